From an optimization exercise on the open Yosys and OpenROAD flow, aimed at small area, a short achievable clock period and few clock cycles per item; shortcuts taken in it are not production practice.
RTL that was checked went through simulation tests only; none was proved equivalent to the original.
Order is by start time. A run may have started before the one above it ended, and the first run may already hold edits.
Some runs may be left out. An edit can pass the tests and still lose a function that they never use.
Function not checked in runs 2, 8, 10 to 15, 17, 20, 21, 23, 25, 26, 28, 38 and 39: the RTL went through the layout flow alone.
No activity file was given, so power comes from the tool's default toggle rates.

==> design/flow/run.sh <==
#!/bin/bash
# synth_recipe.tcl (not shown) runs the flow's synth.tcl, then flattens the netlist and writes it again
# the make line also repeats each setting of config.mk as NAME=value (left out here)
make -C /OpenROAD-flow-scripts/flow DESIGN_CONFIG=/design/flow/config.mk WORK_HOME=/design/flow/orfs CLKGATE_MAP_FILE= SYNTH_SCRIPT=/design/flow/synth_recipe.tcl finish
==> design/flow/config.mk <==
export PLATFORM = sky130hd
export DESIGN_NAME = aes256_core
export DESIGN_NICKNAME = aes256_core
export VERILOG_FILES = /design/flow/design.v
export SDC_FILE = /design/flow/constraint.sdc
export NUM_CORES = 8
export LEC_CHECK = 0
export CAP_MARGIN = 20
export CORE_MARGIN = 2
export CORE_UTILIZATION = 40
export SLEW_MARGIN = 20
==> design/flow/constraint.sdc <==
create_clock -name core_clock -period 10.0 [get_ports {clk}]
set_input_delay 2.0000 -clock core_clock [delete_from_list [all_inputs] [get_ports {clk}]]
set_output_delay 2.0000 -clock core_clock [all_outputs]
set_load 0.01 [all_outputs]
==> design/flow/design.v <==
module aes_sbox (
    input  wire [7:0] a,
    output reg  [7:0] y
);
    always @(*) begin
        case (a)
            8'h00: y = 8'h63;
            8'h01: y = 8'h7c;
            8'h02: y = 8'h77;
            8'h03: y = 8'h7b;
            8'h04: y = 8'hf2;
            8'h05: y = 8'h6b;
            8'h06: y = 8'h6f;
            8'h07: y = 8'hc5;
            8'h08: y = 8'h30;
            8'h09: y = 8'h01;
            8'h0a: y = 8'h67;
            8'h0b: y = 8'h2b;
            8'h0c: y = 8'hfe;
            8'h0d: y = 8'hd7;
            8'h0e: y = 8'hab;
            8'h0f: y = 8'h76;
            8'h10: y = 8'hca;
            8'h11: y = 8'h82;
            8'h12: y = 8'hc9;
            8'h13: y = 8'h7d;
            8'h14: y = 8'hfa;
            8'h15: y = 8'h59;
            8'h16: y = 8'h47;
            8'h17: y = 8'hf0;
            8'h18: y = 8'had;
            8'h19: y = 8'hd4;
            8'h1a: y = 8'ha2;
            8'h1b: y = 8'haf;
            8'h1c: y = 8'h9c;
            8'h1d: y = 8'ha4;
            8'h1e: y = 8'h72;
            8'h1f: y = 8'hc0;
            8'h20: y = 8'hb7;
            8'h21: y = 8'hfd;
            8'h22: y = 8'h93;
            8'h23: y = 8'h26;
            8'h24: y = 8'h36;
            8'h25: y = 8'h3f;
            8'h26: y = 8'hf7;
            8'h27: y = 8'hcc;
            8'h28: y = 8'h34;
            8'h29: y = 8'ha5;
            8'h2a: y = 8'he5;
            8'h2b: y = 8'hf1;
            8'h2c: y = 8'h71;
            8'h2d: y = 8'hd8;
            8'h2e: y = 8'h31;
            8'h2f: y = 8'h15;
            8'h30: y = 8'h04;
            8'h31: y = 8'hc7;
            8'h32: y = 8'h23;
            8'h33: y = 8'hc3;
            8'h34: y = 8'h18;
            8'h35: y = 8'h96;
            8'h36: y = 8'h05;
            8'h37: y = 8'h9a;
            8'h38: y = 8'h07;
            8'h39: y = 8'h12;
            8'h3a: y = 8'h80;
            8'h3b: y = 8'he2;
            8'h3c: y = 8'heb;
            8'h3d: y = 8'h27;
            8'h3e: y = 8'hb2;
            8'h3f: y = 8'h75;
            8'h40: y = 8'h09;
            8'h41: y = 8'h83;
            8'h42: y = 8'h2c;
            8'h43: y = 8'h1a;
            8'h44: y = 8'h1b;
            8'h45: y = 8'h6e;
            8'h46: y = 8'h5a;
            8'h47: y = 8'ha0;
            8'h48: y = 8'h52;
            8'h49: y = 8'h3b;
            8'h4a: y = 8'hd6;
            8'h4b: y = 8'hb3;
            8'h4c: y = 8'h29;
            8'h4d: y = 8'he3;
            8'h4e: y = 8'h2f;
            8'h4f: y = 8'h84;
            8'h50: y = 8'h53;
            8'h51: y = 8'hd1;
            8'h52: y = 8'h00;
            8'h53: y = 8'hed;
            8'h54: y = 8'h20;
            8'h55: y = 8'hfc;
            8'h56: y = 8'hb1;
            8'h57: y = 8'h5b;
            8'h58: y = 8'h6a;
            8'h59: y = 8'hcb;
            8'h5a: y = 8'hbe;
            8'h5b: y = 8'h39;
            8'h5c: y = 8'h4a;
            8'h5d: y = 8'h4c;
            8'h5e: y = 8'h58;
            8'h5f: y = 8'hcf;
            8'h60: y = 8'hd0;
            8'h61: y = 8'hef;
            8'h62: y = 8'haa;
            8'h63: y = 8'hfb;
            8'h64: y = 8'h43;
            8'h65: y = 8'h4d;
            8'h66: y = 8'h33;
            8'h67: y = 8'h85;
            8'h68: y = 8'h45;
            8'h69: y = 8'hf9;
            8'h6a: y = 8'h02;
            8'h6b: y = 8'h7f;
            8'h6c: y = 8'h50;
            8'h6d: y = 8'h3c;
            8'h6e: y = 8'h9f;
            8'h6f: y = 8'ha8;
            8'h70: y = 8'h51;
            8'h71: y = 8'ha3;
            8'h72: y = 8'h40;
            8'h73: y = 8'h8f;
            8'h74: y = 8'h92;
            8'h75: y = 8'h9d;
            8'h76: y = 8'h38;
            8'h77: y = 8'hf5;
            8'h78: y = 8'hbc;
            8'h79: y = 8'hb6;
            8'h7a: y = 8'hda;
            8'h7b: y = 8'h21;
            8'h7c: y = 8'h10;
            8'h7d: y = 8'hff;
            8'h7e: y = 8'hf3;
            8'h7f: y = 8'hd2;
            8'h80: y = 8'hcd;
            8'h81: y = 8'h0c;
            8'h82: y = 8'h13;
            8'h83: y = 8'hec;
            8'h84: y = 8'h5f;
            8'h85: y = 8'h97;
            8'h86: y = 8'h44;
            8'h87: y = 8'h17;
            8'h88: y = 8'hc4;
            8'h89: y = 8'ha7;
            8'h8a: y = 8'h7e;
            8'h8b: y = 8'h3d;
            8'h8c: y = 8'h64;
            8'h8d: y = 8'h5d;
            8'h8e: y = 8'h19;
            8'h8f: y = 8'h73;
            8'h90: y = 8'h60;
            8'h91: y = 8'h81;
            8'h92: y = 8'h4f;
            8'h93: y = 8'hdc;
            8'h94: y = 8'h22;
            8'h95: y = 8'h2a;
            8'h96: y = 8'h90;
            8'h97: y = 8'h88;
            8'h98: y = 8'h46;
            8'h99: y = 8'hee;
            8'h9a: y = 8'hb8;
            8'h9b: y = 8'h14;
            8'h9c: y = 8'hde;
            8'h9d: y = 8'h5e;
            8'h9e: y = 8'h0b;
            8'h9f: y = 8'hdb;
            8'ha0: y = 8'he0;
            8'ha1: y = 8'h32;
            8'ha2: y = 8'h3a;
            8'ha3: y = 8'h0a;
            8'ha4: y = 8'h49;
            8'ha5: y = 8'h06;
            8'ha6: y = 8'h24;
            8'ha7: y = 8'h5c;
            8'ha8: y = 8'hc2;
            8'ha9: y = 8'hd3;
            8'haa: y = 8'hac;
            8'hab: y = 8'h62;
            8'hac: y = 8'h91;
            8'had: y = 8'h95;
            8'hae: y = 8'he4;
            8'haf: y = 8'h79;
            8'hb0: y = 8'he7;
            8'hb1: y = 8'hc8;
            8'hb2: y = 8'h37;
            8'hb3: y = 8'h6d;
            8'hb4: y = 8'h8d;
            8'hb5: y = 8'hd5;
            8'hb6: y = 8'h4e;
            8'hb7: y = 8'ha9;
            8'hb8: y = 8'h6c;
            8'hb9: y = 8'h56;
            8'hba: y = 8'hf4;
            8'hbb: y = 8'hea;
            8'hbc: y = 8'h65;
            8'hbd: y = 8'h7a;
            8'hbe: y = 8'hae;
            8'hbf: y = 8'h08;
            8'hc0: y = 8'hba;
            8'hc1: y = 8'h78;
            8'hc2: y = 8'h25;
            8'hc3: y = 8'h2e;
            8'hc4: y = 8'h1c;
            8'hc5: y = 8'ha6;
            8'hc6: y = 8'hb4;
            8'hc7: y = 8'hc6;
            8'hc8: y = 8'he8;
            8'hc9: y = 8'hdd;
            8'hca: y = 8'h74;
            8'hcb: y = 8'h1f;
            8'hcc: y = 8'h4b;
            8'hcd: y = 8'hbd;
            8'hce: y = 8'h8b;
            8'hcf: y = 8'h8a;
            8'hd0: y = 8'h70;
            8'hd1: y = 8'h3e;
            8'hd2: y = 8'hb5;
            8'hd3: y = 8'h66;
            8'hd4: y = 8'h48;
            8'hd5: y = 8'h03;
            8'hd6: y = 8'hf6;
            8'hd7: y = 8'h0e;
            8'hd8: y = 8'h61;
            8'hd9: y = 8'h35;
            8'hda: y = 8'h57;
            8'hdb: y = 8'hb9;
            8'hdc: y = 8'h86;
            8'hdd: y = 8'hc1;
            8'hde: y = 8'h1d;
            8'hdf: y = 8'h9e;
            8'he0: y = 8'he1;
            8'he1: y = 8'hf8;
            8'he2: y = 8'h98;
            8'he3: y = 8'h11;
            8'he4: y = 8'h69;
            8'he5: y = 8'hd9;
            8'he6: y = 8'h8e;
            8'he7: y = 8'h94;
            8'he8: y = 8'h9b;
            8'he9: y = 8'h1e;
            8'hea: y = 8'h87;
            8'heb: y = 8'he9;
            8'hec: y = 8'hce;
            8'hed: y = 8'h55;
            8'hee: y = 8'h28;
            8'hef: y = 8'hdf;
            8'hf0: y = 8'h8c;
            8'hf1: y = 8'ha1;
            8'hf2: y = 8'h89;
            8'hf3: y = 8'h0d;
            8'hf4: y = 8'hbf;
            8'hf5: y = 8'he6;
            8'hf6: y = 8'h42;
            8'hf7: y = 8'h68;
            8'hf8: y = 8'h41;
            8'hf9: y = 8'h99;
            8'hfa: y = 8'h2d;
            8'hfb: y = 8'h0f;
            8'hfc: y = 8'hb0;
            8'hfd: y = 8'h54;
            8'hfe: y = 8'hbb;
            8'hff: y = 8'h16;
            default: y = 8'h00;
        endcase
    end
endmodule
module aes_inv_sbox (
    input  wire [7:0] a,
    output reg  [7:0] y
);
    always @(*) begin
        case (a)
            8'h00: y = 8'h52;
            8'h01: y = 8'h09;
            8'h02: y = 8'h6a;
            8'h03: y = 8'hd5;
            8'h04: y = 8'h30;
            8'h05: y = 8'h36;
            8'h06: y = 8'ha5;
            8'h07: y = 8'h38;
            8'h08: y = 8'hbf;
            8'h09: y = 8'h40;
            8'h0a: y = 8'ha3;
            8'h0b: y = 8'h9e;
            8'h0c: y = 8'h81;
            8'h0d: y = 8'hf3;
            8'h0e: y = 8'hd7;
            8'h0f: y = 8'hfb;
            8'h10: y = 8'h7c;
            8'h11: y = 8'he3;
            8'h12: y = 8'h39;
            8'h13: y = 8'h82;
            8'h14: y = 8'h9b;
            8'h15: y = 8'h2f;
            8'h16: y = 8'hff;
            8'h17: y = 8'h87;
            8'h18: y = 8'h34;
            8'h19: y = 8'h8e;
            8'h1a: y = 8'h43;
            8'h1b: y = 8'h44;
            8'h1c: y = 8'hc4;
            8'h1d: y = 8'hde;
            8'h1e: y = 8'he9;
            8'h1f: y = 8'hcb;
            8'h20: y = 8'h54;
            8'h21: y = 8'h7b;
            8'h22: y = 8'h94;
            8'h23: y = 8'h32;
            8'h24: y = 8'ha6;
            8'h25: y = 8'hc2;
            8'h26: y = 8'h23;
            8'h27: y = 8'h3d;
            8'h28: y = 8'hee;
            8'h29: y = 8'h4c;
            8'h2a: y = 8'h95;
            8'h2b: y = 8'h0b;
            8'h2c: y = 8'h42;
            8'h2d: y = 8'hfa;
            8'h2e: y = 8'hc3;
            8'h2f: y = 8'h4e;
            8'h30: y = 8'h08;
            8'h31: y = 8'h2e;
            8'h32: y = 8'ha1;
            8'h33: y = 8'h66;
            8'h34: y = 8'h28;
            8'h35: y = 8'hd9;
            8'h36: y = 8'h24;
            8'h37: y = 8'hb2;
            8'h38: y = 8'h76;
            8'h39: y = 8'h5b;
            8'h3a: y = 8'ha2;
            8'h3b: y = 8'h49;
            8'h3c: y = 8'h6d;
            8'h3d: y = 8'h8b;
            8'h3e: y = 8'hd1;
            8'h3f: y = 8'h25;
            8'h40: y = 8'h72;
            8'h41: y = 8'hf8;
            8'h42: y = 8'hf6;
            8'h43: y = 8'h64;
            8'h44: y = 8'h86;
            8'h45: y = 8'h68;
            8'h46: y = 8'h98;
            8'h47: y = 8'h16;
            8'h48: y = 8'hd4;
            8'h49: y = 8'ha4;
            8'h4a: y = 8'h5c;
            8'h4b: y = 8'hcc;
            8'h4c: y = 8'h5d;
            8'h4d: y = 8'h65;
            8'h4e: y = 8'hb6;
            8'h4f: y = 8'h92;
            8'h50: y = 8'h6c;
            8'h51: y = 8'h70;
            8'h52: y = 8'h48;
            8'h53: y = 8'h50;
            8'h54: y = 8'hfd;
            8'h55: y = 8'hed;
            8'h56: y = 8'hb9;
            8'h57: y = 8'hda;
            8'h58: y = 8'h5e;
            8'h59: y = 8'h15;
            8'h5a: y = 8'h46;
            8'h5b: y = 8'h57;
            8'h5c: y = 8'ha7;
            8'h5d: y = 8'h8d;
            8'h5e: y = 8'h9d;
            8'h5f: y = 8'h84;
            8'h60: y = 8'h90;
            8'h61: y = 8'hd8;
            8'h62: y = 8'hab;
            8'h63: y = 8'h00;
            8'h64: y = 8'h8c;
            8'h65: y = 8'hbc;
            8'h66: y = 8'hd3;
            8'h67: y = 8'h0a;
            8'h68: y = 8'hf7;
            8'h69: y = 8'he4;
            8'h6a: y = 8'h58;
            8'h6b: y = 8'h05;
            8'h6c: y = 8'hb8;
            8'h6d: y = 8'hb3;
            8'h6e: y = 8'h45;
            8'h6f: y = 8'h06;
            8'h70: y = 8'hd0;
            8'h71: y = 8'h2c;
            8'h72: y = 8'h1e;
            8'h73: y = 8'h8f;
            8'h74: y = 8'hca;
            8'h75: y = 8'h3f;
            8'h76: y = 8'h0f;
            8'h77: y = 8'h02;
            8'h78: y = 8'hc1;
            8'h79: y = 8'haf;
            8'h7a: y = 8'hbd;
            8'h7b: y = 8'h03;
            8'h7c: y = 8'h01;
            8'h7d: y = 8'h13;
            8'h7e: y = 8'h8a;
            8'h7f: y = 8'h6b;
            8'h80: y = 8'h3a;
            8'h81: y = 8'h91;
            8'h82: y = 8'h11;
            8'h83: y = 8'h41;
            8'h84: y = 8'h4f;
            8'h85: y = 8'h67;
            8'h86: y = 8'hdc;
            8'h87: y = 8'hea;
            8'h88: y = 8'h97;
            8'h89: y = 8'hf2;
            8'h8a: y = 8'hcf;
            8'h8b: y = 8'hce;
            8'h8c: y = 8'hf0;
            8'h8d: y = 8'hb4;
            8'h8e: y = 8'he6;
            8'h8f: y = 8'h73;
            8'h90: y = 8'h96;
            8'h91: y = 8'hac;
            8'h92: y = 8'h74;
            8'h93: y = 8'h22;
            8'h94: y = 8'he7;
            8'h95: y = 8'had;
            8'h96: y = 8'h35;
            8'h97: y = 8'h85;
            8'h98: y = 8'he2;
            8'h99: y = 8'hf9;
            8'h9a: y = 8'h37;
            8'h9b: y = 8'he8;
            8'h9c: y = 8'h1c;
            8'h9d: y = 8'h75;
            8'h9e: y = 8'hdf;
            8'h9f: y = 8'h6e;
            8'ha0: y = 8'h47;
            8'ha1: y = 8'hf1;
            8'ha2: y = 8'h1a;
            8'ha3: y = 8'h71;
            8'ha4: y = 8'h1d;
            8'ha5: y = 8'h29;
            8'ha6: y = 8'hc5;
            8'ha7: y = 8'h89;
            8'ha8: y = 8'h6f;
            8'ha9: y = 8'hb7;
            8'haa: y = 8'h62;
            8'hab: y = 8'h0e;
            8'hac: y = 8'haa;
            8'had: y = 8'h18;
            8'hae: y = 8'hbe;
            8'haf: y = 8'h1b;
            8'hb0: y = 8'hfc;
            8'hb1: y = 8'h56;
            8'hb2: y = 8'h3e;
            8'hb3: y = 8'h4b;
            8'hb4: y = 8'hc6;
            8'hb5: y = 8'hd2;
            8'hb6: y = 8'h79;
            8'hb7: y = 8'h20;
            8'hb8: y = 8'h9a;
            8'hb9: y = 8'hdb;
            8'hba: y = 8'hc0;
            8'hbb: y = 8'hfe;
            8'hbc: y = 8'h78;
            8'hbd: y = 8'hcd;
            8'hbe: y = 8'h5a;
            8'hbf: y = 8'hf4;
            8'hc0: y = 8'h1f;
            8'hc1: y = 8'hdd;
            8'hc2: y = 8'ha8;
            8'hc3: y = 8'h33;
            8'hc4: y = 8'h88;
            8'hc5: y = 8'h07;
            8'hc6: y = 8'hc7;
            8'hc7: y = 8'h31;
            8'hc8: y = 8'hb1;
            8'hc9: y = 8'h12;
            8'hca: y = 8'h10;
            8'hcb: y = 8'h59;
            8'hcc: y = 8'h27;
            8'hcd: y = 8'h80;
            8'hce: y = 8'hec;
            8'hcf: y = 8'h5f;
            8'hd0: y = 8'h60;
            8'hd1: y = 8'h51;
            8'hd2: y = 8'h7f;
            8'hd3: y = 8'ha9;
            8'hd4: y = 8'h19;
            8'hd5: y = 8'hb5;
            8'hd6: y = 8'h4a;
            8'hd7: y = 8'h0d;
            8'hd8: y = 8'h2d;
            8'hd9: y = 8'he5;
            8'hda: y = 8'h7a;
            8'hdb: y = 8'h9f;
            8'hdc: y = 8'h93;
            8'hdd: y = 8'hc9;
            8'hde: y = 8'h9c;
            8'hdf: y = 8'hef;
            8'he0: y = 8'ha0;
            8'he1: y = 8'he0;
            8'he2: y = 8'h3b;
            8'he3: y = 8'h4d;
            8'he4: y = 8'hae;
            8'he5: y = 8'h2a;
            8'he6: y = 8'hf5;
            8'he7: y = 8'hb0;
            8'he8: y = 8'hc8;
            8'he9: y = 8'heb;
            8'hea: y = 8'hbb;
            8'heb: y = 8'h3c;
            8'hec: y = 8'h83;
            8'hed: y = 8'h53;
            8'hee: y = 8'h99;
            8'hef: y = 8'h61;
            8'hf0: y = 8'h17;
            8'hf1: y = 8'h2b;
            8'hf2: y = 8'h04;
            8'hf3: y = 8'h7e;
            8'hf4: y = 8'hba;
            8'hf5: y = 8'h77;
            8'hf6: y = 8'hd6;
            8'hf7: y = 8'h26;
            8'hf8: y = 8'he1;
            8'hf9: y = 8'h69;
            8'hfa: y = 8'h14;
            8'hfb: y = 8'h63;
            8'hfc: y = 8'h55;
            8'hfd: y = 8'h21;
            8'hfe: y = 8'h0c;
            8'hff: y = 8'h7d;
            default: y = 8'h00;
        endcase
    end
endmodule
module aes_mixcol (
    input  wire [31:0] c,
    output wire [31:0] y
);
    wire [7:0] a0 = c[7:0];
    wire [7:0] a1 = c[15:8];
    wire [7:0] a2 = c[23:16];
    wire [7:0] a3 = c[31:24];
    wire [7:0] x0 = {a0[6:0], 1'b0} ^ (a0[7] ? 8'h1b : 8'h00);
    wire [7:0] x1 = {a1[6:0], 1'b0} ^ (a1[7] ? 8'h1b : 8'h00);
    wire [7:0] x2 = {a2[6:0], 1'b0} ^ (a2[7] ? 8'h1b : 8'h00);
    wire [7:0] x3 = {a3[6:0], 1'b0} ^ (a3[7] ? 8'h1b : 8'h00);
    assign y[7:0]   = x0 ^ (x1 ^ a1) ^ a2 ^ a3;
    assign y[15:8]  = a0 ^ x1 ^ (x2 ^ a2) ^ a3;
    assign y[23:16] = a0 ^ a1 ^ x2 ^ (x3 ^ a3);
    assign y[31:24] = (x0 ^ a0) ^ a1 ^ a2 ^ x3;
endmodule
module aes_inv_mixcol (
    input  wire [31:0] c,
    output wire [31:0] y
);
    wire [7:0] a [0:3];
    wire [7:0] m2 [0:3];
    wire [7:0] m4 [0:3];
    wire [7:0] m8 [0:3];
    wire [7:0] m9 [0:3];
    wire [7:0] mb [0:3];
    wire [7:0] md [0:3];
    wire [7:0] me [0:3];
    genvar i;
    generate
        for (i = 0; i < 4; i = i + 1) begin : g_mul
            assign a[i]  = c[8*i+7:8*i];
            assign m2[i] = {a[i][6:0], 1'b0}  ^ (a[i][7]  ? 8'h1b : 8'h00);
            assign m4[i] = {m2[i][6:0], 1'b0} ^ (m2[i][7] ? 8'h1b : 8'h00);
            assign m8[i] = {m4[i][6:0], 1'b0} ^ (m4[i][7] ? 8'h1b : 8'h00);
            assign m9[i] = m8[i] ^ a[i];
            assign mb[i] = m8[i] ^ m2[i] ^ a[i];
            assign md[i] = m8[i] ^ m4[i] ^ a[i];
            assign me[i] = m8[i] ^ m4[i] ^ m2[i];
        end
    endgenerate
    assign y[7:0]   = me[0] ^ mb[1] ^ md[2] ^ m9[3];
    assign y[15:8]  = m9[0] ^ me[1] ^ mb[2] ^ md[3];
    assign y[23:16] = md[0] ^ m9[1] ^ me[2] ^ mb[3];
    assign y[31:24] = mb[0] ^ md[1] ^ m9[2] ^ me[3];
endmodule
module aes256_core (
    input  wire         clk,
    input  wire         rst,
    input  wire         start,
    input  wire [1:0]   op,
    input  wire [255:0] key,
    input  wire [127:0] din,
    output wire         ready,
    output reg          done,
    output reg          err,
    output wire [127:0] dout
);
    localparam [1:0] OP_KEYEXP = 2'b00;
    localparam [1:0] OP_ENC    = 2'b01;
    localparam [1:0] OP_DEC    = 2'b10;
    localparam [1:0] S_IDLE = 2'd0;
    localparam [1:0] S_KEY  = 2'd1;
    localparam [1:0] S_ENC  = 2'd2;
    localparam [1:0] S_DEC  = 2'd3;
    reg [1:0]   state;
    reg         key_valid;
    reg [3:0]   rnd;           
    reg [1:0]   col;           
    reg [5:0]   widx;          
    reg [7:0]   rcon;          
    reg [255:0] kwin;          
    reg [31:0]  rk [0:59];     
    reg [127:0] s;             
    assign ready = (state == S_IDLE);
    assign dout  = s;
    wire [31:0] kprev  = kwin[255:224];               
    wire        kfirst = (widx[2:0] == 3'd0);         
    wire [31:0] krot   = {kprev[7:0], kprev[31:8]};   
    wire [31:0] ksub_in = kfirst ? krot : kprev;
    wire [31:0] ksub;
    genvar gi;
    generate
        for (gi = 0; gi < 4; gi = gi + 1) begin : g_ksbox
            aes_sbox u_sbox (.a(ksub_in[8*gi+7:8*gi]), .y(ksub[8*gi+7:8*gi]));
        end
    endgenerate
    wire [31:0] kt = kfirst            ? (ksub ^ {24'h0, rcon}) :
                     (widx[2:0] == 3'd4) ? ksub : kprev;
    wire [31:0] knew = kwin[31:0] ^ kt;
    wire [127:0] sr, isr;
    generate
        for (gi = 0; gi < 16; gi = gi + 1) begin : g_shift
            assign sr[8*gi+7:8*gi] =
                s[8*((gi % 4) + 4*(((gi / 4) + (gi % 4)) % 4)) +: 8];
            assign isr[8*gi+7:8*gi] =
                s[8*((gi % 4) + 4*(((gi / 4) + 4 - (gi % 4)) % 4)) +: 8];
        end
    endgenerate
    wire [127:0] cur = (col != 2'd0) ? s : ((state == S_DEC) ? isr : sr);
    wire [31:0]  cin = cur[31:0];
    wire [31:0]  rkw = rk[{rnd, col}];               
    wire [31:0] sb, isb, mc, imc;
    generate
        for (gi = 0; gi < 4; gi = gi + 1) begin : g_bytes
            aes_sbox     u_sbox  (.a(cin[8*gi+7:8*gi]), .y(sb[8*gi+7:8*gi]));
            aes_inv_sbox u_isbox (.a(cin[8*gi+7:8*gi]), .y(isb[8*gi+7:8*gi]));
        end
    endgenerate
    aes_mixcol     u_mc  (.c(sb),         .y(mc));
    aes_inv_mixcol u_imc (.c(isb ^ rkw),  .y(imc));
    wire last_enc = (rnd == 4'd14);
    wire last_dec = (rnd == 4'd0);
    wire [31:0] enc_col = (last_enc ? sb : mc) ^ rkw;
    wire [31:0] dec_col = last_dec ? (isb ^ rkw) : imc;
    wire [31:0] new_col = (state == S_DEC) ? dec_col : enc_col;
    integer k;
    always @(posedge clk) begin
        if (rst) begin
            state     <= S_IDLE;
            key_valid <= 1'b0;
            done      <= 1'b0;
            err       <= 1'b0;
        end else begin
            done <= 1'b0;
            case (state)
                S_IDLE: begin
                    if (start) begin
                        case (op)
                            OP_KEYEXP: begin
                                for (k = 0; k < 8; k = k + 1)
                                    rk[k] <= key[32*k +: 32];
                                kwin      <= key;
                                widx      <= 6'd8;
                                rcon      <= 8'h01;
                                key_valid <= 1'b1;
                                state     <= S_KEY;
                            end
                            OP_ENC, OP_DEC: begin
                                col <= 2'd0;
                                if (!key_valid) begin
                                    done <= 1'b1;
                                    err  <= 1'b1;
                                end else if (op == OP_ENC) begin
                                    s     <= din ^ {rk[3], rk[2], rk[1], rk[0]};
                                    rnd   <= 4'd1;
                                    state <= S_ENC;
                                end else begin
                                    s     <= din ^ {rk[59], rk[58], rk[57], rk[56]};
                                    rnd   <= 4'd13;
                                    state <= S_DEC;
                                end
                            end
                            default: ;
                        endcase
                    end
                end
                S_KEY: begin
                    rk[widx] <= knew;
                    kwin     <= {knew, kwin[255:32]};
                    widx     <= widx + 6'd1;
                    if (kfirst)
                        rcon <= {rcon[6:0], 1'b0};
                    if (widx == 6'd59) begin
                        done  <= 1'b1;
                        err   <= 1'b0;
                        state <= S_IDLE;
                    end
                end
                S_ENC, S_DEC: begin
                    s   <= {new_col, cur[127:32]};
                    col <= col + 2'd1;
                    if (col == 2'd3) begin
                        if ((state == S_ENC && last_enc) || (state == S_DEC && last_dec)) begin
                            done  <= 1'b1;
                            err   <= 1'b0;
                            state <= S_IDLE;
                        end else if (state == S_ENC) begin
                            rnd <= rnd + 4'd1;
                        end else begin
                            rnd <= rnd - 4'd1;
                        end
                    end
                end
            endcase
        end
    end
endmodule
==> impl_metrics.csv, run 1 <==
group,metric,value,unit
worst_setup_path,cp_top_family,"compound AO/OA/AOI/OAI gates",
placed_design,numPortBuffers,519,
synthesis,ys_top_cells_by_count,"edfxtp_1, nand2_1, o21ai_0",
die,initial_core_util,40.2,%
power_and_ir_drop,p_per_area,166,nW/um2
worst_setup_path,critPathLaunchType,"flop",
clocking,htree_levels,5,
grt,grt_max_degree,159,
worst_setup_path,arrival,9.13,ns
timing,setup_tns,0,ns
synthesis,synth_top_area_share,51.0,%
placed_design,dp_hpwl,480,mm
timing,finClkSkew,0.126,ns
hold_path,min_path_type,"reg -> reg",
timing,layout_setup_ws,1.53,ns
routing,viasPerCell,6.93,
worst_setup_path,crit_fanout,30,
final_layout,fill_cells,32600,
clocking,clk-insertion-delay-late,0.95,ns
placed_design,dp.cells,17000,
synthesis,ys_warn_count,4,
die,core,359000,um2
placed_design,place_area,156000,um2
worst_setup_path,cp-end-kind,"flop",
routing,drc,0,
synthesis,syn-num-nets,12800,
flow_run,maxCapViolCount,0,
worst_setup_path,crit_chain,"inv_1 > ha_4 > buf_4 > mux2_2 > clkinv_1 > ha_2 > nor2_1 > a221o_1 > o21ai_0 > a2111oi_1 > a311oi_2 > xnor2_2 > xnor2_1 > xnor3_1 > xnor2_1 > xor2_1 > xnor2_1 > a221o_1",
worst_setup_path,max_stage_delay,1.10,ns
synthesis,synth-compound-area-share,15.7,%
placed_design,routabilityCongestion,1.09,
timing,fin_crit_sh,84.7,%
clocking,cts_tree,"done",
final_layout,design_area,164000,um2
synthesis,synth_area_leader_cell,"edfxtp_1",
grt,grt-ovfl-total,0,
clocking,root_buffer,"clkbuf_16",
die,num_rows,220,
routing,ant_nets,0,
die,fp.dieH,605,um
routing,wl_per_cell,39.7,um
worst_setup_path,required,10.66,ns
timing,grt_setup_unrepaired,"no",
synthesis,syn_avg_cell_area,11.7,um2
worst_setup_path,critical_path_class,"reg -> reg",
final_layout,register_area,73700,um2
synthesis,yosys.area_share.simple,9.91,%
worst_setup_path,crit_path_frequent_cell,"xnor2_1",
timing,fmax,118,MHz
power_and_ir_drop,p_leak,53.5,nW
timing,slew_viol_final,0,
clocking,ctsHoldBuffers,0,
timing,worstMarginPinSlew,1.38,ns
power_and_ir_drop,vdd_ir_drop_max,0.140,mV
synthesis,synth-adder-area-share,1.30,%
grt,antenna_found_initial,81,
clocking,clk_pin_slew,0.07,ns
clocking,cts_buffer_depth,4,
worst_setup_path,cp_slowest_cell,"a2111oi_1",
clocking,cts_setup_buffers,0,
grt,grt_pass1_vias,111000,
synthesis,synth_edf_count,2452,
worst_setup_path,crit_buf_inv,3,
timing,maxSlewHeadroom,5.68,%
timing,hold_viol_final,0,
routing,drt_iter0_drc,22900,
timing,finalSetupViolations,0,
run_status,outcome,"complete, no violations",
synthesis,ys.flop_type,"edfxtp_1",
routing,vias,121000,
final_layout,fin_cells,17500,
die,die_w,605,um
timing,whs,0.448,ns
final_layout,area_growth,13.8,%
synthesis,synth_comb_area_leader,"compound AO/OA/AOI/OAI gates",
die,ios,520,
grt,grt_usage,36.9,%
synthesis,syn_area,144000,um2
synthesis,ys_top_cells_by_area,"edfxtp_1, mux4_2, nand2_1",
synthesis,synth.most_common_cell,"edfxtp_1",
synthesis,ys_async_sr_fraction,0,%
clocking,post_cts_resized,0,
placed_design,pre_cts_ws,1.87,ns
clocking,clock_sinks,2457,
final_layout,multi_input_area,66200,um2
worst_setup_path,rrSetupSlack,1.53,ns
clocking,cts_buffers,269,
grt,grt_pass1_wl,942,mm
routing,dr.pass1.iters,17,
synthesis,ys_types,107,
die,dieArea,366000,um2
synthesis,synth_seq_cells,2457,
routing,wirelength,695,mm
timing,post-route-min-period,8.47,ns
synthesis,synth_xor_area_share,3.86,%
final_layout,drive_above_1_share,16.5,%
final_layout,fin_nets,13000,
synthesis,synth_seq_area_share,51.1,%
synthesis,synth_cells,12300,
synthesis,synthMuxAreaShare,14.2,%
==> state kept, by name, summed over array words and instances (netlist names) <==
name,flops
s,128
key_valid,1
rnd,4
done,1
col,2
widx,6
rcon,8
state,2
rk,2048
err,1
kwin,256
==> final cells by class <==
type | instances | share of cell area, %
clock inverters | 153 | 0.776
clock buffers | 331 | 4.29
flip-flops and latches | 2457 | 44.9
multi-input cells | 8601 | 40.3
diodes | 48 | 0.0731
repair buffers | 1030 | 5.76
well taps | 4773 | 3.64
inverters | 95 | 0.228
==> worst paths after layout <==
kind / depth (start not counted) / to / start
worst max-delay path: 18 / s[101] / col[0]
worst min-delay path: 2 / kwin[183] / kwin[215]
worst max register to register: 18 / s[101] / col[0]
worst min register to register: 2 / kwin[183] / kwin[215]
==> layout by cell type, fill, tap and decap left out, types with 216 or more instances in the layout <==
cell type and n:
edfxtp_1 2452, nand2_1 1555, o21ai_0 819, a21oi_1 755, nor2_1 735, mux4_2 702
clkdlybuf4s50_1 519, buf_4 476, xnor2_1 334, nor3_1 296, clkbuf_16 272, mux2i_1 216
==> metrics by stage <==
stage | power (mW) | util (%)
6_report | 27.2 | 45.7
5_1_grt | 27.9 | 45.7
4_1_cts | 27.1 | 45.7
3_5_place_dp | 17.6 | 43.3
3_3_place_gp | 17.6 | 43.3
2_1_floorplan | 15.3 | -
==> power by group <==
group / internal, mW / switching (mW)
Sequential: 11.7 / 0.0938
Combinational: 2.02 / 3.86
Clock: 5.35 / 4.25
Total: 19.0 / 8.20
==> worst register-to-register path, stage by stage (launching register included) <==
cell and delay, ns:
edfxtp_1 0.44, inv_1 0.13, ha_4 0.46, buf_4 0.52, mux2_2 0.47, clkinv_1 0.65, ha_2 0.63, nor2_1 0.65
a221o_1 0.28, o21ai_0 0.15, a2111oi_1 1.10, a311oi_2 0.34, xnor2_2 0.29, xnor2_1 0.58, xnor3_1 0.54, xnor2_1 0.38
xor2_1 0.22, xnor2_1 0.09, a221o_1 0.32
==> layer usage <==
metal | part of all wire, % | wire length [um] | GRT usage [%] | vias to the layer above
met5 | 0.081 | 564 | 0 | -
met4 | 7.9 | 54700 | 23.0 | 52
met3 | 13 | 92300 | 11.7 | 2017
met2 | 42 | 294000 | 53.5 | 9983
met1 | 36 | 253000 | 47.9 | 60800
li1 | - | - | - | 48400
==> kinds of logic after synthesis <==
family / count (synthesis)
multiplexers: 1151
flip-flops: 2457
XOR/XNOR: 566
AND/OR/NAND/NOR: 3317
AO/OA/AOI/OAI: 3418
adder cells (fa/ha/maj): 149
buffers and inverters: 1236
Testbench counts, summed over its fixed seeds: cycles 45,480, blocks 768.
==> run 2: changes to the inputs <==
==> design/flow/design.v (replaced) <==
module aes_sbox_a (input wire [7:0] x, input wire dec, output wire [11:0] m);
    wire t9 = x[0] ^ x[6];
    wire t10 = x[5] ^ t9;
    wire t11 = x[1] ^ x[2];
    wire t12 = x[7] ^ t10;
    wire t13 = x[1] ^ t10;
    wire t14 = t11 ^ t12;
    wire t15 = x[4] ^ t10;
    wire t16 = x[3] ^ t9;
    wire t17 = t11 ^ t16;
    wire t18 = x[0] ^ x[1];
    wire t19 = x[3] ^ x[4];
    wire t20 = t18 ^ t19;
    wire t21 = x[7] ^ t20;
    wire t22 = x[4] ^ x[6];
    wire t23 = t18 ^ t22;
    wire t24 = x[3] ^ x[6];
    wire t25 = t18 ^ t24;
    wire t26 = x[4] ^ x[7];
    wire t27 = x[0] ^ x[3];
    wire t28 = x[4] ^ t27;
    wire t29 = x[5] ^ t23;
    wire t30 = x[7] ^ t22;
    wire t31 = x[2] ^ x[5];
    wire t32 = x[7] ^ t31;
    wire t33 = ~t22;
    wire t34 = ~t25;
    wire t35 = ~t23;
    wire t36 = ~t28;
    wire t37 = ~t30;
    wire t38 = ~t32;
    wire t39 = dec ? t33 : t13;
    wire t40 = dec ? t34 : t12;
    wire t41 = dec ? t26 : t14;
    wire t42 = dec ? t35 : t15;
    wire t43 = dec ? t36 : t10;
    wire t44 = dec ? t29 : t17;
    wire t45 = dec ? t37 : t21;
    wire t46 = dec ? t38 : x[0];
    wire t47 = t39 ^ t43;
    wire t48 = t40 ^ t44;
    wire t49 = t41 ^ t45;
    wire t50 = t42 ^ t46;
    wire t51 = t47 ^ t48;
    wire t52 = t48 ^ t50;
    wire t53 = t47 ^ t49;
    wire t54 = t39 ^ t41;
    wire t55 = t40 ^ t42;
    wire t56 = t43 ^ t45;
    wire t57 = t44 ^ t46;
    wire t58 = t54 ^ t55;
    wire t59 = t56 ^ t57;
    wire t60 = t58 & t59;
    wire t61 = t54 & t56;
    wire t62 = t60 ^ t61;
    wire t63 = t55 & t57;
    wire t64 = t60 ^ t63;
    wire t65 = t62 ^ t64;
    wire t66 = t39 ^ t40;
    wire t67 = t43 ^ t44;
    wire t68 = t66 & t67;
    wire t69 = t39 & t43;
    wire t70 = t68 ^ t69;
    wire t71 = t40 & t44;
    wire t72 = t68 ^ t71;
    wire t73 = t64 ^ t70;
    wire t74 = t65 ^ t72;
    wire t75 = t41 ^ t42;
    wire t76 = t45 ^ t46;
    wire t77 = t75 & t76;
    wire t78 = t41 & t45;
    wire t79 = t77 ^ t78;
    wire t80 = t42 & t46;
    wire t81 = t77 ^ t80;
    wire t82 = t64 ^ t79;
    wire t83 = t65 ^ t81;
    wire t84 = t51 ^ t73;
    wire t85 = t48 ^ t74;
    wire t86 = t52 ^ t82;
    wire t87 = t53 ^ t83;
    wire t88 = t84 ^ t86;
    wire t89 = t85 ^ t87;
    wire t90 = t88 ^ t89;
    wire t91 = t84 ^ t85;
    wire t92 = t86 ^ t87;
    wire t93 = t91 & t92;
    wire t94 = t84 & t86;
    wire t95 = t93 ^ t94;
    wire t96 = t85 & t87;
    wire t97 = t93 ^ t96;
    wire t98 = t88 ^ t95;
    wire t99 = t90 ^ t97;
    wire t100 = t98 ^ t99;
    wire t101 = t92 & t100;
    wire t102 = t86 & t99;
    wire t103 = t101 ^ t102;
    wire t104 = t87 & t98;
    wire t105 = t101 ^ t104;
    wire t106 = t91 & t100;
    wire t107 = t84 & t99;
    wire t108 = t106 ^ t107;
    wire t109 = t85 & t98;
    wire t110 = t106 ^ t109;
    assign m[0] = t39;
    assign m[1] = t40;
    assign m[2] = t41;
    assign m[3] = t42;
    assign m[4] = t43;
    assign m[5] = t44;
    assign m[6] = t45;
    assign m[7] = t46;
    assign m[8] = t103;
    assign m[9] = t105;
    assign m[10] = t108;
    assign m[11] = t110;
endmodule
module aes_sbox_b (input wire [11:0] m, input wire dec, output wire [7:0] y);
    wire t13 = m[8] ^ m[10];
    wire t14 = m[9] ^ m[11];
    wire t15 = m[4] ^ m[6];
    wire t16 = m[5] ^ m[7];
    wire t17 = t13 ^ t14;
    wire t18 = t15 ^ t16;
    wire t19 = t17 & t18;
    wire t20 = t13 & t15;
    wire t21 = t19 ^ t20;
    wire t22 = t14 & t16;
    wire t23 = t19 ^ t22;
    wire t24 = t21 ^ t23;
    wire t25 = m[8] ^ m[9];
    wire t26 = m[4] ^ m[5];
    wire t27 = t25 & t26;
    wire t28 = m[4] & m[8];
    wire t29 = t27 ^ t28;
    wire t30 = m[5] & m[9];
    wire t31 = t27 ^ t30;
    wire t32 = t23 ^ t29;
    wire t33 = t24 ^ t31;
    wire t34 = m[10] ^ m[11];
    wire t35 = m[6] ^ m[7];
    wire t36 = t34 & t35;
    wire t37 = m[6] & m[10];
    wire t38 = t36 ^ t37;
    wire t39 = m[7] & m[11];
    wire t40 = t36 ^ t39;
    wire t41 = t23 ^ t38;
    wire t42 = t24 ^ t40;
    wire t43 = m[0] ^ m[2];
    wire t44 = m[1] ^ m[3];
    wire t45 = t43 ^ t44;
    wire t46 = t17 & t45;
    wire t47 = t13 & t43;
    wire t48 = t46 ^ t47;
    wire t49 = t14 & t44;
    wire t50 = t46 ^ t49;
    wire t51 = t48 ^ t50;
    wire t52 = m[0] ^ m[1];
    wire t53 = t25 & t52;
    wire t54 = m[0] & m[8];
    wire t55 = t53 ^ t54;
    wire t56 = m[1] & m[9];
    wire t57 = t53 ^ t56;
    wire t58 = t50 ^ t55;
    wire t59 = t51 ^ t57;
    wire t60 = m[2] ^ m[3];
    wire t61 = t34 & t60;
    wire t62 = m[2] & m[10];
    wire t63 = t61 ^ t62;
    wire t64 = m[3] & m[11];
    wire t65 = t61 ^ t64;
    wire t66 = t50 ^ t63;
    wire t67 = t51 ^ t65;
    wire t68 = t32 ^ t66;
    wire t69 = t33 ^ t42;
    wire t70 = t41 ^ t68;
    wire t71 = t42 ^ t59;
    wire t72 = t58 ^ t69;
    wire t73 = t32 ^ t33;
    wire t74 = t58 ^ t73;
    wire t75 = t67 ^ t68;
    wire t76 = t71 ^ t75;
    wire t77 = t69 ^ t70;
    wire t78 = t41 ^ t66;
    wire t79 = ~t72;
    wire t80 = ~t74;
    wire t81 = ~t71;
    wire t82 = ~t78;
    wire t83 = t32 ^ t58;
    wire t84 = t42 ^ t66;
    wire t85 = t33 ^ t83;
    wire t86 = t41 ^ t59;
    wire t87 = t67 ^ t84;
    wire t88 = t41 ^ t85;
    wire t89 = t85 ^ t87;
    wire t90 = t42 ^ t58;
    wire t91 = t32 ^ t86;
    wire t92 = t87 ^ t91;
    wire t93 = t83 ^ t84;
    wire t94 = t86 ^ t93;
    wire t95 = t33 ^ t58;
    wire t96 = dec ? t67 : t79;
    wire t97 = dec ? t83 : t80;
    wire t98 = dec ? t88 : t76;
    wire t99 = dec ? t89 : t77;
    wire t100 = dec ? t90 : t70;
    wire t101 = dec ? t92 : t81;
    wire t102 = dec ? t94 : t82;
    wire t103 = dec ? t95 : t68;
    assign y[0] = t96;
    assign y[1] = t97;
    assign y[2] = t98;
    assign y[3] = t99;
    assign y[4] = t100;
    assign y[5] = t101;
    assign y[6] = t102;
    assign y[7] = t103;
endmodule
module aes_sboxf_a (input wire [7:0] x, output wire [11:0] m);
    wire t8 = x[0] ^ x[6];
    wire t9 = x[5] ^ t8;
    wire t10 = x[1] ^ x[2];
    wire t11 = x[7] ^ t9;
    wire t12 = x[1] ^ t9;
    wire t13 = t10 ^ t11;
    wire t14 = x[4] ^ t9;
    wire t15 = x[3] ^ t8;
    wire t16 = t10 ^ t15;
    wire t17 = x[0] ^ x[1];
    wire t18 = x[3] ^ x[4];
    wire t19 = t17 ^ t18;
    wire t20 = x[7] ^ t19;
    wire t21 = t9 ^ t12;
    wire t22 = t11 ^ t16;
    wire t23 = t13 ^ t20;
    wire t24 = x[0] ^ t14;
    wire t25 = t21 ^ t22;
    wire t26 = t22 ^ t24;
    wire t27 = t21 ^ t23;
    wire t28 = t12 ^ t13;
    wire t29 = t11 ^ t14;
    wire t30 = t9 ^ t20;
    wire t31 = x[0] ^ t16;
    wire t32 = t28 ^ t29;
    wire t33 = t30 ^ t31;
    wire t34 = t32 & t33;
    wire t35 = t28 & t30;
    wire t36 = t34 ^ t35;
    wire t37 = t29 & t31;
    wire t38 = t34 ^ t37;
    wire t39 = t36 ^ t38;
    wire t40 = t11 ^ t12;
    wire t41 = t9 ^ t16;
    wire t42 = t40 & t41;
    wire t43 = t9 & t12;
    wire t44 = t42 ^ t43;
    wire t45 = t11 & t16;
    wire t46 = t42 ^ t45;
    wire t47 = t38 ^ t44;
    wire t48 = t39 ^ t46;
    wire t49 = t13 ^ t14;
    wire t50 = x[0] ^ t20;
    wire t51 = t49 & t50;
    wire t52 = t13 & t20;
    wire t53 = t51 ^ t52;
    wire t54 = x[0] & t14;
    wire t55 = t51 ^ t54;
    wire t56 = t38 ^ t53;
    wire t57 = t39 ^ t55;
    wire t58 = t25 ^ t47;
    wire t59 = t22 ^ t48;
    wire t60 = t26 ^ t56;
    wire t61 = t27 ^ t57;
    wire t62 = t58 ^ t60;
    wire t63 = t59 ^ t61;
    wire t64 = t62 ^ t63;
    wire t65 = t58 ^ t59;
    wire t66 = t60 ^ t61;
    wire t67 = t65 & t66;
    wire t68 = t58 & t60;
    wire t69 = t67 ^ t68;
    wire t70 = t59 & t61;
    wire t71 = t67 ^ t70;
    wire t72 = t62 ^ t69;
    wire t73 = t64 ^ t71;
    wire t74 = t72 ^ t73;
    wire t75 = t66 & t74;
    wire t76 = t60 & t73;
    wire t77 = t75 ^ t76;
    wire t78 = t61 & t72;
    wire t79 = t75 ^ t78;
    wire t80 = t65 & t74;
    wire t81 = t58 & t73;
    wire t82 = t80 ^ t81;
    wire t83 = t59 & t72;
    wire t84 = t80 ^ t83;
    assign m[0] = t12;
    assign m[1] = t11;
    assign m[2] = t13;
    assign m[3] = t14;
    assign m[4] = t9;
    assign m[5] = t16;
    assign m[6] = t20;
    assign m[7] = x[0];
    assign m[8] = t77;
    assign m[9] = t79;
    assign m[10] = t82;
    assign m[11] = t84;
endmodule
module aes_sboxf_b (input wire [11:0] m, output wire [7:0] y);
    wire t12 = m[8] ^ m[10];
    wire t13 = m[9] ^ m[11];
    wire t14 = m[4] ^ m[6];
    wire t15 = m[5] ^ m[7];
    wire t16 = t12 ^ t13;
    wire t17 = t14 ^ t15;
    wire t18 = t16 & t17;
    wire t19 = t12 & t14;
    wire t20 = t18 ^ t19;
    wire t21 = t13 & t15;
    wire t22 = t18 ^ t21;
    wire t23 = t20 ^ t22;
    wire t24 = m[8] ^ m[9];
    wire t25 = m[4] ^ m[5];
    wire t26 = t24 & t25;
    wire t27 = m[4] & m[8];
    wire t28 = t26 ^ t27;
    wire t29 = m[5] & m[9];
    wire t30 = t26 ^ t29;
    wire t31 = t22 ^ t28;
    wire t32 = t23 ^ t30;
    wire t33 = m[10] ^ m[11];
    wire t34 = m[6] ^ m[7];
    wire t35 = t33 & t34;
    wire t36 = m[6] & m[10];
    wire t37 = t35 ^ t36;
    wire t38 = m[7] & m[11];
    wire t39 = t35 ^ t38;
    wire t40 = t22 ^ t37;
    wire t41 = t23 ^ t39;
    wire t42 = m[0] ^ m[2];
    wire t43 = m[1] ^ m[3];
    wire t44 = t42 ^ t43;
    wire t45 = t16 & t44;
    wire t46 = t12 & t42;
    wire t47 = t45 ^ t46;
    wire t48 = t13 & t43;
    wire t49 = t45 ^ t48;
    wire t50 = t47 ^ t49;
    wire t51 = m[0] ^ m[1];
    wire t52 = t24 & t51;
    wire t53 = m[0] & m[8];
    wire t54 = t52 ^ t53;
    wire t55 = m[1] & m[9];
    wire t56 = t52 ^ t55;
    wire t57 = t49 ^ t54;
    wire t58 = t50 ^ t56;
    wire t59 = m[2] ^ m[3];
    wire t60 = t33 & t59;
    wire t61 = m[2] & m[10];
    wire t62 = t60 ^ t61;
    wire t63 = m[3] & m[11];
    wire t64 = t60 ^ t63;
    wire t65 = t49 ^ t62;
    wire t66 = t50 ^ t64;
    wire t67 = t31 ^ t65;
    wire t68 = t32 ^ t41;
    wire t69 = t40 ^ t67;
    wire t70 = t41 ^ t58;
    wire t71 = t57 ^ t68;
    wire t72 = t31 ^ t32;
    wire t73 = t57 ^ t72;
    wire t74 = t66 ^ t67;
    wire t75 = t70 ^ t74;
    wire t76 = t68 ^ t69;
    wire t77 = t40 ^ t65;
    wire t78 = ~t71;
    wire t79 = ~t73;
    wire t80 = ~t70;
    wire t81 = ~t77;
    assign y[0] = t78;
    assign y[1] = t79;
    assign y[2] = t75;
    assign y[3] = t76;
    assign y[4] = t69;
    assign y[5] = t80;
    assign y[6] = t81;
    assign y[7] = t67;
endmodule
module aes_mixcol (
    input  wire [31:0] c,
    output wire [31:0] y
);
    wire [7:0] a0 = c[7:0];
    wire [7:0] a1 = c[15:8];
    wire [7:0] a2 = c[23:16];
    wire [7:0] a3 = c[31:24];
    wire [7:0] x0 = {a0[6:0], 1'b0} ^ (a0[7] ? 8'h1b : 8'h00);
    wire [7:0] x1 = {a1[6:0], 1'b0} ^ (a1[7] ? 8'h1b : 8'h00);
    wire [7:0] x2 = {a2[6:0], 1'b0} ^ (a2[7] ? 8'h1b : 8'h00);
    wire [7:0] x3 = {a3[6:0], 1'b0} ^ (a3[7] ? 8'h1b : 8'h00);
    assign y[7:0]   = x0 ^ (x1 ^ a1) ^ a2 ^ a3;
    assign y[15:8]  = a0 ^ x1 ^ (x2 ^ a2) ^ a3;
    assign y[23:16] = a0 ^ a1 ^ x2 ^ (x3 ^ a3);
    assign y[31:24] = (x0 ^ a0) ^ a1 ^ a2 ^ x3;
endmodule
module aes_inv_mixcol (
    input  wire [31:0] c,
    output wire [31:0] y
);
    wire [7:0] a [0:3];
    wire [7:0] m2 [0:3];
    wire [7:0] m4 [0:3];
    wire [7:0] m8 [0:3];
    wire [7:0] m9 [0:3];
    wire [7:0] mb [0:3];
    wire [7:0] md [0:3];
    wire [7:0] me [0:3];
    genvar i;
    generate
        for (i = 0; i < 4; i = i + 1) begin : g_mul
            assign a[i]  = c[8*i+7:8*i];
            assign m2[i] = {a[i][6:0], 1'b0}  ^ (a[i][7]  ? 8'h1b : 8'h00);
            assign m4[i] = {m2[i][6:0], 1'b0} ^ (m2[i][7] ? 8'h1b : 8'h00);
            assign m8[i] = {m4[i][6:0], 1'b0} ^ (m4[i][7] ? 8'h1b : 8'h00);
            assign m9[i] = m8[i] ^ a[i];
            assign mb[i] = m8[i] ^ m2[i] ^ a[i];
            assign md[i] = m8[i] ^ m4[i] ^ a[i];
            assign me[i] = m8[i] ^ m4[i] ^ m2[i];
        end
    endgenerate
    assign y[7:0]   = me[0] ^ mb[1] ^ md[2] ^ m9[3];
    assign y[15:8]  = m9[0] ^ me[1] ^ mb[2] ^ md[3];
    assign y[23:16] = md[0] ^ m9[1] ^ me[2] ^ mb[3];
    assign y[31:24] = mb[0] ^ md[1] ^ m9[2] ^ me[3];
endmodule
module aes256_core (
    input  wire         clk,
    input  wire         rst,
    input  wire         start,
    input  wire [1:0]   op,
    input  wire [255:0] key,
    input  wire [127:0] din,
    output wire         ready,
    output reg          done,
    output reg          err,
    output reg  [127:0] dout
);
    function [127:0] sig;
        input [127:0] a;
        sig = {a[63:32], a[95:64], a[127:96], a[31:0]};
    endfunction
    reg [255:0] ks;          
    reg [255:0] ke;          
    reg         kv;          
    reg         wpend;       
    reg         wact;        
    reg         v1, d1, x1;  
    reg [3:0]   c1;          
    reg [127:0] s1;          
    reg [255:0] k1;          
    reg         v2, d2, x2;
    reg [3:0]   c2;
    reg [191:0] m2;          
    reg [47:0]  q2;          
    reg [255:0] k2;
    wire last2 = (c2 == 4'd13);
    wire free2 = !v2 || last2;      
    assign ready = free2 && !wpend && !wact;
    wire [127:0] sr;
    wire [191:0] ma;
    wire [47:0]  qa;
    genvar gi;
    generate
        for (gi = 0; gi < 16; gi = gi + 1) begin : g_a
            assign sr[8*gi+7:8*gi] =
                s1[8*((gi % 4) + 4*(((gi / 4) + (gi % 4)) % 4)) +: 8];
            aes_sbox_a u_sa (.x(sr[8*gi+7:8*gi]), .dec(d1), .m(ma[12*gi+11:12*gi]));
        end
        for (gi = 0; gi < 4; gi = gi + 1) begin : g_ka
            aes_sboxf_a u_ka (.x(k1[224+8*gi+7:224+8*gi]), .m(qa[12*gi+11:12*gi]));
        end
    endgenerate
    wire [127:0] b;
    wire [31:0]  sw;
    generate
        for (gi = 0; gi < 16; gi = gi + 1) begin : g_b
            aes_sbox_b u_sb (.m(m2[12*gi+11:12*gi]), .dec(d2), .y(b[8*gi+7:8*gi]));
        end
        for (gi = 0; gi < 4; gi = gi + 1) begin : g_kb
            aes_sboxf_b u_kb (.m(q2[12*gi+11:12*gi]), .y(sw[8*gi+7:8*gi]));
        end
    endgenerate
    wire [127:0] rk  = k2[255:128];
    wire [127:0] rks = sig(rk);
    wire [127:0] ns_e, ns_d;
    generate
        for (gi = 0; gi < 4; gi = gi + 1) begin : g_mc
            wire [31:0] mc, imc;
            aes_mixcol     u_mc  (.c(b[32*gi+31:32*gi]), .y(mc));
            aes_inv_mixcol u_imc (.c(b[32*gi+31:32*gi] ^ rks[32*gi+31:32*gi]), .y(imc));
            assign ns_e[32*gi+31:32*gi] = mc ^ rk[32*gi+31:32*gi];
            assign ns_d[32*gi+31:32*gi] = imc;
        end
    endgenerate
    wire [127:0] ns  = d2 ? ns_d : ns_e;
    wire [127:0] res = (d2 ? sig(b) : b) ^ rk;
    wire [7:0]  rcon = d2 ? (8'h40 >> c2[3:1]) : (8'h01 << c2[3:1]);
    wire [31:0] t    = c2[0] ? sw : ({sw[7:0], sw[31:8]} ^ {24'h0, rcon});
    wire [31:0] l0 = k2[31:0], l1 = k2[63:32], l2 = k2[95:64], l3 = k2[127:96];
    wire [31:0] n0 = l0 ^ t;
    wire [31:0] n1 = l1 ^ (d2 ? l0 : n0);
    wire [31:0] n2 = l2 ^ (d2 ? l1 : n1);
    wire [31:0] n3 = l3 ^ (d2 ? l2 : n2);
    wire [255:0] nk = {n3, n2, n1, n0, k2[255:128]};
    wire acc   = start && ready;
    wire blk   = acc && (op != 2'b00);
    wire launch = blk && kv;
    wire wlaunch = wpend && free2;
    always @(posedge clk) begin
        v2 <= v1; d2 <= d1; x2 <= x1; c2 <= c1;
        m2 <= ma; q2 <= qa; k2 <= k1;
        dout <= res;
        done <= 1'b0;
        err  <= 1'b0;
        if (launch) begin
            v1 <= 1'b1; d1 <= op[1]; x1 <= 1'b0; c1 <= 4'd0;
            s1 <= op[1] ? sig(din ^ ke[255:128]) : (din ^ ks[127:0]);
            k1 <= op[1] ? {ke[127:0], ke[255:128]} : ks;
        end else if (wlaunch) begin
            v1 <= 1'b1; d1 <= 1'b0; x1 <= 1'b1; c1 <= 4'd0;
            k1 <= ks;
        end else begin
            v1 <= v2 && !last2; d1 <= d2; x1 <= x2; c1 <= c2 + 4'd1;
            s1 <= ns;
            k1 <= nk;
        end
        if (acc && op == 2'b00) begin
            ks    <= key;
            kv    <= 1'b1;
            wpend <= 1'b1;
        end
        if (wlaunch) begin
            wpend <= 1'b0;
            wact  <= 1'b1;
        end
        if (blk && !kv) begin
            done <= 1'b1;
            err  <= 1'b1;
        end
        if (v2 && last2) begin
            done <= 1'b1;
            if (x2) begin
                ke   <= k2;
                wact <= 1'b0;
            end
        end
        if (rst) begin
            v1 <= 1'b0; v2 <= 1'b0;
            kv <= 1'b0; wpend <= 1'b0; wact <= 1'b0;
            done <= 1'b0;
        end
    end
endmodule
==> design/flow/flow/run.sh (new file) <==
#!/bin/bash
# Own flow: the standard layout, but synthesis maps with an ABC script
# suited to XOR-heavy logic (flow/abc.script) and skips the full/half adder
# extraction. Everything else (registers, flattening, renaming, all layout
# steps) is the standard flow's.
set -euo pipefail
W=$(pwd)
SYN=$FLOW_HOME/scripts/synth.tcl
# 1) synthesis script: ORFS synth.tcl with the two changes
sed -e 's|^\(\s*\)\[env_var_exists_and_non_empty ADDER_MAP_FILE\] &&|\10 \&\& [env_var_exists_and_non_empty ADDER_MAP_FILE] \&\&|' \
    -e "s|^\(\s*\)log_cmd abc {\*}\$abc_args|\1log_cmd abc -script $W/flow/abc.script {*}[lrange \$abc_args 2 end]|" \
    "$SYN" > "$W/synth_own.tcl"
grep -q '0 && \[env_var_exists_and_non_empty ADDER_MAP_FILE\]' "$W/synth_own.tcl"
grep -q "log_cmd abc -script $W/flow/abc.script" "$W/synth_own.tcl"
sed "s|source \$::env(SCRIPTS_DIR)/synth.tcl|source $W/synth_own.tcl|" synth_recipe.tcl > "$W/synth_recipe_own.tcl"
grep -q "source $W/synth_own.tcl" "$W/synth_recipe_own.tcl"
# 2) the standard layout command with that synthesis script
sed "s|SYNTH_SCRIPT=[^ ]*|SYNTH_SCRIPT=$W/synth_recipe_own.tcl|" standard.sh > "$W/standard_own.sh"
grep -q "SYNTH_SCRIPT=$W/synth_recipe_own.tcl" "$W/standard_own.sh"
bash "$W/standard_own.sh" > "$W/flow_make.log" 2>&1
==> design/flow/flow/abc.script (new file) <==
strash
&get -n
&dch -x
&nf -R 1000
&put
buffer -c
topo
stime -c
upsize -c
dnsize -c
==> design/flow/standard.sh (new file) <==
#!/bin/bash
# synth_recipe.tcl (not shown) runs the flow's synth.tcl, then flattens the netlist and writes it again
# the make line also repeats each setting of config.mk as NAME=value (left out here)
make -C /OpenROAD-flow-scripts/flow DESIGN_CONFIG=/design/flow/config.mk WORK_HOME=/design/flow/orfs CLKGATE_MAP_FILE= SYNTH_SCRIPT=/design/flow/synth_recipe.tcl "${@:-finish}"
removed: design/flow/run.sh
==> impl_metrics.csv, run 2 <==
group,metric,value,unit
run_status,outcome,"finished with violations",
run_status,so_faults,"max-capacitance violations, max-slew violations",
worst_setup_path,cp_slowest_cell,"and2_1",
worst_setup_path,arrival,6.35,ns
clocking,ctsHoldBuffers,0,
synthesis,ys_types,64,
clocking,cts_buffers,169,
die,ios,520,
synthesis,synth_seq_cells,1535,
timing,slew_viol_final,5,
timing,post-route-min-period,5.83,ns
flow_run,maxCapViolCount,1,
die,core,235000,um2
synthesis,syn_area,94700,um2
final_layout,final_common_cell,"xnor2_1",
timing,worstMarginPinSlew,1.51,ns
synthesis,synth_edf_count,640,
synthesis,synth_comb_area_leader,"XOR/XNOR gates",
synthesis,ys_top_cells_by_area,"xnor2_1, edfxtp_1, dfxtp_1",
grt,antenna_found_initial,43,
worst_setup_path,max_stage_delay,0.61,ns
grt,grt_pass1_vias,67100,
synthesis,synth_seq_area_share,39.2,%
worst_setup_path,crit_fanout,5,
routing,wl_met2,152,mm
timing,fin_crit_sh,58.3,%
worst_setup_path,critPathLaunchType,"flop",
clocking,root_buffer,"clkbuf_16",
synthesis,syn-num-nets,9675,
clocking,clk-insertion-delay-late,0.88,ns
timing,grt_setup_unrepaired,"no",
synthesis,synth_top_area_share,25.1,%
worst_setup_path,cp_top_family,"XOR/XNOR gates",
synthesis,synth-compound-area-share,9.06,%
routing,route.top_layer_used,"met5",
placed_design,pre_cts_ws,3.94,ns
placed_design,dp_hpwl,283,mm
clocking,post_cts_resized,0,
grt,grt_pass1_wl,496,mm
die,initial_core_util,40.2,%
die,num_rows,178,
final_layout,fin_nets,10200,
routing,drc,0,
placed_design,numPortBuffers,519,
timing,fmax,171,MHz
worst_setup_path,crit_path_frequent_cell,"xnor2_1",
synthesis,yosys.area_share.simple,6.00,%
hold_path,min_path_type,"reg -> reg",
worst_setup_path,critical_path_class,"reg -> reg",
timing,finClkSkew,0.0701,ns
worst_setup_path,crit_buf_inv,0,
clocking,clock_sinks,1535,
routing,ant_nets,0,
placed_design,dp.cells,12800,
timing,hold_viol_final,0,
timing,finalSetupViolations,0,
clocking,htree_levels,4,
synthesis,ys_top_cells_by_count,"xnor2_1, xor2_1, dfxtp_1",
routing,drt_iter0_drc,8369,
routing,met1Wirelength,155,mm
routing,wl_met3,35.2,mm
timing,setup_tns,0,ns
grt,grt_max_degree,136,
final_layout,area_growth,16.0,%
final_layout,fin_cells,13100,
worst_setup_path,crit_chain,"xnor2_2 > xnor2_1 > nor2_1 > xor2_2 > xnor2_2 > xor2_1 > xnor2_1 > a21oi_1 > o21ai_1 > and2_1 > xnor2_2 > xnor2_1 > xnor2_2 > xnor2_1 > xnor2_1 > xnor2_1 > xnor2_1 > o21ai_0 > nand2_1",
synthesis,syn_avg_cell_area,10.2,um2
routing,dr.pass1.iters,8,
worst_setup_path,cp-end-kind,"flop",
clocking,cts_buffer_depth,3,
die,fp.dieH,491,um
final_layout,fin_util,46.7,%
synthesis,ys_async_sr_fraction,0,%
routing,viasPerCell,5.27,
final_layout,drive_above_1_share,7.34,%
synthesis,synth.most_common_cell,"xnor2_1",
clocking,cts_setup_buffers,0,
grt,grt-ovfl-total,0,
timing,layout_setup_ws,4.17,ns
synthesis,synth_xor_area_share,40.6,%
clocking,clk_pin_slew,0.06,ns
synthesis,synth_area_leader_cell,"xnor2_1",
placed_design,routabilityCongestion,1.04,
clocking,cts_tree,"done",
synthesis,ys_warn_count,2,
grt,grt_usage,28.7,%
routing,wirelength,357,mm
die,die_w,491,um
die,dieArea,241000,um2
synthesis,synthMuxAreaShare,3.46,%
synthesis,synth_cells,9286,
synthesis,synth-adder-area-share,0,%
routing,wl_per_cell,27.2,um
synthesis,ys.flop_type,"dfxtp_1",
routing,vias,69200,
worst_setup_path,required,10.51,ns
timing,maxSlewHeadroom,-1.18,%
final_layout,layout_common_cells,"xnor2_1, xor2_1, dfxtp_1, nor2_1, edfxtp_1",
==> run 2: changes by cell type after synthesis, moves of 195 or more <==
cell	delta
a211oi_1	-195
mux2_2	-196
o21ai_0	-365
edfxtp_1	-1812
o211ai_1	-200
dfxtp_1	+890
clkbuf_1	-395
xnor2_1	+2363
buf_2	-237
mux4_2	-702
nor3_1	-291
nand3_1	-208
xor2_1	+1022
nand2_1	-973
==> run 2: final cells by class <==
cell class / instances / area, um2
Tap cell: 3150 / 3940
Sequential cell: 1535 / 37100
Inverter: 106 / 408
Clock buffer: 217 / 4690
Timing Repair Buffer: 651 / 6290
Clock inverter: 100 / 1230
Multi-Input combinational cell: 7337 / 56100
Fill cell: 21800 / 126000
Antenna cell: 29 / 72.6
==> run 2: path summary, 6_finish.rpt <==
kind / start / end / slack, ns / cells after the start
max: m2[58] / s1[36] / 4.17 / 19
min: k1[99] / k2[99] / 0.30 / 0
max reg2reg: m2[58] / s1[36] / 4.17 / 19
min reg2reg: k1[99] / k2[99] / 0.30 / 0
==> run 2: per-layer routing <==
layer | track usage, % | vias up
met5 | 0 | -
met4 | 10.8 | 14
met3 | 6.44 | 510
met2 | 42.8 | 3144
met1 | 40.4 | 33800
li1 | - | 31800
==> run 2: cell families after synthesis <==
| group | after synthesis |
|---|---|
| DFF | 1535 |
| buffers and inverters | 414 |
| xor gates and xnor gates | 4125 |
| and+or+nand+nor | 1439 |
| muxes | 327 |
| AOI/OAI and AO/OA | 1446 |
==> run 2: metrics by stage <==
step | instance area [um2] | hold WS (ns)
final | 110000 | 0.304
after global routing | 110000 | 0.311
after CTS | 110000 | 0.296
after detailed placement | 104000 | 0.312
after global placement | 104000 | 0.310
after floorplan | 94700 | 0.310
==> run 2: worst register-to-register path: cells and delay by family, from the launching register on <==
family / cells / cell delay (ns)
AO/OA/AOI/OAI: 3 / 0.59
XOR/XNOR: 13 / 3.48
flip-flops: 1 / 0.45
AND/OR/NAND/NOR: 3 / 0.96
Power of run 2 is left out: the tool's default activity adds up to more than one toggle a clock period on the data nets, which glitch-free logic cannot reach.
==> run 3: changes to the inputs <==
--- a/design/flow/design.v
+++ b/design/flow/design.v
@@ -404,33 +404,19 @@
     assign y[31:24] = (x0 ^ a0) ^ a1 ^ a2 ^ x3;
 endmodule
-module aes_inv_mixcol (
+module aes_inv_mixcol_pre (
     input  wire [31:0] c,
     output wire [31:0] y
 );
-    wire [7:0] a [0:3];
-    wire [7:0] m2 [0:3];
-    wire [7:0] m4 [0:3];
-    wire [7:0] m8 [0:3];
-    wire [7:0] m9 [0:3];
-    wire [7:0] mb [0:3];
-    wire [7:0] md [0:3];
-    wire [7:0] me [0:3];
-    genvar i;
-    generate
-        for (i = 0; i < 4; i = i + 1) begin : g_mul
-            assign a[i]  = c[8*i+7:8*i];
-            assign m2[i] = {a[i][6:0], 1'b0}  ^ (a[i][7]  ? 8'h1b : 8'h00);
-            assign m4[i] = {m2[i][6:0], 1'b0} ^ (m2[i][7] ? 8'h1b : 8'h00);
-            assign m8[i] = {m4[i][6:0], 1'b0} ^ (m4[i][7] ? 8'h1b : 8'h00);
-            assign m9[i] = m8[i] ^ a[i];
-            assign mb[i] = m8[i] ^ m2[i] ^ a[i];
-            assign md[i] = m8[i] ^ m4[i] ^ a[i];
-            assign me[i] = m8[i] ^ m4[i] ^ m2[i];
+    function [7:0] x4;   
+        input [7:0] a;
+        reg   [7:0] t;
+        begin
+            t  = {a[6:0], 1'b0} ^ (a[7] ? 8'h1b : 8'h00);
+            x4 = {t[6:0], 1'b0} ^ (t[7] ? 8'h1b : 8'h00);
         end
-    endgenerate
-    assign y[7:0]   = me[0] ^ mb[1] ^ md[2] ^ m9[3];
-    assign y[15:8]  = m9[0] ^ me[1] ^ mb[2] ^ md[3];
-    assign y[23:16] = md[0] ^ m9[1] ^ me[2] ^ mb[3];
-    assign y[31:24] = mb[0] ^ md[1] ^ m9[2] ^ me[3];
+    endfunction
+    wire [7:0] u = x4(c[7:0]  ^ c[23:16]);
+    wire [7:0] v = x4(c[15:8] ^ c[31:24]);
+    assign y = {c[31:24] ^ v, c[23:16] ^ u, c[15:8] ^ v, c[7:0] ^ u};
 endmodule
 module aes256_core (
@@ -464,11 +450,16 @@
     reg [47:0]  q2;          
     reg [255:0] k2;
-    wire last2 = (c2 == 4'd13);
-    wire free2 = !v2 || last2;      
-    assign ready = free2 && !wpend && !wact;
+    reg         v3, d3, x3;
+    reg [3:0]   c3;
+    reg [127:0] u3;          
+    reg [31:0]  w3;          
+    reg [255:0] k3;
+    wire last3 = (c3 == 4'd13);
+    wire free3 = !v3 || last3;      
+    assign ready = free3 && !wpend && !wact;
+    genvar gi;
     wire [127:0] sr;
     wire [191:0] ma;
     wire [47:0]  qa;
-    genvar gi;
     generate
         for (gi = 0; gi < 16; gi = gi + 1) begin : g_a
@@ -491,33 +482,33 @@
         end
     endgenerate
-    wire [127:0] rk  = k2[255:128];
-    wire [127:0] rks = sig(rk);
-    wire [127:0] ns_e, ns_d;
+    wire [127:0] ub = d2 ? (b ^ sig(k2[255:128])) : b;
+    wire [127:0] rk = k3[255:128];
+    wire [127:0] ns;
     generate
         for (gi = 0; gi < 4; gi = gi + 1) begin : g_mc
-            wire [31:0] mc, imc;
-            aes_mixcol     u_mc  (.c(b[32*gi+31:32*gi]), .y(mc));
-            aes_inv_mixcol u_imc (.c(b[32*gi+31:32*gi] ^ rks[32*gi+31:32*gi]), .y(imc));
-            assign ns_e[32*gi+31:32*gi] = mc ^ rk[32*gi+31:32*gi];
-            assign ns_d[32*gi+31:32*gi] = imc;
+            wire [31:0] pre, mc;
+            aes_inv_mixcol_pre u_pre (.c(u3[32*gi+31:32*gi]), .y(pre));
+            aes_mixcol u_mc (.c(d3 ? pre : u3[32*gi+31:32*gi]), .y(mc));
+            assign ns[32*gi+31:32*gi] = mc ^ (d3 ? 32'h0 : rk[32*gi+31:32*gi]);
         end
     endgenerate
-    wire [127:0] ns  = d2 ? ns_d : ns_e;
-    wire [127:0] res = (d2 ? sig(b) : b) ^ rk;
-    wire [7:0]  rcon = d2 ? (8'h40 >> c2[3:1]) : (8'h01 << c2[3:1]);
-    wire [31:0] t    = c2[0] ? sw : ({sw[7:0], sw[31:8]} ^ {24'h0, rcon});
-    wire [31:0] l0 = k2[31:0], l1 = k2[63:32], l2 = k2[95:64], l3 = k2[127:96];
+    wire [127:0] res = d3 ? sig(u3) : (u3 ^ rk);
+    wire [7:0]  rcon = d3 ? (8'h40 >> c3[3:1]) : (8'h01 << c3[3:1]);
+    wire [31:0] t    = c3[0] ? w3 : ({w3[7:0], w3[31:8]} ^ {24'h0, rcon});
+    wire [31:0] l0 = k3[31:0], l1 = k3[63:32], l2 = k3[95:64], l3 = k3[127:96];
     wire [31:0] n0 = l0 ^ t;
-    wire [31:0] n1 = l1 ^ (d2 ? l0 : n0);
-    wire [31:0] n2 = l2 ^ (d2 ? l1 : n1);
-    wire [31:0] n3 = l3 ^ (d2 ? l2 : n2);
-    wire [255:0] nk = {n3, n2, n1, n0, k2[255:128]};
-    wire acc   = start && ready;
-    wire blk   = acc && (op != 2'b00);
-    wire launch = blk && kv;
-    wire wlaunch = wpend && free2;
+    wire [31:0] n1 = l1 ^ (d3 ? l0 : n0);
+    wire [31:0] n2 = l2 ^ (d3 ? l1 : n1);
+    wire [31:0] n3 = l3 ^ (d3 ? l2 : n2);
+    wire [255:0] nk = {n3, n2, n1, n0, k3[255:128]};
+    wire acc     = start && ready;
+    wire blk     = acc && (op != 2'b00);
+    wire launch  = blk && kv;
+    wire wlaunch = wpend && free3;
     always @(posedge clk) begin
         v2 <= v1; d2 <= d1; x2 <= x1; c2 <= c1;
         m2 <= ma; q2 <= qa; k2 <= k1;
+        v3 <= v2; d3 <= d2; x3 <= x2; c3 <= c2;
+        u3 <= ub; w3 <= sw; k3 <= k2;
         dout <= res;
         done <= 1'b0;
@@ -531,5 +522,5 @@
             k1 <= ks;
         end else begin
-            v1 <= v2 && !last2; d1 <= d2; x1 <= x2; c1 <= c2 + 4'd1;
+            v1 <= v3 && !last3; d1 <= d3; x1 <= x3; c1 <= c3 + 4'd1;
             s1 <= ns;
             k1 <= nk;
@@ -548,13 +539,13 @@
             err  <= 1'b1;
         end
-        if (v2 && last2) begin
+        if (v3 && last3) begin
             done <= 1'b1;
-            if (x2) begin
-                ke   <= k2;
+            if (x3) begin
+                ke   <= k3;
                 wact <= 1'b0;
             end
         end
         if (rst) begin
-            v1 <= 1'b0; v2 <= 1'b0;
+            v1 <= 1'b0; v2 <= 1'b0; v3 <= 1'b0;
             kv <= 1'b0; wpend <= 1'b0; wact <= 1'b0;
             done <= 1'b0;
--- a/design/flow/config.mk
+++ b/design/flow/config.mk
@@ -9,3 +9,4 @@
 export CORE_MARGIN = 2
 export CORE_UTILIZATION = 40
+export SETUP_SLACK_MARGIN = 5
 export SLEW_MARGIN = 20
==> impl_metrics.csv, run 3 <==
group,metric,value,unit
worst_setup_path,rrSetupSlack,5.10,ns
routing,drt_iter0_drc,8136,
placed_design,dp_hpwl,287,mm
clocking,clock_sinks,1958,
synthesis,ys_top_cells_by_area,"dfxtp_1, xnor2_1, edfxtp_1",
grt,grt_use_met1,42.0,%
die,num_rows,179,
clocking,cts_tree,"done",
die,initial_core_util,40.1,%
synthesis,syn_area,95100,um2
synthesis,synth_area_leader_cell,"dfxtp_1",
timing,fmax,204,MHz
synthesis,ys_async_sr_fraction,0,%
synthesis,synth_seq_area_share,47.9,%
clocking,cts_setup_buffers,0,
die,die_w,492,um
flow_run,maxCapViolCount,0,
placed_design,dp.cells,12500,
synthesis,synth_seq_cells,1958,
synthesis,synth_cells,9030,
clocking,clk-insertion-delay-late,0.92,ns
final_layout,fin_nets,9913,
routing,wl_per_cell,28.1,um
clocking,clk_pin_slew,0.07,ns
final_layout,area_growth,17.2,%
timing,maxSlewHeadroom,8.51,%
die,ios,520,
worst_setup_path,arrival,5.50,ns
routing,vias,67800,
timing,fin_crit_sh,49.0,%
worst_setup_path,cp-end-kind,"flop",
die,core,237000,um2
hold_path,min_path_type,"reg -> reg",
timing,slew_viol_final,0,
run_status,outcome,"complete, no violations",
grt,grt_use_met3,6.24,%
routing,viasPerCell,5.25,
synthesis,ys_top_cells_by_count,"xnor2_1, dfxtp_1, xor2_1",
synthesis,synth_edf_count,640,
timing,grt_setup_unrepaired,"no",
placed_design,routabilityCongestion,1.02,
worst_setup_path,crit_fanout,78,
clocking,cts_buffers,209,
synthesis,syn_avg_cell_area,10.5,um2
clocking,cts_buffer_depth,3,
routing,wirelength,363,mm
timing,whs,0.267,ns
synthesis,ys_warn_count,2,
worst_setup_path,required,10.60,ns
timing,hold_viol_final,0,
final_layout,drive_above_1_share,5.43,%
synthesis,ys.flop_type,"dfxtp_1",
timing,finClkSkew,0.0923,ns
worst_setup_path,critPathLaunchType,"flop",
synthesis,syn-num-nets,9419,
grt,grt_pass1_wl,497,mm
synthesis,synth.most_common_cell,"xnor2_1",
timing,worstMarginPinSlew,1.36,ns
clocking,htree_levels,4,
synthesis,ys_types,67,
final_layout,layout_common_cells,"xnor2_1, dfxtp_1, xor2_1, nor2_1, nand2_1",
placed_design,numPortBuffers,519,
final_layout,final_common_cell,"xnor2_1",
grt,grt_busiest_layer,"met1",
grt,grt_max_degree,182,
synthesis,synth_top_area_share,27.7,%
timing,finalSetupViolations,0,
die,dieArea,242000,um2
grt,grt_pass1_vias,64600,
grt,grt_use_met2,41.6,%
final_layout,fin_cells,12900,
routing,drc,0,
clocking,root_buffer,"clkbuf_16",
routing,ant_nets,0,
die,fp.dieH,492,um
timing,post-route-min-period,4.90,ns
grt,grt-ovfl-total,0,
timing,setup_tns,0,ns
grt,grt_usage,29.1,%
worst_setup_path,critical_path_class,"reg -> reg",
grt,antenna_found_initial,109,
routing,dr.pass1.iters,5,
clocking,ctsHoldBuffers,0,
-- run 3: critical path: stages, from the launching register on --
cell	delay, ns
dfxtp_4	0.80
buf_4	0.67
buf_6	0.53
nand2_1	0.17
a22oi_1	0.30
xnor2_1	0.37
xnor2_1	0.19
xnor2_1	0.19
o21ai_0	1.06
nand2_1	0.13
-- run 3: metrics by stage --
| step | setup slack [ns] | utilization (%) | instance area (um2) |
|---|---|---|---|
| after floorplan | 1.00 | - | 95200 |
| after global placement | 4.19 | 43.7 | 104000 |
| after detailed placement | 4.13 | 43.8 | 104000 |
| after CTS | 5.03 | 46.9 | 111000 |
| after global routing | 5.02 | 47.0 | 111000 |
| final | 5.10 | 47.0 | 111000 |
-- run 3: cell families after synthesis --
logic type	count (synthesis)	share of synthesized area [%]
flip-flops	1958	47.9
AND/OR/NAND/NOR	1627	7.10
multiplexers	358	3.81
AO/OA/AOI/OAI	1356	8.63
buffers and inverters	409	1.69
XOR/XNOR	3322	30.8
-- run 3: final cells by class --
class	count	area (um2)
fill	21700	126000
multi-input combinational	6663	48000
sequential	1958	45600
clock buffer	273	5940
timing repair buffer	587	5840
tap	3167	3960
clock inverter	126	1590
inverter	105	398
antenna	51	128
-- run 3: timing repair --
item	in CTS	in global routing
pin swaps	0	0
setup endpoints to repair	1	73
resized for setup	4	8
-- run 3: final timing paths --
| path | from | depth (start not counted) | endpoint |
|---|---|---|---|
| max | d3 | 9 | s1[56] |
| max reg2reg | d3 | 9 | s1[56] |
| min reg2reg | k1[137] | 0 | k2[137] |
| min | k1[137] | 0 | k2[137] |
-- run 3: metal layers --
metal / part of all wire (%) / wire length [um]
met1: 45 / 163000
met3: 8.8 / 31800
met5: 0.018 / 66
met2: 42 / 151000
met4: 4.8 / 17300
Testbench counts for the RTL of run 3, summed over its fixed seeds: cycles 12,192, blocks 768.
Power of run 3 is left out for the same reason.
==> run 4: changes to the inputs <==
--- a/design/flow/flow/run.sh
+++ b/design/flow/flow/run.sh
@@ -16,5 +16,9 @@
 grep -q "source $W/synth_own.tcl" "$W/synth_recipe_own.tcl"
 # 2) the standard layout command with that synthesis script
-sed "s|SYNTH_SCRIPT=[^ ]*|SYNTH_SCRIPT=$W/synth_recipe_own.tcl|" standard.sh > "$W/standard_own.sh"
+# timing repair aims this far below the clock period (ns)
+MARGIN=$(cat "$W/flow/setup_margin")
+sed -e "s|SYNTH_SCRIPT=[^ ]*|SYNTH_SCRIPT=$W/synth_recipe_own.tcl|" \
+    -e "s|\"\${@:-finish}\"|SETUP_SLACK_MARGIN=$MARGIN \"\${@:-finish}\"|" standard.sh > "$W/standard_own.sh"
+grep -q "SETUP_SLACK_MARGIN=$MARGIN" "$W/standard_own.sh"
 grep -q "SYNTH_SCRIPT=$W/synth_recipe_own.tcl" "$W/standard_own.sh"
 bash "$W/standard_own.sh" > "$W/flow_make.log" 2>&1
==> design/flow/flow/setup_margin (new file) <==
6.5
--- a/design/flow/config.mk
+++ b/design/flow/config.mk
@@ -9,4 +9,3 @@
 export CORE_MARGIN = 2
 export CORE_UTILIZATION = 40
-export SETUP_SLACK_MARGIN = 5
 export SLEW_MARGIN = 20
==> impl_metrics.csv, run 4 <==
group,metric,value,unit
synthesis,syn-num-nets,9419,
synthesis,synth_area_leader_cell,"dfxtp_1",
die,ios,520,
placed_design,routabilityCongestion,0.999,
timing,fmax,242,MHz
final_layout,drive_above_1_share,14.1,%
placed_design,dp_hpwl,289,mm
timing,hold_viol_final,0,
grt,grt_pass1_wl,519,mm
routing,wl_per_cell,29.2,um
clocking,cts_buffers,211,
die,fp.dieH,492,um
timing,grt_setup_unrepaired,"yes",
timing,worstMarginPinSlew,1.22,ns
flow_run,maxCapViolCount,0,
placed_design,numPortBuffers,519,
timing,finalSetupViolations,0,
run_status,outcome,"complete, no violations",
grt,grt_usage,30.6,%
die,die_w,492,um
clocking,htree_levels,4,
routing,vias,70400,
synthesis,syn_avg_cell_area,10.5,um2
synthesis,synth_cells,9030,
routing,dr.pass1.iters,6,
grt,antenna_found_initial,60,
timing,maxSlewHeadroom,17.5,%
worst_setup_path,critPathLaunchType,"flop",
timing,fin_crit_sh,41.4,%
clocking,clk_pin_slew,0.06,ns
synthesis,ys.flop_type,"dfxtp_1",
worst_setup_path,required,8.00,ns
grt,grt_max_degree,154,
grt,grt-ovfl-total,0,
clocking,cts_tree,"done",
die,initial_core_util,40.1,%
synthesis,synth_seq_area_share,47.9,%
clocking,root_buffer,"clkbuf_16",
synthesis,ys_warn_count,2,
grt,grt_pass1_vias,67100,
synthesis,synth.most_common_cell,"xnor2_1",
die,dieArea,242000,um2
routing,drt_iter0_drc,8173,
clocking,clk-insertion-delay-late,0.94,ns
synthesis,ys_types,67,
final_layout,fin_nets,10200,
die,num_rows,179,
routing,wirelength,386,mm
synthesis,synth_edf_count,640,
clocking,clock_sinks,1958,
final_layout,final_common_cell,"xnor2_1",
final_layout,area_growth,24.5,%
timing,finClkSkew,0.128,ns
synthesis,synth_top_area_share,27.7,%
routing,ant_nets,0,
worst_setup_path,crit_fanout,2,
synthesis,ys_top_cells_by_count,"xnor2_1, dfxtp_1, xor2_1",
routing,drc,0,
final_layout,fill_cells,21200,
worst_setup_path,cp-end-kind,"primary output",
synthesis,ys_async_sr_fraction,0,%
timing,post-route-min-period,4.14,ns
worst_setup_path,arrival,2.14,ns
timing,slew_viol_final,0,
synthesis,syn_area,95100,um2
final_layout,layout_common_cells,"xnor2_1, dfxtp_1, xor2_1, nor2_1, edfxtp_1",
timing,setup_tns,0,ns
synthesis,synth_seq_cells,1958,
final_layout,fin_util,50.0,%
die,core,237000,um2
synthesis,ys_top_cells_by_area,"dfxtp_1, xnor2_1, edfxtp_1",
clocking,cts_buffer_depth,3,
routing,viasPerCell,5.33,
worst_setup_path,critical_path_class,"reg -> out",
clocking,ctsHoldBuffers,0,
hold_path,min_path_type,"reg -> reg",
run 4: cell types whose count changed in the layout (fill, tap and decap cells not counted), sizes merged, moves of 5 or more:
cell,before,now
buf,69,389
bufbuf,0,8
clkdlybuf4s15,0,49
clkdlybuf4s50,518,386
clkinv,81,86
diode,51,28
dlygate4sd2,0,51
run 4: cells by family after synthesis:
kind of cell	count (synthesis)	synth area share, %
AOI/OAI and AO/OA	1356	8.63
xor gates and xnor gates	3322	30.8
buffers and inverters	409	1.69
DFF	1958	47.9
muxes	358	3.81
and+or+nand+nor	1627	7.10
run 4: repair_timing:
item                                    CTS  global route
setup buffers                           165           131
endpoints found under the setup margin  820           299
gates cloned                             18             4
pin swaps                                85           186
resized for setup                       631           378
run 4: cell type report:
type | count | area, um2 | area share, %
Inverter | 105 | 405 | 0.342
Timing Repair Buffer | 889 | 8900 | 7.51
Clock inverter | 137 | 1690 | 1.42
Sequential cell | 1958 | 45600 | 38.5
Clock buffer | 267 | 5940 | 5.01
Antenna cell | 28 | 70.1 | 0.0591
Tap cell | 3167 | 3960 | 3.34
Multi-Input combinational cell | 6667 | 51900 | 43.8
run 4: worst max-delay path, cell delays in order, from the launching register on:
cell and delay [ns]:
dfxtp_4 0.34, nor2b_4 0.13, and2_4 0.18, nand2_4 0.06
a21oi_4 0.16, nor2b_4 0.22, buf_6 0.13
run 4: path summary, 6_finish.rpt:
check,from,to,slack [ns],depth (start not counted)
setup / recovery,c3[2],ready,5.86,6
hold / removal,k2[80],k3[80],0.26,0
setup reg to reg,d3,k1[229],6.20,17
hold reg to reg,k2[80],k3[80],0.26,0
run 4: stage by stage:
step                cell area (um2)  hold WS, ns  setup WS [ns]  std cells
floorplan                     95700        0.310           1.00       9030
global placement             104000        0.312           4.17      12500
detailed placement           104000        0.312           4.16      12500
CTS                          115000        0.257           5.83      13100
global route                 118000        0.252           5.78      13200
finish                       118000        0.260           5.86      13200
run 4: routing by layer:
metal / part of all wire, % / wire, um / GRT usage (%)
met5: 0.0093 / 36 / 0
met2: 42 / 164000 / 44.8
met4: 5.2 / 20300 / 13.6
met3: 9.3 / 35800 / 5.90
met1: 43 / 167000 / 43.4
Power of run 4 is left out for the same reason.
==> run 5: changes to the inputs <==
--- a/design/flow/flow/run.sh
+++ b/design/flow/flow/run.sh
@@ -16,9 +16,5 @@
 grep -q "source $W/synth_own.tcl" "$W/synth_recipe_own.tcl"
 # 2) the standard layout command with that synthesis script
-# timing repair aims this far below the clock period (ns)
-MARGIN=$(cat "$W/flow/setup_margin")
-sed -e "s|SYNTH_SCRIPT=[^ ]*|SYNTH_SCRIPT=$W/synth_recipe_own.tcl|" \
-    -e "s|\"\${@:-finish}\"|SETUP_SLACK_MARGIN=$MARGIN \"\${@:-finish}\"|" standard.sh > "$W/standard_own.sh"
-grep -q "SETUP_SLACK_MARGIN=$MARGIN" "$W/standard_own.sh"
+sed "s|SYNTH_SCRIPT=[^ ]*|SYNTH_SCRIPT=$W/synth_recipe_own.tcl|" standard.sh > "$W/standard_own.sh"
 grep -q "SYNTH_SCRIPT=$W/synth_recipe_own.tcl" "$W/standard_own.sh"
 bash "$W/standard_own.sh" > "$W/flow_make.log" 2>&1
removed: design/flow/flow/setup_margin
==> impl_metrics.csv, run 5 <==
group,metric,value,unit
worst_setup_path,critical_path_class,"reg -> out",
timing,slew_viol_final,0,
timing,grt_setup_unrepaired,"no",
timing,worstMarginPinSlew,1.36,ns
clocking,clk-insertion-delay-late,0.90,ns
worst_setup_path,cp-end-kind,"primary output",
routing,drc,0,
die,initial_core_util,40.1,%
synthesis,syn_area,95100,um2
synthesis,synth_area_leader_cell,"dfxtp_1",
placed_design,place_area,104000,um2
hold_path,min_path_type,"reg -> reg",
timing,maxSlewHeadroom,8.78,%
synthesis,synth.most_common_cell,"xnor2_1",
placed_design,dp_hpwl,278,mm
grt,antenna_found_initial,44,
worst_setup_path,crit_fanout,9,
timing,whs,0.305,ns
die,num_rows,179,
synthesis,ys_types,67,
routing,viasPerCell,5.24,
synthesis,synth_edf_count,640,
grt,grt_max_degree,166,
final_layout,area_growth,16.6,%
synthesis,ys_warn_count,2,
flow_run,maxCapViolCount,0,
worst_setup_path,rrSetupSlack,5.10,ns
grt,grt-ovfl-total,0,
grt,grt_busiest_layer,"met2",
die,ios,520,
worst_setup_path,critPathLaunchType,"flop",
synthesis,syn-num-nets,9419,
worst_setup_path,crit_path_frequent_cell,"nor2b_1",
timing,fmax,193,MHz
grt,grt_pass1_vias,65000,
routing,dr.pass1.iters,8,
worst_setup_path,max_stage_delay,0.60,ns
final_layout,fin_util,46.8,%
synthesis,yosys.area_share.simple,7.10,%
worst_setup_path,crit_chain,"nor2b_1 > and2_1 > nand2_1 > a21oi_1 > nor2b_1 > clkdlybuf4s50_1",
die,die_w,492,um
routing,drt_iter0_drc,7563,
grt,grt_pass1_wl,485,mm
worst_setup_path,arrival,3.17,ns
clocking,cts_buffers,205,
timing,finalSetupViolations,0,
routing,wl_per_cell,27.2,um
timing,fin_crit_sh,51.7,%
final_layout,final_common_cell,"xnor2_1",
clocking,cts_setup_buffers,0,
placed_design,routabilityCongestion,1.05,
grt,grt_use_met2,42.3,%
die,dieArea,242000,um2
synthesis,synth_cells,9030,
synthesis,synth_comb_area_leader,"XOR/XNOR gates",
synthesis,syn_avg_cell_area,10.5,um2
synthesis,synth_seq_cells,1958,
timing,setup_tns,0,ns
die,fp.dieH,492,um
synthesis,synth_seq_area_share,47.9,%
final_layout,layout_common_cells,"xnor2_1, dfxtp_1, xor2_1, nor2_1, nand2_1",
synthesis,synth-compound-area-share,8.63,%
run_status,outcome,"complete, no violations",
worst_setup_path,cp_slowest_cell,"clkdlybuf4s50_1",
routing,vias,67400,
clocking,cts_tree,"done",
synthesis,synthMuxAreaShare,3.81,%
placed_design,numPortBuffers,519,
synthesis,synth_top_area_share,27.7,%
final_layout,fin_nets,9894,
clocking,clock_sinks,1958,
timing,post-route-min-period,5.17,ns
synthesis,synth-adder-area-share,0,%
synthesis,ys_async_sr_fraction,0,%
clocking,htree_levels,4,
clocking,clk_pin_slew,0.06,ns
worst_setup_path,required,8.00,ns
synthesis,synth_xor_area_share,30.8,%
synthesis,ys.flop_type,"dfxtp_1",
routing,ant_nets,0,
clocking,cts_buffer_depth,3,
clocking,ctsHoldBuffers,0,
grt,grt_use_met3,4.68,%
final_layout,design_area,111000,um2
clocking,root_buffer,"clkbuf_16",
timing,hold_viol_final,0,
grt,grt_usage,28.2,%
clocking,post_cts_resized,0,
timing,finClkSkew,0.0578,ns
synthesis,ys_top_cells_by_count,"xnor2_1, dfxtp_1, xor2_1",
synthesis,ys_top_cells_by_area,"dfxtp_1, xnor2_1, edfxtp_1",
final_layout,drive_above_1_share,5.18,%
grt,grt_use_met1,40.1,%
die,core,237000,um2
routing,wirelength,351,mm
-- run 5: cell counts after synthesis --
No cell type changed its count.
-- run 5: cell families (layout without fill, tap and decap cells) --
logic type / count (synthesis) / count (layout)
AO/OA/AOI/OAI: 1356 / 1356
XOR/XNOR: 3322 / 3322
buffers and inverters: 409 / 1067
flip-flops: 1958 / 1958
multiplexers: 358 / 358
other: 0 / 24
AND/OR/NAND/NOR: 1627 / 1627
-- run 5: critical path: cells and delay by family, from the launching register on --
kind,cells,cell delay [ns]
buf+inv,1,0.60
simple gates,4,1.02
compound gates,1,0.19
flops,1,0.46
-- run 5: cell type report --
cell class              count  area (um2)
flip-flops and latches   1958       45600
fillers                 21600      126000
diodes                     24        60.1
repair buffers            572        5680
multi-input cells        6663       48000
well taps                3167        3960
inverters                 105         399
clock buffers             280        5960
clock inverters           110        1230
-- run 5: metrics by stage --
stage                     setup WS [ns]  instances
after floorplan                   0.627       9030
after global placement             4.63      12500
after detailed placement           4.63      12500
after CTS                          4.78      12900
after global routing               4.60      12900
final                              4.83      12900
-- run 5: routing by layer --
layer | routed length [um] | part of all wire (%)
met5 | 149 | 0.042
met4 | 15400 | 4.4
met3 | 27200 | 7.8
met2 | 152000 | 43
met1 | 156000 | 44
-- run 5: worst paths after layout --
check / endpoint / depth (start not counted) / from
worst max register to register: s1[33] / 10 / d3
worst min-delay path: k2[39] / 0 / k1[39]
worst max-delay path: ready / 6 / c3[2]
worst min register to register: k2[39] / 0 / k1[39]
Power of run 5 is left out for the same reason.
==> run 6: changes to the inputs <==
--- a/design/flow/design.v
+++ b/design/flow/design.v
@@ -427,5 +427,5 @@
     input  wire [255:0] key,
     input  wire [127:0] din,
-    output wire         ready,
+    output reg          ready,
     output reg          done,
     output reg          err,
@@ -457,5 +457,4 @@
     wire last3 = (c3 == 4'd13);
     wire free3 = !v3 || last3;      
-    assign ready = free3 && !wpend && !wact;
     genvar gi;
     wire [127:0] sr;
@@ -497,8 +496,12 @@
     wire [31:0] t    = c3[0] ? w3 : ({w3[7:0], w3[31:8]} ^ {24'h0, rcon});
     wire [31:0] l0 = k3[31:0], l1 = k3[63:32], l2 = k3[95:64], l3 = k3[127:96];
+    wire [31:0] p1 = l1 ^ l0;
+    wire [31:0] p2 = d3 ? (l2 ^ l1) : (l2 ^ l1 ^ l0);
+    wire [31:0] p3 = d3 ? (l3 ^ l2) : (l3 ^ l2 ^ l1 ^ l0);
+    wire [31:0] te = d3 ? 32'h0 : t;
     wire [31:0] n0 = l0 ^ t;
-    wire [31:0] n1 = l1 ^ (d3 ? l0 : n0);
-    wire [31:0] n2 = l2 ^ (d3 ? l1 : n1);
-    wire [31:0] n3 = l3 ^ (d3 ? l2 : n2);
+    wire [31:0] n1 = p1 ^ te;
+    wire [31:0] n2 = p2 ^ te;
+    wire [31:0] n3 = p3 ^ te;
     wire [255:0] nk = {n3, n2, n1, n0, k3[255:128]};
     wire acc     = start && ready;
@@ -506,4 +509,9 @@
     wire launch  = blk && kv;
     wire wlaunch = wpend && free3;
+    wire ldec    = op[1] && !wpend;
+    wire [127:0] s_new = ldec ? sig(din ^ ke[255:128]) : (din ^ ks[127:0]);
+    wire [255:0] k_new = ldec ? {ke[127:0], ke[255:128]} : ks;
+    wire wpend_n = wlaunch ? 1'b0 : (acc && op == 2'b00) ? 1'b1 : wpend;
+    wire wact_n  = (v3 && last3 && x3) ? 1'b0 : wlaunch ? 1'b1 : wact;
     always @(posedge clk) begin
         v2 <= v1; d2 <= d1; x2 <= x1; c2 <= c1;
@@ -514,25 +522,25 @@
         done <= 1'b0;
         err  <= 1'b0;
+        if (free3) begin
+            s1 <= s_new;
+            k1 <= k_new;
+        end else begin
+            s1 <= ns;
+            k1 <= nk;
+        end
         if (launch) begin
             v1 <= 1'b1; d1 <= op[1]; x1 <= 1'b0; c1 <= 4'd0;
-            s1 <= op[1] ? sig(din ^ ke[255:128]) : (din ^ ks[127:0]);
-            k1 <= op[1] ? {ke[127:0], ke[255:128]} : ks;
         end else if (wlaunch) begin
             v1 <= 1'b1; d1 <= 1'b0; x1 <= 1'b1; c1 <= 4'd0;
-            k1 <= ks;
         end else begin
             v1 <= v3 && !last3; d1 <= d3; x1 <= x3; c1 <= c3 + 4'd1;
-            s1 <= ns;
-            k1 <= nk;
         end
+        ready <= !wpend_n && !wact_n && (!v2 || c2 == 4'd13);
         if (acc && op == 2'b00) begin
-            ks    <= key;
-            kv    <= 1'b1;
-            wpend <= 1'b1;
-        end
-        if (wlaunch) begin
-            wpend <= 1'b0;
-            wact  <= 1'b1;
+            ks <= key;
+            kv <= 1'b1;
         end
+        wpend <= wpend_n;
+        wact  <= wact_n;
         if (blk && !kv) begin
             done <= 1'b1;
@@ -542,6 +550,5 @@
             done <= 1'b1;
             if (x3) begin
-                ke   <= k3;
-                wact <= 1'b0;
+                ke <= k3;
             end
         end
@@ -550,4 +557,5 @@
             kv <= 1'b0; wpend <= 1'b0; wact <= 1'b0;
             done <= 1'b0;
+            ready <= 1'b1;
         end
     end
--- a/design/flow/flow/run.sh
+++ b/design/flow/flow/run.sh
@@ -16,5 +16,9 @@
 grep -q "source $W/synth_own.tcl" "$W/synth_recipe_own.tcl"
 # 2) the standard layout command with that synthesis script
-sed "s|SYNTH_SCRIPT=[^ ]*|SYNTH_SCRIPT=$W/synth_recipe_own.tcl|" standard.sh > "$W/standard_own.sh"
+# timing repair aims this far below the clock period (ns)
+MARGIN=$(cat "$W/flow/setup_margin")
+sed -e "s|SYNTH_SCRIPT=[^ ]*|SYNTH_SCRIPT=$W/synth_recipe_own.tcl|" \
+    -e "s|\"\${@:-finish}\"|SETUP_SLACK_MARGIN=$MARGIN \"\${@:-finish}\"|" standard.sh > "$W/standard_own.sh"
+grep -q "SETUP_SLACK_MARGIN=$MARGIN" "$W/standard_own.sh"
 grep -q "SYNTH_SCRIPT=$W/synth_recipe_own.tcl" "$W/standard_own.sh"
 bash "$W/standard_own.sh" > "$W/flow_make.log" 2>&1
==> design/flow/flow/setup_margin (new file) <==
7.0
==> impl_metrics.csv, run 6 <==
group,metric,value,unit
die,num_rows,176,
die,die_w,485,um
worst_setup_path,crit_chain,"xnor2_1 > xnor2_1 > nand2_1 > o21ai_1 > xnor2_1 > nand2_1 > xor2_4 > xnor2_2 > xnor2_2 > or2_4 > a21oi_2 > o22ai_2 > xnor2_2 > nor2_2 > o31ai_1",
synthesis,ys_top_cells_by_area,"dfxtp_1, xnor2_1, edfxtp_1",
hold_path,worstHoldStart,"k1[36]",
die,dieArea,235000,um2
clocking,cts_buffers,206,
placed_design,routabilityCongestion,1.01,
final_layout,layout_common_cells,"xnor2_1, dfxtp_1, nand2_1, xor2_1, nor2_1",
routing,viasPerCell,5.27,
flow_run,maxCapViolCount,0,
synthesis,synth.most_common_cell,"xnor2_1",
grt,grt-ovfl-total,0,
synthesis,synth_cells,9140,
clocking,cts_buffer_depth,3,
final_layout,final_common_cell,"xnor2_1",
die,ios,520,
synthesis,syn_area,92500,um2
synthesis,synth_seq_cells,1959,
final_layout,drive_above_1_share,20.8,%
routing,dr.pass1.iters,6,
grt,grt_usage,30.6,%
routing,drt_iter0_drc,7902,
synthesis,syn_avg_cell_area,10.1,um2
worst_setup_path,reg2reg_depth,15,
worst_setup_path,crit_path_start,"s1[111]",
timing,hold_viol_final,0,
worst_setup_path,cp_slowest_cell,"dfxtp_1",
timing,finalSetupViolations,0,
timing,finClkSkew,0.0676,ns
synthesis,ys_async_sr_fraction,0,%
grt,antenna_found_initial,60,
synthesis,synth_area_leader_cell,"dfxtp_1",
timing,worstMarginPinSlew,1.20,ns
worst_setup_path,rrSetupSlack,6.38,ns
worst_setup_path,arrival,4.41,ns
worst_setup_path,reg2reg_from,"s1[111]",
timing,fin_crit_sh,36.2,%
routing,drc,0,
grt,grt_max_degree,110,
worst_setup_path,max_stage_delay,0.74,ns
placed_design,numPortBuffers,519,
clocking,cts_tree,"done",
clocking,clk_pin_slew,0.06,ns
synthesis,synth_top_area_share,31.3,%
clocking,clk-insertion-delay-late,0.92,ns
timing,post-route-min-period,3.62,ns
timing,maxSlewHeadroom,19.3,%
clocking,root_buffer,"clkbuf_16",
routing,vias,70400,
worst_setup_path,critical_path_class,"reg -> reg",
worst_setup_path,crit_fanout,5,
timing,fmax,276,MHz
routing,wl_per_cell,28.6,um
routing,ant_nets,0,
clocking,htree_levels,4,
worst_setup_path,r2r_end,"m2[118]",
worst_setup_path,critPathLaunchType,"flop",
run_status,outcome,"complete, no violations",
synthesis,ys_types,59,
hold_path,whs_endpoint,"k2[36]",
synthesis,ys_top_cells_by_count,"xnor2_1, dfxtp_1, nand2_1",
synthesis,synth_seq_area_share,47.9,%
grt,grt_pass1_vias,67200,
final_layout,area_growth,30.4,%
timing,grt_setup_unrepaired,"yes",
synthesis,ys_warn_count,2,
hold_path,min_path_type,"reg -> reg",
timing,slew_viol_final,0,
synthesis,syn-num-nets,9529,
clocking,clock_sinks,1959,
hold_path,min_path_cells,0,
synthesis,ys.flop_type,"dfxtp_1",
die,fp.dieH,485,um
grt,grt_pass1_wl,507,mm
final_layout,fin_nets,10500,
die,core,230000,um2
clocking,ctsHoldBuffers,0,
timing,setup_tns,0,ns
worst_setup_path,cp-end-kind,"flop",
synthesis,synth_edf_count,512,
routing,wirelength,382,mm
placed_design,dp_hpwl,272,mm
die,initial_core_util,40.2,%
worst_setup_path,required,10.79,ns
run 6: changes by cell type in the layout (fill, tap and decap cells not counted), moves of 128 or more:
cell,previous run,this run
buf_4,46,402
nand2_1,644,977
xnor2_2,18,351
xor2_1,1027,721
xnor2_1,2266,2064
dfxtp_2,1,165
xor2_2,8,165
a221o_1,154,0
a21oi_1,441,291
buf_6,1,144
mux2i_1,334,192
clkdlybuf4s50_1,518,387
edfxtp_1,640,512
run 6: critical path, delay by kind of cell, from the launching register on:
kind | cells | cell delay (ns)
AND/OR/NAND/NOR | 4 | 0.61
flip-flops | 1 | 0.74
AO/OA/AOI/OAI | 4 | 0.77
XOR/XNOR | 7 | 1.35
run 6: worst max path at each step:
stage | endpoint | slack, ns | cells after the start
finish | m2[118] | 6.38 | 15
global route | m2[118] | 6.16 | 16
CTS | m2[118] | 6.49 | 16
detailed placement | s1[6] | 4.78 | 7
global placement | s1[91] | 4.87 | 8
floorplan | ready | 0.93 | 5
run 6: kinds of logic after synthesis:
kind of cell           share of synthesized area [%]
AND/OR/NAND/NOR                                 8.21
flip-flops                                      47.9
XOR/XNOR                                        32.3
buffers and inverters                           1.70
multiplexers                                    2.27
AO/OA/AOI/OAI                                   7.54
run 6: layout make-up:
class | instances | area, um2
clock inverter | 108 | 1440
fill | 20000 | 109000
multi-input combinational | 6787 | 53500
antenna | 40 | 100
clock buffer | 285 | 5900
inverter | 119 | 459
tap | 3026 | 3790
sequential | 1959 | 44800
timing repair buffer | 1047 | 10700
run 6: routing by layer:
| metal | global-route usage (%) | vias up | wire, um | share of wire, % |
|---|---|---|---|---|
| met1 | 41.9 | 34800 | 158000 | 41 |
| met2 | 47.1 | 3424 | 169000 | 44 |
| li1 | - | 31600 | - | - |
| met4 | 13.9 | 14 | 21200 | 5.5 |
| met3 | 5.02 | 675 | 33700 | 8.8 |
| met5 | 0.367 | - | 102 | 0.027 |
run 6: timing repair:
action / CTS / global route
pin swaps: 199 / 293
setup buffers: 237 / 208
gates cloned: 29 / 18
gates resized for setup: 1383 / 717
setup endpoints to repair: 968 / 610
hold endpoints to repair: 0 / 0
run 6: stage by stage:
| stage | cell area, um2 | utilization, % | std cells | hold slack (ns) | worst slack (ns) |
|---|---|---|---|---|---|
| after floorplan | 92500 | - | 9140 | 0.310 | 0.928 |
| after global placement | 101000 | 43.9 | 12400 | 0.310 | 4.87 |
| after detailed placement | 101000 | 43.9 | 12400 | 0.312 | 4.78 |
| after CTS | 114000 | 49.7 | 13100 | 0.283 | 6.49 |
| after global routing | 121000 | 52.4 | 13300 | 0.291 | 6.16 |
| final | 121000 | 52.5 | 13400 | 0.284 | 6.38 |
Testbench counts for the RTL of run 6, summed over its fixed seeds: cycles 12,192, blocks 768.
Power of run 6 is left out for the same reason.
==> run 7: changes to the inputs <==
==> design/flow/flow/setup_margin (replaced) <==
6.5
==> impl_metrics.csv, run 7 <==
group,metric,value,unit
run_status,outcome,"complete, no violations",
synthesis,ys_top_cells_by_area,"dfxtp_1, xnor2_1, edfxtp_1",
clocking,ctsHoldBuffers,0,
grt,grt_pass1_vias,64600,
routing,viasPerCell,5.14,
synthesis,synth_area_leader_cell,"dfxtp_1",
synthesis,ys_warn_count,2,
synthesis,ys_top_cells_by_count,"xnor2_1, dfxtp_1, nand2_1",
timing,grt_setup_unrepaired,"yes",
grt,grt-ovfl-total,0,
worst_setup_path,crit_fanout,32,
hold_path,whs_endpoint,"k2[37]",
worst_setup_path,cp_slowest_cell,"o21ai_0",
clocking,cts_buffer_depth,3,
final_layout,area_growth,20.2,%
grt,grt_max_degree,152,
final_layout,fin_util,48.3,%
synthesis,ys.flop_type,"dfxtp_1",
worst_setup_path,crit_path_frequent_cell,"o21ai_0",
final_layout,final_common_cell,"xnor2_1",
routing,vias,66600,
worst_setup_path,r2r_end,"s1[6]",
placed_design,pre_cts_ws,4.76,ns
routing,wl_per_cell,26.4,um
final_layout,fill_cells,21000,
worst_setup_path,max_stage_delay,0.69,ns
worst_setup_path,critPathLaunchType,"flop",
timing,setup_tns,0,ns
worst_setup_path,critical_path_class,"reg -> reg",
worst_setup_path,required,10.68,ns
final_layout,layout_common_cells,"xnor2_1, dfxtp_1, nand2_1, xor2_1, nor2_1",
routing,wirelength,343,mm
synthesis,synth_top_area_share,31.3,%
timing,layout_setup_ws,6.46,ns
synthesis,syn_avg_cell_area,10.1,um2
placed_design,routabilityCongestion,0.990,
grt,grt_pass1_wl,473,mm
die,initial_core_util,40.2,%
placed_design,numPortBuffers,519,
worst_setup_path,crit_chain,"inv_8 > buf_4 > a21oi_1 > o21ai_0 > xor2_1 > xor2_1 > xnor2_1 > o21ai_0 > o21ai_0",
timing,worstMarginPinSlew,1.10,ns
final_layout,drive_above_1_share,9.19,%
clocking,htree_levels,4,
timing,post-route-min-period,3.54,ns
clocking,clk-insertion-delay-late,0.87,ns
clocking,clk_pin_slew,0.07,ns
clocking,cts_tree,"done",
timing,whs,0.310,ns
flow_run,maxCapViolCount,0,
synthesis,synth.most_common_cell,"xnor2_1",
timing,fmax,282,MHz
synthesis,syn-num-nets,9529,
hold_path,worstHoldStart,"k1[37]",
worst_setup_path,cp_top_family,"compound AO/OA/AOI/OAI gates",
timing,finClkSkew,0.0394,ns
die,dieArea,235000,um2
routing,ant_nets,0,
timing,finalSetupViolations,0,
clocking,root_buffer,"clkbuf_16",
grt,antenna_found_initial,56,
final_layout,fin_nets,10100,
placed_design,dp_hpwl,263,mm
timing,maxSlewHeadroom,26.1,%
die,num_rows,176,
synthesis,ys_async_sr_fraction,0,%
clocking,cts_buffers,204,
worst_setup_path,rrSetupSlack,6.46,ns
worst_setup_path,crit_cells,9,
worst_setup_path,reg2reg_from,"d3",
routing,drc,0,
worst_setup_path,arrival,4.22,ns
worst_setup_path,reg2reg_depth,9,
worst_setup_path,cp-end-kind,"flop",
timing,slew_viol_final,0,
synthesis,syn_area,92500,um2
die,ios,520,
hold_path,min_path_type,"reg -> reg",
routing,dr.pass1.iters,6,
die,die_w,485,um
synthesis,synth_seq_area_share,47.9,%
synthesis,synth_cells,9140,
grt,grt_usage,28.1,%
routing,drt_iter0_drc,6908,
hold_path,min_path_cells,0,
worst_setup_path,crit_buf_inv,2,
synthesis,synth_edf_count,512,
synthesis,ys_types,59,
die,fp.dieH,485,um
timing,fin_crit_sh,35.4,%
synthesis,synth_seq_cells,1959,
timing,hold_viol_final,0,
die,core,230000,um2
clocking,clock_sinks,1959,
## run 7: changes by cell type in the layout (fill, tap and decap cells not counted), sizes merged, moves of 8 or more
cell | before | now
clkdlybuf4s15 | 0 | 86
clkbuf | 301 | 273
inv | 134 | 143
bufbuf | 11 | 3
diode | 40 | 27
buf | 633 | 152
dlygate4sd2 | 0 | 34
## run 7: worst max-delay path by stage
stage / startpoint / end / slack [ns]
after floorplan: start / ready / 0.93
after global placement: op[1] / s1[91] / 4.78
after detailed placement: op[1] / s1[91] / 4.76
after CTS: s1[60] / m2[143] / 6.48
after global routing: s1[104] / m2[118] / 6.32
final: d3 / s1[6] / 6.46
## run 7: logic make-up (layout without fill, tap and decap cells)
| group | Yosys count | in the layout | share of synthesized area [%] |
|---|---|---|---|
| xor+xnor | 3401 | 3401 | 32.3 |
| flops | 1959 | 1959 | 47.9 |
| simple gates | 1893 | 1895 | 8.21 |
| compound gates | 1277 | 1277 | 7.54 |
| buf+inv | 402 | 1173 | 1.70 |
| mux | 208 | 208 | 2.27 |
| other cells | 0 | 27 | 0 |
## run 7: area by class of cell
| cell class | count | area, um2 | share of cell area (%) |
|---|---|---|---|
| Sequential cell | 1959 | 44500 | 40.0 |
| Timing Repair Buffer | 666 | 6760 | 6.08 |
| Clock inverter | 119 | 1330 | 1.19 |
| Inverter | 119 | 454 | 0.409 |
| Antenna cell | 27 | 67.6 | 0.0608 |
| Clock buffer | 269 | 5830 | 5.25 |
| Tap cell | 3026 | 3790 | 3.41 |
| Multi-Input combinational cell | 6781 | 48400 | 43.6 |
## run 7: repair_timing
action	4_1_cts	5_1_grt
gates cloned	8	2
resized for setup	454	252
pin swaps	11	51
setup buffers	23	72
setup endpoints to repair	638	255
## run 7: per-stage QoR
step	area [um2]	std cells
finish	111000	13000
global route	111000	12900
CTS	109000	12900
detailed placement	101000	12400
global placement	101000	12400
floorplan	92500	9140
## run 7: worst register-to-register path: stages, from the launching register on
cell,delay [ns]
dfxtp_4,0.46
inv_8,0.33
buf_4,0.45
a21oi_1,0.08
o21ai_0,0.15
xor2_1,0.33
xor2_1,0.48
xnor2_1,0.17
o21ai_0,0.70
o21ai_0,0.21
## run 7: layer usage
layer	vias up	global-route usage (%)	part of all wire, %
met5	-	0.306	0.025
met4	12	13.2	5.3
met3	538	5.13	7.9
met2	2720	43.1	44
met1	32500	38.3	43
li1	30800	-	-
Power of run 7 is left out for the same reason.
==> run 8: changes to the inputs <==
--- a/design/flow/design.v
+++ b/design/flow/design.v
@@ -456,5 +456,6 @@
     reg [255:0] k3;
     wire last3 = (c3 == 4'd13);
-    wire free3 = !v3 || last3;      
+    reg  free3;                     
+    reg  fin3;                      
     genvar gi;
     wire [127:0] sr;
@@ -513,9 +514,11 @@
     wire [255:0] k_new = ldec ? {ke[127:0], ke[255:128]} : ks;
     wire wpend_n = wlaunch ? 1'b0 : (acc && op == 2'b00) ? 1'b1 : wpend;
-    wire wact_n  = (v3 && last3 && x3) ? 1'b0 : wlaunch ? 1'b1 : wact;
+    wire wact_n  = fin3 ? 1'b0 : wlaunch ? 1'b1 : wact;
     always @(posedge clk) begin
         v2 <= v1; d2 <= d1; x2 <= x1; c2 <= c1;
         m2 <= ma; q2 <= qa; k2 <= k1;
         v3 <= v2; d3 <= d2; x3 <= x2; c3 <= c2;
+        free3 <= !v2 || (c2 == 4'd13);
+        fin3  <= v2 && (c2 == 4'd13) && x2;
         u3 <= ub; w3 <= sw; k3 <= k2;
         dout <= res;
@@ -547,12 +550,11 @@
             err  <= 1'b1;
         end
-        if (v3 && last3) begin
+        if (v3 && last3)
             done <= 1'b1;
-            if (x3) begin
-                ke <= k3;
-            end
-        end
+        if (fin3)
+            ke <= k3;
         if (rst) begin
             v1 <= 1'b0; v2 <= 1'b0; v3 <= 1'b0;
+            free3 <= 1'b1; fin3 <= 1'b0;
             kv <= 1'b0; wpend <= 1'b0; wact <= 1'b0;
             done <= 1'b0;
==> design/flow/flow/run.sh (replaced) <==
#!/bin/bash
# Own flow: the standard layout (standard.sh) with three changes:
#  - synthesis maps with an ABC script suited to XOR-heavy logic
#    (flow/abc.script) and skips the full/half adder extraction; registers,
#    flattening and renaming are the standard synthesis's;
#  - timing repair aims SETUP_SLACK_MARGIN ns below the clock period;
#  - ports are buffered with a plain buffer cell.
set -euo pipefail
W=$(pwd)
MARGIN=6.5
SYN=$FLOW_HOME/scripts/synth.tcl
sed -e 's|^\(\s*\)\[env_var_exists_and_non_empty ADDER_MAP_FILE\] &&|\10 \&\& [env_var_exists_and_non_empty ADDER_MAP_FILE] \&\&|' \
    -e "s|^\(\s*\)log_cmd abc {\*}\$abc_args|\1log_cmd abc -script $W/flow/abc.script {*}[lrange \$abc_args 2 end]|" \
    "$SYN" > "$W/synth_own.tcl"
grep -q '0 && \[env_var_exists_and_non_empty ADDER_MAP_FILE\]' "$W/synth_own.tcl"
grep -q "log_cmd abc -script $W/flow/abc.script" "$W/synth_own.tcl"
sed "s|source \$::env(SCRIPTS_DIR)/synth.tcl|source $W/synth_own.tcl|" synth_recipe.tcl > "$W/synth_recipe_own.tcl"
grep -q "source $W/synth_own.tcl" "$W/synth_recipe_own.tcl"
sed -e "s|SYNTH_SCRIPT=[^ ]*|SYNTH_SCRIPT=$W/synth_recipe_own.tcl|" \
    -e "s|\"\${@:-finish}\"|SETUP_SLACK_MARGIN=$MARGIN \"\${@:-finish}\"|" standard.sh > "$W/standard_own.sh"
grep -q "SYNTH_SCRIPT=$W/synth_recipe_own.tcl" "$W/standard_own.sh"
grep -q "SETUP_SLACK_MARGIN=$MARGIN" "$W/standard_own.sh"
export BUFFER_PORTS_ARGS="-buffer_cell sky130_fd_sc_hd__buf_1"
bash "$W/standard_own.sh" > "$W/flow_make.log" 2>&1
removed: design/flow/flow/setup_margin
==> impl_metrics.csv, run 8 <==
group,metric,value,unit
run_status,outcome,"complete, no violations",
worst_setup_path,crit_fanout,4,
routing,ant_nets,0,
clocking,htree_levels,4,
synthesis,ys_top_cells_by_area,"dfxtp_1, xnor2_1, edfxtp_1",
clocking,cts_buffer_depth,3,
synthesis,synth_area_leader_cell,"dfxtp_1",
routing,wl_per_cell,27.7,um
synthesis,ys_top_cells_by_count,"xnor2_1, dfxtp_1, xor2_1",
timing,worstMarginPinSlew,1.15,ns
timing,fmax,280,MHz
die,die_w,485,um
synthesis,synth_seq_area_share,48.0,%
timing,finalSetupViolations,0,
routing,dr.pass1.iters,6,
synthesis,ys_warn_count,2,
placed_design,routabilityCongestion,1.02,
grt,grt_usage,29.5,%
clocking,clk-insertion-delay-late,0.89,ns
clocking,root_buffer,"clkbuf_16",
routing,drt_iter0_drc,7456,
worst_setup_path,r2r_end,"m2[176]",
worst_setup_path,cp-end-kind,"flop",
synthesis,syn_avg_cell_area,10.1,um2
worst_setup_path,reg2reg_from,"s1[48]",
hold_path,whs_endpoint,"k2[186]",
synthesis,synth_seq_cells,1961,
grt,grt-ovfl-total,0,
grt,antenna_found_initial,84,
die,num_rows,176,
hold_path,min_path_type,"reg -> reg",
timing,finClkSkew,0.0542,ns
synthesis,synthMuxAreaShare,1.60,%
final_layout,drive_above_1_share,10.1,%
die,ios,520,
synthesis,synth-adder-area-share,0,%
die,initial_core_util,40.2,%
routing,wirelength,360,mm
synthesis,synth.most_common_cell,"xnor2_1",
worst_setup_path,critical_path_class,"reg -> reg",
worst_setup_path,reg2reg_depth,17,
die,core,230000,um2
timing,post-route-min-period,3.57,ns
placed_design,dp_hpwl,281,mm
synthesis,syn-num-nets,9548,
worst_setup_path,critPathLaunchType,"flop",
clocking,ctsHoldBuffers,0,
timing,fin_crit_sh,35.7,%
clocking,cts_buffers,206,
timing,slew_viol_final,0,
synthesis,synth_xor_area_share,31.8,%
timing,setup_tns,0,ns
hold_path,worstHoldStart,"k1[186]",
die,dieArea,235000,um2
synthesis,syn_area,92400,um2
timing,maxSlewHeadroom,20.8,%
clocking,clk_pin_slew,0.07,ns
grt,grt_max_degree,215,
synthesis,synth_edf_count,512,
placed_design,numPortBuffers,519,
synthesis,ys.flop_type,"dfxtp_1",
timing,grt_setup_unrepaired,"yes",
worst_setup_path,rrSetupSlack,6.43,ns
routing,viasPerCell,5.23,
final_layout,layout_common_cells,"xnor2_1, dfxtp_1, xor2_1, nand2_1, nor2_1",
synthesis,synth_cells,9159,
synthesis,ys_types,60,
grt,grt_pass1_wl,490,mm
synthesis,synth-compound-area-share,8.72,%
die,fp.dieH,485,um
final_layout,fin_util,47.1,%
worst_setup_path,arrival,4.32,ns
worst_setup_path,required,10.75,ns
final_layout,fin_cells,13000,
synthesis,synth_top_area_share,31.4,%
clocking,clock_sinks,1961,
grt,grt_pass1_vias,64900,
hold_path,min_path_cells,0,
final_layout,final_common_cell,"xnor2_1",
placed_design,dp.cells,12500,
synthesis,yosys.area_share.simple,8.03,%
flow_run,maxCapViolCount,0,
routing,drc,0,
timing,hold_viol_final,0,
routing,vias,68000,
synthesis,ys_async_sr_fraction,0,%
final_layout,fin_nets,10100,
clocking,cts_tree,"done",
final_layout,area_growth,17.1,%
synthesis,synth_comb_area_leader,"XOR/XNOR gates",
run 8: cell count changes after synthesis, moves of 31 or more:
| cell | before | now |
|---|---|---|
| or3_1 | 31 | 0 |
| xnor2_1 | 2459 | 2321 |
| o22ai_1 | 16 | 188 |
| nand2_1 | 1005 | 896 |
| xor2_1 | 928 | 989 |
| nor2_1 | 692 | 829 |
| mux2i_1 | 195 | 88 |
| mux2_2 | 13 | 52 |
| o21ai_0 | 618 | 562 |
run 8: worst max-delay path by stage:
stage          slack (ns)    from      end
6_report             6.43  s1[48]  m2[176]
2_1_floorplan        1.25   start    ready
3_5_place_dp         5.18   op[1]   s1[28]
5_1_grt              6.24  s1[48]  m2[176]
3_3_place_gp         5.13   op[1]   s1[28]
4_1_cts              6.49  s1[22]  m2[131]
run 8: worst max-delay path, cell delays in order (launching register included):
cell and delay (ns):
dfxtp_4 0.39, xor2_4 0.21, xnor2_4 0.24, xor2_2 0.22
xor2_2 0.21, o21ai_4 0.11, xnor2_2 0.21, xnor2_1 0.16
nor2_2 0.10, xnor2_4 0.30, xor2_4 0.24, xor2_2 0.18
nand2_1 0.08, o21ai_1 0.14, nand2_2 0.13, xor2_2 0.24
nand2_2 0.10, a31o_1 0.19
run 8: layer usage:
layer,share of wire [%],wire (um),global-route usage (%)
met1,45,160000,42.4
met2,42,151000,42.8
met3,8.2,29400,4.90
met4,5.2,18800,14.4
met5,0.044,160,0
run 8: layout make-up:
type | instances | area (um2)
fill | 21400 | 122000
sequential | 1961 | 44500
tap | 3026 | 3790
inverter | 128 | 484
timing repair buffer | 674 | 3600
antenna | 36 | 90.1
clock inverter | 117 | 1430
clock buffer | 271 | 5950
multi-input combinational | 6780 | 48400
run 8: cell families (layout without fill, tap and decap cells):
family | count (synthesis) | in the layout
compound gates | 1424 | 1424
xor+xnor | 3334 | 3334
buf+inv | 420 | 1190
flops | 1961 | 1961
mux | 141 | 141
other cells | 0 | 36
simple gates | 1879 | 1881
run 8: what timing repair did:
item                       in CTS  in global routing
setup endpoints to repair     315                179
setup buffers                  18                 83
resized for setup             189                266
pin swaps                      12                 81
gates cloned                    5                  3
run 8: per-stage QoR:
stage | setup WS [ns] | area, um2 | hold slack [ns]
6_report | 6.43 | 108000 | 0.312
5_1_grt | 6.24 | 108000 | 0.322
4_1_cts | 6.49 | 106000 | 0.317
3_5_place_dp | 5.18 | 97500 | 0.312
3_3_place_gp | 5.13 | 97500 | 0.310
2_1_floorplan | 1.25 | 92400 | 0.310
Power of run 8 is left out for the same reason.
==> run 9: changes to the inputs <==
--- a/design/flow/design.v
+++ b/design/flow/design.v
@@ -456,6 +456,5 @@
     reg [255:0] k3;
     wire last3 = (c3 == 4'd13);
-    reg  free3;                     
-    reg  fin3;                      
+    wire free3 = !v3 || last3;      
     genvar gi;
     wire [127:0] sr;
@@ -514,11 +513,9 @@
     wire [255:0] k_new = ldec ? {ke[127:0], ke[255:128]} : ks;
     wire wpend_n = wlaunch ? 1'b0 : (acc && op == 2'b00) ? 1'b1 : wpend;
-    wire wact_n  = fin3 ? 1'b0 : wlaunch ? 1'b1 : wact;
+    wire wact_n  = (v3 && last3 && x3) ? 1'b0 : wlaunch ? 1'b1 : wact;
     always @(posedge clk) begin
         v2 <= v1; d2 <= d1; x2 <= x1; c2 <= c1;
         m2 <= ma; q2 <= qa; k2 <= k1;
         v3 <= v2; d3 <= d2; x3 <= x2; c3 <= c2;
-        free3 <= !v2 || (c2 == 4'd13);
-        fin3  <= v2 && (c2 == 4'd13) && x2;
         u3 <= ub; w3 <= sw; k3 <= k2;
         dout <= res;
@@ -550,11 +547,12 @@
             err  <= 1'b1;
         end
-        if (v3 && last3)
+        if (v3 && last3) begin
             done <= 1'b1;
-        if (fin3)
-            ke <= k3;
+            if (x3) begin
+                ke <= k3;
+            end
+        end
         if (rst) begin
             v1 <= 1'b0; v2 <= 1'b0; v3 <= 1'b0;
-            free3 <= 1'b1; fin3 <= 1'b0;
             kv <= 1'b0; wpend <= 1'b0; wact <= 1'b0;
             done <= 1'b0;
==> impl_metrics.csv, run 9 <==
group,metric,value,unit
run_status,outcome,"complete, no violations",
timing,finClkSkew,0.0441,ns
final_layout,fill_cells,21200,
timing,grt_setup_unrepaired,"yes",
synthesis,syn_area,92500,um2
timing,worstMarginPinSlew,1.20,ns
die,num_rows,176,
routing,viasPerCell,5.18,
routing,drt_iter0_drc,7012,
die,initial_core_util,40.2,%
routing,dr.pass1.iters,6,
synthesis,synth_top_area_share,31.3,%
synthesis,synth_edf_count,512,
final_layout,drive_above_1_share,9.18,%
grt,grt_pass1_vias,64100,
clocking,cts_buffers,206,
timing,fmax,285,MHz
die,ios,520,
clocking,ctsHoldBuffers,0,
synthesis,synth_seq_cells,1959,
synthesis,ys_top_cells_by_area,"dfxtp_1, xnor2_1, edfxtp_1",
final_layout,final_common_cell,"xnor2_1",
clocking,clock_sinks,1959,
flow_run,maxCapViolCount,0,
worst_setup_path,critical_path_class,"reg -> reg",
worst_setup_path,crit_fanout,99,
synthesis,ys_top_cells_by_count,"xnor2_1, dfxtp_1, nand2_1",
synthesis,ys_types,59,
synthesis,synth_seq_area_share,47.9,%
final_layout,area_growth,17.0,%
synthesis,synth.most_common_cell,"xnor2_1",
grt,grt_max_degree,176,
synthesis,syn_avg_cell_area,10.1,um2
final_layout,multi_input_area,48600,um2
timing,post-route-min-period,3.51,ns
synthesis,synth_area_leader_cell,"dfxtp_1",
synthesis,ys_warn_count,2,
clocking,htree_levels,4,
clocking,clk_pin_slew,0.06,ns
grt,grt_pass1_wl,471,mm
hold_path,min_path_type,"reg -> reg",
worst_setup_path,cp-end-kind,"flop",
synthesis,syn-num-nets,9529,
worst_setup_path,crit_path_frequent_cell,"xnor2_1",
synthesis,synth_cells,9140,
timing,fin_crit_sh,35.1,%
synthesis,ys.flop_type,"dfxtp_1",
final_layout,register_area,44500,um2
worst_setup_path,arrival,4.26,ns
grt,grt_usage,28.1,%
worst_setup_path,critPathLaunchType,"flop",
placed_design,routabilityCongestion,1.03,
final_layout,layout_common_cells,"xnor2_1, dfxtp_1, nand2_1, xor2_1, nor2_1",
worst_setup_path,cp_slowest_cell,"dfxtp_4",
clocking,cts_tree,"done",
final_layout,fin_nets,10100,
timing,slew_viol_final,0,
synthesis,ys_async_sr_fraction,0,%
routing,vias,67100,
die,dieArea,235000,um2
routing,drc,0,
worst_setup_path,crit_chain,"buf_4 > buf_12 > o21ai_0 > a21oi_1 > xnor2_1 > xnor2_1 > xor2_1 > xnor2_1 > xnor2_1 > o21ai_0",
timing,setup_tns,0,ns
timing,hold_viol_final,0,
worst_setup_path,required,10.75,ns
routing,wl_per_cell,26.8,um
placed_design,dp_hpwl,266,mm
clocking,root_buffer,"clkbuf_16",
routing,ant_nets,0,
timing,maxSlewHeadroom,19.1,%
die,core,230000,um2
clocking,clk-insertion-delay-late,0.90,ns
die,die_w,485,um
clocking,cts_buffer_depth,3,
timing,finalSetupViolations,0,
grt,grt-ovfl-total,0,
die,fp.dieH,485,um
worst_setup_path,max_stage_delay,0.57,ns
routing,wirelength,347,mm
grt,antenna_found_initial,55,
placed_design,numPortBuffers,519,
==> run 9: repair_timing <==
action,CTS,global route
pin swaps,18,63
setup endpoints to repair,371,249
setup buffers,27,66
resized for setup,180,261
gates cloned,5,8
==> run 9: cell families after synthesis <==
logic type / after synthesis / share of synthesized area [%]
xor gates and xnor gates: 3401 / 32.3
and+or+nand+nor: 1893 / 8.21
AOI/OAI and AO/OA: 1277 / 7.54
muxes: 208 / 2.27
buffers and inverters: 402 / 1.70
DFF: 1959 / 47.9
==> run 9: worst max-delay path, delay by kind of cell (launching register included) <==
kind                      cells  cell delay [ns]
xor gates and xnor gates      5             1.64
buffers and inverters         2             0.51
DFF                           1             0.57
AOI/OAI and AO/OA             3             0.56
==> run 9: final cells by class <==
type	count	share of cell area (%)
Tap cell	3026	3.50
Multi-Input combinational cell	6785	44.9
Sequential cell	1959	41.1
Antenna cell	24	0.0555
Clock buffer	279	5.56
Clock inverter	112	1.17
Inverter	119	0.415
Timing Repair Buffer	664	3.26
==> run 9: final timing paths <==
kind / startpoint / end / slack [ns] / depth (start not counted)
worst min register to register: k2[104] / k3[104] / 0.31 / 0
worst min-delay path: k2[104] / k3[104] / 0.31 / 0
worst max-delay path: d3 / s1[99] / 6.49 / 10
worst max register to register: d3 / s1[99] / 6.49 / 10
==> run 9: routing by layer <==
layer,track usage (%),routed length [um]
met5,0,239
met4,11.6,15900
met3,4.49,26100
met2,43.4,153000
met1,38.9,151000
==> run 9: metrics by stage <==
stage               instance area, um2  hold slack [ns]  cells  worst slack (ns)  utilization [%]
floorplan                        92500            0.310   9140             0.928                -
global placement                 97600            0.310  12400              4.81             42.4
detailed placement               97600            0.312  12400              4.78             42.4
CTS                             106000            0.305  12900              6.38             46.1
global route                    108000            0.322  13000              6.31             47.0
finish                          108000            0.313  13000              6.49             47.1
Testbench counts for the RTL of run 9, summed over its fixed seeds: cycles 12,192, blocks 768.
Power of run 9 is left out for the same reason.
==> run 10: changes to the inputs <==
--- a/design/flow/design.v
+++ b/design/flow/design.v
@@ -456,5 +456,6 @@
     reg [255:0] k3;
     wire last3 = (c3 == 4'd13);
-    wire free3 = !v3 || last3;      
+    reg  free3;                     
+    reg  fin3;                      
     genvar gi;
     wire [127:0] sr;
@@ -513,9 +514,11 @@
     wire [255:0] k_new = ldec ? {ke[127:0], ke[255:128]} : ks;
     wire wpend_n = wlaunch ? 1'b0 : (acc && op == 2'b00) ? 1'b1 : wpend;
-    wire wact_n  = (v3 && last3 && x3) ? 1'b0 : wlaunch ? 1'b1 : wact;
+    wire wact_n  = fin3 ? 1'b0 : wlaunch ? 1'b1 : wact;
     always @(posedge clk) begin
         v2 <= v1; d2 <= d1; x2 <= x1; c2 <= c1;
         m2 <= ma; q2 <= qa; k2 <= k1;
         v3 <= v2; d3 <= d2; x3 <= x2; c3 <= c2;
+        free3 <= !v2 || (c2 == 4'd13);
+        fin3  <= v2 && (c2 == 4'd13) && x2;
         u3 <= ub; w3 <= sw; k3 <= k2;
         dout <= res;
@@ -547,12 +550,11 @@
             err  <= 1'b1;
         end
-        if (v3 && last3) begin
+        if (v3 && last3)
             done <= 1'b1;
-            if (x3) begin
-                ke <= k3;
-            end
-        end
+        if (fin3)
+            ke <= k3;
         if (rst) begin
             v1 <= 1'b0; v2 <= 1'b0; v3 <= 1'b0;
+            free3 <= 1'b1; fin3 <= 1'b0;
             kv <= 1'b0; wpend <= 1'b0; wact <= 1'b0;
             done <= 1'b0;
--- a/design/flow/config.mk
+++ b/design/flow/config.mk
@@ -9,3 +9,5 @@
 export CORE_MARGIN = 2
 export CORE_UTILIZATION = 40
+export CTS_BUF_LIST = sky130_fd_sc_hd__clkbuf_4 sky130_fd_sc_hd__clkbuf_8 sky130_fd_sc_hd__clkbuf_16
+export CTS_CLUSTER_SIZE = 30
 export SLEW_MARGIN = 20
==> impl_metrics.csv, run 10 <==
group,metric,value,unit
synthesis,synth.most_common_cell,"xnor2_1",
run_status,outcome,"complete, no violations",
synthesis,ys_top_cells_by_area,"dfxtp_1, xnor2_1, edfxtp_1",
final_layout,fill_cells,21400,
die,core,230000,um2
routing,vias,67900,
timing,maxSlewHeadroom,19.1,%
synthesis,syn-num-nets,9548,
final_layout,area_growth,17.2,%
clocking,clk_pin_slew,0.07,ns
hold_path,worstHoldStart,"k1[186]",
worst_setup_path,reg2reg_from,"s1[48]",
timing,grt_setup_unrepaired,"yes",
timing,setup_tns,0,ns
synthesis,ys_async_sr_fraction,0,%
clocking,clock_sinks,1961,
clocking,clk-insertion-delay-late,0.89,ns
routing,ant_nets,0,
worst_setup_path,crit_buf_inv,0,
routing,viasPerCell,5.23,
final_layout,final_common_cell,"xnor2_1",
synthesis,ys_top_cells_by_count,"xnor2_1, dfxtp_1, xor2_1",
die,die_w,485,um
grt,grt-ovfl-total,0,
final_layout,layout_common_cells,"xnor2_1, dfxtp_1, xor2_1, nand2_1, nor2_1",
routing,dr.pass1.iters,7,
synthesis,synth_top_area_share,31.4,%
hold_path,min_path_cells,0,
placed_design,numPortBuffers,519,
worst_setup_path,max_stage_delay,0.40,ns
clocking,cts_buffers,206,
routing,wl_per_cell,27.7,um
routing,wirelength,360,mm
synthesis,ys_warn_count,2,
worst_setup_path,crit_cells,17,
placed_design,routabilityCongestion,1.02,
grt,grt_pass1_wl,490,mm
die,num_rows,176,
grt,grt_max_degree,215,
synthesis,synth_seq_cells,1961,
final_layout,drive_above_1_share,10.3,%
placed_design,place_area,97500,um2
worst_setup_path,critical_path_class,"reg -> reg",
clocking,cts_buffer_depth,3,
timing,finClkSkew,0.0538,ns
timing,fin_crit_sh,35.8,%
synthesis,synth_edf_count,512,
worst_setup_path,crit_chain,"xor2_4 > xnor2_4 > xor2_2 > xor2_2 > o21ai_4 > xnor2_2 > xnor2_1 > nor2_2 > xnor2_4 > xor2_4 > xor2_2 > nand2_1 > o21ai_1 > nand2_2 > xor2_2 > nand2_2 > a31o_1",
timing,hold_viol_final,0,
synthesis,syn_avg_cell_area,10.1,um2
die,fp.dieH,485,um
placed_design,dp.cells,12500,
hold_path,whs_endpoint,"k2[186]",
worst_setup_path,crit_path_frequent_cell,"xor2_2",
worst_setup_path,critPathLaunchType,"flop",
synthesis,syn_area,92400,um2
synthesis,ys.flop_type,"dfxtp_1",
clocking,htree_levels,4,
clocking,cts_tree,"done",
worst_setup_path,rrSetupSlack,6.42,ns
worst_setup_path,cp-end-kind,"flop",
timing,slew_viol_final,0,
grt,antenna_found_initial,82,
final_layout,fin_util,47.1,%
placed_design,dp_hpwl,281,mm
worst_setup_path,reg2reg_depth,17,
routing,drt_iter0_drc,7589,
final_layout,fin_nets,10100,
grt,grt_pass1_vias,64900,
synthesis,synth_area_leader_cell,"dfxtp_1",
final_layout,fin_cells,13000,
final_layout,design_area,108000,um2
worst_setup_path,required,10.75,ns
die,initial_core_util,40.2,%
die,dieArea,235000,um2
timing,fmax,280,MHz
worst_setup_path,cp_slowest_cell,"dfxtp_4",
grt,grt_usage,29.5,%
worst_setup_path,r2r_end,"m2[176]",
routing,drc,0,
synthesis,synth_cells,9159,
timing,finalSetupViolations,0,
synthesis,ys_types,60,
timing,post-route-min-period,3.58,ns
synthesis,synth_seq_area_share,48.0,%
die,ios,520,
timing,worstMarginPinSlew,1.18,ns
hold_path,min_path_type,"reg -> reg",
worst_setup_path,crit_fanout,4,
worst_setup_path,cp_top_family,"XOR/XNOR gates",
flow_run,maxCapViolCount,0,
clocking,root_buffer,"clkbuf_16",
worst_setup_path,arrival,4.32,ns
==> run 10: cell count changes in the layout (fill, tap and decap cells not counted), sizes merged, moves of 31 or more <==
| cell | change |
|---|---|
| nor2 | +139 |
| xnor2 | -128 |
| xor2 | +62 |
| mux2 | +39 |
| o22ai | +171 |
| mux2i | -106 |
| o21ai | -45 |
| or3 | -31 |
| nand2 | -111 |
==> run 10: worst max-delay path by stage <==
stage	start	end	slack [ns]
3_5_place_dp	op[1]	s1[28]	5.18
3_3_place_gp	op[1]	s1[28]	5.13
6_report	s1[48]	m2[176]	6.42
5_1_grt	s1[48]	m2[176]	6.24
2_1_floorplan	start	ready	1.25
4_1_cts	s1[22]	m2[131]	6.49
==> run 10: routing by layer <==
layer	vias to the layer above	GRT usage (%)	share of wire, %
met5	-	0	0.045
met4	24	14.5	5.4
met3	563	4.94	8.1
met2	2999	42.7	42
met1	33300	42.3	45
li1	31100	-	-
==> run 10: metrics by stage <==
stage	worst slack, ns	hold slack, ns
final	6.42	0.313
after global routing	6.24	0.322
after floorplan	1.25	0.310
after CTS	6.49	0.316
after detailed placement	5.18	0.312
after global placement	5.13	0.310
==> run 10: repair_timing <==
item	CTS	global route
hold buffers	0	0
cloned	5	3
setup buffers	18	83
resized for setup	189	266
pin swaps	12	81
endpoints found under the setup margin	315	179
==> run 10: cells by family (layout without fill, tap and decap cells) <==
kind of cell              count (synthesis)  count (layout)  share of synthesized area (%)
muxes                                   141             141                           1.60
other                                     0              37                              0
buffers and inverters                   420            1190                           1.78
DFF                                    1961            1961                           48.0
AOI/OAI and AO/OA                      1424            1424                           8.72
xor gates and xnor gates               3334            3334                           31.8
and+or+nand+nor                        1879            1881                           8.03
==> run 10: area by class of cell <==
| class | count | area, um2 | share of cell area, % |
|---|---|---|---|
| diodes | 37 | 92.6 | 0.0855 |
| clock buffers | 271 | 6040 | 5.57 |
| clock inverters | 117 | 1430 | 1.32 |
| inverters | 128 | 484 | 0.447 |
| multi-input cells | 6780 | 48300 | 44.6 |
| flip-flops and latches | 1961 | 44500 | 41.1 |
| well taps | 3026 | 3790 | 3.50 |
| repair buffers | 674 | 3600 | 3.33 |
==> run 10: worst reg2reg max path, delay by kind of cell, from the launching register on <==
kind	cells	cell delay [ns]
flops	1	0.40
xor+xnor	10	2.23
simple gates	4	0.41
compound gates	3	0.44
Power of run 10 is left out for the same reason.
==> run 11: changes to the inputs <==
--- a/design/flow/config.mk
+++ b/design/flow/config.mk
@@ -9,5 +9,6 @@
 export CORE_MARGIN = 2
 export CORE_UTILIZATION = 40
-export CTS_BUF_LIST = sky130_fd_sc_hd__clkbuf_4 sky130_fd_sc_hd__clkbuf_8 sky130_fd_sc_hd__clkbuf_16
-export CTS_CLUSTER_SIZE = 30
+export CTS_BUF_LIST = sky130_fd_sc_hd__clkbuf_16
+export CTS_CLUSTER_DIAMETER = 60
+export CTS_CLUSTER_SIZE = 25
 export SLEW_MARGIN = 20
==> impl_metrics.csv, run 11 <==
group,metric,value,unit
worst_setup_path,required,10.68,ns
routing,wirelength,359,mm
timing,fin_crit_sh,35.2,%
flow_run,maxCapViolCount,0,
timing,grt_setup_unrepaired,"yes",
timing,worstMarginPinSlew,1.19,ns
clocking,clock_sinks,1961,
worst_setup_path,arrival,4.20,ns
placed_design,routabilityCongestion,1.02,
final_layout,drive_above_1_share,9.66,%
routing,viasPerCell,5.24,
timing,finClkSkew,0.0604,ns
synthesis,ys.flop_type,"dfxtp_1",
routing,drc,0,
clocking,clk_pin_slew,0.09,ns
worst_setup_path,crit_buf_inv,2,
timing,slew_viol_final,0,
clocking,clk-insertion-delay-late,0.86,ns
timing,finalSetupViolations,0,
routing,wl_per_cell,27.8,um
final_layout,final_common_cell,"xnor2_1",
timing,maxSlewHeadroom,18.6,%
routing,dr.pass1.iters,5,
worst_setup_path,max_stage_delay,0.88,ns
worst_setup_path,critPathLaunchType,"flop",
synthesis,syn_area,92400,um2
synthesis,ys_types,60,
synthesis,ys_async_sr_fraction,0,%
worst_setup_path,cp_top_family,"multiplexers",
synthesis,syn-num-nets,9548,
clocking,cts_tree,"done",
synthesis,ys_top_cells_by_area,"dfxtp_1, xnor2_1, edfxtp_1",
routing,vias,67700,
worst_setup_path,crit_chain,"buf_4 > buf_8 > nor2b_1 > nand3_1 > xnor2_1 > mux2i_1 > xor2_1 > nor2_1 > xnor2_1 > o22ai_1",
timing,setup_tns,0,ns
die,ios,520,
final_layout,fill_cells,21600,
routing,ant_nets,0,
hold_path,min_path_type,"reg -> reg",
worst_setup_path,crit_fanout,47,
worst_setup_path,crit_path_frequent_cell,"xnor2_1",
grt,grt_usage,29.4,%
synthesis,synth_cells,9159,
worst_setup_path,cp_slowest_cell,"mux2i_1",
clocking,htree_levels,4,
run_status,outcome,"complete, no violations",
grt,grt-ovfl-total,0,
final_layout,area_growth,15.6,%
final_layout,register_area,44500,um2
worst_setup_path,cp-end-kind,"flop",
timing,post-route-min-period,3.52,ns
grt,grt_max_degree,215,
die,dieArea,235000,um2
die,initial_core_util,40.2,%
clocking,cts_buffers,158,
grt,grt_pass1_vias,64300,
placed_design,dp_hpwl,281,mm
die,num_rows,176,
synthesis,synth.most_common_cell,"xnor2_1",
synthesis,synth_seq_cells,1961,
final_layout,layout_common_cells,"xnor2_1, dfxtp_1, xor2_1, nand2_1, nor2_1",
die,core,230000,um2
worst_setup_path,critical_path_class,"reg -> reg",
final_layout,multi_input_area,48600,um2
die,die_w,485,um
synthesis,synth_top_area_share,31.4,%
placed_design,numPortBuffers,519,
die,fp.dieH,485,um
synthesis,ys_top_cells_by_count,"xnor2_1, dfxtp_1, xor2_1",
synthesis,ys_warn_count,2,
synthesis,synth_seq_area_share,48.0,%
grt,antenna_found_initial,77,
final_layout,fin_nets,10100,
timing,fmax,284,MHz
timing,hold_viol_final,0,
clocking,cts_buffer_depth,3,
clocking,root_buffer,"clkbuf_16",
clocking,ctsHoldBuffers,0,
synthesis,synth_edf_count,512,
synthesis,synth_area_leader_cell,"dfxtp_1",
grt,grt_pass1_wl,488,mm
routing,drt_iter0_drc,7569,
synthesis,syn_avg_cell_area,10.1,um2
-- run 11: path summary, 6_finish.rpt --
check	slack [ns]	from	cells past startpoint	to
max	6.48	d3	10	k1[199]
max reg2reg	6.48	d3	10	k1[199]
min reg2reg	0.32	k1[137]	0	k2[137]
min	0.32	k1[137]	0	k2[137]
-- run 11: repair_timing --
item,in CTS,in global routing
endpoints found under the setup margin,319,190
cloned,6,3
pin swaps,15,91
setup buffers,24,87
gates resized for setup,197,276
-- run 11: per-layer routing --
layer	up-vias	wire, um	global-route usage (%)
met5	-	114	0
met4	16	18100	13.6
met3	480	28600	4.72
met2	2887	151000	42.5
met1	33300	161000	42.6
li1	31000	-	-
-- run 11: worst register-to-register path: cells and delay by family (launching register included) --
kind,cells,cell delay [ns]
and+or+nand+nor,3,0.75
buffers and inverters,2,0.33
xor gates and xnor gates,3,0.82
DFF,1,0.41
muxes,1,0.88
AOI/OAI and AO/OA,1,0.17
-- run 11: cell type report --
class / count / share of cell area (%)
diodes: 35 / 0.0820
clock buffers: 163 / 3.82
clock inverters: 135 / 1.54
inverters: 128 / 0.453
multi-input cells: 6780 / 45.5
flip-flops and latches: 1961 / 41.7
well taps: 3026 / 3.54
repair buffers: 685 / 3.43
-- run 11: kinds of logic (layout without fill, tap and decap cells) --
logic type / Yosys count / after routing / synth area share [%]
AND/OR/NAND/NOR: 1879 / 1881 / 8.03
XOR/XNOR: 3334 / 3334 / 31.8
multiplexers: 141 / 141 / 1.60
buffers and inverters: 420 / 1111 / 1.78
flip-flops: 1961 / 1961 / 48.0
other: 0 / 35 / 0
AO/OA/AOI/OAI: 1424 / 1424 / 8.72
-- run 11: stage by stage --
step | area, um2 | worst slack, ns | std cells | utilization [%] | hold slack, ns
floorplan | 92400 | 1.25 | 9159 | - | 0.310
global placement | 97500 | 5.13 | 12500 | 42.4 | 0.310
detailed placement | 97500 | 5.18 | 12500 | 42.4 | 0.312
CTS | 104000 | 6.47 | 12800 | 45.4 | 0.320
global route | 107000 | 6.30 | 12900 | 46.4 | 0.322
finish | 107000 | 6.48 | 12900 | 46.5 | 0.317
Power of run 11 is left out for the same reason.
==> run 12: changes to the inputs <==
--- a/design/flow/config.mk
+++ b/design/flow/config.mk
@@ -10,5 +10,5 @@
 export CORE_UTILIZATION = 40
 export CTS_BUF_LIST = sky130_fd_sc_hd__clkbuf_16
-export CTS_CLUSTER_DIAMETER = 60
-export CTS_CLUSTER_SIZE = 25
+export CTS_CLUSTER_DIAMETER = 50
+export CTS_CLUSTER_SIZE = 30
 export SLEW_MARGIN = 20
==> impl_metrics.csv, run 12 <==
group,metric,value,unit
final_layout,final_common_cell,"xnor2_1",
run_status,outcome,"complete, no violations",
flow_run,maxCapViolCount,0,
hold_path,whs_endpoint,"k3[23]",
timing,fin_crit_sh,34.6,%
clocking,clk-insertion-delay-late,0.90,ns
final_layout,drive_above_1_share,10.5,%
synthesis,synth_edf_count,512,
die,dieArea,235000,um2
final_layout,area_growth,17.6,%
hold_path,min_path_type,"reg -> reg",
timing,whs,0.300,ns
clocking,clk_pin_slew,0.09,ns
worst_setup_path,reg2reg_depth,15,
final_layout,fin_nets,10200,
synthesis,ys_types,60,
die,die_w,485,um
worst_setup_path,cp-end-kind,"flop",
clocking,cts_buffer_depth,3,
timing,worstMarginPinSlew,1.22,ns
grt,grt-ovfl-total,0,
final_layout,layout_common_cells,"xnor2_1, dfxtp_1, xor2_1, nand2_1, nor2_1",
timing,finalSetupViolations,0,
worst_setup_path,critPathLaunchType,"flop",
synthesis,ys_async_sr_fraction,0,%
timing,grt_setup_unrepaired,"yes",
worst_setup_path,r2r_end,"m2[131]",
placed_design,numPortBuffers,519,
timing,post-route-min-period,3.46,ns
grt,antenna_found_initial,89,
die,fp.dieH,485,um
synthesis,synth_seq_cells,1961,
die,ios,520,
worst_setup_path,crit_chain,"xor2_2 > xnor2_2 > xor2_2 > xor2_1 > o21ai_4 > xnor2_2 > a21oi_1 > mux2_4 > xnor2_4 > xor2_2 > nand2_1 > mux2i_2 > xnor2_2 > nand2_1 > xnor2_1",
die,num_rows,176,
routing,viasPerCell,5.24,
routing,drt_iter0_drc,7651,
clocking,htree_levels,4,
timing,fmax,289,MHz
synthesis,synth.most_common_cell,"xnor2_1",
grt,grt_usage,29.5,%
routing,wl_per_cell,27.7,um
die,initial_core_util,40.2,%
synthesis,ys_warn_count,2,
grt,grt_pass1_vias,64900,
clocking,root_buffer,"clkbuf_16",
synthesis,ys_top_cells_by_area,"dfxtp_1, xnor2_1, edfxtp_1",
worst_setup_path,critical_path_class,"reg -> reg",
worst_setup_path,cp_slowest_cell,"dfxtp_4",
worst_setup_path,reg2reg_from,"s1[16]",
synthesis,ys_top_cells_by_count,"xnor2_1, dfxtp_1, xor2_1",
grt,grt_max_degree,215,
synthesis,synth_seq_area_share,48.0,%
timing,finClkSkew,0.0574,ns
routing,wl_met3,30.3,mm
worst_setup_path,arrival,4.20,ns
routing,route.top_layer_used,"met5",
synthesis,synth_cells,9159,
worst_setup_path,max_stage_delay,0.38,ns
timing,hold_viol_final,0,
hold_path,worstHoldStart,"k2[23]",
die,core,230000,um2
routing,drc,0,
timing,setup_tns,0,ns
worst_setup_path,rrSetupSlack,6.54,ns
placed_design,routabilityCongestion,1.02,
worst_setup_path,crit_fanout,6,
synthesis,synth_top_area_share,31.4,%
synthesis,synth_area_leader_cell,"dfxtp_1",
timing,slew_viol_final,0,
clocking,ctsHoldBuffers,0,
routing,wirelength,360,mm
routing,ant_nets,0,
routing,met1Wirelength,160,mm
clocking,cts_buffers,201,
final_layout,fill_cells,21400,
synthesis,syn-num-nets,9548,
synthesis,syn_area,92400,um2
hold_path,min_path_cells,0,
placed_design,dp_hpwl,281,mm
synthesis,ys.flop_type,"dfxtp_1",
clocking,cts_tree,"done",
routing,dr.pass1.iters,5,
clocking,clock_sinks,1961,
routing,vias,68100,
timing,maxSlewHeadroom,18.0,%
routing,wl_met2,150,mm
synthesis,syn_avg_cell_area,10.1,um2
worst_setup_path,required,10.74,ns
grt,grt_pass1_wl,490,mm
run 12: cell counts after synthesis:
Identical to the previous run, type by type.
run 12: routing by layer:
metal  vias to the layer above  track usage, %
met5                         -               0
met4                        20            14.6
met3                       542            5.14
met2                      3032            42.5
met1                     33400            42.3
li1                      31100               -
run 12: cell type report:
type	count	area (um2)	area share, %
Clock inverter	178	2450	2.25
Inverter	128	484	0.446
Multi-Input combinational cell	6780	48400	44.6
Antenna cell	37	92.6	0.0852
Timing Repair Buffer	689	3720	3.42
Sequential cell	1961	44500	41.0
Clock buffer	206	5150	4.74
Tap cell	3026	3790	3.48
run 12: how the worst max path moves through the flow:
| stage | from | endpoint | slack, ns | cells past startpoint |
|---|---|---|---|---|
| after floorplan | start | ready | 1.25 | 5 |
| after global routing | s1[48] | m2[178] | 6.36 | 17 |
| after CTS | s1[126] | m2[46] | 6.44 | 16 |
| after global placement | op[1] | s1[28] | 5.13 | 9 |
| after detailed placement | op[1] | s1[28] | 5.18 | 9 |
| final | s1[16] | m2[131] | 6.54 | 15 |
run 12: repair_timing:
action,CTS,global route
setup buffers,37,78
pin swaps,25,82
gates resized for setup,198,269
cloned,6,3
endpoints found under the setup margin,284,178
run 12: stage by stage:
step / area [um2] / util [%] / instances / setup slack, ns
2_1_floorplan: 92400 / - / 9159 / 1.25
3_3_place_gp: 97500 / 42.4 / 12500 / 5.13
3_5_place_dp: 97500 / 42.4 / 12500 / 5.18
4_1_cts: 106000 / 46.3 / 12900 / 6.44
5_1_grt: 109000 / 47.2 / 13000 / 6.36
6_report: 109000 / 47.3 / 13000 / 6.54
run 12: worst max-delay path: cells and delay by family, from the launching register on:
kind,cells,cell delay (ns)
AOI/OAI and AO/OA,2,0.23
DFF,1,0.38
xor gates and xnor gates,9,1.89
and+or+nand+nor,2,0.20
muxes,2,0.62
run 12: logic make-up (layout without fill, tap and decap cells):
logic type	count (synthesis)	after routing	synth area share (%)
XOR/XNOR	3334	3334	31.8
flip-flops	1961	1961	48.0
AND/OR/NAND/NOR	1879	1881	8.03
AO/OA/AOI/OAI	1424	1424	8.72
buffers and inverters	420	1201	1.78
multiplexers	141	141	1.60
other	0	37	0
Power of run 12 is left out for the same reason.
==> run 13: changes to the inputs <==
--- a/design/flow/design.v
+++ b/design/flow/design.v
@@ -445,4 +445,5 @@
     reg [127:0] s1;          
     reg [255:0] k1;          
+    reg         f1;          
     reg         v2, d2, x2;
     reg [3:0]   c2;
@@ -459,4 +460,6 @@
     reg  fin3;                      
     genvar gi;
+    wire         kdec = d1 && f1;
+    wire [31:0]  kw7  = kdec ? ke[127:96] : k1[255:224];
     wire [127:0] sr;
     wire [191:0] ma;
@@ -469,5 +472,5 @@
         end
         for (gi = 0; gi < 4; gi = gi + 1) begin : g_ka
-            aes_sboxf_a u_ka (.x(k1[224+8*gi+7:224+8*gi]), .m(qa[12*gi+11:12*gi]));
+            aes_sboxf_a u_ka (.x(kw7[8*gi+7:8*gi]), .m(qa[12*gi+11:12*gi]));
         end
     endgenerate
@@ -512,10 +515,9 @@
     wire ldec    = op[1] && !wpend;
     wire [127:0] s_new = ldec ? sig(din ^ ke[255:128]) : (din ^ ks[127:0]);
-    wire [255:0] k_new = ldec ? {ke[127:0], ke[255:128]} : ks;
     wire wpend_n = wlaunch ? 1'b0 : (acc && op == 2'b00) ? 1'b1 : wpend;
     wire wact_n  = fin3 ? 1'b0 : wlaunch ? 1'b1 : wact;
     always @(posedge clk) begin
         v2 <= v1; d2 <= d1; x2 <= x1; c2 <= c1;
-        m2 <= ma; q2 <= qa; k2 <= k1;
+        m2 <= ma; q2 <= qa; k2 <= kdec ? {ke[127:0], ke[255:128]} : k1;
         v3 <= v2; d3 <= d2; x3 <= x2; c3 <= c2;
         free3 <= !v2 || (c2 == 4'd13);
@@ -527,5 +529,5 @@
         if (free3) begin
             s1 <= s_new;
-            k1 <= k_new;
+            k1 <= ks;
         end else begin
             s1 <= ns;
@@ -533,9 +535,9 @@
         end
         if (launch) begin
-            v1 <= 1'b1; d1 <= op[1]; x1 <= 1'b0; c1 <= 4'd0;
+            v1 <= 1'b1; d1 <= op[1]; x1 <= 1'b0; c1 <= 4'd0; f1 <= 1'b1;
         end else if (wlaunch) begin
-            v1 <= 1'b1; d1 <= 1'b0; x1 <= 1'b1; c1 <= 4'd0;
+            v1 <= 1'b1; d1 <= 1'b0; x1 <= 1'b1; c1 <= 4'd0; f1 <= 1'b1;
         end else begin
-            v1 <= v3 && !last3; d1 <= d3; x1 <= x3; c1 <= c3 + 4'd1;
+            v1 <= v3 && !last3; d1 <= d3; x1 <= x3; c1 <= c3 + 4'd1; f1 <= 1'b0;
         end
         ready <= !wpend_n && !wact_n && (!v2 || c2 == 4'd13);
--- a/design/flow/flow/run.sh
+++ b/design/flow/flow/run.sh
@@ -5,5 +5,6 @@
 #    flattening and renaming are the standard synthesis's;
 #  - timing repair aims SETUP_SLACK_MARGIN ns below the clock period;
-#  - ports are buffered with a plain buffer cell.
+#  - ports are buffered with a plain buffer cell, and the delay cells are
+#    not used as buffers.
 set -euo pipefail
 W=$(pwd)
@@ -22,3 +23,10 @@
 grep -q "SETUP_SLACK_MARGIN=$MARGIN" "$W/standard_own.sh"
 export BUFFER_PORTS_ARGS="-buffer_cell sky130_fd_sc_hd__buf_1"
+DLY=""
+for c in clkdlybuf4s15_1 clkdlybuf4s15_2 clkdlybuf4s18_1 clkdlybuf4s18_2 clkdlybuf4s25_1 \
+         clkdlybuf4s25_2 clkdlybuf4s50_1 clkdlybuf4s50_2 dlygate4sd1_1 dlygate4sd2_1 \
+         dlygate4sd3_1 dlymetal6s2s_1 dlymetal6s4s_1 dlymetal6s6s_1; do
+  DLY="$DLY sky130_fd_sc_hd__$c"
+done
+export DONT_USE_CELLS="$DLY"
 bash "$W/standard_own.sh" > "$W/flow_make.log" 2>&1
--- a/design/flow/config.mk
+++ b/design/flow/config.mk
@@ -9,6 +9,3 @@
 export CORE_MARGIN = 2
 export CORE_UTILIZATION = 40
-export CTS_BUF_LIST = sky130_fd_sc_hd__clkbuf_16
-export CTS_CLUSTER_DIAMETER = 50
-export CTS_CLUSTER_SIZE = 30
 export SLEW_MARGIN = 20
==> impl_metrics.csv, run 13 <==
group,metric,value,unit
synthesis,synth.most_common_cell,"xnor2_1",
grt,grt-ovfl-total,0,
synthesis,ys_types,63,
clocking,clk_pin_slew,0.06,ns
timing,maxSlewHeadroom,21.7,%
grt,grt_pass1_wl,463,mm
final_layout,final_common_cell,"xnor2_1",
grt,antenna_found_initial,45,
die,core,235000,um2
grt,grt_max_degree,150,
worst_setup_path,critical_path_class,"reg -> reg",
clocking,cts_buffer_depth,3,
worst_setup_path,crit_fanout,4,
hold_path,min_path_type,"reg -> reg",
die,num_rows,178,
grt,grt_usage,27.1,%
routing,viasPerCell,5.08,
synthesis,synth_seq_area_share,47.1,%
placed_design,routabilityCongestion,0.994,
synthesis,syn-num-nets,9434,
timing,post-route-min-period,3.70,ns
synthesis,ys_top_cells_by_count,"xnor2_1, dfxtp_1, xor2_1",
die,ios,520,
timing,worstMarginPinSlew,1.18,ns
synthesis,syn_area,94300,um2
clocking,clk-insertion-delay-late,0.90,ns
routing,drt_iter0_drc,6145,
synthesis,syn_avg_cell_area,10.4,um2
routing,drc,0,
timing,slew_viol_final,0,
die,fp.dieH,489,um
timing,grt_setup_unrepaired,"yes",
worst_setup_path,required,10.81,ns
synthesis,synth_seq_cells,1962,
flow_run,maxCapViolCount,0,
placed_design,numPortBuffers,519,
synthesis,synth_area_leader_cell,"dfxtp_1",
synthesis,synth_cells,9045,
worst_setup_path,cp-end-kind,"flop",
routing,ant_nets,0,
final_layout,drive_above_1_share,15.9,%
timing,setup_tns,0,ns
routing,wl_per_cell,25.8,um
grt,grt_use_met1,37.7,%
placed_design,dp_hpwl,254,mm
timing,fmax,271,MHz
clocking,cts_buffers,209,
synthesis,ys_top_cells_by_area,"dfxtp_1, xnor2_1, edfxtp_1",
routing,dr.pass1.iters,5,
clocking,clock_sinks,1962,
routing,wirelength,340,mm
die,initial_core_util,40.2,%
clocking,root_buffer,"clkbuf_16",
grt,grt_busiest_layer,"met2",
die,dieArea,240000,um2
timing,finalSetupViolations,0,
final_layout,fin_util,48.1,%
worst_setup_path,cp_top_family,"XOR/XNOR gates",
placed_design,dp.cells,12500,
worst_setup_path,crit_chain,"nand2_8 > buf_12 > buf_8 > buf_6 > mux2i_4 > xor2_4 > xnor2_4 > xnor2_4 > xnor2_2 > buf_4 > nor2_4 > xor2_4 > xnor2_2 > xnor2_1 > inv_1 > nand2_2 > xor2_2 > buf_4 > nand2_2 > o22ai_2",
final_layout,fill_cells,21500,
synthesis,synth_edf_count,512,
final_layout,layout_common_cells,"xnor2_1, dfxtp_1, xor2_1, nand2_1, nor2_1",
die,die_w,489,um
clocking,cts_tree,"done",
final_layout,area_growth,19.7,%
final_layout,fin_cells,13200,
synthesis,ys_async_sr_fraction,0,%
timing,finClkSkew,0.0947,ns
synthesis,synth_top_area_share,30.8,%
worst_setup_path,crit_buf_inv,6,
synthesis,ys_warn_count,2,
final_layout,fin_nets,10200,
worst_setup_path,arrival,4.50,ns
run_status,outcome,"complete, no violations",
worst_setup_path,max_stage_delay,0.36,ns
timing,hold_viol_final,0,
worst_setup_path,cp_slowest_cell,"dfxtp_4",
worst_setup_path,critPathLaunchType,"flop",
grt,grt_pass1_vias,64600,
grt,grt_use_met3,3.85,%
clocking,htree_levels,4,
routing,vias,66800,
synthesis,ys.flop_type,"dfxtp_1",
grt,grt_use_met2,41.6,%
timing,fin_crit_sh,37.0,%
run 13: area by class of cell:
class	instances	area [um2]	share of cell area, %
clock inverters	120	1500	1.32
well taps	3150	3940	3.49
multi-input cells	6691	51600	45.7
diodes	12	30.0	0.0266
repair buffers	809	4870	4.31
inverters	133	509	0.451
flip-flops and latches	1962	44500	39.4
clock buffers	279	5930	5.26
run 13: path summary, 6_finish.rpt:
kind	from	end	slack, ns	cells past startpoint
setup / recovery	f1	q2[23]	6.30	20
hold reg to reg	k2[18]	k3[18]	0.26	0
setup reg to reg	f1	q2[23]	6.30	20
hold / removal	k2[18]	k3[18]	0.26	0
run 13: through the flow:
step / hold WS (ns) / setup slack (ns) / area, um2
after CTS: 0.253 / 6.36 / 110000
final: 0.258 / 6.30 / 113000
after global placement: 0.310 / 4.44 / 99700
after detailed placement: 0.312 / 4.47 / 99700
after floorplan: 0.310 / 1.25 / 94400
after global routing: 0.254 / 6.18 / 113000
run 13: logic make-up (layout without fill, tap and decap cells):
logic type,after synthesis,count (layout),share of synthesized area [%]
muxes,498,498,5.96
DFF,1962,1962,47.1
other,0,12,0
AOI/OAI and AO/OA,1095,1095,6.36
buffers and inverters,394,1341,1.62
and+or+nand+nor,1731,1733,7.33
adders and majority gates,1,1,0.0106
xor gates and xnor gates,3364,3364,31.6
run 13: metal layers:
metal	vias up	wire, um	share of wire [%]
met3	544	23000	6.8
met4	10	17300	5.1
met5	-	64	0.019
li1	30900	-	-
met2	2515	149000	44
met1	32800	150000	44
run 13: repair_timing:
item,in CTS,in global routing
setup buffers,105,125
hold buffers,0,0
gates resized for setup,260,355
setup endpoints to repair,164,100
endpoints found under the hold margin,0,0
gates cloned,12,6
pin swaps,83,156
Power of run 13 is left out for the same reason.
==> run 14: changes to the inputs <==
--- a/design/flow/design.v
+++ b/design/flow/design.v
@@ -445,5 +445,4 @@
     reg [127:0] s1;          
     reg [255:0] k1;          
-    reg         f1;          
     reg         v2, d2, x2;
     reg [3:0]   c2;
@@ -460,6 +459,4 @@
     reg  fin3;                      
     genvar gi;
-    wire         kdec = d1 && f1;
-    wire [31:0]  kw7  = kdec ? ke[127:96] : k1[255:224];
     wire [127:0] sr;
     wire [191:0] ma;
@@ -472,5 +469,5 @@
         end
         for (gi = 0; gi < 4; gi = gi + 1) begin : g_ka
-            aes_sboxf_a u_ka (.x(kw7[8*gi+7:8*gi]), .m(qa[12*gi+11:12*gi]));
+            aes_sboxf_a u_ka (.x(k1[224+8*gi+7:224+8*gi]), .m(qa[12*gi+11:12*gi]));
         end
     endgenerate
@@ -515,9 +512,10 @@
     wire ldec    = op[1] && !wpend;
     wire [127:0] s_new = ldec ? sig(din ^ ke[255:128]) : (din ^ ks[127:0]);
+    wire [255:0] k_new = ldec ? {ke[127:0], ke[255:128]} : ks;
     wire wpend_n = wlaunch ? 1'b0 : (acc && op == 2'b00) ? 1'b1 : wpend;
     wire wact_n  = fin3 ? 1'b0 : wlaunch ? 1'b1 : wact;
     always @(posedge clk) begin
         v2 <= v1; d2 <= d1; x2 <= x1; c2 <= c1;
-        m2 <= ma; q2 <= qa; k2 <= kdec ? {ke[127:0], ke[255:128]} : k1;
+        m2 <= ma; q2 <= qa; k2 <= k1;
         v3 <= v2; d3 <= d2; x3 <= x2; c3 <= c2;
         free3 <= !v2 || (c2 == 4'd13);
@@ -529,5 +527,5 @@
         if (free3) begin
             s1 <= s_new;
-            k1 <= ks;
+            k1 <= k_new;
         end else begin
             s1 <= ns;
@@ -535,9 +533,9 @@
         end
         if (launch) begin
-            v1 <= 1'b1; d1 <= op[1]; x1 <= 1'b0; c1 <= 4'd0; f1 <= 1'b1;
+            v1 <= 1'b1; d1 <= op[1]; x1 <= 1'b0; c1 <= 4'd0;
         end else if (wlaunch) begin
-            v1 <= 1'b1; d1 <= 1'b0; x1 <= 1'b1; c1 <= 4'd0; f1 <= 1'b1;
+            v1 <= 1'b1; d1 <= 1'b0; x1 <= 1'b1; c1 <= 4'd0;
         end else begin
-            v1 <= v3 && !last3; d1 <= d3; x1 <= x3; c1 <= c3 + 4'd1; f1 <= 1'b0;
+            v1 <= v3 && !last3; d1 <= d3; x1 <= x3; c1 <= c3 + 4'd1;
         end
         ready <= !wpend_n && !wact_n && (!v2 || c2 == 4'd13);
--- a/design/flow/config.mk
+++ b/design/flow/config.mk
@@ -9,3 +9,6 @@
 export CORE_MARGIN = 2
 export CORE_UTILIZATION = 40
+export CTS_BUF_LIST = sky130_fd_sc_hd__clkbuf_16
+export CTS_CLUSTER_DIAMETER = 45
+export CTS_CLUSTER_SIZE = 35
 export SLEW_MARGIN = 20
==> impl_metrics.csv, run 14 <==
group,metric,value,unit
routing,drt_iter0_drc,7595,
timing,post-route-min-period,3.48,ns
synthesis,syn-num-nets,9548,
synthesis,ys_types,60,
clocking,clock_sinks,1961,
grt,grt_pass1_vias,65200,
synthesis,synth_cells,9159,
timing,hold_viol_final,0,
final_layout,final_common_cell,"xnor2_1",
die,die_w,485,um
routing,route.top_layer_used,"met5",
synthesis,ys_async_sr_fraction,0,%
grt,grt_pass1_wl,491,mm
clocking,htree_levels,4,
grt,grt-ovfl-total,0,
grt,grt_max_degree,215,
routing,wl_met3,28.8,mm
routing,viasPerCell,5.24,
timing,worstMarginPinSlew,1.19,ns
routing,vias,68500,
worst_setup_path,r2r_end,"s1[46]",
clocking,clk_pin_slew,0.09,ns
grt,grt_usage,29.5,%
worst_setup_path,required,10.80,ns
clocking,cts_tree,"done",
synthesis,synth_top_area_share,31.4,%
routing,dr.pass1.iters,6,
synthesis,ys_top_cells_by_area,"dfxtp_1, xnor2_1, edfxtp_1",
worst_setup_path,arrival,4.28,ns
die,fp.dieH,485,um
die,num_rows,176,
flow_run,maxCapViolCount,0,
worst_setup_path,critPathLaunchType,"flop",
routing,wirelength,360,mm
synthesis,synth.most_common_cell,"xnor2_1",
timing,finClkSkew,0.0722,ns
timing,grt_setup_unrepaired,"yes",
synthesis,ys.flop_type,"dfxtp_1",
synthesis,synth_area_leader_cell,"dfxtp_1",
synthesis,syn_avg_cell_area,10.1,um2
grt,antenna_found_initial,81,
worst_setup_path,crit_path_end,"s1[46]",
worst_setup_path,crit_fanout,7,
die,initial_core_util,40.2,%
synthesis,ys_warn_count,2,
placed_design,numPortBuffers,519,
synthesis,ys_top_cells_by_count,"xnor2_1, dfxtp_1, xor2_1",
routing,wl_met2,152,mm
placed_design,dp_hpwl,281,mm
timing,fin_crit_sh,34.8,%
timing,finalSetupViolations,0,
synthesis,syn_area,92400,um2
final_layout,layout_common_cells,"xnor2_1, dfxtp_1, xor2_1, nand2_1, nor2_1",
timing,fmax,287,MHz
worst_setup_path,crit_path_start,"u3[55]",
worst_setup_path,rrSetupSlack,6.52,ns
synthesis,synth_seq_cells,1961,
routing,wl_per_cell,27.6,um
timing,slew_viol_final,0,
final_layout,drive_above_1_share,11.0,%
worst_setup_path,reg2reg_from,"u3[55]",
routing,met1Wirelength,161,mm
hold_path,min_path_type,"reg -> reg",
timing,setup_tns,0,ns
clocking,clk-insertion-delay-late,0.94,ns
routing,ant_nets,0,
worst_setup_path,reg2reg_depth,8,
placed_design,routabilityCongestion,1.02,
timing,maxSlewHeadroom,18.7,%
die,dieArea,235000,um2
run_status,outcome,"complete, no violations",
clocking,root_buffer,"clkbuf_16",
final_layout,fill_cells,21400,
synthesis,synth_edf_count,512,
final_layout,fin_nets,10200,
die,ios,520,
die,core,230000,um2
routing,drc,0,
synthesis,synth_seq_area_share,48.0,%
worst_setup_path,critical_path_class,"reg -> reg",
final_layout,area_growth,18.6,%
clocking,cts_buffer_depth,3,
clocking,cts_buffers,237,
worst_setup_path,cp-end-kind,"flop",
[run 14: changes by cell type after synthesis, moves of 21 or more]
| cell | previous run | this run |
|---|---|---|
| mux2_2 | 408 | 52 |
| o22ai_1 | 82 | 188 |
| nand2_1 | 793 | 896 |
| a31oi_1 | 14 | 84 |
| nor2_1 | 771 | 829 |
| a21oi_1 | 300 | 353 |
| o21ai_0 | 510 | 562 |
| xnor2_1 | 2359 | 2321 |
| xor2_1 | 968 | 989 |
[run 14: timing repair]
action	CTS	global route
hold buffers	0	0
setup endpoints to repair	258	175
resized for setup	218	272
setup buffers	27	75
cloned	5	3
pin swaps	23	84
[run 14: worst min-delay path by stage]
stage                       start      end  cells after the start
after floorplan             c1[0]    c2[0]                      0
after global placement    k1[212]  k2[212]                      0
after detailed placement   k2[14]   k3[14]                      0
after CTS                  k2[23]   k3[23]                      0
after global routing       k2[23]   k3[23]                      0
final                      k2[23]   k3[23]                      0
[run 14: final cells by class]
cell class / instances / area (um2) / share of cell area, %
multi-input combinational: 6780 / 48500 / 44.2
clock inverter: 214 / 2540 / 2.32
timing repair buffer: 675 / 3600 / 3.28
inverter: 128 / 484 / 0.442
antenna: 29 / 72.6 / 0.0662
sequential: 1961 / 44600 / 40.7
clock buffer: 242 / 6060 / 5.53
tap: 3026 / 3790 / 3.46
[run 14: through the flow]
step | util [%] | hold WS (ns) | setup slack, ns | area, um2 | cells
global placement | 42.4 | 0.310 | 5.13 | 97500 | 12500
floorplan | - | 0.310 | 1.25 | 92400 | 9159
global route | 47.6 | 0.301 | 6.30 | 110000 | 13000
finish | 47.7 | 0.284 | 6.52 | 110000 | 13100
detailed placement | 42.4 | 0.312 | 5.18 | 97500 | 12500
CTS | 46.7 | 0.281 | 6.47 | 107000 | 12900
[run 14: cells by family after synthesis]
group | Yosys count | share of synthesized area [%]
simple gates | 1879 | 8.03
xor+xnor | 3334 | 31.8
buf+inv | 420 | 1.78
mux | 141 | 1.60
flops | 1961 | 48.0
compound gates | 1424 | 8.72
[run 14: per-layer routing]
layer | up-vias | GRT usage (%)
met5 | - | 0
met2 | 3037 | 42.7
met1 | 33600 | 42.5
met4 | 12 | 14.1
li1 | 31200 | -
met3 | 553 | 4.87
[run 14: worst max-delay path, stage by stage, from the launching register on]
cell,delay (ns)
dfxtp_1,0.68
xnor2_2,0.28
o21ai_0,0.21
a21oi_1,0.11
xnor2_1,0.72
xor2_1,0.32
xnor2_1,0.70
a31o_2,0.25
o22ai_1,0.07
Power of run 14 is left out for the same reason.
==> run 15: changes to the inputs <==
--- a/design/flow/config.mk
+++ b/design/flow/config.mk
@@ -10,5 +10,5 @@
 export CORE_UTILIZATION = 40
 export CTS_BUF_LIST = sky130_fd_sc_hd__clkbuf_16
-export CTS_CLUSTER_DIAMETER = 45
-export CTS_CLUSTER_SIZE = 35
+export CTS_CLUSTER_DIAMETER = 50
+export CTS_CLUSTER_SIZE = 30
 export SLEW_MARGIN = 20
==> impl_metrics.csv, run 15 <==
group,metric,value,unit
final_layout,area_growth,17.6,%
grt,grt_max_degree,215,
timing,post-route-min-period,3.46,ns
synthesis,synth.most_common_cell,"xnor2_1",
worst_setup_path,cp_slowest_cell,"dfxtp_4",
synthesis,synth_seq_cells,1961,
final_layout,fin_nets,10200,
synthesis,synth_edf_count,512,
routing,vias,68100,
final_layout,fin_util,47.3,%
die,ios,520,
die,initial_core_util,40.2,%
clocking,htree_levels,4,
worst_setup_path,reg2reg_depth,15,
clocking,cts_buffer_depth,3,
synthesis,syn_area,92400,um2
routing,ant_nets,0,
routing,dr.pass1.iters,5,
timing,finalSetupViolations,0,
synthesis,ys_async_sr_fraction,0,%
timing,fmax,289,MHz
grt,grt_usage,29.5,%
routing,wl_per_cell,27.7,um
hold_path,min_path_cells,0,
worst_setup_path,crit_chain,"xor2_2 > xnor2_2 > xor2_2 > xor2_1 > o21ai_4 > xnor2_2 > a21oi_1 > mux2_4 > xnor2_4 > xor2_2 > nand2_1 > mux2i_2 > xnor2_2 > nand2_1 > xnor2_1",
synthesis,synth_top_area_share,31.4,%
timing,setup_tns,0,ns
synthesis,ys.flop_type,"dfxtp_1",
grt,antenna_found_initial,89,
hold_path,worstHoldStart,"k2[23]",
timing,worstMarginPinSlew,1.22,ns
die,core,230000,um2
hold_path,min_path_type,"reg -> reg",
clocking,clk-insertion-delay-late,0.90,ns
worst_setup_path,rrSetupSlack,6.54,ns
worst_setup_path,crit_fanout,6,
routing,wirelength,360,mm
synthesis,ys_top_cells_by_area,"dfxtp_1, xnor2_1, edfxtp_1",
clocking,ctsHoldBuffers,0,
clocking,clk_pin_slew,0.09,ns
synthesis,synth_cells,9159,
final_layout,drive_above_1_share,10.5,%
timing,finClkSkew,0.0574,ns
final_layout,fill_cells,21400,
die,dieArea,235000,um2
clocking,cts_tree,"done",
grt,grt_pass1_vias,64900,
placed_design,numPortBuffers,519,
die,num_rows,176,
worst_setup_path,arrival,4.20,ns
worst_setup_path,required,10.74,ns
synthesis,syn_avg_cell_area,10.1,um2
synthesis,synth_seq_area_share,48.0,%
synthesis,syn-num-nets,9548,
placed_design,dp_hpwl,281,mm
worst_setup_path,max_stage_delay,0.38,ns
synthesis,ys_warn_count,2,
synthesis,synth_area_leader_cell,"dfxtp_1",
synthesis,ys_top_cells_by_count,"xnor2_1, dfxtp_1, xor2_1",
worst_setup_path,r2r_end,"m2[131]",
timing,maxSlewHeadroom,18.0,%
routing,drc,0,
clocking,clock_sinks,1961,
flow_run,maxCapViolCount,0,
worst_setup_path,critical_path_class,"reg -> reg",
placed_design,routabilityCongestion,1.02,
worst_setup_path,cp-end-kind,"flop",
final_layout,final_common_cell,"xnor2_1",
timing,fin_crit_sh,34.6,%
timing,slew_viol_final,0,
routing,viasPerCell,5.24,
run_status,outcome,"complete, no violations",
synthesis,ys_types,60,
worst_setup_path,reg2reg_from,"s1[16]",
die,die_w,485,um
worst_setup_path,critPathLaunchType,"flop",
timing,hold_viol_final,0,
timing,grt_setup_unrepaired,"yes",
hold_path,whs_endpoint,"k3[23]",
grt,grt_pass1_wl,490,mm
routing,drt_iter0_drc,7651,
clocking,cts_buffers,201,
grt,grt-ovfl-total,0,
final_layout,layout_common_cells,"xnor2_1, dfxtp_1, xor2_1, nand2_1, nor2_1",
die,fp.dieH,485,um
clocking,root_buffer,"clkbuf_16",
## run 15: timing repair
action | 4_1_cts | 5_1_grt
setup endpoints to repair | 284 | 178
pin swaps | 25 | 82
gates cloned | 6 | 3
resized for setup | 198 | 269
setup buffers | 37 | 78
## run 15: cells by family after synthesis
kind of cell | share of synthesized area, %
xor gates and xnor gates | 31.8
DFF | 48.0
and+or+nand+nor | 8.03
AOI/OAI and AO/OA | 8.72
buffers and inverters | 1.78
muxes | 1.60
## run 15: layer usage
| layer | share of wire, % | global-route usage, % | up-vias |
|---|---|---|---|
| met3 | 8.4 | 5.14 | 542 |
| li1 | - | - | 31100 |
| met1 | 44 | 42.3 | 33400 |
| met5 | 0.039 | 0 | - |
| met4 | 5.4 | 14.6 | 20 |
| met2 | 42 | 42.5 | 3032 |
## run 15: worst max-delay path: cells and delay by family (launching register included)
| kind | cells | cell delay, ns |
|---|---|---|
| and+or+nand+nor | 2 | 0.20 |
| AOI/OAI and AO/OA | 2 | 0.23 |
| xor gates and xnor gates | 9 | 1.89 |
| DFF | 1 | 0.38 |
| muxes | 2 | 0.62 |
## run 15: worst max path at each step
stage	from	endpoint	slack, ns	cells past startpoint
2_1_floorplan	start	ready	1.25	5
6_report	s1[16]	m2[131]	6.54	15
3_5_place_dp	op[1]	s1[28]	5.18	9
5_1_grt	s1[48]	m2[178]	6.36	17
4_1_cts	s1[126]	m2[46]	6.44	16
3_3_place_gp	op[1]	s1[28]	5.13	9
## run 15: per-stage QoR
step | hold slack, ns | instance area, um2 | setup slack (ns) | cells
after CTS | 0.305 | 106000 | 6.44 | 12900
after floorplan | 0.310 | 92400 | 1.25 | 9159
after detailed placement | 0.312 | 97500 | 5.18 | 12500
after global placement | 0.310 | 97500 | 5.13 | 12500
after global routing | 0.314 | 109000 | 6.36 | 13000
final | 0.300 | 109000 | 6.54 | 13000
## run 15: layout make-up
class	instances	area [um2]	share of cell area (%)
multi-input combinational	6780	48400	44.6
sequential	1961	44500	41.0
clock buffer	206	5150	4.74
tap	3026	3790	3.48
timing repair buffer	689	3720	3.42
clock inverter	178	2450	2.25
inverter	128	484	0.446
antenna	37	92.6	0.0852
Power of run 15 is left out for the same reason.
==> run 16: changes to the inputs <==
--- a/design/flow/design.v
+++ b/design/flow/design.v
@@ -453,9 +453,8 @@
     reg [3:0]   c3;
     reg [127:0] u3;          
-    reg [31:0]  w3;          
-    reg [255:0] k3;
+    reg [255:0] k3;          
     wire last3 = (c3 == 4'd13);
     reg  free3;                     
-    reg  fin3;                      
+    reg  fin2;                      
     genvar gi;
     wire [127:0] sr;
@@ -483,5 +482,17 @@
     endgenerate
     wire [127:0] ub = d2 ? (b ^ sig(k2[255:128])) : b;
-    wire [127:0] rk = k3[255:128];
+    wire [7:0]  rcon = d2 ? (8'h40 >> c2[3:1]) : (8'h01 << c2[3:1]);
+    wire [31:0] t    = c2[0] ? sw : ({sw[7:0], sw[31:8]} ^ {24'h0, rcon});
+    wire [31:0] l0 = k2[31:0], l1 = k2[63:32], l2 = k2[95:64], l3 = k2[127:96];
+    wire [31:0] p1 = l1 ^ l0;
+    wire [31:0] p2 = d2 ? (l2 ^ l1) : (l2 ^ l1 ^ l0);
+    wire [31:0] p3 = d2 ? (l3 ^ l2) : (l3 ^ l2 ^ l1 ^ l0);
+    wire [31:0] te = d2 ? 32'h0 : t;
+    wire [31:0] n0 = l0 ^ t;
+    wire [31:0] n1 = p1 ^ te;
+    wire [31:0] n2 = p2 ^ te;
+    wire [31:0] n3 = p3 ^ te;
+    wire [255:0] nk = {n3, n2, n1, n0, k2[255:128]};
+    wire [127:0] rk = k3[127:0];    
     wire [127:0] ns;
     generate
@@ -494,16 +505,4 @@
     endgenerate
     wire [127:0] res = d3 ? sig(u3) : (u3 ^ rk);
-    wire [7:0]  rcon = d3 ? (8'h40 >> c3[3:1]) : (8'h01 << c3[3:1]);
-    wire [31:0] t    = c3[0] ? w3 : ({w3[7:0], w3[31:8]} ^ {24'h0, rcon});
-    wire [31:0] l0 = k3[31:0], l1 = k3[63:32], l2 = k3[95:64], l3 = k3[127:96];
-    wire [31:0] p1 = l1 ^ l0;
-    wire [31:0] p2 = d3 ? (l2 ^ l1) : (l2 ^ l1 ^ l0);
-    wire [31:0] p3 = d3 ? (l3 ^ l2) : (l3 ^ l2 ^ l1 ^ l0);
-    wire [31:0] te = d3 ? 32'h0 : t;
-    wire [31:0] n0 = l0 ^ t;
-    wire [31:0] n1 = p1 ^ te;
-    wire [31:0] n2 = p2 ^ te;
-    wire [31:0] n3 = p3 ^ te;
-    wire [255:0] nk = {n3, n2, n1, n0, k3[255:128]};
     wire acc     = start && ready;
     wire blk     = acc && (op != 2'b00);
@@ -514,5 +513,5 @@
     wire [255:0] k_new = ldec ? {ke[127:0], ke[255:128]} : ks;
     wire wpend_n = wlaunch ? 1'b0 : (acc && op == 2'b00) ? 1'b1 : wpend;
-    wire wact_n  = fin3 ? 1'b0 : wlaunch ? 1'b1 : wact;
+    wire wact_n  = (v3 && last3 && x3) ? 1'b0 : wlaunch ? 1'b1 : wact;
     always @(posedge clk) begin
         v2 <= v1; d2 <= d1; x2 <= x1; c2 <= c1;
@@ -520,6 +519,6 @@
         v3 <= v2; d3 <= d2; x3 <= x2; c3 <= c2;
         free3 <= !v2 || (c2 == 4'd13);
-        fin3  <= v2 && (c2 == 4'd13) && x2;
-        u3 <= ub; w3 <= sw; k3 <= k2;
+        fin2  <= v1 && (c1 == 4'd13) && x1;
+        u3 <= ub; k3 <= nk;
         dout <= res;
         done <= 1'b0;
@@ -530,5 +529,5 @@
         end else begin
             s1 <= ns;
-            k1 <= nk;
+            k1 <= k3;
         end
         if (launch) begin
@@ -552,9 +551,9 @@
         if (v3 && last3)
             done <= 1'b1;
-        if (fin3)
-            ke <= k3;
+        if (fin2)
+            ke <= k2;
         if (rst) begin
             v1 <= 1'b0; v2 <= 1'b0; v3 <= 1'b0;
-            free3 <= 1'b1; fin3 <= 1'b0;
+            free3 <= 1'b1; fin2 <= 1'b0;
             kv <= 1'b0; wpend <= 1'b0; wact <= 1'b0;
             done <= 1'b0;
--- a/design/flow/config.mk
+++ b/design/flow/config.mk
@@ -10,5 +10,5 @@
 export CORE_UTILIZATION = 40
 export CTS_BUF_LIST = sky130_fd_sc_hd__clkbuf_16
-export CTS_CLUSTER_DIAMETER = 50
+export CTS_CLUSTER_DIAMETER = 80
 export CTS_CLUSTER_SIZE = 30
 export SLEW_MARGIN = 20
==> impl_metrics.csv, run 16 <==
group,metric,value,unit
run_status,outcome,"complete, no violations",
placed_design,pre_cts_ws,5.49,ns
die,dieArea,234000,um2
die,ios,520,
worst_setup_path,r2r_end,"k3[161]",
hold_path,worstHoldStart,"k1[35]",
synthesis,synth_top_area_share,30.8,%
synthesis,ys_top_cells_by_count,"xnor2_1, dfxtp_1, nand2_1",
final_layout,fill_cells,21600,
timing,fmax,271,MHz
routing,viasPerCell,5.25,
synthesis,syn-num-nets,9667,
timing,post-route-min-period,3.70,ns
worst_setup_path,reg2reg_depth,10,
synthesis,synth.most_common_cell,"xnor2_1",
worst_setup_path,cp_top_family,"XOR/XNOR gates",
routing,dr.pass1.iters,6,
grt,grt_max_degree,159,
die,initial_core_util,40.2,%
worst_setup_path,cp_slowest_cell,"xor2_1",
clocking,clk_pin_slew,0.11,ns
worst_setup_path,crit_fanout,4,
timing,maxSlewHeadroom,14.6,%
synthesis,syn_area,92100,um2
grt,antenna_found_initial,95,
final_layout,area_growth,13.2,%
timing,slew_viol_final,0,
worst_setup_path,rrSetupSlack,6.30,ns
worst_setup_path,crit_chain,"xnor2_1 > or2_2 > xnor2_1 > xnor2_1 > xnor2_1 > xnor2_1 > xnor2_1 > o21ai_1 > nand2_1 > xor2_1",
clocking,cts_tree,"done",
final_layout,layout_common_cells,"xnor2_1, dfxtp_1, nand2_1, xor2_1, nor2_1",
worst_setup_path,crit_buf_inv,0,
timing,fin_crit_sh,37.0,%
routing,drt_iter0_drc,7911,
timing,layout_setup_ws,6.30,ns
synthesis,ys_top_cells_by_area,"dfxtp_1, xnor2_1, edfxtp_1",
timing,finClkSkew,0.0820,ns
final_layout,drive_above_1_share,7.76,%
worst_setup_path,crit_path_frequent_cell,"xnor2_1",
synthesis,ys_async_sr_fraction,0,%
die,die_w,484,um
worst_setup_path,cp-end-kind,"flop",
hold_path,min_path_type,"reg -> reg",
synthesis,ys_warn_count,2,
clocking,clock_sinks,1929,
final_layout,final_common_cell,"xnor2_1",
worst_setup_path,required,10.67,ns
final_layout,fin_nets,10100,
routing,drc,0,
placed_design,numPortBuffers,519,
clocking,ctsHoldBuffers,0,
synthesis,syn_avg_cell_area,9.93,um2
synthesis,synth_edf_count,512,
routing,wirelength,353,mm
timing,setup_tns,0,ns
synthesis,ys_types,60,
die,core,229000,um2
synthesis,synth_seq_area_share,47.5,%
die,num_rows,176,
grt,grt-ovfl-total,0,
worst_setup_path,critPathLaunchType,"flop",
routing,vias,67700,
worst_setup_path,max_stage_delay,0.66,ns
grt,grt_pass1_wl,478,mm
hold_path,min_path_cells,0,
synthesis,synth_area_leader_cell,"dfxtp_1",
die,fp.dieH,484,um
grt,grt_pass1_vias,64000,
placed_design,routabilityCongestion,1.03,
worst_setup_path,reg2reg_from,"q2[21]",
grt,grt_usage,28.6,%
timing,finalSetupViolations,0,
flow_run,maxCapViolCount,0,
synthesis,synth_seq_cells,1929,
timing,grt_setup_unrepaired,"yes",
clocking,clk-insertion-delay-late,0.86,ns
timing,hold_viol_final,0,
synthesis,synth_cells,9278,
routing,wl_per_cell,27.4,um
worst_setup_path,arrival,4.36,ns
synthesis,ys.flop_type,"dfxtp_1",
clocking,cts_buffer_depth,3,
clocking,root_buffer,"clkbuf_16",
clocking,htree_levels,3,
timing,worstMarginPinSlew,1.27,ns
worst_setup_path,critical_path_class,"reg -> reg",
clocking,cts_buffers,112,
routing,ant_nets,0,
hold_path,whs_endpoint,"k2[35]",
placed_design,dp_hpwl,275,mm
[run 16: cell count changes in the layout (fill, tap and decap cells not counted), moves of 24 or more]
cell / previous run / this run
xor2_1: 914 / 890
buf_4: 137 / 97
clkinv_8: 39 / 14
o21ai_0: 556 / 416
nand2_1: 890 / 1210
a31oi_1: 82 / 200
o22ai_1: 186 / 76
clkbuf_16: 209 / 119
xnor2_1: 2214 / 2295
[run 16: worst max-delay path by stage]
stage | depth (start not counted) | to | startpoint | slack [ns]
after floorplan | 5 | ready | start | 1.26
after global placement | 4 | ks[117] | op[1] | 5.56
after detailed placement | 13 | m2[130] | d1 | 5.49
after CTS | 13 | m2[130] | d1 | 6.40
after global routing | 13 | k3[195] | q2[20] | 6.35
final | 10 | k3[161] | q2[21] | 6.30
[run 16: cell families (layout without fill, tap and decap cells)]
group           after synthesis  in the layout  share of synthesized area [%]
compound gates             1251           1251                           7.73
xor+xnor                   3376           3376                           32.3
fa+ha+maj                     1              1                         0.0109
buf+inv                     406            973                           1.74
flops                      1929           1929                           47.5
mux                         116            116                           1.33
other cells                   0             31                              0
simple gates               2199           2199                           9.45
[run 16: repair_timing]
item | 4_1_cts | 5_1_grt
setup buffers | 19 | 56
resized for setup | 117 | 237
pin swaps | 6 | 56
cloned | 2 | 6
endpoints found under the setup margin | 203 | 146
[run 16: area by class of cell]
cell class | count | area, um2 | area share (%)
Timing Repair Buffer | 644 | 3310 | 3.17
Antenna cell | 31 | 77.6 | 0.0744
Tap cell | 3026 | 3790 | 3.63
Clock buffer | 113 | 2830 | 2.71
Inverter | 115 | 437 | 0.419
Clock inverter | 101 | 1390 | 1.33
Multi-Input combinational cell | 6943 | 48600 | 46.6
Sequential cell | 1929 | 43900 | 42.0
[run 16: stage by stage]
stage | cells | util [%] | area (um2) | hold WS (ns)
floorplan | 9278 | - | 92200 | 0.310
global placement | 12600 | 42.4 | 97200 | 0.310
detailed placement | 12600 | 42.4 | 97200 | 0.312
CTS | 12800 | 44.6 | 102000 | 0.328
global route | 12900 | 45.4 | 104000 | 0.324
finish | 12900 | 45.5 | 104000 | 0.322
[run 16: metal layers]
metal	wire length (um)	track usage, %	vias to the layer above
met1	153000	40.6	33000
met2	147000	41.6	3219
li1	-	-	30900
met4	21100	14.9	16
met3	31500	4.93	555
met5	114	0	-
[run 16: worst register-to-register path, cell delays in order, from the launching register on]
cell	delay, ns
dfxtp_1	0.49
xnor2_1	0.17
or2_2	0.35
xnor2_1	0.29
xnor2_1	0.25
xnor2_1	0.14
xnor2_1	0.39
xnor2_1	0.13
o21ai_1	0.45
nand2_1	0.20
xor2_1	0.66
Testbench counts for the RTL of run 16, summed over its fixed seeds: cycles 12,192, blocks 768.
Power of run 16 is left out for the same reason.
==> run 17: changes to the inputs <==
--- a/design/flow/design.v
+++ b/design/flow/design.v
@@ -508,15 +508,17 @@
     wire blk     = acc && (op != 2'b00);
     wire launch  = blk && kv;
-    wire wlaunch = wpend && free3;
+    wire wlaunch = wpend && free3 && !v1 && !v2;
+    wire wb      = v2 && x2;                   
+    wire wend    = wb && (c2 == 4'd13);        
     wire ldec    = op[1] && !wpend;
     wire [127:0] s_new = ldec ? sig(din ^ ke[255:128]) : (din ^ ks[127:0]);
     wire [255:0] k_new = ldec ? {ke[127:0], ke[255:128]} : ks;
     wire wpend_n = wlaunch ? 1'b0 : (acc && op == 2'b00) ? 1'b1 : wpend;
-    wire wact_n  = (v3 && last3 && x3) ? 1'b0 : wlaunch ? 1'b1 : wact;
+    wire wact_n  = wend ? 1'b0 : wlaunch ? 1'b1 : wact;
     always @(posedge clk) begin
         v2 <= v1; d2 <= d1; x2 <= x1; c2 <= c1;
         m2 <= ma; q2 <= qa; k2 <= k1;
-        v3 <= v2; d3 <= d2; x3 <= x2; c3 <= c2;
-        free3 <= !v2 || (c2 == 4'd13);
+        v3 <= v2 && !x2; d3 <= d2; x3 <= x2; c3 <= c2;
+        free3 <= !(v2 && !x2) || (c2 == 4'd13);
         fin2  <= v1 && (c1 == 4'd13) && x1;
         u3 <= ub; k3 <= nk;
@@ -524,5 +526,8 @@
         done <= 1'b0;
         err  <= 1'b0;
-        if (free3) begin
+        if (wb) begin
+            s1 <= ns;
+            k1 <= nk;
+        end else if (free3) begin
             s1 <= s_new;
             k1 <= k_new;
@@ -535,8 +540,10 @@
         end else if (wlaunch) begin
             v1 <= 1'b1; d1 <= 1'b0; x1 <= 1'b1; c1 <= 4'd0;
+        end else if (wb) begin
+            v1 <= !wend; d1 <= 1'b0; x1 <= 1'b1; c1 <= c2 + 4'd1;
         end else begin
             v1 <= v3 && !last3; d1 <= d3; x1 <= x3; c1 <= c3 + 4'd1;
         end
-        ready <= !wpend_n && !wact_n && (!v2 || c2 == 4'd13);
+        ready <= !wpend_n && !wact_n && (!(v2 && !x2) || c2 == 4'd13);
         if (acc && op == 2'b00) begin
             ks <= key;
@@ -549,5 +556,5 @@
             err  <= 1'b1;
         end
-        if (v3 && last3)
+        if ((v3 && last3) || wend)
             done <= 1'b1;
         if (fin2)
--- a/design/flow/config.mk
+++ b/design/flow/config.mk
@@ -10,5 +10,5 @@
 export CORE_UTILIZATION = 40
 export CTS_BUF_LIST = sky130_fd_sc_hd__clkbuf_16
-export CTS_CLUSTER_DIAMETER = 80
-export CTS_CLUSTER_SIZE = 30
+export CTS_CLUSTER_DIAMETER = 60
+export CTS_CLUSTER_SIZE = 25
 export SLEW_MARGIN = 20
==> impl_metrics.csv, run 17 <==
group,metric,value,unit
synthesis,syn_avg_cell_area,9.73,um2
worst_setup_path,crit_fanout,5,
routing,wirelength,373,mm
synthesis,synth.most_common_cell,"xnor2_1",
final_layout,final_common_cell,"xnor2_1",
grt,grt_usage,29.5,%
die,core,235000,um2
synthesis,synth-adder-area-share,0,%
worst_setup_path,reg2reg_from,"u3[38]",
die,dieArea,241000,um2
timing,layout_setup_ws,6.45,ns
synthesis,ys_top_cells_by_count,"xnor2_1, dfxtp_1, nand2_1",
timing,post-route-min-period,3.55,ns
routing,ant_nets,0,
clocking,clk-insertion-delay-late,0.87,ns
worst_setup_path,required,10.70,ns
clocking,root_buffer,"clkbuf_16",
grt,grt_max_degree,193,
timing,slew_viol_final,0,
synthesis,syn_area,94800,um2
worst_setup_path,critPathLaunchType,"input port",
timing,maxSlewHeadroom,19.6,%
synthesis,synth_seq_area_share,46.1,%
clocking,cts_buffer_depth,3,
routing,drc,0,
clocking,htree_levels,4,
timing,grt_setup_unrepaired,"yes",
routing,vias,71300,
timing,setup_tns,0,ns
timing,fin_crit_sh,35.5,%
die,ios,520,
routing,dr.pass1.iters,6,
final_layout,fin_nets,10600,
placed_design,pre_cts_ws,5.05,ns
die,num_rows,178,
timing,fmax,282,MHz
worst_setup_path,reg2reg_depth,9,
synthesis,synth_edf_count,512,
final_layout,area_growth,15.7,%
clocking,cts_tree,"done",
worst_setup_path,rrSetupSlack,6.50,ns
final_layout,drive_above_1_share,8.98,%
flow_run,maxCapViolCount,0,
synthesis,synth-compound-area-share,9.52,%
worst_setup_path,arrival,4.25,ns
grt,antenna_found_initial,81,
synthesis,synth_top_area_share,29.9,%
placed_design,dp.cells,13100,
synthesis,ys_types,67,
placed_design,dp_hpwl,287,mm
clocking,clk_pin_slew,0.09,ns
synthesis,ys_top_cells_by_area,"dfxtp_1, xnor2_1, edfxtp_1",
routing,drt_iter0_drc,7873,
routing,wl_per_cell,27.5,um
grt,grt_pass1_wl,506,mm
die,die_w,491,um
timing,finalSetupViolations,0,
die,fp.dieH,491,um
placed_design,numPortBuffers,519,
worst_setup_path,crit_path_start,"op[1]",
synthesis,synth_seq_cells,1929,
timing,finClkSkew,0.0842,ns
routing,viasPerCell,5.25,
grt,grt_pass1_vias,67500,
die,initial_core_util,40.3,%
timing,worstMarginPinSlew,1.20,ns
timing,hold_viol_final,0,
clocking,clock_sinks,1929,
synthesis,ys.flop_type,"dfxtp_1",
synthesis,ys_warn_count,2,
synthesis,syn-num-nets,10100,
synthesis,synth_cells,9747,
synthesis,yosys.area_share.simple,9.31,%
final_layout,layout_common_cells,"xnor2_1, dfxtp_1, nand2_1, xor2_1, nor2_1",
final_layout,fin_cells,13600,
synthesis,ys_async_sr_fraction,0,%
run_status,outcome,"complete, no violations",
grt,grt-ovfl-total,0,
synthesis,synth_comb_area_leader,"XOR/XNOR gates",
worst_setup_path,critical_path_class,"in -> reg",
synthesis,synthMuxAreaShare,1.30,%
synthesis,synth_area_leader_cell,"dfxtp_1",
worst_setup_path,cp-end-kind,"flop",
placed_design,routabilityCongestion,0.990,
clocking,cts_buffers,160,
synthesis,synth_xor_area_share,31.4,%
hold_path,min_path_type,"reg -> reg",
worst_setup_path,crit_path_end,"s1[81]",
worst_setup_path,r2r_end,"s1[36]",
==> run 17: area by class of cell <==
class | instances | area, um2
diodes | 34 | 85.1
flip-flops and latches | 1929 | 43900
repair buffers | 689 | 3790
inverters | 209 | 785
fillers | 22100 | 126000
well taps | 3150 | 3940
clock inverters | 136 | 1940
multi-input cells | 7258 | 51200
clock buffers | 166 | 4150
==> run 17: cells by family after synthesis <==
family	after synthesis
mux	120
xor+xnor	3372
compound gates	1607
flops	1929
simple gates	2156
buf+inv	563
==> run 17: per-layer routing <==
metal	up-vias	part of all wire, %	global-route usage [%]
met5	-	0.035	0
li1	32700	-	-
met1	35000	43	41.6
met2	2963	44	44.4
met3	522	8.1	4.76
met4	20	4.9	12.8
==> run 17: worst max-delay path, cell delays in order <==
cell and delay [ns]:
clkdlybuf4s15_2 0.38, nand2b_4 0.22, buf_12 0.16, buf_4 0.18, mux2i_1 0.28, nor2_1 0.07, a211oi_1 0.86, a21oi_1 0.07
==> run 17: worst min-delay path by stage <==
stage               depth (start not counted)     from      end
floorplan                                   0    k1[0]    k2[0]
global placement                            0  k1[212]  k2[212]
detailed placement                          0    k1[4]    k2[4]
CTS                                         0  k1[200]  k2[200]
global route                                0  k1[133]  k2[133]
finish                                      0  k1[200]  k2[200]
==> run 17: per-stage QoR <==
stage	area, um2	hold WS [ns]	util [%]
finish	110000	0.310	46.6
global placement	99900	0.312	42.4
CTS	107000	0.317	45.6
detailed placement	99900	0.312	42.4
global route	110000	0.322	46.6
floorplan	94800	0.310	-
==> run 17: repair_timing <==
item,4_1_cts,5_1_grt
gates resized for setup,165,281
setup buffers,35,69
hold buffers,0,0
endpoints found under the setup margin,588,261
pin swaps,19,59
gates cloned,8,5
Power of run 17 is left out for the same reason.
==> run 18: changes to the inputs <==
--- a/design/flow/design.v
+++ b/design/flow/design.v
@@ -508,17 +508,15 @@
     wire blk     = acc && (op != 2'b00);
     wire launch  = blk && kv;
-    wire wlaunch = wpend && free3 && !v1 && !v2;
-    wire wb      = v2 && x2;                   
-    wire wend    = wb && (c2 == 4'd13);        
+    wire wlaunch = wpend && free3;
     wire ldec    = op[1] && !wpend;
     wire [127:0] s_new = ldec ? sig(din ^ ke[255:128]) : (din ^ ks[127:0]);
     wire [255:0] k_new = ldec ? {ke[127:0], ke[255:128]} : ks;
     wire wpend_n = wlaunch ? 1'b0 : (acc && op == 2'b00) ? 1'b1 : wpend;
-    wire wact_n  = wend ? 1'b0 : wlaunch ? 1'b1 : wact;
+    wire wact_n  = (v3 && last3 && x3) ? 1'b0 : wlaunch ? 1'b1 : wact;
     always @(posedge clk) begin
         v2 <= v1; d2 <= d1; x2 <= x1; c2 <= c1;
         m2 <= ma; q2 <= qa; k2 <= k1;
-        v3 <= v2 && !x2; d3 <= d2; x3 <= x2; c3 <= c2;
-        free3 <= !(v2 && !x2) || (c2 == 4'd13);
+        v3 <= v2; d3 <= d2; x3 <= x2; c3 <= c2;
+        free3 <= !v2 || (c2 == 4'd13);
         fin2  <= v1 && (c1 == 4'd13) && x1;
         u3 <= ub; k3 <= nk;
@@ -526,8 +524,5 @@
         done <= 1'b0;
         err  <= 1'b0;
-        if (wb) begin
-            s1 <= ns;
-            k1 <= nk;
-        end else if (free3) begin
+        if (free3) begin
             s1 <= s_new;
             k1 <= k_new;
@@ -540,10 +535,8 @@
         end else if (wlaunch) begin
             v1 <= 1'b1; d1 <= 1'b0; x1 <= 1'b1; c1 <= 4'd0;
-        end else if (wb) begin
-            v1 <= !wend; d1 <= 1'b0; x1 <= 1'b1; c1 <= c2 + 4'd1;
         end else begin
             v1 <= v3 && !last3; d1 <= d3; x1 <= x3; c1 <= c3 + 4'd1;
         end
-        ready <= !wpend_n && !wact_n && (!(v2 && !x2) || c2 == 4'd13);
+        ready <= !wpend_n && !wact_n && (!v2 || c2 == 4'd13);
         if (acc && op == 2'b00) begin
             ks <= key;
@@ -556,5 +549,5 @@
             err  <= 1'b1;
         end
-        if ((v3 && last3) || wend)
+        if (v3 && last3)
             done <= 1'b1;
         if (fin2)
==> impl_metrics.csv, run 18 <==
group,metric,value,unit
run_status,outcome,"complete, no violations",
die,initial_core_util,40.2,%
final_layout,fin_nets,10200,
final_layout,drive_above_1_share,8.63,%
hold_path,worstHoldStart,"k1[197]",
synthesis,synth.most_common_cell,"xnor2_1",
die,core,229000,um2
clocking,root_buffer,"clkbuf_16",
placed_design,numPortBuffers,519,
routing,wl_per_cell,27.4,um
flow_run,maxCapViolCount,0,
worst_setup_path,max_stage_delay,0.71,ns
worst_setup_path,crit_path_frequent_cell,"xnor2_1",
grt,antenna_found_initial,87,
placed_design,dp_hpwl,275,mm
worst_setup_path,cp_slowest_cell,"dfxtp_1",
final_layout,final_common_cell,"xnor2_1",
clocking,cts_buffers,153,
synthesis,ys_async_sr_fraction,0,%
timing,setup_tns,0,ns
grt,grt_max_degree,159,
timing,post-route-min-period,3.48,ns
worst_setup_path,critical_path_class,"reg -> reg",
routing,drt_iter0_drc,8019,
routing,vias,68300,
clocking,cts_buffer_depth,3,
synthesis,ys_top_cells_by_area,"dfxtp_1, xnor2_1, edfxtp_1",
clocking,clk-insertion-delay-late,0.86,ns
die,die_w,484,um
hold_path,min_path_type,"reg -> reg",
timing,hold_viol_final,0,
worst_setup_path,arrival,4.19,ns
grt,grt_use_met1,40.5,%
timing,maxSlewHeadroom,21.6,%
final_layout,area_growth,14.6,%
grt,grt_usage,28.7,%
synthesis,ys_top_cells_by_count,"xnor2_1, dfxtp_1, nand2_1",
worst_setup_path,critPathLaunchType,"flop",
worst_setup_path,crit_chain,"xnor2_2 > xnor2_1 > xnor2_1 > nand2_1 > xor2_1 > xnor2_1 > xor2_1 > xnor2_2 > xnor2_1 > o22ai_1",
timing,fin_crit_sh,34.8,%
final_layout,fin_util,46.0,%
grt,grt_pass1_wl,479,mm
final_layout,fin_cells,13000,
worst_setup_path,crit_fanout,4,
synthesis,synth_top_area_share,30.8,%
timing,grt_setup_unrepaired,"yes",
timing,slew_viol_final,0,
timing,finalSetupViolations,0,
synthesis,synth_seq_area_share,47.5,%
clocking,cts_tree,"done",
synthesis,syn-num-nets,9667,
timing,worstMarginPinSlew,1.17,ns
synthesis,ys_types,60,
synthesis,synth_seq_cells,1929,
grt,grt_busiest_layer,"met2",
routing,wirelength,356,mm
worst_setup_path,rrSetupSlack,6.52,ns
routing,drc,0,
worst_setup_path,reg2reg_from,"u3[54]",
synthesis,syn_area,92100,um2
grt,grt_use_met3,4.89,%
grt,grt_pass1_vias,64400,
synthesis,ys_warn_count,2,
timing,finClkSkew,0.0544,ns
clocking,htree_levels,4,
synthesis,synth_area_leader_cell,"dfxtp_1",
final_layout,layout_common_cells,"xnor2_1, dfxtp_1, nand2_1, xor2_1, nor2_1",
timing,fmax,288,MHz
synthesis,synth_cells,9278,
die,ios,520,
synthesis,ys.flop_type,"dfxtp_1",
grt,grt_use_met2,41.9,%
synthesis,syn_avg_cell_area,9.93,um2
routing,dr.pass1.iters,6,
placed_design,dp.cells,12600,
synthesis,synth_edf_count,512,
die,dieArea,234000,um2
die,num_rows,176,
worst_setup_path,required,10.71,ns
routing,viasPerCell,5.26,
grt,grt-ovfl-total,0,
worst_setup_path,crit_path_start,"u3[54]",
clocking,clk_pin_slew,0.09,ns
worst_setup_path,cp-end-kind,"flop",
clocking,clock_sinks,1929,
routing,ant_nets,0,
placed_design,routabilityCongestion,1.03,
die,fp.dieH,484,um
run 18: worst max-delay path: cells and delay by family (launching register included):
kind | cells | cell delay (ns)
xor+xnor | 8 | 2.38
flops | 1 | 0.71
compound gates | 1 | 0.11
simple gates | 1 | 0.10
run 18: kinds of logic after synthesis:
logic type,count (synthesis),synth area share (%)
xor+xnor,3376,32.3
simple gates,2199,9.45
flops,1929,47.5
compound gates,1251,7.73
buf+inv,406,1.74
mux,116,1.33
fa+ha+maj,1,0.0109
run 18: timing repair:
action	in CTS	in global routing
cloned	1	8
pin swaps	8	56
resized for setup	118	241
setup buffers	19	64
setup endpoints to repair	188	131
hold buffers	0	0
run 18: layer usage:
| layer | wire length [um] | up-vias |
|---|---|---|
| met3 | 32200 | 595 |
| met2 | 150000 | 3278 |
| met1 | 152000 | 33400 |
| met4 | 21100 | 8 |
| li1 | - | 31000 |
| met5 | 276 | - |
run 18: path summary, 6_finish.rpt:
path	to	cells past startpoint
max	s1[60]	10
min	k2[197]	0
max reg2reg	s1[60]	10
min reg2reg	k2[197]	0
run 18: final cells by class:
cell class              instances  area, um2
flip-flops and latches       1929      43900
fillers                     21500     124000
clock buffers                 162       4050
inverters                     115        437
repair buffers                653       3360
well taps                    3026       3790
clock inverters               125       1360
diodes                         34       85.1
multi-input cells            6943      48600
run 18: through the flow:
step | instance area (um2) | hold WS [ns] | worst slack (ns)
6_report | 106000 | 0.309 | 6.52
5_1_grt | 106000 | 0.325 | 6.35
4_1_cts | 103000 | 0.314 | 6.43
3_5_place_dp | 97200 | 0.312 | 5.49
3_3_place_gp | 97200 | 0.310 | 5.56
2_1_floorplan | 92200 | 0.310 | 1.26
Testbench counts for the RTL of run 18, summed over its fixed seeds: cycles 12,192, blocks 768.
Power of run 18 is left out for the same reason.
==> run 19: changes to the inputs <==
==> design/flow/flow/abc.script (replaced) <==
strash
&get -n
&dch -x
&nf -R 1000
&put
topo
stime -c
==> impl_metrics.csv, run 19 <==
group,metric,value,unit
run_status,outcome,"complete, no violations",
worst_setup_path,cp-end-kind,"flop",
synthesis,syn-num-nets,9376,
clocking,cts_tree,"done",
routing,wirelength,316,mm
final_layout,fin_nets,10200,
die,dieArea,230000,um2
timing,finalSetupViolations,0,
clocking,clk-insertion-delay-late,0.88,ns
synthesis,synth_cells,8987,
routing,viasPerCell,5.08,
worst_setup_path,reg2reg_depth,16,
synthesis,ys_types,43,
worst_setup_path,r2r_end,"m2[143]",
clocking,cts_buffer_depth,3,
die,num_rows,174,
timing,finClkSkew,0.0681,ns
placed_design,routabilityCongestion,0.932,
synthesis,synth_top_area_share,31.3,%
synthesis,synth.most_common_cell,"xnor2_1",
worst_setup_path,arrival,4.27,ns
worst_setup_path,max_stage_delay,0.39,ns
timing,post-route-min-period,3.49,ns
routing,vias,65900,
worst_setup_path,critPathLaunchType,"flop",
timing,grt_setup_unrepaired,"yes",
die,die_w,480,um
routing,dr.pass1.iters,6,
synthesis,syn_area,90600,um2
timing,maxSlewHeadroom,28.1,%
clocking,htree_levels,4,
hold_path,worstHoldStart,"k1[121]",
final_layout,design_area,106000,um2
grt,antenna_found_initial,40,
synthesis,ys_top_cells_by_area,"dfxtp_1, xnor2_1, edfxtp_1",
routing,drc,0,
synthesis,synth_edf_count,512,
worst_setup_path,critical_path_class,"reg -> reg",
timing,whs,0.300,ns
hold_path,min_path_cells,0,
die,ios,520,
timing,hold_viol_final,0,
routing,ant_nets,0,
clocking,root_buffer,"clkbuf_16",
hold_path,whs_endpoint,"k2[121]",
worst_setup_path,cp_slowest_cell,"dfxtp_4",
worst_setup_path,required,10.79,ns
clocking,cts_buffers,149,
die,core,225000,um2
timing,fin_crit_sh,34.9,%
flow_run,maxCapViolCount,0,
die,initial_core_util,40.3,%
final_layout,final_common_cell,"xnor2_1",
grt,grt-ovfl-total,0,
synthesis,synth_seq_area_share,48.3,%
clocking,clk_pin_slew,0.09,ns
routing,drt_iter0_drc,5815,
final_layout,layout_common_cells,"xnor2_1, dfxtp_1, nand2_1, xor2_1, nor2_1",
placed_design,numPortBuffers,519,
synthesis,synth_seq_cells,1929,
synthesis,ys_async_sr_fraction,0,%
worst_setup_path,reg2reg_from,"s1[56]",
timing,setup_tns,0,ns
grt,grt_pass1_vias,63300,
synthesis,ys_warn_count,2,
timing,worstMarginPinSlew,1.07,ns
synthesis,syn_avg_cell_area,10.1,um2
worst_setup_path,crit_buf_inv,2,
grt,grt_pass1_wl,442,mm
worst_setup_path,rrSetupSlack,6.51,ns
grt,grt_max_degree,195,
hold_path,min_path_type,"reg -> reg",
clocking,clock_sinks,1929,
grt,grt_usage,26.4,%
placed_design,place_area,96800,um2
timing,fmax,287,MHz
worst_setup_path,crit_fanout,4,
die,fp.dieH,480,um
worst_setup_path,cp_top_family,"XOR/XNOR gates",
clocking,ctsHoldBuffers,0,
placed_design,dp_hpwl,238,mm
routing,wl_per_cell,24.3,um
timing,slew_viol_final,0,
synthesis,ys.flop_type,"dfxtp_1",
synthesis,synth_area_leader_cell,"dfxtp_1",
synthesis,ys_top_cells_by_count,"xnor2_1, dfxtp_1, nand2_1",
worst_setup_path,crit_chain,"xor2_2 > xnor2_2 > buf_4 > buf_4 > xor2_1 > o21ai_2 > xnor2_2 > nand2b_1 > xor2_2 > xor2_2 > or2_1 > and2_0 > o21ai_2 > xor2_2 > nand2_1 > a21oi_2",
worst_setup_path,crit_path_frequent_cell,"xor2_2",
final_layout,drive_above_1_share,8.45,%
final_layout,area_growth,17.0,%
## run 19: cell types whose count changed after synthesis, moves of 21 or more
cell      before  now
buf_1         31    0
a21oi_2       21    0
a21oi_1      344  367
inv_1        113    0
mux2_2        51    0
o21ai_0      427  480
clkinv_1       0  115
buf_2         39    0
mux2_1         0   51
o21ai_1       39    0
clkbuf_1     214    0
## run 19: how the worst max path moves through the flow
| stage | startpoint | end | slack [ns] | cells past startpoint |
|---|---|---|---|---|
| after detailed placement | op[1] | s1[14] | 5.14 | 10 |
| after global routing | s1[110] | m2[118] | 6.28 | 14 |
| after floorplan | start | ready | 1.26 | 5 |
| after global placement | op[1] | s1[94] | 5.19 | 10 |
| after CTS | u3[110] | s1[124] | 6.46 | 10 |
| final | s1[56] | m2[143] | 6.51 | 16 |
## run 19: kinds of logic after synthesis
kind of cell	after synthesis	synth area share [%]
fa+ha+maj	1	0.0110
xor+xnor	3376	32.6
compound gates	1251	7.68
mux	116	1.35
buf+inv	115	0.476
simple gates	2199	9.59
flops	1929	48.3
## run 19: metrics by stage
stage	cells	util, %	setup slack [ns]
2_1_floorplan	8987	-	1.26
3_3_place_gp	12500	43.0	5.19
3_5_place_dp	12500	43.0	5.14
4_1_cts	12900	46.1	6.46
5_1_grt	13000	47.1	6.28
6_report	13000	47.1	6.51
## run 19: area by class of cell
type | instances | area (um2)
Inverter | 115 | 453
Tap cell | 2992 | 3740
Timing Repair Buffer | 707 | 3770
Sequential cell | 1929 | 43800
Antenna cell | 13 | 32.5
Clock buffer | 152 | 3800
Fill cell | 21100 | 119000
Clock inverter | 128 | 1670
Multi-Input combinational cell | 6944 | 48700
## run 19: layer usage
| metal | vias up | track usage [%] | wire length, um |
|---|---|---|---|
| li1 | 31200 | - | - |
| met1 | 32000 | 37.1 | 141000 |
| met2 | 2372 | 40.8 | 139000 |
| met3 | 430 | 3.48 | 21100 |
| met4 | 4 | 10.9 | 15300 |
| met5 | - | 0 | 27 |
## run 19: timing repair
action,4_1_cts,5_1_grt
gates resized for setup,231,263
setup buffers,38,102
pin swaps,19,72
cloned,5,1
endpoints found under the setup margin,314,186
Power of run 19 is left out for the same reason.
==> run 20: changes to the inputs <==
--- a/design/flow/design.v
+++ b/design/flow/design.v
@@ -404,19 +404,16 @@
     assign y[31:24] = (x0 ^ a0) ^ a1 ^ a2 ^ x3;
 endmodule
-module aes_inv_mixcol_pre (
+module aes_inv_mixcol_delta (
     input  wire [31:0] c,
     output wire [31:0] y
 );
-    function [7:0] x4;   
+    function [7:0] x2;   
         input [7:0] a;
-        reg   [7:0] t;
-        begin
-            t  = {a[6:0], 1'b0} ^ (a[7] ? 8'h1b : 8'h00);
-            x4 = {t[6:0], 1'b0} ^ (t[7] ? 8'h1b : 8'h00);
-        end
+        x2 = {a[6:0], 1'b0} ^ (a[7] ? 8'h1b : 8'h00);
     endfunction
-    wire [7:0] u = x4(c[7:0]  ^ c[23:16]);
-    wire [7:0] v = x4(c[15:8] ^ c[31:24]);
-    assign y = {c[31:24] ^ v, c[23:16] ^ u, c[15:8] ^ v, c[7:0] ^ u};
+    wire [7:0] u = x2(x2(c[7:0]  ^ c[23:16]));
+    wire [7:0] v = x2(x2(c[15:8] ^ c[31:24]));
+    wire [7:0] t = x2(u ^ v);
+    assign y = {t ^ v, t ^ u, t ^ v, t ^ u};
 endmodule
 module aes256_core (
@@ -498,8 +495,8 @@
     generate
         for (gi = 0; gi < 4; gi = gi + 1) begin : g_mc
-            wire [31:0] pre, mc;
-            aes_inv_mixcol_pre u_pre (.c(u3[32*gi+31:32*gi]), .y(pre));
-            aes_mixcol u_mc (.c(d3 ? pre : u3[32*gi+31:32*gi]), .y(mc));
-            assign ns[32*gi+31:32*gi] = mc ^ (d3 ? 32'h0 : rk[32*gi+31:32*gi]);
+            wire [31:0] dl, mc;
+            aes_inv_mixcol_delta u_dl (.c(u3[32*gi+31:32*gi]), .y(dl));
+            aes_mixcol u_mc (.c(u3[32*gi+31:32*gi]), .y(mc));
+            assign ns[32*gi+31:32*gi] = mc ^ (d3 ? dl : rk[32*gi+31:32*gi]);
         end
     endgenerate
==> design/flow/flow/abc.script (replaced) <==
strash
&get -n
&dch -x
&nf -R 1000
&put
buffer -c
topo
stime -c
upsize -c
dnsize -c
==> impl_metrics.csv, run 20 <==
group,metric,value,unit
clocking,htree_levels,4,
synthesis,synth.most_common_cell,"xnor2_1",
timing,slew_viol_final,0,
synthesis,synth_edf_count,512,
grt,grt-ovfl-total,0,
placed_design,numPortBuffers,519,
grt,antenna_found_initial,99,
final_layout,register_area,43900,um2
synthesis,synth_top_area_share,30.7,%
die,fp.dieH,485,um
grt,grt_max_degree,183,
synthesis,ys.flop_type,"dfxtp_1",
routing,viasPerCell,5.24,
clocking,clock_sinks,1929,
die,ios,520,
synthesis,synth_comb_area_leader,"XOR/XNOR gates",
worst_setup_path,rrSetupSlack,6.36,ns
flow_run,maxCapViolCount,0,
hold_path,min_path_type,"reg -> reg",
worst_setup_path,arrival,4.37,ns
synthesis,ys_async_sr_fraction,0,%
synthesis,synth-adder-area-share,0.0108,%
die,die_w,485,um
clocking,cts_buffer_depth,3,
grt,grt_pass1_wl,481,mm
worst_setup_path,critical_path_class,"reg -> reg",
synthesis,synth_xor_area_share,32.1,%
timing,fmax,275,MHz
routing,drt_iter0_drc,7301,
die,dieArea,235000,um2
routing,vias,68000,
synthesis,syn_avg_cell_area,9.86,um2
final_layout,drive_above_1_share,8.65,%
clocking,clk_pin_slew,0.09,ns
timing,finalSetupViolations,0,
synthesis,syn-num-nets,9769,
synthesis,synthMuxAreaShare,1.11,%
clocking,cts_tree,"done",
routing,ant_nets,0,
grt,grt_pass1_vias,64400,
clocking,root_buffer,"clkbuf_16",
clocking,ctsHoldBuffers,0,
final_layout,fill_cells,21700,
final_layout,final_common_cell,"xnor2_1",
synthesis,synth-compound-area-share,8.32,%
synthesis,ys_top_cells_by_count,"xnor2_1, dfxtp_1, nand2_1",
timing,grt_setup_unrepaired,"yes",
synthesis,syn_area,92400,um2
run_status,outcome,"complete, no violations",
timing,setup_tns,0,ns
timing,fin_crit_sh,36.4,%
routing,drc,0,
worst_setup_path,required,10.73,ns
grt,grt_usage,28.8,%
clocking,clk-insertion-delay-late,0.86,ns
worst_setup_path,cp-end-kind,"flop",
die,core,230000,um2
final_layout,area_growth,14.2,%
timing,hold_viol_final,0,
die,num_rows,176,
synthesis,yosys.area_share.simple,8.91,%
routing,dr.pass1.iters,6,
clocking,cts_buffers,150,
timing,worstMarginPinSlew,1.14,ns
final_layout,layout_common_cells,"xnor2_1, dfxtp_1, nand2_1, xor2_1, nor2_1",
timing,post-route-min-period,3.64,ns
synthesis,synth_area_leader_cell,"dfxtp_1",
final_layout,multi_input_area,48600,um2
timing,finClkSkew,0.0684,ns
synthesis,ys_top_cells_by_area,"dfxtp_1, xnor2_1, edfxtp_1",
worst_setup_path,critPathLaunchType,"flop",
die,initial_core_util,40.2,%
synthesis,ys_types,73,
placed_design,routabilityCongestion,1.03,
synthesis,synth_cells,9380,
synthesis,synth_seq_area_share,47.3,%
final_layout,fin_nets,10200,
synthesis,synth_seq_cells,1929,
timing,maxSlewHeadroom,23.7,%
placed_design,dp_hpwl,275,mm
routing,wl_per_cell,27.3,um
worst_setup_path,crit_fanout,7,
routing,wirelength,355,mm
synthesis,ys_warn_count,2,
## run 20: cell types whose count changed in the layout (fill, tap and decap cells not counted), sizes merged, moves of 10 or more
| cell | delta |
|---|---|
| a21boi | +10 |
| a21oi | -45 |
| and2 | -10 |
| buf | -51 |
| clkinv | -110 |
| diode | +33 |
| inv | +109 |
| mux2i | -21 |
| nand2b | -23 |
| nor2b | -37 |
| o21ai | +111 |
| o21bai | +11 |
| xnor2 | +69 |
| xor2 | -92 |
## run 20: final cells by class
type                    instances  share of cell area (%)
diodes                         46                   0.109
clock buffers                 158                    3.74
clock inverters               121                    1.40
inverters                     117                   0.419
multi-input cells            6928                    46.0
flip-flops and latches       1929                    41.5
well taps                    3026                    3.59
repair buffers                656                    3.17
## run 20: path summary, 6_finish.rpt
path / startpoint / endpoint / cells past startpoint
worst max-delay path: s1[62] / m2[142] / 15
worst min-delay path: k1[178] / k2[178] / 0
worst max register to register: s1[62] / m2[142] / 15
worst min register to register: k1[178] / k2[178] / 0
## run 20: worst max-delay path: stages (launching register included)
cell,delay [ns]
dfxtp_4,0.41
xor2_4,0.20
xnor2_2,0.14
buf_6,0.15
xor2_4,0.15
xor2_2,0.17
o21ai_4,0.27
xnor2_2,0.14
nor2_2,0.14
mux2_4,0.36
xor2_4,0.30
nand2_1,0.22
xnor2_4,0.28
xor2_4,0.21
nor2_1,0.06
o31ai_1,0.29
## run 20: cells by family (layout without fill, tap and decap cells)
group           after synthesis  count (layout)
compound gates             1357            1357
flops                      1929            1929
xor+xnor                   3354            3354
other cells                   0              46
buf+inv                     523            1052
mux                          96              96
simple gates               2120            2120
fa+ha+maj                     1               1
## run 20: stage by stage
stage	utilization, %	std cells	cell area (um2)	setup slack (ns)	hold WS, ns
global route	45.9	13000	106000	6.26	0.327
finish	45.9	13000	106000	6.36	0.314
detailed placement	42.2	12600	97000	5.22	0.312
floorplan	-	9380	92500	1.26	0.310
global placement	42.2	12600	97000	5.28	0.312
CTS	45.0	12900	103000	6.38	0.320
## run 20: what timing repair did
action / 4_1_cts / 5_1_grt
pin swaps: 19 / 62
resized for setup: 146 / 262
setup buffers: 28 / 62
gates cloned: 4 / 3
setup endpoints to repair: 259 / 223
## run 20: per-layer routing
metal  vias to the layer above  wire (um)  GRT usage [%]
li1                      31100          -              -
met1                     33500     155000           40.2
met2                      2779     154000           43.5
met3                       560      24500           4.04
met4                        16      21300           14.6
met5                         -        109              0
Power of run 20 is left out for the same reason.
==> run 21: changes to the inputs <==
--- a/design/flow/design.v
+++ b/design/flow/design.v
@@ -1,3 +1,3 @@
-module aes_sbox_a (input wire [7:0] x, input wire dec, output wire [11:0] m);
+module aes_sbox_a (input wire [7:0] x, input wire dec, output wire [13:0] m);
     wire t9 = x[0] ^ x[6];
     wire t10 = x[5] ^ t9;
@@ -91,15 +91,4 @@
     wire t98 = t88 ^ t95;
     wire t99 = t90 ^ t97;
-    wire t100 = t98 ^ t99;
-    wire t101 = t92 & t100;
-    wire t102 = t86 & t99;
-    wire t103 = t101 ^ t102;
-    wire t104 = t87 & t98;
-    wire t105 = t101 ^ t104;
-    wire t106 = t91 & t100;
-    wire t107 = t84 & t99;
-    wire t108 = t106 ^ t107;
-    wire t109 = t85 & t98;
-    wire t110 = t106 ^ t109;
     assign m[0] = t39;
     assign m[1] = t40;
@@ -110,111 +99,126 @@
     assign m[6] = t45;
     assign m[7] = t46;
-    assign m[8] = t103;
-    assign m[9] = t105;
-    assign m[10] = t108;
-    assign m[11] = t110;
+    assign m[8] = t84;
+    assign m[9] = t85;
+    assign m[10] = t86;
+    assign m[11] = t87;
+    assign m[12] = t98;
+    assign m[13] = t99;
 endmodule
-module aes_sbox_b (input wire [11:0] m, input wire dec, output wire [7:0] y);
-    wire t13 = m[8] ^ m[10];
-    wire t14 = m[9] ^ m[11];
-    wire t15 = m[4] ^ m[6];
-    wire t16 = m[5] ^ m[7];
-    wire t17 = t13 ^ t14;
-    wire t18 = t15 ^ t16;
-    wire t19 = t17 & t18;
-    wire t20 = t13 & t15;
-    wire t21 = t19 ^ t20;
-    wire t22 = t14 & t16;
-    wire t23 = t19 ^ t22;
-    wire t24 = t21 ^ t23;
-    wire t25 = m[8] ^ m[9];
-    wire t26 = m[4] ^ m[5];
-    wire t27 = t25 & t26;
-    wire t28 = m[4] & m[8];
-    wire t29 = t27 ^ t28;
-    wire t30 = m[5] & m[9];
-    wire t31 = t27 ^ t30;
-    wire t32 = t23 ^ t29;
-    wire t33 = t24 ^ t31;
-    wire t34 = m[10] ^ m[11];
-    wire t35 = m[6] ^ m[7];
-    wire t36 = t34 & t35;
-    wire t37 = m[6] & m[10];
-    wire t38 = t36 ^ t37;
-    wire t39 = m[7] & m[11];
-    wire t40 = t36 ^ t39;
-    wire t41 = t23 ^ t38;
-    wire t42 = t24 ^ t40;
-    wire t43 = m[0] ^ m[2];
-    wire t44 = m[1] ^ m[3];
-    wire t45 = t43 ^ t44;
-    wire t46 = t17 & t45;
-    wire t47 = t13 & t43;
-    wire t48 = t46 ^ t47;
-    wire t49 = t14 & t44;
-    wire t50 = t46 ^ t49;
-    wire t51 = t48 ^ t50;
-    wire t52 = m[0] ^ m[1];
-    wire t53 = t25 & t52;
-    wire t54 = m[0] & m[8];
-    wire t55 = t53 ^ t54;
-    wire t56 = m[1] & m[9];
-    wire t57 = t53 ^ t56;
-    wire t58 = t50 ^ t55;
-    wire t59 = t51 ^ t57;
-    wire t60 = m[2] ^ m[3];
-    wire t61 = t34 & t60;
-    wire t62 = m[2] & m[10];
+module aes_sbox_b (input wire [13:0] m, input wire dec, output wire [7:0] y);
+    wire t15 = m[12] ^ m[13];
+    wire t16 = m[10] ^ m[11];
+    wire t17 = t15 & t16;
+    wire t18 = m[10] & m[13];
+    wire t19 = t17 ^ t18;
+    wire t20 = m[11] & m[12];
+    wire t21 = t17 ^ t20;
+    wire t22 = m[8] ^ m[9];
+    wire t23 = t15 & t22;
+    wire t24 = m[8] & m[13];
+    wire t25 = t23 ^ t24;
+    wire t26 = m[9] & m[12];
+    wire t27 = t23 ^ t26;
+    wire t28 = t19 ^ t25;
+    wire t29 = t21 ^ t27;
+    wire t30 = m[4] ^ m[6];
+    wire t31 = m[5] ^ m[7];
+    wire t32 = t28 ^ t29;
+    wire t33 = t30 ^ t31;
+    wire t34 = t32 & t33;
+    wire t35 = t28 & t30;
+    wire t36 = t34 ^ t35;
+    wire t37 = t29 & t31;
+    wire t38 = t34 ^ t37;
+    wire t39 = t36 ^ t38;
+    wire t40 = t19 ^ t21;
+    wire t41 = m[4] ^ m[5];
+    wire t42 = t40 & t41;
+    wire t43 = m[4] & t19;
+    wire t44 = t42 ^ t43;
+    wire t45 = m[5] & t21;
+    wire t46 = t42 ^ t45;
+    wire t47 = t38 ^ t44;
+    wire t48 = t39 ^ t46;
+    wire t49 = t25 ^ t27;
+    wire t50 = m[6] ^ m[7];
+    wire t51 = t49 & t50;
+    wire t52 = m[6] & t25;
+    wire t53 = t51 ^ t52;
+    wire t54 = m[7] & t27;
+    wire t55 = t51 ^ t54;
+    wire t56 = t38 ^ t53;
+    wire t57 = t39 ^ t55;
+    wire t58 = m[0] ^ m[2];
+    wire t59 = m[1] ^ m[3];
+    wire t60 = t58 ^ t59;
+    wire t61 = t32 & t60;
+    wire t62 = t28 & t58;
     wire t63 = t61 ^ t62;
-    wire t64 = m[3] & m[11];
+    wire t64 = t29 & t59;
     wire t65 = t61 ^ t64;
-    wire t66 = t50 ^ t63;
-    wire t67 = t51 ^ t65;
-    wire t68 = t32 ^ t66;
-    wire t69 = t33 ^ t42;
-    wire t70 = t41 ^ t68;
-    wire t71 = t42 ^ t59;
-    wire t72 = t58 ^ t69;
-    wire t73 = t32 ^ t33;
-    wire t74 = t58 ^ t73;
-    wire t75 = t67 ^ t68;
-    wire t76 = t71 ^ t75;
-    wire t77 = t69 ^ t70;
-    wire t78 = t41 ^ t66;
-    wire t79 = ~t72;
-    wire t80 = ~t74;
-    wire t81 = ~t71;
-    wire t82 = ~t78;
-    wire t83 = t32 ^ t58;
-    wire t84 = t42 ^ t66;
-    wire t85 = t33 ^ t83;
-    wire t86 = t41 ^ t59;
-    wire t87 = t67 ^ t84;
-    wire t88 = t41 ^ t85;
-    wire t89 = t85 ^ t87;
-    wire t90 = t42 ^ t58;
-    wire t91 = t32 ^ t86;
-    wire t92 = t87 ^ t91;
-    wire t93 = t83 ^ t84;
-    wire t94 = t86 ^ t93;
-    wire t95 = t33 ^ t58;
-    wire t96 = dec ? t67 : t79;
-    wire t97 = dec ? t83 : t80;
-    wire t98 = dec ? t88 : t76;
-    wire t99 = dec ? t89 : t77;
-    wire t100 = dec ? t90 : t70;
-    wire t101 = dec ? t92 : t81;
-    wire t102 = dec ? t94 : t82;
-    wire t103 = dec ? t95 : t68;
-    assign y[0] = t96;
-    assign y[1] = t97;
-    assign y[2] = t98;
-    assign y[3] = t99;
-    assign y[4] = t100;
-    assign y[5] = t101;
-    assign y[6] = t102;
-    assign y[7] = t103;
+    wire t66 = t63 ^ t65;
+    wire t67 = m[0] ^ m[1];
+    wire t68 = t40 & t67;
+    wire t69 = m[0] & t19;
+    wire t70 = t68 ^ t69;
+    wire t71 = m[1] & t21;
+    wire t72 = t68 ^ t71;
+    wire t73 = t65 ^ t70;
+    wire t74 = t66 ^ t72;
+    wire t75 = m[2] ^ m[3];
+    wire t76 = t49 & t75;
+    wire t77 = m[2] & t25;
+    wire t78 = t76 ^ t77;
+    wire t79 = m[3] & t27;
+    wire t80 = t76 ^ t79;
+    wire t81 = t65 ^ t78;
+    wire t82 = t66 ^ t80;
+    wire t83 = t47 ^ t81;
+    wire t84 = t48 ^ t57;
+    wire t85 = t56 ^ t83;
+    wire t86 = t57 ^ t74;
+    wire t87 = t73 ^ t84;
+    wire t88 = t47 ^ t48;
+    wire t89 = t73 ^ t88;
+    wire t90 = t82 ^ t83;
+    wire t91 = t86 ^ t90;
+    wire t92 = t84 ^ t85;
+    wire t93 = t56 ^ t81;
+    wire t94 = ~t87;
+    wire t95 = ~t89;
+    wire t96 = ~t86;
+    wire t97 = ~t93;
+    wire t98 = t47 ^ t73;
+    wire t99 = t57 ^ t81;
+    wire t100 = t48 ^ t98;
+    wire t101 = t56 ^ t74;
+    wire t102 = t82 ^ t99;
+    wire t103 = t56 ^ t100;
+    wire t104 = t100 ^ t102;
+    wire t105 = t57 ^ t73;
+    wire t106 = t47 ^ t101;
+    wire t107 = t102 ^ t106;
+    wire t108 = t98 ^ t99;
+    wire t109 = t101 ^ t108;
+    wire t110 = t48 ^ t73;
+    wire t111 = dec ? t82 : t94;
+    wire t112 = dec ? t98 : t95;
+    wire t113 = dec ? t103 : t91;
+    wire t114 = dec ? t104 : t92;
+    wire t115 = dec ? t105 : t85;
+    wire t116 = dec ? t107 : t96;
+    wire t117 = dec ? t109 : t97;
+    wire t118 = dec ? t110 : t83;
+    assign y[0] = t111;
+    assign y[1] = t112;
+    assign y[2] = t113;
+    assign y[3] = t114;
+    assign y[4] = t115;
+    assign y[5] = t116;
+    assign y[6] = t117;
+    assign y[7] = t118;
 endmodule
-module aes_sboxf_a (input wire [7:0] x, output wire [11:0] m);
+module aes_sboxf_a (input wire [7:0] x, output wire [13:0] m);
     wire t8 = x[0] ^ x[6];
     wire t9 = x[5] ^ t8;
@@ -283,15 +287,4 @@
     wire t72 = t62 ^ t69;
     wire t73 = t64 ^ t71;
-    wire t74 = t72 ^ t73;
-    wire t75 = t66 & t74;
-    wire t76 = t60 & t73;
-    wire t77 = t75 ^ t76;
-    wire t78 = t61 & t72;
-    wire t79 = t75 ^ t78;
-    wire t80 = t65 & t74;
-    wire t81 = t58 & t73;
-    wire t82 = t80 ^ t81;
-    wire t83 = t59 & t72;
-    wire t84 = t80 ^ t83;
     assign m[0] = t12;
     assign m[1] = t11;
@@ -302,88 +295,103 @@
     assign m[6] = t20;
     assign m[7] = x[0];
-    assign m[8] = t77;
-    assign m[9] = t79;
-    assign m[10] = t82;
-    assign m[11] = t84;
+    assign m[8] = t58;
+    assign m[9] = t59;
+    assign m[10] = t60;
+    assign m[11] = t61;
+    assign m[12] = t72;
+    assign m[13] = t73;
 endmodule
-module aes_sboxf_b (input wire [11:0] m, output wire [7:0] y);
-    wire t12 = m[8] ^ m[10];
-    wire t13 = m[9] ^ m[11];
-    wire t14 = m[4] ^ m[6];
-    wire t15 = m[5] ^ m[7];
-    wire t16 = t12 ^ t13;
-    wire t17 = t14 ^ t15;
-    wire t18 = t16 & t17;
-    wire t19 = t12 & t14;
-    wire t20 = t18 ^ t19;
-    wire t21 = t13 & t15;
-    wire t22 = t18 ^ t21;
-    wire t23 = t20 ^ t22;
-    wire t24 = m[8] ^ m[9];
-    wire t25 = m[4] ^ m[5];
-    wire t26 = t24 & t25;
-    wire t27 = m[4] & m[8];
-    wire t28 = t26 ^ t27;
-    wire t29 = m[5] & m[9];
-    wire t30 = t26 ^ t29;
-    wire t31 = t22 ^ t28;
-    wire t32 = t23 ^ t30;
-    wire t33 = m[10] ^ m[11];
-    wire t34 = m[6] ^ m[7];
-    wire t35 = t33 & t34;
-    wire t36 = m[6] & m[10];
-    wire t37 = t35 ^ t36;
-    wire t38 = m[7] & m[11];
-    wire t39 = t35 ^ t38;
-    wire t40 = t22 ^ t37;
-    wire t41 = t23 ^ t39;
-    wire t42 = m[0] ^ m[2];
-    wire t43 = m[1] ^ m[3];
-    wire t44 = t42 ^ t43;
-    wire t45 = t16 & t44;
-    wire t46 = t12 & t42;
-    wire t47 = t45 ^ t46;
-    wire t48 = t13 & t43;
-    wire t49 = t45 ^ t48;
-    wire t50 = t47 ^ t49;
-    wire t51 = m[0] ^ m[1];
-    wire t52 = t24 & t51;
-    wire t53 = m[0] & m[8];
-    wire t54 = t52 ^ t53;
-    wire t55 = m[1] & m[9];
-    wire t56 = t52 ^ t55;
-    wire t57 = t49 ^ t54;
-    wire t58 = t50 ^ t56;
-    wire t59 = m[2] ^ m[3];
-    wire t60 = t33 & t59;
-    wire t61 = m[2] & m[10];
+module aes_sboxf_b (input wire [13:0] m, output wire [7:0] y);
+    wire t14 = m[12] ^ m[13];
+    wire t15 = m[10] ^ m[11];
+    wire t16 = t14 & t15;
+    wire t17 = m[10] & m[13];
+    wire t18 = t16 ^ t17;
+    wire t19 = m[11] & m[12];
+    wire t20 = t16 ^ t19;
+    wire t21 = m[8] ^ m[9];
+    wire t22 = t14 & t21;
+    wire t23 = m[8] & m[13];
+    wire t24 = t22 ^ t23;
+    wire t25 = m[9] & m[12];
+    wire t26 = t22 ^ t25;
+    wire t27 = t18 ^ t24;
+    wire t28 = t20 ^ t26;
+    wire t29 = m[4] ^ m[6];
+    wire t30 = m[5] ^ m[7];
+    wire t31 = t27 ^ t28;
+    wire t32 = t29 ^ t30;
+    wire t33 = t31 & t32;
+    wire t34 = t27 & t29;
+    wire t35 = t33 ^ t34;
+    wire t36 = t28 & t30;
+    wire t37 = t33 ^ t36;
+    wire t38 = t35 ^ t37;
+    wire t39 = t18 ^ t20;
+    wire t40 = m[4] ^ m[5];
+    wire t41 = t39 & t40;
+    wire t42 = m[4] & t18;
+    wire t43 = t41 ^ t42;
+    wire t44 = m[5] & t20;
+    wire t45 = t41 ^ t44;
+    wire t46 = t37 ^ t43;
+    wire t47 = t38 ^ t45;
+    wire t48 = t24 ^ t26;
+    wire t49 = m[6] ^ m[7];
+    wire t50 = t48 & t49;
+    wire t51 = m[6] & t24;
+    wire t52 = t50 ^ t51;
+    wire t53 = m[7] & t26;
+    wire t54 = t50 ^ t53;
+    wire t55 = t37 ^ t52;
+    wire t56 = t38 ^ t54;
+    wire t57 = m[0] ^ m[2];
+    wire t58 = m[1] ^ m[3];
+    wire t59 = t57 ^ t58;
+    wire t60 = t31 & t59;
+    wire t61 = t27 & t57;
     wire t62 = t60 ^ t61;
-    wire t63 = m[3] & m[11];
+    wire t63 = t28 & t58;
     wire t64 = t60 ^ t63;
-    wire t65 = t49 ^ t62;
-    wire t66 = t50 ^ t64;
-    wire t67 = t31 ^ t65;
-    wire t68 = t32 ^ t41;
-    wire t69 = t40 ^ t67;
-    wire t70 = t41 ^ t58;
-    wire t71 = t57 ^ t68;
-    wire t72 = t31 ^ t32;
-    wire t73 = t57 ^ t72;
-    wire t74 = t66 ^ t67;
-    wire t75 = t70 ^ t74;
-    wire t76 = t68 ^ t69;
-    wire t77 = t40 ^ t65;
-    wire t78 = ~t71;
-    wire t79 = ~t73;
-    wire t80 = ~t70;
-    wire t81 = ~t77;
-    assign y[0] = t78;
-    assign y[1] = t79;
-    assign y[2] = t75;
-    assign y[3] = t76;
-    assign y[4] = t69;
-    assign y[5] = t80;
-    assign y[6] = t81;
-    assign y[7] = t67;
+    wire t65 = t62 ^ t64;
+    wire t66 = m[0] ^ m[1];
+    wire t67 = t39 & t66;
+    wire t68 = m[0] & t18;
+    wire t69 = t67 ^ t68;
+    wire t70 = m[1] & t20;
+    wire t71 = t67 ^ t70;
+    wire t72 = t64 ^ t69;
+    wire t73 = t65 ^ t71;
+    wire t74 = m[2] ^ m[3];
+    wire t75 = t48 & t74;
+    wire t76 = m[2] & t24;
+    wire t77 = t75 ^ t76;
+    wire t78 = m[3] & t26;
+    wire t79 = t75 ^ t78;
+    wire t80 = t64 ^ t77;
+    wire t81 = t65 ^ t79;
+    wire t82 = t46 ^ t80;
+    wire t83 = t47 ^ t56;
+    wire t84 = t55 ^ t82;
+    wire t85 = t56 ^ t73;
+    wire t86 = t72 ^ t83;
+    wire t87 = t46 ^ t47;
+    wire t88 = t72 ^ t87;
+    wire t89 = t81 ^ t82;
+    wire t90 = t85 ^ t89;
+    wire t91 = t83 ^ t84;
+    wire t92 = t55 ^ t80;
+    wire t93 = ~t86;
+    wire t94 = ~t88;
+    wire t95 = ~t85;
+    wire t96 = ~t92;
+    assign y[0] = t93;
+    assign y[1] = t94;
+    assign y[2] = t90;
+    assign y[3] = t91;
+    assign y[4] = t84;
+    assign y[5] = t95;
+    assign y[6] = t96;
+    assign y[7] = t82;
 endmodule
 module aes_mixcol (
@@ -444,6 +452,6 @@
     reg         v2, d2, x2;
     reg [3:0]   c2;
-    reg [191:0] m2;          
-    reg [47:0]  q2;          
+    reg [223:0] m2;          
+    reg [55:0]  q2;          
     reg [255:0] k2;
     reg         v3, d3, x3;
@@ -456,14 +464,14 @@
     genvar gi;
     wire [127:0] sr;
-    wire [191:0] ma;
-    wire [47:0]  qa;
+    wire [223:0] ma;
+    wire [55:0]  qa;
     generate
         for (gi = 0; gi < 16; gi = gi + 1) begin : g_a
             assign sr[8*gi+7:8*gi] =
                 s1[8*((gi % 4) + 4*(((gi / 4) + (gi % 4)) % 4)) +: 8];
-            aes_sbox_a u_sa (.x(sr[8*gi+7:8*gi]), .dec(d1), .m(ma[12*gi+11:12*gi]));
+            aes_sbox_a u_sa (.x(sr[8*gi+7:8*gi]), .dec(d1), .m(ma[14*gi+13:14*gi]));
         end
         for (gi = 0; gi < 4; gi = gi + 1) begin : g_ka
-            aes_sboxf_a u_ka (.x(k1[224+8*gi+7:224+8*gi]), .m(qa[12*gi+11:12*gi]));
+            aes_sboxf_a u_ka (.x(k1[224+8*gi+7:224+8*gi]), .m(qa[14*gi+13:14*gi]));
         end
     endgenerate
@@ -472,8 +480,8 @@
     generate
         for (gi = 0; gi < 16; gi = gi + 1) begin : g_b
-            aes_sbox_b u_sb (.m(m2[12*gi+11:12*gi]), .dec(d2), .y(b[8*gi+7:8*gi]));
+            aes_sbox_b u_sb (.m(m2[14*gi+13:14*gi]), .dec(d2), .y(b[8*gi+7:8*gi]));
         end
         for (gi = 0; gi < 4; gi = gi + 1) begin : g_kb
-            aes_sboxf_b u_kb (.m(q2[12*gi+11:12*gi]), .y(sw[8*gi+7:8*gi]));
+            aes_sboxf_b u_kb (.m(q2[14*gi+13:14*gi]), .y(sw[8*gi+7:8*gi]));
         end
     endgenerate
==> impl_metrics.csv, run 21 <==
group,metric,value,unit
final_layout,area_growth,15.3,%
die,dieArea,238000,um2
timing,finClkSkew,0.0909,ns
routing,dr.pass1.iters,6,
clocking,clk-insertion-delay-late,0.86,ns
worst_setup_path,required,10.75,ns
clocking,root_buffer,"clkbuf_16",
placed_design,routabilityCongestion,0.977,
hold_path,min_path_cells,0,
grt,antenna_found_initial,37,
hold_path,min_path_type,"reg -> reg",
flow_run,maxCapViolCount,0,
clocking,cts_buffers,153,
run_status,outcome,"complete, no violations",
timing,fmax,279,MHz
clocking,clk_pin_slew,0.10,ns
placed_design,dp_hpwl,252,mm
grt,grt_pass1_wl,453,mm
placed_design,numPortBuffers,519,
synthesis,ys_warn_count,2,
timing,post-route-min-period,3.58,ns
timing,setup_tns,0,ns
final_layout,layout_common_cells,"xnor2_1, dfxtp_1, nand2_1, xor2_1, nor2_1",
timing,slew_viol_final,0,
synthesis,synth_seq_cells,1969,
die,fp.dieH,488,um
routing,wirelength,325,mm
clocking,htree_levels,4,
routing,wl_per_cell,24.7,um
routing,vias,66900,
hold_path,whs_endpoint,"k2[208]",
timing,fin_crit_sh,35.8,%
synthesis,ys_top_cells_by_area,"dfxtp_1, xnor2_1, edfxtp_1",
synthesis,ys.flop_type,"dfxtp_1",
synthesis,synth_top_area_share,31.2,%
synthesis,ys_top_cells_by_count,"xnor2_1, dfxtp_1, nand2_1",
die,num_rows,177,
synthesis,syn_area,93600,um2
worst_setup_path,cp-end-kind,"flop",
grt,grt_max_degree,193,
final_layout,drive_above_1_share,9.04,%
routing,drt_iter0_drc,6777,
clocking,clock_sinks,1969,
synthesis,synth.most_common_cell,"xnor2_1",
timing,maxSlewHeadroom,24.5,%
worst_setup_path,reg2reg_from,"q2[26]",
routing,ant_nets,0,
die,ios,520,
die,core,233000,um2
worst_setup_path,critical_path_class,"reg -> reg",
synthesis,synth_cells,9486,
die,die_w,488,um
worst_setup_path,rrSetupSlack,6.42,ns
synthesis,ys_types,49,
grt,grt_pass1_vias,64500,
synthesis,syn-num-nets,9875,
synthesis,synth_area_leader_cell,"dfxtp_1",
final_layout,fill_cells,21700,
worst_setup_path,r2r_end,"k3[193]",
routing,drc,0,
clocking,cts_buffer_depth,3,
timing,finalSetupViolations,0,
synthesis,synth_edf_count,512,
grt,grt-ovfl-total,0,
worst_setup_path,arrival,4.32,ns
worst_setup_path,reg2reg_depth,16,
timing,grt_setup_unrepaired,"yes",
clocking,ctsHoldBuffers,0,
synthesis,ys_async_sr_fraction,0,%
final_layout,fin_nets,10300,
clocking,cts_tree,"done",
synthesis,syn_avg_cell_area,9.87,um2
synthesis,synth_seq_area_share,47.6,%
hold_path,worstHoldStart,"k1[208]",
worst_setup_path,critPathLaunchType,"flop",
grt,grt_usage,26.4,%
timing,hold_viol_final,0,
worst_setup_path,crit_fanout,6,
routing,viasPerCell,5.08,
final_layout,final_common_cell,"xnor2_1",
timing,worstMarginPinSlew,1.12,ns
die,initial_core_util,40.2,%
==> run 21: changes by cell type in the layout (fill, tap and decap cells not counted), moves of 32 or more <==
cell	before	now
a21oi_1	263	196
dfxtp_1	1346	1427
dfxtp_2	54	22
diode_2	46	11
nand2_1	1211	1312
nand2b_1	35	68
nor2_1	794	677
o21ai_0	528	494
xnor2_1	2346	2105
xnor2_2	134	210
xor2_1	800	1079
==> run 21: worst max-delay path, stage by stage (launching register included) <==
cell and delay [ns]:
dfxtp_4 0.37, xnor2_4 0.23, nor2_4 0.09, xnor2_2 0.16, xnor2_2 0.15, buf_6 0.15, nor2_4 0.12, mux2_4 0.34
buf_4 0.15, xnor2_2 0.16, xnor2_2 0.27, xnor2_4 0.14, xnor2_4 0.34, mux2i_4 0.16, xnor2_1 0.24, nand2b_1 0.09
xnor2_1 0.29
==> run 21: how the worst max path moves through the flow <==
| stage | from | to | slack (ns) | cells past startpoint |
|---|---|---|---|---|
| after global placement | op[1] | s1[3] | 5.19 | 10 |
| after floorplan | start | ready | 1.25 | 5 |
| after detailed placement | op[1] | s1[3] | 5.19 | 10 |
| after global routing | q2[41] | k3[203] | 6.30 | 16 |
| after CTS | q2[12] | k3[218] | 6.38 | 15 |
| final | q2[26] | k3[193] | 6.42 | 16 |
==> run 21: final cells by class <==
class | count | area [um2] | area share (%)
Tap cell | 3132 | 3920 | 3.63
Sequential cell | 1969 | 44600 | 41.3
Antenna cell | 11 | 27.5 | 0.0255
Inverter | 117 | 440 | 0.408
Clock inverter | 129 | 1660 | 1.53
Clock buffer | 158 | 3950 | 3.66
Timing Repair Buffer | 651 | 3190 | 2.95
Multi-Input combinational cell | 6999 | 50200 | 46.5
==> run 21: through the flow <==
step                      hold slack (ns)  util, %  instance area, um2  std cells  worst slack (ns)
after floorplan                     0.310        -               93700       9486              1.25
after global placement              0.310     42.3               98500      12800              5.19
after detailed placement            0.312     42.3               98500      12800              5.19
after CTS                           0.288     45.2              105000      13100              6.38
after global routing                0.304     46.4              108000      13200              6.30
final                               0.291     46.4              108000      13200              6.42
==> run 21: repair_timing <==
| item | 4_1_cts | 5_1_grt |
|---|---|---|
| setup buffers | 28 | 57 |
| cloned | 2 | 1 |
| endpoints found under the setup margin | 395 | 260 |
| pin swaps | 33 | 100 |
| resized for setup | 146 | 370 |
==> run 21: routing by layer <==
layer  track usage [%]  part of all wire (%)
met5                 0                 0.032
met4              13.1                   5.9
met3              4.59                   7.2
met2              39.7                    43
met1              36.4                    44
==> run 21: cells by family (layout without fill, tap and decap cells) <==
kind of cell	Yosys count	after routing	share of synthesized area [%]
XOR/XNOR	3469	3469	32.5
AND/OR/NAND/NOR	2183	2184	9.18
flip-flops	1969	1969	47.6
AO/OA/AOI/OAI	1231	1231	7.35
buffers and inverters	519	1055	2.09
multiplexers	115	115	1.29
other	0	11	0
Power of run 21 is left out for the same reason.
==> run 22: changes to the inputs <==
==> design/flow/design.v: back to that of run 16 <==
--- a/design/flow/flow/run.sh
+++ b/design/flow/flow/run.sh
@@ -9,5 +9,5 @@
 set -euo pipefail
 W=$(pwd)
-MARGIN=6.5
+MARGIN=6.2
 SYN=$FLOW_HOME/scripts/synth.tcl
 sed -e 's|^\(\s*\)\[env_var_exists_and_non_empty ADDER_MAP_FILE\] &&|\10 \&\& [env_var_exists_and_non_empty ADDER_MAP_FILE] \&\&|' \
==> impl_metrics.csv, run 22 <==
group,metric,value,unit
run_status,outcome,"complete, no violations",
placed_design,routabilityCongestion,1.02,
clocking,clock_sinks,1929,
grt,grt_use_met3,4.75,%
grt,grt_use_met1,41.1,%
timing,worstMarginPinSlew,1.16,ns
hold_path,min_path_cells,0,
final_layout,fin_util,45.4,%
timing,post-route-min-period,3.76,ns
timing,whs,0.308,ns
worst_setup_path,required,10.68,ns
die,num_rows,176,
worst_setup_path,crit_chain,"xnor2_1 > xnor2_1 > nor2_1 > xor2_1 > xnor2_2 > xnor2_1 > xnor2_1 > o21ai_0 > nor2_1 > xnor2_1",
worst_setup_path,cp_top_family,"XOR/XNOR gates",
timing,fmax,266,MHz
clocking,cts_tree,"done",
timing,grt_setup_unrepaired,"yes",
synthesis,synth_seq_area_share,47.5,%
synthesis,synth_cells,9278,
grt,grt_use_met2,42.9,%
worst_setup_path,cp-end-kind,"flop",
clocking,ctsHoldBuffers,0,
routing,viasPerCell,5.22,
timing,slew_viol_final,0,
synthesis,synth_edf_count,512,
placed_design,numPortBuffers,519,
worst_setup_path,critPathLaunchType,"flop",
routing,vias,67400,
die,fp.dieH,484,um
clocking,htree_levels,4,
worst_setup_path,max_stage_delay,0.70,ns
die,die_w,484,um
synthesis,ys.flop_type,"dfxtp_1",
die,dieArea,234000,um2
routing,drc,0,
die,initial_core_util,40.2,%
synthesis,synth_top_area_share,30.8,%
clocking,cts_buffer_depth,3,
flow_run,maxCapViolCount,0,
synthesis,ys_types,60,
placed_design,pre_cts_ws,5.31,ns
synthesis,synth_area_leader_cell,"dfxtp_1",
synthesis,syn-num-nets,9667,
synthesis,ys_top_cells_by_area,"dfxtp_1, xnor2_1, edfxtp_1",
die,core,229000,um2
die,ios,520,
synthesis,ys_async_sr_fraction,0,%
synthesis,syn_area,92100,um2
worst_setup_path,critical_path_class,"reg -> reg",
final_layout,fin_nets,10100,
worst_setup_path,crit_cells,10,
routing,wl_per_cell,27.1,um
timing,setup_tns,0,ns
synthesis,syn_avg_cell_area,9.93,um2
grt,grt_pass1_vias,64300,
grt,grt_busiest_layer,"met2",
final_layout,final_common_cell,"xnor2_1",
worst_setup_path,cp_slowest_cell,"o21ai_0",
timing,fin_crit_sh,37.6,%
timing,finClkSkew,0.0591,ns
worst_setup_path,reg2reg_depth,10,
routing,dr.pass1.iters,7,
final_layout,drive_above_1_share,5.97,%
worst_setup_path,crit_buf_inv,0,
clocking,root_buffer,"clkbuf_16",
clocking,cts_buffers,160,
clocking,clk_pin_slew,0.09,ns
timing,finalSetupViolations,0,
worst_setup_path,crit_fanout,4,
worst_setup_path,arrival,4.44,ns
grt,grt_pass1_wl,481,mm
grt,grt_usage,28.9,%
grt,grt_max_degree,154,
timing,layout_setup_ws,6.24,ns
clocking,clk-insertion-delay-late,0.88,ns
routing,wirelength,349,mm
synthesis,ys_top_cells_by_count,"xnor2_1, dfxtp_1, nand2_1",
routing,ant_nets,0,
worst_setup_path,crit_path_frequent_cell,"xnor2_1",
timing,hold_viol_final,0,
grt,grt-ovfl-total,0,
final_layout,layout_common_cells,"xnor2_1, dfxtp_1, nand2_1, xor2_1, nor2_1",
synthesis,synth_seq_cells,1929,
placed_design,dp_hpwl,277,mm
grt,antenna_found_initial,83,
synthesis,ys_warn_count,2,
final_layout,area_growth,12.9,%
synthesis,synth.most_common_cell,"xnor2_1",
hold_path,min_path_type,"reg -> reg",
timing,maxSlewHeadroom,22.9,%
routing,drt_iter0_drc,7572,
==> run 22: changes by cell type in the layout (fill, tap and decap cells not counted), sizes merged, moves of 14 or more <==
| cell | change |
|---|---|
| nor2 | +103 |
| dfxtp | -40 |
| o21ai | -76 |
| diode | +17 |
| buf | -80 |
| a21boi | -17 |
| a21oi | +109 |
| xor2 | -167 |
| nor2b | +23 |
| nand2b | -14 |
| nand2 | -100 |
| a211oi | -16 |
| xnor2 | +74 |
==> run 22: area by class of cell <==
cell class	count	area, um2
Tap cell	3026	3790
Sequential cell	1929	43800
Clock inverter	139	1970
Antenna cell	28	70.1
Clock buffer	162	4050
Fill cell	21700	125000
Inverter	115	437
Timing Repair Buffer	571	2580
Multi-Input combinational cell	6943	47400
==> run 22: cell families (layout without fill, tap and decap cells) <==
logic type | Yosys count | in the layout | synth area share [%]
compound gates | 1251 | 1251 | 7.73
xor+xnor | 3376 | 3376 | 32.3
fa+ha+maj | 1 | 1 | 0.0109
buf+inv | 406 | 987 | 1.74
flops | 1929 | 1929 | 47.5
mux | 116 | 116 | 1.33
other cells | 0 | 28 | 0
simple gates | 2199 | 2199 | 9.45
==> run 22: what timing repair did <==
item	CTS	global route
setup endpoints to repair	78	163
gates resized for setup	17	106
setup buffers	1	5
pin swaps	0	3
cloned	3	0
==> run 22: per-stage QoR <==
step | cells | cell area, um2
finish | 12900 | 104000
global route | 12900 | 104000
CTS | 12900 | 103000
detailed placement | 12600 | 97200
global placement | 12600 | 97200
floorplan | 9278 | 92200
==> run 22: path summary, 6_finish.rpt <==
check,end,start,slack (ns)
min,k2[188],k1[188],0.31
max reg2reg,k3[177],q2[34],6.24
min reg2reg,k2[188],k1[188],0.31
max,k3[177],q2[34],6.24
==> run 22: layer usage <==
metal / routed length [um] / vias up / share of wire (%)
li1: - / 31000 / -
met1: 155000 / 33100 / 44
met2: 149000 / 2888 / 43
met3: 28700 / 523 / 8.2
met4: 16600 / 14 / 4.7
met5: 98 / - / 0.028
Testbench counts for the RTL of run 22, summed over its fixed seeds: cycles 12,192, blocks 768.
Power of run 22 is left out for the same reason.
==> run 23: changes to the inputs <==
--- a/design/flow/design.v
+++ b/design/flow/design.v
@@ -391,32 +391,27 @@
     output wire [31:0] y
 );
-    wire [7:0] a0 = c[7:0];
-    wire [7:0] a1 = c[15:8];
-    wire [7:0] a2 = c[23:16];
-    wire [7:0] a3 = c[31:24];
-    wire [7:0] x0 = {a0[6:0], 1'b0} ^ (a0[7] ? 8'h1b : 8'h00);
-    wire [7:0] x1 = {a1[6:0], 1'b0} ^ (a1[7] ? 8'h1b : 8'h00);
-    wire [7:0] x2 = {a2[6:0], 1'b0} ^ (a2[7] ? 8'h1b : 8'h00);
-    wire [7:0] x3 = {a3[6:0], 1'b0} ^ (a3[7] ? 8'h1b : 8'h00);
-    assign y[7:0]   = x0 ^ (x1 ^ a1) ^ a2 ^ a3;
-    assign y[15:8]  = a0 ^ x1 ^ (x2 ^ a2) ^ a3;
-    assign y[23:16] = a0 ^ a1 ^ x2 ^ (x3 ^ a3);
-    assign y[31:24] = (x0 ^ a0) ^ a1 ^ a2 ^ x3;
+    function [7:0] x2;   
+        input [7:0] a;
+        x2 = {a[6:0], 1'b0} ^ (a[7] ? 8'h1b : 8'h00);
+    endfunction
+    wire [7:0] a0 = c[7:0], a1 = c[15:8], a2 = c[23:16], a3 = c[31:24];
+    wire [7:0] t = a0 ^ a1 ^ a2 ^ a3;
+    assign y[7:0]   = a0 ^ t ^ x2(a0 ^ a1);
+    assign y[15:8]  = a1 ^ t ^ x2(a1 ^ a2);
+    assign y[23:16] = a2 ^ t ^ x2(a2 ^ a3);
+    assign y[31:24] = a3 ^ t ^ x2(a3 ^ a0);
 endmodule
-module aes_inv_mixcol_pre (
+module aes_inv_mixcol_delta (
     input  wire [31:0] c,
     output wire [31:0] y
 );
-    function [7:0] x4;   
+    function [7:0] x2;   
         input [7:0] a;
-        reg   [7:0] t;
-        begin
-            t  = {a[6:0], 1'b0} ^ (a[7] ? 8'h1b : 8'h00);
-            x4 = {t[6:0], 1'b0} ^ (t[7] ? 8'h1b : 8'h00);
-        end
+        x2 = {a[6:0], 1'b0} ^ (a[7] ? 8'h1b : 8'h00);
     endfunction
-    wire [7:0] u = x4(c[7:0]  ^ c[23:16]);
-    wire [7:0] v = x4(c[15:8] ^ c[31:24]);
-    assign y = {c[31:24] ^ v, c[23:16] ^ u, c[15:8] ^ v, c[7:0] ^ u};
+    wire [7:0] u = x2(x2(c[7:0]  ^ c[23:16]));
+    wire [7:0] v = x2(x2(c[15:8] ^ c[31:24]));
+    wire [7:0] t = x2(u ^ v);
+    assign y = {t ^ v, t ^ u, t ^ v, t ^ u};
 endmodule
 module aes256_core (
@@ -430,5 +425,5 @@
     output reg          done,
     output reg          err,
-    output reg  [127:0] dout
+    output wire [127:0] dout
 );
     function [127:0] sig;
@@ -446,4 +441,5 @@
     reg [255:0] k1;          
     reg         v2, d2, x2;
+    reg         z2;          
     reg [3:0]   c2;
     reg [191:0] m2;          
@@ -481,5 +477,8 @@
         end
     endgenerate
-    wire [127:0] ub = d2 ? (b ^ sig(k2[255:128])) : b;
+    wire [127:0] rkb = k2[255:128];
+    wire [127:0] bb  = (z2 && d2) ? sig(b) : b;
+    wire [127:0] kb  = z2 ? rkb : d2 ? sig(rkb) : 128'h0;
+    wire [127:0] ub  = bb ^ kb;
     wire [7:0]  rcon = d2 ? (8'h40 >> c2[3:1]) : (8'h01 << c2[3:1]);
     wire [31:0] t    = c2[0] ? sw : ({sw[7:0], sw[31:8]} ^ {24'h0, rcon});
@@ -498,11 +497,11 @@
     generate
         for (gi = 0; gi < 4; gi = gi + 1) begin : g_mc
-            wire [31:0] pre, mc;
-            aes_inv_mixcol_pre u_pre (.c(u3[32*gi+31:32*gi]), .y(pre));
-            aes_mixcol u_mc (.c(d3 ? pre : u3[32*gi+31:32*gi]), .y(mc));
-            assign ns[32*gi+31:32*gi] = mc ^ (d3 ? 32'h0 : rk[32*gi+31:32*gi]);
+            wire [31:0] dl, mc;
+            aes_inv_mixcol_delta u_dl (.c(u3[32*gi+31:32*gi]), .y(dl));
+            aes_mixcol u_mc (.c(u3[32*gi+31:32*gi]), .y(mc));
+            assign ns[32*gi+31:32*gi] = mc ^ (d3 ? dl : rk[32*gi+31:32*gi]);
         end
     endgenerate
-    wire [127:0] res = d3 ? sig(u3) : (u3 ^ rk);
+    assign dout = u3;
     wire acc     = start && ready;
     wire blk     = acc && (op != 2'b00);
@@ -513,7 +512,7 @@
     wire [255:0] k_new = ldec ? {ke[127:0], ke[255:128]} : ks;
     wire wpend_n = wlaunch ? 1'b0 : (acc && op == 2'b00) ? 1'b1 : wpend;
-    wire wact_n  = (v3 && last3 && x3) ? 1'b0 : wlaunch ? 1'b1 : wact;
+    wire wact_n  = (v2 && z2 && x2) ? 1'b0 : wlaunch ? 1'b1 : wact;
     always @(posedge clk) begin
-        v2 <= v1; d2 <= d1; x2 <= x1; c2 <= c1;
+        v2 <= v1; d2 <= d1; x2 <= x1; c2 <= c1; z2 <= (c1 == 4'd13);
         m2 <= ma; q2 <= qa; k2 <= k1;
         v3 <= v2; d3 <= d2; x3 <= x2; c3 <= c2;
@@ -521,5 +520,4 @@
         fin2  <= v1 && (c1 == 4'd13) && x1;
         u3 <= ub; k3 <= nk;
-        dout <= res;
         done <= 1'b0;
         err  <= 1'b0;
@@ -549,5 +547,5 @@
             err  <= 1'b1;
         end
-        if (v3 && last3)
+        if (v2 && z2)
             done <= 1'b1;
         if (fin2)
--- a/design/flow/flow/run.sh
+++ b/design/flow/flow/run.sh
@@ -9,5 +9,5 @@
 set -euo pipefail
 W=$(pwd)
-MARGIN=6.2
+MARGIN=6.5
 SYN=$FLOW_HOME/scripts/synth.tcl
 sed -e 's|^\(\s*\)\[env_var_exists_and_non_empty ADDER_MAP_FILE\] &&|\10 \&\& [env_var_exists_and_non_empty ADDER_MAP_FILE] \&\&|' \
==> impl_metrics.csv, run 23 <==
group,metric,value,unit
final_layout,drive_above_1_share,11.4,%
clocking,root_buffer,"clkbuf_16",
hold_path,worstHoldStart,"k1[166]",
timing,setup_tns,0,ns
worst_setup_path,arrival,4.40,ns
final_layout,fin_util,46.7,%
timing,fmax,274,MHz
timing,slew_viol_final,0,
timing,maxSlewHeadroom,21.8,%
timing,grt_setup_unrepaired,"yes",
clocking,clock_sinks,1802,
worst_setup_path,critPathLaunchType,"flop",
final_layout,fin_nets,9851,
worst_setup_path,cp-end-kind,"flop",
clocking,cts_tree,"done",
worst_setup_path,crit_fanout,7,
final_layout,multi_input_area,47600,um2
final_layout,fill_cells,20600,
routing,wl_per_cell,27.0,um
timing,finalSetupViolations,0,
grt,antenna_found_initial,78,
synthesis,synth.most_common_cell,"xnor2_1",
synthesis,synth_comb_area_leader,"XOR/XNOR gates",
synthesis,ys_warn_count,3,
synthesis,yosys.area_share.simple,9.08,%
final_layout,layout_common_cells,"xnor2_1, nand2_1, dfxtp_1, xor2_1, nor2_1",
die,fp.dieH,474,um
timing,finClkSkew,0.0466,ns
synthesis,synth_seq_cells,1802,
run_status,outcome,"complete, no violations",
final_layout,area_growth,16.1,%
clocking,clk_pin_slew,0.09,ns
routing,drt_iter0_drc,8020,
worst_setup_path,max_stage_delay,0.44,ns
die,dieArea,225000,um2
worst_setup_path,reg2reg_from,"s1[89]",
hold_path,min_path_type,"reg -> reg",
grt,grt_pass1_vias,62400,
synthesis,ys_top_cells_by_area,"dfxtp_1, xnor2_1, edfxtp_1",
final_layout,register_area,41800,um2
synthesis,synth_area_leader_cell,"dfxtp_1",
synthesis,synth_top_area_share,29.2,%
routing,vias,66200,
worst_setup_path,critical_path_class,"reg -> reg",
placed_design,routabilityCongestion,1.01,
grt,grt_max_degree,224,
synthesis,synth_edf_count,512,
final_layout,final_common_cell,"xnor2_1",
worst_setup_path,rrSetupSlack,6.34,ns
grt,grt_usage,29.0,%
synthesis,ys.flop_type,"dfxtp_1",
worst_setup_path,cp_slowest_cell,"dfxtp_2",
die,die_w,474,um
hold_path,whs_endpoint,"k2[166]",
routing,ant_nets,0,
synthesis,ys_top_cells_by_count,"xnor2_1, dfxtp_1, nand2_1",
routing,wirelength,337,mm
die,ios,520,
hold_path,min_path_cells,0,
worst_setup_path,r2r_end,"m2[189]",
clocking,clk-insertion-delay-late,0.88,ns
synthesis,synth_cells,8981,
routing,viasPerCell,5.30,
placed_design,dp_hpwl,264,mm
grt,grt_pass1_wl,462,mm
synthesis,synth_seq_area_share,46.6,%
synthesis,ys_async_sr_fraction,0,%
placed_design,numPortBuffers,519,
worst_setup_path,required,10.75,ns
clocking,cts_buffer_depth,3,
timing,hold_viol_final,0,
grt,grt-ovfl-total,0,
timing,fin_crit_sh,36.6,%
synthesis,synth-compound-area-share,8.63,%
synthesis,syn_area,88300,um2
routing,drc,0,
worst_setup_path,reg2reg_depth,15,
timing,post-route-min-period,3.66,ns
die,num_rows,172,
die,core,220000,um2
flow_run,maxCapViolCount,0,
worst_setup_path,crit_chain,"xor2_2 > xnor2_2 > xnor2_1 > a21oi_4 > xnor2_1 > nand2_1 > xor2_4 > xnor2_2 > xnor2_4 > xor2_1 > nand2_1 > o31a_2 > xor2_2 > nand2_1 > xnor2_1",
clocking,htree_levels,4,
synthesis,ys_types,63,
routing,dr.pass1.iters,6,
synthesis,synth-adder-area-share,0.0227,%
synthesis,synthMuxAreaShare,1.29,%
synthesis,synth_xor_area_share,32.4,%
synthesis,syn-num-nets,9370,
clocking,cts_buffers,148,
die,initial_core_util,40.2,%
timing,worstMarginPinSlew,1.17,ns
synthesis,syn_avg_cell_area,9.84,um2
[run 23: cell count changes in the layout (fill, tap and decap cells not counted), sizes merged, moves of 32 or more]
cell   previous run  this run
a22oi             3        74
a21oi           367       266
nand2          1216      1145
dfxtp          1417      1290
o21ai           480       542
nor2b            61        29
buf             569       653
xnor2          2417      2299
[run 23: repair_timing]
action                                  CTS  global route
pin swaps                                11            46
setup buffers                            42            55
endpoints found under the setup margin  326           144
resized for setup                       562           225
hold buffers                              0             0
cloned                                    1             3
[run 23: worst max path at each step]
stage | endpoint | slack [ns] | from
2_1_floorplan | ready | 0.95 | start
3_3_place_gp | s1[72] | 4.93 | op[1]
3_5_place_dp | s1[88] | 4.94 | op[1]
4_1_cts | m2[189] | 6.44 | s1[88]
5_1_grt | m2[189] | 6.14 | s1[88]
6_report | m2[189] | 6.34 | s1[89]
[run 23: through the flow]
step | cell area [um2] | instances | setup WS [ns] | hold slack, ns
floorplan | 88400 | 8981 | 0.955 | 0.310
global placement | 93100 | 12100 | 4.93 | 0.310
detailed placement | 93100 | 12100 | 4.94 | 0.312
CTS | 101000 | 12400 | 6.44 | 0.316
global route | 103000 | 12500 | 6.14 | 0.325
finish | 103000 | 12500 | 6.34 | 0.312
[run 23: layout make-up]
type	count	share of cell area [%]
multi-input cells	6738	46.4
flip-flops and latches	1802	40.7
clock buffers	153	3.73
well taps	2871	3.50
repair buffers	658	3.41
clock inverters	125	1.71
inverters	114	0.420
diodes	36	0.0879
[run 23: per-layer routing]
layer | track usage, % | up-vias | share of wire [%] | routed length, um
li1 | - | 30200 | - | -
met1 | 40.3 | 32400 | 43 | 144000
met2 | 42.1 | 2993 | 43 | 143000
met3 | 5.55 | 568 | 8.8 | 29800
met4 | 16.2 | 20 | 6.0 | 20100
met5 | 0 | - | 0.039 | 130
[run 23: worst max-delay path, delay by kind of cell, from the launching register on]
family	cells	cell delay, ns
xor+xnor	10	2.05
compound gates	2	0.65
flops	1	0.44
simple gates	3	0.40
[run 23: cell families after synthesis]
group,count (synthesis)
multiplexers,107
AND/OR/NAND/NOR,2055
flip-flops,1802
adder cells (fa/ha/maj),2
AO/OA/AOI/OAI,1319
XOR/XNOR,3253
buffers and inverters,443
Power of run 23 is left out for the same reason.
==> run 24: changes to the inputs <==
--- a/design/flow/design.v
+++ b/design/flow/design.v
@@ -391,27 +391,32 @@
     output wire [31:0] y
 );
-    function [7:0] x2;   
-        input [7:0] a;
-        x2 = {a[6:0], 1'b0} ^ (a[7] ? 8'h1b : 8'h00);
-    endfunction
-    wire [7:0] a0 = c[7:0], a1 = c[15:8], a2 = c[23:16], a3 = c[31:24];
-    wire [7:0] t = a0 ^ a1 ^ a2 ^ a3;
-    assign y[7:0]   = a0 ^ t ^ x2(a0 ^ a1);
-    assign y[15:8]  = a1 ^ t ^ x2(a1 ^ a2);
-    assign y[23:16] = a2 ^ t ^ x2(a2 ^ a3);
-    assign y[31:24] = a3 ^ t ^ x2(a3 ^ a0);
+    wire [7:0] a0 = c[7:0];
+    wire [7:0] a1 = c[15:8];
+    wire [7:0] a2 = c[23:16];
+    wire [7:0] a3 = c[31:24];
+    wire [7:0] x0 = {a0[6:0], 1'b0} ^ (a0[7] ? 8'h1b : 8'h00);
+    wire [7:0] x1 = {a1[6:0], 1'b0} ^ (a1[7] ? 8'h1b : 8'h00);
+    wire [7:0] x2 = {a2[6:0], 1'b0} ^ (a2[7] ? 8'h1b : 8'h00);
+    wire [7:0] x3 = {a3[6:0], 1'b0} ^ (a3[7] ? 8'h1b : 8'h00);
+    assign y[7:0]   = x0 ^ (x1 ^ a1) ^ a2 ^ a3;
+    assign y[15:8]  = a0 ^ x1 ^ (x2 ^ a2) ^ a3;
+    assign y[23:16] = a0 ^ a1 ^ x2 ^ (x3 ^ a3);
+    assign y[31:24] = (x0 ^ a0) ^ a1 ^ a2 ^ x3;
 endmodule
-module aes_inv_mixcol_delta (
+module aes_inv_mixcol_pre (
     input  wire [31:0] c,
     output wire [31:0] y
 );
-    function [7:0] x2;   
+    function [7:0] x4;   
         input [7:0] a;
-        x2 = {a[6:0], 1'b0} ^ (a[7] ? 8'h1b : 8'h00);
+        reg   [7:0] t;
+        begin
+            t  = {a[6:0], 1'b0} ^ (a[7] ? 8'h1b : 8'h00);
+            x4 = {t[6:0], 1'b0} ^ (t[7] ? 8'h1b : 8'h00);
+        end
     endfunction
-    wire [7:0] u = x2(x2(c[7:0]  ^ c[23:16]));
-    wire [7:0] v = x2(x2(c[15:8] ^ c[31:24]));
-    wire [7:0] t = x2(u ^ v);
-    assign y = {t ^ v, t ^ u, t ^ v, t ^ u};
+    wire [7:0] u = x4(c[7:0]  ^ c[23:16]);
+    wire [7:0] v = x4(c[15:8] ^ c[31:24]);
+    assign y = {c[31:24] ^ v, c[23:16] ^ u, c[15:8] ^ v, c[7:0] ^ u};
 endmodule
 module aes256_core (
@@ -497,8 +502,8 @@
     generate
         for (gi = 0; gi < 4; gi = gi + 1) begin : g_mc
-            wire [31:0] dl, mc;
-            aes_inv_mixcol_delta u_dl (.c(u3[32*gi+31:32*gi]), .y(dl));
-            aes_mixcol u_mc (.c(u3[32*gi+31:32*gi]), .y(mc));
-            assign ns[32*gi+31:32*gi] = mc ^ (d3 ? dl : rk[32*gi+31:32*gi]);
+            wire [31:0] pre, mc;
+            aes_inv_mixcol_pre u_pre (.c(u3[32*gi+31:32*gi]), .y(pre));
+            aes_mixcol u_mc (.c(d3 ? pre : u3[32*gi+31:32*gi]), .y(mc));
+            assign ns[32*gi+31:32*gi] = mc ^ (d3 ? 32'h0 : rk[32*gi+31:32*gi]);
         end
     endgenerate
==> impl_metrics.csv, run 24 <==
group,metric,value,unit
final_layout,drive_above_1_share,9.87,%
run_status,outcome,"complete, no violations",
routing,dr.pass1.iters,6,
synthesis,synth.most_common_cell,"xnor2_1",
routing,drt_iter0_drc,7959,
worst_setup_path,max_stage_delay,0.37,ns
worst_setup_path,required,10.75,ns
final_layout,fill_cells,21100,
flow_run,maxCapViolCount,0,
die,dieArea,227000,um2
timing,worstMarginPinSlew,1.27,ns
worst_setup_path,arrival,4.23,ns
final_layout,area_growth,14.5,%
grt,grt_pass1_wl,469,mm
timing,hold_viol_final,0,
die,num_rows,173,
synthesis,ys_top_cells_by_area,"dfxtp_1, xnor2_1, edfxtp_1",
synthesis,ys_types,64,
final_layout,fin_nets,9939,
die,die_w,476,um
final_layout,layout_common_cells,"xnor2_1, nand2_1, dfxtp_1, xor2_1, nor2_1",
placed_design,numPortBuffers,519,
grt,grt_max_degree,185,
grt,grt_pass1_vias,62600,
clocking,cts_tree,"done",
timing,finalSetupViolations,0,
synthesis,ys.flop_type,"dfxtp_1",
synthesis,synth_area_leader_cell,"dfxtp_1",
die,ios,520,
timing,post-route-min-period,3.47,ns
final_layout,register_area,41600,um2
routing,drc,0,
timing,grt_setup_unrepaired,"yes",
routing,wl_per_cell,27.1,um
clocking,cts_buffer_depth,3,
synthesis,syn-num-nets,9448,
worst_setup_path,crit_fanout,58,
final_layout,multi_input_area,47800,um2
timing,fmax,288,MHz
synthesis,ys_top_cells_by_count,"xnor2_1, dfxtp_1, nand2_1",
timing,setup_tns,0,ns
synthesis,syn_area,89300,um2
synthesis,ys_warn_count,2,
worst_setup_path,critPathLaunchType,"input port",
worst_setup_path,cp_slowest_cell,"buf_8",
clocking,clk_pin_slew,0.09,ns
die,fp.dieH,476,um
hold_path,min_path_type,"reg -> reg",
clocking,ctsHoldBuffers,0,
final_layout,final_common_cell,"xnor2_1",
timing,slew_viol_final,0,
synthesis,synth_cells,9059,
timing,fin_crit_sh,34.7,%
routing,viasPerCell,5.26,
clocking,cts_buffers,144,
clocking,htree_levels,4,
timing,maxSlewHeadroom,15.4,%
synthesis,syn_avg_cell_area,9.86,um2
final_layout,fin_cells,12700,
clocking,root_buffer,"clkbuf_16",
grt,antenna_found_initial,81,
worst_setup_path,cp-end-kind,"flop",
timing,finClkSkew,0.0630,ns
worst_setup_path,critical_path_class,"in -> reg",
placed_design,routabilityCongestion,0.991,
placed_design,dp_hpwl,271,mm
die,initial_core_util,40.2,%
synthesis,synth_seq_cells,1802,
routing,vias,66700,
grt,grt-ovfl-total,0,
synthesis,ys_async_sr_fraction,0,%
grt,grt_usage,28.9,%
synthesis,synth_top_area_share,28.9,%
clocking,clock_sinks,1802,
routing,wirelength,344,mm
synthesis,synth_edf_count,512,
synthesis,synth_seq_area_share,46.1,%
routing,ant_nets,0,
worst_setup_path,crit_chain,"clkbuf_2 > inv_1 > nor2_4 > buf_8 > buf_16 > nand2_1 > nand2_1 > o21ai_0 > a21o_1 > o21ai_0",
clocking,clk-insertion-delay-late,0.86,ns
die,core,222000,um2
placed_design,dp.cells,12300,
## run 24: cells by family (layout without fill, tap and decap cells)
family                    count (synthesis)  in the layout  synth area share (%)
xor gates and xnor gates               3286           3286                  32.6
muxes                                   103            103                  1.20
and+or+nand+nor                        2138           2141                  9.40
DFF                                    1802           1802                  46.1
buffers and inverters                   437           1049                  1.97
other                                     0             25                     0
AOI/OAI and AO/OA                      1293           1293                  8.70
## run 24: through the flow
step / hold WS, ns / setup slack (ns) / area, um2 / util (%)
floorplan: 0.310 / 0.955 / 89300 / -
global placement: 0.312 / 4.96 / 94200 / 42.4
detailed placement: 0.312 / 4.91 / 94200 / 42.4
CTS: 0.299 / 6.33 / 101000 / 45.3
global route: 0.315 / 6.37 / 102000 / 46.0
finish: 0.302 / 6.53 / 102000 / 46.1
## run 24: final cells by class
type	instances	share of cell area, %
Clock inverter	123	1.44
Sequential cell	1802	40.6
Multi-Input combinational cell	6823	46.8
Inverter	133	0.499
Timing Repair Buffer	646	3.36
Antenna cell	25	0.0612
Clock buffer	147	3.60
Tap cell	2975	3.64
## run 24: worst max-delay path: cells and delay by family
family / cells / cell delay (ns)
compound gates: 3 / 0.39
buf+inv: 4 / 1.16
simple gates: 3 / 0.48
## run 24: path summary, 6_finish.rpt
path | endpoint | startpoint | depth (start not counted) | slack, ns
worst max-delay path | s1[72] | op[1] | 10 | 6.53
worst min register to register | k2[177] | k1[177] | 0 | 0.30
worst max register to register | k3[203] | k2[240] | 11 | 6.54
worst min-delay path | k2[177] | k1[177] | 0 | 0.30
## run 24: per-layer routing
| metal | routed length (um) | GRT usage, % |
|---|---|---|
| met2 | 146000 | 42.5 |
| met1 | 149000 | 41.2 |
| met4 | 20000 | 14.7 |
| met5 | 57 | 0 |
| met3 | 28800 | 4.06 |
## run 24: repair_timing
| item | CTS | global route |
|---|---|---|
| gates cloned | 6 | 3 |
| setup buffers | 15 | 65 |
| setup endpoints to repair | 508 | 305 |
| resized for setup | 358 | 193 |
| pin swaps | 5 | 30 |
Testbench counts for the RTL of run 24, summed over its fixed seeds: cycles 12,152, blocks 768.
Power of run 24 is left out for the same reason.
==> run 25: changes to the inputs <==
--- a/design/flow/design.v
+++ b/design/flow/design.v
@@ -1,3 +1,3 @@
-module aes_sbox_a (input wire [7:0] x, input wire dec, output wire [11:0] m);
+module aes_sbox_a (input wire [7:0] x, input wire dec, output wire [13:0] m);
     wire t9 = x[0] ^ x[6];
     wire t10 = x[5] ^ t9;
@@ -91,15 +91,4 @@
     wire t98 = t88 ^ t95;
     wire t99 = t90 ^ t97;
-    wire t100 = t98 ^ t99;
-    wire t101 = t92 & t100;
-    wire t102 = t86 & t99;
-    wire t103 = t101 ^ t102;
-    wire t104 = t87 & t98;
-    wire t105 = t101 ^ t104;
-    wire t106 = t91 & t100;
-    wire t107 = t84 & t99;
-    wire t108 = t106 ^ t107;
-    wire t109 = t85 & t98;
-    wire t110 = t106 ^ t109;
     assign m[0] = t39;
     assign m[1] = t40;
@@ -110,109 +99,124 @@
     assign m[6] = t45;
     assign m[7] = t46;
-    assign m[8] = t103;
-    assign m[9] = t105;
-    assign m[10] = t108;
-    assign m[11] = t110;
+    assign m[8] = t84;
+    assign m[9] = t85;
+    assign m[10] = t86;
+    assign m[11] = t87;
+    assign m[12] = t98;
+    assign m[13] = t99;
 endmodule
-module aes_sbox_b (input wire [11:0] m, input wire dec, output wire [7:0] y);
-    wire t13 = m[8] ^ m[10];
-    wire t14 = m[9] ^ m[11];
-    wire t15 = m[4] ^ m[6];
-    wire t16 = m[5] ^ m[7];
-    wire t17 = t13 ^ t14;
-    wire t18 = t15 ^ t16;
-    wire t19 = t17 & t18;
-    wire t20 = t13 & t15;
-    wire t21 = t19 ^ t20;
-    wire t22 = t14 & t16;
-    wire t23 = t19 ^ t22;
-    wire t24 = t21 ^ t23;
-    wire t25 = m[8] ^ m[9];
-    wire t26 = m[4] ^ m[5];
-    wire t27 = t25 & t26;
-    wire t28 = m[4] & m[8];
-    wire t29 = t27 ^ t28;
-    wire t30 = m[5] & m[9];
-    wire t31 = t27 ^ t30;
-    wire t32 = t23 ^ t29;
-    wire t33 = t24 ^ t31;
-    wire t34 = m[10] ^ m[11];
-    wire t35 = m[6] ^ m[7];
-    wire t36 = t34 & t35;
-    wire t37 = m[6] & m[10];
-    wire t38 = t36 ^ t37;
-    wire t39 = m[7] & m[11];
-    wire t40 = t36 ^ t39;
-    wire t41 = t23 ^ t38;
-    wire t42 = t24 ^ t40;
-    wire t43 = m[0] ^ m[2];
-    wire t44 = m[1] ^ m[3];
-    wire t45 = t43 ^ t44;
-    wire t46 = t17 & t45;
-    wire t47 = t13 & t43;
-    wire t48 = t46 ^ t47;
-    wire t49 = t14 & t44;
-    wire t50 = t46 ^ t49;
-    wire t51 = t48 ^ t50;
-    wire t52 = m[0] ^ m[1];
-    wire t53 = t25 & t52;
-    wire t54 = m[0] & m[8];
-    wire t55 = t53 ^ t54;
-    wire t56 = m[1] & m[9];
-    wire t57 = t53 ^ t56;
-    wire t58 = t50 ^ t55;
-    wire t59 = t51 ^ t57;
-    wire t60 = m[2] ^ m[3];
-    wire t61 = t34 & t60;
-    wire t62 = m[2] & m[10];
+module aes_sbox_b (input wire [13:0] m, input wire dec, output wire [7:0] y);
+    wire t15 = m[12] ^ m[13];
+    wire t16 = m[10] ^ m[11];
+    wire t17 = t15 & t16;
+    wire t18 = m[10] & m[13];
+    wire t19 = t17 ^ t18;
+    wire t20 = m[11] & m[12];
+    wire t21 = t17 ^ t20;
+    wire t22 = m[8] ^ m[9];
+    wire t23 = t15 & t22;
+    wire t24 = m[8] & m[13];
+    wire t25 = t23 ^ t24;
+    wire t26 = m[9] & m[12];
+    wire t27 = t23 ^ t26;
+    wire t28 = t19 ^ t25;
+    wire t29 = t21 ^ t27;
+    wire t30 = m[4] ^ m[6];
+    wire t31 = m[5] ^ m[7];
+    wire t32 = t28 ^ t29;
+    wire t33 = t30 ^ t31;
+    wire t34 = t32 & t33;
+    wire t35 = t28 & t30;
+    wire t36 = t34 ^ t35;
+    wire t37 = t29 & t31;
+    wire t38 = t34 ^ t37;
+    wire t39 = t36 ^ t38;
+    wire t40 = t19 ^ t21;
+    wire t41 = m[4] ^ m[5];
+    wire t42 = t40 & t41;
+    wire t43 = m[4] & t19;
+    wire t44 = t42 ^ t43;
+    wire t45 = m[5] & t21;
+    wire t46 = t42 ^ t45;
+    wire t47 = t38 ^ t44;
+    wire t48 = t39 ^ t46;
+    wire t49 = t25 ^ t27;
+    wire t50 = m[6] ^ m[7];
+    wire t51 = t49 & t50;
+    wire t52 = m[6] & t25;
+    wire t53 = t51 ^ t52;
+    wire t54 = m[7] & t27;
+    wire t55 = t51 ^ t54;
+    wire t56 = t38 ^ t53;
+    wire t57 = t39 ^ t55;
+    wire t58 = m[0] ^ m[2];
+    wire t59 = m[1] ^ m[3];
+    wire t60 = t58 ^ t59;
+    wire t61 = t32 & t60;
+    wire t62 = t28 & t58;
     wire t63 = t61 ^ t62;
-    wire t64 = m[3] & m[11];
+    wire t64 = t29 & t59;
     wire t65 = t61 ^ t64;
-    wire t66 = t50 ^ t63;
-    wire t67 = t51 ^ t65;
-    wire t68 = t32 ^ t66;
-    wire t69 = t33 ^ t42;
-    wire t70 = t41 ^ t68;
-    wire t71 = t42 ^ t59;
-    wire t72 = t58 ^ t69;
-    wire t73 = t32 ^ t33;
-    wire t74 = t58 ^ t73;
-    wire t75 = t67 ^ t68;
-    wire t76 = t71 ^ t75;
-    wire t77 = t69 ^ t70;
-    wire t78 = t41 ^ t66;
-    wire t79 = ~t72;
-    wire t80 = ~t74;
-    wire t81 = ~t71;
-    wire t82 = ~t78;
-    wire t83 = t32 ^ t58;
-    wire t84 = t42 ^ t66;
-    wire t85 = t33 ^ t83;
-    wire t86 = t41 ^ t59;
-    wire t87 = t67 ^ t84;
-    wire t88 = t41 ^ t85;
-    wire t89 = t85 ^ t87;
-    wire t90 = t42 ^ t58;
-    wire t91 = t32 ^ t86;
-    wire t92 = t87 ^ t91;
-    wire t93 = t83 ^ t84;
-    wire t94 = t86 ^ t93;
-    wire t95 = t33 ^ t58;
-    wire t96 = dec ? t67 : t79;
-    wire t97 = dec ? t83 : t80;
-    wire t98 = dec ? t88 : t76;
-    wire t99 = dec ? t89 : t77;
-    wire t100 = dec ? t90 : t70;
-    wire t101 = dec ? t92 : t81;
-    wire t102 = dec ? t94 : t82;
-    wire t103 = dec ? t95 : t68;
-    assign y[0] = t96;
-    assign y[1] = t97;
-    assign y[2] = t98;
-    assign y[3] = t99;
-    assign y[4] = t100;
-    assign y[5] = t101;
-    assign y[6] = t102;
-    assign y[7] = t103;
+    wire t66 = t63 ^ t65;
+    wire t67 = m[0] ^ m[1];
+    wire t68 = t40 & t67;
+    wire t69 = m[0] & t19;
+    wire t70 = t68 ^ t69;
+    wire t71 = m[1] & t21;
+    wire t72 = t68 ^ t71;
+    wire t73 = t65 ^ t70;
+    wire t74 = t66 ^ t72;
+    wire t75 = m[2] ^ m[3];
+    wire t76 = t49 & t75;
+    wire t77 = m[2] & t25;
+    wire t78 = t76 ^ t77;
+    wire t79 = m[3] & t27;
+    wire t80 = t76 ^ t79;
+    wire t81 = t65 ^ t78;
+    wire t82 = t66 ^ t80;
+    wire t83 = t47 ^ t81;
+    wire t84 = t48 ^ t57;
+    wire t85 = t56 ^ t83;
+    wire t86 = t57 ^ t74;
+    wire t87 = t73 ^ t84;
+    wire t88 = t47 ^ t48;
+    wire t89 = t73 ^ t88;
+    wire t90 = t82 ^ t83;
+    wire t91 = t86 ^ t90;
+    wire t92 = t84 ^ t85;
+    wire t93 = t56 ^ t81;
+    wire t94 = ~t87;
+    wire t95 = ~t89;
+    wire t96 = ~t86;
+    wire t97 = ~t93;
+    wire t98 = t47 ^ t73;
+    wire t99 = t57 ^ t81;
+    wire t100 = t48 ^ t98;
+    wire t101 = t56 ^ t74;
+    wire t102 = t82 ^ t99;
+    wire t103 = t56 ^ t100;
+    wire t104 = t100 ^ t102;
+    wire t105 = t57 ^ t73;
+    wire t106 = t47 ^ t101;
+    wire t107 = t102 ^ t106;
+    wire t108 = t98 ^ t99;
+    wire t109 = t101 ^ t108;
+    wire t110 = t48 ^ t73;
+    wire t111 = dec ? t82 : t94;
+    wire t112 = dec ? t98 : t95;
+    wire t113 = dec ? t103 : t91;
+    wire t114 = dec ? t104 : t92;
+    wire t115 = dec ? t105 : t85;
+    wire t116 = dec ? t107 : t96;
+    wire t117 = dec ? t109 : t97;
+    wire t118 = dec ? t110 : t83;
+    assign y[0] = t111;
+    assign y[1] = t112;
+    assign y[2] = t113;
+    assign y[3] = t114;
+    assign y[4] = t115;
+    assign y[5] = t116;
+    assign y[6] = t117;
+    assign y[7] = t118;
 endmodule
 module aes_sboxf_a (input wire [7:0] x, output wire [11:0] m);
@@ -391,32 +395,27 @@
     output wire [31:0] y
 );
-    wire [7:0] a0 = c[7:0];
-    wire [7:0] a1 = c[15:8];
-    wire [7:0] a2 = c[23:16];
-    wire [7:0] a3 = c[31:24];
-    wire [7:0] x0 = {a0[6:0], 1'b0} ^ (a0[7] ? 8'h1b : 8'h00);
-    wire [7:0] x1 = {a1[6:0], 1'b0} ^ (a1[7] ? 8'h1b : 8'h00);
-    wire [7:0] x2 = {a2[6:0], 1'b0} ^ (a2[7] ? 8'h1b : 8'h00);
-    wire [7:0] x3 = {a3[6:0], 1'b0} ^ (a3[7] ? 8'h1b : 8'h00);
-    assign y[7:0]   = x0 ^ (x1 ^ a1) ^ a2 ^ a3;
-    assign y[15:8]  = a0 ^ x1 ^ (x2 ^ a2) ^ a3;
-    assign y[23:16] = a0 ^ a1 ^ x2 ^ (x3 ^ a3);
-    assign y[31:24] = (x0 ^ a0) ^ a1 ^ a2 ^ x3;
+    function [7:0] x2;   
+        input [7:0] a;
+        x2 = {a[6:0], 1'b0} ^ (a[7] ? 8'h1b : 8'h00);
+    endfunction
+    wire [7:0] a0 = c[7:0], a1 = c[15:8], a2 = c[23:16], a3 = c[31:24];
+    wire [7:0] t = a0 ^ a1 ^ a2 ^ a3;
+    assign y[7:0]   = a0 ^ t ^ x2(a0 ^ a1);
+    assign y[15:8]  = a1 ^ t ^ x2(a1 ^ a2);
+    assign y[23:16] = a2 ^ t ^ x2(a2 ^ a3);
+    assign y[31:24] = a3 ^ t ^ x2(a3 ^ a0);
 endmodule
-module aes_inv_mixcol_pre (
+module aes_inv_mixcol_delta (
     input  wire [31:0] c,
     output wire [31:0] y
 );
-    function [7:0] x4;   
+    function [7:0] x2;   
         input [7:0] a;
-        reg   [7:0] t;
-        begin
-            t  = {a[6:0], 1'b0} ^ (a[7] ? 8'h1b : 8'h00);
-            x4 = {t[6:0], 1'b0} ^ (t[7] ? 8'h1b : 8'h00);
-        end
+        x2 = {a[6:0], 1'b0} ^ (a[7] ? 8'h1b : 8'h00);
     endfunction
-    wire [7:0] u = x4(c[7:0]  ^ c[23:16]);
-    wire [7:0] v = x4(c[15:8] ^ c[31:24]);
-    assign y = {c[31:24] ^ v, c[23:16] ^ u, c[15:8] ^ v, c[7:0] ^ u};
+    wire [7:0] u = x2(x2(c[7:0]  ^ c[23:16]));
+    wire [7:0] v = x2(x2(c[15:8] ^ c[31:24]));
+    wire [7:0] t = x2(u ^ v);
+    assign y = {t ^ v, t ^ u, t ^ v, t ^ u};
 endmodule
 module aes256_core (
@@ -448,5 +447,5 @@
     reg         z2;          
     reg [3:0]   c2;
-    reg [191:0] m2;          
+    reg [223:0] m2;          
     reg [47:0]  q2;          
     reg [255:0] k2;
@@ -460,5 +459,5 @@
     genvar gi;
     wire [127:0] sr;
-    wire [191:0] ma;
+    wire [223:0] ma;
     wire [47:0]  qa;
     generate
@@ -466,5 +465,5 @@
             assign sr[8*gi+7:8*gi] =
                 s1[8*((gi % 4) + 4*(((gi / 4) + (gi % 4)) % 4)) +: 8];
-            aes_sbox_a u_sa (.x(sr[8*gi+7:8*gi]), .dec(d1), .m(ma[12*gi+11:12*gi]));
+            aes_sbox_a u_sa (.x(sr[8*gi+7:8*gi]), .dec(d1), .m(ma[14*gi+13:14*gi]));
         end
         for (gi = 0; gi < 4; gi = gi + 1) begin : g_ka
@@ -476,5 +475,5 @@
     generate
         for (gi = 0; gi < 16; gi = gi + 1) begin : g_b
-            aes_sbox_b u_sb (.m(m2[12*gi+11:12*gi]), .dec(d2), .y(b[8*gi+7:8*gi]));
+            aes_sbox_b u_sb (.m(m2[14*gi+13:14*gi]), .dec(d2), .y(b[8*gi+7:8*gi]));
         end
         for (gi = 0; gi < 4; gi = gi + 1) begin : g_kb
@@ -502,8 +501,8 @@
     generate
         for (gi = 0; gi < 4; gi = gi + 1) begin : g_mc
-            wire [31:0] pre, mc;
-            aes_inv_mixcol_pre u_pre (.c(u3[32*gi+31:32*gi]), .y(pre));
-            aes_mixcol u_mc (.c(d3 ? pre : u3[32*gi+31:32*gi]), .y(mc));
-            assign ns[32*gi+31:32*gi] = mc ^ (d3 ? 32'h0 : rk[32*gi+31:32*gi]);
+            wire [31:0] dl, mc;
+            aes_inv_mixcol_delta u_dl (.c(u3[32*gi+31:32*gi]), .y(dl));
+            aes_mixcol u_mc (.c(u3[32*gi+31:32*gi]), .y(mc));
+            assign ns[32*gi+31:32*gi] = mc ^ (d3 ? dl : rk[32*gi+31:32*gi]);
         end
     endgenerate
==> impl_metrics.csv, run 25 <==
group,metric,value,unit
routing,wirelength,339,mm
placed_design,place_area,94300,um2
clocking,root_buffer,"clkbuf_16",
worst_setup_path,arrival,4.21,ns
timing,finalSetupViolations,0,
worst_setup_path,critPathLaunchType,"flop",
final_layout,design_area,105000,um2
timing,worstMarginPinSlew,1.21,ns
synthesis,syn_area,89300,um2
die,ios,520,
clocking,clock_sinks,1834,
final_layout,fin_nets,9954,
worst_setup_path,cp_slowest_cell,"dfxtp_2",
die,die_w,477,um
placed_design,dp_hpwl,264,mm
worst_setup_path,crit_chain,"xnor2_2 > nor2_4 > xnor2_4 > xor2_4 > xnor2_2 > nand2_2 > xnor2_4 > xnor2_4 > buf_4 > xnor2_2 > xnor2_1 > xnor2_1 > o21ai_2 > a21oi_2 > xnor2_1",
final_layout,area_growth,17.4,%
worst_setup_path,crit_fanout,3,
clocking,cts_tree,"done",
synthesis,synth_area_leader_cell,"dfxtp_1",
clocking,htree_levels,4,
synthesis,ys_async_sr_fraction,0,%
clocking,clk-insertion-delay-late,0.84,ns
die,dieArea,227000,um2
timing,setup_tns,0,ns
synthesis,synth_seq_cells,1834,
routing,vias,66500,
grt,grt_usage,28.4,%
worst_setup_path,max_stage_delay,0.35,ns
worst_setup_path,critical_path_class,"reg -> reg",
clocking,clk_pin_slew,0.10,ns
flow_run,maxCapViolCount,0,
final_layout,final_common_cell,"xnor2_1",
hold_path,min_path_type,"reg -> reg",
synthesis,synth_seq_area_share,46.9,%
timing,fin_crit_sh,34.9,%
worst_setup_path,required,10.72,ns
timing,layout_setup_ws,6.51,ns
placed_design,routabilityCongestion,1.03,
grt,grt_pass1_vias,62000,
routing,drc,0,
final_layout,fill_cells,20800,
timing,fmax,287,MHz
routing,drt_iter0_drc,7050,
timing,maxSlewHeadroom,18.2,%
timing,slew_viol_final,0,
grt,grt_pass1_wl,460,mm
die,core,222000,um2
synthesis,ys_types,59,
timing,post-route-min-period,3.49,ns
synthesis,ys_warn_count,3,
clocking,cts_buffers,140,
clocking,cts_buffer_depth,3,
final_layout,drive_above_1_share,12.9,%
die,num_rows,173,
routing,viasPerCell,5.25,
synthesis,syn-num-nets,9425,
timing,hold_viol_final,0,
synthesis,synth_top_area_share,29.6,%
synthesis,syn_avg_cell_area,9.88,um2
routing,ant_nets,0,
synthesis,synth_edf_count,512,
final_layout,fin_util,47.2,%
worst_setup_path,cp_top_family,"XOR/XNOR gates",
timing,grt_setup_unrepaired,"yes",
synthesis,ys.flop_type,"dfxtp_1",
synthesis,ys_top_cells_by_area,"dfxtp_1, xnor2_1, edfxtp_1",
worst_setup_path,crit_buf_inv,1,
die,fp.dieH,477,um
timing,finClkSkew,0.0618,ns
synthesis,synth.most_common_cell,"xnor2_1",
placed_design,pre_cts_ws,5.44,ns
grt,antenna_found_initial,43,
grt,grt-ovfl-total,0,
synthesis,synth_cells,9036,
worst_setup_path,cp-end-kind,"flop",
final_layout,layout_common_cells,"xnor2_1, nand2_1, dfxtp_1, xor2_1, nor2_1",
run_status,outcome,"complete, no violations",
placed_design,numPortBuffers,519,
die,initial_core_util,40.2,%
grt,grt_max_degree,178,
routing,dr.pass1.iters,8,
synthesis,ys_top_cells_by_count,"xnor2_1, nand2_1, dfxtp_1",
routing,wl_per_cell,26.7,um
[run 25: worst register-to-register path: cells and delay by family (launching register included)]
| kind | cells | cell delay, ns |
|---|---|---|
| xor+xnor | 10 | 2.14 |
| simple gates | 2 | 0.24 |
| compound gates | 2 | 0.47 |
| buf+inv | 1 | 0.18 |
| flops | 1 | 0.35 |
[run 25: through the flow]
step | std cells | hold slack, ns
6_report | 12700 | 0.311
5_1_grt | 12700 | 0.319
4_1_cts | 12600 | 0.324
3_5_place_dp | 12300 | 0.312
3_3_place_gp | 12300 | 0.311
2_1_floorplan | 9036 | 0.310
[run 25: routing by layer]
layer / part of all wire [%] / vias to the layer above / GRT usage [%]
met1: 43 / 32600 / 39.5
met5: 0.0047 / - / 0
met4: 6.8 / 4 / 17.0
met2: 42 / 2899 / 41.1
li1: - / 30500 / -
met3: 8.1 / 597 / 4.83
[run 25: cell type report]
type	count	area [um2]	area share (%)
Multi-Input combinational cell	6814	49800	47.5
Sequential cell	1834	42300	40.3
Clock buffer	149	3730	3.56
Tap cell	2975	3720	3.55
Timing Repair Buffer	690	3670	3.50
Clock inverter	110	1240	1.18
Inverter	85	319	0.304
Antenna cell	19	47.5	0.0454
[run 25: logic make-up after synthesis]
group | count (synthesis) | share of synthesized area (%)
flops | 1834 | 46.9
buf+inv | 390 | 1.65
mux | 103 | 1.24
compound gates | 1280 | 8.26
simple gates | 2121 | 9.13
xor+xnor | 3308 | 32.9
[run 25: worst paths after layout]
kind                            startpoint       to  slack, ns  depth (start not counted)
worst max-delay path               m2[195]  u3[110]       6.51                         15
worst min-delay path               k1[184]  k2[184]       0.31                          0
worst max register to register     m2[195]  u3[110]       6.51                         15
worst min register to register     k1[184]  k2[184]       0.31                          0
[run 25: what timing repair did]
action,4_1_cts,5_1_grt
pin swaps,47,129
setup buffers,39,90
hold buffers,0,0
setup endpoints to repair,419,353
gates cloned,1,4
resized for setup,523,400
Power of run 25 is left out for the same reason.
==> run 26: changes to the inputs <==
--- a/design/flow/design.v
+++ b/design/flow/design.v
@@ -431,8 +431,4 @@
     output wire [127:0] dout
 );
-    function [127:0] sig;
-        input [127:0] a;
-        sig = {a[63:32], a[95:64], a[127:96], a[31:0]};
-    endfunction
     reg [255:0] ks;          
     reg [255:0] ke;          
@@ -463,5 +459,6 @@
     generate
         for (gi = 0; gi < 16; gi = gi + 1) begin : g_a
-            assign sr[8*gi+7:8*gi] =
+            assign sr[8*gi+7:8*gi] = d1 ?
+                s1[8*((gi % 4) + 4*(((gi / 4) + 4 - (gi % 4)) % 4)) +: 8] :
                 s1[8*((gi % 4) + 4*(((gi / 4) + (gi % 4)) % 4)) +: 8];
             aes_sbox_a u_sa (.x(sr[8*gi+7:8*gi]), .dec(d1), .m(ma[14*gi+13:14*gi]));
@@ -482,7 +479,5 @@
     endgenerate
     wire [127:0] rkb = k2[255:128];
-    wire [127:0] bb  = (z2 && d2) ? sig(b) : b;
-    wire [127:0] kb  = z2 ? rkb : d2 ? sig(rkb) : 128'h0;
-    wire [127:0] ub  = bb ^ kb;
+    wire [127:0] ub  = b ^ ((z2 || d2) ? rkb : 128'h0);
     wire [7:0]  rcon = d2 ? (8'h40 >> c2[3:1]) : (8'h01 << c2[3:1]);
     wire [31:0] t    = c2[0] ? sw : ({sw[7:0], sw[31:8]} ^ {24'h0, rcon});
@@ -513,5 +508,5 @@
     wire wlaunch = wpend && free3;
     wire ldec    = op[1] && !wpend;
-    wire [127:0] s_new = ldec ? sig(din ^ ke[255:128]) : (din ^ ks[127:0]);
+    wire [127:0] s_new = din ^ (ldec ? ke[255:128] : ks[127:0]);
     wire [255:0] k_new = ldec ? {ke[127:0], ke[255:128]} : ks;
     wire wpend_n = wlaunch ? 1'b0 : (acc && op == 2'b00) ? 1'b1 : wpend;
==> impl_metrics.csv, run 26 <==
group,metric,value,unit
run_status,outcome,"complete, no violations",
worst_setup_path,critPathLaunchType,"flop",
timing,worstMarginPinSlew,1.10,ns
placed_design,numPortBuffers,519,
timing,grt_setup_unrepaired,"yes",
grt,antenna_found_initial,46,
hold_path,min_path_type,"reg -> reg",
final_layout,layout_common_cells,"xnor2_1, nand2_1, dfxtp_1, xor2_1, nor2_1",
synthesis,ys_top_cells_by_area,"dfxtp_1, xnor2_1, edfxtp_1",
die,fp.dieH,475,um
timing,hold_viol_final,0,
worst_setup_path,crit_path_start,"d1",
worst_setup_path,crit_fanout,8,
synthesis,synth_cells,8727,
clocking,clock_sinks,1834,
grt,grt_pass1_wl,453,mm
worst_setup_path,crit_buf_inv,8,
synthesis,synth_top_area_share,29.8,%
final_layout,area_growth,19.7,%
timing,setup_tns,0,ns
worst_setup_path,crit_chain,"buf_16 > buf_8 > buf_6 > mux2i_4 > buf_6 > xor2_4 > xor2_2 > buf_4 > buf_6 > mux2_4 > buf_6 > xnor2_4 > xnor2_2 > xnor2_2 > xor2_2 > buf_4 > nor2_2 > o21ai_1 > o21ai_1",
clocking,cts_tree,"done",
final_layout,fin_nets,9786,
worst_setup_path,cp_top_family,"buffers and inverters",
synthesis,ys.flop_type,"dfxtp_1",
routing,wl_met3,20.7,mm
timing,post-route-min-period,3.66,ns
placed_design,routabilityCongestion,0.951,
synthesis,synth.most_common_cell,"xnor2_1",
synthesis,syn-num-nets,9116,
worst_setup_path,arrival,4.39,ns
die,dieArea,225000,um2
worst_setup_path,critical_path_class,"reg -> reg",
grt,grt-ovfl-total,0,
clocking,clk-insertion-delay-late,0.88,ns
synthesis,synth_seq_cells,1834,
clocking,root_buffer,"clkbuf_16",
grt,grt_pass1_vias,61200,
synthesis,ys_async_sr_fraction,0,%
worst_setup_path,reg2reg_from,"d1",
clocking,clk_pin_slew,0.09,ns
synthesis,syn_area,88700,um2
routing,vias,63700,
routing,ant_nets,0,
grt,grt_usage,28.5,%
die,die_w,475,um
hold_path,worstHoldStart,"k1[167]",
final_layout,final_common_cell,"xnor2_1",
clocking,cts_buffer_depth,3,
timing,maxSlewHeadroom,26.6,%
final_layout,drive_above_1_share,15.5,%
timing,fin_crit_sh,36.6,%
timing,slew_viol_final,0,
timing,fmax,273,MHz
synthesis,ys_types,59,
final_layout,fill_cells,20300,
worst_setup_path,cp_slowest_cell,"dfxtp_4",
synthesis,syn_avg_cell_area,10.2,um2
timing,finClkSkew,0.0590,ns
die,core,220000,um2
worst_setup_path,max_stage_delay,0.44,ns
worst_setup_path,crit_path_frequent_cell,"buf_6",
worst_setup_path,crit_cells,19,
synthesis,synth_seq_area_share,47.2,%
grt,grt_max_degree,214,
synthesis,synth_area_leader_cell,"dfxtp_1",
clocking,htree_levels,4,
routing,route.top_layer_used,"met5",
synthesis,synth_edf_count,512,
hold_path,min_path_cells,0,
clocking,ctsHoldBuffers,0,
routing,drt_iter0_drc,5918,
worst_setup_path,required,10.74,ns
routing,wl_per_cell,26.7,um
placed_design,dp_hpwl,261,mm
timing,finalSetupViolations,0,
routing,dr.pass1.iters,6,
die,num_rows,172,
routing,viasPerCell,5.10,
worst_setup_path,reg2reg_depth,19,
clocking,cts_buffers,146,
worst_setup_path,cp-end-kind,"flop",
routing,wirelength,334,mm
die,initial_core_util,40.3,%
routing,met1Wirelength,139,mm
flow_run,maxCapViolCount,0,
die,ios,520,
routing,wl_met2,152,mm
synthesis,ys_warn_count,3,
routing,drc,0,
synthesis,ys_top_cells_by_count,"xnor2_1, dfxtp_1, nand2_1",
==> run 26: what timing repair did <==
action / 4_1_cts / 5_1_grt
gates resized for setup: 575 / 510
cloned: 10 / 4
setup endpoints to repair: 503 / 371
setup buffers: 102 / 119
pin swaps: 49 / 168
==> run 26: layout make-up <==
cell class	count	area (um2)	area share, %
multi-input cells	6544	49800	46.9
flip-flops and latches	1834	42300	39.9
repair buffers	793	4780	4.51
clock buffers	150	3750	3.54
well taps	2958	3700	3.49
clock inverters	120	1500	1.41
inverters	78	293	0.276
diodes	13	32.5	0.0306
==> run 26: worst reg2reg max path: stages (launching register included) <==
cell	delay (ns)
dfxtp_4	0.44
buf_16	0.19
buf_8	0.14
buf_6	0.12
mux2i_4	0.28
buf_6	0.15
xor2_4	0.19
xor2_2	0.13
buf_4	0.16
buf_6	0.10
mux2_4	0.33
buf_6	0.16
xnor2_4	0.12
xnor2_2	0.24
xnor2_2	0.16
xor2_2	0.23
buf_4	0.16
nor2_2	0.03
o21ai_1	0.14
o21ai_1	0.09
==> run 26: logic make-up (layout without fill, tap and decap cells) <==
| group | Yosys count | count (layout) | synth area share, % |
|---|---|---|---|
| AO/OA/AOI/OAI | 982 | 982 | 6.24 |
| XOR/XNOR | 3312 | 3312 | 33.0 |
| other | 0 | 13 | 0 |
| flip-flops | 1834 | 1834 | 47.2 |
| adder cells (fa/ha/maj) | 2 | 2 | 0.0226 |
| AND/OR/NAND/NOR | 1986 | 1988 | 8.78 |
| buffers and inverters | 351 | 1141 | 1.67 |
| multiplexers | 260 | 260 | 3.08 |
==> run 26: final timing paths <==
path                            slack, ns       to
worst min register to register       0.30  k2[167]
worst max register to register       6.34   m2[83]
worst min-delay path                 0.30  k2[167]
worst max-delay path                 6.34   m2[83]
==> run 26: per-stage QoR <==
step / cell area, um2 / util [%] / instances / setup WS, ns / hold slack (ns)
finish: 106000 / 48.3 / 12500 / 6.34 / 0.303
global placement: 93600 / 42.5 / 12000 / 4.77 / 0.310
floorplan: 88700 / - / 8727 / 1.26 / 0.310
CTS: 102000 / 46.4 / 12400 / 6.34 / 0.309
detailed placement: 93600 / 42.6 / 12000 / 4.68 / 0.312
global route: 106000 / 48.3 / 12500 / 6.17 / 0.312
==> run 26: layer usage <==
layer / vias up / track usage (%)
met3: 592 / 3.69
met1: 31200 / 37.5
met4: 14 / 16.4
li1: 29500 / -
met2: 2386 / 45.0
met5: - / 0
Power of run 26 is left out for the same reason.
==> run 27: changes to the inputs <==
==> design/flow/design.v: back to that of run 24 <==
--- a/design/flow/config.mk
+++ b/design/flow/config.mk
@@ -10,5 +10,5 @@
 export CORE_UTILIZATION = 40
 export CTS_BUF_LIST = sky130_fd_sc_hd__clkbuf_16
-export CTS_CLUSTER_DIAMETER = 60
-export CTS_CLUSTER_SIZE = 25
+export CTS_CLUSTER_DIAMETER = 70
+export CTS_CLUSTER_SIZE = 22
 export SLEW_MARGIN = 20
==> impl_metrics.csv, run 27 <==
group,metric,value,unit
worst_setup_path,max_stage_delay,0.41,ns
worst_setup_path,arrival,1.47,ns
grt,grt_pass1_wl,468,mm
clocking,cts_buffer_depth,3,
die,core,222000,um2
flow_run,maxCapViolCount,0,
die,ios,520,
synthesis,ys.flop_type,"dfxtp_1",
clocking,cts_tree,"done",
timing,grt_setup_unrepaired,"yes",
synthesis,synth_seq_area_share,46.1,%
grt,antenna_found_initial,72,
synthesis,syn-num-nets,9448,
routing,ant_nets,0,
final_layout,final_common_cell,"xnor2_1",
clocking,ctsHoldBuffers,0,
timing,slew_viol_final,0,
timing,finalSetupViolations,0,
final_layout,fill_cells,21200,
timing,worstMarginPinSlew,1.29,ns
clocking,clk_pin_slew,0.09,ns
synthesis,syn_avg_cell_area,9.86,um2
placed_design,routabilityCongestion,0.991,
routing,dr.pass1.iters,6,
die,fp.dieH,476,um
grt,grt_pass1_vias,62500,
timing,finClkSkew,0.0602,ns
routing,vias,66300,
placed_design,dp_hpwl,271,mm
synthesis,synth.most_common_cell,"xnor2_1",
routing,drt_iter0_drc,8280,
synthesis,synth_cells,9059,
timing,post-route-min-period,3.47,ns
synthesis,ys_types,64,
final_layout,fin_nets,9909,
synthesis,ys_async_sr_fraction,0,%
clocking,root_buffer,"clkbuf_16",
final_layout,layout_common_cells,"xnor2_1, nand2_1, dfxtp_1, xor2_1, nor2_1",
synthesis,ys_top_cells_by_area,"dfxtp_1, xnor2_1, edfxtp_1",
timing,fin_crit_sh,34.7,%
synthesis,synth_top_area_share,28.9,%
synthesis,synth_edf_count,512,
timing,setup_tns,0,ns
clocking,clock_sinks,1802,
worst_setup_path,cp_top_family,"flip-flops",
synthesis,ys_warn_count,2,
synthesis,synth_area_leader_cell,"dfxtp_1",
timing,maxSlewHeadroom,13.8,%
run_status,outcome,"complete, no violations",
hold_path,min_path_type,"reg -> reg",
clocking,cts_buffers,130,
timing,fmax,288,MHz
clocking,clk-insertion-delay-late,0.86,ns
worst_setup_path,critPathLaunchType,"flop",
timing,hold_viol_final,0,
placed_design,numPortBuffers,519,
worst_setup_path,critical_path_class,"reg -> out",
grt,grt_max_degree,185,
synthesis,synth_seq_cells,1802,
final_layout,drive_above_1_share,9.27,%
routing,wl_per_cell,27.2,um
grt,grt_usage,28.9,%
clocking,htree_levels,4,
worst_setup_path,crit_chain,"buf_2",
final_layout,register_area,41500,um2
die,die_w,476,um
final_layout,multi_input_area,47800,um2
routing,viasPerCell,5.25,
die,dieArea,227000,um2
grt,grt-ovfl-total,0,
synthesis,syn_area,89300,um2
synthesis,ys_top_cells_by_count,"xnor2_1, dfxtp_1, nand2_1",
worst_setup_path,crit_fanout,4,
worst_setup_path,required,8.00,ns
die,num_rows,173,
worst_setup_path,cp-end-kind,"primary output",
final_layout,area_growth,13.5,%
die,initial_core_util,40.2,%
routing,drc,0,
worst_setup_path,cp_slowest_cell,"dfxtp_2",
routing,wirelength,343,mm
worst_setup_path,crit_buf_inv,1,
==> run 27: worst paths after layout <==
kind / start / end / slack [ns] / depth (start not counted)
worst max-delay path: u3[105] / dout[105] / 6.53 / 1
worst min-delay path: k1[213] / k2[213] / 0.31 / 0
worst max register to register: u3[54] / s1[52] / 6.54 / 9
worst min register to register: k1[213] / k2[213] / 0.31 / 0
==> run 27: layout make-up <==
class | instances | share of cell area, %
multi-input cells | 6823 | 47.2
repair buffers | 630 | 3.24
inverters | 133 | 0.504
well taps | 2975 | 3.67
diodes | 26 | 0.0642
clock inverters | 99 | 1.00
flip-flops and latches | 1802 | 41.0
clock buffers | 136 | 3.36
==> run 27: layer usage <==
layer | vias up | GRT usage (%) | wire length, um
li1 | 30400 | - | -
met1 | 32500 | 41.2 | 149000
met2 | 2901 | 42.2 | 145000
met3 | 533 | 4.01 | 27900
met4 | 14 | 15.2 | 20500
met5 | - | 0 | 97
==> run 27: stage by stage <==
step / setup slack, ns / hold WS (ns) / utilization (%) / cells / area (um2)
2_1_floorplan: 0.955 / 0.310 / - / 9059 / 89300
3_3_place_gp: 4.96 / 0.312 / 42.4 / 12300 / 94200
3_5_place_dp: 4.91 / 0.312 / 42.4 / 12300 / 94200
4_1_cts: 6.33 / 0.309 / 44.9 / 12500 / 99700
5_1_grt: 6.37 / 0.321 / 45.6 / 12600 / 101000
6_report: 6.53 / 0.311 / 45.6 / 12600 / 101000
==> run 27: cell families after synthesis <==
kind of cell              synth area share, %
buffers and inverters                    1.97
and+or+nand+nor                          9.40
DFF                                      46.1
muxes                                    1.20
AOI/OAI and AO/OA                        8.70
xor gates and xnor gates                 32.6
==> run 27: repair_timing <==
action                                  CTS  global route
cloned                                    6             3
resized for setup                       337           192
endpoints found under the setup margin  534           329
setup buffers                            12            52
pin swaps                                 5            30
Testbench counts for the RTL of run 27, summed over its fixed seeds: cycles 12,152, blocks 768.
Power of run 27 is left out for the same reason.
==> run 28: changes to the inputs <==
--- a/design/flow/design.v
+++ b/design/flow/design.v
@@ -391,16 +391,14 @@
     output wire [31:0] y
 );
-    wire [7:0] a0 = c[7:0];
-    wire [7:0] a1 = c[15:8];
-    wire [7:0] a2 = c[23:16];
-    wire [7:0] a3 = c[31:24];
-    wire [7:0] x0 = {a0[6:0], 1'b0} ^ (a0[7] ? 8'h1b : 8'h00);
-    wire [7:0] x1 = {a1[6:0], 1'b0} ^ (a1[7] ? 8'h1b : 8'h00);
-    wire [7:0] x2 = {a2[6:0], 1'b0} ^ (a2[7] ? 8'h1b : 8'h00);
-    wire [7:0] x3 = {a3[6:0], 1'b0} ^ (a3[7] ? 8'h1b : 8'h00);
-    assign y[7:0]   = x0 ^ (x1 ^ a1) ^ a2 ^ a3;
-    assign y[15:8]  = a0 ^ x1 ^ (x2 ^ a2) ^ a3;
-    assign y[23:16] = a0 ^ a1 ^ x2 ^ (x3 ^ a3);
-    assign y[31:24] = (x0 ^ a0) ^ a1 ^ a2 ^ x3;
+    function [7:0] x2;   
+        input [7:0] a;
+        x2 = {a[6:0], 1'b0} ^ (a[7] ? 8'h1b : 8'h00);
+    endfunction
+    wire [7:0] a0 = c[7:0], a1 = c[15:8], a2 = c[23:16], a3 = c[31:24];
+    wire [7:0] t = a0 ^ a1 ^ a2 ^ a3;
+    assign y[7:0]   = a0 ^ t ^ x2(a0 ^ a1);
+    assign y[15:8]  = a1 ^ t ^ x2(a1 ^ a2);
+    assign y[23:16] = a2 ^ t ^ x2(a2 ^ a3);
+    assign y[31:24] = a3 ^ t ^ x2(a3 ^ a0);
 endmodule
 module aes_inv_mixcol_pre (
--- a/design/flow/config.mk
+++ b/design/flow/config.mk
@@ -10,5 +10,5 @@
 export CORE_UTILIZATION = 40
 export CTS_BUF_LIST = sky130_fd_sc_hd__clkbuf_16
-export CTS_CLUSTER_DIAMETER = 70
-export CTS_CLUSTER_SIZE = 22
+export CTS_CLUSTER_DIAMETER = 60
+export CTS_CLUSTER_SIZE = 25
 export SLEW_MARGIN = 20
==> impl_metrics.csv, run 28 <==
group,metric,value,unit
run_status,outcome,"complete, no violations",
synthesis,synth_edf_count,512,
final_layout,fill_cells,20800,
worst_setup_path,crit_chain,"xnor2_1 > or2_2 > xnor2_2 > xnor2_2 > xnor2_2 > buf_4 > xnor2_2 > xnor2_2 > nor3_1 > nor3_1 > a21oi_2 > xnor2_1 > nand2_1 > xnor2_2",
grt,grt-ovfl-total,0,
worst_setup_path,required,10.73,ns
clocking,cts_buffer_depth,3,
timing,setup_tns,0,ns
synthesis,syn_area,88800,um2
timing,fin_crit_sh,35.0,%
die,num_rows,172,
grt,grt_max_degree,183,
routing,vias,66400,
synthesis,ys_top_cells_by_area,"dfxtp_1, xnor2_1, edfxtp_1",
final_layout,area_growth,15.5,%
clocking,cts_tree,"done",
clocking,clock_sinks,1802,
timing,finClkSkew,0.0542,ns
synthesis,synth.most_common_cell,"xnor2_1",
clocking,cts_buffers,144,
routing,wirelength,335,mm
worst_setup_path,crit_path_frequent_cell,"xnor2_2",
routing,viasPerCell,5.24,
die,dieArea,226000,um2
synthesis,synth_seq_cells,1802,
routing,wl_met3,25.9,mm
routing,wl_per_cell,26.4,um
worst_setup_path,cp-end-kind,"flop",
timing,grt_setup_unrepaired,"yes",
synthesis,ys_warn_count,3,
synthesis,ys.flop_type,"dfxtp_1",
synthesis,ys_async_sr_fraction,0,%
die,initial_core_util,40.4,%
timing,hold_viol_final,0,
worst_setup_path,cp_slowest_cell,"dfxtp_4",
final_layout,fin_nets,9957,
synthesis,synth_cells,9065,
worst_setup_path,crit_cells,14,
timing,slew_viol_final,0,
timing,fmax,286,MHz
worst_setup_path,cp_top_family,"XOR/XNOR gates",
grt,grt_usage,28.5,%
timing,finalSetupViolations,0,
routing,ant_nets,0,
synthesis,syn_avg_cell_area,9.80,um2
hold_path,whs_endpoint,"k2[76]",
routing,route.top_layer_used,"met5",
worst_setup_path,max_stage_delay,0.51,ns
final_layout,layout_common_cells,"xnor2_1, nand2_1, dfxtp_1, xor2_1, nor2_1",
timing,maxSlewHeadroom,28.5,%
flow_run,maxCapViolCount,0,
hold_path,min_path_type,"reg -> reg",
worst_setup_path,reg2reg_depth,14,
final_layout,final_common_cell,"xnor2_1",
die,die_w,475,um
worst_setup_path,crit_buf_inv,1,
timing,post-route-min-period,3.50,ns
hold_path,min_path_cells,0,
clocking,clk_pin_slew,0.09,ns
routing,drc,0,
grt,antenna_found_initial,61,
grt,grt_pass1_wl,456,mm
final_layout,drive_above_1_share,11.2,%
worst_setup_path,reg2reg_from,"k2[232]",
timing,worstMarginPinSlew,1.06,ns
clocking,clk-insertion-delay-late,0.86,ns
routing,met1Wirelength,146,mm
worst_setup_path,critical_path_class,"reg -> reg",
routing,drt_iter0_drc,7385,
clocking,ctsHoldBuffers,0,
clocking,htree_levels,4,
die,fp.dieH,475,um
worst_setup_path,crit_fanout,7,
synthesis,synth_top_area_share,29.1,%
synthesis,syn-num-nets,9454,
grt,grt_pass1_vias,62200,
worst_setup_path,arrival,4.24,ns
routing,wl_met2,144,mm
synthesis,ys_types,66,
worst_setup_path,critPathLaunchType,"flop",
hold_path,worstHoldStart,"k1[76]",
worst_setup_path,rrSetupSlack,6.50,ns
clocking,root_buffer,"clkbuf_16",
placed_design,routabilityCongestion,0.993,
synthesis,synth_area_leader_cell,"dfxtp_1",
worst_setup_path,r2r_end,"k3[195]",
synthesis,synth_seq_area_share,46.4,%
die,core,220000,um2
die,ios,520,
routing,dr.pass1.iters,6,
synthesis,ys_top_cells_by_count,"xnor2_1, dfxtp_1, nand2_1",
placed_design,numPortBuffers,519,
placed_design,dp_hpwl,262,mm
-- run 28: cell types whose count changed after synthesis, moves of 12 or more --
cell and delta:
a21oi_1 +54, xnor2_1 -36, nand2_1 +34, a21oi_2 -15, clkbuf_1 +15, a21boi_0 -12
-- run 28: what timing repair did --
| item | in CTS | in global routing |
|---|---|---|
| setup buffers | 24 | 78 |
| gates resized for setup | 411 | 276 |
| pin swaps | 8 | 76 |
| cloned | 2 | 3 |
| setup endpoints to repair | 416 | 177 |
| hold endpoints to repair | 0 | 0 |
-- run 28: cell families (layout without fill, tap and decap cells) --
family | Yosys count | after routing | synth area share (%)
AO/OA/AOI/OAI | 1314 | 1314 | 8.71
multiplexers | 101 | 101 | 1.19
adder cells (fa/ha/maj) | 1 | 1 | 0.0113
other | 0 | 25 | 0
AND/OR/NAND/NOR | 2164 | 2166 | 9.57
XOR/XNOR | 3236 | 3236 | 32.2
buffers and inverters | 447 | 1066 | 1.97
flip-flops | 1802 | 1802 | 46.4
-- run 28: worst max path at each step --
stage | from | endpoint | slack [ns]
4_1_cts | d3 | s1[49] | 6.43
5_1_grt | s1[88] | m2[190] | 6.31
2_1_floorplan | start | ready | 0.95
3_3_place_gp | op[1] | s1[90] | 4.88
6_report | k2[232] | k3[195] | 6.50
3_5_place_dp | op[1] | s1[83] | 4.91
-- run 28: metal layers --
layer | vias to the layer above | track usage [%]
li1 | 30500 | -
met1 | 32600 | 40.0
met2 | 2808 | 42.6
met3 | 513 | 4.29
met4 | 8 | 13.7
met5 | - | 0
-- run 28: layout make-up --
| class | instances | area, um2 | area share [%] |
|---|---|---|---|
| multi-input cells | 6818 | 48100 | 46.8 |
| inverters | 141 | 534 | 0.521 |
| clock buffers | 154 | 3850 | 3.76 |
| diodes | 25 | 62.6 | 0.0610 |
| clock inverters | 110 | 1310 | 1.27 |
| well taps | 2958 | 3700 | 3.61 |
| repair buffers | 661 | 3500 | 3.41 |
| flip-flops and latches | 1802 | 41600 | 40.5 |
-- run 28: per-stage QoR --
step | utilization [%] | cells | setup slack (ns) | hold slack, ns | area [um2]
after global placement | 42.6 | 12300 | 4.88 | 0.311 | 93700
after detailed placement | 42.6 | 12300 | 4.91 | 0.312 | 93700
after global routing | 46.6 | 12700 | 6.31 | 0.312 | 103000
final | 46.6 | 12700 | 6.50 | 0.308 | 103000
after floorplan | - | 9065 | 0.955 | 0.310 | 88900
after CTS | 45.6 | 12600 | 6.43 | 0.305 | 100000
Power of run 28 is left out for the same reason.
==> run 29: changes to the inputs <==
--- a/design/flow/design.v
+++ b/design/flow/design.v
@@ -391,14 +391,16 @@
     output wire [31:0] y
 );
-    function [7:0] x2;   
-        input [7:0] a;
-        x2 = {a[6:0], 1'b0} ^ (a[7] ? 8'h1b : 8'h00);
-    endfunction
-    wire [7:0] a0 = c[7:0], a1 = c[15:8], a2 = c[23:16], a3 = c[31:24];
-    wire [7:0] t = a0 ^ a1 ^ a2 ^ a3;
-    assign y[7:0]   = a0 ^ t ^ x2(a0 ^ a1);
-    assign y[15:8]  = a1 ^ t ^ x2(a1 ^ a2);
-    assign y[23:16] = a2 ^ t ^ x2(a2 ^ a3);
-    assign y[31:24] = a3 ^ t ^ x2(a3 ^ a0);
+    wire [7:0] a0 = c[7:0];
+    wire [7:0] a1 = c[15:8];
+    wire [7:0] a2 = c[23:16];
+    wire [7:0] a3 = c[31:24];
+    wire [7:0] x0 = {a0[6:0], 1'b0} ^ (a0[7] ? 8'h1b : 8'h00);
+    wire [7:0] x1 = {a1[6:0], 1'b0} ^ (a1[7] ? 8'h1b : 8'h00);
+    wire [7:0] x2 = {a2[6:0], 1'b0} ^ (a2[7] ? 8'h1b : 8'h00);
+    wire [7:0] x3 = {a3[6:0], 1'b0} ^ (a3[7] ? 8'h1b : 8'h00);
+    assign y[7:0]   = x0 ^ (x1 ^ a1) ^ a2 ^ a3;
+    assign y[15:8]  = a0 ^ x1 ^ (x2 ^ a2) ^ a3;
+    assign y[23:16] = a0 ^ a1 ^ x2 ^ (x3 ^ a3);
+    assign y[31:24] = (x0 ^ a0) ^ a1 ^ a2 ^ x3;
 endmodule
 module aes_inv_mixcol_pre (
--- a/design/flow/config.mk
+++ b/design/flow/config.mk
@@ -10,5 +10,5 @@
 export CORE_UTILIZATION = 40
 export CTS_BUF_LIST = sky130_fd_sc_hd__clkbuf_16
-export CTS_CLUSTER_DIAMETER = 60
-export CTS_CLUSTER_SIZE = 25
+export CTS_CLUSTER_DIAMETER = 90
+export CTS_CLUSTER_SIZE = 20
 export SLEW_MARGIN = 20
==> impl_metrics.csv, run 29 <==
group,metric,value,unit
routing,vias,66400,
timing,setup_tns,0,ns
worst_setup_path,required,10.65,ns
worst_setup_path,crit_path_end,"s1[52]",
timing,post-route-min-period,3.49,ns
worst_setup_path,reg2reg_depth,9,
grt,antenna_found_initial,70,
synthesis,synth_area_leader_cell,"dfxtp_1",
synthesis,synth_cells,9059,
final_layout,layout_common_cells,"xnor2_1, nand2_1, dfxtp_1, xor2_1, nor2_1",
timing,finalSetupViolations,0,
final_layout,final_common_cell,"xnor2_1",
clocking,htree_levels,3,
clocking,clock_sinks,1802,
clocking,clk-insertion-delay-late,0.83,ns
routing,wirelength,343,mm
clocking,root_buffer,"clkbuf_16",
worst_setup_path,crit_fanout,4,
grt,grt_pass1_vias,62400,
final_layout,drive_above_1_share,8.73,%
clocking,cts_tree,"done",
timing,worstMarginPinSlew,1.25,ns
final_layout,fill_cells,21300,
worst_setup_path,max_stage_delay,0.62,ns
synthesis,synth_top_area_share,28.9,%
synthesis,ys_top_cells_by_count,"xnor2_1, dfxtp_1, nand2_1",
synthesis,synth.most_common_cell,"xnor2_1",
timing,fmax,286,MHz
timing,fin_crit_sh,34.9,%
final_layout,fin_nets,9905,
clocking,ctsHoldBuffers,0,
hold_path,min_path_type,"reg -> reg",
synthesis,synth_edf_count,512,
synthesis,syn_avg_cell_area,9.86,um2
worst_setup_path,arrival,4.14,ns
synthesis,ys_top_cells_by_area,"dfxtp_1, xnor2_1, edfxtp_1",
timing,maxSlewHeadroom,16.8,%
timing,grt_setup_unrepaired,"yes",
die,die_w,476,um
routing,wl_per_cell,27.2,um
routing,ant_nets,0,
worst_setup_path,cp_slowest_cell,"xor2_1",
timing,slew_viol_final,0,
synthesis,ys_types,64,
die,fp.dieH,476,um
worst_setup_path,crit_buf_inv,0,
worst_setup_path,cp-end-kind,"flop",
die,num_rows,173,
grt,grt_max_degree,185,
clocking,clk_pin_slew,0.10,ns
worst_setup_path,critical_path_class,"reg -> reg",
synthesis,ys_warn_count,2,
grt,grt_pass1_wl,468,mm
routing,drt_iter0_drc,8306,
die,dieArea,227000,um2
worst_setup_path,cp_top_family,"XOR/XNOR gates",
worst_setup_path,crit_chain,"xor2_1 > xnor2_1 > xnor2_1 > nand2_1 > xor2_1 > xor2_1 > xnor2_1 > xnor2_1 > o22ai_1",
worst_setup_path,r2r_end,"s1[52]",
final_layout,area_growth,12.6,%
worst_setup_path,crit_path_start,"u3[38]",
worst_setup_path,crit_cells,9,
worst_setup_path,rrSetupSlack,6.51,ns
placed_design,numPortBuffers,519,
routing,viasPerCell,5.26,
grt,grt-ovfl-total,0,
synthesis,synth_seq_area_share,46.1,%
timing,finClkSkew,0.0445,ns
synthesis,synth_seq_cells,1802,
synthesis,syn-num-nets,9448,
timing,hold_viol_final,0,
routing,dr.pass1.iters,6,
flow_run,maxCapViolCount,0,
placed_design,routabilityCongestion,0.991,
worst_setup_path,crit_path_frequent_cell,"xnor2_1",
synthesis,ys_async_sr_fraction,0,%
synthesis,syn_area,89300,um2
grt,grt_usage,28.8,%
routing,drc,0,
clocking,cts_buffer_depth,3,
die,core,222000,um2
synthesis,ys.flop_type,"dfxtp_1",
run_status,outcome,"complete, no violations",
placed_design,dp_hpwl,271,mm
worst_setup_path,reg2reg_from,"u3[38]",
die,initial_core_util,40.2,%
worst_setup_path,critPathLaunchType,"flop",
die,ios,520,
clocking,cts_buffers,111,
==> run 29: worst min path at each step <==
stage / slack, ns / endpoint / start / depth (start not counted)
after floorplan: 0.31 / k2[0] / k1[0] / 0
after global placement: 0.31 / k2[175] / k1[175] / 0
after detailed placement: 0.31 / k2[184] / k1[184] / 0
after CTS: 0.32 / k2[184] / k1[184] / 0
after global routing: 0.33 / k2[184] / k1[184] / 0
final: 0.32 / k2[184] / k1[184] / 0
==> run 29: metrics by stage <==
stage	worst slack (ns)	util, %	instance area (um2)	instances	hold slack (ns)
2_1_floorplan	0.955	-	89300	9059	0.310
3_3_place_gp	4.96	42.4	94200	12300	0.312
3_5_place_dp	4.91	42.4	94200	12300	0.312
4_1_cts	6.36	44.5	98800	12500	0.321
5_1_grt	6.34	45.3	101000	12600	0.333
6_report	6.51	45.3	101000	12600	0.316
==> run 29: logic make-up after synthesis <==
kind of cell / synth area share (%)
XOR/XNOR: 32.6
AND/OR/NAND/NOR: 9.40
flip-flops: 46.1
AO/OA/AOI/OAI: 8.70
buffers and inverters: 1.97
multiplexers: 1.20
==> run 29: area by class of cell <==
cell class | count | area, um2 | area share, %
Clock inverter | 97 | 672 | 0.668
Antenna cell | 25 | 62.6 | 0.0622
Clock buffer | 112 | 2800 | 2.79
Timing Repair Buffer | 645 | 3420 | 3.40
Inverter | 133 | 510 | 0.508
Multi-Input combinational cell | 6823 | 47800 | 47.6
Sequential cell | 1802 | 41500 | 41.3
Tap cell | 2975 | 3720 | 3.70
==> run 29: worst register-to-register path, cell delays in order, from the launching register on <==
cell,delay (ns)
dfxtp_4,0.43
xor2_1,0.53
xnor2_1,0.19
xnor2_1,0.21
nand2_1,0.16
xor2_1,0.46
xor2_1,0.62
xnor2_1,0.18
xnor2_1,0.39
o22ai_1,0.15
==> run 29: per-layer routing <==
| metal | global-route usage (%) | vias to the layer above | wire length [um] |
|---|---|---|---|
| met4 | 14.6 | 4 | 19800 |
| li1 | - | 30400 | - |
| met5 | 0 | - | 23 |
| met2 | 42.4 | 2983 | 145000 |
| met1 | 41.3 | 32600 | 150000 |
| met3 | 3.74 | 470 | 27400 |
==> run 29: repair_timing <==
item                       CTS  global route
gates cloned                 6             3
pin swaps                    4            42
setup endpoints to repair  540           306
hold endpoints to repair     0             0
setup buffers               13            66
gates resized for setup    339           194
Testbench counts for the RTL of run 29, summed over its fixed seeds: cycles 12,152, blocks 768.
Power of run 29 is left out for the same reason.
==> run 30: changes to the inputs <==
--- a/design/flow/config.mk
+++ b/design/flow/config.mk
@@ -10,5 +10,5 @@
 export CORE_UTILIZATION = 40
 export CTS_BUF_LIST = sky130_fd_sc_hd__clkbuf_16
-export CTS_CLUSTER_DIAMETER = 90
-export CTS_CLUSTER_SIZE = 20
+export CTS_CLUSTER_DIAMETER = 80
+export CTS_CLUSTER_SIZE = 25
 export SLEW_MARGIN = 20
==> impl_metrics.csv, run 30 <==
group,metric,value,unit
run_status,outcome,"complete, no violations",
grt,grt_usage,28.8,%
routing,drc,0,
worst_setup_path,cp_slowest_cell,"dfxtp_1",
synthesis,ys_warn_count,2,
worst_setup_path,arrival,1.48,ns
synthesis,syn-num-nets,9448,
final_layout,layout_common_cells,"xnor2_1, nand2_1, dfxtp_1, xor2_1, nor2_1",
clocking,clk-insertion-delay-late,0.82,ns
clocking,cts_tree,"done",
clocking,root_buffer,"clkbuf_16",
die,fp.dieH,476,um
synthesis,syn_area,89300,um2
timing,setup_tns,0,ns
grt,grt_max_degree,185,
die,dieArea,227000,um2
clocking,htree_levels,3,
timing,finalSetupViolations,0,
synthesis,synth_seq_cells,1802,
timing,fmax,287,MHz
timing,worstMarginPinSlew,1.25,ns
grt,grt_pass1_vias,62300,
placed_design,dp_hpwl,271,mm
worst_setup_path,crit_cells,1,
placed_design,routabilityCongestion,0.991,
timing,hold_viol_final,0,
routing,wirelength,342,mm
worst_setup_path,crit_chain,"buf_2",
synthesis,ys.flop_type,"dfxtp_1",
clocking,cts_buffers,109,
routing,viasPerCell,5.24,
final_layout,register_area,41500,um2
synthesis,ys_types,64,
synthesis,synth_seq_area_share,46.1,%
worst_setup_path,reg2reg_depth,11,
grt,antenna_found_initial,71,
timing,slew_viol_final,0,
timing,grt_setup_unrepaired,"yes",
synthesis,synth_cells,9059,
timing,post-route-min-period,3.48,ns
die,num_rows,173,
flow_run,maxCapViolCount,0,
placed_design,numPortBuffers,519,
routing,vias,66100,
die,ios,520,
routing,wl_per_cell,27.1,um
final_layout,fin_nets,9915,
clocking,clk_pin_slew,0.10,ns
routing,drt_iter0_drc,8161,
hold_path,min_path_cells,0,
hold_path,min_path_type,"reg -> reg",
synthesis,synth_top_area_share,28.9,%
clocking,ctsHoldBuffers,0,
worst_setup_path,cp-end-kind,"primary output",
worst_setup_path,crit_fanout,3,
grt,grt_pass1_wl,468,mm
timing,finClkSkew,0.0584,ns
synthesis,synth_area_leader_cell,"dfxtp_1",
final_layout,area_growth,13.2,%
die,die_w,476,um
synthesis,syn_avg_cell_area,9.86,um2
timing,fin_crit_sh,34.8,%
synthesis,ys_top_cells_by_area,"dfxtp_1, xnor2_1, edfxtp_1",
worst_setup_path,cp_top_family,"flip-flops",
die,core,222000,um2
routing,ant_nets,0,
worst_setup_path,max_stage_delay,0.44,ns
timing,maxSlewHeadroom,16.6,%
worst_setup_path,critical_path_class,"reg -> out",
synthesis,ys_async_sr_fraction,0,%
final_layout,drive_above_1_share,9.22,%
die,initial_core_util,40.2,%
clocking,clock_sinks,1802,
synthesis,synth_edf_count,512,
final_layout,final_common_cell,"xnor2_1",
worst_setup_path,required,8.00,ns
final_layout,fill_cells,21300,
clocking,cts_buffer_depth,3,
grt,grt-ovfl-total,0,
final_layout,multi_input_area,48000,um2
worst_setup_path,crit_buf_inv,1,
routing,dr.pass1.iters,8,
worst_setup_path,critPathLaunchType,"flop",
synthesis,ys_top_cells_by_count,"xnor2_1, dfxtp_1, nand2_1",
synthesis,synth.most_common_cell,"xnor2_1",
==> run 30: area by class of cell <==
type | instances | share of cell area [%]
antenna | 29 | 0.0718
multi-input combinational | 6822 | 47.5
sequential | 1802 | 41.1
clock buffer | 115 | 2.85
tap | 2975 | 3.68
inverter | 133 | 0.514
timing repair buffer | 658 | 3.42
clock inverter | 93 | 0.954
==> run 30: cells by family after synthesis <==
logic type | share of synthesized area [%]
simple gates | 9.40
mux | 1.20
xor+xnor | 32.6
buf+inv | 1.97
compound gates | 8.70
flops | 46.1
==> run 30: through the flow <==
| step | instance area [um2] | util, % | cells | hold slack (ns) | setup slack (ns) |
|---|---|---|---|---|---|
| 4_1_cts | 99000 | 44.6 | 12500 | 0.315 | 6.37 |
| 3_5_place_dp | 94200 | 42.4 | 12300 | 0.312 | 4.91 |
| 3_3_place_gp | 94200 | 42.4 | 12300 | 0.312 | 4.96 |
| 5_1_grt | 101000 | 45.5 | 12600 | 0.323 | 6.44 |
| 6_report | 101000 | 45.5 | 12600 | 0.316 | 6.52 |
| 2_1_floorplan | 89300 | - | 9059 | 0.310 | 0.955 |
==> run 30: what timing repair did <==
action | CTS | global route
setup buffers | 11 | 81
cloned | 5 | 3
endpoints found under the setup margin | 534 | 163
pin swaps | 4 | 44
resized for setup | 294 | 213
==> run 30: worst paths after layout <==
path / start / end / slack, ns
worst max register to register: k2[248] / k3[210] / 6.52
worst min-delay path: k1[186] / k2[186] / 0.32
worst max-delay path: u3[14] / dout[14] / 6.52
worst min register to register: k1[186] / k2[186] / 0.32
==> run 30: metal layers <==
layer,track usage [%],vias to the layer above,part of all wire (%)
li1,-,30400,-
met1,41.3,32400,44
met2,42.3,2882,42
met3,3.55,505,8.0
met4,14.9,6,5.9
met5,0,-,0.027
Power of run 30 is left out for the same reason.
==> run 31: changes to the inputs <==
--- a/design/flow/config.mk
+++ b/design/flow/config.mk
@@ -10,5 +10,6 @@
 export CORE_UTILIZATION = 40
 export CTS_BUF_LIST = sky130_fd_sc_hd__clkbuf_16
-export CTS_CLUSTER_DIAMETER = 80
-export CTS_CLUSTER_SIZE = 25
+export CTS_CLUSTER_DIAMETER = 70
+export CTS_CLUSTER_SIZE = 22
+export PLACE_DENSITY = 0.7
 export SLEW_MARGIN = 20
==> impl_metrics.csv, run 31 <==
group,metric,value,unit
synthesis,ys_types,64,
routing,wl_per_cell,26.8,um
clocking,clk-insertion-delay-late,0.86,ns
hold_path,min_path_cells,0,
clocking,htree_levels,4,
timing,finClkSkew,0.0491,ns
timing,maxSlewHeadroom,17.5,%
worst_setup_path,rrSetupSlack,6.52,ns
synthesis,yosys.area_share.simple,9.40,%
placed_design,numPortBuffers,519,
die,num_rows,173,
timing,finalSetupViolations,0,
synthesis,synth_edf_count,512,
timing,hold_viol_final,0,
clocking,root_buffer,"clkbuf_16",
final_layout,area_growth,13.4,%
final_layout,drive_above_1_share,9.06,%
worst_setup_path,max_stage_delay,0.70,ns
worst_setup_path,crit_chain,"xor2_1 > nand2_1 > xor2_1 > xor2_1 > xor2_1 > xnor2_1 > xnor2_1 > xnor2_1 > o22ai_1",
timing,post-route-min-period,3.48,ns
synthesis,synthMuxAreaShare,1.20,%
synthesis,synth.most_common_cell,"xnor2_1",
worst_setup_path,cp_slowest_cell,"xnor2_1",
worst_setup_path,critPathLaunchType,"flop",
final_layout,layout_common_cells,"xnor2_1, nand2_1, dfxtp_1, xor2_1, nor2_1",
routing,wirelength,339,mm
die,initial_core_util,40.2,%
worst_setup_path,crit_buf_inv,0,
synthesis,synth-compound-area-share,8.70,%
worst_setup_path,crit_fanout,5,
synthesis,ys_async_sr_fraction,0,%
placed_design,dp.cells,12300,
clocking,cts_buffers,131,
final_layout,fill_cells,20900,
hold_path,min_path_type,"reg -> reg",
grt,grt_pass1_vias,62900,
worst_setup_path,r2r_end,"s1[32]",
die,dieArea,227000,um2
timing,slew_viol_final,0,
worst_setup_path,crit_path_frequent_cell,"xor2_1",
routing,viasPerCell,5.31,
routing,vias,67200,
clocking,ctsHoldBuffers,0,
routing,drt_iter0_drc,8737,
synthesis,ys_warn_count,2,
placed_design,dp_hpwl,267,mm
synthesis,synth_seq_cells,1802,
die,fp.dieH,476,um
die,die_w,476,um
final_layout,fin_nets,9914,
final_layout,final_common_cell,"xnor2_1",
synthesis,ys_top_cells_by_area,"dfxtp_1, xnor2_1, edfxtp_1",
final_layout,fin_cells,12600,
routing,dr.pass1.iters,8,
synthesis,syn-num-nets,9448,
hold_path,whs_endpoint,"k2[187]",
routing,ant_nets,0,
timing,fmax,287,MHz
timing,setup_tns,0,ns
hold_path,worstHoldStart,"k1[187]",
timing,grt_setup_unrepaired,"yes",
placed_design,pre_cts_ws,4.88,ns
grt,antenna_found_initial,62,
worst_setup_path,arrival,4.21,ns
grt,grt-ovfl-total,0,
synthesis,synth_area_leader_cell,"dfxtp_1",
synthesis,synth_comb_area_leader,"XOR/XNOR gates",
worst_setup_path,critical_path_class,"reg -> reg",
worst_setup_path,reg2reg_from,"u3[61]",
synthesis,syn_avg_cell_area,9.86,um2
synthesis,synth_cells,9059,
synthesis,ys_top_cells_by_count,"xnor2_1, dfxtp_1, nand2_1",
timing,fin_crit_sh,34.8,%
synthesis,synth-adder-area-share,0,%
flow_run,maxCapViolCount,0,
grt,grt_max_degree,189,
clocking,clock_sinks,1802,
clocking,cts_buffer_depth,3,
synthesis,ys.flop_type,"dfxtp_1",
placed_design,routabilityCongestion,0.996,
grt,grt_usage,28.5,%
routing,drc,0,
timing,whs,0.313,ns
clocking,clk_pin_slew,0.10,ns
worst_setup_path,required,10.72,ns
synthesis,syn_area,89300,um2
timing,layout_setup_ws,6.52,ns
timing,worstMarginPinSlew,1.24,ns
worst_setup_path,cp_top_family,"XOR/XNOR gates",
run_status,outcome,"complete, no violations",
grt,grt_pass1_wl,464,mm
synthesis,synth_top_area_share,28.9,%
clocking,cts_tree,"done",
die,ios,520,
die,core,222000,um2
synthesis,synth_seq_area_share,46.1,%
synthesis,synth_xor_area_share,32.6,%
worst_setup_path,reg2reg_depth,9,
worst_setup_path,cp-end-kind,"flop",
## run 31: worst max-delay path by stage
stage                      start       to  depth (start not counted)
after CTS                  op[1]   s1[15]                         10
after detailed placement   op[1]   s1[15]                         10
final                     u3[61]   s1[32]                          9
after global placement     op[1]   s1[15]                         10
after floorplan            start    ready                          5
after global routing      s1[17]  m2[130]                         14
## run 31: cell families (layout without fill, tap and decap cells)
family / count (synthesis) / after routing
simple gates: 2138 / 2140
compound gates: 1293 / 1293
buf+inv: 437 / 1009
other cells: 0 / 34
flops: 1802 / 1802
mux: 103 / 103
xor+xnor: 3286 / 3286
## run 31: through the flow
| step | area, um2 | utilization [%] |
|---|---|---|
| 2_1_floorplan | 89300 | - |
| 3_3_place_gp | 94200 | 42.4 |
| 3_5_place_dp | 94200 | 42.4 |
| 4_1_cts | 99600 | 44.9 |
| 5_1_grt | 101000 | 45.6 |
| 6_report | 101000 | 45.6 |
## run 31: what timing repair did
| action | in CTS | in global routing |
|---|---|---|
| endpoints found under the setup margin | 546 | 306 |
| resized for setup | 320 | 196 |
| endpoints found under the hold margin | 0 | 0 |
| setup buffers | 18 | 60 |
| cloned | 4 | 0 |
| pin swaps | 5 | 51 |
## run 31: per-layer routing
| metal | track usage, % | vias up | share of wire (%) |
|---|---|---|---|
| li1 | - | 30400 | - |
| met1 | 38.7 | 32800 | 41 |
| met2 | 42.1 | 3334 | 43 |
| met3 | 4.92 | 634 | 8.9 |
| met4 | 17.8 | 6 | 7.0 |
| met5 | 0 | - | 0.012 |
## run 31: final cells by class
type                       count  area (um2)  share of cell area [%]
multi-input combinational   6822       47700                    47.2
sequential                  1802       41600                    41.1
tap                         2975        3720                    3.68
clock buffer                 136        3400                    3.36
timing repair buffer         635        3260                    3.22
clock inverter               105         962                   0.950
inverter                     133         510                   0.504
antenna                       34        85.1                  0.0840
Power of run 31 is left out for the same reason.
==> run 32: changes to the inputs <==
--- a/design/flow/config.mk
+++ b/design/flow/config.mk
@@ -10,6 +10,5 @@
 export CORE_UTILIZATION = 40
 export CTS_BUF_LIST = sky130_fd_sc_hd__clkbuf_16
-export CTS_CLUSTER_DIAMETER = 70
-export CTS_CLUSTER_SIZE = 22
-export PLACE_DENSITY = 0.7
+export CTS_CLUSTER_DIAMETER = 150
+export CTS_CLUSTER_SIZE = 15
 export SLEW_MARGIN = 20
==> impl_metrics.csv, run 32 <==
group,metric,value,unit
clocking,cts_buffer_depth,3,
die,fp.dieH,476,um
synthesis,ys_async_sr_fraction,0,%
synthesis,synth.most_common_cell,"xnor2_1",
clocking,clk-insertion-delay-late,0.85,ns
worst_setup_path,critical_path_class,"reg -> reg",
routing,viasPerCell,5.26,
placed_design,dp_hpwl,271,mm
final_layout,area_growth,13.3,%
routing,met1Wirelength,149,mm
worst_setup_path,reg2reg_from,"u3[38]",
synthesis,synth_seq_cells,1802,
timing,worstMarginPinSlew,1.23,ns
worst_setup_path,crit_fanout,4,
final_layout,fin_cells,12600,
placed_design,numPortBuffers,519,
timing,slew_viol_final,0,
hold_path,worstHoldStart,"k1[184]",
routing,wirelength,344,mm
grt,grt_pass1_wl,471,mm
synthesis,syn_avg_cell_area,9.86,um2
timing,hold_viol_final,0,
synthesis,ys_top_cells_by_count,"xnor2_1, dfxtp_1, nand2_1",
routing,dr.pass1.iters,6,
timing,fin_crit_sh,34.9,%
timing,setup_tns,0,ns
routing,ant_nets,0,
worst_setup_path,max_stage_delay,0.62,ns
clocking,cts_tree,"done",
placed_design,dp.cells,12300,
clocking,cts_buffers,139,
worst_setup_path,cp_top_family,"XOR/XNOR gates",
die,initial_core_util,40.2,%
die,core,222000,um2
timing,maxSlewHeadroom,17.7,%
clocking,clock_sinks,1802,
synthesis,ys_top_cells_by_area,"dfxtp_1, xnor2_1, edfxtp_1",
worst_setup_path,crit_chain,"xor2_1 > xnor2_1 > xnor2_1 > nand2_1 > xor2_1 > xor2_1 > xor2_1 > a31o_2 > o22ai_1",
synthesis,ys_warn_count,2,
worst_setup_path,crit_path_start,"u3[38]",
routing,drc,0,
timing,fmax,286,MHz
routing,drt_iter0_drc,7840,
synthesis,syn-num-nets,9448,
final_layout,layout_common_cells,"xnor2_1, nand2_1, dfxtp_1, xor2_1, nor2_1",
synthesis,syn_area,89300,um2
synthesis,synth_cells,9059,
routing,wl_per_cell,27.2,um
worst_setup_path,cp-end-kind,"flop",
die,die_w,476,um
synthesis,synth_edf_count,512,
final_layout,fin_nets,9923,
die,dieArea,227000,um2
final_layout,final_common_cell,"xnor2_1",
timing,grt_setup_unrepaired,"yes",
run_status,outcome,"complete, no violations",
die,num_rows,173,
grt,grt-ovfl-total,0,
worst_setup_path,required,10.70,ns
flow_run,maxCapViolCount,0,
grt,grt_pass1_vias,62800,
grt,antenna_found_initial,67,
grt,grt_max_degree,185,
routing,wl_met3,29.0,mm
grt,grt_usage,29.0,%
placed_design,place_area,94200,um2
routing,vias,66500,
routing,route.top_layer_used,"met5",
final_layout,design_area,101000,um2
timing,post-route-min-period,3.49,ns
clocking,htree_levels,4,
worst_setup_path,cp_slowest_cell,"xor2_1",
final_layout,drive_above_1_share,8.91,%
hold_path,min_path_type,"reg -> reg",
synthesis,synth_area_leader_cell,"dfxtp_1",
routing,wl_met2,146,mm
synthesis,ys_types,64,
die,ios,520,
timing,finClkSkew,0.0341,ns
clocking,clk_pin_slew,0.08,ns
timing,finalSetupViolations,0,
worst_setup_path,critPathLaunchType,"flop",
synthesis,ys.flop_type,"dfxtp_1",
clocking,root_buffer,"clkbuf_16",
worst_setup_path,arrival,4.20,ns
synthesis,synth_top_area_share,28.9,%
worst_setup_path,crit_buf_inv,0,
worst_setup_path,crit_path_frequent_cell,"xor2_1",
placed_design,routabilityCongestion,0.991,
synthesis,synth_seq_area_share,46.1,%
run 32: layout make-up:
| cell class | count | area, um2 |
|---|---|---|
| Antenna cell | 30 | 75.1 |
| Clock buffer | 142 | 3550 |
| Clock inverter | 104 | 652 |
| Fill cell | 21300 | 121000 |
| Inverter | 133 | 510 |
| Multi-Input combinational cell | 6823 | 47700 |
| Sequential cell | 1802 | 41600 |
| Tap cell | 2975 | 3720 |
| Timing Repair Buffer | 635 | 3370 |
run 32: layer usage:
layer | vias to the layer above | GRT usage (%)
met4 | 6 | 14.7
met2 | 3058 | 42.6
met1 | 32500 | 41.4
met3 | 509 | 4.18
met5 | - | 0
li1 | 30400 | -
run 32: cells by family (layout without fill, tap and decap cells):
kind of cell    count (synthesis)  after routing  synth area share [%]
buf+inv                       437           1014                  1.97
mux                           103            103                  1.20
simple gates                 2138           2141                  9.40
compound gates               1293           1293                  8.70
flops                        1802           1802                  46.1
xor+xnor                     3286           3286                  32.6
other cells                     0             30                     0
run 32: worst reg2reg max path: stages (launching register included):
cell and delay, ns:
dfxtp_4 0.42, xor2_1 0.55, xnor2_1 0.20, xnor2_1 0.20, nand2_1 0.16, xor2_1 0.44
xor2_1 0.62, xor2_1 0.46, a31o_2 0.22, o22ai_1 0.08
run 32: final timing paths:
check	slack, ns	depth (start not counted)	to
setup / recovery	6.51	9	s1[37]
hold / removal	0.30	0	k2[184]
setup reg to reg	6.51	9	s1[37]
hold reg to reg	0.30	0	k2[184]
run 32: repair_timing:
item,in CTS,in global routing
cloned,6,2
endpoints found under the setup margin,541,314
pin swaps,3,30
setup buffers,13,57
hold buffers,0,0
gates resized for setup,378,187
run 32: stage by stage:
step           utilization [%]  hold WS [ns]  setup WS (ns)
2_1_floorplan                -         0.310          0.955
3_3_place_gp              42.4         0.312           4.96
3_5_place_dp              42.4         0.312           4.91
4_1_cts                   44.8         0.312           6.45
5_1_grt                   45.5         0.321           6.35
6_report                  45.6         0.304           6.51
Power of run 32 is left out for the same reason.
==> run 33: changes to the inputs <==
--- a/design/flow/config.mk
+++ b/design/flow/config.mk
@@ -10,5 +10,5 @@
 export CORE_UTILIZATION = 40
 export CTS_BUF_LIST = sky130_fd_sc_hd__clkbuf_16
-export CTS_CLUSTER_DIAMETER = 150
-export CTS_CLUSTER_SIZE = 15
+export CTS_CLUSTER_DIAMETER = 200
+export CTS_CLUSTER_SIZE = 12
 export SLEW_MARGIN = 20
==> impl_metrics.csv, run 33 <==
group,metric,value,unit
timing,finClkSkew,0.0779,ns
timing,worstMarginPinSlew,1.13,ns
worst_setup_path,arrival,1.47,ns
worst_setup_path,reg2reg_depth,15,
grt,grt_pass1_vias,62900,
synthesis,syn_avg_cell_area,9.86,um2
final_layout,register_area,41600,um2
hold_path,min_path_cells,0,
synthesis,ys_top_cells_by_area,"dfxtp_1, xnor2_1, edfxtp_1",
worst_setup_path,rrSetupSlack,6.55,ns
clocking,cts_buffers,168,
synthesis,ys_warn_count,2,
synthesis,synth_cells,9059,
grt,grt-ovfl-total,0,
worst_setup_path,cp-end-kind,"primary output",
worst_setup_path,r2r_end,"m2[130]",
clocking,clk_pin_slew,0.06,ns
timing,maxSlewHeadroom,24.8,%
timing,hold_viol_final,0,
clocking,cts_buffer_depth,3,
grt,grt_max_degree,185,
worst_setup_path,reg2reg_from,"s1[16]",
timing,whs,0.303,ns
timing,post-route-min-period,3.47,ns
worst_setup_path,crit_buf_inv,1,
synthesis,synth.most_common_cell,"xnor2_1",
routing,drt_iter0_drc,8204,
flow_run,maxCapViolCount,0,
final_layout,layout_common_cells,"xnor2_1, nand2_1, dfxtp_1, xor2_1, nor2_1",
synthesis,synth_seq_cells,1802,
final_layout,fin_nets,9940,
final_layout,multi_input_area,47700,um2
routing,wirelength,345,mm
routing,viasPerCell,5.25,
die,num_rows,173,
grt,grt_usage,29.1,%
placed_design,routabilityCongestion,0.991,
worst_setup_path,crit_fanout,2,
timing,fmax,288,MHz
timing,setup_tns,0,ns
timing,grt_setup_unrepaired,"yes",
placed_design,dp_hpwl,271,mm
placed_design,numPortBuffers,519,
synthesis,syn-num-nets,9448,
synthesis,ys_top_cells_by_count,"xnor2_1, dfxtp_1, nand2_1",
worst_setup_path,cp_top_family,"flip-flops",
die,initial_core_util,40.2,%
worst_setup_path,critPathLaunchType,"flop",
routing,vias,66600,
die,fp.dieH,476,um
synthesis,syn_area,89300,um2
grt,grt_pass1_wl,471,mm
hold_path,min_path_type,"reg -> reg",
clocking,root_buffer,"clkbuf_16",
timing,fin_crit_sh,34.7,%
final_layout,fill_cells,21200,
worst_setup_path,max_stage_delay,0.41,ns
clocking,clk-insertion-delay-late,0.89,ns
final_layout,area_growth,14.2,%
routing,dr.pass1.iters,6,
die,dieArea,227000,um2
final_layout,final_common_cell,"xnor2_1",
die,die_w,476,um
worst_setup_path,cp_slowest_cell,"dfxtp_4",
hold_path,worstHoldStart,"k1[27]",
worst_setup_path,critical_path_class,"reg -> out",
synthesis,synth_seq_area_share,46.1,%
grt,antenna_found_initial,77,
clocking,htree_levels,4,
routing,drc,0,
synthesis,ys_async_sr_fraction,0,%
routing,ant_nets,0,
clocking,clock_sinks,1802,
synthesis,synth_edf_count,512,
routing,wl_per_cell,27.2,um
synthesis,synth_top_area_share,28.9,%
synthesis,ys.flop_type,"dfxtp_1",
clocking,cts_tree,"done",
timing,finalSetupViolations,0,
timing,slew_viol_final,0,
hold_path,whs_endpoint,"k2[27]",
synthesis,synth_area_leader_cell,"dfxtp_1",
final_layout,drive_above_1_share,9.07,%
die,ios,520,
run_status,outcome,"complete, no violations",
die,core,222000,um2
synthesis,ys_types,64,
worst_setup_path,crit_chain,"buf_4",
worst_setup_path,required,8.00,ns
==> run 33: worst max path at each step <==
stage	start	to	slack (ns)	cells past startpoint
after floorplan	start	ready	0.95	5
after global placement	op[1]	s1[19]	4.96	10
after detailed placement	op[1]	s1[19]	4.91	10
after CTS	d3	s1[105]	6.36	9
after global routing	s1[16]	m2[130]	6.33	15
final	u3[23]	dout[23]	6.53	1
==> run 33: logic make-up (layout without fill, tap and decap cells) <==
logic type / count (synthesis) / count (layout) / synth area share, %
and+or+nand+nor: 2138 / 2141 / 9.40
muxes: 103 / 103 / 1.20
AOI/OAI and AO/OA: 1293 / 1293 / 8.70
xor gates and xnor gates: 3286 / 3286 / 32.6
DFF: 1802 / 1802 / 46.1
buffers and inverters: 437 / 1052 / 1.97
other: 0 / 30 / 0
==> run 33: cell type report <==
type                    instances  area share (%)
clock buffers                 168            4.12
inverters                     133           0.501
multi-input cells            6823            46.8
well taps                    2975            3.65
repair buffers                623            3.30
diodes                         30          0.0736
flip-flops and latches       1802            40.8
clock inverters               128           0.805
==> run 33: what timing repair did <==
item                       4_1_cts  5_1_grt
setup endpoints to repair      490      213
pin swaps                        4       24
hold buffers                     0        0
resized for setup              398      183
setup buffers                   13       43
gates cloned                     5        5
==> run 33: per-layer routing <==
layer / track usage (%) / vias up / part of all wire (%)
met5: 0 / - / 0.014
met3: 4.48 / 533 / 8.7
met1: 41.4 / 32500 / 43
met2: 42.6 / 3061 / 42
met4: 14.6 / 6 / 5.7
li1: - / 30400 / -
==> run 33: through the flow <==
step	std cells	area (um2)	worst slack, ns	util, %
after floorplan	9059	89300	0.955	-
after detailed placement	12300	94200	4.91	42.4
final	12700	102000	6.53	45.9
after global placement	12300	94200	4.96	42.4
after global routing	12700	102000	6.33	45.9
after CTS	12600	100000	6.36	45.2
Power of run 33 is left out for the same reason.
==> run 34: changes to the inputs <==
--- a/design/flow/config.mk
+++ b/design/flow/config.mk
@@ -10,5 +10,5 @@
 export CORE_UTILIZATION = 40
 export CTS_BUF_LIST = sky130_fd_sc_hd__clkbuf_16
-export CTS_CLUSTER_DIAMETER = 200
-export CTS_CLUSTER_SIZE = 12
+export CTS_CLUSTER_DIAMETER = 120
+export CTS_CLUSTER_SIZE = 18
 export SLEW_MARGIN = 20
==> impl_metrics.csv, run 34 <==
group,metric,value,unit
routing,ant_nets,0,
placed_design,numPortBuffers,519,
die,core,222000,um2
clocking,cts_tree,"done",
final_layout,fin_nets,9888,
grt,grt-ovfl-total,0,
worst_setup_path,required,10.69,ns
synthesis,syn-num-nets,9448,
synthesis,syn_area,89300,um2
timing,fmax,287,MHz
flow_run,maxCapViolCount,0,
routing,wl_per_cell,27.1,um
clocking,clk-insertion-delay-late,0.82,ns
clocking,ctsHoldBuffers,0,
die,ios,520,
grt,grt_pass1_vias,62300,
timing,grt_setup_unrepaired,"yes",
routing,dr.pass1.iters,6,
hold_path,worstHoldStart,"k1[198]",
timing,worstMarginPinSlew,1.33,ns
clocking,htree_levels,3,
clocking,clock_sinks,1802,
final_layout,drive_above_1_share,8.06,%
worst_setup_path,max_stage_delay,0.61,ns
clocking,root_buffer,"clkbuf_16",
synthesis,ys.flop_type,"dfxtp_1",
timing,maxSlewHeadroom,11.1,%
routing,drc,0,
worst_setup_path,cp-end-kind,"flop",
worst_setup_path,critPathLaunchType,"flop",
worst_setup_path,crit_path_start,"k2[248]",
grt,antenna_found_initial,79,
synthesis,synth_cells,9059,
worst_setup_path,rrSetupSlack,6.52,ns
worst_setup_path,crit_chain,"xnor2_1 > or2_2 > xnor2_1 > xnor2_1 > xnor2_1 > xnor2_1 > xnor2_1 > mux2i_1 > xnor2_2 > nand2_1 > xnor2_1",
worst_setup_path,arrival,4.17,ns
hold_path,min_path_type,"reg -> reg",
clocking,cts_buffers,111,
placed_design,routabilityCongestion,0.991,
clocking,cts_buffer_depth,3,
timing,setup_tns,0,ns
die,dieArea,227000,um2
synthesis,ys_warn_count,2,
grt,grt_max_degree,185,
routing,wl_met2,144,mm
timing,layout_setup_ws,6.52,ns
final_layout,fill_cells,21400,
synthesis,ys_types,64,
placed_design,dp_hpwl,271,mm
synthesis,synth.most_common_cell,"xnor2_1",
synthesis,synth_edf_count,512,
routing,met1Wirelength,150,mm
routing,wirelength,342,mm
worst_setup_path,reg2reg_from,"k2[248]",
worst_setup_path,critical_path_class,"reg -> reg",
timing,slew_viol_final,0,
grt,grt_pass1_wl,468,mm
routing,viasPerCell,5.24,
routing,wl_met3,27.4,mm
worst_setup_path,r2r_end,"k3[210]",
worst_setup_path,crit_path_end,"k3[210]",
die,num_rows,173,
die,fp.dieH,476,um
synthesis,syn_avg_cell_area,9.86,um2
routing,drt_iter0_drc,7780,
worst_setup_path,reg2reg_depth,11,
routing,vias,66000,
timing,fin_crit_sh,34.8,%
final_layout,layout_common_cells,"xnor2_1, nand2_1, dfxtp_1, xor2_1, nor2_1",
synthesis,synth_seq_cells,1802,
synthesis,synth_top_area_share,28.9,%
synthesis,ys_top_cells_by_count,"xnor2_1, dfxtp_1, nand2_1",
timing,finalSetupViolations,0,
worst_setup_path,crit_path_frequent_cell,"xnor2_1",
timing,post-route-min-period,3.48,ns
placed_design,pre_cts_ws,4.91,ns
final_layout,area_growth,12.0,%
die,initial_core_util,40.2,%
run_status,outcome,"complete, no violations",
grt,grt_usage,28.8,%
synthesis,ys_top_cells_by_area,"dfxtp_1, xnor2_1, edfxtp_1",
placed_design,dp.cells,12300,
timing,finClkSkew,0.0748,ns
die,die_w,476,um
worst_setup_path,crit_fanout,7,
synthesis,ys_async_sr_fraction,0,%
timing,hold_viol_final,0,
routing,route.top_layer_used,"met5",
final_layout,fin_cells,12600,
synthesis,synth_seq_area_share,46.1,%
final_layout,final_common_cell,"xnor2_1",
clocking,clk_pin_slew,0.08,ns
synthesis,synth_area_leader_cell,"dfxtp_1",
worst_setup_path,cp_slowest_cell,"dfxtp_2",
hold_path,min_path_cells,0,
==> run 34: cell types whose count changed in the layout (fill, tap and decap cells not counted), moves of 5 or more <==
cell,change
clkbuf_16,-59
dfxtp_4,-36
inv_1,-35
buf_1,+31
dfxtp_1,+20
dfxtp_2,+16
buf_6,-9
buf_2,-7
clkinv_16,-6
xnor2_2,+6
o21ai_1,+5
==> run 34: how the worst min path moves through the flow <==
| stage | end | slack (ns) |
|---|---|---|
| final | k2[198] | 0.32 |
| after global routing | k2[199] | 0.33 |
| after CTS | k2[174] | 0.32 |
| after detailed placement | k2[184] | 0.31 |
| after global placement | k2[175] | 0.31 |
| after floorplan | k2[0] | 0.31 |
==> run 34: repair_timing <==
| action | in CTS | in global routing |
|---|---|---|
| hold endpoints to repair | 0 | 0 |
| cloned | 6 | 2 |
| setup buffers | 12 | 51 |
| endpoints found under the setup margin | 529 | 401 |
| resized for setup | 298 | 169 |
| pin swaps | 6 | 26 |
==> run 34: critical path: cells and delay by family, from the launching register on <==
family	cells	cell delay (ns)
xor+xnor	8	2.04
mux	1	0.27
simple gates	2	0.46
flops	1	0.61
==> run 34: logic make-up (layout without fill, tap and decap cells) <==
| logic type | count (synthesis) | after routing | share of synthesized area [%] |
|---|---|---|---|
| buffers and inverters | 437 | 964 | 1.97 |
| and+or+nand+nor | 2138 | 2141 | 9.40 |
| AOI/OAI and AO/OA | 1293 | 1293 | 8.70 |
| other | 0 | 31 | 0 |
| DFF | 1802 | 1802 | 46.1 |
| muxes | 103 | 103 | 1.20 |
| xor gates and xnor gates | 3286 | 3286 | 32.6 |
==> run 34: area by class of cell <==
class                   instances  area, um2  share of cell area (%)
multi-input cells            6823      47700                    47.7
diodes                         31       77.6                  0.0776
well taps                    2975       3720                    3.72
clock inverters                92        523                   0.523
flip-flops and latches       1802      41500                    41.5
repair buffers                628       3240                    3.24
inverters                     133        510                   0.511
clock buffers                 111       2780                    2.78
==> run 34: metal layers <==
metal | vias to the layer above | global-route usage [%]
met3 | 512 | 3.72
met4 | 12 | 15.2
met5 | - | 0
met1 | 32300 | 41.3
li1 | 30300 | -
met2 | 2894 | 42.1
==> run 34: per-stage QoR <==
step                utilization, %  hold slack (ns)  cell area, um2
global route                  45.0            0.333          100000
CTS                           44.4            0.324           98500
detailed placement            42.4            0.312           94200
global placement              42.4            0.312           94200
finish                        45.0            0.323          100000
floorplan                        -            0.310           89300
Power of run 34 is left out for the same reason.
==> run 35: changes to the inputs <==
==> design/flow/flow/abc.script (replaced) <==
strash
&get -n
&dch -x
&nf -R 1000 -p
&put
buffer -c
topo
stime -c
upsize -c
dnsize -c
==> impl_metrics.csv, run 35 <==
group,metric,value,unit
synthesis,synth_xor_area_share,32.5,%
clocking,clk_pin_slew,0.08,ns
timing,grt_setup_unrepaired,"yes",
final_layout,area_growth,12.2,%
timing,slew_viol_final,0,
timing,setup_tns,0,ns
clocking,cts_buffer_depth,3,
timing,worstMarginPinSlew,1.05,ns
routing,ant_nets,0,
routing,dr.pass1.iters,6,
timing,fin_crit_sh,35.2,%
synthesis,synth_edf_count,512,
routing,viasPerCell,5.26,
final_layout,fill_cells,21100,
die,num_rows,173,
run_status,outcome,"complete, no violations",
die,dieArea,227000,um2
synthesis,ys_top_cells_by_count,"xnor2_1, dfxtp_1, nand2_1",
synthesis,ys.flop_type,"dfxtp_1",
clocking,cts_tree,"done",
synthesis,synth_area_leader_cell,"dfxtp_1",
routing,wl_per_cell,27.7,um
synthesis,ys_warn_count,2,
placed_design,routabilityCongestion,1.01,
synthesis,syn_avg_cell_area,9.88,um2
worst_setup_path,critPathLaunchType,"flop",
synthesis,synth.most_common_cell,"xnor2_1",
clocking,clock_sinks,1802,
worst_setup_path,required,10.68,ns
die,die_w,477,um
worst_setup_path,crit_fanout,4,
die,initial_core_util,40.2,%
worst_setup_path,crit_buf_inv,0,
die,core,222000,um2
grt,grt_pass1_vias,62400,
timing,hold_viol_final,0,
routing,drt_iter0_drc,7730,
worst_setup_path,crit_path_frequent_cell,"xnor2_1",
flow_run,maxCapViolCount,0,
synthesis,ys_types,65,
synthesis,syn_area,89400,um2
die,fp.dieH,477,um
worst_setup_path,max_stage_delay,0.70,ns
synthesis,synthMuxAreaShare,1.22,%
grt,grt_max_degree,165,
timing,fmax,284,MHz
placed_design,pre_cts_ws,4.75,ns
placed_design,dp_hpwl,274,mm
placed_design,numPortBuffers,519,
final_layout,final_common_cell,"xnor2_1",
synthesis,synth-compound-area-share,8.74,%
worst_setup_path,critical_path_class,"reg -> reg",
synthesis,synth_top_area_share,28.9,%
timing,finClkSkew,0.0577,ns
synthesis,ys_async_sr_fraction,0,%
synthesis,synth_seq_cells,1802,
worst_setup_path,cp_slowest_cell,"xnor2_1",
clocking,root_buffer,"clkbuf_16",
worst_setup_path,arrival,4.20,ns
timing,finalSetupViolations,0,
synthesis,syn-num-nets,9442,
grt,grt_usage,29.2,%
clocking,htree_levels,3,
worst_setup_path,cp-end-kind,"flop",
final_layout,drive_above_1_share,8.44,%
hold_path,min_path_type,"reg -> reg",
die,ios,520,
timing,maxSlewHeadroom,30.1,%
worst_setup_path,cp_top_family,"XOR/XNOR gates",
synthesis,synth-adder-area-share,0,%
worst_setup_path,crit_chain,"xnor2_1 > xnor2_1 > nor2_1 > xor2_1 > xnor2_1 > xnor2_1 > a21oi_1 > xor2_1 > nand2_1 > xnor2_1",
synthesis,synth_cells,9053,
routing,wirelength,349,mm
timing,layout_setup_ws,6.48,ns
synthesis,synth_seq_area_share,46.1,%
timing,post-route-min-period,3.52,ns
grt,antenna_found_initial,67,
grt,grt-ovfl-total,0,
synthesis,yosys.area_share.simple,9.60,%
clocking,cts_buffers,111,
final_layout,layout_common_cells,"xnor2_1, dfxtp_1, nand2_1, xor2_1, nor2_1",
final_layout,fin_nets,9889,
routing,drc,0,
clocking,clk-insertion-delay-late,0.82,ns
routing,vias,66200,
synthesis,ys_top_cells_by_area,"dfxtp_1, xnor2_1, edfxtp_1",
synthesis,synth_comb_area_leader,"XOR/XNOR gates",
grt,grt_pass1_wl,471,mm
-- run 35: worst reg2reg max path, delay by kind of cell (launching register included) --
kind | cells | cell delay, ns
flip-flops | 1 | 0.36
XOR/XNOR | 7 | 2.48
AND/OR/NAND/NOR | 2 | 0.24
AO/OA/AOI/OAI | 1 | 0.34
-- run 35: through the flow --
step / cell area [um2] / std cells / hold slack, ns / util [%]
floorplan: 89500 / 9053 / 0.310 / -
global placement: 94400 / 12300 / 0.310 / 42.4
detailed placement: 94400 / 12300 / 0.312 / 42.4
CTS: 98600 / 12500 / 0.307 / 44.3
global route: 100000 / 12600 / 0.326 / 45.1
finish: 100000 / 12600 / 0.314 / 45.1
-- run 35: kinds of logic after synthesis --
kind of cell,count (synthesis)
buffers and inverters,432
AND/OR/NAND/NOR,2143
flip-flops,1802
multiplexers,105
AO/OA/AOI/OAI,1296
XOR/XNOR,3275
-- run 35: worst paths after layout --
| kind | end | slack, ns | cells past startpoint | startpoint |
|---|---|---|---|---|
| max | k3[198] | 6.48 | 10 | q2[11] |
| min | k2[166] | 0.31 | 0 | k1[166] |
| max reg2reg | k3[198] | 6.48 | 10 | q2[11] |
| min reg2reg | k2[166] | 0.31 | 0 | k1[166] |
-- run 35: timing repair --
item                                    CTS  global route
cloned                                    4             6
resized for setup                       290           205
setup buffers                            10            52
hold buffers                              0             0
pin swaps                                 2            39
endpoints found under the setup margin  586           255
-- run 35: area by class of cell --
cell class                 instances  area (um2)  share of cell area (%)
antenna                           24        60.1                  0.0599
clock buffer                     112        2800                    2.79
multi-input combinational       6822       47900                    47.8
sequential                      1802       41500                    41.4
inverter                         129         490                   0.489
tap                             2975        3720                    3.71
clock inverter                    90         503                   0.501
timing repair buffer             634        3290                    3.28
-- run 35: layer usage --
| metal | up-vias | global-route usage (%) | share of wire (%) |
|---|---|---|---|
| li1 | 30300 | - | - |
| met1 | 32500 | 41.6 | 44 |
| met2 | 2897 | 43.1 | 42 |
| met3 | 508 | 4.16 | 8.1 |
| met4 | 10 | 14.2 | 5.5 |
| met5 | - | 0 | 0.019 |
Power of run 35 is left out for the same reason.
==> run 36: changes to the inputs <==
--- a/design/flow/flow/run.sh
+++ b/design/flow/flow/run.sh
@@ -9,5 +9,5 @@
 set -euo pipefail
 W=$(pwd)
-MARGIN=6.5
+MARGIN=6.4
 SYN=$FLOW_HOME/scripts/synth.tcl
 sed -e 's|^\(\s*\)\[env_var_exists_and_non_empty ADDER_MAP_FILE\] &&|\10 \&\& [env_var_exists_and_non_empty ADDER_MAP_FILE] \&\&|' \
==> design/flow/flow/abc.script (replaced) <==
strash
&get -n
&dch -x
&nf -R 1000
&put
buffer -c
topo
stime -c
upsize -c
dnsize -c
==> impl_metrics.csv, run 36 <==
group,metric,value,unit
run_status,outcome,"complete, no violations",
final_layout,fin_cells,12600,
grt,grt_pass1_wl,470,mm
timing,finClkSkew,0.0972,ns
timing,worstMarginPinSlew,1.09,ns
final_layout,drive_above_1_share,6.97,%
grt,antenna_found_initial,60,
worst_setup_path,reg2reg_depth,9,
synthesis,ys_types,64,
timing,hold_viol_final,0,
worst_setup_path,crit_buf_inv,1,
synthesis,syn_area,89300,um2
worst_setup_path,cp_top_family,"flip-flops",
synthesis,ys_warn_count,2,
placed_design,routabilityCongestion,0.991,
timing,fmax,278,MHz
clocking,clk_pin_slew,0.09,ns
grt,grt-ovfl-total,0,
routing,drt_iter0_drc,7560,
worst_setup_path,crit_cells,1,
worst_setup_path,critPathLaunchType,"flop",
clocking,clock_sinks,1802,
hold_path,min_path_type,"reg -> reg",
clocking,cts_buffer_depth,3,
worst_setup_path,rrSetupSlack,6.46,ns
worst_setup_path,required,8.00,ns
final_layout,fin_nets,9857,
synthesis,synth_top_area_share,28.9,%
grt,grt_pass1_vias,62200,
routing,drc,0,
synthesis,synth_seq_cells,1802,
routing,ant_nets,0,
timing,grt_setup_unrepaired,"yes",
placed_design,place_area,94200,um2
worst_setup_path,max_stage_delay,0.59,ns
synthesis,syn-num-nets,9448,
synthesis,ys.flop_type,"dfxtp_1",
flow_run,maxCapViolCount,0,
die,core,222000,um2
final_layout,design_area,99400,um2
clocking,cts_tree,"done",
worst_setup_path,r2r_end,"k3[215]",
synthesis,ys_async_sr_fraction,0,%
grt,grt_usage,29.1,%
timing,setup_tns,0,ns
hold_path,min_path_cells,0,
synthesis,synth_seq_area_share,46.1,%
synthesis,synth_area_leader_cell,"dfxtp_1",
die,die_w,476,um
clocking,root_buffer,"clkbuf_16",
hold_path,worstHoldStart,"k1[218]",
timing,slew_viol_final,0,
clocking,htree_levels,3,
final_layout,fill_cells,21300,
worst_setup_path,reg2reg_from,"k2[248]",
timing,post-route-min-period,3.60,ns
routing,dr.pass1.iters,5,
worst_setup_path,crit_chain,"buf_1",
synthesis,ys_top_cells_by_count,"xnor2_1, dfxtp_1, nand2_1",
final_layout,layout_common_cells,"xnor2_1, dfxtp_1, nand2_1, xor2_1, nor2_1",
final_layout,final_common_cell,"xnor2_1",
clocking,cts_buffers,111,
die,dieArea,227000,um2
hold_path,whs_endpoint,"k2[218]",
routing,viasPerCell,5.24,
synthesis,syn_avg_cell_area,9.86,um2
synthesis,synth_edf_count,512,
synthesis,synth.most_common_cell,"xnor2_1",
worst_setup_path,critical_path_class,"reg -> out",
final_layout,fin_util,44.8,%
timing,maxSlewHeadroom,26.3,%
timing,fin_crit_sh,36.0,%
routing,wl_per_cell,27.3,um
clocking,clk-insertion-delay-late,0.87,ns
timing,finalSetupViolations,0,
placed_design,dp.cells,12300,
die,num_rows,173,
worst_setup_path,cp_slowest_cell,"dfxtp_1",
routing,wirelength,343,mm
die,ios,520,
synthesis,synth_cells,9059,
grt,grt_max_degree,215,
die,fp.dieH,476,um
placed_design,numPortBuffers,519,
final_layout,area_growth,11.4,%
worst_setup_path,cp-end-kind,"primary output",
placed_design,dp_hpwl,275,mm
synthesis,ys_top_cells_by_area,"dfxtp_1, xnor2_1, edfxtp_1",
worst_setup_path,crit_fanout,4,
die,initial_core_util,40.2,%
routing,vias,65800,
worst_setup_path,arrival,1.60,ns
[run 36: through the flow]
stage               hold slack [ns]  setup slack [ns]
floorplan                     0.310             0.955
global placement              0.311              5.37
detailed placement            0.312              5.30
CTS                           0.296              6.37
global route                  0.292              6.25
finish                        0.284              6.40
[run 36: cell families after synthesis]
family	share of synthesized area, %
XOR/XNOR	32.6
multiplexers	1.20
AO/OA/AOI/OAI	8.70
flip-flops	46.1
AND/OR/NAND/NOR	9.40
buffers and inverters	1.97
[run 36: layout make-up]
class	instances	area (um2)	area share (%)
multi-input cells	6821	47600	47.9
flip-flops and latches	1802	41400	41.6
well taps	2975	3720	3.74
repair buffers	599	2850	2.86
clock buffers	112	2800	2.82
clock inverters	91	534	0.537
inverters	133	505	0.508
diodes	23	57.6	0.0579
[run 36: how the worst max path moves through the flow]
| stage | start | to | slack (ns) |
|---|---|---|---|
| 5_1_grt | s1[96] | m2[154] | 6.25 |
| 2_1_floorplan | start | ready | 0.95 |
| 6_report | u3[36] | dout[36] | 6.40 |
| 4_1_cts | u3[70] | dout[70] | 6.37 |
| 3_3_place_gp | op[1] | s1[0] | 5.37 |
| 3_5_place_dp | op[1] | s1[0] | 5.30 |
[run 36: per-layer routing]
layer	up-vias	share of wire, %	track usage [%]
li1	30200	-	-
met1	32200	44	41.6
met2	2883	42	42.1
met3	449	8.1	3.97
met4	0	5.8	15.7
met5	-	0	0
[run 36: repair_timing]
action	4_1_cts	5_1_grt
hold buffers	0	0
endpoints found under the hold margin	0	0
gates cloned	1	1
endpoints found under the setup margin	281	284
gates resized for setup	156	198
pin swaps	0	26
setup buffers	1	32
Power of run 36 is left out for the same reason.
==> run 37: changes to the inputs <==
--- a/design/flow/flow/run.sh
+++ b/design/flow/flow/run.sh
@@ -9,5 +9,5 @@
 set -euo pipefail
 W=$(pwd)
-MARGIN=6.4
+MARGIN=6.6
 SYN=$FLOW_HOME/scripts/synth.tcl
 sed -e 's|^\(\s*\)\[env_var_exists_and_non_empty ADDER_MAP_FILE\] &&|\10 \&\& [env_var_exists_and_non_empty ADDER_MAP_FILE] \&\&|' \
==> impl_metrics.csv, run 37 <==
group,metric,value,unit
die,dieArea,227000,um2
worst_setup_path,critPathLaunchType,"flop",
synthesis,synth_edf_count,512,
clocking,cts_buffer_depth,3,
grt,grt_pass1_wl,473,mm
clocking,cts_tree,"done",
synthesis,ys_top_cells_by_area,"dfxtp_1, xnor2_1, edfxtp_1",
worst_setup_path,crit_buf_inv,1,
clocking,htree_levels,3,
synthesis,synth_xor_area_share,32.6,%
grt,grt_usage,29.3,%
worst_setup_path,arrival,1.41,ns
final_layout,drive_above_1_share,13.3,%
final_layout,fill_cells,21000,
clocking,clk_pin_slew,0.08,ns
final_layout,multi_input_area,49200,um2
die,ios,520,
die,num_rows,173,
routing,ant_nets,0,
worst_setup_path,cp_top_family,"flip-flops",
worst_setup_path,critical_path_class,"reg -> out",
worst_setup_path,cp-end-kind,"primary output",
timing,fmax,293,MHz
die,die_w,476,um
timing,worstMarginPinSlew,1.12,ns
timing,finalSetupViolations,0,
clocking,root_buffer,"clkbuf_16",
routing,vias,67200,
synthesis,synth_comb_area_leader,"XOR/XNOR gates",
synthesis,yosys.area_share.simple,9.40,%
routing,wirelength,350,mm
worst_setup_path,reg2reg_depth,16,
synthesis,ys_top_cells_by_count,"xnor2_1, dfxtp_1, nand2_1",
worst_setup_path,max_stage_delay,0.41,ns
worst_setup_path,required,8.00,ns
worst_setup_path,cp_slowest_cell,"dfxtp_4",
synthesis,ys_async_sr_fraction,0,%
grt,grt_max_degree,176,
timing,finClkSkew,0.119,ns
placed_design,dp_hpwl,274,mm
routing,drt_iter0_drc,8276,
synthesis,syn-num-nets,9448,
die,fp.dieH,476,um
synthesis,synth_top_area_share,28.9,%
timing,hold_viol_final,0,
final_layout,register_area,41800,um2
run_status,outcome,"complete, no violations",
worst_setup_path,rrSetupSlack,6.59,ns
final_layout,fin_nets,10100,
clocking,ctsHoldBuffers,0,
clocking,clock_sinks,1802,
synthesis,synth-compound-area-share,8.70,%
timing,setup_tns,0,ns
placed_design,numPortBuffers,519,
hold_path,min_path_cells,0,
routing,dr.pass1.iters,6,
die,core,222000,um2
hold_path,min_path_type,"reg -> reg",
synthesis,ys_types,64,
clocking,clk-insertion-delay-late,0.87,ns
grt,grt-ovfl-total,0,
worst_setup_path,crit_chain,"buf_6",
synthesis,synth_seq_cells,1802,
timing,fin_crit_sh,34.1,%
flow_run,maxCapViolCount,0,
final_layout,final_common_cell,"xnor2_1",
routing,drc,0,
synthesis,synth_area_leader_cell,"dfxtp_1",
synthesis,syn_avg_cell_area,9.86,um2
synthesis,ys_warn_count,2,
placed_design,routabilityCongestion,1.00,
grt,grt_pass1_vias,62700,
timing,post-route-min-period,3.41,ns
timing,slew_viol_final,0,
synthesis,synth-adder-area-share,0,%
routing,viasPerCell,5.25,
die,initial_core_util,40.2,%
grt,antenna_found_initial,74,
synthesis,synth.most_common_cell,"xnor2_1",
timing,grt_setup_unrepaired,"yes",
synthesis,synth_cells,9059,
timing,maxSlewHeadroom,25.4,%
worst_setup_path,crit_cells,1,
synthesis,ys.flop_type,"dfxtp_1",
synthesis,synth_seq_area_share,46.1,%
final_layout,area_growth,16.3,%
routing,wl_per_cell,27.3,um
synthesis,synthMuxAreaShare,1.20,%
synthesis,syn_area,89300,um2
worst_setup_path,crit_fanout,2,
final_layout,layout_common_cells,"xnor2_1, nand2_1, dfxtp_1, xor2_1, nor2_1",
clocking,cts_buffers,113,
[run 37: cell count changes in the layout (fill, tap and decap cells not counted), sizes merged]
cell / previous run / this run
clkinvlp: 0 / 1
nor3: 5 / 6
nor2: 836 / 837
nand2b: 44 / 45
bufinv: 1 / 0
diode: 23 / 28
inv: 214 / 220
buf: 596 / 821
clkbuf: 114 / 118
[run 37: what timing repair did]
action | 4_1_cts | 5_1_grt
setup buffers | 139 | 121
resized for setup | 649 | 367
pin swaps | 29 | 117
setup endpoints to repair | 728 | 180
gates cloned | 4 | 4
[run 37: per-stage QoR]
| stage | hold WS [ns] | worst slack, ns | cells | cell area, um2 | util, % |
|---|---|---|---|---|---|
| 4_1_cts | 0.313 | 6.47 | 12600 | 101000 | 45.3 |
| 2_1_floorplan | 0.310 | 0.955 | 9059 | 89300 | - |
| 3_3_place_gp | 0.310 | 4.97 | 12300 | 94200 | 42.4 |
| 6_report | 0.304 | 6.59 | 12800 | 104000 | 46.8 |
| 5_1_grt | 0.326 | 6.44 | 12800 | 104000 | 46.8 |
| 3_5_place_dp | 0.312 | 4.93 | 12300 | 94200 | 42.4 |
[run 37: logic make-up (layout without fill, tap and decap cells)]
group           Yosys count  after routing
compound gates         1293           1293
xor+xnor               3286           3286
buf+inv                 437           1170
flops                  1802           1802
mux                     103            103
other cells               0             28
simple gates           2138           2142
[run 37: worst paths after layout]
path / from / to
hold reg to reg: k1[145] / k2[145]
setup reg to reg: s1[62] / m2[142]
setup / recovery: u3[20] / dout[20]
hold / removal: k1[145] / k2[145]
[run 37: area by class of cell]
cell class | instances | share of cell area [%]
multi-input combinational | 6824 | 47.4
inverter | 133 | 0.489
clock buffer | 113 | 2.72
clock inverter | 97 | 0.571
antenna | 28 | 0.0675
timing repair buffer | 827 | 4.91
sequential | 1802 | 40.3
tap | 2975 | 3.58
[run 37: per-layer routing]
layer,routed length (um),vias up,GRT usage (%)
li1,-,30600,-
met1,151000,33100,41.2
met2,152000,2978,43.6
met3,29000,457,4.99
met4,18000,10,13.6
met5,59,-,0
Power of run 37 is left out for the same reason.
==> run 38: changes to the inputs <==
==> design/flow/design.v: back to that of run 23 <==
--- a/design/flow/flow/run.sh
+++ b/design/flow/flow/run.sh
@@ -9,5 +9,5 @@
 set -euo pipefail
 W=$(pwd)
-MARGIN=6.6
+MARGIN=6.5
 SYN=$FLOW_HOME/scripts/synth.tcl
 sed -e 's|^\(\s*\)\[env_var_exists_and_non_empty ADDER_MAP_FILE\] &&|\10 \&\& [env_var_exists_and_non_empty ADDER_MAP_FILE] \&\&|' \
==> impl_metrics.csv, run 38 <==
group,metric,value,unit
synthesis,synth_comb_area_leader,"XOR/XNOR gates",
die,initial_core_util,40.2,%
routing,drt_iter0_drc,8180,
synthesis,syn-num-nets,9370,
die,core,220000,um2
final_layout,drive_above_1_share,9.67,%
synthesis,syn_avg_cell_area,9.84,um2
worst_setup_path,reg2reg_from,"s1[88]",
die,die_w,474,um
die,ios,520,
grt,grt_max_degree,224,
grt,grt_pass1_vias,61800,
worst_setup_path,critical_path_class,"reg -> reg",
hold_path,min_path_type,"reg -> reg",
synthesis,synth.most_common_cell,"xnor2_1",
timing,slew_viol_final,0,
grt,grt_use_met1,40.7,%
timing,grt_setup_unrepaired,"yes",
synthesis,ys_top_cells_by_area,"dfxtp_1, xnor2_1, edfxtp_1",
synthesis,synth_edf_count,512,
worst_setup_path,max_stage_delay,0.44,ns
clocking,htree_levels,3,
synthesis,ys_warn_count,3,
final_layout,area_growth,13.3,%
clocking,root_buffer,"clkbuf_16",
synthesis,synthMuxAreaShare,1.29,%
timing,fin_crit_sh,36.0,%
grt,grt-ovfl-total,0,
worst_setup_path,required,10.70,ns
worst_setup_path,crit_chain,"xor2_2 > xnor2_2 > buf_6 > xor2_2 > xor2_1 > o21ai_4 > xnor2_2 > nand2b_4 > xor2_4 > xnor2_2 > xnor2_4 > xor2_1 > nand2_1 > o31a_2 > xor2_2 > nand2_1 > xnor2_1",
routing,wl_per_cell,27.2,um
timing,maxSlewHeadroom,22.4,%
flow_run,maxCapViolCount,0,
timing,setup_tns,0,ns
synthesis,synth_cells,8981,
worst_setup_path,crit_fanout,6,
routing,wirelength,338,mm
clocking,clk_pin_slew,0.08,ns
worst_setup_path,cp-end-kind,"flop",
timing,fmax,278,MHz
routing,vias,65900,
synthesis,synth_top_area_share,29.2,%
timing,finalSetupViolations,0,
worst_setup_path,arrival,4.30,ns
grt,grt_usage,28.9,%
synthesis,synth_seq_area_share,46.6,%
clocking,cts_buffers,111,
synthesis,synth_xor_area_share,32.4,%
worst_setup_path,crit_path_start,"s1[88]",
routing,drc,0,
worst_setup_path,critPathLaunchType,"flop",
run_status,outcome,"complete, no violations",
timing,finClkSkew,0.0389,ns
die,num_rows,172,
placed_design,routabilityCongestion,1.01,
clocking,cts_tree,"done",
grt,antenna_found_initial,84,
synthesis,ys_types,63,
worst_setup_path,cp_top_family,"XOR/XNOR gates",
synthesis,yosys.area_share.simple,9.08,%
placed_design,numPortBuffers,519,
grt,grt_use_met3,4.57,%
clocking,clock_sinks,1802,
synthesis,ys_top_cells_by_count,"xnor2_1, dfxtp_1, nand2_1",
final_layout,fin_util,45.6,%
grt,grt_busiest_layer,"met2",
final_layout,fin_nets,9797,
synthesis,syn_area,88300,um2
timing,worstMarginPinSlew,1.16,ns
timing,post-route-min-period,3.60,ns
final_layout,final_common_cell,"xnor2_1",
timing,hold_viol_final,0,
grt,grt_pass1_wl,460,mm
synthesis,ys_async_sr_fraction,0,%
clocking,clk-insertion-delay-late,0.81,ns
final_layout,layout_common_cells,"xnor2_1, nand2_1, dfxtp_1, xor2_1, nor2_1",
synthesis,synth-compound-area-share,8.63,%
die,fp.dieH,474,um
routing,viasPerCell,5.31,
hold_path,worstHoldStart,"k1[202]",
worst_setup_path,crit_buf_inv,1,
die,dieArea,225000,um2
synthesis,ys.flop_type,"dfxtp_1",
synthesis,synth-adder-area-share,0.0227,%
placed_design,dp_hpwl,264,mm
routing,ant_nets,0,
clocking,cts_buffer_depth,3,
routing,dr.pass1.iters,8,
worst_setup_path,cp_slowest_cell,"dfxtp_4",
synthesis,synth_seq_cells,1802,
synthesis,synth_area_leader_cell,"dfxtp_1",
grt,grt_use_met2,42.4,%
==> run 38: logic make-up (layout without fill, tap and decap cells) <==
kind of cell	after synthesis	in the layout
muxes	107	107
buffers and inverters	443	960
DFF	1802	1802
AOI/OAI and AO/OA	1319	1319
xor gates and xnor gates	3253	3253
adders and majority gates	2	2
and+or+nand+nor	2055	2057
other	0	40
==> run 38: layer usage <==
metal / wire, um / up-vias
met1: 146000 / 32400
met2: 145000 / 2920
met5: 82 / -
met4: 18600 / 14
li1: - / 30000
met3: 27700 / 481
==> run 38: through the flow <==
| stage | std cells | worst slack [ns] | cell area [um2] | hold slack, ns |
|---|---|---|---|---|
| floorplan | 8981 | 0.955 | 88400 | 0.310 |
| global placement | 12100 | 4.93 | 93100 | 0.310 |
| detailed placement | 12100 | 4.94 | 93100 | 0.312 |
| CTS | 12300 | 6.28 | 97800 | 0.305 |
| global route | 12400 | 6.21 | 100000 | 0.322 |
| finish | 12400 | 6.40 | 100000 | 0.311 |
==> run 38: final cells by class <==
| class | instances | area, um2 |
|---|---|---|
| clock inverters | 92 | 448 |
| fillers | 20800 | 119000 |
| repair buffers | 641 | 3330 |
| clock buffers | 113 | 2830 |
| diodes | 40 | 100 |
| flip-flops and latches | 1802 | 41600 |
| well taps | 2871 | 3590 |
| multi-input cells | 6738 | 47700 |
| inverters | 114 | 430 |
==> run 38: final timing paths <==
kind / endpoint / slack [ns] / depth (start not counted)
worst min-delay path: k2[202] / 0.31 / 0
worst max register to register: m2[189] / 6.40 / 17
worst max-delay path: m2[189] / 6.40 / 17
worst min register to register: k2[202] / 0.31 / 0
==> run 38: worst register-to-register path, cell delays in order (launching register included) <==
cell and delay, ns:
dfxtp_4 0.44, xor2_2 0.20, xnor2_2 0.14, buf_6 0.14
xor2_2 0.17, xor2_1 0.25, o21ai_4 0.11, xnor2_2 0.26
nand2b_4 0.20, xor2_4 0.22, xnor2_2 0.18, xnor2_4 0.18
xor2_1 0.21, nand2_1 0.09, o31a_2 0.33, xor2_2 0.18
nand2_1 0.09, xnor2_1 0.12
==> run 38: what timing repair did <==
item                       in CTS  in global routing
cloned                          1                  4
setup buffers                  17                 62
hold buffers                    0                  0
pin swaps                      11                 52
setup endpoints to repair     375                182
resized for setup             428                279
Power of run 38 is left out for the same reason.
==> run 39: changes to the inputs <==
--- a/design/flow/design.v
+++ b/design/flow/design.v
@@ -391,27 +391,32 @@
     output wire [31:0] y
 );
-    function [7:0] x2;   
-        input [7:0] a;
-        x2 = {a[6:0], 1'b0} ^ (a[7] ? 8'h1b : 8'h00);
-    endfunction
-    wire [7:0] a0 = c[7:0], a1 = c[15:8], a2 = c[23:16], a3 = c[31:24];
-    wire [7:0] t = a0 ^ a1 ^ a2 ^ a3;
-    assign y[7:0]   = a0 ^ t ^ x2(a0 ^ a1);
-    assign y[15:8]  = a1 ^ t ^ x2(a1 ^ a2);
-    assign y[23:16] = a2 ^ t ^ x2(a2 ^ a3);
-    assign y[31:24] = a3 ^ t ^ x2(a3 ^ a0);
+    wire [7:0] a0 = c[7:0];
+    wire [7:0] a1 = c[15:8];
+    wire [7:0] a2 = c[23:16];
+    wire [7:0] a3 = c[31:24];
+    wire [7:0] x0 = {a0[6:0], 1'b0} ^ (a0[7] ? 8'h1b : 8'h00);
+    wire [7:0] x1 = {a1[6:0], 1'b0} ^ (a1[7] ? 8'h1b : 8'h00);
+    wire [7:0] x2 = {a2[6:0], 1'b0} ^ (a2[7] ? 8'h1b : 8'h00);
+    wire [7:0] x3 = {a3[6:0], 1'b0} ^ (a3[7] ? 8'h1b : 8'h00);
+    assign y[7:0]   = x0 ^ (x1 ^ a1) ^ a2 ^ a3;
+    assign y[15:8]  = a0 ^ x1 ^ (x2 ^ a2) ^ a3;
+    assign y[23:16] = a0 ^ a1 ^ x2 ^ (x3 ^ a3);
+    assign y[31:24] = (x0 ^ a0) ^ a1 ^ a2 ^ x3;
 endmodule
-module aes_inv_mixcol_delta (
+module aes_inv_mixcol_pre (
     input  wire [31:0] c,
     output wire [31:0] y
 );
-    function [7:0] x2;   
+    function [7:0] x4;   
         input [7:0] a;
-        x2 = {a[6:0], 1'b0} ^ (a[7] ? 8'h1b : 8'h00);
+        reg   [7:0] t;
+        begin
+            t  = {a[6:0], 1'b0} ^ (a[7] ? 8'h1b : 8'h00);
+            x4 = {t[6:0], 1'b0} ^ (t[7] ? 8'h1b : 8'h00);
+        end
     endfunction
-    wire [7:0] u = x2(x2(c[7:0]  ^ c[23:16]));
-    wire [7:0] v = x2(x2(c[15:8] ^ c[31:24]));
-    wire [7:0] t = x2(u ^ v);
-    assign y = {t ^ v, t ^ u, t ^ v, t ^ u};
+    wire [7:0] u = x4(c[7:0]  ^ c[23:16]);
+    wire [7:0] v = x4(c[15:8] ^ c[31:24]);
+    assign y = {c[31:24] ^ v, c[23:16] ^ u, c[15:8] ^ v, c[7:0] ^ u};
 endmodule
 module aes256_core (
@@ -497,8 +502,8 @@
     generate
         for (gi = 0; gi < 4; gi = gi + 1) begin : g_mc
-            wire [31:0] dl, mc;
-            aes_inv_mixcol_delta u_dl (.c(u3[32*gi+31:32*gi]), .y(dl));
-            aes_mixcol u_mc (.c(u3[32*gi+31:32*gi]), .y(mc));
-            assign ns[32*gi+31:32*gi] = mc ^ (d3 ? dl : rk[32*gi+31:32*gi]);
+            wire [31:0] pre, mc;
+            aes_inv_mixcol_pre u_pre (.c(u3[32*gi+31:32*gi]), .y(pre));
+            aes_mixcol u_mc (.c(d3 ? pre : u3[32*gi+31:32*gi]), .y(mc));
+            assign ns[32*gi+31:32*gi] = mc ^ (d3 ? 32'h0 : rk[32*gi+31:32*gi]);
         end
     endgenerate
@@ -509,6 +514,6 @@
     wire wlaunch = wpend && free3;
     wire ldec    = op[1] && !wpend;
-    wire [127:0] s_new = ldec ? sig(din ^ ke[255:128]) : (din ^ ks[127:0]);
-    wire [255:0] k_new = ldec ? {ke[127:0], ke[255:128]} : ks;
+    wire [127:0] s_new = (ldec ? sig(din) : din) ^ (ldec ? ke[255:128] : ks[127:0]);
+    wire [255:0] k_new = ldec ? {ke[127:0], sig(ke[255:128])} : ks;
     wire wpend_n = wlaunch ? 1'b0 : (acc && op == 2'b00) ? 1'b1 : wpend;
     wire wact_n  = (v2 && z2 && x2) ? 1'b0 : wlaunch ? 1'b1 : wact;
@@ -550,5 +555,5 @@
             done <= 1'b1;
         if (fin2)
-            ke <= k2;
+            ke <= {sig(k2[255:128]), k2[127:0]};
         if (rst) begin
             v1 <= 1'b0; v2 <= 1'b0; v3 <= 1'b0;
==> impl_metrics.csv, run 39 <==
group,metric,value,unit
final_layout,drive_above_1_share,7.97,%
timing,grt_setup_unrepaired,"yes",
hold_path,min_path_cells,0,
clocking,clk_pin_slew,0.09,ns
synthesis,ys_top_cells_by_count,"xnor2_1, dfxtp_1, nand2_1",
die,dieArea,227000,um2
timing,fmax,288,MHz
timing,setup_tns,0,ns
final_layout,fin_cells,12600,
timing,hold_viol_final,0,
final_layout,layout_common_cells,"xnor2_1, dfxtp_1, nand2_1, nor2_1, xor2_1",
worst_setup_path,required,10.66,ns
worst_setup_path,rrSetupSlack,6.52,ns
timing,worstMarginPinSlew,1.11,ns
hold_path,whs_endpoint,"k2[192]",
final_layout,design_area,100000,um2
clocking,clk-insertion-delay-late,0.85,ns
worst_setup_path,r2r_end,"s1[52]",
synthesis,synth.most_common_cell,"xnor2_1",
grt,antenna_found_initial,62,
clocking,cts_tree,"done",
grt,grt_max_degree,201,
synthesis,syn_area,89400,um2
synthesis,synth_top_area_share,28.9,%
routing,viasPerCell,5.27,
timing,maxSlewHeadroom,25.6,%
die,ios,520,
clocking,clock_sinks,1802,
synthesis,synth_seq_cells,1802,
worst_setup_path,arrival,4.14,ns
final_layout,area_growth,11.8,%
routing,wirelength,348,mm
worst_setup_path,critPathLaunchType,"flop",
timing,finalSetupViolations,0,
worst_setup_path,cp-end-kind,"flop",
grt,grt_usage,29.4,%
die,num_rows,173,
routing,wl_per_cell,27.7,um
final_layout,fin_nets,9866,
die,core,222000,um2
die,die_w,477,um
grt,grt_pass1_vias,62300,
placed_design,dp.cells,12300,
synthesis,ys_warn_count,2,
worst_setup_path,crit_fanout,4,
synthesis,synth_cells,9058,
timing,post-route-min-period,3.48,ns
synthesis,synth_area_leader_cell,"dfxtp_1",
timing,fin_crit_sh,34.8,%
routing,drc,0,
worst_setup_path,reg2reg_depth,9,
flow_run,maxCapViolCount,0,
clocking,cts_buffer_depth,3,
routing,drt_iter0_drc,8516,
placed_design,place_area,94500,um2
synthesis,ys_top_cells_by_area,"dfxtp_1, xnor2_1, edfxtp_1",
routing,ant_nets,0,
worst_setup_path,reg2reg_from,"u3[54]",
synthesis,syn_avg_cell_area,9.87,um2
timing,slew_viol_final,0,
final_layout,final_common_cell,"xnor2_1",
timing,finClkSkew,0.0731,ns
synthesis,synth_edf_count,512,
grt,grt-ovfl-total,0,
hold_path,worstHoldStart,"k1[192]",
run_status,outcome,"complete, no violations",
clocking,htree_levels,3,
synthesis,ys.flop_type,"dfxtp_1",
die,initial_core_util,40.2,%
synthesis,synth_seq_area_share,46.1,%
worst_setup_path,critical_path_class,"reg -> reg",
clocking,root_buffer,"clkbuf_16",
die,fp.dieH,477,um
routing,vias,66200,
synthesis,ys_async_sr_fraction,0,%
placed_design,numPortBuffers,519,
grt,grt_pass1_wl,475,mm
synthesis,ys_types,68,
routing,dr.pass1.iters,8,
placed_design,routabilityCongestion,1.03,
synthesis,syn-num-nets,9447,
hold_path,min_path_type,"reg -> reg",
placed_design,dp_hpwl,277,mm
clocking,cts_buffers,112,
[run 39: how the worst max path moves through the flow]
stage          endpoint  startpoint
4_1_cts         k1[150]       op[1]
6_report         s1[52]      u3[54]
3_3_place_gp    k1[211]       op[1]
3_5_place_dp    k1[215]       op[1]
2_1_floorplan     ready       start
5_1_grt         m2[130]      s1[22]
[run 39: metal layers]
layer / global-route usage (%) / share of wire [%] / up-vias / routed length (um)
met1: 41.8 / 43 / 32400 / 152000
met4: 15.0 / 5.7 / 4 / 20000
met5: 0 / 0.0066 / - / 23
li1: - / - / 30300 / -
met2: 43.1 / 42 / 2983 / 147000
met3: 4.45 / 8.6 / 507 / 29800
[run 39: cell families (layout without fill, tap and decap cells)]
family / after synthesis / in the layout / share of synthesized area (%)
flip-flops: 1802 / 1802 / 46.1
other: 0 / 23 / 0
AND/OR/NAND/NOR: 2200 / 2203 / 9.90
buffers and inverters: 411 / 920 / 1.82
AO/OA/AOI/OAI: 1274 / 1274 / 8.43
multiplexers: 126 / 126 / 1.43
XOR/XNOR: 3245 / 3245 / 32.4
[run 39: cell type report]
class | instances | area [um2]
clock inverters | 94 | 517
flip-flops and latches | 1802 | 41500
inverters | 103 | 404
multi-input cells | 6848 | 47900
diodes | 23 | 57.6
repair buffers | 610 | 3060
clock buffers | 113 | 2830
well taps | 2975 | 3720
fillers | 21200 | 122000
[run 39: what timing repair did]
item	4_1_cts	5_1_grt
setup endpoints to repair	468	243
setup buffers	13	21
resized for setup	245	194
pin swaps	4	16
endpoints found under the hold margin	0	0
cloned	5	2
hold buffers	0	0
[run 39: worst max-delay path, cell delays in order (launching register included)]
cell     delay, ns
dfxtp_1       0.42
xor2_1        0.55
xnor2_1       0.23
xnor2_1       0.15
nand2_1       0.11
xor2_1        0.57
xor2_1        0.57
xnor2_1       0.17
xnor2_1       0.43
o21ai_0       0.14
[run 39: per-stage QoR]
step | util [%] | hold slack [ns] | setup WS, ns
2_1_floorplan | - | 0.310 | 0.955
3_3_place_gp | 42.5 | 0.311 | 4.81
3_5_place_dp | 42.5 | 0.312 | 4.74
4_1_cts | 44.4 | 0.301 | 6.39
5_1_grt | 45.0 | 0.322 | 6.42
6_report | 45.0 | 0.304 | 6.52
Power of run 39 is left out for the same reason.
==> run 40: changes to the inputs <==
--- a/design/flow/design.v
+++ b/design/flow/design.v
@@ -514,6 +514,6 @@
     wire wlaunch = wpend && free3;
     wire ldec    = op[1] && !wpend;
-    wire [127:0] s_new = (ldec ? sig(din) : din) ^ (ldec ? ke[255:128] : ks[127:0]);
-    wire [255:0] k_new = ldec ? {ke[127:0], sig(ke[255:128])} : ks;
+    wire [127:0] s_new = ldec ? sig(din ^ ke[255:128]) : (din ^ ks[127:0]);
+    wire [255:0] k_new = ldec ? {ke[127:0], ke[255:128]} : ks;
     wire wpend_n = wlaunch ? 1'b0 : (acc && op == 2'b00) ? 1'b1 : wpend;
     wire wact_n  = (v2 && z2 && x2) ? 1'b0 : wlaunch ? 1'b1 : wact;
@@ -555,5 +555,5 @@
             done <= 1'b1;
         if (fin2)
-            ke <= {sig(k2[255:128]), k2[127:0]};
+            ke <= k2;
         if (rst) begin
             v1 <= 1'b0; v2 <= 1'b0; v3 <= 1'b0;
==> design/flow/flow/abc.script (replaced) <==
strash
&get -n
&dch -x
&nf -R 50
&put
buffer -c
topo
stime -c
upsize -c
dnsize -c
==> impl_metrics.csv, run 40 <==
group,metric,value,unit
routing,viasPerCell,5.24,
worst_setup_path,critical_path_class,"reg -> out",
synthesis,ys.flop_type,"dfxtp_1",
die,die_w,476,um
routing,drt_iter0_drc,7778,
placed_design,numPortBuffers,519,
timing,finalSetupViolations,0,
die,num_rows,173,
synthesis,ys_top_cells_by_area,"dfxtp_1, xnor2_1, edfxtp_1",
worst_setup_path,required,8.00,ns
worst_setup_path,reg2reg_depth,13,
die,dieArea,227000,um2
worst_setup_path,max_stage_delay,0.46,ns
routing,dr.pass1.iters,8,
synthesis,ys_warn_count,2,
worst_setup_path,r2r_end,"s1[127]",
timing,grt_setup_unrepaired,"yes",
timing,fmax,288,MHz
timing,maxSlewHeadroom,20.3,%
synthesis,ys_async_sr_fraction,0,%
final_layout,multi_input_area,47900,um2
synthesis,synth-adder-area-share,0,%
clocking,root_buffer,"clkbuf_16",
worst_setup_path,crit_chain,"buf_2",
final_layout,fin_cells,12600,
timing,hold_viol_final,0,
placed_design,routabilityCongestion,1.04,
clocking,cts_buffer_depth,3,
worst_setup_path,crit_path_end,"dout[76]",
clocking,clock_sinks,1802,
hold_path,min_path_type,"reg -> reg",
synthesis,synth_seq_cells,1802,
grt,grt_pass1_vias,62200,
timing,finClkSkew,0.0850,ns
hold_path,worstHoldStart,"k1[189]",
die,core,222000,um2
worst_setup_path,rrSetupSlack,6.55,ns
worst_setup_path,arrival,1.48,ns
grt,grt_pass1_wl,469,mm
synthesis,synth-compound-area-share,8.70,%
final_layout,fill_cells,21200,
synthesis,synth_area_leader_cell,"dfxtp_1",
final_layout,design_area,100000,um2
synthesis,synth_cells,9059,
die,ios,520,
die,fp.dieH,476,um
synthesis,syn_area,89100,um2
clocking,cts_buffers,112,
synthesis,yosys.area_share.simple,9.40,%
placed_design,place_area,94100,um2
routing,wl_per_cell,27.4,um
clocking,cts_tree,"done",
synthesis,synth_top_area_share,29.0,%
final_layout,area_growth,12.7,%
worst_setup_path,crit_buf_inv,1,
final_layout,register_area,41600,um2
timing,post-route-min-period,3.48,ns
worst_setup_path,cp_slowest_cell,"dfxtp_1",
worst_setup_path,cp-end-kind,"primary output",
placed_design,dp_hpwl,275,mm
worst_setup_path,crit_fanout,4,
timing,fin_crit_sh,34.8,%
grt,grt_max_degree,215,
timing,worstMarginPinSlew,1.18,ns
synthesis,synth_comb_area_leader,"XOR/XNOR gates",
worst_setup_path,crit_path_start,"u3[76]",
worst_setup_path,reg2reg_from,"d3",
clocking,ctsHoldBuffers,0,
synthesis,ys_types,60,
timing,setup_tns,0,ns
synthesis,synth.most_common_cell,"xnor2_1",
worst_setup_path,critPathLaunchType,"flop",
clocking,clk-insertion-delay-late,0.84,ns
synthesis,syn_avg_cell_area,9.84,um2
routing,ant_nets,0,
timing,slew_viol_final,0,
clocking,htree_levels,3,
routing,drc,0,
final_layout,drive_above_1_share,8.75,%
synthesis,ys_top_cells_by_count,"xnor2_1, dfxtp_1, nand2_1",
grt,grt_usage,29.4,%
placed_design,dp.cells,12300,
synthesis,synth_xor_area_share,32.5,%
final_layout,fin_util,45.3,%
flow_run,maxCapViolCount,0,
clocking,clk_pin_slew,0.09,ns
synthesis,syn-num-nets,9448,
worst_setup_path,crit_cells,1,
worst_setup_path,cp_top_family,"flip-flops",
routing,vias,66100,
die,initial_core_util,40.2,%
final_layout,layout_common_cells,"xnor2_1, nand2_1, dfxtp_1, xor2_1, nor2_1",
synthesis,synth_seq_area_share,46.2,%
run_status,outcome,"complete, no violations",
final_layout,final_common_cell,"xnor2_1",
grt,antenna_found_initial,66,
routing,wirelength,346,mm
final_layout,fin_nets,9907,
synthesis,synth_edf_count,512,
grt,grt-ovfl-total,0,
synthesis,synthMuxAreaShare,1.19,%
==> run 40: cell count changes after synthesis, moves of 42 or more <==
cell / before / now
o21ai_0: 325 / 367
and2_1: 56 / 12
nand2_1: 1105 / 1158
xnor2_1: 2358 / 2269
a21oi_1: 416 / 301
xor2_1: 820 / 990
mux2i_1: 112 / 67
==> run 40: worst min path at each step <==
stage	to	depth (start not counted)
final	k2[189]	0
after global routing	k2[223]	0
after CTS	k2[189]	0
after detailed placement	k2[96]	0
after global placement	k2[160]	0
after floorplan	k2[0]	0
==> run 40: metal layers <==
layer	global-route usage (%)	part of all wire, %	up-vias
li1	-	-	30300
met1	41.2	43	32300
met2	43.1	42	2947
met3	4.86	8.8	498
met4	15.9	6.1	6
met5	0	0.011	-
==> run 40: cells by family (layout without fill, tap and decap cells) <==
| group | count (synthesis) | after routing |
|---|---|---|
| buf+inv | 436 | 984 |
| flops | 1802 | 1802 |
| other cells | 0 | 26 |
| simple gates | 2136 | 2139 |
| compound gates | 1297 | 1297 |
| xor+xnor | 3286 | 3286 |
| mux | 102 | 102 |
==> run 40: layout make-up <==
| cell class | instances | area share (%) |
|---|---|---|
| antenna | 26 | 0.0648 |
| timing repair buffer | 646 | 3.33 |
| clock inverter | 93 | 0.492 |
| multi-input combinational | 6824 | 47.7 |
| sequential | 1802 | 41.4 |
| tap | 2975 | 3.71 |
| clock buffer | 113 | 2.82 |
| inverter | 132 | 0.498 |
==> run 40: repair_timing <==
item,CTS,global route
setup endpoints to repair,546,144
setup buffers,20,53
cloned,3,3
resized for setup,310,255
pin swaps,7,52
==> run 40: through the flow <==
stage / hold WS (ns) / setup WS [ns]
2_1_floorplan: 0.310 / 0.955
3_3_place_gp: 0.311 / 5.16
3_5_place_dp: 0.312 / 5.19
4_1_cts: 0.308 / 6.45
5_1_grt: 0.321 / 6.36
6_report: 0.305 / 6.52
Testbench counts for the RTL of run 40, summed over its fixed seeds: cycles 12,152, blocks 768.
Power of run 40 is left out for the same reason.
==> run 41: changes to the inputs <==
==> design/flow/flow/abc.script (replaced) <==
strash
&get -n
&dch -x
&nf -R 10
&put
buffer -c
topo
stime -c
upsize -c
dnsize -c
==> impl_metrics.csv, run 41 <==
group,metric,value,unit
synthesis,ys_top_cells_by_area,"dfxtp_1, xnor2_1, edfxtp_1",
timing,slew_viol_final,0,
timing,fin_crit_sh,36.0,%
timing,hold_viol_final,0,
routing,dr.pass1.iters,6,
die,initial_core_util,40.3,%
final_layout,final_common_cell,"xnor2_1",
clocking,cts_buffer_depth,3,
synthesis,syn_avg_cell_area,9.98,um2
placed_design,dp_hpwl,273,mm
synthesis,ys.flop_type,"dfxtp_1",
routing,wl_per_cell,27.6,um
worst_setup_path,required,10.69,ns
synthesis,synth_seq_area_share,46.0,%
synthesis,syn-num-nets,9365,
die,core,223000,um2
timing,worstMarginPinSlew,1.13,ns
synthesis,synth_top_area_share,28.8,%
worst_setup_path,reg2reg_depth,13,
timing,finalSetupViolations,0,
timing,whs,0.302,ns
final_layout,layout_common_cells,"xnor2_1, nand2_1, dfxtp_1, xor2_1, nor2_1",
routing,drc,0,
timing,fmax,278,MHz
clocking,cts_tree,"done",
clocking,clk_pin_slew,0.09,ns
routing,vias,65900,
grt,grt_max_degree,205,
worst_setup_path,critPathLaunchType,"flop",
worst_setup_path,crit_path_start,"s1[13]",
grt,grt-ovfl-total,0,
worst_setup_path,r2r_end,"m2[166]",
grt,grt_usage,29.0,%
hold_path,min_path_type,"reg -> reg",
synthesis,synth_seq_cells,1802,
synthesis,syn_area,89600,um2
die,die_w,477,um
timing,finClkSkew,0.0569,ns
timing,maxSlewHeadroom,24.5,%
worst_setup_path,reg2reg_from,"s1[13]",
synthesis,synth.most_common_cell,"xnor2_1",
synthesis,ys_top_cells_by_count,"xnor2_1, dfxtp_1, nand2_1",
timing,post-route-min-period,3.60,ns
grt,grt_pass1_wl,470,mm
timing,grt_setup_unrepaired,"yes",
routing,wirelength,347,mm
worst_setup_path,crit_fanout,5,
clocking,htree_levels,3,
worst_setup_path,crit_path_end,"m2[166]",
worst_setup_path,arrival,4.29,ns
worst_setup_path,rrSetupSlack,6.40,ns
worst_setup_path,cp-end-kind,"flop",
grt,antenna_found_initial,70,
clocking,clk-insertion-delay-late,0.84,ns
worst_setup_path,critical_path_class,"reg -> reg",
synthesis,synth_edf_count,512,
grt,grt_pass1_vias,62200,
final_layout,fin_nets,9842,
timing,setup_tns,0,ns
die,dieArea,228000,um2
die,num_rows,173,
synthesis,ys_warn_count,2,
synthesis,ys_types,68,
routing,ant_nets,0,
routing,viasPerCell,5.25,
flow_run,maxCapViolCount,0,
placed_design,numPortBuffers,519,
die,ios,520,
synthesis,synth_area_leader_cell,"dfxtp_1",
final_layout,drive_above_1_share,9.12,%
clocking,clock_sinks,1802,
routing,drt_iter0_drc,7785,
synthesis,ys_async_sr_fraction,0,%
clocking,ctsHoldBuffers,0,
run_status,outcome,"complete, no violations",
clocking,cts_buffers,111,
placed_design,routabilityCongestion,1.01,
synthesis,synth_cells,8976,
die,fp.dieH,477,um
final_layout,area_growth,13.2,%
clocking,root_buffer,"clkbuf_16",
-- run 41: worst max-delay path, stage by stage (launching register included) --
cell     delay, ns
dfxtp_2       0.50
xnor3_2       0.56
xnor3_1       0.41
o21ai_4       0.25
xnor2_1       0.22
mux2i_1       0.15
nor2_1        0.16
a21oi_2       0.08
xnor2_2       0.27
xor2_2        0.14
buf_4         0.17
xnor2_1       0.27
nand2_1       0.10
a22o_1        0.19
-- run 41: logic make-up (layout without fill, tap and decap cells) --
kind of cell / count (synthesis) / count (layout) / synth area share [%]
buffers and inverters: 431 / 992 / 1.89
flip-flops: 1802 / 1802 / 46.0
multiplexers: 159 / 159 / 1.94
AND/OR/NAND/NOR: 2095 / 2097 / 9.22
other: 0 / 25 / 0
AO/OA/AOI/OAI: 1246 / 1246 / 8.19
XOR/XNOR: 3242 / 3243 / 32.8
adder cells (fa/ha/maj): 1 / 1 / 0.0112
-- run 41: stage by stage --
stage,util (%),cell area [um2],instances,setup slack [ns]
after floorplan,-,89600,8976,0.955
after global placement,42.5,94600,12200,4.88
after detailed placement,42.5,94600,12200,4.79
after CTS,44.6,99200,12400,6.46
after global routing,45.6,101000,12500,6.33
final,45.6,101000,12500,6.40
-- run 41: worst min path at each step --
stage | from | end | slack, ns | cells past startpoint
global placement | k1[147] | k2[147] | 0.31 | 0
floorplan | k1[0] | k2[0] | 0.31 | 0
detailed placement | k1[125] | k2[125] | 0.31 | 0
finish | k1[95] | k2[95] | 0.30 | 0
CTS | k1[95] | k2[95] | 0.30 | 0
global route | k1[95] | k2[95] | 0.32 | 0
-- run 41: timing repair --
item,CTS,global route
resized for setup,350,276
cloned,6,4
pin swaps,9,49
setup buffers,21,67
setup endpoints to repair,392,183
-- run 41: layer usage --
metal / vias up / GRT usage, % / routed length, um
li1: 30200 / - / -
met1: 32400 / 41.1 / 150000
met2: 2804 / 42.8 / 149000
met3: 478 / 4.60 / 28900
met4: 6 / 14.3 / 18700
met5: - / 0 / 30
-- run 41: final cells by class --
cell class | instances | area, um2
repair buffers | 667 | 3590
clock inverters | 89 | 523
well taps | 2975 | 3720
flip-flops and latches | 1802 | 41600
clock buffers | 111 | 2780
diodes | 25 | 62.6
multi-input cells | 6746 | 48700
inverters | 125 | 498
fillers | 21200 | 121000
Power of run 41 is left out for the same reason.

-- separate check: timing with driven ports --
In the flow no input, the clock included, has a driving cell. The finished layouts below were timed again as built, in two steps. Step 1, drivers: a clkbuf_16 drives clk and a buf_2 each remaining input, both assumed. Step 2 also shifts input and output timing later by t, the mid clock arrival at the registers, as if the neighbouring blocks saw the same clock. Slacks: no drivers / after step 1 / after step 2; pairs: no drivers / after step 1.
| run | t (ns) | setup WS [ns] | worst slew at a driven data input, ns |
|---|---|---|---|
| run 1 | 0.999 | 1.529 / 1.529 / 1.529 | 0.23 |
| run 2 | 0.949 | 4.166 / 4.166 / 3.819 | 0.20 |
| run 3 | 0.965 | 5.101 / 5.101 / 4.355 | 0.23 |
| run 4 | 0.974 | 5.862 / 5.764 / 5.608 | 0.27 |
| run 5 | 0.975 | 4.827 / 4.727 / 4.618 | 0.23 |
| run 6 | 0.982 | 6.377 / 6.377 / 6.097 | 0.24 |
| run 7 | 0.953 | 6.459 / 6.445 / 5.671 | 0.16 |
| run 8 | 0.954 | 6.431 / 6.431 / 5.577 | 0.28 |
| run 9 | 0.970 | 6.486 / 6.453 / 5.693 | 0.24 |
| run 10 | 0.953 | 6.424 / 6.424 / 5.571 | 0.26 |
| run 11 | 0.920 | 6.479 / 6.460 / 5.748 | 0.28 |
| run 12 | 0.967 | 6.539 / 6.468 / 5.677 | 0.26 |
| run 13 | 0.945 | 6.305 / 6.305 / 5.657 | 0.10 |
| run 14 | 0.996 | 6.517 / 6.459 / 5.589 | 0.26 |
| run 15 | 0.967 | 6.539 / 6.468 / 5.677 | 0.26 |
| run 16 | 0.913 | 6.304 / 6.304 / 5.709 | 0.33 |
| run 17 | 0.935 | 6.452 / 6.460 / 5.593 | 0.26 |
| run 18 | 0.927 | 6.522 / 6.473 / 5.736 | 0.34 |
| run 19 | 0.921 | 6.513 / 6.472 / 5.787 | 0.23 |
| run 20 | 0.922 | 6.360 / 6.360 / 5.637 | 0.27 |
| run 21 | 0.915 | 6.422 / 6.422 / 5.703 | 0.20 |
| run 22 | 0.950 | 6.238 / 6.184 / 5.394 | 0.32 |
| run 23 | 0.940 | 6.344 / 6.344 / 5.730 | 0.27 |
| run 24 | 0.929 | 6.527 / 6.446 / 5.636 | 0.27 |
| run 25 | 0.901 | 6.510 / 6.454 / 5.691 | 0.26 |
| run 26 | 0.933 | 6.341 / 6.341 / 5.645 | 0.26 |
| run 27 | 0.929 | 6.532 / 6.431 / 5.689 | 0.28 |
| run 28 | 0.917 | 6.499 / 6.438 / 5.669 | 0.23 |
| run 29 | 0.909 | 6.507 / 6.443 / 5.747 | 0.28 |
| run 30 | 0.890 | 6.517 / 6.423 / 5.739 | 0.27 |
| run 31 | 0.926 | 6.517 / 6.435 / 5.709 | 0.28 |
| run 32 | 0.926 | 6.507 / 6.451 / 5.671 | 0.29 |
| run 33 | 0.947 | 6.527 / 6.434 / 5.654 | 0.29 |
| run 34 | 0.883 | 6.518 / 6.429 / 5.748 | 0.28 |
| run 35 | 0.881 | 6.485 / 6.424 / 5.756 | 0.28 |
| run 36 | 0.918 | 6.404 / 6.313 / 5.605 | 0.30 |
| run 37 | 0.899 | 6.585 / 6.491 / 5.780 | 0.27 |
| run 38 | 0.887 | 6.401 / 6.401 / 5.761 | 0.26 |
| run 39 | 0.900 | 6.525 / 6.446 / 5.766 | 0.22 |
| run 40 | 0.893 | 6.524 / 6.434 / 5.770 | 0.30 |
| run 41 | 0.893 | 6.397 / 6.397 / 5.651 | 0.26 |
The setup slack of run 14, which loses most, moves by -0.058 ns with the drivers and by -0.928 ns with both steps.
